Background: an optimization exercise with open tools, aiming at small area, a short achievable clock period and few clock cycles. Do not read the settings as production practice. Where RTL was checked, it was by simulation tests only, not by an equivalence proof against the original. Order is by start time. A run may have started before the one above it ended, and the first run may already hold edits. The series may have gaps, and a smaller design here may also do less where the tests do not look. The RTL of runs 6 to 9, 13 to 20, 27, 30 to 32 and 35 was laid out without a check of its function.

File: run.sh
#!/bin/bash
# synth_recipe.tcl (not shown) runs the flow's synth.tcl, then flattens the netlist and writes it again
# the make line also repeats each setting of config.mk as NAME=value (left out here)
make -C /OpenROAD-flow-scripts/flow DESIGN_CONFIG=/design/flow/config.mk WORK_HOME=/design/flow/orfs CLKGATE_MAP_FILE= SYNTH_SCRIPT=/design/flow/synth_recipe.tcl finish
File: config.mk
export PLATFORM = sky130hd
export DESIGN_NAME = sprite_render
export DESIGN_NICKNAME = sprite_render
export VERILOG_FILES = /design/flow/design.v
export SDC_FILE = /design/flow/constraint.sdc
export NUM_CORES = 4
export LEC_CHECK = 0
export CAP_MARGIN = 20
export CORE_MARGIN = 2
export CORE_UTILIZATION = 40
export SLEW_MARGIN = 20
File: constraint.sdc
create_clock -name core_clock -period 6.5 [get_ports {clk}]
set_input_delay 1.3000 -clock core_clock [delete_from_list [all_inputs] [get_ports {clk}]]
set_output_delay 1.3000 -clock core_clock [all_outputs]
set_load 0.01 [all_outputs]
File: design.v
module sprite_render (
    input  wire        clk,
    input  wire        rst,
    input  wire        start,
    output wire        busy,
    output reg         done,
    input  wire [2:0]  cfg_grid_w_m1,    
    input  wire [2:0]  cfg_grid_h_m1,    
    input  wire [2:0]  cfg_fb_tx_m1,     
    input  wire [2:0]  cfg_fb_ty_m1,     
    input  wire        cfg_gated,        
    input  wire [10:0] cfg_spr_off,      
    input  wire [10:0] cfg_anim_off,     
    output reg         tbl_re,
    output reg         tbl_we,
    output reg  [10:0] tbl_addr,
    output reg  [7:0]  tbl_wdata,
    input  wire [7:0]  tbl_rdata,
    output reg         def_re,
    output reg  [13:0] def_addr,
    input  wire [7:0]  def_rdata,
    output reg         fb_we,
    output reg  [11:0] fb_addr,
    output reg  [7:0]  fb_wdata
);
    localparam S_IDLE     = 4'd0;
    localparam S_RD_ANIM  = 4'd1;
    localparam S_RD_SPR   = 4'd2;
    localparam S_RD_NEXT  = 4'd3;
    localparam S_RD_K     = 4'd4;
    localparam S_RD_SPEED = 4'd5;
    localparam S_RD_FC    = 4'd6;
    localparam S_CAP_FC   = 4'd7;
    localparam S_ADVANCE  = 4'd8;
    localparam S_CLR_FC   = 4'd9;
    localparam S_PIX_RD   = 4'd10;
    localparam S_PIX_WR   = 4'd11;
    localparam S_CAP_K    = 4'd12;
    localparam S_WR_NEXT  = 4'd13;
    reg [3:0] state;
    reg [5:0] slot;        
    reg [2:0] col;         
    reg [2:0] row;         
    reg [7:0] anim;        
    reg [7:0] spr;         
    reg [7:0] nxt;         
    reg [7:0] k;           
    reg [7:0] speed;       
    reg [7:0] fc;          
    reg [2:0] pr;          
    reg [2:0] pc;          
    assign busy = (state != S_IDLE);
    wire [10:0] entry_addr = cfg_spr_off + {4'd0, slot, 1'b0};
    wire [10:0] def_base   = cfg_gated ? cfg_anim_off + {1'b0, anim, 2'b00}
                                       : cfg_anim_off + {2'b00, anim, 1'b0};
    wire [2:0] xo = k[2:0];
    wire [2:0] yo = k[5:3];
    wire [1:0] so = k[7:6];
    wire [7:0] eff = spr + {6'd0, so};
    wire [3:0] fb_tx = {1'b0, cfg_fb_tx_m1} + 4'd1;
    wire [3:0] fb_ty = {1'b0, cfg_fb_ty_m1} + 4'd1;
    wire [6:0] px = {1'b0, col, 3'b000} + {4'd0, xo} + {4'd0, pc};
    wire [6:0] py = {1'b0, row, 3'b000} + {4'd0, yo} + {4'd0, pr};
    wire       in_fb = (px[6:3] < fb_tx) && (py[6:3] < fb_ty);
    wire [6:0]  tile_row_base = py[6:3] * fb_tx;
    wire [11:0] pix_idx = {tile_row_base[5:0], 6'd0} + {px[5:3], 6'd0} + {6'd0, py[2:0], px[2:0]};
    wire last_pix  = (pr == 3'd7) && (pc == 3'd7);
    wire last_col  = (col == cfg_grid_w_m1);
    wire last_slot = last_col && (row == cfg_grid_h_m1);
    always @* begin
        tbl_re    = 1'b0;
        tbl_we    = 1'b0;
        tbl_addr  = 11'd0;
        tbl_wdata = 8'd0;
        def_re    = 1'b0;
        def_addr  = {eff, pr, pc};
        fb_we     = 1'b0;
        fb_addr   = pix_idx;
        fb_wdata  = def_rdata;
        case (state)
            S_RD_ANIM:  begin tbl_re = 1'b1; tbl_addr = entry_addr;        end
            S_RD_SPR:   begin tbl_re = 1'b1; tbl_addr = entry_addr + 11'd1; end
            S_RD_NEXT:  begin tbl_re = 1'b1; tbl_addr = def_base;           end
            S_RD_K:     begin tbl_re = 1'b1; tbl_addr = def_base + 11'd1;   end
            S_RD_SPEED: begin tbl_re = 1'b1; tbl_addr = def_base + 11'd2;   end
            S_RD_FC:    begin tbl_re = 1'b1; tbl_addr = def_base + 11'd3;   end
            S_WR_NEXT: begin
                tbl_we    = 1'b1;
                tbl_addr  = entry_addr;               
                tbl_wdata = nxt;
            end
            S_ADVANCE: begin
                tbl_we = 1'b1;
                if (fc >= speed) begin
                    tbl_addr  = entry_addr;           
                    tbl_wdata = nxt;
                end else begin
                    tbl_addr  = def_base + 11'd3;     
                    tbl_wdata = fc + 8'd1;
                end
            end
            S_CLR_FC: begin
                tbl_we    = 1'b1;
                tbl_addr  = def_base + 11'd3;         
                tbl_wdata = 8'd0;
            end
            S_PIX_RD: def_re = in_fb;
            S_PIX_WR: fb_we  = 1'b1;
            default: ;
        endcase
    end
    always @(posedge clk) begin
        if (rst) begin
            state <= S_IDLE;
            done  <= 1'b0;
        end else begin
            done <= 1'b0;
            case (state)
                S_IDLE: begin
                    if (start) begin
                        slot  <= 6'd0;
                        col   <= 3'd0;
                        row   <= 3'd0;
                        state <= S_RD_ANIM;
                    end
                end
                S_RD_ANIM:  state <= S_RD_SPR;
                S_RD_SPR:   begin anim  <= tbl_rdata; state <= S_RD_NEXT;  end
                S_RD_NEXT:  begin spr   <= tbl_rdata; state <= S_RD_K;     end
                S_RD_K:     begin nxt   <= tbl_rdata; state <= cfg_gated ? S_RD_SPEED : S_CAP_K; end
                S_RD_SPEED: begin k     <= tbl_rdata; state <= S_RD_FC;    end
                S_RD_FC:    begin speed <= tbl_rdata; state <= S_CAP_FC;   end
                S_CAP_FC:   begin fc    <= tbl_rdata; state <= S_ADVANCE;  end
                S_CAP_K:    begin k     <= tbl_rdata; state <= S_WR_NEXT;  end
                S_WR_NEXT: begin
                    pr <= 3'd0;
                    pc <= 3'd0;
                    state <= S_PIX_RD;
                end
                S_ADVANCE: begin
                    pr <= 3'd0;
                    pc <= 3'd0;
                    state <= (fc >= speed) ? S_CLR_FC : S_PIX_RD;
                end
                S_CLR_FC: state <= S_PIX_RD;
                S_PIX_RD, S_PIX_WR: begin
                    if (state == S_PIX_RD && in_fb) begin
                        state <= S_PIX_WR;
                    end else if (last_pix) begin
                        if (last_slot) begin
                            state <= S_IDLE;
                            done  <= 1'b1;
                        end else begin
                            slot <= slot + 6'd1;
                            if (last_col) begin
                                col <= 3'd0;
                                row <= row + 3'd1;
                            end else begin
                                col <= col + 3'd1;
                            end
                            state <= S_RD_ANIM;
                        end
                    end else begin
                        {pr, pc} <= {pr, pc} + 6'd1;
                        state <= S_PIX_RD;
                    end
                end
                default: state <= S_IDLE;
            endcase
        end
    end
endmodule
==> metrics.md, run 1 <==
| Metric | Value |
|---|---|
| Hold path endpoint | `slot[0]$_SDFFCE_PN0P_` |
| Cells after synthesis | `709` |
| CTS Hold Buffers Added | `0` |
| Clock Latency Late Sink | `340 ps` |
| FF+latch area | `2082 um^2` |
| Async set-or-reset flop fraction in the synthesized netlist | `0%` |
| Die area | `17,370 um^2` |
| Post-Syn Area | `6531 um^2` |
| Root Driver | `clkbuf_16` |
| Status | `finished clean` |
| Starting DRC count in detailed routing | `218` |
| IO Pins | `113` |
| CTS tree | `done` |
| WL/cell | `16.50 um` |
| Ratio of cells with drive above 1 in the final layout | `8.272%` |
| Final Wtd Congestion | `0.9157` |
| Worst R2R Path Depth | `14` |
| FILL cells | `1,493` |
| Initial antenna violation count | `0` |
| Layout Utilization | `50.90%` |
| Kind of critical path | `in2out` |
| Arr. time, crit path | `5080 ps` |
| Multi-input logic area | `4179 um^2` |
| # Post-CTS Setup Buffers | `0` |
| Simple-gate area share of the yosys netlist | `19.12%` |
| Antenna cells | `0` |
| Top-area cell type share of the netlist area | `30.34%` |
| Worst r2r src | `pr[1]$_SDFFCE_PN0P_` |
| DP Cell Count | `1,010` |
| XOR/XNOR share of the synthesized area | `10.59%` |
| First-pass GRT wire length | `27,640 um` |
| Cell variety after synth | `80` |
| TritonCTS Buffers | `9` |
| GRT Residual Overflow | `0` |
| Via Count | `5,516` |
| Hold Crit Start | `slot[0]$_SDFFCE_PN0P_` |
| Crit path cell chain | `clkdlybuf4s50_1 -> ha_1 -> fa_1 -> a211oi_4 -> o211ai_1 -> and4b_1 -> a31o_4 -> or3_4 -> nor4_4 -> xnor2_1 -> a221oi_2 -> o211ai_1 -> clkdlybuf4s50_1` |
| Post-route minimum period | `6377 ps` |
| Synth Register Bits | `71` |
| Residual DRC | `0` |
| Number of buffers and inverters on the critical path | `2` |
| Normalized max-slew margin | `39.98%` |
| Post-DP Area | `7756 um^2` |
| Dominant synthesized flop cell | `edfxtp_1` |
| Maximum clock rate | `0.1568 GHz` |
| Vias in the first global route | `5,556` |
| Starting Density | `40.97%` |
| Clock-pin slew on the worst setup and hold paths | `60 ps` |
| TritonRoute pass-1 iters | `5` |
| Final setup violation count | `0` |
| All-Layer GR Usage | `19.35%` |
| Final Max Tran Viols | `0` |
| CP max FO | `7` |
| Core outline area | `15,940 um^2` |
| Final worst path period share | `98.11%` |
| Yosys warnings | `1` |
| Cell area after layout | `8115 um^2` |
| Syn_nets | `838` |
| Largest net degree at the start of global routing | `30` |
| Fin cells | `1,026` |
| Max Cap Viol | `0` |
| Crit-path max cell delay | `490 ps` |
| Critical Path End Type | `output pin` |
| Drt total wl | `16,930 um` |
| Core Rows | `46` |
| Area Overhead vs Synth | `24.25%` |
| Clock Sinks | `71` |
| Critical Path RT | `5200 ps` |
| Die H | `131.8 um` |
| Share of synthesized area spent on multiplexers | `2.050%` |
| Critical Path Slowest Stage Cell | `clkdlybuf4s50_1` |
| Vias per inst | `5.376` |
| Clock skew | `6.302 ps` |
| CTS H-Tree Depth | `3` |
| Synth cell count leaders | `67 x nor2_1, 66 x edfxtp_1, 65 x ha_1, 63 x nand2_1, 50 x xnor2_1` |
| Slew @ Worst Pin | `893.4 ps` |
| Seq/Total Area, Yosys | `31.88%` |
| Hold Vio Cnt, Final | `0` |
| Syn avg cell area | `9.212 um^2` |
| Worst R2R Setup Slack | `2640 ps` |
| Horiz. Die Dim | `131.8 um` |
| Synth top area cells | `edfxtp_1 30%, ha_1 12%, xnor2_1 6.7%, xor2_1 3.9%, nor2_1 3.9%` |
| Number of synthesized flops with an enable pin | `66` |
| Layout net count | `934` |
| Post-DRT Antenna Nets | `0` |
| Post-synthesis adder-cell area fraction | `15.67%` |
| Delay-heaviest family, CP | `compound AO/OA/AOI/OAI gates` |
| Startpoint class of the critical path | `input port` |
| DPL Wire Length | `13,340 um` |
| Clk buf depth | `2` |
| Top-count cell post-synth | `nor2_1` |
| Unrepaired setup endpoints after global routing | `yes` |
| Largest family of logic cells by synthesized area | `simple AND/OR/NAND/NOR gates` |
| Port bufs | `96` |
| Reg2reg end | `row[0]$_SDFFCE_PN0P_` |
| Hold depth | `1` |
| Min-delay worst type | `reg2reg` |
| Yosys top cell by area | `edfxtp_1` |
| Compound-Gate Fraction of Synth Area | `16.05%` |
[kinds of logic (layout without fill, tap and decap cells)]
group           count (synthesis)  in the layout
compound gates                151            151
xor+xnor                       79             79
fa+ha+maj                      76             76
buf+inv                        72            173
flops                          71             71
mux                            13             13
simple gates                  247            247
[cell type report]
class	count	area share, %
sequential	71	25.66
clock buffer	9	2.775
multi-input combinational	566	51.50
tap	216	3.330
timing repair buffer	114	13.51
clock inverter	7	1.249
inverter	43	1.989
[per-stage QoR]
step	hold WS (ps)	worst slack [ps]	setup TNS, ps
global placement	624.7	14.47	0
detailed placement	627.5	-84.16	-84.16
global route	670.5	-20.39	-20.39
floorplan	588.3	953.2	0
CTS	637.9	137.1	0
finish	627.0	123.1	0
[state kept, by name, indices dropped and copies added, names as in the netlist]
| register | flops |
|---|---|
| k | 8 |
| slot | 6 |
| pr | 3 |
| anim | 8 |
| speed | 8 |
| pc | 3 |
| row | 3 |
| nxt | 8 |
| col | 3 |
| state | 4 |
| fc | 8 |
| done | 1 |
| spr | 8 |
[metal layers]
metal  vias up  share of wire [%]  track usage [%]
li1       2748                  -                -
met1      2599                 46            25.77
met2       154                 48            32.72
met3        15                4.7            4.114
met4         0                1.1            3.744
met5         -                  0                0
[timing repair]
action,in CTS,in global routing
gates resized for setup,1,7
endpoints found under the setup margin,1,6
endpoints found under the hold margin,0,0
[how the worst max path moves through the flow]
stage | start | to | cells past startpoint
floorplan | cfg_fb_tx_m1[0] | fb_addr[11] | 13
global placement | cfg_fb_tx_m1[0] | fb_addr[11] | 15
detailed placement | cfg_fb_tx_m1[0] | fb_addr[11] | 15
CTS | cfg_anim_off[1] | tbl_addr[10] | 13
global route | cfg_anim_off[2] | tbl_addr[10] | 14
finish | cfg_anim_off[1] | tbl_addr[10] | 13
[cells in the final DEF (no fill, tap or decap), types with 6 or more instances in the layout]
master / count
nand2_1: 63
inv_1: 42
o21ai_0: 37
mux2i_1: 9
fa_1: 10
xor2_1: 29
nor2_1: 67
clkbuf_16: 9
a31oi_1: 6
a21o_1: 8
or2_2: 6
or3_1: 6
edfxtp_1: 66
and2_1: 8
buf_4: 18
nand2b_1: 6
ha_1: 65
clkdlybuf4s50_1: 95
xnor2_1: 50
nand4_1: 7
nor2b_1: 14
a21oi_1: 28
nor3_1: 14
nand3_1: 21
o211ai_1: 11
o21ai_1: 6
Testbench counts, summed over its fixed seeds: cycles 217,876.
Power of run 1 is not shown: the default activity estimate is doubtful for this run.
==> run 2, diff against run 1 <==
==> design.v (replaced) <==
module sprite_render (
    input  wire        clk,
    input  wire        rst,
    input  wire        start,
    output wire        busy,
    output reg         done,
    input  wire [2:0]  cfg_grid_w_m1,    
    input  wire [2:0]  cfg_grid_h_m1,    
    input  wire [2:0]  cfg_fb_tx_m1,     
    input  wire [2:0]  cfg_fb_ty_m1,     
    input  wire        cfg_gated,        
    input  wire [10:0] cfg_spr_off,      
    input  wire [10:0] cfg_anim_off,     
    output reg         tbl_re,
    output reg         tbl_we,
    output reg  [10:0] tbl_addr,
    output reg  [7:0]  tbl_wdata,
    input  wire [7:0]  tbl_rdata,
    output reg         def_re,
    output reg  [13:0] def_addr,
    input  wire [7:0]  def_rdata,
    output reg         fb_we,
    output reg  [11:0] fb_addr,
    output reg  [7:0]  fb_wdata
);
    reg busy_r;
    assign busy = busy_r;
    wire accept = start && !busy_r;
    localparam T_IDLE  = 4'd0;
    localparam T_START = 4'd1;    
    localparam T_RA    = 4'd2;    
    localparam T_RS    = 4'd3;    
    localparam T_CD    = 4'd4;    
    localparam T_RN    = 4'd5;    
    localparam T_RK    = 4'd6;    
    localparam T_RSP   = 4'd7;    
    localparam T_RFC   = 4'd8;    
    localparam T_CFC   = 4'd9;    
    localparam T_ADV   = 4'd10;   
    localparam T_WFC   = 4'd11;   
    localparam T_WK    = 4'd12;   
    localparam T_WE    = 4'd13;   
    localparam T_WAIT  = 4'd14;   
    reg [3:0]  tstate;
    reg [10:0] ea;           
    reg [2:0]  tcol, trow;   
    reg        te_fin;       
    reg [7:0]  r_a;          
    reg [7:0]  r_spr;        
    reg [7:0]  r_nxt;        
    reg [7:0]  r_k;          
    reg [7:0]  r_fc;         
    reg        rec_valid;    
    wire [10:0] d_addr = cfg_anim_off + (cfg_gated ? {1'b0, r_a, 2'b00} : {2'b00, r_a, 1'b0});
    wire        fc_ge  = (r_fc >= r_a);
    wire        t_last = (tcol == cfg_grid_w_m1) && (trow == cfg_grid_h_m1);
    reg        p_act;        
    reg        pe_fin;       
    reg [2:0]  p_xo, p_yo;   
    reg [2:0]  p_chi, p_rhi; 
    reg [5:0]  p_t00;        
    reg        p_last;       
    reg [2:0]  n_col, n_row; 
    reg [5:0]  n_t00;        
    reg        v1;           
    reg [11:0] fb_a1;        
    wire [2:0] rr = def_addr[5:3];
    wire [2:0] cc = def_addr[2:0];
    wire       tile_end = (cc == p_chi) && (rr == p_rhi);
    wire       take = rec_valid && (!p_act || tile_end);
    wire [1:0] k_so  = r_k[7:6];
    wire [2:0] k_xo  = r_k[2:0];
    wire [2:0] k_yo  = r_k[5:3];
    wire [7:0] e_new = r_spr + {6'd0, k_so};
    wire       n_clipx = (n_col == cfg_fb_tx_m1);
    wire       n_clipy = (n_row == cfg_fb_ty_m1);
    wire       n_wrap  = (n_col == cfg_grid_w_m1);
    wire [3:0] px = {1'b0, p_xo} + {1'b0, cc};
    wire [3:0] py = {1'b0, p_yo} + {1'b0, rr};
    wire [5:0] fb_tile = p_t00 + {5'd0, px[3]} + (py[3] ? {2'b00, cfg_fb_tx_m1} + 6'd1 : 6'd0);
    always @(posedge clk) begin
        if (rst) begin
            busy_r    <= 1'b0;
            done      <= 1'b0;
            tstate    <= T_IDLE;
            tbl_re    <= 1'b0;
            tbl_we    <= 1'b0;
            rec_valid <= 1'b0;
            te_fin    <= 1'b0;
            p_act     <= 1'b0;
            pe_fin    <= 1'b0;
            def_re    <= 1'b0;
            v1        <= 1'b0;
            fb_we     <= 1'b0;
        end else begin
            done <= 1'b0;
            if (accept) begin
                busy_r <= 1'b1;
                te_fin <= 1'b0;
                pe_fin <= 1'b0;
            end else if (busy_r && te_fin && pe_fin && !def_re && !v1) begin
                busy_r <= 1'b0;
                done   <= 1'b1;
            end
            tbl_re <= 1'b0;
            tbl_we <= 1'b0;
            case (tstate)
                T_IDLE: begin
                    if (accept)
                        tstate <= T_START;
                end
                T_START: begin
                    ea       <= cfg_spr_off;
                    tcol     <= 3'd0;
                    trow     <= 3'd0;
                    tbl_re   <= 1'b1;
                    tbl_addr <= cfg_spr_off;
                    tstate   <= T_RA;
                end
                T_RA: begin
                    tbl_re   <= 1'b1;
                    tbl_addr <= tbl_addr + 11'd1;
                    tstate   <= T_RS;
                end
                T_RS: begin
                    r_a    <= tbl_rdata;
                    tstate <= T_CD;
                end
                T_CD: begin
                    r_spr    <= tbl_rdata;
                    tbl_re   <= 1'b1;
                    tbl_addr <= d_addr;
                    tstate   <= T_RN;
                end
                T_RN: begin
                    tbl_re   <= 1'b1;
                    tbl_addr <= tbl_addr + 11'd1;
                    tstate   <= T_RK;
                end
                T_RK: begin
                    r_nxt <= tbl_rdata;
                    if (cfg_gated) begin
                        tbl_re   <= 1'b1;
                        tbl_addr <= tbl_addr + 11'd1;
                        tstate   <= T_RSP;
                    end else begin
                        tstate   <= T_WK;
                    end
                end
                T_RSP: begin
                    r_k       <= tbl_rdata;
                    rec_valid <= 1'b1;
                    tbl_re    <= 1'b1;
                    tbl_addr  <= tbl_addr + 11'd1;
                    tstate    <= T_RFC;
                end
                T_RFC: begin
                    r_a    <= tbl_rdata;
                    tstate <= T_CFC;
                end
                T_CFC: begin
                    r_fc   <= tbl_rdata;
                    tstate <= T_ADV;
                end
                T_ADV: begin
                    tbl_we    <= 1'b1;
                    tbl_wdata <= fc_ge ? 8'd0 : r_fc + 8'd1;
                    tstate    <= T_WFC;
                end
                T_WFC: begin
                    if (fc_ge) begin
                        tbl_we    <= 1'b1;
                        tbl_addr  <= ea;
                        tbl_wdata <= r_nxt;
                        tstate    <= T_WE;
                    end else begin
                        tstate    <= T_WAIT;
                    end
                end
                T_WK: begin
                    r_k       <= tbl_rdata;
                    rec_valid <= 1'b1;
                    tbl_we    <= 1'b1;
                    tbl_addr  <= ea;
                    tbl_wdata <= r_nxt;
                    tstate    <= T_WE;
                end
                T_WE: begin
                    tstate <= T_WAIT;
                end
                T_WAIT: begin
                    if (t_last) begin
                        te_fin <= 1'b1;
                        tstate <= T_IDLE;
                    end else if (!rec_valid) begin
                        ea       <= ea + 11'd2;
                        tbl_re   <= 1'b1;
                        tbl_addr <= ea + 11'd2;
                        if (tcol == cfg_grid_w_m1) begin
                            tcol <= 3'd0;
                            trow <= trow + 3'd1;
                        end else begin
                            tcol <= tcol + 3'd1;
                        end
                        tstate <= T_RA;
                    end
                end
                default: tstate <= T_IDLE;
            endcase
            if (take)
                rec_valid <= 1'b0;
            if (tstate == T_START) begin
                n_col <= 3'd0;
                n_row <= 3'd0;
                n_t00 <= 6'd0;
            end
            if (take) begin
                p_act    <= 1'b1;
                def_re   <= 1'b1;
                def_addr <= {e_new, 6'd0};
                p_xo     <= k_xo;
                p_yo     <= k_yo;
                p_chi    <= n_clipx ? ~k_xo : 3'd7;
                p_rhi    <= n_clipy ? ~k_yo : 3'd7;
                p_t00    <= n_t00;
                p_last   <= n_wrap && (n_row == cfg_grid_h_m1);
                if (n_wrap) begin
                    n_col <= 3'd0;
                    n_row <= n_row + 3'd1;
                    n_t00 <= n_t00 + {3'd0, cfg_fb_tx_m1} - {3'd0, cfg_grid_w_m1} + 6'd1;
                end else begin
                    n_col <= n_col + 3'd1;
                    n_t00 <= n_t00 + 6'd1;
                end
            end else if (p_act) begin
                if (tile_end) begin
                    p_act  <= 1'b0;
                    def_re <= 1'b0;
                    if (p_last)
                        pe_fin <= 1'b1;
                end else if (cc == p_chi) begin
                    def_addr[5:0] <= {rr + 3'd1, 3'd0};
                end else begin
                    def_addr[2:0] <= cc + 3'd1;
                end
            end
            v1    <= def_re;
            fb_a1 <= {fb_tile, py[2:0], px[2:0]};
            fb_we    <= v1;
            fb_addr  <= fb_a1;
            fb_wdata <= def_rdata;
        end
    end
endmodule
==> run 2 against run 1 <==
Hold slack got worse by 210 ps. Synthesized cell count is 4.2% higher. Flip-flop and latch count up 97. Die area increased by 32%. Critical endpoint is now tbl_addr[5]$_DFFE_PP_.
==> metrics.md, run 2 <==
| Metric | Value |
|---|---|
| Status | `finished clean` |
| Arr. time, crit path | `3920 ps (-1160 ps)` |
| Delay-heaviest family, CP | `compound AO/OA/AOI/OAI gates` |
| Largest net degree at the start of global routing | `39 (+30%)` |
| Critical Path Slowest Stage Cell | `clkdlybuf4s50_1` |
| Min-delay worst type | `reg2reg` |
| Cell variety after synth | `55 (-31%)` |
| Layout net count | `962 (+3.0%)` |
| Initial antenna violation count | `0 (unchanged)` |
| Kind of critical path | `in2reg` |
| WL/cell | `17.19 um (+4.2%)` |
| Clock Sinks | `168 (+140%)` |
| Post-DRT Antenna Nets | `0 (unchanged)` |
| Root Driver | `clkbuf_16` |
| Syn avg cell area | `11.77 um^2 (+28%)` |
| Drt total wl | `19,600 um (+16%)` |
| Area Overhead vs Synth | `23.10%` |
| Normalized max-slew margin | `29.29% (-11 points)` |
| Cells after synthesis | `739 (+4.2%)` |
| Post-route minimum period | `3779 ps (-2598 ps)` |
| CTS tree | `done` |
| Post-Syn Area | `8695 um^2 (+33%)` |
| Max FFs per register | `14` |
| GRT Residual Overflow | `0 (unchanged)` |
| Fin cells | `1,140 (+11%)` |
| Port bufs | `112 (+17%)` |
| Final worst path period share | `58.14% (-40 points)` |
| Hold Vio Cnt, Final | `0 (unchanged)` |
| Clock skew | `11.79 ps (+5.487 ps)` |
| Slew @ Worst Pin | `1061 ps (+167.3 ps)` |
| TritonCTS Buffers | `17 (+8)` |
| All-Layer GR Usage | `17.69% (-1.7 points)` |
| Most frequent cells in the layout | `153 x edfxtp_1, 112 x clkdlybuf4s50_1, 60 x nand2_1` |
| Number of synthesized flops with an enable pin | `153 (+130%)` |
| Post-DP Area | `10,110 um^2 (+30%)` |
| Vias per inst | `5.313 (-1.2%)` |
| First-pass GRT wire length | `30,990 um (+12%)` |
| Synth cell count leaders | `153 x edfxtp_1, 60 x nand2_1, 54 x nor2_1, 47 x ha_1, 47 x inv_1` |
| Dominant synthesized flop cell | `edfxtp_1` |
| Post-CTS sizing | `0 (-1)` |
| Antenna cells | `0 (unchanged)` |
| Final Wtd Congestion | `0.8924 (-2.5%)` |
| Crit path cell chain | `clkdlybuf4s50_1 -> o21ai_0 -> fa_1 -> a21o_1 -> a21oi_1 -> xnor2_1 -> a222oi_1 -> o311ai_0` |
| Vias in the first global route | `6,096 (+9.7%)` |
| Synth top area cells | `edfxtp_1 53%, ha_1 6.8%, xnor2_1 4.4%, dfxtp_1 3.5%, xor2_1 3.3%` |
| Clk buf depth | `2 (unchanged)` |
| Crit-path max cell delay | `830 ps (+340 ps)` |
| Syn_nets | `849 (+1.3%)` |
| CP max FO | `20 (+13)` |
| Yosys warnings | `1 (unchanged)` |
| Commonest non-fill, non-tap cell in the layout | `edfxtp_1` |
| Via Count | `6,057 (+9.8%)` |
| Top-area cell type share of the netlist area | `52.84% (+22 points)` |
| Top-count cell post-synth | `edfxtp_1` |
| CTS H-Tree Depth | `4 (+1)` |
| Starting Density | `41.10% (+0.13 points)` |
| Final Max Tran Viols | `0 (unchanged)` |
| Maximum clock rate | `0.2646 GHz (+69%)` |
| Synth Register Bits | `168 (+140%)` |
| Core Rows | `53 (+15%)` |
| Final setup violation count | `0 (unchanged)` |
| Residual DRC | `0 (unchanged)` |
| Yosys top cell by area | `edfxtp_1` |
| Startpoint class of the critical path | `input port` |
| Critical Path End Type | `flip-flop` |
| Unrepaired setup endpoints after global routing | `no` |
| CTS Hold Buffers Added | `0 (unchanged)` |
| IO Pins | `113 (unchanged)` |
| Seq/Total Area, Yosys | `56.30% (+24 points)` |
| Clock-pin slew on the worst setup and hold paths | `70 ps (about the same)` |
| Async set-or-reset flop fraction in the synthesized netlist | `0% (unchanged)` |
| Die H | `151.4 um (+15%)` |
| TritonRoute pass-1 iters | `5 (unchanged)` |
| # Post-CTS Setup Buffers | `0 (unchanged)` |
| DPL Wire Length | `14,220 um (+6.6%)` |
| FILL cells | `1,806 (+21%)` |
| Max Cap Viol | `0 (unchanged)` |
| Final TNS setup | `0 ps (unchanged)` |
| Largest registers | `def_addr x14, fb_a1 x12, fb_addr x12` |
| Core outline area | `21,150 um^2 (+33%)` |
| Most flops, register | `def_addr` |
| Horiz. Die Dim | `151.4 um (+15%)` |
| Ratio of cells with drive above 1 in the final layout | `5.896% (-2.4 points)` |
| Die area | `22,930 um^2 (+32%)` |
| Number of buffers and inverters on the critical path | `1 (-1)` |
| Cell area after layout | `10,700 um^2 (+32%)` |
| Critical Path RT | `6640 ps (+1440 ps)` |
| DP Cell Count | `1,108 (+9.7%)` |
| Starting DRC count in detailed routing | `450 (+110%)` |
| Clock Latency Late Sink | `430 ps (+90 ps)` |
==> run 2: cell count changes after synthesis, moves of 5 or more <==
cell / previous run / this run
edfxtp_1: 66 / 153
ha_1: 65 / 47
nor2_1: 67 / 54
dfxtp_1: 5 / 15
buf_4: 8 / 0
mux2i_1: 10 / 2
o211ai_1: 11 / 3
and3_1: 5 / 12
xnor2_1: 50 / 44
a21o_1: 8 / 13
a22oi_1: 0 / 5
inv_1: 42 / 47
o21ai_1: 5 / 0
==> run 2: area by class of cell <==
cell class / instances / area, um^2 / area share, %
flip-flops and latches: 168 / 4895 / 45.73
multi-input cells: 500 / 3552 / 33.19
repair buffers: 118 / 1166 / 10.90
clock buffers: 18 / 429.2 / 4.010
well taps: 275 / 344.1 / 3.215
inverters: 47 / 176.4 / 1.648
clock inverters: 14 / 140.1 / 1.309
==> run 2: worst paths after layout <==
kind	start	cells past startpoint	to	slack, ps
max	cfg_gated	8	tbl_addr[5]$_DFFE_PP_	2720
min	fb_a1[2]$_DFFE_PN_	0	fb_addr[2]$_DFFE_PN_	420
max reg2reg	def_addr[4]$_SDFFCE_PP0P_	9	fb_a1[10]$_DFFE_PN_	3460
min reg2reg	fb_a1[2]$_DFFE_PN_	0	fb_addr[2]$_DFFE_PN_	420
==> run 2: logic make-up (layout without fill, tap and decap cells) <==
logic type | after synthesis | count (layout) | share of synthesized area [%]
simple gates | 226 | 226 | 12.75
xor+xnor | 80 | 80 | 8.318
mux | 2 | 2 | 0.2303
fa+ha+maj | 56 | 56 | 8.836
compound gates | 136 | 136 | 10.46
buf+inv | 71 | 197 | 3.108
flops | 168 | 168 | 56.30
==> run 2: per-stage QoR <==
step / utilization, % / setup slack (ps) / hold slack, ps
after floorplan: - / 2982 / 400.3
after CTS: 50.50 / 2706 / 421.5
after detailed placement: 47.81 / 2240 / 405.6
final: 50.59 / 2721 / 419.5
after global routing: 50.59 / 2516 / 423.6
after global placement: 47.81 / 2400 / 401.6
==> run 2: layer usage <==
| metal | global-route usage (%) | vias to the layer above | part of all wire [%] |
|---|---|---|---|
| met5 | 0 | - | 0 |
| met4 | 6.542 | 0 | 2.4 |
| met3 | 3.886 | 34 | 5.5 |
| met2 | 29.80 | 200 | 49 |
| met1 | 22.35 | 2908 | 44 |
| li1 | - | 2915 | - |
Testbench counts for the RTL of run 2, summed over its fixed seeds: cycles 101,792.
Power of run 2 is not shown: the default activity estimate is doubtful for this run.
==> run 3, diff against run 2 <==
--- a/config.mk
+++ b/config.mk
@@ -9,3 +9,4 @@
 export CORE_MARGIN = 2
 export CORE_UTILIZATION = 40
+export SETUP_SLACK_MARGIN = 4
 export SLEW_MARGIN = 20
==> run 3 against run 2 <==
Still clean. First-iteration DRC count decreased by 14%. Setup slack improved by 880 ps. Maximum frequency rose by 31%. Register-to-register slack better by 420 ps. Non-clock buffer count up 48. Area after synthesis is the same.
==> metrics.md, run 3 <==
| Metric | Value |
|---|---|
| GRT Residual Overflow | `0 (unchanged)` |
| Port bufs | `112 (unchanged)` |
| DPL Wire Length | `14,790 um (+4.0%)` |
| Max Cap Viol | `0 (unchanged)` |
| First-pass GRT wire length | `34,210 um (+10%)` |
| Horiz. Die Dim | `151.4 um (unchanged)` |
| Vias per inst | `5.254 (-1.1%)` |
| Post-Syn Area | `8695 um^2 (unchanged)` |
| Clock-pin slew on the worst setup and hold paths | `60 ps (about the same)` |
| Arr. time, crit path | `3180 ps (-740 ps)` |
| Syn avg cell area | `11.77 um^2 (unchanged)` |
| Die area | `22,930 um^2 (unchanged)` |
| CTS Hold Buffers Added | `0 (unchanged)` |
| DRT met1 WL | `9332 um (+9.4%)` |
| Yosys warnings | `1 (unchanged)` |
| WL/cell | `18.32 um (+6.6%)` |
| Worst r2r src | `def_addr[4]$_SDFFCE_PP0P_` |
| Top-count cell post-synth | `edfxtp_1` |
| Starting Density | `41.10% (unchanged)` |
| Synth Register Bits | `168 (unchanged)` |
| TritonCTS Buffers | `17 (unchanged)` |
| Root Driver | `clkbuf_16` |
| Starting DRC count in detailed routing | `389 (-14%)` |
| Residual DRC | `0 (unchanged)` |
| Commonest non-fill, non-tap cell in the layout | `edfxtp_1` |
| Hold WS | `419.6 ps (+0.1080 ps)` |
| Startpoint class of the critical path | `input port` |
| Final worst slack | `3605 ps (+884.3 ps)` |
| Clock Sinks | `168 (unchanged)` |
| IO Pins | `113 (unchanged)` |
| Post-DRT Antenna Nets | `0 (unchanged)` |
| Die H | `151.4 um (unchanged)` |
| Setup crit end | `n_t00[5]$_SDFFCE_PN0P_` |
| Slew @ Worst Pin | `1093 ps (+32.75 ps)` |
| TritonRoute pass-1 iters | `5 (unchanged)` |
| Pre-CTS setup slack | `2471 ps (+231.1 ps)` |
| CTS H-Tree Depth | `4 (unchanged)` |
| Reg2reg end | `fb_a1[10]$_DFFE_PN_` |
| Largest net degree at the start of global routing | `34 (-13%)` |
| Layout net count | `1,011 (+5.1%)` |
| Final TNS setup | `0 ps (unchanged)` |
| Syn_nets | `849 (unchanged)` |
| Normalized max-slew margin | `27.10% (-2.2 points)` |
| CP max FO | `3 (-85%)` |
| Clock Latency Late Sink | `420 ps (about the same)` |
| Area Overhead vs Synth | `35.89%` |
| Worst R2R Setup Slack | `3880 ps (+420 ps)` |
| Ratio of cells with drive above 1 in the final layout | `20.46% (+15 points)` |
| Number of synthesized flops with an enable pin | `153 (unchanged)` |
| Critical Path RT | `6780 ps (+140 ps)` |
| Clock skew | `10.65 ps (-1.139 ps)` |
| Via Count | `6,247 (+3.1%)` |
| Post-route minimum period | `2895 ps (-884.3 ps)` |
| Critical Path Slowest Stage Cell | `fa_1` |
| Met3 wire length | `933 um (-14%)` |
| Antenna cells | `0 (unchanged)` |
| Async set-or-reset flop fraction in the synthesized netlist | `0% (unchanged)` |
| Final worst path period share | `44.54% (-14 points)` |
| Maximum clock rate | `0.3454 GHz (+31%)` |
| Status | `finished clean` |
| Crit-path max cell delay | `520 ps (-310 ps)` |
| Seq/Total Area, Yosys | `56.30% (unchanged)` |
| Final Max Tran Viols | `0 (unchanged)` |
| Initial antenna violation count | `0 (unchanged)` |
| Hold Crit Start | `fb_a1[3]$_DFFE_PN_` |
| All-Layer GR Usage | `19.58% (+1.9 points)` |
| Yosys top cell by area | `edfxtp_1` |
| Min-delay worst type | `reg2reg` |
| Cells after synthesis | `739 (unchanged)` |
| Final Wtd Congestion | `0.8664 (-2.9%)` |
| Top Metal Used | `met4` |
| Most flops, register | `def_addr` |
| Unrepaired setup endpoints after global routing | `yes` |
| Final setup violation count | `0 (unchanged)` |
| Max FFs per register | `14 (unchanged)` |
| Crit path cell chain | `buf_8 -> fa_1 -> inv_2 -> ha_4 -> a21oi_2 -> nand2_2 -> a31oi_1 -> xnor2_1 -> a2111o_1 -> nand2_1` |
| Met2 wire length | `11,310 um (+19%)` |
| Crit. Startpoint | `cfg_grid_w_m1[2]` |
| Dominant synthesized flop cell | `edfxtp_1` |
| Synth cell count leaders | `153 x edfxtp_1, 60 x nand2_1, 54 x nor2_1, 47 x ha_1, 47 x inv_1` |
| Top-area cell type share of the netlist area | `52.84% (unchanged)` |
| Hold Vio Cnt, Final | `0 (unchanged)` |
| Kind of critical path | `in2reg` |
| Cell variety after synth | `55 (unchanged)` |
| Most frequent cells in the layout | `153 x edfxtp_1, 57 x nand2_1, 53 x dlygate4sd2_1` |
| Vias in the first global route | `6,376 (+4.6%)` |
| Drt total wl | `21,780 um (+11%)` |
| Largest registers | `def_addr x14, fb_a1 x12, fb_addr x12` |
| CTS tree | `done` |
| Core outline area | `21,150 um^2 (unchanged)` |
| Core Rows | `53 (unchanged)` |
| Worst R2R Path Depth | `10 (+1)` |
| Synth top area cells | `edfxtp_1 53%, ha_1 6.8%, xnor2_1 4.4%, dfxtp_1 3.5%, xor2_1 3.3%` |
| Critical Path End Type | `flip-flop` |
| Clk buf depth | `2 (unchanged)` |
## run 3: cell counts after synthesis
No cell type changed its count.
## run 3: area by class of cell
cell class | count | area (um^2)
multi-input cells | 501 | 4093
inverters | 47 | 195.2
clock buffers | 18 | 429.2
fillers | 1796 | 9339
flip-flops and latches | 168 | 4896
repair buffers | 166 | 1733
clock inverters | 14 | 125.1
well taps | 275 | 344.1
## run 3: through the flow
step | utilization [%] | area, um^2 | std cells
final | 55.85 | 11820 | 1189
after global routing | 55.85 | 11820 | 1189
after CTS | 54.29 | 11480 | 1176
after global placement | 48.54 | 10270 | 1104
after floorplan | - | 8914 | 739
after detailed placement | 48.57 | 10270 | 1104
## run 3: layer usage
metal | vias up | GRT usage (%)
met4 | 0 | 3.972
met1 | 3060 | 25.00
met2 | 161 | 34.57
li1 | 3007 | -
met3 | 19 | 3.916
met5 | - | 0
## run 3: critical path: cells and delay by family
family / cells / cell delay (ps)
xor+xnor: 1 / 120
buf+inv: 2 / 150
fa+ha+maj: 2 / 770
simple gates: 2 / 130
compound gates: 3 / 690
## run 3: worst min-delay path by stage
stage / endpoint / cells past startpoint
6_report: fb_addr[3]$_DFFE_PN_ / 0
5_1_grt: fb_addr[3]$_DFFE_PN_ / 0
4_1_cts: fb_addr[3]$_DFFE_PN_ / 0
3_5_place_dp: fb_addr[3]$_DFFE_PN_ / 0
3_3_place_gp: fb_addr[2]$_DFFE_PN_ / 0
2_1_floorplan: fb_addr[0]$_DFFE_PN_ / 0
## run 3: kinds of logic (layout without fill, tap and decap cells)
family	after synthesis	after routing	synth area share, %
mux	2	2	0.2303
buf+inv	71	245	3.108
compound gates	136	136	10.46
flops	168	168	56.30
xor+xnor	80	80	8.318
fa+ha+maj	56	56	8.836
simple gates	226	227	12.75
## run 3: timing repair
item,4_1_cts,5_1_grt
pin swaps,36,41
setup endpoints to repair,193,65
resized for setup,176,55
gates cloned,7,0
setup buffers,33,13
Power of run 3 is not shown: the default activity estimate is doubtful for this run.
==> run 4, diff against run 3 <==
==> design.v (replaced) <==
module sprite_render (
    input  wire        clk,
    input  wire        rst,
    input  wire        start,
    output wire        busy,
    output reg         done,
    input  wire [2:0]  cfg_grid_w_m1,    
    input  wire [2:0]  cfg_grid_h_m1,    
    input  wire [2:0]  cfg_fb_tx_m1,     
    input  wire [2:0]  cfg_fb_ty_m1,     
    input  wire        cfg_gated,        
    input  wire [10:0] cfg_spr_off,      
    input  wire [10:0] cfg_anim_off,     
    output reg         tbl_re,
    output reg         tbl_we,
    output reg  [10:0] tbl_addr,
    output reg  [7:0]  tbl_wdata,
    input  wire [7:0]  tbl_rdata,
    output reg         def_re,
    output reg  [13:0] def_addr,
    input  wire [7:0]  def_rdata,
    output reg         fb_we,
    output reg  [11:0] fb_addr,
    output reg  [7:0]  fb_wdata
);
    reg busy_r;
    assign busy = busy_r;
    wire accept = start && !busy_r;
    localparam T_IDLE  = 4'd0;
    localparam T_START = 4'd1;    
    localparam T_RA    = 4'd2;    
    localparam T_RS    = 4'd3;    
    localparam T_CD    = 4'd4;    
    localparam T_RK    = 4'd5;    
    localparam T_RN    = 4'd6;    
    localparam T_RSP   = 4'd7;    
    localparam T_RFC   = 4'd8;    
    localparam T_CFC   = 4'd9;    
    localparam T_ADV   = 4'd10;   
    localparam T_WFC0  = 4'd11;   
    localparam T_WFC1  = 4'd12;   
    localparam T_RN2   = 4'd13;   
    localparam T_CN    = 4'd14;   
    localparam T_WE    = 4'd15;   
    reg [3:0]  tstate;
    reg        te_fin;       
    reg [10:0] ea;           
    reg [2:0]  tcol, trow;   
    reg [5:0]  t00;          
    reg [9:0]  r_a;          
    reg [7:0]  r_spr;        
    reg [7:0]  r_k;          
    reg        rec_valid;    
    wire t_wrap = (tcol == cfg_grid_w_m1);
    wire t_last = t_wrap && (trow == cfg_grid_h_m1);
    wire fc_ge  = (tbl_wdata >= r_a[7:0]);
    reg  [10:0] a_op;
    reg         a_ci;
    always @* begin
        a_op = 11'd0;
        a_ci = 1'b1;                                    
        case (tstate)
            T_CD:    begin a_op = {1'b0, r_a}; a_ci = 1'b1; end   
            T_RK:    if (!cfg_gated) begin a_op = 11'h7FF; a_ci = 1'b0; end   
            T_WFC1:  begin a_op = 11'h7FD; a_ci = 1'b0; end       
            default: ;
        endcase
    end
    wire [10:0] a_sum = tbl_addr + a_op + {10'd0, a_ci};
    reg        pe_fin;       
    reg        v1;           
    reg [2:0]  p_xo, p_yo;   
    reg        p_clipx, p_clipy;
    reg [5:0]  p_row;        
    reg        p_last;       
    reg [11:0] fb_a1;        
    wire [2:0] rr = def_addr[5:3];
    wire [2:0] cc = def_addr[2:0];
    wire [2:0] chi = p_clipx ? ~p_xo : 3'd7;
    wire [2:0] rhi = p_clipy ? ~p_yo : 3'd7;
    wire       row_end  = (cc == chi);
    wire       tile_end = row_end && (rr == rhi);
    wire       take = rec_valid && (!def_re || tile_end);
    wire [3:0] px = {1'b0, p_xo} + {1'b0, cc};
    wire [3:0] py = {1'b0, p_yo} + {1'b0, rr};
    always @(posedge clk) begin
        if (rst) begin
            busy_r    <= 1'b0;
            done      <= 1'b0;
            tstate    <= T_IDLE;
            tbl_re    <= 1'b0;
            tbl_we    <= 1'b0;
            rec_valid <= 1'b0;
            te_fin    <= 1'b0;
            pe_fin    <= 1'b0;
            def_re    <= 1'b0;
            v1        <= 1'b0;
            fb_we     <= 1'b0;
        end else begin
            done <= 1'b0;
            if (accept) begin
                busy_r <= 1'b1;
                te_fin <= 1'b0;
                pe_fin <= 1'b0;
            end else if (busy_r && te_fin && pe_fin && !def_re && !v1) begin
                busy_r <= 1'b0;
                done   <= 1'b1;
            end
            tbl_re <= 1'b0;
            tbl_we <= 1'b0;
            case (tstate)
                T_IDLE:  if (accept) tstate <= T_START;
                T_START: begin tbl_re <= 1'b1; tstate <= T_RA; end
                T_RA:    begin tbl_re <= 1'b1; tstate <= T_RS; end
                T_RS:    tstate <= T_CD;
                T_CD:    begin tbl_re <= 1'b1; tstate <= T_RK; end
                T_RK:    begin tbl_re <= 1'b1; tstate <= cfg_gated ? T_RSP : T_RN; end
                T_RN:    begin rec_valid <= 1'b1; tstate <= T_CN; end
                T_RSP:   begin rec_valid <= 1'b1; tbl_re <= 1'b1; tstate <= T_RFC; end
                T_RFC:   tstate <= T_CFC;
                T_CFC:   tstate <= T_ADV;
                T_ADV:   begin tbl_we <= 1'b1; tstate <= fc_ge ? T_WFC1 : T_WFC0; end
                T_WFC0:  tstate <= T_WE;
                T_WFC1:  begin tbl_re <= 1'b1; tstate <= T_RN2; end
                T_RN2:   tstate <= T_CN;
                T_CN:    begin tbl_we <= 1'b1; tstate <= T_WE; end
                T_WE: begin
                    if (t_last) begin
                        te_fin <= 1'b1;
                        tstate <= T_IDLE;
                    end else if (!rec_valid) begin
                        tbl_re <= 1'b1;
                        tstate <= T_RA;
                    end
                end
                default: tstate <= T_IDLE;
            endcase
            if (take)
                rec_valid <= 1'b0;
            if (take)
                def_re <= 1'b1;
            else if (def_re && tile_end)
                def_re <= 1'b0;
            if (def_re && tile_end && !take && p_last)
                pe_fin <= 1'b1;
            v1    <= def_re;
            fb_we <= v1;
        end
    end
    always @(posedge clk) begin
        case (tstate)
            T_START: begin
                ea       <= cfg_spr_off;
                tbl_addr <= cfg_spr_off;
                tcol     <= 3'd0;
                trow     <= 3'd0;
                t00      <= 6'd0;
            end
            T_RA:  tbl_addr <= a_sum;
            T_RS: begin
                r_a      <= cfg_gated ? {tbl_rdata, 2'b00} : {1'b0, tbl_rdata, 1'b0};
                tbl_addr <= cfg_anim_off;
            end
            T_CD: begin
                r_spr    <= tbl_rdata;
                tbl_addr <= a_sum;
            end
            T_RK:  tbl_addr <= a_sum;
            T_RN:  r_k <= tbl_rdata;
            T_RSP: begin
                r_k      <= tbl_rdata;
                tbl_addr <= a_sum;
            end
            T_RFC: r_a[7:0]  <= tbl_rdata;
            T_CFC: tbl_wdata <= tbl_rdata;
            T_ADV: tbl_wdata <= fc_ge ? 8'd0 : tbl_wdata + 8'd1;
            T_WFC1: tbl_addr <= a_sum;
            T_CN: begin
                tbl_wdata <= tbl_rdata;
                tbl_addr  <= ea;
            end
            T_WE: begin
                if (!t_last && !rec_valid) begin
                    ea       <= ea + 11'd2;
                    tbl_addr <= ea + 11'd2;
                    if (t_wrap) begin
                        tcol <= 3'd0;
                        trow <= trow + 3'd1;
                        t00  <= t00 + {3'd0, cfg_fb_tx_m1} - {3'd0, cfg_grid_w_m1} + 6'd1;
                    end else begin
                        tcol <= tcol + 3'd1;
                        t00  <= t00 + 6'd1;
                    end
                end
            end
            default: ;
        endcase
        if (take) begin
            def_addr <= {r_spr + {6'd0, r_k[7:6]}, 6'd0};
            p_xo     <= r_k[2:0];
            p_yo     <= r_k[5:3];
            p_clipx  <= (tcol == cfg_fb_tx_m1);
            p_clipy  <= (trow == cfg_fb_ty_m1);
            p_last   <= t_last;
            p_row    <= t00;
        end else if (row_end) begin
            def_addr[5:0] <= {rr + 3'd1, 3'd0};
            if (py[2:0] == 3'd7)
                p_row <= p_row + {3'd0, cfg_fb_tx_m1} + 6'd1;
        end else begin
            def_addr[2:0] <= cc + 3'd1;
        end
        fb_a1    <= {p_row + {5'd0, px[3]}, py[2:0], px[2:0]};
        fb_addr  <= fb_a1;
        fb_wdata <= def_rdata;
    end
endmodule
--- a/config.mk
+++ b/config.mk
@@ -9,4 +9,3 @@
 export CORE_MARGIN = 2
 export CORE_UTILIZATION = 40
-export SETUP_SLACK_MARGIN = 4
 export SLEW_MARGIN = 20
==> run 4 against run 3 <==
Non-clock buffer count decreased by 48. Sequential share of layout area decreased by 1.4 points. Final area decreased by 20%. Global-route usage decreased by 1.2 points. Flip-flop and latch count decreased by 25. First-iteration DRC count decreased by 15%. Maximum frequency decreased by 40%. Count of clock-buffer cells in the layout increased by 1. Setup slack got worse by 1900 ps. Still clean. Register-to-register slack got worse by 1600 ps. Via count decreased by 10%. Clock skew decreased by 3.8 ps.
==> metrics.md, run 4 <==
| Metric | Value |
|---|---|
| Status | `finished clean` |
| Top-count cell post-synth | `edfxtp_1` |
| Hold WS | `325.8 ps (-93.82 ps)` |
| Startpoint class of the critical path | `input port` |
| Maximum clock rate | `0.2070 GHz (-40%)` |
| Die area | `19,800 um^2 (-14%)` |
| Unrepaired setup endpoints after global routing | `no` |
| Arr. time, crit path | `4970 ps (+1790 ps)` |
| Syn avg cell area | `10.63 um^2 (-9.6%)` |
| DPL Wire Length | `13,140 um (-11%)` |
| Drt total wl | `17,550 um (-19%)` |
| Via Count | `5,594 (-10%)` |
| Commonest non-fill, non-tap cell in the layout | `clkdlybuf4s50_1` |
| Most flops, register | `def_addr` |
| Post-route minimum period | `4831 ps (+1937 ps)` |
| Clk buf depth | `2 (unchanged)` |
| Async set-or-reset flop fraction in the synthesized netlist | `0% (unchanged)` |
| Starting Density | `41.19% (+0.087 points)` |
| Synth top area cells | `edfxtp_1 37%, dfxtp_1 14%, ha_1 7.2%, xnor2_1 4.8%, nand2_1 3.5%` |
| Cells after synthesis | `703 (-4.9%)` |
| First-pass GRT wire length | `28,770 um (-16%)` |
| IO Pins | `113 (unchanged)` |
| Clock Latency Late Sink | `420 ps (about the same)` |
| Clock Sinks | `143 (-15%)` |
| Port bufs | `112 (unchanged)` |
| Syn_nets | `809 (-4.7%)` |
| Multi-input logic area | `3438 um^2 (-16%)` |
| Final Max Tran Viols | `0 (unchanged)` |
| All-Layer GR Usage | `18.40% (-1.2 points)` |
| Final setup violation count | `0 (unchanged)` |
| Dominant synthesized flop cell | `edfxtp_1` |
| Area Overhead vs Synth | `26.11%` |
| Critical Path RT | `6640 ps (-140 ps)` |
| CTS Hold Buffers Added | `0 (unchanged)` |
| TritonCTS Buffers | `17 (unchanged)` |
| Largest net degree at the start of global routing | `35 (+2.9%)` |
| Core outline area | `18,150 um^2 (-14%)` |
| Starting DRC count in detailed routing | `331 (-15%)` |
| Synth Register Bits | `143 (-15%)` |
| CP max FO | `12 (+9)` |
| Hold Vio Cnt, Final | `0 (unchanged)` |
| CTS H-Tree Depth | `4 (unchanged)` |
| Vias in the first global route | `5,679 (-11%)` |
| FILL cells | `1,608 (-10%)` |
| Critical Path End Type | `flip-flop` |
| Clock skew | `6.845 ps (-3.805 ps)` |
| Antenna cells | `0 (unchanged)` |
| Horiz. Die Dim | `140.7 um (-7.1%)` |
| Synth cell count leaders | `91 x edfxtp_1, 70 x nand2_1, 52 x dfxtp_1, 48 x nor2_1, 45 x inv_1` |
| Max Cap Viol | `0 (unchanged)` |
| Slew @ Worst Pin | `1102 ps (+8.797 ps)` |
| Final worst path period share | `74.33% (+30 points)` |
| Die H | `140.7 um (-7.1%)` |
| Final TNS setup | `0 ps (unchanged)` |
| Seq/Total Area, Yosys | `50.49% (-5.8 points)` |
| Residual DRC | `0 (unchanged)` |
| Most frequent cells in the layout | `112 x clkdlybuf4s50_1, 91 x edfxtp_1, 70 x nand2_1` |
| Yosys warnings | `1 (unchanged)` |
| Min-delay worst type | `reg2reg` |
| # Post-CTS Setup Buffers | `0 (-100%)` |
| Largest registers | `def_addr x14, fb_a1 x12, fb_addr x12` |
| Top-area cell type share of the netlist area | `36.56% (-16 points)` |
| Max FFs per register | `14 (unchanged)` |
| Number of synthesized flops with an enable pin | `91 (-41%)` |
| Vias per inst | `5.282 (+0.54%)` |
| Yosys top cell by area | `edfxtp_1` |
| Initial antenna violation count | `0 (unchanged)` |
| Post-Syn Area | `7475 um^2 (-14%)` |
| GRT Residual Overflow | `0 (unchanged)` |
| FF+latch area | `3774 um^2 (-23%)` |
| Normalized max-slew margin | `25.95% (-1.2 points)` |
| Post-CTS sizing | `0 (-100%)` |
| Post-DRT Antenna Nets | `0 (unchanged)` |
| Cell variety after synth | `57 (+3.6%)` |
| Clock-pin slew on the worst setup and hold paths | `60 ps (about the same)` |
| Final Wtd Congestion | `0.9258 (+6.9%)` |
| Layout net count | `923 (-8.7%)` |
| Ratio of cells with drive above 1 in the final layout | `5.663% (-15 points)` |
| TritonRoute pass-1 iters | `5 (unchanged)` |
| Kind of critical path | `in2reg` |
| Root Driver | `clkbuf_16` |
| CTS tree | `done` |
| Core Rows | `49 (-7.5%)` |
| WL/cell | `16.57 um (-9.5%)` |
[run 4: path summary, 6_finish.rpt]
kind,start,to,slack (ps),cells past startpoint
max,cfg_gated,tbl_addr[10]$_DFFE_PP_,1670,13
min,fb_a1[9]$_DFF_P_,fb_addr[9]$_DFF_P_,330,0
max reg2reg,tstate[0]$_SDFFE_PP0P_,tbl_addr[10]$_DFFE_PP_,2240,11
min reg2reg,fb_a1[9]$_DFF_P_,fb_addr[9]$_DFF_P_,330,0
[run 4: per-layer routing]
metal | up-vias | track usage (%) | share of wire, %
li1 | 2740 | - | -
met1 | 2661 | 23.17 | 44
met2 | 169 | 31.32 | 48
met3 | 24 | 4.789 | 5.6
met4 | 0 | 5.368 | 1.6
met5 | - | 0 | 0
[run 4: layout make-up]
class                           count  area share (%)
Sequential cell                   143           40.03
Clock inverter                     13           1.327
Inverter                           46           1.832
Timing Repair Buffer              118           12.37
Multi-Input combinational cell    491           36.47
Tap cell                          229           3.040
Clock buffer                       19           4.924
[run 4: per-stage QoR]
step           cell area, um^2  std cells  worst slack, ps  util [%]
2_1_floorplan             7475        703             2404         -
3_3_place_gp              8831       1027             1096     48.66
3_5_place_dp              8831       1027            938.3     48.66
4_1_cts                   9420       1059             1344     51.91
5_1_grt                   9427       1059             1366     51.94
6_report                  9427       1059             1669     51.94
[run 4: critical path, stage by stage]
cell and delay, ps:
clkdlybuf4s50_1 460, buf_4 210, nor3b_1 70, o21ai_1 670, nand2_1 170, fa_1 490, fa_1 450, a211oi_1 370
o21ai_0 150, a21oi_1 180, xnor2_1 110, a221oi_1 270, a21oi_1 70
[run 4: cell families (layout without fill, tap and decap cells)]
kind of cell / after synthesis / in the layout / share of synthesized area (%)
and+or+nand+nor: 212 / 212 / 13.53
DFF: 143 / 143 / 50.49
AOI/OAI and AO/OA: 142 / 142 / 12.40
xor gates and xnor gates: 69 / 69 / 8.085
buffers and inverters: 69 / 196 / 3.666
adders and majority gates: 52 / 52 / 9.608
muxes: 16 / 16 / 2.226
Testbench counts for the RTL of run 4, summed over its fixed seeds: cycles 101,744.
Power of run 4 is not shown: the default activity estimate is doubtful for this run.
==> run 5, diff against run 4 <==
--- a/config.mk
+++ b/config.mk
@@ -9,3 +9,4 @@
 export CORE_MARGIN = 2
 export CORE_UTILIZATION = 40
+export SETUP_SLACK_MARGIN = 4
 export SLEW_MARGIN = 20
==> run 5 against run 4 <==
Wire length up 7.8%. Still clean. Area after synthesis unchanged. Setup slack better by 1500 ps. Synthesized cell count unchanged. Core utilization up 3.2 points. Critical endpoint unchanged. Critical path depth down 2. Largest cell class unchanged.
==> metrics.md, run 5 <==
| Metric | Value |
|---|---|
| Final TNS setup | `0 ps (unchanged)` |
| Crit path cell chain | `buf_12 -> nor3b_4 -> o21ai_4 -> fa_2 -> fa_2 -> a211oi_4 -> o21ai_1 -> a21oi_2 -> xnor2_1 -> a221oi_1 -> a21oi_1` |
| CTS Hold Buffers Added | `0 (unchanged)` |
| Hold Vio Cnt, Final | `0 (unchanged)` |
| TritonCTS Buffers | `17 (unchanged)` |
| Startpoint class of the critical path | `input port` |
| Dominant synthesized flop cell | `edfxtp_1` |
| Maximum clock rate | `0.3047 GHz (+47%)` |
| Critical Path RT | `6640 ps (about the same)` |
| Vias per inst | `5.337 (+1.0%)` |
| Worst R2R Setup Slack | `3380 ps (+1140 ps)` |
| Starting DRC count in detailed routing | `311 (-6.0%)` |
| Antenna cells | `0 (unchanged)` |
| Port bufs | `112 (unchanged)` |
| Synth top area cells | `edfxtp_1 37%, dfxtp_1 14%, ha_1 7.2%, xnor2_1 4.8%, nand2_1 3.5%` |
| WL/cell | `17.22 um (+3.9%)` |
| Top-count cell post-synth | `edfxtp_1` |
| Residual DRC | `0 (unchanged)` |
| Top Metal Used | `met4` |
| Drt total wl | `18,910 um (+7.8%)` |
| Largest net degree at the start of global routing | `36 (+2.9%)` |
| All-Layer GR Usage | `19.08% (+0.68 points)` |
| Slew @ Worst Pin | `906.5 ps (-195.7 ps)` |
| Post-Syn Area | `7475 um^2 (unchanged)` |
| Final setup violation count | `0 (unchanged)` |
| Largest registers | `def_addr x14, fb_a1 x12, fb_addr x12` |
| Synth Register Bits | `143 (unchanged)` |
| Commonest non-fill, non-tap cell in the layout | `edfxtp_1` |
| Kind of critical path | `in2reg` |
| CTS H-Tree Depth | `4 (unchanged)` |
| Arr. time, crit path | `3430 ps (-1540 ps)` |
| Number of synthesized flops with an enable pin | `91 (unchanged)` |
| Clock Sinks | `143 (unchanged)` |
| Die H | `140.7 um (unchanged)` |
| Synth cell count leaders | `91 x edfxtp_1, 70 x nand2_1, 52 x dfxtp_1, 48 x nor2_1, 45 x inv_1` |
| DPL Wire Length | `13,450 um (+2.4%)` |
| Post-DRT Antenna Nets | `0 (unchanged)` |
| Top-area cell type share of the netlist area | `36.56% (unchanged)` |
| Via Count | `5,860 (+4.8%)` |
| DRT met1 WL | `8254 um (+5.8%)` |
| Ratio of cells with drive above 1 in the final layout | `17.38% (+12 points)` |
| Vias in the first global route | `5,725 (+0.81%)` |
| Yosys warnings | `1 (unchanged)` |
| Horiz. Die Dim | `140.7 um (unchanged)` |
| Clock skew | `10.10 ps (+3.255 ps)` |
| Status | `finished clean` |
| CTS tree | `done` |
| Max FFs per register | `14 (unchanged)` |
| Min-delay worst type | `reg2reg` |
| Worst r2r src | `tstate[0]$_SDFFE_PP0P_` |
| Layout net count | `962 (+4.2%)` |
| Syn avg cell area | `10.63 um^2 (unchanged)` |
| Max Cap Viol | `0 (unchanged)` |
| FF+latch area | `3792 um^2 (+0.50%)` |
| Core Rows | `49 (unchanged)` |
| Post-route minimum period | `3282 ps (-1549 ps)` |
| Core outline area | `18,150 um^2 (unchanged)` |
| Final Max Tran Viols | `0 (unchanged)` |
| Clk buf depth | `2 (unchanged)` |
| Critical Path Slowest Stage Cell | `fa_2` |
| FILL cells | `1,594 (-0.87%)` |
| Crit. Startpoint | `cfg_gated` |
| Met2 wire length | `9483 um (+12%)` |
| First-pass GRT wire length | `29,730 um (+3.3%)` |
| Setup crit end | `tbl_addr[10]$_DFFE_PP_` |
| Die area | `19,800 um^2 (unchanged)` |
| Critical Path End Type | `flip-flop` |
| Cells after synthesis | `703 (unchanged)` |
| Starting Density | `41.19% (unchanged)` |
| Final Wtd Congestion | `0.8588 (-7.2%)` |
| Clock-pin slew on the worst setup and hold paths | `60 ps (about the same)` |
| Worst R2R Path Depth | `12 (+1)` |
| Reg2reg end | `tbl_addr[10]$_DFFE_PP_` |
| Clock Latency Late Sink | `420 ps (about the same)` |
| Met3 wire length | `843 um (-14%)` |
| Multi-input logic area | `3774 um^2 (+9.8%)` |
| Crit-path max cell delay | `380 ps (-290 ps)` |
| Cell variety after synth | `57 (unchanged)` |
| Unrepaired setup endpoints after global routing | `yes` |
| GRT Residual Overflow | `0 (unchanged)` |
| IO Pins | `113 (unchanged)` |
| Most flops, register | `def_addr` |
| Final worst path period share | `50.50% (-24 points)` |
| Initial antenna violation count | `0 (unchanged)` |
| TritonRoute pass-1 iters | `5 (unchanged)` |
| Syn_nets | `809 (unchanged)` |
| Area Overhead vs Synth | `33.95%` |
| Worst path most repeated cell | `fa_2` |
| Root Driver | `clkbuf_16` |
| CP max FO | `3 (-9)` |
| Normalized max-slew margin | `39.34% (+13 points)` |
| Async set-or-reset flop fraction in the synthesized netlist | `0% (unchanged)` |
| Yosys top cell by area | `edfxtp_1` |
| Seq/Total Area, Yosys | `50.49% (unchanged)` |
| Most frequent cells in the layout | `91 x edfxtp_1, 69 x nand2_1, 60 x dlygate4sd2_1` |
## run 5: timing repair
action | in CTS | in global routing
cloned | 1 | 0
setup buffers | 32 | 7
gates resized for setup | 141 | 34
endpoints found under the setup margin | 145 | 55
pin swaps | 27 | 33
## run 5: worst min-delay path by stage
stage	startpoint	slack, ps	endpoint	depth (start not counted)
finish	fb_a1[7]$_DFF_P_	330	fb_addr[7]$_DFF_P_	0
global route	fb_a1[7]$_DFF_P_	330	fb_addr[7]$_DFF_P_	0
CTS	fb_a1[7]$_DFF_P_	320	fb_addr[7]$_DFF_P_	0
detailed placement	fb_a1[7]$_DFF_P_	310	fb_addr[7]$_DFF_P_	0
global placement	fb_a1[2]$_DFF_P_	310	fb_addr[2]$_DFF_P_	0
floorplan	fb_a1[0]$_DFF_P_	310	fb_addr[0]$_DFF_P_	0
## run 5: final cells by class
type                            instances  area share [%]
Multi-Input combinational cell        492           37.69
Clock buffer                           20           4.786
Timing Repair Buffer                  156           14.10
Clock inverter                         12          0.9373
Inverter                               46           1.750
Tap cell                              229           2.862
Sequential cell                       143           37.88
## run 5: per-layer routing
layer  vias to the layer above  GRT usage [%]
li1                       2825              -
met1                      2851          24.19
met2                       166          32.79
met3                        18          3.736
met4                         0          6.474
met5                         -              0
## run 5: metrics by stage
| stage | utilization, % | instances | hold slack [ps] | cell area, um^2 | worst slack [ps] |
|---|---|---|---|---|---|
| after CTS | 54.10 | 1090 | 324.5 | 9818 | 3236 |
| after floorplan | - | 703 | 309.6 | 7570 | 2853 |
| after detailed placement | 49.03 | 1025 | 312.1 | 8899 | 1354 |
| after global routing | 55.17 | 1098 | 325.5 | 10010 | 3185 |
| after global placement | 49.03 | 1025 | 311.7 | 8899 | 1385 |
| final | 55.17 | 1098 | 326.3 | 10010 | 3218 |
## run 5: worst max-delay path: cells and delay by family
kind	cells	cell delay (ps)
xor gates and xnor gates	1	90
AOI/OAI and AO/OA	6	970
and+or+nand+nor	1	200
adders and majority gates	2	750
buffers and inverters	1	100
## run 5: cell families (layout without fill, tap and decap cells)
group | Yosys count | in the layout | share of synthesized area (%)
flops | 143 | 143 | 50.49
compound gates | 142 | 143 | 12.40
mux | 16 | 16 | 2.226
fa+ha+maj | 52 | 52 | 9.608
xor+xnor | 69 | 69 | 8.085
simple gates | 212 | 212 | 13.53
buf+inv | 69 | 234 | 3.666
Power of run 5 is not shown: the default activity estimate is doubtful for this run.
==> run 6, diff against run 5 <==
--- a/design.v
+++ b/design.v
@@ -47,5 +47,6 @@
     reg [10:0] ea;           
     reg [2:0]  tcol, trow;   
-    reg [5:0]  t00;          
+    reg [5:0]  trb;          
+    reg        r_gated;      
     reg [9:0]  r_a;          
     reg [7:0]  r_spr;        
@@ -62,5 +63,5 @@
         case (tstate)
             T_CD:    begin a_op = {1'b0, r_a}; a_ci = 1'b1; end   
-            T_RK:    if (!cfg_gated) begin a_op = 11'h7FF; a_ci = 1'b0; end   
+            T_RK:    if (!r_gated) begin a_op = 11'h7FF; a_ci = 1'b0; end   
             T_WFC1:  begin a_op = 11'h7FD; a_ci = 1'b0; end       
             default: ;
@@ -115,5 +116,5 @@
                 T_RS:    tstate <= T_CD;
                 T_CD:    begin tbl_re <= 1'b1; tstate <= T_RK; end
-                T_RK:    begin tbl_re <= 1'b1; tstate <= cfg_gated ? T_RSP : T_RN; end
+                T_RK:    begin tbl_re <= 1'b1; tstate <= r_gated ? T_RSP : T_RN; end
                 T_RN:    begin rec_valid <= 1'b1; tstate <= T_CN; end
                 T_RSP:   begin rec_valid <= 1'b1; tbl_re <= 1'b1; tstate <= T_RFC; end
@@ -155,9 +156,10 @@
                 tcol     <= 3'd0;
                 trow     <= 3'd0;
-                t00      <= 6'd0;
+                trb      <= 6'd0;
+                r_gated  <= cfg_gated;
             end
             T_RA:  tbl_addr <= a_sum;
             T_RS: begin
-                r_a      <= cfg_gated ? {tbl_rdata, 2'b00} : {1'b0, tbl_rdata, 1'b0};
+                r_a      <= r_gated ? {tbl_rdata, 2'b00} : {1'b0, tbl_rdata, 1'b0};
                 tbl_addr <= cfg_anim_off;
             end
@@ -187,8 +189,7 @@
                         tcol <= 3'd0;
                         trow <= trow + 3'd1;
-                        t00  <= t00 + {3'd0, cfg_fb_tx_m1} - {3'd0, cfg_grid_w_m1} + 6'd1;
+                        trb  <= trb + {3'd0, cfg_fb_tx_m1} + 6'd1;
                     end else begin
                         tcol <= tcol + 3'd1;
-                        t00  <= t00 + 6'd1;
                     end
                 end
@@ -203,5 +204,5 @@
             p_clipy  <= (trow == cfg_fb_ty_m1);
             p_last   <= t_last;
-            p_row    <= t00;
+            p_row    <= trb + {3'd0, tcol};
         end else if (row_end) begin
             def_addr[5:0] <= {rr + 3'd1, 3'd0};
==> run 6 against run 5 <==
Synthesized cell count fell by 3.8%. Flip-flop and latch count increased by 1. Core utilization down 0.45 points. Area after synthesis down 2.0%. Sequential share of layout area up 1.1 points. Setup slack better by 320 ps. Via count down 2.4%. First-iteration DRC count increased by 20%.
==> metrics.md, run 6 <==
| Metric | Value |
|---|---|
| Number of synthesized flops with an enable pin | `92 (+1.1%)` |
| TritonRoute pass-1 iters | `5 (unchanged)` |
| Final setup violation count | `0 (unchanged)` |
| Port bufs | `112 (unchanged)` |
| Async set-or-reset flop fraction in the synthesized netlist | `0% (unchanged)` |
| Die H | `139.3 um (-0.97%)` |
| Multi-input logic area | `3567 um^2 (-5.5%)` |
| Arr. time, crit path | `3130 ps (-300 ps)` |
| Final Wtd Congestion | `0.8644 (+0.65%)` |
| Synth Register Bits | `144 (+0.70%)` |
| Min-delay worst type | `reg2reg` |
| Die area | `19,420 um^2 (-1.9%)` |
| Yosys warnings | `1 (unchanged)` |
| Top-area cell type share of the netlist area | `37.70% (+1.1 points)` |
| Cell variety after synth | `57 (unchanged)` |
| Final worst path period share | `45.56% (-4.9 points)` |
| Commonest non-fill, non-tap cell in the layout | `edfxtp_1` |
| Final Max Tran Viols | `0 (unchanged)` |
| Critical Path Slowest Stage Cell | `dfxtp_4` |
| Seq/Total Area, Yosys | `51.91% (+1.4 points)` |
| Most flops, register | `def_addr` |
| Ratio of cells with drive above 1 in the final layout | `17.49% (+0.11 points)` |
| Crit path cell chain | `nand2b_4 -> nor3_4 -> buf_6 -> nand2_1 -> nand2_2 -> fa_2 -> fa_2 -> a21oi_2 -> nor2b_2 -> a311o_1 -> buf_4 -> a31oi_4 -> xor2_1 -> a21oi_1` |
| Dominant synthesized flop cell | `edfxtp_1` |
| First-pass GRT wire length | `28,760 um (-3.3%)` |
| Largest net degree at the start of global routing | `23 (-36%)` |
| Yosys top cell by area | `edfxtp_1` |
| Post-DP Area | `8743 um^2 (-1.7%)` |
| Post-route minimum period | `2961 ps (-321.0 ps)` |
| Most frequent cells in the layout | `92 x edfxtp_1, 64 x nand2_1, 60 x dlygate4sd2_1` |
| Vias per inst | `5.291 (-0.85%)` |
| Horiz. Die Dim | `139.3 um (-0.97%)` |
| Hold depth | `0 (unchanged)` |
| Via Count | `5,720 (-2.4%)` |
| WL/cell | `16.91 um (-1.8%)` |
| Normalized max-slew margin | `40.75% (+1.4 points)` |
| Initial antenna violation count | `0 (unchanged)` |
| CTS H-Tree Depth | `4 (unchanged)` |
| Clock Latency Late Sink | `420 ps (about the same)` |
| Vias in the first global route | `5,518 (-3.6%)` |
| All-Layer GR Usage | `18.73% (-0.36 points)` |
| CTS tree | `done` |
| Root Driver | `clkbuf_16` |
| Delay-heaviest family, CP | `adder cells` |
| Antenna cells | `0 (unchanged)` |
| Number of buffers and inverters on the critical path | `2 (+1)` |
| Startpoint class of the critical path | `flip-flop` |
| FF+latch area | `3827 um^2 (+0.92%)` |
| Worst R2R Path Depth | `14 (+2)` |
| Clock Sinks | `144 (+0.70%)` |
| DPL Wire Length | `12,910 um (-4.0%)` |
| Slew @ Worst Pin | `881.9 ps (-24.60 ps)` |
| Cells after synthesis | `676 (-3.8%)` |
| Area Overhead vs Synth | `34.15%` |
| Layout net count | `941 (-2.2%)` |
| Worst path most repeated cell | `fa_2` |
| Synth cell count leaders | `92 x edfxtp_1, 68 x nand2_1, 52 x dfxtp_1, 46 x nor2_1, 41 x o21ai_0` |
| FILL cells | `1,576 (-1.1%)` |
| Critical Path RT | `6670 ps (+30 ps)` |
| Clock skew | `9.342 ps (-0.7588 ps)` |
| Residual DRC | `0 (unchanged)` |
| Final TNS setup | `0 ps (unchanged)` |
| Post-DRT Antenna Nets | `0 (unchanged)` |
| Hold Vio Cnt, Final | `0 (unchanged)` |
| Starting DRC count in detailed routing | `372 (+20%)` |
| Cell area after layout | `9829 um^2 (-1.8%)` |
| Clock-pin slew on the worst setup and hold paths | `60 ps (about the same)` |
| Unrepaired setup endpoints after global routing | `yes` |
| Crit. path cell count | `14 (+3)` |
| Syn avg cell area | `10.84 um^2 (+1.9%)` |
| Crit-path max cell delay | `390 ps (about the same)` |
| Starting Density | `40.79% (-0.40 points)` |
| Top-count cell post-synth | `edfxtp_1` |
| CTS Hold Buffers Added | `0 (unchanged)` |
| GRT Residual Overflow | `0 (unchanged)` |
| Post-Syn Area | `7327 um^2 (-2.0%)` |
| Max FFs per register | `14 (unchanged)` |
| CP max FO | `4 (+1)` |
| Syn_nets | `778 (-3.8%)` |
| Max Cap Viol | `0 (unchanged)` |
| Maximum clock rate | `0.3377 GHz (+11%)` |
| Synth top area cells | `edfxtp_1 38%, dfxtp_1 14%, ha_1 6.8%, xor2_1 4.7%, xnor2_1 3.6%` |
| Core outline area | `17,960 um^2 (-1.0%)` |
| Critical Path End Type | `flip-flop` |
| Core Rows | `49 (unchanged)` |
| Status | `finished clean` |
| IO Pins | `113 (unchanged)` |
| TritonCTS Buffers | `17 (unchanged)` |
| Clk buf depth | `2 (unchanged)` |
| Drt total wl | `18,280 um (-3.4%)` |
| Kind of critical path | `reg2reg` |
| Largest registers | `def_addr x14, fb_a1 x12, fb_addr x12` |
-- run 6: cell types whose count changed in the layout (fill, tap and decap cells not counted), sizes merged, moves of 4 or more --
| cell | previous run | this run |
|---|---|---|
| xnor2 | 41 | 30 |
| a31oi | 5 | 9 |
| a222oi | 6 | 2 |
| xor2 | 28 | 39 |
| inv | 53 | 43 |
| nand3 | 27 | 22 |
| o211ai | 5 | 0 |
-- run 6: routing by layer --
metal / vias to the layer above / track usage, % / wire, um
met5: - / 0 / 0
met4: 0 / 8.347 / 488
met3: 29 / 3.716 / 823
met2: 195 / 29.82 / 8743
met1: 2741 / 24.84 / 8218
li1: 2755 / - / -
-- run 6: worst paths after layout --
| kind | startpoint | to | slack [ps] |
|---|---|---|---|
| min | fb_a1[11]$_DFF_P_ | fb_addr[11]$_DFF_P_ | 330 |
| min reg2reg | fb_a1[11]$_DFF_P_ | fb_addr[11]$_DFF_P_ | 330 |
| max | tstate[3]$_SDFFE_PP0P_ | tbl_addr[8]$_DFFE_PP_ | 3540 |
| max reg2reg | tstate[3]$_SDFFE_PP0P_ | tbl_addr[8]$_DFFE_PP_ | 3540 |
-- run 6: final cells by class --
| type | instances | share of cell area, % |
|---|---|---|
| multi-input cells | 475 | 36.29 |
| repair inverters | 2 | 0.1146 |
| inverters | 37 | 1.617 |
| repair buffers | 162 | 14.55 |
| clock buffers | 21 | 4.799 |
| clock inverters | 11 | 0.7765 |
| flip-flops and latches | 144 | 38.94 |
| well taps | 229 | 2.915 |
-- run 6: kinds of logic (layout without fill, tap and decap cells) --
group | Yosys count | after routing | synth area share, %
buffers and inverters | 57 | 233 | 3.193
XOR/XNOR | 69 | 69 | 8.248
flip-flops | 144 | 144 | 51.91
AO/OA/AOI/OAI | 138 | 138 | 12.18
adder cells (fa/ha/maj) | 48 | 48 | 9.016
multiplexers | 15 | 15 | 2.066
AND/OR/NAND/NOR | 205 | 205 | 13.39
-- run 6: stage by stage --
| step | worst slack (ps) | std cells | utilization (%) | hold slack (ps) |
|---|---|---|---|---|
| floorplan | 3377 | 676 | - | 309.6 |
| global placement | 2968 | 1000 | 48.67 | 310.3 |
| detailed placement | 2883 | 1000 | 48.67 | 312.1 |
| CTS | 3528 | 1073 | 53.80 | 325.9 |
| global route | 3416 | 1081 | 54.72 | 328.5 |
| finish | 3539 | 1081 | 54.72 | 325.7 |
-- run 6: what timing repair did --
item	in CTS	in global routing
endpoints found under the setup margin	133	56
setup buffers	40	7
gates cloned	1	1
hold endpoints to repair	0	0
resized for setup	122	31
pin swaps	18	19
Power of run 6 is not shown: the default activity estimate is doubtful for this run.
==> run 7, diff against run 6 <==
--- a/config.mk
+++ b/config.mk
@@ -6,4 +6,5 @@
 export NUM_CORES = 4
 export LEC_CHECK = 0
+export ABC_CLOCK_PERIOD_IN_PS = 2500
 export CAP_MARGIN = 20
 export CORE_MARGIN = 2
==> run 7 against run 6 <==
Still clean on timing, DRC and antenna. Via count did not move. Wire length did not move. Clock skew did not move. Area after synthesis did not move. Highest routed layer unchanged.
==> metrics.md, run 7 <==
| Metric | Value |
|---|---|
| Final worst path period share | `45.56% (unchanged)` |
| Die H | `139.3 um (unchanged)` |
| Clock skew | `9.342 ps (unchanged)` |
| Drt total wl | `18,280 um (unchanged)` |
| DPL Wire Length | `12,910 um (unchanged)` |
| Most flops, register | `def_addr` |
| Area Overhead vs Synth | `34.15% (unchanged)` |
| Min-delay worst type | `reg2reg` |
| Multi-input logic area | `3567 um^2 (unchanged)` |
| Port bufs | `112 (unchanged)` |
| Normalized max-slew margin | `40.75% (unchanged)` |
| Seq/Total Area, Yosys | `51.91% (unchanged)` |
| Synth Register Bits | `144 (unchanged)` |
| Critical Path End Type | `flip-flop` |
| Status | `finished clean` |
| Maximum clock rate | `0.3377 GHz (unchanged)` |
| Clock-pin slew on the worst setup and hold paths | `60 ps (about the same)` |
| Via Count | `5,720 (unchanged)` |
| Crit path cell chain | `nand2b_4 -> nor3_4 -> buf_6 -> nand2_1 -> nand2_2 -> fa_2 -> fa_2 -> a21oi_2 -> nor2b_2 -> a311o_1 -> buf_4 -> a31oi_4 -> xor2_1 -> a21oi_1` |
| Post-route minimum period | `2961 ps (unchanged)` |
| Clk buf depth | `2 (unchanged)` |
| Async set-or-reset flop fraction in the synthesized netlist | `0% (unchanged)` |
| Post-Syn Area | `7327 um^2 (unchanged)` |
| Starting Density | `40.79% (unchanged)` |
| Critical Path Slowest Stage Cell | `dfxtp_4` |
| Dominant synthesized flop cell | `edfxtp_1` |
| Worst path most repeated cell | `fa_2` |
| TritonCTS Buffers | `17 (unchanged)` |
| Vias in the first global route | `5,518 (unchanged)` |
| Top-area cell type share of the netlist area | `37.70% (unchanged)` |
| Kind of critical path | `reg2reg` |
| Horiz. Die Dim | `139.3 um (unchanged)` |
| Layout net count | `941 (unchanged)` |
| Critical Path RT | `6670 ps (about the same)` |
| Final Max Tran Viols | `0 (unchanged)` |
| FF+latch area | `3827 um^2 (unchanged)` |
| Most frequent cells in the layout | `92 x edfxtp_1, 64 x nand2_1, 60 x dlygate4sd2_1` |
| Core Rows | `49 (unchanged)` |
| Unrepaired setup endpoints after global routing | `yes` |
| Yosys top cell by area | `edfxtp_1` |
| Pre-CTS setup slack | `2883 ps (unchanged)` |
| Final worst slack | `3539 ps (unchanged)` |
| Root Driver | `clkbuf_16` |
| Syn avg cell area | `10.84 um^2 (unchanged)` |
| Die area | `19,420 um^2 (unchanged)` |
| Commonest non-fill, non-tap cell in the layout | `edfxtp_1` |
| Max Cap Viol | `0 (unchanged)` |
| Initial antenna violation count | `0 (unchanged)` |
| Yosys warnings | `1 (unchanged)` |
| IO Pins | `113 (unchanged)` |
| Max FFs per register | `14 (unchanged)` |
| First-pass GRT wire length | `28,760 um (unchanged)` |
| Hold Vio Cnt, Final | `0 (unchanged)` |
| Delay-heaviest family, CP | `adder cells` |
| Clock Latency Late Sink | `420 ps (about the same)` |
| TritonRoute pass-1 iters | `5 (unchanged)` |
| Syn_nets | `778 (unchanged)` |
| Arr. time, crit path | `3130 ps (about the same)` |
| Final TNS setup | `0 ps (unchanged)` |
| Final Wtd Congestion | `0.8644 (unchanged)` |
| Slew @ Worst Pin | `881.9 ps (unchanged)` |
| Ratio of cells with drive above 1 in the final layout | `17.49% (unchanged)` |
| Startpoint class of the critical path | `flip-flop` |
| All-Layer GR Usage | `18.73% (unchanged)` |
| Largest registers | `def_addr x14, fb_a1 x12, fb_addr x12` |
| Number of synthesized flops with an enable pin | `92 (unchanged)` |
| FILL cells | `1,576 (unchanged)` |
| Crit-path max cell delay | `390 ps (about the same)` |
| Residual DRC | `0 (unchanged)` |
| Synth cell count leaders | `92 x edfxtp_1, 68 x nand2_1, 52 x dfxtp_1, 46 x nor2_1, 41 x o21ai_0` |
| Starting DRC count in detailed routing | `372 (unchanged)` |
| Largest net degree at the start of global routing | `23 (unchanged)` |
| Number of buffers and inverters on the critical path | `2 (unchanged)` |
| Antenna cells | `0 (unchanged)` |
| Clock Sinks | `144 (unchanged)` |
| CTS Hold Buffers Added | `0 (unchanged)` |
| CTS tree | `done` |
| Post-DRT Antenna Nets | `0 (unchanged)` |
| Core outline area | `17,960 um^2 (unchanged)` |
| GRT Residual Overflow | `0 (unchanged)` |
| Top-count cell post-synth | `edfxtp_1` |
| WL/cell | `16.91 um (unchanged)` |
| Synth top area cells | `edfxtp_1 38%, dfxtp_1 14%, ha_1 6.8%, xor2_1 4.7%, xnor2_1 3.6%` |
| CTS H-Tree Depth | `4 (unchanged)` |
| Cells after synthesis | `676 (unchanged)` |
| Vias per inst | `5.291 (unchanged)` |
| Final setup violation count | `0 (unchanged)` |
| CP max FO | `4 (unchanged)` |
| Cell variety after synth | `57 (unchanged)` |
-- run 7: cell counts in the layout (fill, tap and decap cells not counted) --
No cell type changed its count.
-- run 7: routing by layer --
metal / wire, um / global-route usage (%)
met1: 8218 / 24.84
met2: 8743 / 29.82
met3: 823 / 3.716
met4: 488 / 8.347
met5: 0 / 0
-- run 7: what timing repair did --
item,in CTS,in global routing
setup buffers,40,7
resized for setup,122,31
gates cloned,1,1
endpoints found under the setup margin,133,56
pin swaps,18,19
-- run 7: cell families after synthesis --
group | after synthesis | share of synthesized area [%]
XOR/XNOR | 69 | 8.248
multiplexers | 15 | 2.066
adder cells (fa/ha/maj) | 48 | 9.016
flip-flops | 144 | 51.91
AO/OA/AOI/OAI | 138 | 12.18
AND/OR/NAND/NOR | 205 | 13.39
buffers and inverters | 57 | 3.193
-- run 7: stage by stage --
stage          hold slack (ps)  instances  area [um^2]  util [%]
2_1_floorplan            309.6        676         7451         -
3_3_place_gp             310.3       1000         8743     48.67
3_5_place_dp             312.1       1000         8743     48.67
4_1_cts                  325.9       1073         9664     53.80
5_1_grt                  328.5       1081         9829     54.72
6_report                 325.7       1081         9829     54.72
-- run 7: layout make-up --
type | count | share of cell area (%)
Multi-Input combinational cell | 475 | 36.29
Sequential cell | 144 | 38.94
Tap cell | 229 | 2.915
Timing Repair inverter | 2 | 0.1146
Clock inverter | 11 | 0.7765
Timing Repair Buffer | 162 | 14.55
Clock buffer | 21 | 4.799
Inverter | 37 | 1.617
-- run 7: final timing paths --
| path | from | endpoint | slack (ps) | depth (start not counted) |
|---|---|---|---|---|
| worst min-delay path | fb_a1[11]$_DFF_P_ | fb_addr[11]$_DFF_P_ | 330 | 0 |
| worst max-delay path | tstate[3]$_SDFFE_PP0P_ | tbl_addr[8]$_DFFE_PP_ | 3540 | 14 |
| worst max register to register | tstate[3]$_SDFFE_PP0P_ | tbl_addr[8]$_DFFE_PP_ | 3540 | 14 |
| worst min register to register | fb_a1[11]$_DFF_P_ | fb_addr[11]$_DFF_P_ | 330 | 0 |
Power of run 7 is not shown: the default activity estimate is doubtful for this run.
==> run 8, diff against run 7 <==
--- a/design.v
+++ b/design.v
@@ -32,12 +32,12 @@
     localparam T_RS    = 4'd3;    
     localparam T_CD    = 4'd4;    
-    localparam T_RK    = 4'd5;    
-    localparam T_RN    = 4'd6;    
-    localparam T_RSP   = 4'd7;    
-    localparam T_RFC   = 4'd8;    
-    localparam T_CFC   = 4'd9;    
-    localparam T_ADV   = 4'd10;   
-    localparam T_WFC0  = 4'd11;   
-    localparam T_WFC1  = 4'd12;   
+    localparam T_RN    = 4'd5;    
+    localparam T_RK    = 4'd6;    
+    localparam T_CK    = 4'd7;    
+    localparam T_RSP   = 4'd8;    
+    localparam T_RFC   = 4'd9;    
+    localparam T_CFC   = 4'd10;   
+    localparam T_WFC   = 4'd11;   
+    localparam T_RD    = 4'd12;   
     localparam T_RN2   = 4'd13;   
     localparam T_CN    = 4'd14;   
@@ -52,21 +52,12 @@
     reg [7:0]  r_spr;        
     reg [7:0]  r_k;          
+    reg        r_ge;         
     reg        rec_valid;    
     wire t_wrap = (tcol == cfg_grid_w_m1);
     wire t_last = t_wrap && (trow == cfg_grid_h_m1);
-    wire fc_ge  = (tbl_wdata >= r_a[7:0]);
-    reg  [10:0] a_op;
-    reg         a_ci;
-    always @* begin
-        a_op = 11'd0;
-        a_ci = 1'b1;                                    
-        case (tstate)
-            T_CD:    begin a_op = {1'b0, r_a}; a_ci = 1'b1; end   
-            T_RK:    if (!r_gated) begin a_op = 11'h7FF; a_ci = 1'b0; end   
-            T_WFC1:  begin a_op = 11'h7FD; a_ci = 1'b0; end       
-            default: ;
-        endcase
-    end
-    wire [10:0] a_sum = tbl_addr + a_op + {10'd0, a_ci};
+    wire        two   = (tstate == T_WE);
+    wire [10:0] a_inc = {tbl_addr[10:1] + {9'd0, two | tbl_addr[0]}, tbl_addr[0] ^ ~two};
+    wire [10:0] a_d   = tbl_addr + {1'b0, r_a} + {10'd0, r_gated && tstate == T_CD};
+    wire        fc_ge = (tbl_rdata >= tbl_wdata);
     reg        pe_fin;       
     reg        v1;           
@@ -75,4 +66,6 @@
     reg [5:0]  p_row;        
     reg        p_last;       
+    reg        p_wrap;       
+    reg [2:0]  p_hi;         
     reg [11:0] fb_a1;        
     wire [2:0] rr = def_addr[5:3];
@@ -80,9 +73,16 @@
     wire [2:0] chi = p_clipx ? ~p_xo : 3'd7;
     wire [2:0] rhi = p_clipy ? ~p_yo : 3'd7;
-    wire       row_end  = (cc == chi);
+    wire       row_end  = (cc == p_hi);
     wire       tile_end = row_end && (rr == rhi);
     wire       take = rec_valid && (!def_re || tile_end);
     wire [3:0] px = {1'b0, p_xo} + {1'b0, cc};
     wire [3:0] py = {1'b0, p_yo} + {1'b0, rr};
+    wire [3:0] py1   = py + 4'd1;                         
+    wire [2:0] n_xo  = r_k[2:0];
+    wire [2:0] n_yo  = r_k[5:3];
+    wire       r_cov = rec_valid && !p_wrap &&
+                       (py1 >= {1'b0, n_yo}) && (py1 <= {1'b0, n_yo} + 4'd7);
+    wire [3:0] r_cut = 4'd7 + {1'b0, n_xo} - {1'b0, p_xo};    
+    wire [2:0] hi1   = (r_cov && r_cut < {1'b0, chi}) ? r_cut[2:0] : chi;
     always @(posedge clk) begin
         if (rst) begin
@@ -115,13 +115,20 @@
                 T_RA:    begin tbl_re <= 1'b1; tstate <= T_RS; end
                 T_RS:    tstate <= T_CD;
-                T_CD:    begin tbl_re <= 1'b1; tstate <= T_RK; end
-                T_RK:    begin tbl_re <= 1'b1; tstate <= r_gated ? T_RSP : T_RN; end
-                T_RN:    begin rec_valid <= 1'b1; tstate <= T_CN; end
+                T_CD:    begin tbl_re <= 1'b1; tstate <= r_gated ? T_RK : T_RN; end
+                T_RN:    begin tbl_re <= 1'b1; tstate <= T_RK; end
+                T_RK: begin
+                    if (r_gated) begin
+                        tbl_re <= 1'b1;
+                        tstate <= T_RSP;
+                    end else begin
+                        tstate <= T_CK;
+                    end
+                end
+                T_CK:    begin rec_valid <= 1'b1; tbl_we <= 1'b1; tstate <= T_WE; end
                 T_RSP:   begin rec_valid <= 1'b1; tbl_re <= 1'b1; tstate <= T_RFC; end
                 T_RFC:   tstate <= T_CFC;
-                T_CFC:   tstate <= T_ADV;
-                T_ADV:   begin tbl_we <= 1'b1; tstate <= fc_ge ? T_WFC1 : T_WFC0; end
-                T_WFC0:  tstate <= T_WE;
-                T_WFC1:  begin tbl_re <= 1'b1; tstate <= T_RN2; end
+                T_CFC:   begin tbl_we <= 1'b1; tstate <= T_WFC; end
+                T_WFC:   tstate <= r_ge ? T_RD : T_WE;
+                T_RD:    begin tbl_re <= 1'b1; tstate <= T_RN2; end
                 T_RN2:   tstate <= T_CN;
                 T_CN:    begin tbl_we <= 1'b1; tstate <= T_WE; end
@@ -159,5 +166,5 @@
                 r_gated  <= cfg_gated;
             end
-            T_RA:  tbl_addr <= a_sum;
+            T_RA:  tbl_addr <= a_inc;
             T_RS: begin
                 r_a      <= r_gated ? {tbl_rdata, 2'b00} : {1'b0, tbl_rdata, 1'b0};
@@ -166,16 +173,26 @@
             T_CD: begin
                 r_spr    <= tbl_rdata;
-                tbl_addr <= a_sum;
-            end
-            T_RK:  tbl_addr <= a_sum;
-            T_RN:  r_k <= tbl_rdata;
+                tbl_addr <= a_d;
+            end
+            T_RN:  tbl_addr <= a_inc;
+            T_RK: begin
+                tbl_wdata <= tbl_rdata;            
+                tbl_addr  <= a_inc;
+            end
+            T_CK: begin
+                r_k      <= tbl_rdata;
+                tbl_addr <= ea;
+            end
             T_RSP: begin
                 r_k      <= tbl_rdata;
-                tbl_addr <= a_sum;
-            end
-            T_RFC: r_a[7:0]  <= tbl_rdata;
-            T_CFC: tbl_wdata <= tbl_rdata;
-            T_ADV: tbl_wdata <= fc_ge ? 8'd0 : tbl_wdata + 8'd1;
-            T_WFC1: tbl_addr <= a_sum;
+                tbl_addr <= a_inc;
+            end
+            T_RFC: tbl_wdata <= tbl_rdata;         
+            T_CFC: begin
+                r_ge      <= fc_ge;
+                tbl_wdata <= fc_ge ? 8'd0 : tbl_rdata + 8'd1;
+            end
+            T_WFC: tbl_addr <= r_ge ? cfg_anim_off : ea;
+            T_RD:  tbl_addr <= a_d;
             T_CN: begin
                 tbl_wdata <= tbl_rdata;
@@ -184,6 +201,6 @@
             T_WE: begin
                 if (!t_last && !rec_valid) begin
-                    ea       <= ea + 11'd2;
-                    tbl_addr <= ea + 11'd2;
+                    ea       <= a_inc;
+                    tbl_addr <= a_inc;
                     if (t_wrap) begin
                         tcol <= 3'd0;
@@ -204,7 +221,10 @@
             p_clipy  <= (trow == cfg_fb_ty_m1);
             p_last   <= t_last;
+            p_wrap   <= t_wrap;
+            p_hi     <= (tcol == cfg_fb_tx_m1) ? ~r_k[2:0] : 3'd7;
             p_row    <= trb + {3'd0, tcol};
         end else if (row_end) begin
             def_addr[5:0] <= {rr + 3'd1, 3'd0};
+            p_hi          <= hi1;
             if (py[2:0] == 3'd7)
                 p_row <= p_row + {3'd0, cfg_fb_tx_m1} + 6'd1;
--- a/config.mk
+++ b/config.mk
@@ -6,8 +6,7 @@
 export NUM_CORES = 4
 export LEC_CHECK = 0
-export ABC_CLOCK_PERIOD_IN_PS = 2500
 export CAP_MARGIN = 20
 export CORE_MARGIN = 2
 export CORE_UTILIZATION = 40
-export SETUP_SLACK_MARGIN = 4
+export SETUP_SLACK_MARGIN = 5
 export SLEW_MARGIN = 20
==> run 8 against run 7 <==
Critical endpoint is now p_hi[0]$_DFFE_PP_. Setup slack lost 300 ps. Largest cell class is now multi-input combinational cells. Critical path depth up 1. First-iteration DRC count grew 41%. Flip-flop and latch count rose by 4.
==> metrics.md, run 8 <==
| Metric | Value |
|---|---|
| Status | `finished clean` |
| DPL Wire Length | `14,690 um (+14%)` |
| Unrepaired setup endpoints after global routing | `yes` |
| Starting DRC count in detailed routing | `526 (+41%)` |
| Critical Path Slowest Stage Cell | `fa_2` |
| Most flops, register | `def_addr` |
| Core Rows | `51 (+4.1%)` |
| Drt total wl | `24,110 um (+32%)` |
| Starting Density | `40.70% (-0.088 points)` |
| TritonRoute pass-1 iters | `5 (unchanged)` |
| Async set-or-reset flop fraction in the synthesized netlist | `0% (unchanged)` |
| IO Pins | `113 (unchanged)` |
| Synth Register Bits | `148 (+2.8%)` |
| Worst path most repeated cell | `buf_4` |
| Hold WS | `324.8 ps (-0.9420 ps)` |
| Clk buf depth | `2 (unchanged)` |
| Post-route minimum period | `3257 ps (+295.6 ps)` |
| Critical Path RT | `6680 ps (about the same)` |
| Seq/Total Area, Yosys | `49.53% (-2.4 points)` |
| Critical Path End Type | `flip-flop` |
| Kind of critical path | `reg2reg` |
| Max Cap Viol | `0 (unchanged)` |
| Syn_nets | `876 (+13%)` |
| Yosys top cell by area | `edfxtp_1` |
| Synth cell count leaders | `96 x edfxtp_1, 80 x nand2_1, 61 x ha_1, 57 x nor2_1, 52 x dfxtp_1` |
| GRT Residual Overflow | `0 (unchanged)` |
| Min-delay worst type | `reg2reg` |
| Maximum clock rate | `0.3070 GHz (-9.1%)` |
| Dominant synthesized flop cell | `edfxtp_1` |
| Root Driver | `clkbuf_16` |
| Area Overhead vs Synth | `59.31%` |
| Worst R2R Setup Slack | `3240 ps (-300 ps)` |
| Post-Syn Area | `7921 um^2 (+8.1%)` |
| FILL cells | `1,502 (-4.7%)` |
| Port bufs | `112 (unchanged)` |
| Final worst path period share | `50.11% (+4.5 points)` |
| Number of synthesized flops with an enable pin | `96 (+4.3%)` |
| Final setup violation count | `0 (unchanged)` |
| Top-area cell type share of the netlist area | `36.39% (-1.3 points)` |
| Max FFs per register | `14 (unchanged)` |
| Most frequent cells in the layout | `96 x edfxtp_1, 85 x buf_4, 74 x buf_6` |
| All-Layer GR Usage | `22.27% (+3.5 points)` |
| Largest net degree at the start of global routing | `19 (-17%)` |
| Yosys warnings | `1 (unchanged)` |
| DP Cell Count | `1,112 (+11%)` |
| CP max FO | `4 (unchanged)` |
| Commonest non-fill, non-tap cell in the layout | `edfxtp_1` |
| Vias per inst | `5.382 (+1.7%)` |
| Startpoint class of the critical path | `flip-flop` |
| Slew @ Worst Pin | `839.1 ps (-42.87 ps)` |
| Arr. time, crit path | `3440 ps (+310 ps)` |
| Horiz. Die Dim | `144.7 um (+3.9%)` |
| CTS tree | `done` |
| Post-DRT Antenna Nets | `0 (unchanged)` |
| Residual DRC | `0 (unchanged)` |
| CTS Hold Buffers Added | `0 (unchanged)` |
| Core outline area | `19,460 um^2 (+8.3%)` |
| TritonCTS Buffers | `17 (unchanged)` |
| Syn avg cell area | `10.52 um^2 (-2.9%)` |
| Layout net count | `1,129 (+20%)` |
| Synth top area cells | `edfxtp_1 36%, dfxtp_1 13%, ha_1 9.6%, xnor2_1 4.1%, nand2_1 3.8%` |
| Clock skew | `11.10 ps (+1.762 ps)` |
| First-pass GRT wire length | `34,970 um (+22%)` |
| Normalized max-slew margin | `44.06% (+3.3 points)` |
| Largest registers | `def_addr x14, fb_a1 x12, fb_addr x12` |
| Top-count cell post-synth | `edfxtp_1` |
| Initial antenna violation count | `0 (unchanged)` |
| Final Wtd Congestion | `0.8863 (+2.5%)` |
| Crit path cell chain | `ha_4 -> fa_2 -> buf_4 -> buf_6 -> a41oi_1 -> o22ai_2 -> buf_4 -> buf_4 -> buf_4 -> buf_4 -> buf_4 -> o221ai_4 -> buf_4 -> o211ai_1 -> a31o_1` |
| WL/cell | `18.78 um (+11%)` |
| CTS H-Tree Depth | `4 (unchanged)` |
| Final TNS setup | `0 ps (unchanged)` |
| Via Count | `6,910 (+21%)` |
| Final Max Tran Viols | `0 (unchanged)` |
| Antenna cells | `0 (unchanged)` |
| Ratio of cells with drive above 1 in the final layout | `46.42% (+29 points)` |
| Clock-pin slew on the worst setup and hold paths | `60 ps (about the same)` |
| Die H | `144.7 um (+3.9%)` |
| Fin cells | `1,284 (+19%)` |
| Crit-path max cell delay | `480 ps (+90 ps)` |
| Die area | `20,950 um^2 (+7.9%)` |
| Cell variety after synth | `58 (+1.8%)` |
| Hold Vio Cnt, Final | `0 (unchanged)` |
| Vias in the first global route | `6,365 (+15%)` |
| Clock Sinks | `148 (+2.8%)` |
| Cells after synthesis | `753 (+11%)` |
| Clock Latency Late Sink | `430 ps (about the same)` |
[run 8: path summary, 6_finish.rpt]
check | from | depth (start not counted) | to
worst max-delay path | p_yo[0]$_DFFE_PP_ | 15 | p_hi[0]$_DFFE_PP_
worst min-delay path | fb_a1[1]$_DFF_P_ | 0 | fb_addr[1]$_DFF_P_
worst max register to register | p_yo[0]$_DFFE_PP_ | 15 | p_hi[0]$_DFFE_PP_
worst min register to register | fb_a1[1]$_DFF_P_ | 0 | fb_addr[1]$_DFF_P_
[run 8: cell type report]
class	instances	area [um^2]	area share, %
clock inverter	13	207.7	1.646
clock buffer	19	432.9	3.430
multi-input combinational	540	4926	39.03
sequential	148	3991	31.63
timing repair inverter	3	38.79	0.3074
inverter	49	247.7	1.963
timing repair buffer	247	2444	19.36
tap	265	331.6	2.627
[run 8: cell families (layout without fill, tap and decap cells)]
| group | after synthesis | count (layout) | share of synthesized area [%] |
|---|---|---|---|
| xor gates and xnor gates | 62 | 62 | 6.855 |
| and+or+nand+nor | 235 | 238 | 13.99 |
| buffers and inverters | 68 | 331 | 3.317 |
| adders and majority gates | 69 | 69 | 11.66 |
| muxes | 10 | 10 | 1.406 |
| DFF | 148 | 148 | 49.53 |
| AOI/OAI and AO/OA | 161 | 161 | 13.24 |
[run 8: what timing repair did]
item                                    4_1_cts  5_1_grt
setup buffers                                88       42
pin swaps                                    70       60
gates cloned                                  6        4
gates resized for setup                     511       99
endpoints found under the setup margin      263      221
[run 8: stage by stage]
step                      cell area, um^2  utilization, %  setup slack, ps
after floorplan                      8547               -             3381
after global placement               9858           50.65             2709
after detailed placement             9863           50.68             2688
after CTS                           11750           60.35             3192
after global routing                12620           64.84             3092
final                               12620           64.84             3243
[run 8: layer usage]
metal / wire, um / GRT usage (%) / vias to the layer above / part of all wire [%]
li1: - / - / 3221 / -
met1: 10040 / 29.35 / 3385 / 42
met2: 12310 / 37.39 / 267 / 51
met3: 1336 / 3.817 / 37 / 5.5
met4: 425 / 7.358 / 0 / 1.8
met5: 0 / 0 / - / 0
[run 8: worst max-delay path: cells and delay by family, from the launching register on]
family / cells / cell delay, ps
adders and majority gates: 2 / 680
DFF: 1 / 440
buffers and inverters: 8 / 1080
AOI/OAI and AO/OA: 5 / 830
Power of run 8 is not shown: the default activity estimate is doubtful for this run.
==> run 9, diff against run 8 <==
--- a/config.mk
+++ b/config.mk
@@ -9,4 +9,4 @@
 export CORE_MARGIN = 2
 export CORE_UTILIZATION = 40
-export SETUP_SLACK_MARGIN = 5
+export SETUP_SLACK_MARGIN = 4
 export SLEW_MARGIN = 20
==> run 9 against run 8 <==
Critical endpoint unchanged. Clock skew up 1.7 ps. Wire length down 14%. Cell count down 6.2%. Critical path type unchanged. Area after synthesis unchanged. Largest cell class unchanged. Maximum frequency up 1.7%.
==> metrics.md, run 9 <==
| Metric | Value |
|---|---|
| Status | `finished clean` |
| FILL cells | `1,674 (+11%)` |
| Residual DRC | `0 (unchanged)` |
| Clk buf depth | `2 (unchanged)` |
| Final TNS setup | `0 ps (unchanged)` |
| Arr. time, crit path | `3390 ps (-50 ps)` |
| GRT Residual Overflow | `0 (unchanged)` |
| CTS H-Tree Depth | `4 (unchanged)` |
| Die area | `20,950 um^2 (unchanged)` |
| First-pass GRT wire length | `32,290 um (-7.7%)` |
| Pre-CTS setup slack | `2872 ps (+184.2 ps)` |
| Root Driver | `clkbuf_16` |
| DP Cell Count | `1,114 (+0.18%)` |
| Commonest non-fill, non-tap cell in the layout | `edfxtp_1` |
| Core Rows | `51 (unchanged)` |
| FF+latch area | `3951 um^2 (-1.0%)` |
| Fin cells | `1,204 (-6.2%)` |
| CTS tree | `done` |
| Post-DRT Antenna Nets | `0 (unchanged)` |
| Kind of critical path | `reg2reg` |
| Clock-pin slew on the worst setup and hold paths | `70 ps (about the same)` |
| Post-Syn Area | `7921 um^2 (unchanged)` |
| Post-route minimum period | `3201 ps (-55.88 ps)` |
| Maximum clock rate | `0.3124 GHz (+1.7%)` |
| Synth cell count leaders | `96 x edfxtp_1, 80 x nand2_1, 61 x ha_1, 57 x nor2_1, 52 x dfxtp_1` |
| TritonRoute pass-1 iters | `7 (+2)` |
| Cell variety after synth | `58 (unchanged)` |
| Starting DRC count in detailed routing | `485 (-7.8%)` |
| Syn_nets | `876 (unchanged)` |
| WL/cell | `17.30 um (-7.9%)` |
| Final Max Tran Viols | `0 (unchanged)` |
| Most frequent cells in the layout | `96 x edfxtp_1, 76 x nand2_1, 58 x buf_4` |
| Critical Path End Type | `flip-flop` |
| IO Pins | `113 (unchanged)` |
| DPL Wire Length | `14,480 um (-1.4%)` |
| Antenna cells | `0 (unchanged)` |
| Top-count cell post-synth | `edfxtp_1` |
| Max FFs per register | `14 (unchanged)` |
| Yosys top cell by area | `edfxtp_1` |
| Syn avg cell area | `10.52 um^2 (unchanged)` |
| Synth Register Bits | `148 (unchanged)` |
| Final Wtd Congestion | `0.8363 (-5.6%)` |
| Synth top area cells | `edfxtp_1 36%, dfxtp_1 13%, ha_1 9.6%, xnor2_1 4.1%, nand2_1 3.8%` |
| Final worst slack | `3299 ps (+55.88 ps)` |
| All-Layer GR Usage | `20.43% (-1.8 points)` |
| Most flops, register | `def_addr` |
| Max Cap Viol | `0 (unchanged)` |
| Cells after synthesis | `753 (unchanged)` |
| Vias per inst | `5.318 (-1.2%)` |
| CTS Hold Buffers Added | `0 (unchanged)` |
| Final worst path period share | `49.25% (-0.86 points)` |
| Clock Sinks | `148 (unchanged)` |
| Starting Density | `40.70% (unchanged)` |
| Seq/Total Area, Yosys | `49.53% (unchanged)` |
| Hold Vio Cnt, Final | `0 (unchanged)` |
| Unrepaired setup endpoints after global routing | `yes` |
| Core outline area | `19,460 um^2 (unchanged)` |
| Largest registers | `def_addr x14, fb_a1 x12, fb_addr x12` |
| Dominant synthesized flop cell | `edfxtp_1` |
| Area Overhead vs Synth | `34.76%` |
| Layout net count | `1,049 (-7.1%)` |
| Startpoint class of the critical path | `flip-flop` |
| Slew @ Worst Pin | `977.0 ps (+138.0 ps)` |
| Async set-or-reset flop fraction in the synthesized netlist | `0% (unchanged)` |
| Die H | `144.7 um (unchanged)` |
| CP max FO | `6 (+2)` |
| Initial antenna violation count | `0 (unchanged)` |
| Vias in the first global route | `6,399 (+0.53%)` |
| Min-delay worst type | `reg2reg` |
| TritonCTS Buffers | `17 (unchanged)` |
| Drt total wl | `20,830 um (-14%)` |
| Top-area cell type share of the netlist area | `36.39% (unchanged)` |
| Multi-input logic area | `4116 um^2 (-16%)` |
| Port bufs | `112 (unchanged)` |
| Largest net degree at the start of global routing | `26 (+7)` |
| Final setup violation count | `0 (unchanged)` |
| Clock Latency Late Sink | `430 ps (about the same)` |
| Yosys warnings | `1 (unchanged)` |
| Horiz. Die Dim | `144.7 um (unchanged)` |
| Ratio of cells with drive above 1 in the final layout | `20.66% (-26 points)` |
| Normalized max-slew margin | `34.86% (-9.2 points)` |
| Via Count | `6,403 (-7.3%)` |
| Critical Path RT | `6690 ps (about the same)` |
| Clock skew | `12.78 ps (+1.677 ps)` |
| Number of synthesized flops with an enable pin | `96 (unchanged)` |
-- run 9: cell counts after synthesis --
Identical to the previous run, type by type.
-- run 9: through the flow --
step                      area (um^2)  hold WS (ps)  util (%)
final                           10680         326.7     54.85
after global routing            10680         335.1     54.85
after CTS                       10440         327.2     53.62
after detailed placement         9447         312.1     48.54
after global placement           9442         310.2     48.51
after floorplan                  8061         309.6         -
-- run 9: timing repair --
| item | CTS | global route |
|---|---|---|
| setup buffers | 42 | 15 |
| pin swaps | 19 | 21 |
| cloned | 1 | 0 |
| gates resized for setup | 170 | 40 |
| setup endpoints to repair | 169 | 94 |
-- run 9: critical path: stages, from the launching register on --
cell	delay (ps)
edfxtp_1	410
ha_2	210
fa_2	570
nand2_2	60
a221o_1	330
o22ai_4	160
ha_4	240
a21oi_2	130
o21a_1	170
o221ai_4	130
or3_1	330
a31o_1	210
-- run 9: worst paths after layout --
kind	start	endpoint	slack, ps	cells after the start
max	p_yo[0]$_DFFE_PP_	p_hi[0]$_DFFE_PP_	3300	11
min	fb_a1[10]$_DFF_P_	fb_addr[10]$_DFF_P_	330	0
max reg2reg	p_yo[0]$_DFFE_PP_	p_hi[0]$_DFFE_PP_	3300	11
min reg2reg	fb_a1[10]$_DFF_P_	fb_addr[10]$_DFF_P_	330	0
-- run 9: kinds of logic (layout without fill, tap and decap cells) --
kind of cell,Yosys count,after routing,share of synthesized area (%)
AO/OA/AOI/OAI,161,161,13.24
XOR/XNOR,62,62,6.855
adder cells (fa/ha/maj),69,69,11.66
buffers and inverters,68,254,3.317
flip-flops,148,148,49.53
multiplexers,10,10,1.406
AND/OR/NAND/NOR,235,235,13.99
-- run 9: cell type report --
cell class / count / share of cell area, %
Inverter: 49 / 1.840
Timing Repair Buffer: 173 / 14.23
Clock buffer: 17 / 3.985
Clock inverter: 15 / 1.266
Multi-Input combinational cell: 537 / 38.56
Sequential cell: 148 / 37.01
Tap cell: 265 / 3.106
-- run 9: routing by layer --
metal	global-route usage [%]	part of all wire (%)	vias to the layer above
met4	7.409	1.7	0
met2	34.75	48	268
met3	4.376	7.0	30
met5	0	0	-
met1	25.71	43	3057
li1	-	-	3048
Power of run 9 is not shown: the default activity estimate is doubtful for this run.
==> run 10, diff against run 9 <==
--- a/design.v
+++ b/design.v
@@ -68,4 +68,5 @@
     reg        p_wrap;       
     reg [2:0]  p_hi;         
+    reg [3:0]  p_py;         
     reg [11:0] fb_a1;        
     wire [2:0] rr = def_addr[5:3];
@@ -77,12 +78,11 @@
     wire       take = rec_valid && (!def_re || tile_end);
     wire [3:0] px = {1'b0, p_xo} + {1'b0, cc};
-    wire [3:0] py = {1'b0, p_yo} + {1'b0, rr};
-    wire [3:0] py1   = py + 4'd1;                         
+    wire [3:0] py = p_py;
     wire [2:0] n_xo  = r_k[2:0];
     wire [2:0] n_yo  = r_k[5:3];
-    wire       r_cov = rec_valid && !p_wrap &&
-                       (py1 >= {1'b0, n_yo}) && (py1 <= {1'b0, n_yo} + 4'd7);
-    wire [3:0] r_cut = 4'd7 + {1'b0, n_xo} - {1'b0, p_xo};    
-    wire [2:0] hi1   = (r_cov && r_cut < {1'b0, chi}) ? r_cut[2:0] : chi;
+    wire [4:0] r_dy  = {1'b0, p_py} + 5'd1 - {2'b00, n_yo};   
+    wire       r_cov = rec_valid && !r_dy[4] && !r_dy[3] && (n_xo < p_xo);
+    wire [2:0] r_cut = n_xo + ~p_xo;                        
+    wire [2:0] hi1   = p_wrap ? chi : (r_cov ? r_cut : 3'd7);
     always @(posedge clk) begin
         if (rst) begin
@@ -218,4 +218,5 @@
             p_xo     <= r_k[2:0];
             p_yo     <= r_k[5:3];
+            p_py     <= {1'b0, r_k[5:3]};
             p_clipx  <= (tcol == cfg_fb_tx_m1);
             p_clipy  <= (trow == cfg_fb_ty_m1);
@@ -227,4 +228,5 @@
             def_addr[5:0] <= {rr + 3'd1, 3'd0};
             p_hi          <= hi1;
+            p_py          <= p_py + 4'd1;
             if (py[2:0] == 3'd7)
                 p_row <= p_row + {3'd0, cfg_fb_tx_m1} + 6'd1;
--- a/config.mk
+++ b/config.mk
@@ -8,5 +8,5 @@
 export CAP_MARGIN = 20
 export CORE_MARGIN = 2
-export CORE_UTILIZATION = 40
+export CORE_UTILIZATION = 60
 export SETUP_SLACK_MARGIN = 4
 export SLEW_MARGIN = 20
==> run 10 against run 9 <==
Final area decreased by 2.6%. Sequential share of layout area rose by 2.0 points. Hold slack worse by 0.90 ps. Core utilization rose by 27 points. Non-clock buffer count shrank 6. Critical path depth grew 2. Via count fell by 1.0%. Wire length up 1.6%. First-iteration DRC count grew 46%. Area after synthesis down 1.3%. Maximum frequency increased by 27%. Global-route usage increased by 8.5 points. Critical endpoint is now tbl_addr[7]$_DFFE_PP_. Highest routed layer unchanged.
==> metrics.md, run 10 <==
| Metric | Value |
|---|---|
| Worst R2R Path Depth | `13 (+2)` |
| CTS tree | `done` |
| Layout Utilization | `82.07% (+27 points)` |
| CP max FO | `7 (+1)` |
| Residual DRC | `0 (unchanged)` |
| Hold path endpoint | `fb_addr[8]$_DFF_P_` |
| Starting Density | `61.72% (+21 points)` |
| Root Driver | `clkbuf_16` |
| Synth cell count leaders | `99 x edfxtp_1, 62 x nor2_1, 57 x nand2_1, 53 x dfxtp_1, 52 x ha_1` |
| Area Overhead vs Synth | `32.98%` |
| WL/cell | `19.80 um (+14%)` |
| Final TNS setup | `0 ps (unchanged)` |
| Final setup violation count | `0 (unchanged)` |
| CTS H-Tree Depth | `4 (unchanged)` |
| Initial antenna violation count | `0 (unchanged)` |
| Worst path most repeated cell | `ha_4` |
| Slew @ Worst Pin | `1043 ps (+65.55 ps)` |
| Synth Register Bits | `152 (+2.7%)` |
| Hold Crit Start | `fb_a1[8]$_DFF_P_` |
| Die area | `13,960 um^2 (-33%)` |
| Clock skew | `11.47 ps (-1.309 ps)` |
| Final Wtd Congestion | `0.8841 (+5.7%)` |
| Seq/Total Area, Yosys | `51.58% (+2.0 points)` |
| Top-area cell type share of the netlist area | `38.02% (+1.6 points)` |
| Final Max Tran Viols | `0 (unchanged)` |
| Commonest non-fill, non-tap cell in the layout | `edfxtp_1` |
| Crit-path max cell delay | `350 ps (-220 ps)` |
| Number of buffers and inverters on the critical path | `3 (+3)` |
| Cell variety after synth | `69 (+19%)` |
| Yosys warnings | `1 (unchanged)` |
| Vias per inst | `5.928 (+11%)` |
| Crit path cell chain | `buf_4 -> nand2_1 -> nor2_4 -> clkinv_8 -> ha_1 -> inv_2 -> ha_4 -> ha_4 -> nand3_2 -> xor2_2 -> o221ai_1 -> a21oi_1 -> o22ai_1` |
| Unrepaired setup endpoints after global routing | `yes` |
| Maximum clock rate | `0.3958 GHz (+27%)` |
| Hold Vio Cnt, Final | `0 (unchanged)` |
| Via Count | `6,337 (-1.0%)` |
| Syn avg cell area | `10.92 um^2 (+3.8%)` |
| Critical Path RT | `6670 ps (-20 ps)` |
| Vias in the first global route | `6,048 (-5.5%)` |
| Core outline area | `12,670 um^2 (-35%)` |
| Normalized max-slew margin | `29.96% (-4.9 points)` |
| Cells after synthesis | `716 (-4.9%)` |
| TritonCTS Buffers | `17 (unchanged)` |
| Post-route minimum period | `2527 ps (-674.3 ps)` |
| Async set-or-reset flop fraction in the synthesized netlist | `0% (unchanged)` |
| Hold WS | `325.8 ps (-0.8980 ps)` |
| GRT Residual Overflow | `0 (unchanged)` |
| Yosys top cell by area | `edfxtp_1` |
| Port bufs | `112 (unchanged)` |
| Status | `finished clean` |
| Largest net degree at the start of global routing | `32 (+23%)` |
| Final worst path period share | `38.87% (-10 points)` |
| Starting DRC count in detailed routing | `707 (+46%)` |
| Max FFs per register | `14 (unchanged)` |
| Hold depth | `0 (unchanged)` |
| Core Rows | `41 (-20%)` |
| Synth top area cells | `edfxtp_1 38%, dfxtp_1 14%, ha_1 8.3%, xor2_1 3.9%, xnor2_1 3.1%` |
| All-Layer GR Usage | `28.97% (+8.5 points)` |
| Arr. time, crit path | `2700 ps (-690 ps)` |
| Number of synthesized flops with an enable pin | `99 (+3.1%)` |
| TritonRoute pass-1 iters | `7 (unchanged)` |
| Post-DRT Antenna Nets | `0 (unchanged)` |
| Horiz. Die Dim | `118.2 um (-18%)` |
| Layout net count | `997 (-5.0%)` |
| Startpoint class of the critical path | `flip-flop` |
| Clock Latency Late Sink | `430 ps (about the same)` |
| Clock-pin slew on the worst setup and hold paths | `70 ps (about the same)` |
| Critical Path Slowest Stage Cell | `dfxtp_4` |
| Post-Syn Area | `7820 um^2 (-1.3%)` |
| IO Pins | `113 (unchanged)` |
| Largest registers | `def_addr x14, fb_a1 x12, fb_addr x12` |
| Kind of critical path | `reg2reg` |
| Die H | `118.2 um (-18%)` |
| First-pass GRT wire length | `31,390 um (-2.8%)` |
| Critical Path End Type | `flip-flop` |
| Most frequent cells in the layout | `99 x edfxtp_1, 61 x dlygate4sd2_1, 58 x nor2_1` |
| Ratio of cells with drive above 1 in the final layout | `20.40% (-0.26 points)` |
| Min-delay worst type | `reg2reg` |
| Most flops, register | `def_addr` |
| Dominant synthesized flop cell | `edfxtp_1` |
| Clk buf depth | `2 (unchanged)` |
| Top-count cell post-synth | `edfxtp_1` |
| Delay-heaviest family, CP | `adder cells` |
| Reg2reg end | `tbl_addr[7]$_DFFE_PP_` |
| Drt total wl | `21,170 um (+1.6%)` |
| Worst R2R Setup Slack | `3970 ps (+670 ps)` |
| DPL Wire Length | `13,120 um (-9.4%)` |
| Worst r2r src | `tstate[2]$_SDFFE_PP0P_` |
| Antenna cells | `0 (unchanged)` |
| Syn_nets | `829 (-5.4%)` |
| Clock Sinks | `152 (+2.7%)` |
| Max Cap Viol | `0 (unchanged)` |
-- run 10: changes by cell type in the layout (fill, tap and decap cells not counted), moves of 5 or more --
cell	previous run	this run
nand2_1	76	55
ha_1	51	40
buf_4	58	49
xnor2_1	36	27
xor2_1	22	31
dlygate4sd2_1	53	61
inv_8	6	0
nor2b_1	12	17
o21ai_1	4	9
-- run 10: cell families (layout without fill, tap and decap cells) --
logic type	after synthesis	after routing	synth area share, %
multiplexers	10	10	1.408
AND/OR/NAND/NOR	225	226	14.45
adder cells (fa/ha/maj)	59	59	10.11
XOR/XNOR	63	63	7.056
flip-flops	152	152	51.58
buffers and inverters	68	246	3.760
AO/OA/AOI/OAI	139	141	11.63
-- run 10: layout make-up --
type,instances,area (um^2)
flip-flops and latches,152,4054
multi-input cells,499,3871
fillers,745,2272
repair buffers,167,1453
clock buffers,18,429.2
well taps,172,215.2
inverters,45,197.7
clock inverters,14,162.7
repair inverters,2,16.27
-- run 10: worst max path at each step --
stage,from,endpoint,slack (ps),depth (start not counted)
after floorplan,tbl_rdata[0],tbl_wdata[0]$_DFFE_PP_,3820,9
after global placement,tbl_rdata[0],tbl_wdata[0]$_DFFE_PP_,2870,9
after detailed placement,tbl_rdata[0],tbl_wdata[0]$_DFFE_PP_,2830,9
after CTS,tstate[1]$_SDFFE_PP0P_,tbl_addr[8]$_DFFE_PP_,3950,11
after global routing,tstate[3]$_SDFFE_PP0P_,tbl_addr[10]$_DFFE_PP_,3910,12
final,tstate[2]$_SDFFE_PP0P_,tbl_addr[7]$_DFFE_PP_,3970,13
-- run 10: per-stage QoR --
| step | instance area (um^2) | setup slack (ps) | cells |
|---|---|---|---|
| after detailed placement | 9133 | 2833 | 978 |
| final | 10400 | 3973 | 1069 |
| after global placement | 9133 | 2867 | 978 |
| after CTS | 10050 | 3954 | 1047 |
| after global routing | 10400 | 3914 | 1069 |
| after floorplan | 7943 | 3824 | 716 |
-- run 10: what timing repair did --
| action | CTS | global route |
|---|---|---|
| hold buffers | 0 | 0 |
| pin swaps | 11 | 27 |
| cloned | 3 | 3 |
| setup buffers | 34 | 19 |
| setup endpoints to repair | 156 | 84 |
| resized for setup | 145 | 52 |
-- run 10: per-layer routing --
metal / global-route usage, % / wire, um / vias to the layer above / part of all wire (%)
met5: 0 / 0 / - / 0
met2: 49.21 / 10700 / 332 / 51
met3: 6.564 / 1603 / 74 / 7.6
li1: - / - / 2901 / -
met1: 35.80 / 8058 / 3030 / 38
met4: 11.52 / 806 / 0 / 3.8
Testbench counts for the RTL of run 10, summed over its fixed seeds: cycles 95,757.
Power of run 10 is not shown: the default activity estimate is doubtful for this run.
==> run 11, diff against run 10 <==
==> flow/run.sh (new file) <==
#!/bin/bash
# Standard layout, with plain buffers (buf_2) on the ports instead of the
# resizer's default choice. Every tool's output goes to flow.log here, and
# ORFS keeps each step's log under orfs/logs/.
set -euo pipefail
export BUFFER_PORTS_ARGS="-buffer_cell sky130_fd_sc_hd__buf_2"
bash standard.sh > flow.log 2>&1
==> standard.sh (new file) <==
#!/bin/bash
# synth_recipe.tcl (not shown) runs the flow's synth.tcl, then flattens the netlist and writes it again
# the make line also repeats each setting of config.mk as NAME=value (left out here)
make -C /OpenROAD-flow-scripts/flow DESIGN_CONFIG=/design/flow/config.mk WORK_HOME=/design/flow/orfs CLKGATE_MAP_FILE= SYNTH_SCRIPT=/design/flow/synth_recipe.tcl "${@:-finish}"
removed: run.sh
==> run 11 against run 10 <==
Area after synthesis stayed put. Wire length is 14% lower. Clock skew is 4.5 ps lower. Core utilization is 7.1 points lower. Register-to-register slack better by 90 ps. Hold slack hardly changed. Critical path depth is 12 lower. Synthesized cell count stayed put. Setup slack better by 44 ps.
==> metrics.md, run 11 <==
| Metric | Value |
|---|---|
| Status | `finished clean` |
| Vias in the first global route | `5,881 (-2.8%)` |
| Met2 wire length | `9068 um (-15%)` |
| CTS Hold Buffers Added | `0 (unchanged)` |
| Most frequent cells in the layout | `113 x buf_2, 99 x edfxtp_1, 60 x nor2_1` |
| DPL Wire Length | `12,680 um (-3.3%)` |
| CTS H-Tree Depth | `4 (unchanged)` |
| Yosys warnings | `1 (unchanged)` |
| Core outline area | `12,670 um^2 (unchanged)` |
| Post-DRT Antenna Nets | `0 (unchanged)` |
| Normalized max-slew margin | `29.67% (-0.29 points)` |
| Post-synthesis adder-cell area fraction | `10.11% (unchanged)` |
| CTS tree | `done` |
| Clock Latency Late Sink | `420 ps (about the same)` |
| Maximum clock rate | `0.4028 GHz (+1.8%)` |
| Commonest non-fill, non-tap cell in the layout | `buf_2` |
| All-Layer GR Usage | `26.34% (-2.6 points)` |
| Seq/Total Area, Yosys | `51.58% (unchanged)` |
| Horiz. Die Dim | `118.2 um (unchanged)` |
| Met3 wire length | `1181 um (-26%)` |
| Critical Path End Type | `output pin` |
| Final worst path period share | `38.20% (-0.67 points)` |
| Slew @ Worst Pin | `1047 ps (+4.313 ps)` |
| Crit path cell chain | `buf_2` |
| Startpoint class of the critical path | `flip-flop` |
| IO Pins | `113 (unchanged)` |
| Die H | `118.2 um (unchanged)` |
| Crit-path max cell delay | `550 ps (+200 ps)` |
| Layout net count | `963 (-3.4%)` |
| Ratio of cells with drive above 1 in the final layout | `26.30% (+5.9 points)` |
| Max FFs per register | `14 (unchanged)` |
| Antenna cells | `0 (unchanged)` |
| Arr. time, crit path | `1180 ps (-1520 ps)` |
| Compound-Gate Fraction of Synth Area | `11.63% (unchanged)` |
| Vias per inst | `5.810 (-2.0%)` |
| Port bufs | `112 (unchanged)` |
| Starting Density | `61.72% (unchanged)` |
| DP Cell Count | `978 (unchanged)` |
| Initial antenna violation count | `0 (unchanged)` |
| Clock-pin slew on the worst setup and hold paths | `60 ps (about the same)` |
| Hold Vio Cnt, Final | `0 (unchanged)` |
| Critical Path RT | `5200 ps (-1470 ps)` |
| Number of buffers and inverters on the critical path | `1 (-2)` |
| Top-count cell post-synth | `edfxtp_1` |
| Cells after synthesis | `716 (unchanged)` |
| Synth cell count leaders | `99 x edfxtp_1, 62 x nor2_1, 57 x nand2_1, 53 x dfxtp_1, 52 x ha_1` |
| Max Cap Viol | `0 (unchanged)` |
| Via Count | `6,013 (-5.1%)` |
| Critical Path Slowest Stage Cell | `edfxtp_1` |
| XOR/XNOR share of the synthesized area | `7.056% (unchanged)` |
| Min-delay worst type | `reg2reg` |
| Area Overhead vs Synth | `21.52%` |
| Clk buf depth | `2 (unchanged)` |
| Share of synthesized area spent on multiplexers | `1.408% (unchanged)` |
| Synth top area cells | `edfxtp_1 38%, dfxtp_1 14%, ha_1 8.3%, xor2_1 3.9%, xnor2_1 3.1%` |
| Final TNS setup | `0 ps (unchanged)` |
| Yosys top cell by area | `edfxtp_1` |
| CP max FO | `7 (unchanged)` |
| Syn avg cell area | `10.92 um^2 (unchanged)` |
| Post-Syn Area | `7820 um^2 (unchanged)` |
| Top Metal Used | `met4` |
| Final Wtd Congestion | `0.9174 (+3.8%)` |
| GRT Residual Overflow | `0 (unchanged)` |
| Residual DRC | `0 (unchanged)` |
| Largest net degree at the start of global routing | `32 (unchanged)` |
| TritonCTS Buffers | `17 (unchanged)` |
| Root Driver | `clkbuf_16` |
| WL/cell | `17.64 um (-11%)` |
| Clock skew | `7.014 ps (-4.457 ps)` |
| Clock Sinks | `152 (unchanged)` |
| Final Max Tran Viols | `0 (unchanged)` |
| First-pass GRT wire length | `29,120 um (-7.2%)` |
| Final setup violation count | `0 (unchanged)` |
| Top-area cell type share of the netlist area | `38.02% (unchanged)` |
| Simple-gate area share of the yosys netlist | `14.45% (unchanged)` |
| Die area | `13,960 um^2 (unchanged)` |
| Worst R2R Setup Slack | `4060 ps (+90 ps)` |
| Post-route minimum period | `2483 ps (-43.82 ps)` |
| Fin cells | `1,035 (-3.2%)` |
| DRT met1 WL | `7458 um (-7.4%)` |
| Synth Register Bits | `152 (unchanged)` |
| Kind of critical path | `reg2out` |
| Core Rows | `41 (unchanged)` |
| Delay-heaviest family, CP | `flip-flops` |
| Async set-or-reset flop fraction in the synthesized netlist | `0% (unchanged)` |
| Largest registers | `def_addr x14, fb_a1 x12, fb_addr x12` |
| Cell variety after synth | `69 (unchanged)` |
| Starting DRC count in detailed routing | `552 (-22%)` |
| FILL cells | `913 (+23%)` |
| Largest family of logic cells by synthesized area | `simple AND/OR/NAND/NOR gates` |
| Syn_nets | `829 (unchanged)` |
| Hold WS | `325.8 ps (+0.05500 ps)` |
| Drt total wl | `18,250 um (-14%)` |
| Unrepaired setup endpoints after global routing | `yes` |
| Most flops, register | `def_addr` |
| Number of synthesized flops with an enable pin | `99 (unchanged)` |
| TritonRoute pass-1 iters | `5 (-2)` |
| Dominant synthesized flop cell | `edfxtp_1` |
[run 11: cell counts after synthesis]
No cell type changed its count.
[run 11: area by class of cell]
type	instances	area, um^2	share of cell area [%]
clock inverter	14	112.6	1.185
inverter	45	197.7	2.080
multi-input combinational	497	3727	39.22
sequential	152	4049	42.61
tap	172	215.2	2.265
clock buffer	18	450.4	4.740
timing repair buffer	135	734.5	7.729
timing repair inverter	2	16.27	0.1712
[run 11: path summary, 6_finish.rpt]
kind	start	to	cells after the start
worst min-delay path	fb_a1[5]$_DFF_P_	fb_addr[5]$_DFF_P_	0
worst min register to register	fb_a1[5]$_DFF_P_	fb_addr[5]$_DFF_P_	0
worst max-delay path	tbl_addr[3]$_DFFE_PP_	tbl_addr[3]	1
worst max register to register	tstate[0]$_SDFFE_PP0P_	tbl_addr[8]$_DFFE_PP_	11
[run 11: cell families after synthesis]
family | Yosys count
multiplexers | 10
AND/OR/NAND/NOR | 225
adder cells (fa/ha/maj) | 59
buffers and inverters | 68
flip-flops | 152
XOR/XNOR | 63
AO/OA/AOI/OAI | 139
[run 11: timing repair]
action | 4_1_cts | 5_1_grt
setup buffers | 15 | 7
setup endpoints to repair | 68 | 29
cloned | 2 | 1
gates resized for setup | 18 | 25
pin swaps | 6 | 8
[run 11: through the flow]
stage / setup slack (ps) / area (um^2) / util [%]
6_report: 4017 / 9503 / 75.00
5_1_grt: 3942 / 9503 / 75.00
3_3_place_gp: 3210 / 8572 / 67.65
3_5_place_dp: 3053 / 8572 / 67.65
2_1_floorplan: 3824 / 7943 / -
4_1_cts: 4011 / 9300 / 73.40
[run 11: layer usage]
| metal | track usage (%) | vias to the layer above |
|---|---|---|
| met4 | 11.82 | 0 |
| met3 | 5.116 | 43 |
| li1 | - | 2827 |
| met2 | 43.61 | 257 |
| met1 | 33.57 | 2886 |
| met5 | 0 | - |
Power of run 11 is not shown: the default activity estimate is doubtful for this run.
==> run 12, diff against run 11 <==
--- a/config.mk
+++ b/config.mk
@@ -8,5 +8,6 @@
 export CAP_MARGIN = 20
 export CORE_MARGIN = 2
-export CORE_UTILIZATION = 60
+export CORE_UTILIZATION = 75
+export CTS_BUF_LIST = sky130_fd_sc_hd__clkbuf_4 sky130_fd_sc_hd__clkbuf_8
 export SETUP_SLACK_MARGIN = 4
 export SLEW_MARGIN = 20
==> run 12 against run 11 <==
First-iteration DRC count is 59% higher. Critical endpoint is now tbl_addr[5]$_DFFE_PP_. Critical path type is now reg2reg. Cell count fell by 2.8%. Die area decreased by 19%.
==> metrics.md, run 12 <==
| Metric | Value |
|---|---|
| Status | `finished clean` |
| Final worst path period share | `39.37% (+1.2 points)` |
| Vias per inst | `6.655 (+15%)` |
| Max FFs per register | `14 (unchanged)` |
| FF+latch area | `4049 um^2 (unchanged)` |
| Syn avg cell area | `10.92 um^2 (unchanged)` |
| Simple-gate area share of the yosys netlist | `14.45% (unchanged)` |
| Starting Density | `76.43% (+15 points)` |
| Largest net degree at the start of global routing | `32 (unchanged)` |
| Top-count cell post-synth | `edfxtp_1` |
| Yosys top cell by area | `edfxtp_1` |
| Clock skew | `16.06 ps (+9.046 ps)` |
| Drt total wl | `22,450 um (+23%)` |
| Die area | `11,260 um^2 (-19%)` |
| Vias in the first global route | `6,352 (+8.0%)` |
| Clock-pin slew on the worst setup and hold paths | `90 ps (+30 ps)` |
| Arr. time, crit path | `2780 ps (+1600 ps)` |
| Cells after synthesis | `716 (unchanged)` |
| Async set-or-reset flop fraction in the synthesized netlist | `0% (unchanged)` |
| Max Cap Viol | `0 (unchanged)` |
| First-pass GRT wire length | `32,460 um (+11%)` |
| TritonCTS Buffers | `17 (unchanged)` |
| Reg2reg end | `tbl_addr[5]$_DFFE_PP_` |
| Layout Utilization | `90.89% (+16 points)` |
| Final setup violation count | `0 (unchanged)` |
| Final Max Tran Viols | `0 (unchanged)` |
| Compound-Gate Fraction of Synth Area | `11.63% (unchanged)` |
| Port bufs | `112 (unchanged)` |
| Worst R2R Path Depth | `13 (+2)` |
| IO Pins | `113 (unchanged)` |
| Synth Register Bits | `152 (unchanged)` |
| Area Overhead vs Synth | `18.91%` |
| XOR/XNOR share of the synthesized area | `7.056% (unchanged)` |
| Clock Latency Late Sink | `470 ps (+50 ps)` |
| CP max FO | `6 (-1)` |
| Initial antenna violation count | `0 (unchanged)` |
| Clk buf depth | `2 (unchanged)` |
| FILL cells | `408 (-55%)` |
| Antenna cells | `0 (unchanged)` |
| Critical Path RT | `6720 ps (+1520 ps)` |
| Residual DRC | `0 (unchanged)` |
| CTS tree | `done` |
| Cell variety after synth | `69 (unchanged)` |
| Post-synthesis adder-cell area fraction | `10.11% (unchanged)` |
| Synth cell count leaders | `99 x edfxtp_1, 62 x nor2_1, 57 x nand2_1, 53 x dfxtp_1, 52 x ha_1` |
| Hold path endpoint | `fb_addr[0]$_DFF_P_` |
| Kind of critical path | `reg2reg` |
| Core outline area | `10,230 um^2 (-19%)` |
| Core Rows | `37 (-9.8%)` |
| Hold Vio Cnt, Final | `0 (unchanged)` |
| Min-delay worst type | `reg2reg` |
| Ratio of cells with drive above 1 in the final layout | `27.24% (+0.94 points)` |
| Root Driver | `clkbuf_8` |
| Share of synthesized area spent on multiplexers | `1.408% (unchanged)` |
| DPL Wire Length | `13,560 um (+7.0%)` |
| Seq/Total Area, Yosys | `51.58% (unchanged)` |
| Top-area cell type share of the netlist area | `38.02% (unchanged)` |
| Maximum clock rate | `0.3908 GHz (-3.0%)` |
| Syn_nets | `829 (unchanged)` |
| Via Count | `6,695 (+11%)` |
| Synth top area cells | `edfxtp_1 38%, dfxtp_1 14%, ha_1 8.3%, xor2_1 3.9%, xnor2_1 3.1%` |
| Number of synthesized flops with an enable pin | `99 (unchanged)` |
| CTS H-Tree Depth | `4 (unchanged)` |
| Starting DRC count in detailed routing | `875 (+59%)` |
| Critical Path End Type | `flip-flop` |
| Post-route minimum period | `2559 ps (+76.03 ps)` |
| CTS Hold Buffers Added | `0 (unchanged)` |
| WL/cell | `22.32 um (+27%)` |
| Most flops, register | `def_addr` |
| Unrepaired setup endpoints after global routing | `yes` |
| Die H | `106.1 um (-10%)` |
| Startpoint class of the critical path | `flip-flop` |
| Slew @ Worst Pin | `1051 ps (+3.655 ps)` |
| GRT Residual Overflow | `0 (unchanged)` |
| Worst R2R Setup Slack | `3940 ps (-120 ps)` |
| All-Layer GR Usage | `37.94% (+12 points)` |
| Final TNS setup | `0 ps (unchanged)` |
| Hold depth | `0 (unchanged)` |
| TritonRoute pass-1 iters | `7 (+2)` |
| Worst r2r src | `tstate[2]$_SDFFE_PP0P_` |
| Horiz. Die Dim | `106.1 um (-10%)` |
| Post-DRT Antenna Nets | `0 (unchanged)` |
| Hold Crit Start | `fb_a1[0]$_DFF_P_` |
| Largest family of logic cells by synthesized area | `simple AND/OR/NAND/NOR gates` |
| Normalized max-slew margin | `29.42% (-0.25 points)` |
| Largest registers | `def_addr x14, fb_a1 x12, fb_addr x12` |
| Layout net count | `970 (+0.73%)` |
| Clock Sinks | `152 (unchanged)` |
| Commonest non-fill, non-tap cell in the layout | `buf_2` |
| Multi-input logic area | `3702 um^2 (-0.67%)` |
| Final Wtd Congestion | `0.9410 (+2.6%)` |
| Yosys warnings | `1 (unchanged)` |
| Post-Syn Area | `7820 um^2 (unchanged)` |
| Most frequent cells in the layout | `113 x buf_2, 99 x edfxtp_1, 60 x nor2_1` |
| Dominant synthesized flop cell | `edfxtp_1` |
run 12: cell counts after synthesis:
No cell type changed its count.
run 12: metrics by stage:
stage	hold slack [ps]	worst slack [ps]	std cells	area, um^2
final	330.0	3941	1006	9299
after global routing	341.2	3862	1006	9299
after CTS	331.8	3990	991	9084
after detailed placement	312.1	3075	942	8532
after global placement	310.0	3261	942	8527
after floorplan	309.6	3824	716	7943
run 12: final cells by class:
type                    instances  share of cell area (%)
flip-flops and latches        152                   43.54
multi-input cells             497                   39.81
repair buffers                142                   8.436
clock buffers                  23                   3.135
inverters                      45                   2.126
well taps                     136                   1.830
clock inverters                 9                  0.9419
repair inverters                2                  0.1749
run 12: critical path, cell delays in order, from the launching register on:
cell      delay (ps)
dfxtp_4          370
buf_4            120
nand2_1           90
nor2_4           230
clkinv_8          80
ha_2             180
inv_2             60
ha_4             150
ha_4             160
nand3_1          100
xor2_1           230
o221ai_1         160
a221oi_1         290
nor2_1            70
run 12: what timing repair did:
item | 4_1_cts | 5_1_grt
gates cloned | 2 | 1
endpoints found under the setup margin | 74 | 48
setup buffers | 15 | 14
pin swaps | 6 | 11
resized for setup | 20 | 24
hold endpoints to repair | 0 | 0
run 12: worst max path at each step:
stage / start / slack, ps / to
4_1_cts: tstate[2]$_SDFFE_PP0P_ / 3990 / tbl_addr[5]$_DFFE_PP_
5_1_grt: tstate[2]$_SDFFE_PP0P_ / 3860 / tbl_addr[5]$_DFFE_PP_
2_1_floorplan: tbl_rdata[0] / 3820 / tbl_wdata[0]$_DFFE_PP_
6_report: tstate[2]$_SDFFE_PP0P_ / 3940 / tbl_addr[5]$_DFFE_PP_
3_5_place_dp: tstate[2]$_SDFFE_PP0P_ / 3070 / tbl_addr[5]$_DFFE_PP_
3_3_place_gp: tstate[2]$_SDFFE_PP0P_ / 3260 / tbl_addr[5]$_DFFE_PP_
run 12: logic make-up (layout without fill, tap and decap cells):
kind of cell             count (synthesis)  count (layout)
multiplexers                            10              10
AND/OR/NAND/NOR                        225             225
XOR/XNOR                                63              63
adder cells (fa/ha/maj)                 59              59
flip-flops                             152             152
AO/OA/AOI/OAI                          139             140
buffers and inverters                   68             221
run 12: metal layers:
metal / vias up / GRT usage, % / routed length (um)
met4: 0 / 18.80 / 1422
li1: 2846 / - / -
met3: 163 / 9.135 / 2356
met5: - / 0 / 0
met1: 3091 / 45.75 / 7714
met2: 595 / 63.87 / 10960
Power of run 12 is not shown: the default activity estimate is doubtful for this run.
==> run 13, diff against run 12 <==
--- a/design.v
+++ b/design.v
@@ -51,5 +51,5 @@
     reg [9:0]  r_a;          
     reg [7:0]  r_spr;        
-    reg [7:0]  r_k;          
+    reg [5:0]  r_k;          
     reg        r_ge;         
     reg        rec_valid;    
@@ -62,6 +62,7 @@
     reg        pe_fin;       
     reg        v1;           
-    reg [2:0]  p_xo, p_yo;   
-    reg        p_clipx, p_clipy;
+    reg [2:0]  p_xo;         
+    reg        p_clipx;
+    reg [2:0]  p_rhi;        
     reg [5:0]  p_row;        
     reg        p_last;       
@@ -73,7 +74,6 @@
     wire [2:0] cc = def_addr[2:0];
     wire [2:0] chi = p_clipx ? ~p_xo : 3'd7;
-    wire [2:0] rhi = p_clipy ? ~p_yo : 3'd7;
     wire       row_end  = (cc == p_hi);
-    wire       tile_end = row_end && (rr == rhi);
+    wire       tile_end = row_end && (rr == p_rhi);
     wire       take = rec_valid && (!def_re || tile_end);
     wire [3:0] px = {1'b0, p_xo} + {1'b0, cc};
@@ -181,9 +181,11 @@
             end
             T_CK: begin
-                r_k      <= tbl_rdata;
+                r_k      <= tbl_rdata[5:0];
+                r_spr    <= r_spr + {6'd0, tbl_rdata[7:6]};
                 tbl_addr <= ea;
             end
             T_RSP: begin
-                r_k      <= tbl_rdata;
+                r_k      <= tbl_rdata[5:0];
+                r_spr    <= r_spr + {6'd0, tbl_rdata[7:6]};
                 tbl_addr <= a_inc;
             end
@@ -215,10 +217,9 @@
         endcase
         if (take) begin
-            def_addr <= {r_spr + {6'd0, r_k[7:6]}, 6'd0};
+            def_addr <= {r_spr, 6'd0};
             p_xo     <= r_k[2:0];
-            p_yo     <= r_k[5:3];
             p_py     <= {1'b0, r_k[5:3]};
             p_clipx  <= (tcol == cfg_fb_tx_m1);
-            p_clipy  <= (trow == cfg_fb_ty_m1);
+            p_rhi    <= (trow == cfg_fb_ty_m1) ? ~r_k[5:3] : 3'd7;
             p_last   <= t_last;
             p_wrap   <= t_wrap;
--- a/config.mk
+++ b/config.mk
@@ -8,5 +8,5 @@
 export CAP_MARGIN = 20
 export CORE_MARGIN = 2
-export CORE_UTILIZATION = 75
+export CORE_UTILIZATION = 60
 export CTS_BUF_LIST = sky130_fd_sc_hd__clkbuf_4 sky130_fd_sc_hd__clkbuf_8
 export SETUP_SLACK_MARGIN = 4
==> run 13 against run 12 <==
Wire length shrank 17%. Setup slack better by 13 ps. Register-to-register slack hardly changed. Still clean. Critical path type unchanged.
==> metrics.md, run 13 <==
| Metric | Value |
|---|---|
| Status | `finished clean` |
| Largest net degree at the start of global routing | `20 (-38%)` |
| Hold Vio Cnt, Final | `0 (unchanged)` |
| Normalized max-slew margin | `33.42% (+4.0 points)` |
| Clock-pin slew on the worst setup and hold paths | `90 ps (about the same)` |
| Maximum clock rate | `0.3928 GHz (+0.52%)` |
| Via Count | `6,075 (-9.3%)` |
| DP Cell Count | `987 (+4.8%)` |
| Final setup violation count | `0 (unchanged)` |
| Yosys top cell by area | `edfxtp_1` |
| Crit-path max cell delay | `530 ps (+160 ps)` |
| WL/cell | `17.71 um (-21%)` |
| Root Driver | `clkbuf_8` |
| Core Rows | `41 (+11%)` |
| FILL cells | `877 (+110%)` |
| Clk buf depth | `2 (unchanged)` |
| TritonCTS Buffers | `17 (unchanged)` |
| Residual DRC | `0 (unchanged)` |
| Layout net count | `979 (+0.93%)` |
| Async set-or-reset flop fraction in the synthesized netlist | `0% (unchanged)` |
| Unrepaired setup endpoints after global routing | `yes` |
| Port bufs | `112 (unchanged)` |
| Commonest non-fill, non-tap cell in the layout | `buf_2` |
| Vias per inst | `5.780 (-13%)` |
| Min-delay worst type | `reg2reg` |
| Post-DRT Antenna Nets | `0 (unchanged)` |
| Die area | `13,700 um^2 (+22%)` |
| Fin cells | `1,051 (+4.5%)` |
| Post-route minimum period | `2546 ps (-13.33 ps)` |
| Critical Path RT | `6720 ps (about the same)` |
| Syn avg cell area | `10.61 um^2 (-2.9%)` |
| Synth top area cells | `edfxtp_1 38%, dfxtp_1 14%, ha_1 8.5%, nand2_1 4.2%, xnor2_1 3.9%` |
| Number of synthesized flops with an enable pin | `96 (-3.0%)` |
| Worst path most repeated cell | `ha_4` |
| Drt total wl | `18,620 um (-17%)` |
| Final TNS setup | `0 ps (unchanged)` |
| Slew @ Worst Pin | `996.5 ps (-54.02 ps)` |
| TritonRoute pass-1 iters | `7 (unchanged)` |
| Starting Density | `61.03% (-15 points)` |
| DPL Wire Length | `12,920 um (-4.8%)` |
| Cells after synthesis | `723 (+0.98%)` |
| CTS Hold Buffers Added | `0 (unchanged)` |
| Die H | `117.1 um (+10%)` |
| GRT Residual Overflow | `0 (unchanged)` |
| Final worst path period share | `39.16% (-0.21 points)` |
| Critical Path End Type | `flip-flop` |
| Crit path cell chain | `inv_2 -> ha_4 -> inv_4 -> ha_4 -> nor4bb_4 -> or4b_4 -> a21oi_4 -> o2111ai_4 -> o311a_1` |
| Area Overhead vs Synth | `22.72%` |
| Horiz. Die Dim | `117.1 um (+10%)` |
| Largest registers | `def_addr x14, fb_a1 x12, fb_addr x12` |
| Max FFs per register | `14 (unchanged)` |
| Final Max Tran Viols | `0 (unchanged)` |
| Synth Register Bits | `149 (-2.0%)` |
| Core outline area | `12,570 um^2 (+23%)` |
| IO Pins | `113 (unchanged)` |
| Clock Sinks | `149 (-2.0%)` |
| Top-area cell type share of the netlist area | `37.59% (-0.43 points)` |
| Critical Path Slowest Stage Cell | `or4b_4` |
| CTS H-Tree Depth | `4 (unchanged)` |
| All-Layer GR Usage | `27.74% (-10 points)` |
| Max Cap Viol | `0 (unchanged)` |
| Final Wtd Congestion | `0.9110 (-3.2%)` |
| Initial antenna violation count | `0 (unchanged)` |
| Yosys warnings | `1 (unchanged)` |
| Kind of critical path | `reg2reg` |
| Antenna cells | `0 (unchanged)` |
| Vias in the first global route | `5,783 (-9.0%)` |
| Startpoint class of the critical path | `flip-flop` |
| CP max FO | `3 (-3)` |
| Top-count cell post-synth | `edfxtp_1` |
| Cell variety after synth | `60 (-13%)` |
| Clock Latency Late Sink | `460 ps (about the same)` |
| Seq/Total Area, Yosys | `51.42% (-0.16 points)` |
| Post-Syn Area | `7670 um^2 (-1.9%)` |
| Synth cell count leaders | `96 x edfxtp_1, 85 x nand2_1, 55 x nor2_1, 53 x dfxtp_1, 52 x ha_1` |
| Arr. time, crit path | `2760 ps (-20 ps)` |
| First-pass GRT wire length | `28,650 um (-12%)` |
| Most flops, register | `def_addr` |
| Ratio of cells with drive above 1 in the final layout | `27.42% (+0.18 points)` |
| Most frequent cells in the layout | `108 x buf_2, 96 x edfxtp_1, 82 x nand2_1` |
| Clock skew | `11.81 ps (-4.255 ps)` |
| Dominant synthesized flop cell | `edfxtp_1` |
| CTS tree | `done` |
| Syn_nets | `836 (+0.84%)` |
| Starting DRC count in detailed routing | `591 (-32%)` |
[run 13: cell count changes after synthesis, moves of 5 or more]
cell,change
nand2_1,+28
nand3_1,+16
o21ai_0,+14
a21oi_1,-8
nor2b_1,-8
xor2_1,-8
nor2_1,-7
o21ai_1,-7
xnor2_1,+6
a211oi_1,+5
o21a_1,+5
[run 13: layout make-up]
cell class              instances  area [um^2]  area share (%)
well taps                     172        215.2           2.286
clock buffers                  17        234.0           2.486
inverters                      43        176.4           1.874
flip-flops and latches        149         3959           42.06
repair buffers                142        830.8           8.826
multi-input cells             511         3799           40.36
clock inverters                15        186.4           1.981
repair inverters                2        12.51          0.1329
[run 13: final timing paths]
path,end,slack [ps],depth (start not counted),startpoint
hold / removal,fb_addr[2]$_DFF_P_,330,0,fb_a1[2]$_DFF_P_
setup / recovery,p_hi[2]$_DFFE_PP_,3950,9,p_py[1]$_DFFE_PP_
hold reg to reg,fb_addr[2]$_DFF_P_,330,0,fb_a1[2]$_DFF_P_
setup reg to reg,p_hi[2]$_DFFE_PP_,3950,9,p_py[1]$_DFFE_PP_
[run 13: critical path: cells and delay by family, from the launching register on]
kind            cells  cell delay [ps]
compound gates      3              670
simple gates        2              680
buf+inv             2              140
flops               1              440
fa+ha+maj           2              370
[run 13: repair_timing]
| action | CTS | global route |
|---|---|---|
| setup buffers | 17 | 13 |
| setup endpoints to repair | 86 | 61 |
| cloned | 2 | 0 |
| pin swaps | 18 | 13 |
| gates resized for setup | 35 | 31 |
[run 13: cells by family after synthesis]
logic type      count (synthesis)  synth area share [%]
fa+ha+maj                      59                 10.31
buf+inv                        63                 3.230
compound gates                141                 12.02
flops                         149                 51.42
simple gates                  240                 14.63
xor+xnor                       61                 6.966
mux                            10                 1.419
[run 13: through the flow]
step / util [%] / hold slack, ps / setup slack, ps / area, um^2
after floorplan: - / 309.6 / 3817 / 7795
after global placement: 67.43 / 310.2 / 2982 / 8474
after detailed placement: 67.43 / 312.1 / 2922 / 8474
after CTS: 72.89 / 331.5 / 3856 / 9161
after global routing: 74.89 / 334.5 / 3852 / 9413
final: 74.89 / 330.2 / 3954 / 9413
[run 13: routing by layer]
metal | up-vias | routed length, um | track usage, %
met4 | 0 | 422 | 12.00
met5 | - | 0 | 0
met3 | 44 | 1104 | 4.634
li1 | 2885 | - | -
met1 | 2924 | 7756 | 35.36
met2 | 222 | 9334 | 46.97
Power of run 13 is not shown: the default activity estimate is doubtful for this run.
==> run 14, diff against run 13 <==
--- a/design.v
+++ b/design.v
@@ -81,6 +81,7 @@
     wire [2:0] n_xo  = r_k[2:0];
     wire [2:0] n_yo  = r_k[5:3];
-    wire [4:0] r_dy  = {1'b0, p_py} + 5'd1 - {2'b00, n_yo};   
-    wire       r_cov = rec_valid && !r_dy[4] && !r_dy[3] && (n_xo < p_xo);
+    wire [4:0] r_dy  = {1'b0, p_py} - {2'b00, n_yo};
+    wire       r_in  = r_dy[4] ? (r_dy == 5'b11111) : !(r_dy[3] || (r_dy[2] && r_dy[1] && r_dy[0]));
+    wire       r_cov = rec_valid && r_in && (n_xo < p_xo);
     wire [2:0] r_cut = n_xo + ~p_xo;                        
     wire [2:0] hi1   = p_wrap ? chi : (r_cov ? r_cut : 3'd7);
--- a/config.mk
+++ b/config.mk
@@ -10,4 +10,4 @@
 export CORE_UTILIZATION = 60
 export CTS_BUF_LIST = sky130_fd_sc_hd__clkbuf_4 sky130_fd_sc_hd__clkbuf_8
-export SETUP_SLACK_MARGIN = 4
+export SETUP_SLACK_MARGIN = 4.3
 export SLEW_MARGIN = 20
==> run 14 against run 13 <==
Count of clock-buffer cells in the layout did not move. Clock skew rose by 0.90 ps. Maximum frequency fell by 3.1%. First-iteration DRC count rose by 39%. Flip-flop and latch count did not move. Still clean. Final area rose by 16%. Global-route usage rose by 2.2 points. Area after synthesis rose by 2.1%. Synthesized cell count rose by 2.4%. Largest cell class is now multi-input combinational cells. Cell count rose by 7.7%. Register-to-register slack got worse by 80 ps. Die area rose by 2.0%.
==> metrics.md, run 14 <==
| Metric | Value |
|---|---|
| Startpoint class of the critical path | `flip-flop` |
| Antenna cells | `0 (unchanged)` |
| Clock skew | `12.71 ps (+0.9001 ps)` |
| Max Cap Viol | `0 (unchanged)` |
| Post-Syn Area | `7828 um^2 (+2.1%)` |
| CTS Hold Buffers Added | `0 (unchanged)` |
| Clock-pin slew on the worst setup and hold paths | `80 ps (about the same)` |
| IO Pins | `113 (unchanged)` |
| Via Count | `6,874 (+13%)` |
| Status | `finished clean` |
| Final TNS setup | `0 ps (unchanged)` |
| Normalized max-slew margin | `48.67% (+15 points)` |
| Critical Path RT | `6720 ps (about the same)` |
| Clk buf depth | `2 (unchanged)` |
| Root Driver | `clkbuf_8` |
| Syn_nets | `853 (+2.0%)` |
| Horiz. Die Dim | `118.2 um (+0.99%)` |
| Core Rows | `41 (unchanged)` |
| Final Max Tran Viols | `0 (unchanged)` |
| Residual DRC | `0 (unchanged)` |
| Arr. time, crit path | `2850 ps (+90 ps)` |
| Kind of critical path | `reg2reg` |
| Clock Sinks | `149 (unchanged)` |
| Final Wtd Congestion | `0.8848 (-2.9%)` |
| Starting DRC count in detailed routing | `824 (+39%)` |
| Slew @ Worst Pin | `764.8 ps (-231.7 ps)` |
| Synth cell count leaders | `96 x edfxtp_1, 68 x nand2_1, 61 x nor2_1, 53 x dfxtp_1, 51 x ha_1` |
| Seq/Total Area, Yosys | `50.38% (-1.0 points)` |
| Yosys warnings | `1 (unchanged)` |
| Yosys top cell by area | `edfxtp_1` |
| Synth top area cells | `edfxtp_1 37%, dfxtp_1 14%, ha_1 8.2%, xnor2_1 3.8%, nand2_1 3.3%` |
| Critical Path End Type | `flip-flop` |
| Vias in the first global route | `6,584 (+14%)` |
| Commonest non-fill, non-tap cell in the layout | `edfxtp_1` |
| Max FFs per register | `14 (unchanged)` |
| Dominant synthesized flop cell | `edfxtp_1` |
| Critical Path Slowest Stage Cell | `fa_1` |
| Hold Vio Cnt, Final | `0 (unchanged)` |
| Top-count cell post-synth | `edfxtp_1` |
| Final setup violation count | `0 (unchanged)` |
| GRT Residual Overflow | `0 (unchanged)` |
| Most flops, register | `def_addr` |
| Final worst path period share | `40.43% (+1.3 points)` |
| Layout net count | `1,060 (+8.3%)` |
| TritonRoute pass-1 iters | `6 (-1)` |
| Ratio of cells with drive above 1 in the final layout | `40.00% (+13 points)` |
| Cells after synthesis | `740 (+2.4%)` |
| Port bufs | `112 (unchanged)` |
| Die H | `118.2 um (+0.99%)` |
| Core outline area | `12,670 um^2 (+0.82%)` |
| Largest net degree at the start of global routing | `23 (+15%)` |
| Cell variety after synth | `65 (+8.3%)` |
| Crit path cell chain | `inv_2 -> ha_2 -> fa_1 -> or3_4 -> o32a_1 -> a2bb2oi_1 -> a21oi_2 -> o2111ai_2 -> o221a_1` |
| Syn avg cell area | `10.58 um^2 (-0.29%)` |
| Synth Register Bits | `149 (unchanged)` |
| Vias per inst | `6.072 (+5.1%)` |
| Initial antenna violation count | `0 (unchanged)` |
| Largest registers | `def_addr x14, fb_a1 x12, fb_addr x12` |
| Drt total wl | `22,210 um (+19%)` |
| Number of synthesized flops with an enable pin | `96 (unchanged)` |
| Async set-or-reset flop fraction in the synthesized netlist | `0% (unchanged)` |
| Post-DRT Antenna Nets | `0 (unchanged)` |
| DP Cell Count | `1,000 (+1.3%)` |
| First-pass GRT wire length | `33,070 um (+15%)` |
| CTS tree | `done` |
| Min-delay worst type | `reg2reg` |
| CTS H-Tree Depth | `4 (unchanged)` |
| Starting Density | `61.78% (+0.75 points)` |
| Top-area cell type share of the netlist area | `36.83% (-0.76 points)` |
| Most frequent cells in the layout | `96 x edfxtp_1, 87 x buf_2, 87 x buf_4` |
| Cell area after layout | `10,880 um^2 (+16%)` |
| Layout Utilization | `85.88% (+11 points)` |
| Crit-path max cell delay | `500 ps (-30 ps)` |
| WL/cell | `19.62 um (+11%)` |
| DPL Wire Length | `13,040 um (+0.97%)` |
| Maximum clock rate | `0.3805 GHz (-3.1%)` |
| Die area | `13,980 um^2 (+2.0%)` |
| Fin cells | `1,132 (+7.7%)` |
| Clock Latency Late Sink | `470 ps (about the same)` |
| Area Overhead vs Synth | `39.02%` |
| Post-DP Area | `8889 um^2 (+4.9%)` |
| Post-route minimum period | `2628 ps (+82.41 ps)` |
| CP max FO | `3 (unchanged)` |
| All-Layer GR Usage | `29.91% (+2.2 points)` |
| TritonCTS Buffers | `17 (unchanged)` |
| Unrepaired setup endpoints after global routing | `yes` |
run 14: cell count changes in the layout (fill, tap and decap cells not counted), moves of 10 or more:
cell     delta
buf_2      -21
buf_4      +59
buf_6      +26
dfxtp_1    -12
ha_1       -10
nand2_1    -19
nand3_1    -16
run 14: per-stage QoR:
stage,hold slack (ps),setup WS (ps)
after global placement,310.4,3344
after detailed placement,312.1,3200
after global routing,336.0,3774
after CTS,330.1,3859
after floorplan,309.6,3756
final,327.8,3872
run 14: logic make-up (layout without fill, tap and decap cells):
kind of cell	count (synthesis)	count (layout)	share of synthesized area, %
compound gates	163	163	13.86
fa+ha+maj	59	59	10.20
buf+inv	76	295	3.756
xor+xnor	63	63	7.049
mux	9	9	1.263
simple gates	221	222	13.49
flops	149	149	50.38
run 14: timing repair:
action                                  in CTS  in global routing
endpoints found under the hold margin        0                  0
gates resized for setup                     98                 69
endpoints found under the setup margin     167                164
setup buffers                               59                 37
pin swaps                                   29                 45
cloned                                       3                  1
run 14: final cells by class:
cell class | count | area [um^2]
clock buffers | 17 | 234.0
flip-flops and latches | 149 | 3989
clock inverters | 15 | 271.5
well taps | 172 | 215.2
multi-input cells | 516 | 4367
inverters | 50 | 227.7
fillers | 640 | 1789
repair inverters | 2 | 16.27
repair buffers | 211 | 1562
run 14: routing by layer:
metal  share of wire (%)  global-route usage (%)  vias up
li1                    -                       -     3065
met3                 6.9                   5.550      103
met2                  50                   50.11      381
met4                 4.4                   14.83        0
met1                  38                   37.18     3325
met5                   0                       0        -
run 14: worst max-delay path, delay by kind of cell, from the launching register on:
| kind | cells | cell delay (ps) |
|---|---|---|
| AOI/OAI and AO/OA | 5 | 900 |
| adders and majority gates | 2 | 700 |
| buffers and inverters | 1 | 50 |
| DFF | 1 | 390 |
| and+or+nand+nor | 1 | 360 |
run 14: path summary, 6_finish.rpt:
path / endpoint / startpoint / slack, ps / cells past startpoint
worst max-delay path: p_hi[0]$_DFFE_PP_ / p_py[0]$_DFFE_PP_ / 3870 / 9
worst min-delay path: fb_addr[1]$_DFF_P_ / fb_a1[1]$_DFF_P_ / 330 / 0
worst max register to register: p_hi[0]$_DFFE_PP_ / p_py[0]$_DFFE_PP_ / 3870 / 9
worst min register to register: fb_addr[1]$_DFF_P_ / fb_a1[1]$_DFF_P_ / 330 / 0
Power of run 14 is not shown: the default activity estimate is doubtful for this run.
==> run 15, diff against run 14 <==
--- a/config.mk
+++ b/config.mk
@@ -10,4 +10,4 @@
 export CORE_UTILIZATION = 60
 export CTS_BUF_LIST = sky130_fd_sc_hd__clkbuf_4 sky130_fd_sc_hd__clkbuf_8
-export SETUP_SLACK_MARGIN = 4.3
+export SETUP_SLACK_MARGIN = 4
 export SLEW_MARGIN = 20
==> run 15 against run 14 <==
Register-to-register slack got worse by 40 ps. Highest routed layer unchanged. Sequential share of layout area increased by 3.9 points. Critical endpoint unchanged. Cell count decreased by 3.8%. Synthesized cell count unchanged.
==> metrics.md, run 15 <==
| Metric | Value |
|---|---|
| Status | `finished clean` |
| Residual DRC | `0 (unchanged)` |
| Drt total wl | `19,230 um (-13%)` |
| Arr. time, crit path | `2870 ps (+20 ps)` |
| Cell variety after synth | `65 (unchanged)` |
| XOR/XNOR share of the synthesized area | `7.049% (unchanged)` |
| Top-area cell type share of the netlist area | `36.83% (unchanged)` |
| Layout Utilization | `76.99% (-8.9 points)` |
| Clock Latency Late Sink | `460 ps (about the same)` |
| Final TNS setup | `0 ps (unchanged)` |
| CTS Hold Buffers Added | `0 (unchanged)` |
| Normalized max-slew margin | `42.20% (-6.5 points)` |
| Final Wtd Congestion | `0.8946 (+1.1%)` |
| TritonCTS Buffers | `17 (unchanged)` |
| Final setup violation count | `0 (unchanged)` |
| Post-synthesis adder-cell area fraction | `10.20% (unchanged)` |
| Final worst slack | `3834 ps (-37.54 ps)` |
| All-Layer GR Usage | `27.26% (-2.7 points)` |
| Syn avg cell area | `10.58 um^2 (unchanged)` |
| Cells after synthesis | `740 (unchanged)` |
| Hold Vio Cnt, Final | `0 (unchanged)` |
| Largest registers | `def_addr x14, fb_a1 x12, fb_addr x12` |
| Die H | `118.2 um (unchanged)` |
| Layout net count | `1,017 (-4.1%)` |
| Starting DRC count in detailed routing | `604 (-27%)` |
| Max Cap Viol | `0 (unchanged)` |
| Number of synthesized flops with an enable pin | `96 (unchanged)` |
| Initial antenna violation count | `0 (unchanged)` |
| DPL Wire Length | `12,990 um (-0.36%)` |
| Largest family of logic cells by synthesized area | `compound AO/OA/AOI/OAI gates` |
| Kind of critical path | `reg2reg` |
| Final Max Tran Viols | `0 (unchanged)` |
| Yosys warnings | `1 (unchanged)` |
| Synth cell count leaders | `96 x edfxtp_1, 68 x nand2_1, 61 x nor2_1, 53 x dfxtp_1, 51 x ha_1` |
| Worst r2r src | `p_py[0]$_DFFE_PP_` |
| Via Count | `6,365 (-7.4%)` |
| First-pass GRT wire length | `30,240 um (-8.6%)` |
| Seq/Total Area, Yosys | `50.38% (unchanged)` |
| TritonRoute pass-1 iters | `5 (-1)` |
| Worst R2R Setup Slack | `3830 ps (-40 ps)` |
| Max FFs per register | `14 (unchanged)` |
| Simple-gate area share of the yosys netlist | `13.49% (unchanged)` |
| Vias in the first global route | `6,286 (-4.5%)` |
| FILL cells | `884 (+38%)` |
| Clock skew | `14.16 ps (+1.456 ps)` |
| WL/cell | `17.66 um (-10%)` |
| IO Pins | `113 (unchanged)` |
| Startpoint class of the critical path | `flip-flop` |
| Unrepaired setup endpoints after global routing | `yes` |
| Slew @ Worst Pin | `867.1 ps (+102.3 ps)` |
| Core Rows | `41 (unchanged)` |
| Post-route minimum period | `2666 ps (+37.54 ps)` |
| Compound-Gate Fraction of Synth Area | `13.86% (unchanged)` |
| Vias per inst | `5.845 (-3.7%)` |
| Area Overhead vs Synth | `24.63%` |
| Die area | `13,980 um^2 (unchanged)` |
| Largest net degree at the start of global routing | `23 (unchanged)` |
| Final worst path period share | `41.01% (+0.58 points)` |
| Async set-or-reset flop fraction in the synthesized netlist | `0% (unchanged)` |
| Top-count cell post-synth | `edfxtp_1` |
| Pre-CTS setup slack | `2705 ps (-494.8 ps)` |
| Antenna cells | `0 (unchanged)` |
| Share of synthesized area spent on multiplexers | `1.263% (unchanged)` |
| Min-delay worst type | `reg2reg` |
| Clk buf depth | `2 (unchanged)` |
| Critical Path RT | `6700 ps (-20 ps)` |
| Post-Syn Area | `7828 um^2 (unchanged)` |
| Starting Density | `61.78% (unchanged)` |
| Horiz. Die Dim | `118.2 um (unchanged)` |
| Setup crit end | `p_hi[0]$_DFFE_PP_` |
| Ratio of cells with drive above 1 in the final layout | `30.75% (-9.2 points)` |
| Yosys top cell by area | `edfxtp_1` |
| Reg2reg end | `p_hi[0]$_DFFE_PP_` |
| CP max FO | `3 (unchanged)` |
| Core outline area | `12,670 um^2 (unchanged)` |
| Most flops, register | `def_addr` |
| Syn_nets | `853 (unchanged)` |
| Clock-pin slew on the worst setup and hold paths | `80 ps (about the same)` |
| Dominant synthesized flop cell | `edfxtp_1` |
| Crit. Startpoint | `p_py[0]$_DFFE_PP_` |
| Synth Register Bits | `149 (unchanged)` |
| Synth top area cells | `edfxtp_1 37%, dfxtp_1 14%, ha_1 8.2%, xnor2_1 3.8%, nand2_1 3.3%` |
| Critical Path End Type | `flip-flop` |
| CTS H-Tree Depth | `4 (unchanged)` |
| Most frequent cells in the layout | `108 x buf_2, 96 x edfxtp_1, 65 x nand2_1` |
| Maximum clock rate | `0.3752 GHz (-1.4%)` |
| GRT Residual Overflow | `0 (unchanged)` |
| Root Driver | `clkbuf_8` |
| Hold WS | `329.0 ps (+1.173 ps)` |
| Port bufs | `112 (unchanged)` |
| Clock Sinks | `149 (unchanged)` |
| Post-DRT Antenna Nets | `0 (unchanged)` |
| Worst R2R Path Depth | `9 (unchanged)` |
| CTS tree | `done` |
| Commonest non-fill, non-tap cell in the layout | `buf_2` |
## run 15: cell counts after synthesis
No cell type changed its count.
## run 15: worst min-delay path by stage
| stage | from | end | slack [ps] | depth (start not counted) |
|---|---|---|---|---|
| 2_1_floorplan | fb_a1[0]$_DFF_P_ | fb_addr[0]$_DFF_P_ | 310 | 0 |
| 3_3_place_gp | fb_a1[6]$_DFF_P_ | fb_addr[6]$_DFF_P_ | 310 | 0 |
| 3_5_place_dp | fb_a1[5]$_DFF_P_ | fb_addr[5]$_DFF_P_ | 310 | 0 |
| 4_1_cts | fb_a1[5]$_DFF_P_ | fb_addr[5]$_DFF_P_ | 330 | 0 |
| 5_1_grt | fb_a1[5]$_DFF_P_ | fb_addr[5]$_DFF_P_ | 330 | 0 |
| 6_report | fb_a1[4]$_DFF_P_ | fb_addr[4]$_DFF_P_ | 330 | 0 |
## run 15: metal layers
layer  GRT usage [%]  vias to the layer above  part of all wire (%)
met4           11.67                        0                   2.7
met3           5.888                       55                   6.4
met1           33.59                     3039                    41
met5               0                        -                     0
li1                -                     2990                     -
met2           46.24                      281                    50
## run 15: timing repair
action                     4_1_cts  5_1_grt
resized for setup               26       51
setup endpoints to repair       94       45
setup buffers                   17       38
pin swaps                        6       27
gates cloned                     2        0
## run 15: through the flow
| stage | instances | cell area (um^2) |
|---|---|---|
| final | 1089 | 9756 |
| after global routing | 1089 | 9756 |
| after CTS | 1051 | 9258 |
| after detailed placement | 1000 | 8657 |
| after global placement | 1000 | 8657 |
| after floorplan | 740 | 7991 |
## run 15: critical path: stages, from the launching register on
cell and delay, ps:
edfxtp_1 400, inv_1 80, ha_2 190, fa_1 440, or3_4 370, o32a_1 190
a2bb2oi_2 140, a21oi_2 160, o2111ai_2 140, o221a_1 310
## run 15: cells by family after synthesis
group / count (synthesis)
flip-flops: 149
AND/OR/NAND/NOR: 221
adder cells (fa/ha/maj): 59
XOR/XNOR: 63
multiplexers: 9
AO/OA/AOI/OAI: 163
buffers and inverters: 76
## run 15: area by class of cell
| cell class | instances | area, um^2 | area share [%] |
|---|---|---|---|
| multi-input combinational | 516 | 3954 | 40.53 |
| tap | 172 | 215.2 | 2.206 |
| clock inverter | 11 | 97.59 | 1.000 |
| timing repair inverter | 1 | 7.507 | 0.07695 |
| timing repair buffer | 169 | 1047 | 10.73 |
| clock buffer | 21 | 276.5 | 2.834 |
| inverter | 50 | 198.9 | 2.039 |
| sequential | 149 | 3959 | 40.58 |
Power of run 15 is not shown: the default activity estimate is doubtful for this run.
==> run 16, diff against run 15 <==
--- a/design.v
+++ b/design.v
@@ -27,21 +27,22 @@
     assign busy = busy_r;
     wire accept = start && !busy_r;
-    localparam T_IDLE  = 4'd0;
-    localparam T_START = 4'd1;    
-    localparam T_RA    = 4'd2;    
-    localparam T_RS    = 4'd3;    
-    localparam T_CD    = 4'd4;    
-    localparam T_RN    = 4'd5;    
-    localparam T_RK    = 4'd6;    
-    localparam T_CK    = 4'd7;    
-    localparam T_RSP   = 4'd8;    
-    localparam T_RFC   = 4'd9;    
-    localparam T_CFC   = 4'd10;   
-    localparam T_WFC   = 4'd11;   
-    localparam T_RD    = 4'd12;   
-    localparam T_RN2   = 4'd13;   
-    localparam T_CN    = 4'd14;   
-    localparam T_WE    = 4'd15;   
-    reg [3:0]  tstate;
+    localparam T_IDLE  = 5'd0;
+    localparam T_START = 5'd1;    
+    localparam T_RA    = 5'd2;    
+    localparam T_RS    = 5'd3;    
+    localparam T_CD    = 5'd4;    
+    localparam T_RN    = 5'd5;    
+    localparam T_RK    = 5'd6;    
+    localparam T_CK    = 5'd7;    
+    localparam T_RSP   = 5'd8;    
+    localparam T_RFC   = 5'd9;    
+    localparam T_CFC   = 5'd10;   
+    localparam T_ADV   = 5'd11;   
+    localparam T_WFC   = 5'd12;   
+    localparam T_RD    = 5'd13;   
+    localparam T_RN2   = 5'd14;   
+    localparam T_CN    = 5'd15;   
+    localparam T_WE    = 5'd16;   
+    reg [4:0]  tstate;
     reg        te_fin;       
     reg [10:0] ea;           
@@ -81,6 +82,7 @@
     wire [2:0] n_xo  = r_k[2:0];
     wire [2:0] n_yo  = r_k[5:3];
-    wire [4:0] r_dy  = {1'b0, p_py} - {2'b00, n_yo};
-    wire       r_in  = r_dy[4] ? (r_dy == 5'b11111) : !(r_dy[3] || (r_dy[2] && r_dy[1] && r_dy[0]));
+    wire [2:0] pl    = p_py[2:0];
+    wire       r_in  = p_py[3] ? ({1'b0, pl} + 4'd2 <= {1'b0, n_yo})
+                               : (({1'b0, pl} + 4'd1 >= {1'b0, n_yo}) && !(pl == 3'd7 && n_yo == 3'd0));
     wire       r_cov = rec_valid && r_in && (n_xo < p_xo);
     wire [2:0] r_cut = n_xo + ~p_xo;                        
@@ -129,5 +131,6 @@
                 T_RSP:   begin rec_valid <= 1'b1; tbl_re <= 1'b1; tstate <= T_RFC; end
                 T_RFC:   tstate <= T_CFC;
-                T_CFC:   begin tbl_we <= 1'b1; tstate <= T_WFC; end
+                T_CFC:   tstate <= T_ADV;
+                T_ADV:   begin tbl_we <= 1'b1; tstate <= T_WFC; end
                 T_WFC:   tstate <= r_ge ? T_RD : T_WE;
                 T_RD:    begin tbl_re <= 1'b1; tstate <= T_RN2; end
@@ -194,5 +197,8 @@
             T_CFC: begin
                 r_ge      <= fc_ge;
-                tbl_wdata <= fc_ge ? 8'd0 : tbl_rdata + 8'd1;
+                tbl_wdata <= tbl_rdata;
+            end
+            T_ADV: begin
+                tbl_wdata <= r_ge ? 8'd0 : tbl_wdata + 8'd1;
             end
             T_WFC: tbl_addr <= r_ge ? cfg_anim_off : ea;
==> run 16 against run 15 <==
Still clean on timing, DRC and antenna. Maximum frequency rose by 4.7%. Via count down 3.8%. Hold slack better by 1.9 ps. Sequential share of layout area up 1.3 points. Cell count down 1.8%. Register-to-register slack better by 160 ps. Global-route usage grew 0.091 points. Die area increased by 2.1%. Wire length fell by 2.3%. Area after synthesis is 2.2% higher. Core utilization down 4.6 points. Critical endpoint is now trb[0]$_SDFFCE_PN0P_.
==> metrics.md, run 16 <==
| Metric | Value |
|---|---|
| CTS H-Tree Depth | `4 (unchanged)` |
| Starting Density | `60.89% (-0.89 points)` |
| Die H | `119.5 um (+1.0%)` |
| TritonRoute pass-1 iters | `7 (+2)` |
| Area Overhead vs Synth | `18.93%` |
| Final TNS setup | `0 ps (unchanged)` |
| Normalized max-slew margin | `33.38% (-8.8 points)` |
| Clock Latency Late Sink | `470 ps (about the same)` |
| Post-route minimum period | `2545 ps (-120.1 ps)` |
| Max Cap Viol | `0 (unchanged)` |
| Vias in the first global route | `6,133 (-2.4%)` |
| TritonCTS Buffers | `17 (unchanged)` |
| Layout net count | `996 (-2.1%)` |
| Yosys warnings | `1 (unchanged)` |
| Seq/Total Area, Yosys | `49.55% (-0.83 points)` |
| Ratio of cells with drive above 1 in the final layout | `27.44% (-3.3 points)` |
| Clock Sinks | `150 (+0.67%)` |
| Cells after synthesis | `747 (+0.95%)` |
| Unrepaired setup endpoints after global routing | `yes` |
| Hold Vio Cnt, Final | `0 (unchanged)` |
| First-pass GRT wire length | `30,460 um (+0.73%)` |
| Async set-or-reset flop fraction in the synthesized netlist | `0% (unchanged)` |
| Clock-pin slew on the worst setup and hold paths | `90 ps (about the same)` |
| Critical Path RT | `6590 ps (-110 ps)` |
| Synth cell count leaders | `96 x edfxtp_1, 73 x nor2_1, 54 x dfxtp_1, 54 x ha_1, 51 x nand2_1` |
| Arr. time, crit path | `2630 ps (-240 ps)` |
| Cell variety after synth | `67 (+3.1%)` |
| Syn_nets | `863 (+1.2%)` |
| Min-delay worst type | `reg2reg` |
| Port bufs | `112 (unchanged)` |
| Final Max Tran Viols | `0 (unchanged)` |
| Syn avg cell area | `10.71 um^2 (+1.2%)` |
| Post-DP Area | `8785 um^2 (+1.5%)` |
| Dominant synthesized flop cell | `edfxtp_1` |
| Final worst path period share | `39.16% (-1.8 points)` |
| Top-area cell type share of the netlist area | `36.04% (-0.79 points)` |
| Clock skew | `15.99 ps (+1.824 ps)` |
| Initial antenna violation count | `0 (unchanged)` |
| Largest registers | `def_addr x14, fb_a1 x12, fb_addr x12` |
| Maximum clock rate | `0.3929 GHz (+4.7%)` |
| Most frequent cells in the layout | `111 x buf_2, 96 x edfxtp_1, 70 x nor2_1` |
| Largest net degree at the start of global routing | `28 (+22%)` |
| Vias per inst | `5.725 (-2.1%)` |
| Max FFs per register | `14 (unchanged)` |
| Core outline area | `13,140 um^2 (+3.7%)` |
| Top-count cell post-synth | `edfxtp_1` |
| Residual DRC | `0 (unchanged)` |
| WL/cell | `17.57 um (-0.51%)` |
| Horiz. Die Dim | `119.5 um (+1.0%)` |
| Synth top area cells | `edfxtp_1 36%, dfxtp_1 14%, ha_1 8.4%, xnor2_1 4.5%, nor2_1 3.4%` |
| Slew @ Worst Pin | `988.5 ps (+121.4 ps)` |
| IO Pins | `113 (unchanged)` |
| Cell area after layout | `9513 um^2 (-2.5%)` |
| Status | `finished clean` |
| Final Wtd Congestion | `0.8760 (-2.1%)` |
| Number of synthesized flops with an enable pin | `96 (unchanged)` |
| Post-Syn Area | `7999 um^2 (+2.2%)` |
| Most flops, register | `def_addr` |
| Clk buf depth | `2 (unchanged)` |
| Commonest non-fill, non-tap cell in the layout | `buf_2` |
| DPL Wire Length | `13,140 um (+1.1%)` |
| GRT Residual Overflow | `0 (unchanged)` |
| Starting DRC count in detailed routing | `698 (+16%)` |
| Startpoint class of the critical path | `input port` |
| Final setup violation count | `0 (unchanged)` |
| CP max FO | `9 (+6)` |
| All-Layer GR Usage | `27.35% (+0.091 points)` |
| Critical Path End Type | `flip-flop` |
| Antenna cells | `0 (unchanged)` |
| Root Driver | `clkbuf_8` |
| Yosys top cell by area | `edfxtp_1` |
| Post-DRT Antenna Nets | `0 (unchanged)` |
| CTS tree | `done` |
| Synth Register Bits | `150 (+0.67%)` |
| Die area | `14,270 um^2 (+2.1%)` |
| Drt total wl | `18,780 um (-2.3%)` |
| Kind of critical path | `in2reg` |
| Via Count | `6,120 (-3.8%)` |
| Core Rows | `42 (+2.4%)` |
run 16: worst max-delay path: stages:
cell	delay, ps
buf_2	100
xnor2_1	180
nand3_2	160
o41ai_2	890
run 16: per-stage QoR:
stage	util, %	hold slack (ps)	instances	setup slack [ps]
floorplan	-	309.6	747	3814
CTS	71.44	334.3	1061	3928
detailed placement	66.87	312.1	1011	2990
finish	72.41	330.8	1069	3955
global route	72.41	341.7	1069	3839
global placement	66.84	310.0	1011	3076
run 16: kinds of logic (layout without fill, tap and decap cells):
kind of cell / Yosys count / count (layout) / synth area share [%]
AND/OR/NAND/NOR: 228 / 228 / 14.00
flip-flops: 150 / 150 / 49.55
AO/OA/AOI/OAI: 141 / 141 / 11.59
buffers and inverters: 77 / 223 / 4.176
XOR/XNOR: 71 / 71 / 7.774
adder cells (fa/ha/maj): 62 / 62 / 10.45
multiplexers: 18 / 18 / 2.456
run 16: timing repair:
item                       in CTS  in global routing
setup endpoints to repair      85                 26
gates resized for setup        20                 19
pin swaps                       5                  8
hold buffers                    0                  0
setup buffers                  18                  8
run 16: path summary, 6_finish.rpt:
check | depth (start not counted) | start | to | slack, ps
worst min register to register | 0 | fb_a1[9]$_DFF_P_ | fb_addr[9]$_DFF_P_ | 330
worst max register to register | 13 | tstate[2]$_SDFFE_PP0P_ | tbl_addr[9]$_DFFE_PP_ | 3990
worst max-delay path | 4 | cfg_grid_w_m1[2] | trb[0]$_SDFFCE_PN0P_ | 3950
worst min-delay path | 0 | fb_a1[9]$_DFF_P_ | fb_addr[9]$_DFF_P_ | 330
run 16: cell type report:
cell class / instances / area (um^2)
Clock buffer: 17 / 234.0
Clock inverter: 15 / 168.9
Fill cell: 977 / 3625
Inverter: 51 / 203.9
Multi-Input combinational cell: 520 / 3918
Sequential cell: 150 / 3983
Tap cell: 176 / 220.2
Timing Repair Buffer: 140 / 785.8
run 16: per-layer routing:
layer / track usage, % / vias up / share of wire [%]
met5: 0 / - / 0
met4: 10.37 / 0 / 2.2
met3: 4.550 / 34 / 5.7
met2: 47.14 / 232 / 51
met1: 34.51 / 2944 / 41
li1: - / 2910 / -
Power of run 16 is not shown: the default activity estimate is doubtful for this run.
==> run 17, diff against run 16 <==
--- a/config.mk
+++ b/config.mk
@@ -10,4 +10,4 @@
 export CORE_UTILIZATION = 60
 export CTS_BUF_LIST = sky130_fd_sc_hd__clkbuf_4 sky130_fd_sc_hd__clkbuf_8
-export SETUP_SLACK_MARGIN = 4
+export SETUP_SLACK_MARGIN = 3.8
 export SLEW_MARGIN = 20
==> run 17 against run 16 <==
Clock skew decreased by 7.3 ps. Area after synthesis unchanged. First-iteration DRC count decreased by 28%. Highest routed layer unchanged. Wire length decreased by 2.4%. Cell count is 1.1% lower.
==> metrics.md, run 17 <==
| Metric | Value |
|---|---|
| Status | `finished clean` |
| Vias per inst | `5.732 (+0.13%)` |
| Seq/Total Area, Yosys | `49.55% (unchanged)` |
| Most frequent cells in the layout | `112 x buf_2, 96 x edfxtp_1, 72 x nor2_1` |
| Clock Sinks | `150 (unchanged)` |
| Crit. Startpoint | `tstate[3]$_SDFFE_PP0P_` |
| Min-delay worst type | `reg2reg` |
| CTS H-Tree Depth | `4 (unchanged)` |
| Normalized max-slew margin | `33.58% (+0.20 points)` |
| GRT Residual Overflow | `0 (unchanged)` |
| Number of synthesized flops with an enable pin | `96 (unchanged)` |
| Max FFs per register | `14 (unchanged)` |
| Critical Path End Type | `flip-flop` |
| Yosys top cell by area | `edfxtp_1` |
| Top-count cell post-synth | `edfxtp_1` |
| Antenna cells | `0 (unchanged)` |
| Core outline area | `13,140 um^2 (unchanged)` |
| CTS Hold Buffers Added | `0 (unchanged)` |
| Commonest non-fill, non-tap cell in the layout | `buf_2` |
| Maximum clock rate | `0.3603 GHz (-8.3%)` |
| Via Count | `6,059 (-1.0%)` |
| Yosys warnings | `1 (unchanged)` |
| Slew @ Worst Pin | `985.5 ps (-3.015 ps)` |
| Starting DRC count in detailed routing | `502 (-28%)` |
| Kind of critical path | `reg2reg` |
| Cell variety after synth | `67 (unchanged)` |
| First-pass GRT wire length | `28,820 um (-5.4%)` |
| Hold WS | `331.1 ps (+0.2800 ps)` |
| Syn_nets | `863 (unchanged)` |
| Pre-CTS setup slack | `2870 ps (-120.5 ps)` |
| Most flops, register | `def_addr` |
| Ratio of cells with drive above 1 in the final layout | `24.18% (-3.3 points)` |
| All-Layer GR Usage | `25.87% (-1.5 points)` |
| Clock Latency Late Sink | `440 ps (-30 ps)` |
| Final TNS setup | `0 ps (unchanged)` |
| Final worst slack | `3724 ps (-230.2 ps)` |
| Cells after synthesis | `747 (unchanged)` |
| Post-DRT Antenna Nets | `0 (unchanged)` |
| Layout net count | `984 (-1.2%)` |
| Area Overhead vs Synth | `16.56%` |
| Core Rows | `42 (unchanged)` |
| Largest registers | `def_addr x14, fb_a1 x12, fb_addr x12` |
| Number of buffers and inverters on the critical path | `3 (+2)` |
| Delay-heaviest family, CP | `adder cells` |
| Max Cap Viol | `0 (unchanged)` |
| Largest net degree at the start of global routing | `28 (unchanged)` |
| Synth Register Bits | `150 (unchanged)` |
| Initial antenna violation count | `0 (unchanged)` |
| CP max FO | `27 (+18)` |
| CTS tree | `done` |
| Startpoint class of the critical path | `flip-flop` |
| Worst r2r src | `tstate[3]$_SDFFE_PP0P_` |
| Root Driver | `clkbuf_8` |
| Top-area cell type share of the netlist area | `36.04% (unchanged)` |
| Syn avg cell area | `10.71 um^2 (unchanged)` |
| Vias in the first global route | `5,699 (-7.1%)` |
| Port bufs | `112 (unchanged)` |
| Hold Crit Start | `fb_a1[6]$_DFF_P_` |
| Final Wtd Congestion | `0.9124 (+4.2%)` |
| DP Cell Count | `1,012 (+0.099%)` |
| Die area | `14,270 um^2 (unchanged)` |
| Crit path cell chain | `nor2_4 -> and3_4 -> inv_6 -> ha_1 -> inv_1 -> ha_4 -> ha_4 -> nand3_1 -> nor2_1 -> xnor2_1 -> inv_1 -> a222oi_1 -> o221ai_1` |
| Residual DRC | `0 (unchanged)` |
| Crit-path max cell delay | `500 ps (-390 ps)` |
| Post-route minimum period | `2776 ps (+230.2 ps)` |
| IO Pins | `113 (unchanged)` |
| Synth top area cells | `edfxtp_1 36%, dfxtp_1 14%, ha_1 8.4%, xnor2_1 4.5%, nor2_1 3.4%` |
| Worst R2R Setup Slack | `3720 ps (-270 ps)` |
| TritonCTS Buffers | `17 (unchanged)` |
| Fin cells | `1,057 (-1.1%)` |
| Final worst path period share | `42.70% (+3.5 points)` |
| Clk buf depth | `2 (unchanged)` |
| Die H | `119.5 um (unchanged)` |
| Horiz. Die Dim | `119.5 um (unchanged)` |
| Clock skew | `8.704 ps (-7.281 ps)` |
| Starting Density | `60.89% (unchanged)` |
| WL/cell | `17.35 um (-1.2%)` |
| Arr. time, crit path | `2950 ps (+320 ps)` |
| Hold Vio Cnt, Final | `0 (unchanged)` |
| DPL Wire Length | `13,070 um (-0.52%)` |
| Clock-pin slew on the worst setup and hold paths | `80 ps (about the same)` |
| Final Max Tran Viols | `0 (unchanged)` |
| Critical Path RT | `6670 ps (+80 ps)` |
| TritonRoute pass-1 iters | `6 (-1)` |
| Critical Path Slowest Stage Cell | `dfxtp_4` |
| Unrepaired setup endpoints after global routing | `yes` |
| Post-Syn Area | `7999 um^2 (unchanged)` |
| Dominant synthesized flop cell | `edfxtp_1` |
| Synth cell count leaders | `96 x edfxtp_1, 73 x nor2_1, 54 x dfxtp_1, 54 x ha_1, 51 x nand2_1` |
| Async set-or-reset flop fraction in the synthesized netlist | `0% (unchanged)` |
| Final setup violation count | `0 (unchanged)` |
| Drt total wl | `18,340 um (-2.4%)` |
run 17: metrics by stage:
step                      utilization [%]  cell area (um^2)
after floorplan                         -              8080
after global placement              66.34              8716
after detailed placement            66.40              8723
after CTS                           70.08              9206
after global routing                70.97              9324
final                               70.97              9324
run 17: area by class of cell:
cell class	count	area, um^2
Inverter	51	197.7
Sequential cell	150	3983
Fill cell	989	3814
Clock buffer	18	241.5
Tap cell	176	220.2
Timing Repair Buffer	128	680.7
Multi-Input combinational cell	520	3839
Clock inverter	14	162.7
run 17: logic make-up after synthesis:
family	count (synthesis)	share of synthesized area, %
AOI/OAI and AO/OA	141	11.59
xor gates and xnor gates	71	7.774
adders and majority gates	62	10.45
buffers and inverters	77	4.176
DFF	150	49.55
muxes	18	2.456
and+or+nand+nor	228	14.00
run 17: final timing paths:
| check | to | cells past startpoint |
|---|---|---|
| hold reg to reg | fb_addr[6]$_DFF_P_ | 0 |
| hold / removal | fb_addr[6]$_DFF_P_ | 0 |
| setup reg to reg | tbl_addr[9]$_DFFE_PP_ | 13 |
| setup / recovery | tbl_addr[9]$_DFFE_PP_ | 13 |
run 17: what timing repair did:
item / CTS / global route
pin swaps: 2 / 6
setup buffers: 3 / 10
gates resized for setup: 20 / 9
endpoints found under the setup margin: 68 / 27
run 17: per-layer routing:
layer,up-vias,track usage [%],part of all wire (%),wire length (um)
li1,2897,-,-,-
met1,2900,33.89,43,7860
met2,231,42.25,49,8951
met3,31,5.699,5.9,1084
met4,0,9.632,2.4,442
met5,-,0,0,0
Power of run 17 is not shown: the default activity estimate is doubtful for this run.
==> run 18, diff against run 17 <==
--- a/design.v
+++ b/design.v
@@ -57,6 +57,26 @@
     wire t_wrap = (tcol == cfg_grid_w_m1);
     wire t_last = t_wrap && (trow == cfg_grid_h_m1);
-    wire        two   = (tstate == T_WE);
-    wire [10:0] a_inc = {tbl_addr[10:1] + {9'd0, two | tbl_addr[0]}, tbl_addr[0] ^ ~two};
+    wire        t_adv = (tstate == T_WE) && !t_last && !rec_valid;    
+    reg  [1:0]  a_step;
+    always @* begin
+        case (tstate)
+            T_RA, T_RN, T_RK, T_RSP: a_step = 2'd1;
+            T_WE:                    a_step = {t_adv, 1'b0};
+            default:                 a_step = 2'd0;
+        endcase
+    end
+    wire [10:0] a_inc = tbl_addr + {9'd0, a_step};
+    reg  [10:0] a_next;
+    always @* begin
+        case (tstate)
+            T_START:      a_next = cfg_spr_off;
+            T_RS:         a_next = cfg_anim_off;
+            T_CD, T_RD:   a_next = a_d;
+            T_CK, T_CN:   a_next = ea;
+            T_WFC:        a_next = r_ge ? cfg_anim_off : ea;
+            default:      a_next = a_inc;
+        endcase
+    end
+    wire        t_nrow = t_adv && t_wrap;                               
     wire [10:0] a_d   = tbl_addr + {1'b0, r_a} + {10'd0, r_gated && tstate == T_CD};
     wire        fc_ge = (tbl_rdata >= tbl_wdata);
@@ -164,33 +184,12 @@
             T_START: begin
                 ea       <= cfg_spr_off;
-                tbl_addr <= cfg_spr_off;
-                tcol     <= 3'd0;
-                trow     <= 3'd0;
-                trb      <= 6'd0;
                 r_gated  <= cfg_gated;
             end
-            T_RA:  tbl_addr <= a_inc;
-            T_RS: begin
-                r_a      <= r_gated ? {tbl_rdata, 2'b00} : {1'b0, tbl_rdata, 1'b0};
-                tbl_addr <= cfg_anim_off;
-            end
-            T_CD: begin
-                r_spr    <= tbl_rdata;
-                tbl_addr <= a_d;
-            end
-            T_RN:  tbl_addr <= a_inc;
-            T_RK: begin
-                tbl_wdata <= tbl_rdata;            
-                tbl_addr  <= a_inc;
-            end
-            T_CK: begin
+            T_RS:  r_a <= r_gated ? {tbl_rdata, 2'b00} : {1'b0, tbl_rdata, 1'b0};
+            T_CD:  r_spr <= tbl_rdata;
+            T_RK:  tbl_wdata <= tbl_rdata;         
+            T_CK, T_RSP: begin
                 r_k      <= tbl_rdata[5:0];
                 r_spr    <= r_spr + {6'd0, tbl_rdata[7:6]};
-                tbl_addr <= ea;
-            end
-            T_RSP: begin
-                r_k      <= tbl_rdata[5:0];
-                r_spr    <= r_spr + {6'd0, tbl_rdata[7:6]};
-                tbl_addr <= a_inc;
             end
             T_RFC: tbl_wdata <= tbl_rdata;         
@@ -202,29 +201,21 @@
                 tbl_wdata <= r_ge ? 8'd0 : tbl_wdata + 8'd1;
             end
-            T_WFC: tbl_addr <= r_ge ? cfg_anim_off : ea;
-            T_RD:  tbl_addr <= a_d;
-            T_CN: begin
-                tbl_wdata <= tbl_rdata;
-                tbl_addr  <= ea;
-            end
-            T_WE: begin
-                if (!t_last && !rec_valid) begin
-                    ea       <= a_inc;
-                    tbl_addr <= a_inc;
-                    if (t_wrap) begin
-                        tcol <= 3'd0;
-                        trow <= trow + 3'd1;
-                        trb  <= trb + {3'd0, cfg_fb_tx_m1} + 6'd1;
-                    end else begin
-                        tcol <= tcol + 3'd1;
-                    end
-                end
-            end
+            T_CN:  tbl_wdata <= tbl_rdata;
+            T_WE:  if (t_adv) ea <= a_inc;
             default: ;
         endcase
+        tbl_addr <= a_next;
+        if (tstate == T_START) begin
+            tcol <= 3'd0;
+            trow <= 3'd0;
+            trb  <= 6'd0;
+        end else begin
+            tcol <= t_nrow ? 3'd0 : tcol + {2'd0, t_adv};
+            trow <= trow + {2'd0, t_nrow};
+            trb  <= trb + (t_nrow ? {3'd0, cfg_fb_tx_m1} + 6'd1 : 6'd0);
+        end
         if (take) begin
-            def_addr <= {r_spr, 6'd0};
+            def_addr[13:6] <= r_spr;
             p_xo     <= r_k[2:0];
-            p_py     <= {1'b0, r_k[5:3]};
             p_clipx  <= (tcol == cfg_fb_tx_m1);
             p_rhi    <= (trow == cfg_fb_ty_m1) ? ~r_k[5:3] : 3'd7;
@@ -232,13 +223,16 @@
             p_wrap   <= t_wrap;
             p_hi     <= (tcol == cfg_fb_tx_m1) ? ~r_k[2:0] : 3'd7;
-            p_row    <= trb + {3'd0, tcol};
         end else if (row_end) begin
-            def_addr[5:0] <= {rr + 3'd1, 3'd0};
-            p_hi          <= hi1;
-            p_py          <= p_py + 4'd1;
-            if (py[2:0] == 3'd7)
-                p_row <= p_row + {3'd0, cfg_fb_tx_m1} + 6'd1;
+            p_hi     <= hi1;
+        end
+        if (take) begin
+            def_addr[5:0] <= 6'd0;
+            p_py          <= {1'b0, r_k[5:3]};
+            p_row         <= trb + {3'd0, tcol};
         end else begin
-            def_addr[2:0] <= cc + 3'd1;
+            def_addr[5:3] <= rr + {2'd0, row_end};
+            def_addr[2:0] <= row_end ? 3'd0 : cc + 3'd1;
+            p_py          <= p_py + {3'd0, row_end};
+            p_row         <= p_row + ((row_end && py[2:0] == 3'd7) ? {3'd0, cfg_fb_tx_m1} + 6'd1 : 6'd0);
         end
         fb_a1    <= {p_row + {5'd0, px[3]}, py[2:0], px[2:0]};
--- a/config.mk
+++ b/config.mk
@@ -10,4 +10,4 @@
 export CORE_UTILIZATION = 60
 export CTS_BUF_LIST = sky130_fd_sc_hd__clkbuf_4 sky130_fd_sc_hd__clkbuf_8
-export SETUP_SLACK_MARGIN = 3.8
+export SETUP_SLACK_MARGIN = 4
 export SLEW_MARGIN = 20
==> run 18 against run 17 <==
Still clean. Area after synthesis shrank 0.61%. Via count grew 5.3%. First-iteration DRC count shrank 22%. Critical path depth is the same. Register-to-register slack gained 200 ps. Count of clock-buffer cells in the layout shrank 1. Die area shrank 0.59%. Critical path type is now in2reg. Critical endpoint is now trb[4]$_SDFF_PP0_. Highest routed layer unchanged.
==> metrics.md, run 18 <==
| Metric | Value |
|---|---|
| Kind of critical path | `in2reg` |
| Hold depth | `0 (unchanged)` |
| Critical Path RT | `6860 ps (+190 ps)` |
| Synth Register Bits | `150 (unchanged)` |
| Starting DRC count in detailed routing | `390 (-22%)` |
| FILL cells | `902 (-8.8%)` |
| Synth top area cells | `edfxtp_1 24%, dfxtp_1 22%, ha_1 9.6%, xnor2_1 4.6%, nand2_1 3.2%` |
| First-pass GRT wire length | `30,150 um (+4.6%)` |
| Worst r2r src | `tstate[2]$_SDFFE_PP0P_` |
| All-Layer GR Usage | `27.20% (+1.3 points)` |
| Post-DRT Antenna Nets | `0 (unchanged)` |
| Hold path endpoint | `fb_addr[1]$_DFF_P_` |
| Worst R2R Setup Slack | `3920 ps (+200 ps)` |
| Vias per inst | `5.730 (about the same)` |
| Top-area cell type share of the netlist area | `24.17% (-12 points)` |
| Hold Vio Cnt, Final | `0 (unchanged)` |
| CTS tree | `done` |
| Startpoint class of the critical path | `input port` |
| Worst R2R Path Depth | `11 (-2)` |
| Final Wtd Congestion | `0.8629 (-5.4%)` |
| Clock Sinks | `150 (unchanged)` |
| Most frequent cells in the layout | `105 x buf_2, 76 x dfxtp_1, 64 x nand2_1, 64 x edfxtp_1, 58 x nor2_1` |
| IO Pins | `113 (unchanged)` |
| Core outline area | `13,090 um^2 (-0.40%)` |
| Number of synthesized flops with an enable pin | `64 (-33%)` |
| Status | `finished clean` |
| Starting Density | `60.76% (-0.13 points)` |
| Commonest non-fill, non-tap cell in the layout | `buf_2` |
| Reg2reg end | `trb[3]$_SDFF_PP0_` |
| Synth cell count leaders | `86 x dfxtp_1, 67 x nand2_1, 64 x edfxtp_1, 61 x ha_1, 61 x nor2_1` |
| GRT Residual Overflow | `0 (unchanged)` |
| TritonCTS Buffers | `17 (unchanged)` |
| Slew @ Worst Pin | `1038 ps (+52.33 ps)` |
| Area Overhead vs Synth | `24.91%` |
| Cell variety after synth | `69 (+3.0%)` |
| Vias in the first global route | `6,108 (+7.2%)` |
| Dominant synthesized flop cell | `dfxtp_1` |
| Largest registers | `def_addr x14, fb_a1 x12, fb_addr x12` |
| Horiz. Die Dim | `119.1 um (-0.29%)` |
| Top-count cell post-synth | `dfxtp_1` |
| Hold WS | `330.0 ps (-1.147 ps)` |
| Initial antenna violation count | `0 (unchanged)` |
| Clk buf depth | `2 (unchanged)` |
| Ratio of cells with drive above 1 in the final layout | `31.48% (+7.3 points)` |
| Clock Latency Late Sink | `470 ps (+30 ps)` |
| Drt total wl | `19,080 um (+4.0%)` |
| Seq/Total Area, Yosys | `45.83% (-3.7 points)` |
| TritonRoute pass-1 iters | `5 (-1)` |
| Clock-pin slew on the worst setup and hold paths | `90 ps (about the same)` |
| Unrepaired setup endpoints after global routing | `yes` |
| Post-route minimum period | `2817 ps (+41.06 ps)` |
| FF+latch area | `3671 um^2 (-7.8%)` |
| Final Max Tran Viols | `0 (unchanged)` |
| Post-Syn Area | `7950 um^2 (-0.61%)` |
| Most flops, register | `def_addr` |
| Hold Crit Start | `fb_a1[1]$_DFF_P_` |
| Clock skew | `11.66 ps (+2.960 ps)` |
| Syn avg cell area | `10.26 um^2 (-4.2%)` |
| Critical Path End Type | `flip-flop` |
| Die H | `119.1 um (-0.29%)` |
| Via Count | `6,378 (+5.3%)` |
| Multi-input logic area | `4531 um^2 (+18%)` |
| CTS H-Tree Depth | `4 (unchanged)` |
| Residual DRC | `0 (unchanged)` |
| Largest net degree at the start of global routing | `41 (+46%)` |
| Max Cap Viol | `0 (unchanged)` |
| WL/cell | `17.14 um (-1.2%)` |
| Port bufs | `112 (unchanged)` |
| Min-delay worst type | `reg2reg` |
| Normalized max-slew margin | `29.03% (-4.6 points)` |
| Syn_nets | `899 (+4.2%)` |
| Cells after synthesis | `775 (+3.7%)` |
| Core Rows | `42 (unchanged)` |
| Arr. time, crit path | `3170 ps (+220 ps)` |
| Yosys top cell by area | `edfxtp_1` |
| Root Driver | `clkbuf_8` |
| Antenna cells | `0 (unchanged)` |
| Final TNS setup | `0 ps (unchanged)` |
| Async set-or-reset flop fraction in the synthesized netlist | `0% (unchanged)` |
| Yosys warnings | `1 (unchanged)` |
| Max FFs per register | `14 (unchanged)` |
| DPL Wire Length | `13,170 um (+0.76%)` |
| Layout net count | `1,049 (+6.6%)` |
| Final setup violation count | `0 (unchanged)` |
| Die area | `14,190 um^2 (-0.59%)` |
| Final worst path period share | `43.33% (+0.63 points)` |
| CP max FO | `5 (-81%)` |
| Maximum clock rate | `0.3550 GHz (-1.5%)` |
-- run 18: cell types whose count changed after synthesis, moves of 6 or more --
cell,delta
nand2_1,+16
xor2_1,-6
nand3_1,-7
a222oi_1,-6
ha_1,+7
nand4_1,+9
edfxtp_1,-32
nand2b_1,-6
clkbuf_1,+6
nor2_1,-12
a221o_1,+9
dfxtp_1,+32
-- run 18: stage by stage --
stage / area [um^2] / worst slack, ps / cells / util [%]
after floorplan: 8242 / 3401 / 775 / -
after global placement: 8921 / 3078 / 1040 / 68.18
after detailed placement: 8921 / 3000 / 1040 / 68.18
after CTS: 9618 / 3732 / 1096 / 73.50
after global routing: 9931 / 3630 / 1113 / 75.89
final: 9931 / 3683 / 1113 / 75.89
-- run 18: timing repair --
item,4_1_cts,5_1_grt
setup endpoints to repair,45,45
gates cloned,0,0
hold buffers,0,0
resized for setup,47,34
pin swaps,16,22
setup buffers,25,17
-- run 18: final cells by class --
| cell class | count | area share [%] |
|---|---|---|
| Clock buffer | 17 | 2.356 |
| Clock inverter | 14 | 1.121 |
| Inverter | 50 | 2.066 |
| Multi-Input combinational cell | 551 | 45.62 |
| Sequential cell | 150 | 36.97 |
| Tap cell | 176 | 2.217 |
| Timing Repair Buffer | 155 | 9.651 |
-- run 18: logic make-up (layout without fill, tap and decap cells) --
| group | count (synthesis) | in the layout | synth area share (%) |
|---|---|---|---|
| simple gates | 242 | 242 | 15.08 |
| flops | 150 | 150 | 45.83 |
| compound gates | 147 | 147 | 12.67 |
| buf+inv | 74 | 236 | 3.746 |
| fa+ha+maj | 70 | 70 | 11.87 |
| xor+xnor | 66 | 66 | 7.271 |
| mux | 26 | 26 | 3.541 |
-- run 18: critical path: stages --
cell and delay, ps:
buf_8 100, xnor2_4 150, nand3_4 140, o21ai_4 170
or3_4 190, nor2_4 40, ha_4 150, fa_2 360
a21oi_2 150, nor2_1 50, nor2_1 110, xor2_1 190
nor2_1 50
-- run 18: how the worst max path moves through the flow --
stage                          start                   end  slack, ps  cells past startpoint
global placement    cfg_grid_h_m1[2]     trb[4]$_SDFF_PP0_       3080                     13
detailed placement  cfg_grid_h_m1[2]     trb[4]$_SDFF_PP0_       3000                     13
CTS                 cfg_grid_w_m1[1]  tbl_addr[10]$_DFF_P_       3730                     11
global route        cfg_grid_h_m1[2]     trb[4]$_SDFF_PP0_       3630                     13
finish              cfg_grid_w_m1[1]     trb[4]$_SDFF_PP0_       3680                     13
floorplan           cfg_grid_w_m1[2]     trb[5]$_SDFF_PP0_       3400                     10
-- run 18: layer usage --
| metal | GRT usage [%] | routed length (um) | vias to the layer above |
|---|---|---|---|
| li1 | - | - | 3073 |
| met5 | 0 | 0 | - |
| met3 | 6.466 | 1102 | 34 |
| met1 | 34.28 | 7971 | 3023 |
| met2 | 45.98 | 9645 | 248 |
| met4 | 9.301 | 359 | 0 |
Power of run 18 is not shown: the default activity estimate is doubtful for this run.
==> run 19, diff against run 18 <==
--- a/config.mk
+++ b/config.mk
@@ -10,4 +10,5 @@
 export CORE_UTILIZATION = 60
 export CTS_BUF_LIST = sky130_fd_sc_hd__clkbuf_4 sky130_fd_sc_hd__clkbuf_8
+export CTS_CLUSTER_SIZE = 30
 export SETUP_SLACK_MARGIN = 4
 export SLEW_MARGIN = 20
==> run 19 against run 18 <==
Still clean. Flip-flop and latch count did not move. Core utilization is the same. Clock skew unchanged.
==> metrics.md, run 19 <==
| Metric | Value |
|---|---|
| DPL Wire Length | `13,170 um (unchanged)` |
| Core outline area | `13,090 um^2 (unchanged)` |
| Seq/Total Area, Yosys | `45.83% (unchanged)` |
| Yosys warnings | `1 (unchanged)` |
| Arr. time, crit path | `3170 ps (about the same)` |
| Ratio of cells with drive above 1 in the final layout | `31.48% (unchanged)` |
| Clock skew | `11.66 ps (unchanged)` |
| Layout net count | `1,049 (unchanged)` |
| Hold path endpoint | `fb_addr[1]$_DFF_P_` |
| Vias in the first global route | `6,108 (unchanged)` |
| Synth Register Bits | `150 (unchanged)` |
| Starting Density | `60.76% (unchanged)` |
| Drt total wl | `19,080 um (unchanged)` |
| Vias per inst | `5.730 (unchanged)` |
| Worst r2r src | `tstate[2]$_SDFFE_PP0P_` |
| WL/cell | `17.14 um (unchanged)` |
| Via Count | `6,378 (unchanged)` |
| Largest registers | `def_addr x14, fb_a1 x12, fb_addr x12` |
| Post-DRT Antenna Nets | `0 (unchanged)` |
| TritonCTS Buffers | `17 (unchanged)` |
| Commonest non-fill, non-tap cell in the layout | `buf_2` |
| Post-Syn Area | `7950 um^2 (unchanged)` |
| Clock-pin slew on the worst setup and hold paths | `90 ps (about the same)` |
| Worst R2R Setup Slack | `3920 ps (about the same)` |
| Hold Crit Start | `fb_a1[1]$_DFF_P_` |
| Normalized max-slew margin | `29.03% (unchanged)` |
| Largest net degree at the start of global routing | `41 (unchanged)` |
| Number of synthesized flops with an enable pin | `64 (unchanged)` |
| Post-route minimum period | `2817 ps (unchanged)` |
| Final worst path period share | `43.33% (unchanged)` |
| Startpoint class of the critical path | `input port` |
| Most flops, register | `def_addr` |
| Root Driver | `clkbuf_8` |
| Most frequent cells in the layout | `105 x buf_2, 76 x dfxtp_1, 64 x nand2_1, 64 x edfxtp_1, 58 x nor2_1` |
| Synth top area cells | `edfxtp_1 24%, dfxtp_1 22%, ha_1 9.6%, xnor2_1 4.6%, nand2_1 3.2%` |
| CP max FO | `5 (unchanged)` |
| Dominant synthesized flop cell | `dfxtp_1` |
| Die area | `14,190 um^2 (unchanged)` |
| Cell variety after synth | `69 (unchanged)` |
| Clock Sinks | `150 (unchanged)` |
| Final Max Tran Viols | `0 (unchanged)` |
| Slew @ Worst Pin | `1038 ps (unchanged)` |
| Die H | `119.1 um (unchanged)` |
| Residual DRC | `0 (unchanged)` |
| Max FFs per register | `14 (unchanged)` |
| Syn_nets | `899 (unchanged)` |
| Kind of critical path | `in2reg` |
| CTS tree | `done` |
| IO Pins | `113 (unchanged)` |
| Async set-or-reset flop fraction in the synthesized netlist | `0% (unchanged)` |
| Unrepaired setup endpoints after global routing | `yes` |
| Top-count cell post-synth | `dfxtp_1` |
| Final setup violation count | `0 (unchanged)` |
| Starting DRC count in detailed routing | `390 (unchanged)` |
| Horiz. Die Dim | `119.1 um (unchanged)` |
| Maximum clock rate | `0.3550 GHz (unchanged)` |
| GRT Residual Overflow | `0 (unchanged)` |
| All-Layer GR Usage | `27.20% (unchanged)` |
| Final Wtd Congestion | `0.8629 (unchanged)` |
| Syn avg cell area | `10.26 um^2 (unchanged)` |
| Critical Path RT | `6860 ps (about the same)` |
| Initial antenna violation count | `0 (unchanged)` |
| Max Cap Viol | `0 (unchanged)` |
| Min-delay worst type | `reg2reg` |
| First-pass GRT wire length | `30,150 um (unchanged)` |
| CTS Hold Buffers Added | `0 (unchanged)` |
| Synth cell count leaders | `86 x dfxtp_1, 67 x nand2_1, 64 x edfxtp_1, 61 x ha_1, 61 x nor2_1` |
| Clock Latency Late Sink | `470 ps (about the same)` |
| Status | `finished clean` |
| Clk buf depth | `2 (unchanged)` |
| TritonRoute pass-1 iters | `5 (unchanged)` |
| Worst R2R Path Depth | `11 (unchanged)` |
| Area Overhead vs Synth | `24.91% (unchanged)` |
| Yosys top cell by area | `edfxtp_1` |
| Cells after synthesis | `775 (unchanged)` |
| Hold Vio Cnt, Final | `0 (unchanged)` |
| Critical Path End Type | `flip-flop` |
| Reg2reg end | `trb[3]$_SDFF_PP0_` |
| Final TNS setup | `0 ps (unchanged)` |
| Port bufs | `112 (unchanged)` |
| CTS H-Tree Depth | `4 (unchanged)` |
| Top-area cell type share of the netlist area | `24.17% (unchanged)` |
| Antenna cells | `0 (unchanged)` |
| Core Rows | `42 (unchanged)` |
| Hold depth | `0 (unchanged)` |
[run 19: cell counts after synthesis]
No cell type changed its count.
[run 19: layout make-up]
type | instances | area, um^2
Tap cell | 176 | 220.2
Inverter | 50 | 205.2
Fill cell | 902 | 3154
Timing Repair Buffer | 155 | 958.4
Sequential cell | 150 | 3671
Clock buffer | 17 | 234.0
Clock inverter | 14 | 111.4
Multi-Input combinational cell | 551 | 4531
[run 19: how the worst max path moves through the flow]
stage / from / endpoint / slack (ps)
floorplan: cfg_grid_w_m1[2] / trb[5]$_SDFF_PP0_ / 3400
global placement: cfg_grid_h_m1[2] / trb[4]$_SDFF_PP0_ / 3080
detailed placement: cfg_grid_h_m1[2] / trb[4]$_SDFF_PP0_ / 3000
CTS: cfg_grid_w_m1[1] / tbl_addr[10]$_DFF_P_ / 3730
global route: cfg_grid_h_m1[2] / trb[4]$_SDFF_PP0_ / 3630
finish: cfg_grid_w_m1[1] / trb[4]$_SDFF_PP0_ / 3680
[run 19: layer usage]
layer	track usage (%)	share of wire [%]
met3	6.466	5.8
met5	0	0
met1	34.28	42
met2	45.98	51
met4	9.301	1.9
[run 19: cells by family after synthesis]
logic type,after synthesis,synth area share (%)
adder cells (fa/ha/maj),70,11.87
flip-flops,150,45.83
AO/OA/AOI/OAI,147,12.67
XOR/XNOR,66,7.271
buffers and inverters,74,3.746
multiplexers,26,3.541
AND/OR/NAND/NOR,242,15.08
[run 19: timing repair]
item	4_1_cts	5_1_grt
resized for setup	47	34
setup endpoints to repair	45	45
pin swaps	16	22
setup buffers	25	17
[run 19: critical path, cell delays in order]
cell and delay (ps):
buf_8 100, xnor2_4 150, nand3_4 140, o21ai_4 170
or3_4 190, nor2_4 40, ha_4 150, fa_2 360
a21oi_2 150, nor2_1 50, nor2_1 110, xor2_1 190
nor2_1 50
[run 19: through the flow]
| stage | std cells | hold slack (ps) | cell area [um^2] | utilization (%) | setup slack (ps) |
|---|---|---|---|---|---|
| final | 1113 | 330.0 | 9931 | 75.89 | 3683 |
| after global routing | 1113 | 347.4 | 9931 | 75.89 | 3630 |
| after CTS | 1096 | 334.3 | 9618 | 73.50 | 3732 |
| after detailed placement | 1040 | 312.1 | 8921 | 68.18 | 3000 |
| after global placement | 1040 | 310.1 | 8921 | 68.18 | 3078 |
| after floorplan | 775 | 309.6 | 8242 | - | 3401 |
Power of run 19 is not shown: the default activity estimate is doubtful for this run.
==> run 20, diff against run 19 <==
--- a/design.v
+++ b/design.v
@@ -55,16 +55,11 @@
     reg        r_ge;         
     reg        rec_valid;    
-    wire t_wrap = (tcol == cfg_grid_w_m1);
-    wire t_last = t_wrap && (trow == cfg_grid_h_m1);
+    reg  t_wrap;             
+    reg  t_last;             
+    reg  t_clipx, t_clipy;   
     wire        t_adv = (tstate == T_WE) && !t_last && !rec_valid;    
-    reg  [1:0]  a_step;
-    always @* begin
-        case (tstate)
-            T_RA, T_RN, T_RK, T_RSP: a_step = 2'd1;
-            T_WE:                    a_step = {t_adv, 1'b0};
-            default:                 a_step = 2'd0;
-        endcase
-    end
-    wire [10:0] a_inc = tbl_addr + {9'd0, a_step};
+    wire        a_step = (tstate == T_RA) || (tstate == T_RN) || (tstate == T_RK) || (tstate == T_RSP);
+    wire [10:0] a_inc  = tbl_addr + {10'd0, a_step};
+    wire [10:0] ea_p2  = {ea[10:1] + 10'd1, ea[0]};                   
     reg  [10:0] a_next;
     always @* begin
@@ -75,8 +70,8 @@
             T_CK, T_CN:   a_next = ea;
             T_WFC:        a_next = r_ge ? cfg_anim_off : ea;
+            T_WE:         a_next = ea_p2;
             default:      a_next = a_inc;
         endcase
     end
-    wire        t_nrow = t_adv && t_wrap;                               
     wire [10:0] a_d   = tbl_addr + {1'b0, r_a} + {10'd0, r_gated && tstate == T_CD};
     wire        fc_ge = (tbl_rdata >= tbl_wdata);
@@ -185,4 +180,7 @@
                 ea       <= cfg_spr_off;
                 r_gated  <= cfg_gated;
+                tcol     <= 3'd0;
+                trow     <= 3'd0;
+                trb      <= 6'd0;
             end
             T_RS:  r_a <= r_gated ? {tbl_rdata, 2'b00} : {1'b0, tbl_rdata, 1'b0};
@@ -202,25 +200,31 @@
             end
             T_CN:  tbl_wdata <= tbl_rdata;
-            T_WE:  if (t_adv) ea <= a_inc;
+            T_WE: begin
+                if (t_adv) begin
+                    ea <= ea_p2;
+                    if (t_wrap) begin
+                        tcol <= 3'd0;
+                        trow <= trow + 3'd1;
+                        trb  <= trb + {3'd0, cfg_fb_tx_m1} + 6'd1;
+                    end else begin
+                        tcol <= tcol + 3'd1;
+                    end
+                end
+            end
             default: ;
         endcase
         tbl_addr <= a_next;
-        if (tstate == T_START) begin
-            tcol <= 3'd0;
-            trow <= 3'd0;
-            trb  <= 6'd0;
-        end else begin
-            tcol <= t_nrow ? 3'd0 : tcol + {2'd0, t_adv};
-            trow <= trow + {2'd0, t_nrow};
-            trb  <= trb + (t_nrow ? {3'd0, cfg_fb_tx_m1} + 6'd1 : 6'd0);
-        end
+        t_wrap  <= (tcol == cfg_grid_w_m1);
+        t_last  <= (tcol == cfg_grid_w_m1) && (trow == cfg_grid_h_m1);
+        t_clipx <= (tcol == cfg_fb_tx_m1);
+        t_clipy <= (trow == cfg_fb_ty_m1);
         if (take) begin
             def_addr[13:6] <= r_spr;
             p_xo     <= r_k[2:0];
-            p_clipx  <= (tcol == cfg_fb_tx_m1);
-            p_rhi    <= (trow == cfg_fb_ty_m1) ? ~r_k[5:3] : 3'd7;
+            p_clipx  <= t_clipx;
+            p_rhi    <= t_clipy ? ~r_k[5:3] : 3'd7;
             p_last   <= t_last;
             p_wrap   <= t_wrap;
-            p_hi     <= (tcol == cfg_fb_tx_m1) ? ~r_k[2:0] : 3'd7;
+            p_hi     <= t_clipx ? ~r_k[2:0] : 3'd7;
         end else if (row_end) begin
             p_hi     <= hi1;
--- a/config.mk
+++ b/config.mk
@@ -10,5 +10,4 @@
 export CORE_UTILIZATION = 60
 export CTS_BUF_LIST = sky130_fd_sc_hd__clkbuf_4 sky130_fd_sc_hd__clkbuf_8
-export CTS_CLUSTER_SIZE = 30
 export SETUP_SLACK_MARGIN = 4
 export SLEW_MARGIN = 20
==> run 20 against run 19 <==
Die area increased by 2.4%. Wire length increased by 2.2%. Critical path depth decreased by 1. Sequential share of layout area increased by 3.2 points. Via count increased by 0.67%. Still clean on timing, DRC and antenna. Global-route usage increased by 0.64 points. First-iteration DRC count increased by 43%. Cell count increased by 0.36%. Core utilization decreased by 3.2 points. Final area decreased by 3.1%. Clock skew decreased by 1.4 ps. Maximum frequency increased by 14%. Critical path type is now reg2reg.
==> metrics.md, run 20 <==
| Metric | Value |
|---|---|
| CP max FO | `3 (-2)` |
| Final TNS setup | `0 ps (unchanged)` |
| Final setup violation count | `0 (unchanged)` |
| CTS Hold Buffers Added | `0 (unchanged)` |
| WL/cell | `17.45 um (+1.8%)` |
| Port bufs | `112 (unchanged)` |
| All-Layer GR Usage | `27.84% (+0.64 points)` |
| Area Overhead vs Synth | `18.12%` |
| Hold Vio Cnt, Final | `0 (unchanged)` |
| Starting DRC count in detailed routing | `556 (+43%)` |
| Cells after synthesis | `795 (+2.6%)` |
| Maximum clock rate | `0.4041 GHz (+14%)` |
| Multi-input logic area | `4185 um^2 (-7.6%)` |
| Critical Path RT | `6890 ps (+30 ps)` |
| Final Wtd Congestion | `0.9091 (+5.4%)` |
| Core outline area | `13,240 um^2 (+1.2%)` |
| Clk buf depth | `2 (unchanged)` |
| Yosys top cell by area | `edfxtp_1` |
| Starting Density | `61.54% (+0.78 points)` |
| Drt total wl | `19,490 um (+2.2%)` |
| FF+latch area | `3867 um^2 (+5.4%)` |
| Dominant synthesized flop cell | `dfxtp_1` |
| Clock-pin slew on the worst setup and hold paths | `90 ps (about the same)` |
| First-pass GRT wire length | `31,450 um (+4.3%)` |
| Async set-or-reset flop fraction in the synthesized netlist | `0% (unchanged)` |
| Status | `finished clean` |
| Via Count | `6,421 (+0.67%)` |
| FILL cells | `992 (+10%)` |
| Seq/Total Area, Yosys | `47.17% (+1.3 points)` |
| Vias in the first global route | `6,373 (+4.3%)` |
| Post-DP Area | `8930 um^2 (about the same)` |
| Normalized max-slew margin | `40.65% (+12 points)` |
| Unrepaired setup endpoints after global routing | `yes` |
| Horiz. Die Dim | `120.5 um (+1.2%)` |
| TritonCTS Buffers | `17 (unchanged)` |
| Delay-heaviest family, CP | `simple AND/OR/NAND/NOR gates` |
| GRT Residual Overflow | `0 (unchanged)` |
| Kind of critical path | `reg2reg` |
| Post-Syn Area | `8149 um^2 (+2.5%)` |
| Number of synthesized flops with an enable pin | `76 (+19%)` |
| Largest net degree at the start of global routing | `39 (-4.9%)` |
| Die H | `120.5 um (+1.2%)` |
| DPL Wire Length | `13,810 um (+4.9%)` |
| Synth Register Bits | `154 (+2.7%)` |
| Antenna cells | `0 (unchanged)` |
| Slew @ Worst Pin | `890.2 ps (-147.6 ps)` |
| Clock skew | `10.28 ps (-1.384 ps)` |
| Most flops, register | `def_addr` |
| Most frequent cells in the layout | `110 x buf_2, 76 x edfxtp_1, 69 x dfxtp_1` |
| Startpoint class of the critical path | `flip-flop` |
| Min-delay worst type | `reg2reg` |
| Final worst path period share | `38.07% (-5.3 points)` |
| Arr. time, crit path | `2870 ps (-300 ps)` |
| Top-area cell type share of the netlist area | `28.01% (+3.8 points)` |
| Max FFs per register | `14 (unchanged)` |
| CTS tree | `done` |
| Synth cell count leaders | `78 x dfxtp_1, 76 x edfxtp_1, 65 x nand2_1, 64 x nor2_1, 59 x ha_1` |
| Crit path cell chain | `nor2b_4 -> nor2b_4 -> and3_4 -> ha_4 -> inv_2 -> fa_2 -> nor2b_4 -> o2111ai_2 -> nand3b_1 -> nand4_1 -> mux2_2 -> a32oi_1` |
| Clock Sinks | `154 (+2.7%)` |
| Critical Path Slowest Stage Cell | `fa_2` |
| Die area | `14,530 um^2 (+2.4%)` |
| IO Pins | `113 (unchanged)` |
| Critical Path End Type | `flip-flop` |
| Synth top area cells | `edfxtp_1 28%, dfxtp_1 19%, ha_1 9.1%, xnor2_1 4.5%, xor2_1 3.9%` |
| Initial antenna violation count | `0 (unchanged)` |
| Cell area after layout | `9625 um^2 (-3.1%)` |
| Vias per inst | `5.748 (+0.31%)` |
| Max Cap Viol | `0 (unchanged)` |
| Post-DRT Antenna Nets | `0 (unchanged)` |
| Largest registers | `def_addr x14, fb_a1 x12, fb_addr x12` |
| TritonRoute pass-1 iters | `5 (unchanged)` |
| Residual DRC | `0 (unchanged)` |
| Worst path most repeated cell | `nor2b_4` |
| Number of buffers and inverters on the critical path | `1 (unchanged)` |
| Root Driver | `clkbuf_8` |
| CTS H-Tree Depth | `4 (unchanged)` |
| Syn avg cell area | `10.25 um^2 (about the same)` |
| Post-route minimum period | `2475 ps (-342.0 ps)` |
| Core Rows | `42 (unchanged)` |
| Final Max Tran Viols | `0 (unchanged)` |
| Syn_nets | `916 (+1.9%)` |
| Top-count cell post-synth | `dfxtp_1` |
| Commonest non-fill, non-tap cell in the layout | `buf_2` |
| Ratio of cells with drive above 1 in the final layout | `25.08% (-6.4 points)` |
| Layout net count | `1,049 (unchanged)` |
| Yosys warnings | `1 (unchanged)` |
| Clock Latency Late Sink | `470 ps (about the same)` |
| Cell variety after synth | `66 (-4.3%)` |
| Crit-path max cell delay | `380 ps (+20 ps)` |
run 20: logic make-up after synthesis:
| group | share of synthesized area (%) |
|---|---|
| buf+inv | 3.608 |
| mux | 2.411 |
| flops | 47.17 |
| simple gates | 15.28 |
| xor+xnor | 8.383 |
| compound gates | 12.13 |
| fa+ha+maj | 11.02 |
run 20: final cells by class:
cell class                 instances  area share, %
clock inverter                    11          1.170
inverter                          48          1.911
tap                              176          2.288
clock buffer                      21          2.873
timing repair buffer             138          8.020
multi-input combinational        568          43.48
sequential                       154          40.18
timing repair inverter             1        0.07799
run 20: path summary, 6_finish.rpt:
check	depth (start not counted)	to	startpoint	slack [ps]
setup / recovery	12	tbl_addr[10]$_DFF_P_	tstate[2]$_SDFFE_PP0P_	4030
hold / removal	0	fb_addr[4]$_DFF_P_	fb_a1[4]$_DFF_P_	330
hold reg to reg	0	fb_addr[4]$_DFF_P_	fb_a1[4]$_DFF_P_	330
setup reg to reg	12	tbl_addr[10]$_DFF_P_	tstate[2]$_SDFFE_PP0P_	4030
run 20: metal layers:
layer	track usage (%)	wire length, um	up-vias
li1	-	-	3104
met5	0	0	-
met1	34.17	8134	3082
met4	11.34	519	0
met2	48.16	9964	187
met3	5.330	874	48
run 20: worst reg2reg max path, cell delays in order, from the launching register on:
cell and delay, ps:
dfxtp_4 370, nor2b_4 140, nor2b_4 160, and3_4 200
ha_4 140, inv_2 40, fa_2 380, nor2b_4 140
o2111ai_2 130, nand3b_1 160, nand4_1 110, mux2_2 290
a32oi_1 160
run 20: through the flow:
step / instances / worst slack, ps / utilization [%] / hold slack (ps)
after floorplan: 795 / 3788 / - / 309.6
after detailed placement: 1063 / 3461 / 67.43 / 312.1
final: 1117 / 4025 / 72.69 / 333.4
after global placement: 1063 / 3532 / 67.43 / 311.3
after CTS: 1110 / 3974 / 71.81 / 333.2
after global routing: 1117 / 3820 / 72.69 / 337.5
run 20: repair_timing:
item / 4_1_cts / 5_1_grt
gates cloned: 1 / 0
setup endpoints to repair: 51 / 45
pin swaps: 11 / 16
setup buffers: 14 / 7
resized for setup: 30 / 16
Power of run 20 is not shown: the default activity estimate is doubtful for this run.
==> run 21, diff against run 20 <==
==> design.v: back to that of run 10 <==
==> run 21 against run 20 <==
Critical path depth is 11 lower. Maximum frequency fell by 0.66%. Area after synthesis down 4.0%. Critical endpoint is now tbl_addr[2]. Flip-flop and latch count is 2 lower. Core utilization increased by 0.50 points. Global-route usage fell by 1.5 points. Still clean. Die area down 3.9%. Hold slack got worse by 2.8 ps. Setup slack lost 17 ps. Wire length shrank 7.2%. Synthesized cell count down 9.9%.
==> metrics.md, run 21 <==
| Metric | Value |
|---|---|
| DPL Wire Length | `12,680 um (-8.2%)` |
| Drt total wl | `18,100 um (-7.2%)` |
| Die area | `13,960 um^2 (-3.9%)` |
| Starting Density | `61.72% (+0.18 points)` |
| Final worst slack | `4009 ps (-16.56 ps)` |
| GRT Residual Overflow | `0 (unchanged)` |
| Final setup violation count | `0 (unchanged)` |
| Hold Vio Cnt, Final | `0 (unchanged)` |
| Starting DRC count in detailed routing | `593 (+6.7%)` |
| Post-route minimum period | `2491 ps (+16.56 ps)` |
| Layout net count | `963 (-8.2%)` |
| Most frequent cells in the layout | `113 x buf_2, 99 x edfxtp_1, 60 x nor2_1` |
| WL/cell | `17.48 um (+0.18%)` |
| Min-delay worst type | `reg2reg` |
| Core Rows | `41 (-2.4%)` |
| Vias per inst | `5.809 (+1.0%)` |
| Unrepaired setup endpoints after global routing | `yes` |
| Clk buf depth | `2 (unchanged)` |
| Slew @ Worst Pin | `1033 ps (+142.7 ps)` |
| Commonest non-fill, non-tap cell in the layout | `buf_2` |
| Top-area cell type share of the netlist area | `38.02% (+10 points)` |
| TritonRoute pass-1 iters | `7 (+2)` |
| Final TNS setup | `0 ps (unchanged)` |
| Clock Latency Late Sink | `460 ps (about the same)` |
| Die H | `118.2 um (-2.0%)` |
| Largest net degree at the start of global routing | `32 (-18%)` |
| Seq/Total Area, Yosys | `51.58% (+4.4 points)` |
| FILL cells | `944 (-4.8%)` |
| Critical Path End Type | `output pin` |
| Largest registers | `def_addr x14, fb_a1 x12, fb_addr x12` |
| Startpoint class of the critical path | `flip-flop` |
| Top-count cell post-synth | `edfxtp_1` |
| Final Wtd Congestion | `0.9174 (+0.91%)` |
| Arr. time, crit path | `1190 ps (-1680 ps)` |
| Clock Sinks | `152 (-1.3%)` |
| Async set-or-reset flop fraction in the synthesized netlist | `0% (unchanged)` |
| Max FFs per register | `14 (unchanged)` |
| Cell variety after synth | `69 (+4.5%)` |
| Port bufs | `112 (unchanged)` |
| Via Count | `6,012 (-6.4%)` |
| Synth Register Bits | `152 (-1.3%)` |
| Post-DRT Antenna Nets | `0 (unchanged)` |
| Cells after synthesis | `716 (-9.9%)` |
| Max Cap Viol | `0 (unchanged)` |
| Post-Syn Area | `7820 um^2 (-4.0%)` |
| Final Max Tran Viols | `0 (unchanged)` |
| Yosys top cell by area | `edfxtp_1` |
| Antenna cells | `0 (unchanged)` |
| Normalized max-slew margin | `30.61% (-10 points)` |
| Clock skew | `8.169 ps (-2.111 ps)` |
| Number of synthesized flops with an enable pin | `99 (+30%)` |
| Residual DRC | `0 (unchanged)` |
| Vias in the first global route | `5,887 (-7.6%)` |
| IO Pins | `113 (unchanged)` |
| CP max FO | `4 (+1)` |
| Number of buffers and inverters on the critical path | `1 (unchanged)` |
| Initial antenna violation count | `0 (unchanged)` |
| TritonCTS Buffers | `17 (unchanged)` |
| Kind of critical path | `reg2out` |
| Root Driver | `clkbuf_8` |
| CTS H-Tree Depth | `4 (unchanged)` |
| Critical Path RT | `5200 ps (-1690 ps)` |
| Syn avg cell area | `10.92 um^2 (+6.5%)` |
| Final worst path period share | `38.33% (+0.25 points)` |
| Syn_nets | `829 (-9.5%)` |
| Area Overhead vs Synth | `18.58%` |
| Ratio of cells with drive above 1 in the final layout | `25.72% (+0.64 points)` |
| Crit-path max cell delay | `530 ps (+150 ps)` |
| Horiz. Die Dim | `118.2 um (-2.0%)` |
| CTS tree | `done` |
| Critical Path Slowest Stage Cell | `edfxtp_1` |
| Maximum clock rate | `0.4014 GHz (-0.66%)` |
| CTS Hold Buffers Added | `0 (unchanged)` |
| Pre-CTS setup slack | `3053 ps (-408.6 ps)` |
| Synth cell count leaders | `99 x edfxtp_1, 62 x nor2_1, 57 x nand2_1, 53 x dfxtp_1, 52 x ha_1` |
| Clock-pin slew on the worst setup and hold paths | `80 ps (about the same)` |
| Hold WS | `330.6 ps (-2.837 ps)` |
| Yosys warnings | `1 (unchanged)` |
| Most flops, register | `def_addr` |
| Crit path cell chain | `buf_2` |
| Dominant synthesized flop cell | `edfxtp_1` |
| All-Layer GR Usage | `26.32% (-1.5 points)` |
| Synth top area cells | `edfxtp_1 38%, dfxtp_1 14%, ha_1 8.3%, xor2_1 3.9%, xnor2_1 3.1%` |
| Core outline area | `12,670 um^2 (-4.3%)` |
| First-pass GRT wire length | `28,940 um (-8.0%)` |
| Status | `finished clean` |
| Delay-heaviest family, CP | `flip-flops` |
-- run 21: cell count changes after synthesis, moves of 8 or more --
cell | previous run | this run
o21ai_0 | 40 | 25
nand3_1 | 33 | 17
nand2_1 | 65 | 57
edfxtp_1 | 76 | 99
dfxtp_1 | 78 | 53
xnor2_1 | 42 | 28
-- run 21: cell type report --
class | count | area [um^2] | share of cell area [%]
Clock buffer | 17 | 234.0 | 2.523
Multi-Input combinational cell | 498 | 3695 | 39.85
Timing Repair inverter | 2 | 16.27 | 0.1754
Sequential cell | 152 | 4049 | 43.66
Timing Repair Buffer | 134 | 723.2 | 7.799
Clock inverter | 15 | 142.6 | 1.538
Inverter | 45 | 197.7 | 2.132
Tap cell | 172 | 215.2 | 2.321
-- run 21: what timing repair did --
action	in CTS	in global routing
cloned	2	2
endpoints found under the setup margin	70	29
pin swaps	5	7
setup buffers	15	6
gates resized for setup	17	20
-- run 21: cells by family (layout without fill, tap and decap cells) --
kind of cell             count (synthesis)  in the layout  synth area share (%)
AND/OR/NAND/NOR                        225            225                 14.45
flip-flops                             152            152                 51.58
AO/OA/AOI/OAI                          139            141                 11.63
buffers and inverters                   68            213                 3.760
XOR/XNOR                                63             63                 7.056
adder cells (fa/ha/maj)                 59             59                 10.11
multiplexers                            10             10                 1.408
-- run 21: stage by stage --
| stage | std cells | util [%] | area, um^2 |
|---|---|---|---|
| 2_1_floorplan | 716 | - | 7943 |
| 3_3_place_gp | 978 | 67.65 | 8572 |
| 3_5_place_dp | 978 | 67.65 | 8572 |
| 4_1_cts | 1027 | 71.90 | 9110 |
| 5_1_grt | 1035 | 73.18 | 9273 |
| 6_report | 1035 | 73.18 | 9273 |
-- run 21: routing by layer --
layer  part of all wire (%)  vias to the layer above  GRT usage [%]
li1                       -                     2834              -
met3                    6.7                       49          5.454
met4                    3.2                        0          12.50
met1                     40                     2863          32.94
met5                      0                        -              0
met2                     50                      266          43.68
-- run 21: worst paths after layout --
check | start | to | slack (ps) | cells past startpoint
setup / recovery | tbl_addr[2]$_DFFE_PP_ | tbl_addr[2] | 4010 | 1
hold / removal | fb_a1[5]$_DFF_P_ | fb_addr[5]$_DFF_P_ | 330 | 0
setup reg to reg | tstate[2]$_SDFFE_PP0P_ | tbl_addr[7]$_DFFE_PP_ | 4050 | 13
hold reg to reg | fb_a1[5]$_DFF_P_ | fb_addr[5]$_DFF_P_ | 330 | 0
Testbench counts for the RTL of run 21, summed over its fixed seeds: cycles 95,757.
Power of run 21 is not shown: the default activity estimate is doubtful for this run.
==> run 22, diff against run 21 <==
--- a/config.mk
+++ b/config.mk
@@ -10,4 +10,4 @@
 export CORE_UTILIZATION = 60
 export CTS_BUF_LIST = sky130_fd_sc_hd__clkbuf_4 sky130_fd_sc_hd__clkbuf_8
-export SETUP_SLACK_MARGIN = 4
+export SETUP_SLACK_MARGIN = 4.1
 export SLEW_MARGIN = 20
==> run 22 against run 21 <==
Still clean. Global-route usage rose by 0.54 points. Clock skew is 2.2 ps higher. Register-to-register slack better by 60 ps. Count of clock-buffer cells in the layout is 3 higher. Area after synthesis unchanged. First-iteration DRC count fell by 9.1%. Critical path depth unchanged. Setup slack better by 63 ps. Die area is the same. Final area rose by 3.4%. Hold slack worse by 1.1 ps. Largest cell class unchanged. Highest routed layer unchanged.
==> metrics.md, run 22 <==
| Metric | Value |
|---|---|
| Hold Vio Cnt, Final | `0 (unchanged)` |
| Most flops, register | `def_addr` |
| Worst R2R Setup Slack | `4110 ps (+60 ps)` |
| Critical Path End Type | `output pin` |
| Die H | `118.2 um (unchanged)` |
| Final TNS setup | `0 ps (unchanged)` |
| Seq/Total Area, Yosys | `51.58% (unchanged)` |
| Area Overhead vs Synth | `22.66%` |
| CTS H-Tree Depth | `4 (unchanged)` |
| Cells after synthesis | `716 (unchanged)` |
| TritonRoute pass-1 iters | `5 (-2)` |
| Cell variety after synth | `69 (unchanged)` |
| Clock Sinks | `152 (unchanged)` |
| Final worst path period share | `37.35% (-0.97 points)` |
| Max FFs per register | `14 (unchanged)` |
| TritonCTS Buffers | `17 (unchanged)` |
| IO Pins | `113 (unchanged)` |
| Yosys warnings | `1 (unchanged)` |
| Async set-or-reset flop fraction in the synthesized netlist | `0% (unchanged)` |
| Vias per inst | `5.797 (-0.20%)` |
| CP max FO | `3 (-1)` |
| Syn avg cell area | `10.92 um^2 (unchanged)` |
| All-Layer GR Usage | `26.85% (+0.54 points)` |
| Worst R2R Path Depth | `11 (-2)` |
| Starting Density | `61.72% (unchanged)` |
| Min-delay worst type | `reg2reg` |
| Core Rows | `41 (unchanged)` |
| Crit path cell chain | `buf_2` |
| Initial antenna violation count | `0 (unchanged)` |
| Core outline area | `12,670 um^2 (unchanged)` |
| CTS tree | `done` |
| Reg2reg end | `tbl_addr[8]$_DFFE_PP_` |
| Normalized max-slew margin | `34.24% (+3.6 points)` |
| Final worst slack | `4072 ps (+63.17 ps)` |
| Top-count cell post-synth | `edfxtp_1` |
| Dominant synthesized flop cell | `edfxtp_1` |
| Maximum clock rate | `0.4119 GHz (+2.6%)` |
| WL/cell | `17.86 um (+2.2%)` |
| Horiz. Die Dim | `118.2 um (unchanged)` |
| Number of buffers and inverters on the critical path | `1 (unchanged)` |
| Ratio of cells with drive above 1 in the final layout | `29.48% (+3.8 points)` |
| Layout net count | `982 (+2.0%)` |
| Clock-pin slew on the worst setup and hold paths | `80 ps (about the same)` |
| Post-DRT Antenna Nets | `0 (unchanged)` |
| Synth cell count leaders | `99 x edfxtp_1, 62 x nor2_1, 57 x nand2_1, 53 x dfxtp_1, 52 x ha_1` |
| CTS Hold Buffers Added | `0 (unchanged)` |
| Commonest non-fill, non-tap cell in the layout | `buf_2` |
| Synth top area cells | `edfxtp_1 38%, dfxtp_1 14%, ha_1 8.3%, xor2_1 3.9%, xnor2_1 3.1%` |
| Residual DRC | `0 (unchanged)` |
| GRT Residual Overflow | `0 (unchanged)` |
| Slew @ Worst Pin | `978.9 ps (-54.07 ps)` |
| Clock Latency Late Sink | `470 ps (about the same)` |
| Delay-heaviest family, CP | `flip-flops` |
| Root Driver | `clkbuf_8` |
| Die area | `13,960 um^2 (unchanged)` |
| Hold Crit Start | `fb_a1[11]$_DFF_P_` |
| Startpoint class of the critical path | `flip-flop` |
| Clock skew | `10.40 ps (+2.231 ps)` |
| Crit-path max cell delay | `480 ps (-50 ps)` |
| Top-area cell type share of the netlist area | `38.02% (unchanged)` |
| Max Cap Viol | `0 (unchanged)` |
| Drt total wl | `18,830 um (+4.0%)` |
| Synth Register Bits | `152 (unchanged)` |
| Critical Path Slowest Stage Cell | `edfxtp_1` |
| Antenna cells | `0 (unchanged)` |
| Final Wtd Congestion | `0.9426 (+2.7%)` |
| Hold depth | `0 (unchanged)` |
| Starting DRC count in detailed routing | `539 (-9.1%)` |
| Final Max Tran Viols | `0 (unchanged)` |
| Number of synthesized flops with an enable pin | `99 (unchanged)` |
| Pre-CTS setup slack | `3006 ps (-46.32 ps)` |
| Worst r2r src | `tstate[2]$_SDFFE_PP0P_` |
| Status | `finished clean` |
| DPL Wire Length | `12,570 um (-0.82%)` |
| Kind of critical path | `reg2out` |
| Vias in the first global route | `5,938 (+0.87%)` |
| Most frequent cells in the layout | `112 x buf_2, 99 x edfxtp_1, 60 x nor2_1` |
| Via Count | `6,110 (+1.6%)` |
| Yosys top cell by area | `edfxtp_1` |
| Clk buf depth | `2 (unchanged)` |
| Post-Syn Area | `7820 um^2 (unchanged)` |
| Syn_nets | `829 (unchanged)` |
| Critical Path RT | `5200 ps (about the same)` |
| Final setup violation count | `0 (unchanged)` |
| Arr. time, crit path | `1130 ps (-60 ps)` |
| Hold WS | `329.4 ps (-1.118 ps)` |
| Hold path endpoint | `fb_addr[11]$_DFF_P_` |
| Largest net degree at the start of global routing | `32 (unchanged)` |
| Largest registers | `def_addr x14, fb_a1 x12, fb_addr x12` |
| Unrepaired setup endpoints after global routing | `yes` |
| Port bufs | `112 (unchanged)` |
| First-pass GRT wire length | `29,440 um (+1.7%)` |
| Post-route minimum period | `2428 ps (-63.17 ps)` |
==> run 22: changes by cell type in the layout (fill, tap and decap cells not counted), sizes merged <==
cell and delta:
buf +20, clkbuf +3, clkinvlp -1, o22a -1, bufinv +4, inv -6
==> run 22: cell type report <==
| type | instances | area, um^2 |
|---|---|---|
| sequential | 152 | 4055 |
| multi-input combinational | 497 | 3762 |
| fill | 857 | 3079 |
| timing repair buffer | 154 | 879.6 |
| clock buffer | 20 | 269.0 |
| tap | 172 | 215.2 |
| inverter | 45 | 197.7 |
| clock inverter | 12 | 196.4 |
| timing repair inverter | 2 | 16.27 |
==> run 22: worst max path at each step <==
| stage | slack (ps) | depth (start not counted) | from | to |
|---|---|---|---|---|
| 2_1_floorplan | 3820 | 9 | tbl_rdata[0] | tbl_wdata[0]$_DFFE_PP_ |
| 3_3_place_gp | 3220 | 12 | tstate[2]$_SDFFE_PP0P_ | tbl_addr[5]$_DFFE_PP_ |
| 3_5_place_dp | 3010 | 12 | tstate[2]$_SDFFE_PP0P_ | tbl_addr[5]$_DFFE_PP_ |
| 4_1_cts | 4070 | 1 | tbl_addr[6]$_DFFE_PP_ | tbl_addr[6] |
| 5_1_grt | 4040 | 12 | tstate[2]$_SDFFE_PP0P_ | tbl_addr[6]$_DFFE_PP_ |
| 6_report | 4070 | 1 | tbl_addr[6]$_DFFE_PP_ | tbl_addr[6] |
==> run 22: cell families after synthesis <==
group / Yosys count / synth area share, %
and+or+nand+nor: 225 / 14.45
buffers and inverters: 68 / 3.760
muxes: 10 / 1.408
DFF: 152 / 51.58
xor gates and xnor gates: 63 / 7.056
AOI/OAI and AO/OA: 139 / 11.63
adders and majority gates: 59 / 10.11
==> run 22: timing repair <==
| action | 4_1_cts | 5_1_grt |
|---|---|---|
| setup endpoints to repair | 111 | 65 |
| setup buffers | 30 | 11 |
| pin swaps | 13 | 9 |
| resized for setup | 21 | 23 |
| cloned | 2 | 1 |
==> run 22: stage by stage <==
stage | cells | cell area [um^2] | util [%]
detailed placement | 978 | 8625 | 68.07
global route | 1054 | 9592 | 75.70
CTS | 1042 | 9388 | 74.09
global placement | 978 | 8625 | 68.07
finish | 1054 | 9592 | 75.70
floorplan | 716 | 8015 | -
==> run 22: per-layer routing <==
metal / global-route usage, % / vias to the layer above / part of all wire [%] / wire [um]
li1: - / 2863 / - / -
met1: 32.65 / 2942 / 41 / 7691
met2: 46.06 / 250 / 50 / 9503
met3: 5.598 / 55 / 5.6 / 1057
met4: 11.82 / 0 / 3.0 / 574
met5: 0 / - / 0 / 0
Power of run 22 is not shown: the default activity estimate is doubtful for this run.
==> run 23, diff against run 22 <==
--- a/config.mk
+++ b/config.mk
@@ -10,4 +10,4 @@
 export CORE_UTILIZATION = 60
 export CTS_BUF_LIST = sky130_fd_sc_hd__clkbuf_4 sky130_fd_sc_hd__clkbuf_8
-export SETUP_SLACK_MARGIN = 4.1
+export SETUP_SLACK_MARGIN = 4.2
 export SLEW_MARGIN = 20
==> run 23 against run 22 <==
Sequential share of layout area decreased by 1.7 points. Global-route usage increased by 0.30 points. Die area unchanged. Synthesized cell count unchanged. Clock skew increased by 2.5 ps. Area after synthesis unchanged. First-iteration DRC count decreased by 14%. Critical path depth unchanged. Final area increased by 4.6%. Cell count increased by 2.4%. Via count increased by 1.9%. Critical path type unchanged.
==> metrics.md, run 23 <==
| Metric | Value |
|---|---|
| Post-Syn Area | `7820 um^2 (unchanged)` |
| Crit path cell chain | `buf_2` |
| Status | `finished clean` |
| Normalized max-slew margin | `32.66% (-1.6 points)` |
| Critical Path RT | `5200 ps (about the same)` |
| Largest registers | `def_addr x14, fb_a1 x12, fb_addr x12` |
| GRT Residual Overflow | `0 (unchanged)` |
| Dominant synthesized flop cell | `edfxtp_1` |
| Yosys warnings | `1 (unchanged)` |
| Yosys top cell by area | `edfxtp_1` |
| Max FFs per register | `14 (unchanged)` |
| Worst R2R Setup Slack | `4100 ps (about the same)` |
| Worst R2R Path Depth | `9 (-2)` |
| CTS Hold Buffers Added | `0 (unchanged)` |
| Startpoint class of the critical path | `flip-flop` |
| Unrepaired setup endpoints after global routing | `yes` |
| Critical Path Slowest Stage Cell | `edfxtp_1` |
| Async set-or-reset flop fraction in the synthesized netlist | `0% (unchanged)` |
| Final TNS setup | `0 ps (unchanged)` |
| Critical Path End Type | `output pin` |
| DPL Wire Length | `12,620 um (+0.37%)` |
| All-Layer GR Usage | `27.15% (+0.30 points)` |
| Hold Vio Cnt, Final | `0 (unchanged)` |
| Via Count | `6,225 (+1.9%)` |
| Synth Register Bits | `152 (unchanged)` |
| Delay-heaviest family, CP | `flip-flops` |
| IO Pins | `113 (unchanged)` |
| Vias per inst | `5.769 (-0.48%)` |
| Vias in the first global route | `6,031 (+1.6%)` |
| Min-delay worst type | `reg2reg` |
| WL/cell | `17.86 um (about the same)` |
| Cell variety after synth | `69 (unchanged)` |
| Horiz. Die Dim | `118.2 um (unchanged)` |
| Setup crit end | `tbl_addr[6]` |
| Clock Latency Late Sink | `460 ps (about the same)` |
| Root Driver | `clkbuf_8` |
| Number of buffers and inverters on the critical path | `1 (unchanged)` |
| CP max FO | `3 (unchanged)` |
| Arr. time, crit path | `1140 ps (about the same)` |
| Layout net count | `1,007 (+2.5%)` |
| Slew @ Worst Pin | `1002 ps (+23.53 ps)` |
| Starting Density | `61.72% (unchanged)` |
| Seq/Total Area, Yosys | `51.58% (unchanged)` |
| Die H | `118.2 um (unchanged)` |
| Residual DRC | `0 (unchanged)` |
| Clk buf depth | `2 (unchanged)` |
| Max Cap Viol | `0 (unchanged)` |
| Port bufs | `112 (unchanged)` |
| Reg2reg end | `tbl_addr[10]$_DFFE_PP_` |
| Clock skew | `12.95 ps (+2.546 ps)` |
| First-pass GRT wire length | `29,870 um (+1.5%)` |
| Crit-path max cell delay | `490 ps (about the same)` |
| Post-route minimum period | `2437 ps (+9.250 ps)` |
| Area Overhead vs Synth | `28.34%` |
| Maximum clock rate | `0.4103 GHz (-0.38%)` |
| Kind of critical path | `reg2out` |
| Commonest non-fill, non-tap cell in the layout | `buf_2` |
| TritonCTS Buffers | `17 (unchanged)` |
| Post-DRT Antenna Nets | `0 (unchanged)` |
| Top-count cell post-synth | `edfxtp_1` |
| Crit. Startpoint | `tbl_addr[6]$_DFFE_PP_` |
| Most flops, register | `def_addr` |
| Cells after synthesis | `716 (unchanged)` |
| Clock Sinks | `152 (unchanged)` |
| Initial antenna violation count | `0 (unchanged)` |
| Core outline area | `12,670 um^2 (unchanged)` |
| Number of synthesized flops with an enable pin | `99 (unchanged)` |
| Clock-pin slew on the worst setup and hold paths | `90 ps (about the same)` |
| Top-area cell type share of the netlist area | `38.02% (unchanged)` |
| Ratio of cells with drive above 1 in the final layout | `34.40% (+4.9 points)` |
| Final Wtd Congestion | `0.9010 (-4.4%)` |
| Core Rows | `41 (unchanged)` |
| Starting DRC count in detailed routing | `462 (-14%)` |
| Crit. path cell count | `1 (unchanged)` |
| Syn_nets | `829 (unchanged)` |
| Final setup violation count | `0 (unchanged)` |
| CTS H-Tree Depth | `4 (unchanged)` |
| Final worst path period share | `37.50% (+0.14 points)` |
| Worst r2r src | `tbl_addr[7]$_DFFE_PP_` |
| TritonRoute pass-1 iters | `6 (+1)` |
| Antenna cells | `0 (unchanged)` |
| FILL cells | `832 (-2.9%)` |
| Largest net degree at the start of global routing | `18 (-44%)` |
| Synth top area cells | `edfxtp_1 38%, dfxtp_1 14%, ha_1 8.3%, xor2_1 3.9%, xnor2_1 3.1%` |
| CTS tree | `done` |
| Die area | `13,960 um^2 (unchanged)` |
| Drt total wl | `19,270 um (+2.4%)` |
| Most frequent cells in the layout | `102 x buf_2, 99 x edfxtp_1, 67 x buf_4` |
| Syn avg cell area | `10.92 um^2 (unchanged)` |
| Synth cell count leaders | `99 x edfxtp_1, 62 x nor2_1, 57 x nand2_1, 53 x dfxtp_1, 52 x ha_1` |
| Final Max Tran Viols | `0 (unchanged)` |
## run 23: per-layer routing
| metal | wire, um | up-vias | global-route usage, % |
|---|---|---|---|
| met5 | 0 | - | 0 |
| met4 | 687 | 0 | 11.67 |
| met3 | 1279 | 57 | 5.405 |
| met2 | 9538 | 265 | 45.88 |
| met1 | 7765 | 2974 | 33.94 |
| li1 | - | 2929 | - |
## run 23: cell type report
cell class              count  area (um^2)  share of cell area, %
repair inverters            2        13.76                 0.1371
inverters                  45        211.5                  2.107
well taps                 172        215.2                  2.144
repair buffers            178         1155                  11.51
clock inverters            15        175.2                  1.745
multi-input cells         498         3960                  39.46
clock buffers              17        234.0                  2.331
flip-flops and latches    152         4071                  40.57
## run 23: worst min path at each step
stage,startpoint,end,cells past startpoint,slack (ps)
final,fb_a1[6]$_DFF_P_,fb_addr[6]$_DFF_P_,0,330
after CTS,fb_a1[6]$_DFF_P_,fb_addr[6]$_DFF_P_,0,330
after detailed placement,fb_a1[3]$_DFF_P_,fb_addr[3]$_DFF_P_,0,310
after global placement,fb_a1[2]$_DFF_P_,fb_addr[2]$_DFF_P_,0,310
after global routing,fb_a1[6]$_DFF_P_,fb_addr[6]$_DFF_P_,0,340
after floorplan,fb_a1[0]$_DFF_P_,fb_addr[0]$_DFF_P_,0,310
## run 23: timing repair
action,in CTS,in global routing
gates cloned,3,2
pin swaps,19,32
setup endpoints to repair,136,120
resized for setup,50,48
setup buffers,43,21
## run 23: logic make-up after synthesis
family	share of synthesized area (%)
flops	51.58
simple gates	14.45
fa+ha+maj	10.11
mux	1.408
xor+xnor	7.056
buf+inv	3.760
compound gates	11.63
## run 23: stage by stage
stage,hold WS [ps],cells,area (um^2),utilization [%],setup WS (ps)
floorplan,309.6,716,8117,-,3825
global placement,310.9,978,8726,68.87,3192
detailed placement,312.1,978,8731,68.90,3054
CTS,331.9,1056,9635,76.04,4077
global route,338.5,1079,10040,79.20,4028
finish,330.5,1079,10040,79.20,4063
Power of run 23 is not shown: the default activity estimate is doubtful for this run.
==> run 24, diff against run 23 <==
--- a/config.mk
+++ b/config.mk
@@ -10,4 +10,5 @@
 export CORE_UTILIZATION = 60
 export CTS_BUF_LIST = sky130_fd_sc_hd__clkbuf_4 sky130_fd_sc_hd__clkbuf_8
-export SETUP_SLACK_MARGIN = 4.2
+export SETUP_SLACK_MARGIN = 4.1
 export SLEW_MARGIN = 20
+export TNS_END_PERCENT = 10
==> run 24 against run 23 <==
Critical endpoint is now tbl_addr[8]. Critical path type unchanged. Highest routed layer unchanged. Die area did not move. Setup slack got worse by 59 ps. Still clean on timing, DRC and antenna. Largest cell class unchanged. First-iteration DRC count is 0.43% higher.
==> metrics.md, run 24 <==
| Metric | Value |
|---|---|
| Post-DRT Antenna Nets | `0 (unchanged)` |
| Largest net degree at the start of global routing | `32 (+14)` |
| Number of synthesized flops with an enable pin | `99 (unchanged)` |
| Critical Path End Type | `output pin` |
| Clock Sinks | `152 (unchanged)` |
| Crit-path max cell delay | `530 ps (+40 ps)` |
| Final setup violation count | `0 (unchanged)` |
| Min-delay worst type | `reg2reg` |
| CTS H-Tree Depth | `4 (unchanged)` |
| Reg2reg end | `tbl_addr[9]$_DFFE_PP_` |
| All-Layer GR Usage | `26.23% (-0.92 points)` |
| Crit path cell chain | `buf_2` |
| Final TNS setup | `0 ps (unchanged)` |
| Clock skew | `14.82 ps (+1.869 ps)` |
| Synth Register Bits | `152 (unchanged)` |
| Via Count | `5,990 (-3.8%)` |
| XOR/XNOR share of the synthesized area | `7.056% (unchanged)` |
| Die area | `13,960 um^2 (unchanged)` |
| Slew @ Worst Pin | `991.8 ps (-10.65 ps)` |
| Horiz. Die Dim | `118.2 um (unchanged)` |
| Clk buf depth | `2 (unchanged)` |
| Ratio of cells with drive above 1 in the final layout | `27.51% (-6.9 points)` |
| Starting DRC count in detailed routing | `464 (+0.43%)` |
| Worst r2r src | `tbl_addr[4]$_DFFE_PP_` |
| Initial antenna violation count | `0 (unchanged)` |
| Kind of critical path | `reg2out` |
| First-pass GRT wire length | `28,850 um (-3.4%)` |
| Vias per inst | `5.716 (-0.93%)` |
| Core outline area | `12,670 um^2 (unchanged)` |
| Seq/Total Area, Yosys | `51.58% (unchanged)` |
| DPL Wire Length | `12,620 um (about the same)` |
| Startpoint class of the critical path | `flip-flop` |
| Cell area after layout | `9440 um^2 (-5.9%)` |
| Simple-gate area share of the yosys netlist | `14.45% (unchanged)` |
| Final Wtd Congestion | `0.8956 (-0.60%)` |
| Maximum clock rate | `0.4006 GHz (-2.4%)` |
| Post-synthesis adder-cell area fraction | `10.11% (unchanged)` |
| Critical Path Slowest Stage Cell | `edfxtp_1` |
| Final Max Tran Viols | `0 (unchanged)` |
| Status | `finished clean` |
| Residual DRC | `0 (unchanged)` |
| Hold Crit Start | `fb_a1[3]$_DFF_P_` |
| CTS tree | `done` |
| Compound-Gate Fraction of Synth Area | `11.63% (unchanged)` |
| WL/cell | `17.50 um (-2.0%)` |
| Top-area cell type share of the netlist area | `38.02% (unchanged)` |
| Delay-heaviest family, CP | `flip-flops` |
| Clock Latency Late Sink | `460 ps (about the same)` |
| Worst R2R Path Depth | `7 (-2)` |
| Arr. time, crit path | `1200 ps (+60 ps)` |
| Post-DP Area | `8543 um^2 (-2.1%)` |
| Unrepaired setup endpoints after global routing | `yes` |
| Async set-or-reset flop fraction in the synthesized netlist | `0% (unchanged)` |
| Largest registers | `def_addr x14, fb_a1 x12, fb_addr x12` |
| Cells after synthesis | `716 (unchanged)` |
| Hold path endpoint | `fb_addr[3]$_DFF_P_` |
| Synth top area cells | `edfxtp_1 38%, dfxtp_1 14%, ha_1 8.3%, xor2_1 3.9%, xnor2_1 3.1%` |
| Normalized max-slew margin | `33.37% (+0.72 points)` |
| Post-Syn Area | `7820 um^2 (unchanged)` |
| Syn avg cell area | `10.92 um^2 (unchanged)` |
| Clock-pin slew on the worst setup and hold paths | `90 ps (about the same)` |
| GRT Residual Overflow | `0 (unchanged)` |
| Synth cell count leaders | `99 x edfxtp_1, 62 x nor2_1, 57 x nand2_1, 53 x dfxtp_1, 52 x ha_1` |
| Layout net count | `976 (-3.1%)` |
| CTS Hold Buffers Added | `0 (unchanged)` |
| Commonest non-fill, non-tap cell in the layout | `buf_2` |
| Most frequent cells in the layout | `112 x buf_2, 99 x edfxtp_1, 60 x nor2_1` |
| Top-count cell post-synth | `edfxtp_1` |
| Yosys top cell by area | `edfxtp_1` |
| Post-route minimum period | `2496 ps (+59.00 ps)` |
| Vias in the first global route | `5,794 (-3.9%)` |
| Final worst path period share | `38.40% (+0.91 points)` |
| Share of synthesized area spent on multiplexers | `1.408% (unchanged)` |
| Syn_nets | `829 (unchanged)` |
| Antenna cells | `0 (unchanged)` |
| Yosys warnings | `1 (unchanged)` |
| Most flops, register | `def_addr` |
| Dominant synthesized flop cell | `edfxtp_1` |
| TritonCTS Buffers | `17 (unchanged)` |
| Core Rows | `41 (unchanged)` |
| IO Pins | `113 (unchanged)` |
| Hold Vio Cnt, Final | `0 (unchanged)` |
| Max FFs per register | `14 (unchanged)` |
| Drt total wl | `18,340 um (-4.8%)` |
| Area Overhead vs Synth | `20.72%` |
| CP max FO | `5 (+2)` |
| Largest family of logic cells by synthesized area | `simple AND/OR/NAND/NOR gates` |
| Root Driver | `clkbuf_8` |
| Max Cap Viol | `0 (unchanged)` |
| TritonRoute pass-1 iters | `5 (-1)` |
| Cell variety after synth | `69 (unchanged)` |
| Critical Path RT | `5200 ps (about the same)` |
| Number of buffers and inverters on the critical path | `1 (unchanged)` |
| Port bufs | `112 (unchanged)` |
| Hold depth | `0 (unchanged)` |
| Worst R2R Setup Slack | `4120 ps (+20 ps)` |
| Die H | `118.2 um (unchanged)` |
| Starting Density | `61.72% (unchanged)` |
==> run 24: worst max path at each step <==
| stage | start | endpoint | slack, ps | cells after the start |
|---|---|---|---|---|
| after floorplan | tbl_rdata[0] | tbl_wdata[0]$_DFFE_PP_ | 3820 | 9 |
| after detailed placement | tstate[2]$_SDFFE_PP0P_ | tbl_addr[5]$_DFFE_PP_ | 2910 | 12 |
| after global placement | tstate[2]$_SDFFE_PP0P_ | tbl_addr[5]$_DFFE_PP_ | 3090 | 12 |
| after global routing | tbl_addr[8]$_DFFE_PP_ | tbl_addr[8] | 3980 | 1 |
| after CTS | tbl_addr[3]$_DFFE_PP_ | tbl_addr[3] | 3970 | 1 |
| final | tbl_addr[8]$_DFFE_PP_ | tbl_addr[8] | 4000 | 1 |
==> run 24: layout make-up <==
type / count / area, um^2
sequential: 152 / 4049
multi-input combinational: 497 / 3749
fill: 945 / 3231
timing repair buffer: 148 / 843.3
clock buffer: 17 / 234.0
tap: 172 / 215.2
inverter: 45 / 197.7
clock inverter: 15 / 136.4
timing repair inverter: 2 / 16.27
==> run 24: cells by family after synthesis <==
group	Yosys count
AO/OA/AOI/OAI	139
AND/OR/NAND/NOR	225
multiplexers	10
XOR/XNOR	63
flip-flops	152
adder cells (fa/ha/maj)	59
buffers and inverters	68
==> run 24: timing repair <==
| item | in CTS | in global routing |
|---|---|---|
| cloned | 2 | 1 |
| gates resized for setup | 30 | 28 |
| setup endpoints to repair | 99 | 78 |
| setup buffers | 18 | 17 |
| pin swaps | 10 | 10 |
| hold endpoints to repair | 0 | 0 |
==> run 24: through the flow <==
step / worst slack, ps / utilization, % / hold slack (ps) / cells
after global placement: 3093 / 67.38 / 311.6 / 978
after CTS: 3968 / 72.28 / 331.8 / 1030
after global routing: 3979 / 74.50 / 337.7 / 1048
after detailed placement: 2915 / 67.42 / 312.1 / 978
after floorplan: 3824 / - / 309.6 / 716
final: 4004 / 74.50 / 331.6 / 1048
==> run 24: metal layers <==
metal,global-route usage [%],up-vias,wire length [um]
met5,0,-,0
met4,12.80,0,548
met3,4.971,46,860
met2,44.76,202,9295
met1,31.90,2882,7640
li1,-,2860,-
Power of run 24 is not shown: the default activity estimate is doubtful for this run.
==> run 25, diff against run 24 <==
==> flow/run.sh (replaced) <==
#!/bin/bash
# Standard layout, with plain buffers (buf_1) on the ports instead of the
# resizer's default choice. Every tool's output goes to flow.log here, and
# ORFS keeps each step's log under orfs/logs/.
set -euo pipefail
export BUFFER_PORTS_ARGS="-buffer_cell sky130_fd_sc_hd__buf_1"
bash standard.sh > flow.log 2>&1
--- a/config.mk
+++ b/config.mk
@@ -12,3 +12,2 @@
 export SETUP_SLACK_MARGIN = 4.1
 export SLEW_MARGIN = 20
-export TNS_END_PERCENT = 10
==> run 25 against run 24 <==
Still clean. First-iteration DRC count shrank 8.2%. Die area is the same. Sequential share of layout area grew 0.40 points. Flip-flop and latch count is the same. Synthesized cell count is the same. Critical path type is now reg2reg.
==> metrics.md, run 25 <==
| Metric | Value |
|---|---|
| Maximum clock rate | `0.4096 GHz (+2.2%)` |
| Number of synthesized flops with an enable pin | `99 (unchanged)` |
| First-pass GRT wire length | `29,630 um (+2.7%)` |
| Initial antenna violation count | `0 (unchanged)` |
| Cells after synthesis | `716 (unchanged)` |
| Largest registers | `def_addr x14, fb_a1 x12, fb_addr x12` |
| Most flops, register | `def_addr` |
| Hold Vio Cnt, Final | `0 (unchanged)` |
| Clock skew | `14.90 ps (+0.08040 ps)` |
| Kind of critical path | `reg2reg` |
| Drt total wl | `18,540 um (+1.1%)` |
| Top-area cell type share of the netlist area | `38.02% (unchanged)` |
| Reg2reg end | `tbl_addr[5]$_DFFE_PP_` |
| Yosys warnings | `1 (unchanged)` |
| GRT Residual Overflow | `0 (unchanged)` |
| Final TNS setup | `0 ps (unchanged)` |
| Vias per inst | `5.665 (-0.88%)` |
| Vias in the first global route | `5,933 (+2.4%)` |
| Normalized max-slew margin | `34.98% (+1.6 points)` |
| Ratio of cells with drive above 1 in the final layout | `17.12% (-10 points)` |
| Arr. time, crit path | `2650 ps (+1450 ps)` |
| Die H | `118.2 um (unchanged)` |
| Status | `finished clean` |
| Critical Path RT | `6710 ps (+1510 ps)` |
| Horiz. Die Dim | `118.2 um (unchanged)` |
| CTS Hold Buffers Added | `0 (unchanged)` |
| Hold Crit Start | `fb_a1[4]$_DFF_P_` |
| Most frequent cells in the layout | `103 x buf_1, 99 x edfxtp_1, 60 x nor2_1` |
| Clock Latency Late Sink | `460 ps (about the same)` |
| Clock-pin slew on the worst setup and hold paths | `80 ps (about the same)` |
| Port bufs | `112 (unchanged)` |
| Post-route minimum period | `2442 ps (-54.71 ps)` |
| Post-Syn Area | `7820 um^2 (unchanged)` |
| CTS tree | `done` |
| Layout net count | `976 (unchanged)` |
| Via Count | `5,937 (-0.88%)` |
| WL/cell | `17.69 um (+1.1%)` |
| Startpoint class of the critical path | `flip-flop` |
| Top-count cell post-synth | `edfxtp_1` |
| Min-delay worst type | `reg2reg` |
| Slew @ Worst Pin | `967.8 ps (-23.95 ps)` |
| Antenna cells | `0 (unchanged)` |
| Starting Density | `61.72% (unchanged)` |
| Worst R2R Path Depth | `12 (+5)` |
| Post-DRT Antenna Nets | `0 (unchanged)` |
| CP max FO | `31 (+26)` |
| Max Cap Viol | `0 (unchanged)` |
| Worst R2R Setup Slack | `4060 ps (-60 ps)` |
| Synth cell count leaders | `99 x edfxtp_1, 62 x nor2_1, 57 x nand2_1, 53 x dfxtp_1, 52 x ha_1` |
| TritonRoute pass-1 iters | `5 (unchanged)` |
| Final Wtd Congestion | `0.9869 (+10%)` |
| Hold depth | `0 (unchanged)` |
| Max FFs per register | `14 (unchanged)` |
| Residual DRC | `0 (unchanged)` |
| Unrepaired setup endpoints after global routing | `yes` |
| Synth top area cells | `edfxtp_1 38%, dfxtp_1 14%, ha_1 8.3%, xor2_1 3.9%, xnor2_1 3.1%` |
| Syn avg cell area | `10.92 um^2 (unchanged)` |
| Final setup violation count | `0 (unchanged)` |
| Critical Path End Type | `flip-flop` |
| Worst r2r src | `tstate[1]$_SDFFE_PP0P_` |
| Seq/Total Area, Yosys | `51.58% (unchanged)` |
| Largest net degree at the start of global routing | `32 (unchanged)` |
| Final worst path period share | `37.56% (-0.84 points)` |
| Clk buf depth | `2 (unchanged)` |
| Area Overhead vs Synth | `19.79%` |
| Cell variety after synth | `69 (unchanged)` |
| Yosys top cell by area | `edfxtp_1` |
| All-Layer GR Usage | `26.77% (+0.54 points)` |
| Commonest non-fill, non-tap cell in the layout | `buf_1` |
| Clock Sinks | `152 (unchanged)` |
| Hold path endpoint | `fb_addr[4]$_DFF_P_` |
| Synth Register Bits | `152 (unchanged)` |
| IO Pins | `113 (unchanged)` |
| Syn_nets | `829 (unchanged)` |
| Starting DRC count in detailed routing | `426 (-8.2%)` |
| DPL Wire Length | `12,620 um (unchanged)` |
| Root Driver | `clkbuf_8` |
| CTS H-Tree Depth | `4 (unchanged)` |
| TritonCTS Buffers | `17 (unchanged)` |
| Core outline area | `12,670 um^2 (unchanged)` |
| Core Rows | `41 (unchanged)` |
| Die area | `13,960 um^2 (unchanged)` |
| Dominant synthesized flop cell | `edfxtp_1` |
| Final Max Tran Viols | `0 (unchanged)` |
| Async set-or-reset flop fraction in the synthesized netlist | `0% (unchanged)` |
-- run 25: cell counts after synthesis --
No cell type changed its count.
-- run 25: routing by layer --
layer | track usage (%) | vias to the layer above | share of wire, %
li1 | - | 2847 | -
met1 | 32.32 | 2850 | 41
met2 | 47.04 | 195 | 51
met3 | 4.971 | 45 | 4.7
met4 | 10.99 | 0 | 2.8
met5 | 0 | - | 0
-- run 25: cells by family after synthesis --
logic type                 Yosys count  synth area share [%]
and+or+nand+nor                    225                 14.45
DFF                                152                 51.58
AOI/OAI and AO/OA                  139                 11.63
buffers and inverters               68                 3.760
xor gates and xnor gates            63                 7.056
adders and majority gates           59                 10.11
muxes                               10                 1.408
-- run 25: timing repair --
action / 4_1_cts / 5_1_grt
endpoints found under the setup margin: 113 / 65
setup buffers: 30 / 6
pin swaps: 10 / 6
endpoints found under the hold margin: 0 / 0
resized for setup: 30 / 22
cloned: 2 / 0
-- run 25: final cells by class --
type / count / area (um^2)
clock buffer: 21 / 270.3
clock inverter: 11 / 142.6
fill: 877 / 3303
inverter: 45 / 190.2
multi-input combinational: 497 / 3759
sequential: 152 / 4055
tap: 172 / 215.2
timing repair buffer: 149 / 728.2
timing repair inverter: 1 / 7.507
-- run 25: stage by stage --
step                instances  cell area [um^2]  util (%)  hold WS [ps]  worst slack [ps]
finish                   1048              9368     73.93         328.7              4058
global route             1048              9368     73.93         336.0              3966
CTS                      1042              9219     72.76         330.0              4044
detailed placement        978              8484     66.96         312.1              3038
global placement          978              8484     66.96         311.2              3199
floorplan                 716              8015         -         309.6              3824
-- run 25: worst max-delay path by stage --
| stage | startpoint | end | slack, ps |
|---|---|---|---|
| global route | tstate[3]$_SDFFE_PP0P_ | tbl_addr[5]$_DFFE_PP_ | 3970 |
| CTS | tstate[1]$_SDFFE_PP0P_ | tbl_addr[5]$_DFFE_PP_ | 4040 |
| floorplan | tbl_rdata[0] | tbl_wdata[0]$_DFFE_PP_ | 3820 |
| detailed placement | tstate[2]$_SDFFE_PP0P_ | tbl_addr[5]$_DFFE_PP_ | 3040 |
| finish | tstate[1]$_SDFFE_PP0P_ | tbl_addr[5]$_DFFE_PP_ | 4060 |
| global placement | tbl_rdata[0] | tbl_wdata[0]$_DFFE_PP_ | 3200 |
-- run 25: worst max-delay path, cell delays in order, from the launching register on --
cell      delay, ps
dfxtp_4         390
nand2_2         110
nor2_4          170
inv_6           120
ha_1            200
inv_1            70
ha_2            220
ha_4            160
nand3_1          90
xor2_1          220
o221ai_1        180
a221oi_2        190
nor2_1           60
Power of run 25 is not shown: the default activity estimate is doubtful for this run.
==> run 26, diff against run 25 <==
--- a/config.mk
+++ b/config.mk
@@ -10,4 +10,4 @@
 export CORE_UTILIZATION = 60
 export CTS_BUF_LIST = sky130_fd_sc_hd__clkbuf_4 sky130_fd_sc_hd__clkbuf_8
-export SETUP_SLACK_MARGIN = 4.1
+export SETUP_SLACK_MARGIN = 4
 export SLEW_MARGIN = 20
==> run 26 against run 25 <==
Register-to-register slack worse by 20 ps. Count of clock-buffer cells in the layout down 3. Synthesized cell count unchanged. Clock skew up 4.2 ps. Wire length down 2.5%. Die area unchanged. Critical path depth down 3. First-iteration DRC count up 6.1%. Hold slack better by 1.1 ps. Flip-flop and latch count unchanged. Final area down 1.6%. Global-route usage down 1.2 points. Critical endpoint is now tbl_wdata[0]$_DFFE_PP_.
==> metrics.md, run 26 <==
| Metric | Value |
|---|---|
| Kind of critical path | `in2reg` |
| Core Rows | `41 (unchanged)` |
| Die H | `118.2 um (unchanged)` |
| Crit-path max cell delay | `270 ps (-120 ps)` |
| Vias per inst | `5.728 (+1.1%)` |
| Startpoint class of the critical path | `input port` |
| Initial antenna violation count | `0 (unchanged)` |
| Via Count | `5,957 (+0.34%)` |
| Min-delay worst type | `reg2reg` |
| Max FFs per register | `14 (unchanged)` |
| Clock Latency Late Sink | `450 ps (about the same)` |
| Unrepaired setup endpoints after global routing | `no` |
| IO Pins | `113 (unchanged)` |
| First-pass GRT wire length | `28,240 um (-4.7%)` |
| Yosys top cell by area | `edfxtp_1` |
| Layout net count | `968 (-0.82%)` |
| Hold Crit Start | `fb_a1[7]$_DFF_P_` |
| CTS tree | `done` |
| Root Driver | `clkbuf_8` |
| DPL Wire Length | `12,420 um (-1.6%)` |
| Slew @ Worst Pin | `1018 ps (+50.35 ps)` |
| GRT Residual Overflow | `0 (unchanged)` |
| Post-Syn Area | `7820 um^2 (unchanged)` |
| Final Wtd Congestion | `0.9059 (-8.2%)` |
| Syn_nets | `829 (unchanged)` |
| Commonest non-fill, non-tap cell in the layout | `buf_1` |
| Clock skew | `19.11 ps (+4.212 ps)` |
| Seq/Total Area, Yosys | `51.58% (unchanged)` |
| Maximum clock rate | `0.4057 GHz (-0.96%)` |
| Worst r2r src | `tstate[2]$_SDFFE_PP0P_` |
| Ratio of cells with drive above 1 in the final layout | `14.40% (-2.7 points)` |
| TritonCTS Buffers | `17 (unchanged)` |
| Critical Path Slowest Stage Cell | `mux2_4` |
| Residual DRC | `0 (unchanged)` |
| Max Cap Viol | `0 (unchanged)` |
| Multi-input logic area | `3702 um^2 (-1.5%)` |
| Final Max Tran Viols | `0 (unchanged)` |
| Met2 Resource Use GR | `43.46% (-3.6 points)` |
| Arr. time, crit path | `2680 ps (+30 ps)` |
| Cell variety after synth | `69 (unchanged)` |
| All-Layer GR Usage | `25.59% (-1.2 points)` |
| Top-count cell post-synth | `edfxtp_1` |
| Synth top area cells | `edfxtp_1 38%, dfxtp_1 14%, ha_1 8.3%, xor2_1 3.9%, xnor2_1 3.1%` |
| CP max FO | `8 (-74%)` |
| TritonRoute pass-1 iters | `6 (+1)` |
| Most frequent cells in the layout | `104 x buf_1, 99 x edfxtp_1, 60 x nor2_1` |
| Synth cell count leaders | `99 x edfxtp_1, 62 x nor2_1, 57 x nand2_1, 53 x dfxtp_1, 52 x ha_1` |
| Post-route minimum period | `2465 ps (+23.59 ps)` |
| Critical Path RT | `6710 ps (about the same)` |
| Clk buf depth | `2 (unchanged)` |
| Crit path cell chain | `buf_4 -> inv_12 -> ha_4 -> nand2b_4 -> nand3_2 -> a21oi_1 -> o22a_2 -> nor2_4 -> mux2_4` |
| Antenna cells | `0 (unchanged)` |
| Horiz. Die Dim | `118.2 um (unchanged)` |
| Drt total wl | `18,090 um (-2.5%)` |
| Delay-heaviest family, CP | `compound AO/OA/AOI/OAI gates` |
| Final setup violation count | `0 (unchanged)` |
| Normalized max-slew margin | `31.60% (-3.4 points)` |
| Top-area cell type share of the netlist area | `38.02% (unchanged)` |
| Number of synthesized flops with an enable pin | `99 (unchanged)` |
| Cells after synthesis | `716 (unchanged)` |
| Syn avg cell area | `10.92 um^2 (unchanged)` |
| Synth Register Bits | `152 (unchanged)` |
| Crit. Startpoint | `tbl_rdata[0]` |
| Yosys warnings | `1 (unchanged)` |
| Hold Vio Cnt, Final | `0 (unchanged)` |
| GRT busiest layer | `met2` |
| Vias in the first global route | `5,677 (-4.3%)` |
| Dominant synthesized flop cell | `edfxtp_1` |
| FF+latch area | `4049 um^2 (-0.15%)` |
| CTS H-Tree Depth | `4 (unchanged)` |
| Largest net degree at the start of global routing | `32 (unchanged)` |
| FILL cells | `952 (+8.6%)` |
| Core outline area | `12,670 um^2 (unchanged)` |
| Critical Path End Type | `flip-flop` |
| Clock Sinks | `152 (unchanged)` |
| Die area | `13,960 um^2 (unchanged)` |
| Most flops, register | `def_addr` |
| WL/cell | `17.39 um (-1.7%)` |
| Clock-pin slew on the worst setup and hold paths | `100 ps (+20 ps)` |
| Post-DRT Antenna Nets | `0 (unchanged)` |
| Starting DRC count in detailed routing | `452 (+6.1%)` |
| Final TNS setup | `0 ps (unchanged)` |
| Async set-or-reset flop fraction in the synthesized netlist | `0% (unchanged)` |
| Final worst path period share | `37.93% (+0.36 points)` |
| GR Util met1 | `32.53% (+0.21 points)` |
| Number of buffers and inverters on the critical path | `2 (unchanged)` |
| Status | `finished clean` |
| Largest registers | `def_addr x14, fb_a1 x12, fb_addr x12` |
| Starting Density | `61.72% (unchanged)` |
| Port bufs | `112 (unchanged)` |
| Routing usage on met3 | `4.199% (-0.77 points)` |
| Area Overhead vs Synth | `17.84%` |
==> run 26: worst register-to-register path: stages, from the launching register on <==
cell      delay (ps)
dfxtp_4          360
buf_12           140
nand2_2           70
nor2_4           250
clkinv_8         100
ha_1             190
inv_1             90
ha_4             150
ha_4             150
nand3_1           90
xor2_1           190
o221ai_1         150
a221oi_1         240
nor2_1            80
==> run 26: logic make-up after synthesis <==
group,after synthesis,synth area share (%)
flops,152,51.58
simple gates,225,14.45
fa+ha+maj,59,10.11
xor+xnor,63,7.056
buf+inv,68,3.760
mux,10,1.408
compound gates,139,11.63
==> run 26: per-stage QoR <==
step	util (%)	std cells	area (um^2)	hold slack [ps]	worst slack [ps]
floorplan	-	716	7943	309.6	3824
global placement	66.54	978	8432	310.7	3154
detailed placement	66.58	978	8437	312.1	3059
CTS	70.94	1024	8989	330.7	3990
global route	72.73	1040	9215	336.8	3965
finish	72.73	1040	9215	329.8	4035
==> run 26: final cells by class <==
cell class                      instances  area share, %
Tap cell                              172          2.335
Sequential cell                       152          43.94
Inverter                               45          2.145
Clock inverter                         14          1.480
Clock buffer                           18          2.688
Timing Repair Buffer                  140          7.060
Multi-Input combinational cell        497          40.18
Timing Repair inverter                  2         0.1765
==> run 26: path summary, 6_finish.rpt <==
check / endpoint / slack (ps) / cells after the start
worst max register to register: tbl_addr[5]$_DFFE_PP_ / 4040 / 13
worst min register to register: fb_addr[7]$_DFF_P_ / 330 / 0
worst max-delay path: tbl_wdata[0]$_DFFE_PP_ / 4030 / 9
worst min-delay path: fb_addr[7]$_DFF_P_ / 330 / 0
==> run 26: what timing repair did <==
action / in CTS / in global routing
endpoints found under the setup margin: 82 / 47
pin swaps: 4 / 7
hold buffers: 0 / 0
gates resized for setup: 27 / 22
cloned: 1 / 2
setup buffers: 13 / 14
endpoints found under the hold margin: 0 / 0
==> run 26: routing by layer <==
metal  wire length [um]  up-vias
met1               7552     2810
met5                  0        -
met3                999       45
met4                485        0
li1                   -     2852
met2               9047      250
Power of run 26 is not shown: the default activity estimate is doubtful for this run.
==> run 27, diff against run 26 <==
--- a/design.v
+++ b/design.v
@@ -51,5 +51,5 @@
     reg [9:0]  r_a;          
     reg [7:0]  r_spr;        
-    reg [7:0]  r_k;          
+    reg [5:0]  r_k;          
     reg        r_ge;         
     reg        rec_valid;    
@@ -62,6 +62,7 @@
     reg        pe_fin;       
     reg        v1;           
-    reg [2:0]  p_xo, p_yo;   
-    reg        p_clipx, p_clipy;
+    reg [2:0]  p_xo;         
+    reg        p_clipx;
+    reg [2:0]  p_rhi;        
     reg [5:0]  p_row;        
     reg        p_last;       
@@ -73,7 +74,6 @@
     wire [2:0] cc = def_addr[2:0];
     wire [2:0] chi = p_clipx ? ~p_xo : 3'd7;
-    wire [2:0] rhi = p_clipy ? ~p_yo : 3'd7;
     wire       row_end  = (cc == p_hi);
-    wire       tile_end = row_end && (rr == rhi);
+    wire       tile_end = row_end && (rr == p_rhi);
     wire       take = rec_valid && (!def_re || tile_end);
     wire [3:0] px = {1'b0, p_xo} + {1'b0, cc};
@@ -181,9 +181,11 @@
             end
             T_CK: begin
-                r_k      <= tbl_rdata;
+                r_k      <= tbl_rdata[5:0];
+                r_spr    <= r_spr + {6'd0, tbl_rdata[7:6]};
                 tbl_addr <= ea;
             end
             T_RSP: begin
-                r_k      <= tbl_rdata;
+                r_k      <= tbl_rdata[5:0];
+                r_spr    <= r_spr + {6'd0, tbl_rdata[7:6]};
                 tbl_addr <= a_inc;
             end
@@ -215,10 +217,9 @@
         endcase
         if (take) begin
-            def_addr <= {r_spr + {6'd0, r_k[7:6]}, 6'd0};
+            def_addr <= {r_spr, 6'd0};
             p_xo     <= r_k[2:0];
-            p_yo     <= r_k[5:3];
             p_py     <= {1'b0, r_k[5:3]};
             p_clipx  <= (tcol == cfg_fb_tx_m1);
-            p_clipy  <= (trow == cfg_fb_ty_m1);
+            p_rhi    <= (trow == cfg_fb_ty_m1) ? ~r_k[5:3] : 3'd7;
             p_last   <= t_last;
             p_wrap   <= t_wrap;
==> run 27 against run 26 <==
Hold slack improved by 0.79 ps. Flip-flop and latch count shrank 3. Critical endpoint is now p_hi[2]$_DFFE_PP_. Critical path type is now reg2reg. Register-to-register slack got worse by 220 ps. Die area shrank 1.9%.
==> metrics.md, run 27 <==
| Metric | Value |
|---|---|
| Status | `finished clean` |
| Share of synthesized area spent on multiplexers | `1.419% (+0.011 points)` |
| XOR/XNOR share of the synthesized area | `6.966% (-0.090 points)` |
| Area Overhead vs Synth | `20.03%` |
| Critical Path RT | `6710 ps (about the same)` |
| Slew @ Worst Pin | `1010 ps (-8.197 ps)` |
| Maximum clock rate | `0.3725 GHz (-8.2%)` |
| Unrepaired setup endpoints after global routing | `yes` |
| Ratio of cells with drive above 1 in the final layout | `15.34% (+0.94 points)` |
| Final TNS setup | `0 ps (unchanged)` |
| Starting Density | `61.03% (-0.69 points)` |
| Die H | `117.1 um (-0.94%)` |
| Most flops, register | `def_addr` |
| Antenna cells | `0 (unchanged)` |
| WL/cell | `17.86 um (+2.7%)` |
| Final Max Tran Viols | `0 (unchanged)` |
| Max Cap Viol | `0 (unchanged)` |
| Port bufs | `112 (unchanged)` |
| Number of synthesized flops with an enable pin | `96 (-3.0%)` |
| Commonest non-fill, non-tap cell in the layout | `buf_1` |
| First-pass GRT wire length | `28,420 um (+0.64%)` |
| Normalized max-slew margin | `32.22% (+0.62 points)` |
| Layout Utilization | `73.25% (+0.52 points)` |
| Syn_nets | `836 (+0.84%)` |
| Initial antenna violation count | `0 (unchanged)` |
| Core outline area | `12,570 um^2 (-0.81%)` |
| Most frequent cells in the layout | `104 x buf_1, 96 x edfxtp_1, 82 x nand2_1` |
| Hold Vio Cnt, Final | `0 (unchanged)` |
| TritonCTS Buffers | `17 (unchanged)` |
| Vias in the first global route | `5,719 (+0.74%)` |
| Seq/Total Area, Yosys | `51.42% (-0.16 points)` |
| Syn avg cell area | `10.61 um^2 (-2.9%)` |
| Clk buf depth | `2 (unchanged)` |
| Cell variety after synth | `60 (-13%)` |
| Startpoint class of the critical path | `flip-flop` |
| Post-route minimum period | `2685 ps (+219.4 ps)` |
| Post-synthesis adder-cell area fraction | `10.31% (+0.20 points)` |
| IO Pins | `113 (unchanged)` |
| Max FFs per register | `14 (unchanged)` |
| All-Layer GR Usage | `27.39% (+1.8 points)` |
| Die area | `13,700 um^2 (-1.9%)` |
| Number of buffers and inverters on the critical path | `0 (-2)` |
| Drt total wl | `18,790 um (+3.9%)` |
| Arr. time, crit path | `2900 ps (+220 ps)` |
| Top-area cell type share of the netlist area | `37.59% (-0.43 points)` |
| Largest net degree at the start of global routing | `20 (-38%)` |
| Crit path cell chain | `ha_1 -> ha_1 -> nor4bb_4 -> or4b_4 -> a21oi_4 -> o2111ai_2 -> o311a_1` |
| Largest registers | `def_addr x14, fb_a1 x12, fb_addr x12` |
| CP max FO | `3 (-5)` |
| Largest family of logic cells by synthesized area | `simple AND/OR/NAND/NOR gates` |
| Clock skew | `15.05 ps (-4.053 ps)` |
| GRT Residual Overflow | `0 (unchanged)` |
| Post-DRT Antenna Nets | `0 (unchanged)` |
| Simple-gate area share of the yosys netlist | `14.63% (+0.18 points)` |
| Worst path most repeated cell | `ha_1` |
| Delay-heaviest family, CP | `simple AND/OR/NAND/NOR gates` |
| Synth Register Bits | `149 (-2.0%)` |
| Final Wtd Congestion | `0.9224 (+1.8%)` |
| Yosys warnings | `1 (unchanged)` |
| Crit-path max cell delay | `560 ps (+290 ps)` |
| Post-Syn Area | `7670 um^2 (-1.9%)` |
| Synth cell count leaders | `96 x edfxtp_1, 85 x nand2_1, 55 x nor2_1, 53 x dfxtp_1, 52 x ha_1` |
| Compound-Gate Fraction of Synth Area | `12.02% (+0.39 points)` |
| Clock-pin slew on the worst setup and hold paths | `90 ps (about the same)` |
| Final worst path period share | `41.30% (+3.4 points)` |
| Clock Latency Late Sink | `470 ps (+20 ps)` |
| Dominant synthesized flop cell | `edfxtp_1` |
| Starting DRC count in detailed routing | `506 (+12%)` |
| Critical Path End Type | `flip-flop` |
| Root Driver | `clkbuf_8` |
| Core Rows | `41 (unchanged)` |
| Min-delay worst type | `reg2reg` |
| Kind of critical path | `reg2reg` |
| Vias per inst | `5.796 (+1.2%)` |
| Async set-or-reset flop fraction in the synthesized netlist | `0% (unchanged)` |
| Yosys top cell by area | `edfxtp_1` |
| CTS H-Tree Depth | `4 (unchanged)` |
| Synth top area cells | `edfxtp_1 38%, dfxtp_1 14%, ha_1 8.5%, nand2_1 4.2%, xnor2_1 3.9%` |
| Residual DRC | `0 (unchanged)` |
| DPL Wire Length | `13,010 um (+4.7%)` |
| Cells after synthesis | `723 (+0.98%)` |
| CTS tree | `done` |
| Clock Sinks | `149 (-2.0%)` |
| TritonRoute pass-1 iters | `6 (unchanged)` |
| Top-count cell post-synth | `edfxtp_1` |
| Via Count | `6,097 (+2.4%)` |
| Final setup violation count | `0 (unchanged)` |
| Critical Path Slowest Stage Cell | `or4b_4` |
| Layout net count | `980 (+1.2%)` |
| Horiz. Die Dim | `117.1 um (-0.94%)` |
## run 27: cell types whose count changed after synthesis, moves of 5 or more
cell and delta:
nand2_1 +28, nand3_1 +16, o21ai_0 +14, a21oi_1 -8, nor2b_1 -8, xor2_1 -8
nor2_1 -7, o21ai_1 -7, xnor2_1 +6, a211oi_1 +5, o21a_1 +5
## run 27: through the flow
stage	instances	hold WS [ps]	setup WS, ps	cell area (um^2)
4_1_cts	1034	331.2	3828	8917
6_report	1052	330.6	3815	9206
3_5_place_dp	989	312.1	2895	8347
3_3_place_gp	988	310.3	2985	8342
2_1_floorplan	723	309.6	3817	7795
5_1_grt	1052	334.3	3750	9206
## run 27: repair_timing
item | in CTS | in global routing
gates cloned | 2 | 0
setup buffers | 11 | 18
gates resized for setup | 32 | 35
pin swaps | 11 | 22
hold buffers | 0 | 0
endpoints found under the setup margin | 83 | 49
endpoints found under the hold margin | 0 | 0
## run 27: worst register-to-register path, stage by stage, from the launching register on
cell and delay [ps]:
edfxtp_1 440, ha_1 300, ha_1 280, nor4bb_4 160
or4b_4 560, a21oi_4 180, o2111ai_2 140, o311a_1 380
## run 27: cell families after synthesis
| family | count (synthesis) |
|---|---|
| AND/OR/NAND/NOR | 240 |
| flip-flops | 149 |
| AO/OA/AOI/OAI | 141 |
| buffers and inverters | 63 |
| XOR/XNOR | 61 |
| adder cells (fa/ha/maj) | 59 |
| multiplexers | 10 |
## run 27: per-layer routing
layer,GRT usage [%],up-vias,routed length (um)
met4,10.20,0,484
met5,0,-,0
li1,-,2885,-
met2,46.24,248,9374
met3,5.716,44,1215
met1,34.95,2920,7713
## run 27: path summary, 6_finish.rpt
check	from	endpoint	slack, ps	cells past startpoint
min reg2reg	fb_a1[6]$_DFF_P_	fb_addr[6]$_DFF_P_	330	0
max	p_py[2]$_DFFE_PP_	p_hi[2]$_DFFE_PP_	3820	7
min	fb_a1[6]$_DFF_P_	fb_addr[6]$_DFF_P_	330	0
max reg2reg	p_py[2]$_DFFE_PP_	p_hi[2]$_DFFE_PP_	3820	7
## run 27: final cells by class
class	instances	area, um^2
tap	172	215.2
sequential	149	3959
inverter	43	176.4
multi-input combinational	511	3761
clock buffer	17	234.0
clock inverter	15	163.9
fill	896	3362
timing repair buffer	143	684.4
timing repair inverter	2	12.51
Power of run 27 is not shown: the default activity estimate is doubtful for this run.
==> run 28, diff against run 27 <==
--- a/design.v
+++ b/design.v
@@ -51,5 +51,5 @@
     reg [9:0]  r_a;          
     reg [7:0]  r_spr;        
-    reg [5:0]  r_k;          
+    reg [7:0]  r_k;          
     reg        r_ge;         
     reg        rec_valid;    
@@ -62,7 +62,6 @@
     reg        pe_fin;       
     reg        v1;           
-    reg [2:0]  p_xo;         
-    reg        p_clipx;
-    reg [2:0]  p_rhi;        
+    reg [2:0]  p_xo, p_yo;   
+    reg        p_clipx, p_clipy;
     reg [5:0]  p_row;        
     reg        p_last;       
@@ -74,6 +73,7 @@
     wire [2:0] cc = def_addr[2:0];
     wire [2:0] chi = p_clipx ? ~p_xo : 3'd7;
+    wire [2:0] rhi = p_clipy ? ~p_yo : 3'd7;
     wire       row_end  = (cc == p_hi);
-    wire       tile_end = row_end && (rr == p_rhi);
+    wire       tile_end = row_end && (rr == rhi);
     wire       take = rec_valid && (!def_re || tile_end);
     wire [3:0] px = {1'b0, p_xo} + {1'b0, cc};
@@ -181,11 +181,9 @@
             end
             T_CK: begin
-                r_k      <= tbl_rdata[5:0];
-                r_spr    <= r_spr + {6'd0, tbl_rdata[7:6]};
+                r_k      <= tbl_rdata;
                 tbl_addr <= ea;
             end
             T_RSP: begin
-                r_k      <= tbl_rdata[5:0];
-                r_spr    <= r_spr + {6'd0, tbl_rdata[7:6]};
+                r_k      <= tbl_rdata;
                 tbl_addr <= a_inc;
             end
@@ -217,9 +215,10 @@
         endcase
         if (take) begin
-            def_addr <= {r_spr, 6'd0};
+            def_addr <= {r_spr + {6'd0, r_k[7:6]}, 6'd0};
             p_xo     <= r_k[2:0];
+            p_yo     <= r_k[5:3];
             p_py     <= {1'b0, r_k[5:3]};
             p_clipx  <= (tcol == cfg_fb_tx_m1);
-            p_rhi    <= (trow == cfg_fb_ty_m1) ? ~r_k[5:3] : 3'd7;
+            p_clipy  <= (trow == cfg_fb_ty_m1);
             p_last   <= t_last;
             p_wrap   <= t_wrap;
--- a/config.mk
+++ b/config.mk
@@ -8,5 +8,5 @@
 export CAP_MARGIN = 20
 export CORE_MARGIN = 2
-export CORE_UTILIZATION = 60
+export CORE_UTILIZATION = 70
 export CTS_BUF_LIST = sky130_fd_sc_hd__clkbuf_4 sky130_fd_sc_hd__clkbuf_8
 export SETUP_SLACK_MARGIN = 4
==> run 28 against run 27 <==
Core utilization grew 12 points. Cell count shrank 4.1%. Register-to-register slack gained 150 ps. Maximum frequency grew 6.1%. Critical endpoint is now ea[5]$_DFFE_PP_.
==> metrics.md, run 28 <==
| Metric | Value |
|---|---|
| First-pass GRT wire length | `28,770 um (+1.2%)` |
| Synth Register Bits | `152 (+2.0%)` |
| Horiz. Die Dim | `109.7 um (-6.3%)` |
| Seq/Total Area, Yosys | `51.58% (+0.16 points)` |
| Startpoint class of the critical path | `flip-flop` |
| Yosys top cell by area | `edfxtp_1` |
| Hold path endpoint | `fb_addr[6]$_DFF_P_` |
| Initial antenna violation count | `0 (unchanged)` |
| Port bufs | `112 (unchanged)` |
| Vias in the first global route | `5,922 (+3.5%)` |
| Final TNS setup | `0 ps (unchanged)` |
| Residual DRC | `0 (unchanged)` |
| Clk buf depth | `2 (unchanged)` |
| Normalized max-slew margin | `29.28% (-2.9 points)` |
| CTS H-Tree Depth | `4 (unchanged)` |
| Reg2reg end | `ea[5]$_DFFE_PP_` |
| Hold WS | `331.3 ps (+0.7070 ps)` |
| Most flops, register | `def_addr` |
| IO Pins | `113 (unchanged)` |
| TritonRoute pass-1 iters | `6 (unchanged)` |
| Core outline area | `10,890 um^2 (-13%)` |
| Clock Sinks | `152 (+2.0%)` |
| Pre-CTS setup slack | `3033 ps (+138.0 ps)` |
| Slew @ Worst Pin | `1053 ps (+42.71 ps)` |
| Max Cap Viol | `0 (unchanged)` |
| Most frequent cells in the layout | `103 x buf_1, 99 x edfxtp_1, 60 x nor2_1` |
| Worst R2R Setup Slack | `3970 ps (+150 ps)` |
| Kind of critical path | `reg2reg` |
| Max FFs per register | `14 (unchanged)` |
| CP max FO | `5 (+2)` |
| All-Layer GR Usage | `31.88% (+4.5 points)` |
| Drt total wl | `19,270 um (+2.6%)` |
| Critical Path End Type | `flip-flop` |
| Starting DRC count in detailed routing | `749 (+48%)` |
| Dominant synthesized flop cell | `edfxtp_1` |
| Final setup violation count | `0 (unchanged)` |
| Multi-input logic area | `3697 um^2 (-1.7%)` |
| Maximum clock rate | `0.3953 GHz (+6.1%)` |
| TritonCTS Buffers | `17 (unchanged)` |
| Status | `finished clean` |
| FILL cells | `597 (-33%)` |
| Clock-pin slew on the worst setup and hold paths | `90 ps (about the same)` |
| DP Cell Count | `946 (-4.3%)` |
| Die H | `109.7 um (-6.3%)` |
| WL/cell | `19.10 um (+6.9%)` |
| Final worst path period share | `38.92% (-2.4 points)` |
| Worst r2r src | `tstate[2]$_SDFFE_PP0P_` |
| Top-count cell post-synth | `edfxtp_1` |
| Hold Vio Cnt, Final | `0 (unchanged)` |
| Starting Density | `71.82% (+11 points)` |
| Unrepaired setup endpoints after global routing | `yes` |
| Clock skew | `11.79 ps (-3.270 ps)` |
| Arr. time, crit path | `2790 ps (-110 ps)` |
| Critical Path RT | `6760 ps (+50 ps)` |
| Antenna cells | `0 (unchanged)` |
| Ratio of cells with drive above 1 in the final layout | `14.61% (-0.73 points)` |
| Post-route minimum period | `2530 ps (-154.6 ps)` |
| Fin cells | `1,009 (-4.1%)` |
| DPL Wire Length | `12,730 um (-2.2%)` |
| GRT Residual Overflow | `0 (unchanged)` |
| CTS Hold Buffers Added | `0 (unchanged)` |
| Vias per inst | `6.181 (+6.7%)` |
| Clock Latency Late Sink | `450 ps (-20 ps)` |
| Worst R2R Path Depth | `13 (+6)` |
| Synth top area cells | `edfxtp_1 38%, dfxtp_1 14%, ha_1 8.3%, xor2_1 3.9%, xnor2_1 3.1%` |
| Via Count | `6,237 (+2.3%)` |
| Core Rows | `38 (-7.3%)` |
| Synth cell count leaders | `99 x edfxtp_1, 62 x nor2_1, 57 x nand2_1, 53 x dfxtp_1, 52 x ha_1` |
| Async set-or-reset flop fraction in the synthesized netlist | `0% (unchanged)` |
| FF+latch area | `4049 um^2 (+2.3%)` |
| Post-DRT Antenna Nets | `0 (unchanged)` |
| Commonest non-fill, non-tap cell in the layout | `buf_1` |
| Yosys warnings | `1 (unchanged)` |
| Number of synthesized flops with an enable pin | `99 (+3.1%)` |
| Layout net count | `969 (-1.1%)` |
| Syn avg cell area | `10.92 um^2 (+3.0%)` |
| Die area | `12,030 um^2 (-12%)` |
| Top-area cell type share of the netlist area | `38.02% (+0.43 points)` |
| Area Overhead vs Synth | `18.11%` |
| Post-Syn Area | `7820 um^2 (+2.0%)` |
| Root Driver | `clkbuf_8` |
| Min-delay worst type | `reg2reg` |
| Final Max Tran Viols | `0 (unchanged)` |
| Cell variety after synth | `69 (+15%)` |
| Cells after synthesis | `716 (-0.97%)` |
| Hold Crit Start | `fb_a1[6]$_DFF_P_` |
| Largest registers | `def_addr x14, fb_a1 x12, fb_addr x12` |
| Final Wtd Congestion | `0.9068 (-1.7%)` |
| Hold depth | `0 (unchanged)` |
| CTS tree | `done` |
| Final worst slack | `3970 ps (+154.6 ps)` |
| Largest net degree at the start of global routing | `32 (+60%)` |
| Syn_nets | `829 (-0.84%)` |
run 28: cell count changes in the layout (fill, tap and decap cells not counted), moves of 5 or more:
cell | previous run | this run
nand3_1 | 33 | 15
xnor2_1 | 33 | 28
nor3_1 | 7 | 12
xor2_1 | 26 | 33
nor2b_1 | 9 | 17
a21oi_1 | 27 | 37
o21ai_0 | 31 | 24
nand2_1 | 82 | 56
nor2_1 | 49 | 60
nor2_2 | 5 | 0
a31oi_1 | 2 | 7
run 28: logic make-up (layout without fill, tap and decap cells):
group,after synthesis,count (layout),share of synthesized area (%)
buffers and inverters,68,220,3.760
and+or+nand+nor,225,225,14.45
xor gates and xnor gates,63,63,7.056
adders and majority gates,59,59,10.11
muxes,10,10,1.408
AOI/OAI and AO/OA,139,140,11.63
DFF,152,152,51.58
run 28: worst max-delay path: stages, from the launching register on:
cell	delay, ps
dfxtp_4	360
buf_4	110
nand2_1	80
nor2_4	240
clkinv_8	90
ha_1	190
inv_1	60
ha_2	200
ha_4	160
nand3_2	100
xor2_2	210
buf_4	160
buf_4	130
o21ai_0	250
run 28: cell type report:
| class | instances | share of cell area, % |
|---|---|---|
| clock buffer | 20 | 2.845 |
| clock inverter | 12 | 2.032 |
| inverter | 45 | 2.140 |
| multi-input combinational | 497 | 40.03 |
| sequential | 152 | 43.84 |
| tap | 140 | 1.897 |
| timing repair buffer | 141 | 7.044 |
| timing repair inverter | 2 | 0.1761 |
run 28: worst max-delay path by stage:
stage	from	to	slack (ps)	cells past startpoint
2_1_floorplan	tbl_rdata[0]	tbl_wdata[0]$_DFFE_PP_	3820	9
3_3_place_gp	tbl_rdata[0]	tbl_wdata[0]$_DFFE_PP_	3230	9
3_5_place_dp	tstate[2]$_SDFFE_PP0P_	tbl_addr[5]$_DFFE_PP_	3030	12
4_1_cts	tstate[2]$_SDFFE_PP0P_	tbl_addr[5]$_DFFE_PP_	3990	13
5_1_grt	tstate[2]$_SDFFE_PP0P_	tbl_addr[7]$_DFFE_PP_	3890	13
6_report	tstate[2]$_SDFFE_PP0P_	ea[5]$_DFFE_PP_	3970	13
run 28: repair_timing:
item	in CTS	in global routing
setup buffers	15	13
pin swaps	8	8
endpoints found under the setup margin	71	20
gates resized for setup	26	21
cloned	2	1
run 28: metal layers:
metal	routed length (um)	global-route usage, %
met4	719	14.10
met3	1596	7.232
met5	0	0
met1	7047	38.64
met2	9905	54.45
run 28: per-stage QoR:
stage	instance area, um^2	util [%]
3_3_place_gp	8392	77.07
4_1_cts	9041	83.04
5_1_grt	9236	84.83
6_report	9236	84.83
2_1_floorplan	7943	-
3_5_place_dp	8392	77.07
Testbench counts for the RTL of run 28, summed over its fixed seeds: cycles 95,757.
Power of run 28 is not shown: the default activity estimate is doubtful for this run.
==> run 29, diff against run 28 <==
--- a/config.mk
+++ b/config.mk
@@ -8,6 +8,7 @@
 export CAP_MARGIN = 20
 export CORE_MARGIN = 2
-export CORE_UTILIZATION = 70
+export CORE_UTILIZATION = 60
 export CTS_BUF_LIST = sky130_fd_sc_hd__clkbuf_4 sky130_fd_sc_hd__clkbuf_8
+export GPL_TIMING_DRIVEN = 0
 export SETUP_SLACK_MARGIN = 4
 export SLEW_MARGIN = 20
==> run 29 against run 28 <==
Global-route usage decreased by 5.5 points. Flip-flop and latch count unchanged. Setup slack got worse by 46 ps. Wire length decreased by 4.9%. Die area increased by 16%. Via count decreased by 2.5%. Core utilization decreased by 9.6 points. Maximum frequency decreased by 1.8%. Sequential share of layout area decreased by 1.5 points. Synthesized cell count unchanged.
==> metrics.md, run 29 <==
| Metric | Value |
|---|---|
| Clock Sinks | `152 (unchanged)` |
| First-pass GRT wire length | `28,940 um (+0.60%)` |
| Unrepaired setup endpoints after global routing | `yes` |
| Final worst slack | `3924 ps (-45.74 ps)` |
| Cell variety after synth | `69 (unchanged)` |
| Startpoint class of the critical path | `flip-flop` |
| DPL Wire Length | `12,980 um (+2.0%)` |
| CTS H-Tree Depth | `4 (unchanged)` |
| Final Max Tran Viols | `0 (unchanged)` |
| Top-count cell post-synth | `edfxtp_1` |
| CTS tree | `done` |
| Layout net count | `989 (+2.1%)` |
| Synth top area cells | `edfxtp_1 38%, dfxtp_1 14%, ha_1 8.3%, xor2_1 3.9%, xnor2_1 3.1%` |
| Yosys warnings | `1 (unchanged)` |
| CTS Hold Buffers Added | `0 (unchanged)` |
| Dominant synthesized flop cell | `edfxtp_1` |
| Pre-CTS setup slack | `3157 ps (+124.0 ps)` |
| Post-route minimum period | `2576 ps (+45.74 ps)` |
| Die H | `118.2 um (+7.7%)` |
| Worst R2R Path Depth | `12 (-1)` |
| Worst path most repeated cell | `nor2b_4` |
| TritonRoute pass-1 iters | `6 (unchanged)` |
| Crit-path max cell delay | `360 ps (about the same)` |
| Crit. Startpoint | `tstate[2]$_SDFFE_PP0P_` |
| Top-area cell type share of the netlist area | `38.02% (unchanged)` |
| FF+latch area | `4038 um^2 (-0.28%)` |
| FILL cells | `901 (+51%)` |
| Cells after synthesis | `716 (unchanged)` |
| Min-delay worst type | `reg2reg` |
| Commonest non-fill, non-tap cell in the layout | `buf_1` |
| Horiz. Die Dim | `118.2 um (+7.7%)` |
| Clk buf depth | `2 (unchanged)` |
| Area Overhead vs Synth | `21.82%` |
| Cell area after layout | `9527 um^2 (+3.1%)` |
| Clock-pin slew on the worst setup and hold paths | `90 ps (about the same)` |
| Normalized max-slew margin | `34.73% (+5.4 points)` |
| Layout Utilization | `75.19% (-9.6 points)` |
| TritonCTS Buffers | `17 (unchanged)` |
| Most flops, register | `def_addr` |
| Seq/Total Area, Yosys | `51.58% (unchanged)` |
| Final Wtd Congestion | `0.8876 (-2.1%)` |
| Status | `finished clean` |
| Syn_nets | `829 (unchanged)` |
| Slew @ Worst Pin | `971.6 ps (-81.08 ps)` |
| Number of synthesized flops with an enable pin | `99 (unchanged)` |
| Max FFs per register | `14 (unchanged)` |
| Root Driver | `clkbuf_8` |
| CP max FO | `3 (-2)` |
| Kind of critical path | `reg2reg` |
| Max Cap Viol | `0 (unchanged)` |
| WL/cell | `17.28 um (-9.5%)` |
| Yosys top cell by area | `edfxtp_1` |
| Vias per inst | `5.730 (-7.3%)` |
| Crit path cell chain | `buf_6 -> nor2b_4 -> and3_4 -> ha_4 -> inv_2 -> fa_2 -> nor2b_4 -> o31ai_4 -> o21ai_2 -> xnor2_1 -> nor2_1 -> o32a_1` |
| Ratio of cells with drive above 1 in the final layout | `16.99% (+2.4 points)` |
| Vias in the first global route | `5,867 (-0.93%)` |
| IO Pins | `113 (unchanged)` |
| Post-Syn Area | `7820 um^2 (unchanged)` |
| Critical Path RT | `6700 ps (-60 ps)` |
| Async set-or-reset flop fraction in the synthesized netlist | `0% (unchanged)` |
| Final TNS setup | `0 ps (unchanged)` |
| Clock skew | `11.72 ps (-0.06980 ps)` |
| Critical Path End Type | `flip-flop` |
| Post-DP Area | `8578 um^2 (+2.2%)` |
| Core Rows | `41 (+7.9%)` |
| Clock Latency Late Sink | `450 ps (about the same)` |
| Starting DRC count in detailed routing | `497 (-34%)` |
| Synth cell count leaders | `99 x edfxtp_1, 62 x nor2_1, 57 x nand2_1, 53 x dfxtp_1, 52 x ha_1` |
| GRT Residual Overflow | `0 (unchanged)` |
| Die area | `13,960 um^2 (+16%)` |
| Reg2reg end | `tbl_addr[8]$_DFFE_PP_` |
| Residual DRC | `0 (unchanged)` |
| Worst R2R Setup Slack | `3920 ps (-50 ps)` |
| Hold depth | `0 (unchanged)` |
| Antenna cells | `0 (unchanged)` |
| Final setup violation count | `0 (unchanged)` |
| Final worst path period share | `39.63% (+0.70 points)` |
| Multi-input logic area | `3784 um^2 (+2.3%)` |
| Starting Density | `61.72% (-10 points)` |
| Post-DRT Antenna Nets | `0 (unchanged)` |
| Syn avg cell area | `10.92 um^2 (unchanged)` |
| Drt total wl | `18,330 um (-4.9%)` |
| Largest net degree at the start of global routing | `23 (-28%)` |
| All-Layer GR Usage | `26.35% (-5.5 points)` |
| Critical Path Slowest Stage Cell | `fa_2` |
| Core outline area | `12,670 um^2 (+16%)` |
| Via Count | `6,079 (-2.5%)` |
| Worst r2r src | `tstate[2]$_SDFFE_PP0P_` |
| Setup crit end | `tbl_addr[8]$_DFFE_PP_` |
| Hold Vio Cnt, Final | `0 (unchanged)` |
| Arr. time, crit path | `2780 ps (about the same)` |
| Port bufs | `112 (unchanged)` |
| Most frequent cells in the layout | `104 x buf_1, 99 x edfxtp_1, 60 x nor2_1` |
| Largest registers | `def_addr x14, fb_a1 x12, fb_addr x12` |
| Initial antenna violation count | `0 (unchanged)` |
| Maximum clock rate | `0.3882 GHz (-1.8%)` |
| Synth Register Bits | `152 (unchanged)` |
[run 29: per-stage QoR]
| step | instances | hold slack, ps |
|---|---|---|
| finish | 1061 | 332.1 |
| global route | 1061 | 336.6 |
| CTS | 1048 | 333.4 |
| detailed placement | 1000 | 312.1 |
| global placement | 1000 | 310.6 |
| floorplan | 716 | 309.6 |
[run 29: what timing repair did]
item                       in CTS  in global routing
gates cloned                    0                  1
resized for setup              34                 31
setup buffers                  16                 12
setup endpoints to repair      25                 63
pin swaps                      10                 14
[run 29: layout make-up]
class	count	area share, %
flip-flops and latches	152	42.38
multi-input cells	496	39.72
repair buffers	141	7.342
clock buffers	17	2.456
well taps	172	2.259
plain buffers	23	1.996
inverters	45	1.944
clock inverters	15	1.904
[run 29: worst max-delay path, delay by kind of cell (launching register included)]
family | cells | cell delay (ps)
AO/OA/AOI/OAI | 3 | 620
AND/OR/NAND/NOR | 4 | 580
adder cells (fa/ha/maj) | 2 | 490
flip-flops | 1 | 330
XOR/XNOR | 1 | 150
buffers and inverters | 2 | 140
[run 29: worst min-delay path by stage]
| stage | to | start | slack (ps) |
|---|---|---|---|
| 6_report | fb_addr[10]$_DFF_P_ | fb_a1[10]$_DFF_P_ | 330 |
| 5_1_grt | fb_addr[7]$_DFF_P_ | fb_a1[7]$_DFF_P_ | 340 |
| 4_1_cts | fb_addr[5]$_DFF_P_ | fb_a1[5]$_DFF_P_ | 330 |
| 3_5_place_dp | fb_addr[5]$_DFF_P_ | fb_a1[5]$_DFF_P_ | 310 |
| 3_3_place_gp | fb_addr[2]$_DFF_P_ | fb_a1[2]$_DFF_P_ | 310 |
| 2_1_floorplan | fb_addr[0]$_DFF_P_ | fb_a1[0]$_DFF_P_ | 310 |
[run 29: routing by layer]
metal	global-route usage, %	part of all wire, %
met1	32.59	41
met2	45.74	50
met3	4.102	5.9
met4	11.37	3.2
met5	0	0
[run 29: cells by family after synthesis]
| logic type | count (synthesis) | share of synthesized area [%] |
|---|---|---|
| compound gates | 139 | 11.63 |
| xor+xnor | 63 | 7.056 |
| fa+ha+maj | 59 | 10.11 |
| buf+inv | 68 | 3.760 |
| flops | 152 | 51.58 |
| mux | 10 | 1.408 |
| simple gates | 225 | 14.45 |
Power of run 29 is not shown: the default activity estimate is doubtful for this run.
==> run 30, diff against run 29 <==
==> design.v: back to that of run 20 <==
--- a/config.mk
+++ b/config.mk
@@ -10,5 +10,4 @@
 export CORE_UTILIZATION = 60
 export CTS_BUF_LIST = sky130_fd_sc_hd__clkbuf_4 sky130_fd_sc_hd__clkbuf_8
-export GPL_TIMING_DRIVEN = 0
-export SETUP_SLACK_MARGIN = 4
+export SETUP_SLACK_MARGIN = 4.35
 export SLEW_MARGIN = 20
==> run 30 against run 29 <==
Die area increased by 4.1%. Hold slack got worse by 1.3 ps. Non-clock buffer count increased by 20. Synthesized cell count increased by 11%. Via count increased by 9.8%. Global-route usage increased by 2.0 points. Cell count increased by 9.6%. Flip-flop and latch count increased by 2. Register-to-register slack about the same. First-iteration DRC count decreased by 1.2%. Area after synthesis increased by 4.2%. Critical endpoint is now tbl_addr[10]$_DFF_P_. Largest cell class is now multi-input combinational cells.
==> metrics.md, run 30 <==
| Metric | Value |
|---|---|
| Syn avg cell area | `10.25 um^2 (-6.1%)` |
| Crit path cell chain | `nor2b_4 -> nor2b_4 -> and3_4 -> ha_4 -> inv_2 -> fa_2 -> nor2b_4 -> o2111ai_2 -> nand3b_1 -> nand4_1 -> mux2_2 -> a32oi_1` |
| Final setup violation count | `0 (unchanged)` |
| WL/cell | `17.62 um (+2.0%)` |
| Startpoint class of the critical path | `flip-flop` |
| FF+latch area | `3920 um^2 (-2.9%)` |
| Cell variety after synth | `66 (-4.3%)` |
| Worst R2R Setup Slack | `3920 ps (about the same)` |
| Yosys top cell by area | `edfxtp_1` |
| Critical Path RT | `6890 ps (+190 ps)` |
| Post-Syn Area | `8149 um^2 (+4.2%)` |
| Slew @ Worst Pin | `635.4 ps (-336.2 ps)` |
| Die H | `120.5 um (+2.0%)` |
| DP Cell Count | `1,062 (+6.2%)` |
| DPL Wire Length | `13,060 um (+0.60%)` |
| Vias per inst | `5.738 (+0.14%)` |
| Largest net degree at the start of global routing | `39 (+70%)` |
| Cells after synthesis | `795 (+11%)` |
| Fin cells | `1,163 (+9.6%)` |
| Max Cap Viol | `0 (unchanged)` |
| Core outline area | `13,240 um^2 (+4.5%)` |
| Starting Density | `61.54% (-0.18 points)` |
| Arr. time, crit path | `2970 ps (+190 ps)` |
| TritonRoute pass-1 iters | `5 (-1)` |
| Top-area cell type share of the netlist area | `28.01% (-10 points)` |
| Horiz. Die Dim | `120.5 um (+2.0%)` |
| Dominant synthesized flop cell | `dfxtp_1` |
| Clock Sinks | `154 (+1.3%)` |
| Synth cell count leaders | `78 x dfxtp_1, 76 x edfxtp_1, 65 x nand2_1, 64 x nor2_1, 59 x ha_1` |
| Via Count | `6,673 (+9.8%)` |
| GRT Residual Overflow | `0 (unchanged)` |
| Final TNS setup | `0 ps (unchanged)` |
| Synth Register Bits | `154 (+1.3%)` |
| Final Wtd Congestion | `0.9083 (+2.3%)` |
| Final Max Tran Viols | `0 (unchanged)` |
| All-Layer GR Usage | `28.31% (+2.0 points)` |
| Synth top area cells | `edfxtp_1 28%, dfxtp_1 19%, ha_1 9.1%, xnor2_1 4.5%, xor2_1 3.9%` |
| Syn_nets | `916 (+10%)` |
| Starting DRC count in detailed routing | `491 (-1.2%)` |
| Ratio of cells with drive above 1 in the final layout | `29.89% (+13 points)` |
| First-pass GRT wire length | `31,630 um (+9.3%)` |
| Number of synthesized flops with an enable pin | `76 (-23%)` |
| Initial antenna violation count | `0 (unchanged)` |
| Async set-or-reset flop fraction in the synthesized netlist | `0% (unchanged)` |
| FILL cells | `831 (-7.8%)` |
| Status | `finished clean` |
| Layout Utilization | `79.71% (+4.5 points)` |
| Port bufs | `112 (unchanged)` |
| Clk buf depth | `2 (unchanged)` |
| Crit-path max cell delay | `380 ps (+20 ps)` |
| Multi-input logic area | `4458 um^2 (+18%)` |
| Clock Latency Late Sink | `470 ps (+20 ps)` |
| CTS tree | `done` |
| Largest registers | `def_addr x14, fb_a1 x12, fb_addr x12` |
| Kind of critical path | `reg2reg` |
| Area Overhead vs Synth | `29.54%` |
| CTS H-Tree Depth | `4 (unchanged)` |
| Drt total wl | `20,490 um (+12%)` |
| Residual DRC | `0 (unchanged)` |
| Clock skew | `13.33 ps (+1.610 ps)` |
| TritonCTS Buffers | `17 (unchanged)` |
| IO Pins | `113 (unchanged)` |
| Post-route minimum period | `2577 ps (+1.170 ps)` |
| Clock-pin slew on the worst setup and hold paths | `100 ps (about the same)` |
| Worst path most repeated cell | `nor2b_4` |
| Min-delay worst type | `reg2reg` |
| Maximum clock rate | `0.3881 GHz (about the same)` |
| Layout net count | `1,095 (+11%)` |
| Core Rows | `42 (+2.4%)` |
| Root Driver | `clkbuf_8` |
| Die area | `14,530 um^2 (+4.1%)` |
| Top-count cell post-synth | `dfxtp_1` |
| Critical Path End Type | `flip-flop` |
| Critical Path Slowest Stage Cell | `dfxtp_4` |
| Yosys warnings | `1 (unchanged)` |
| Normalized max-slew margin | `57.64% (+23 points)` |
| Most frequent cells in the layout | `76 x edfxtp_1, 63 x nand2_1, 59 x buf_4` |
| CP max FO | `3 (unchanged)` |
| Antenna cells | `0 (unchanged)` |
| Seq/Total Area, Yosys | `47.17% (-4.4 points)` |
| Most flops, register | `def_addr` |
| Max FFs per register | `14 (unchanged)` |
| Vias in the first global route | `6,362 (+8.4%)` |
| Unrepaired setup endpoints after global routing | `yes` |
| Hold Vio Cnt, Final | `0 (unchanged)` |
| Final worst path period share | `39.64% (about the same)` |
| Commonest non-fill, non-tap cell in the layout | `edfxtp_1` |
| Post-DRT Antenna Nets | `0 (unchanged)` |
## run 30: critical path, delay by kind of cell, from the launching register on
kind                     cells  cell delay [ps]
AO/OA/AOI/OAI                2              350
adder cells (fa/ha/maj)      2              490
buffers and inverters        1               30
flip-flops                   1              380
multiplexers                 1              290
AND/OR/NAND/NOR              6              950
## run 30: per-stage QoR
step                instance area, um^2  hold WS (ps)  worst slack (ps)
floorplan                          8367         309.6              3793
global placement                   8900         310.2              3156
detailed placement                 8900         312.1              3101
CTS                               10160         334.7              3950
global route                      10560         338.5              3819
finish                            10560         330.9              3923
## run 30: cell type report
type / instances / area share [%]
multi-input combinational: 568 / 42.23
tap: 176 / 2.086
timing repair inverter: 1 / 0.07112
inverter: 48 / 1.908
clock inverter: 15 / 1.612
clock buffer: 17 / 2.216
timing repair buffer: 184 / 12.74
sequential: 154 / 37.13
## run 30: what timing repair did
action,in CTS,in global routing
setup endpoints to repair,174,142
pin swaps,37,35
cloned,1,0
resized for setup,166,65
hold buffers,0,0
setup buffers,47,21
## run 30: final timing paths
path | depth (start not counted) | startpoint | endpoint
max | 12 | tstate[2]$_SDFFE_PP0P_ | tbl_addr[10]$_DFF_P_
min | 0 | fb_a1[4]$_DFF_P_ | fb_addr[4]$_DFF_P_
max reg2reg | 12 | tstate[2]$_SDFFE_PP0P_ | tbl_addr[10]$_DFF_P_
min reg2reg | 0 | fb_a1[4]$_DFF_P_ | fb_addr[4]$_DFF_P_
## run 30: kinds of logic after synthesis
logic type / Yosys count / synth area share, %
adders and majority gates: 67 / 11.02
AOI/OAI and AO/OA: 149 / 12.13
DFF: 154 / 47.17
buffers and inverters: 73 / 3.608
and+or+nand+nor: 256 / 15.28
xor gates and xnor gates: 78 / 8.383
muxes: 18 / 2.411
## run 30: routing by layer
metal	up-vias	wire length (um)	GRT usage [%]
li1	3210	-	-
met5	-	0	0
met1	3180	8316	34.87
met4	0	606	11.92
met3	50	1101	5.377
met2	233	10470	48.69
Power of run 30 is not shown: the default activity estimate is doubtful for this run.
==> run 31, diff against run 30 <==
--- a/config.mk
+++ b/config.mk
@@ -10,4 +10,4 @@
 export CORE_UTILIZATION = 60
 export CTS_BUF_LIST = sky130_fd_sc_hd__clkbuf_4 sky130_fd_sc_hd__clkbuf_8
-export SETUP_SLACK_MARGIN = 4.35
+export SETUP_SLACK_MARGIN = 4.2
 export SLEW_MARGIN = 20
==> run 31 against run 30 <==
Hold slack improved by 1.9 ps. Still clean. Sequential share of layout area rose by 1.5 points. Count of clock-buffer cells in the layout rose by 2. Maximum frequency rose by 2.7%. Core utilization fell by 3.0 points. Final area fell by 3.7%. Die area did not move. Register-to-register slack improved by 70 ps. Synthesized cell count did not move.
==> metrics.md, run 31 <==
| Metric | Value |
|---|---|
| Seq/Total Area, Yosys | `47.17% (unchanged)` |
| FF+latch area | `3923 um^2 (about the same)` |
| Hold Vio Cnt, Final | `0 (unchanged)` |
| Startpoint class of the critical path | `flip-flop` |
| Worst path most repeated cell | `nor2b_4` |
| Vias in the first global route | `6,482 (+1.9%)` |
| Die area | `14,530 um^2 (unchanged)` |
| Starting DRC count in detailed routing | `501 (+2.0%)` |
| Synth top area cells | `edfxtp_1 28%, dfxtp_1 19%, ha_1 9.1%, xnor2_1 4.5%, xor2_1 3.9%` |
| Via Count | `6,674 (+0.015%)` |
| GRT Residual Overflow | `0 (unchanged)` |
| Syn_nets | `916 (unchanged)` |
| Ratio of cells with drive above 1 in the final layout | `25.15% (-4.7 points)` |
| CTS Hold Buffers Added | `0 (unchanged)` |
| Final worst path period share | `38.60% (-1.0 points)` |
| Die H | `120.5 um (unchanged)` |
| Horiz. Die Dim | `120.5 um (unchanged)` |
| Clock-pin slew on the worst setup and hold paths | `90 ps (about the same)` |
| Top-area cell type share of the netlist area | `28.01% (unchanged)` |
| Number of synthesized flops with an enable pin | `76 (unchanged)` |
| Vias per inst | `5.763 (+0.45%)` |
| Core Rows | `42 (unchanged)` |
| Critical Path End Type | `flip-flop` |
| Starting Density | `61.54% (unchanged)` |
| Core outline area | `13,240 um^2 (unchanged)` |
| Synth cell count leaders | `78 x dfxtp_1, 76 x edfxtp_1, 65 x nand2_1, 64 x nor2_1, 59 x ha_1` |
| Yosys top cell by area | `edfxtp_1` |
| Final TNS setup | `0 ps (unchanged)` |
| Multi-input logic area | `4345 um^2 (-2.5%)` |
| Final setup violation count | `0 (unchanged)` |
| Min-delay worst type | `reg2reg` |
| Syn avg cell area | `10.25 um^2 (unchanged)` |
| CTS tree | `done` |
| TritonRoute pass-1 iters | `6 (+1)` |
| CTS H-Tree Depth | `4 (unchanged)` |
| Critical Path Slowest Stage Cell | `dfxtp_4` |
| Cell variety after synth | `66 (unchanged)` |
| Async set-or-reset flop fraction in the synthesized netlist | `0% (unchanged)` |
| FILL cells | `930 (+12%)` |
| Most frequent cells in the layout | `76 x edfxtp_1, 74 x buf_1, 63 x nand2_1` |
| IO Pins | `113 (unchanged)` |
| Layout net count | `1,090 (-0.46%)` |
| Final Wtd Congestion | `0.8693 (-4.3%)` |
| Largest registers | `def_addr x14, fb_a1 x12, fb_addr x12` |
| Top-count cell post-synth | `dfxtp_1` |
| Normalized max-slew margin | `41.54% (-16 points)` |
| Post-DRT Antenna Nets | `0 (unchanged)` |
| Initial antenna violation count | `0 (unchanged)` |
| Final Max Tran Viols | `0 (unchanged)` |
| WL/cell | `17.73 um (+0.64%)` |
| TritonCTS Buffers | `17 (unchanged)` |
| Clock Sinks | `154 (unchanged)` |
| Crit-path max cell delay | `380 ps (about the same)` |
| Kind of critical path | `reg2reg` |
| Dominant synthesized flop cell | `dfxtp_1` |
| Arr. time, crit path | `2850 ps (-120 ps)` |
| Critical Path RT | `6840 ps (-50 ps)` |
| Port bufs | `112 (unchanged)` |
| Maximum clock rate | `0.3985 GHz (+2.7%)` |
| First-pass GRT wire length | `31,620 um (about the same)` |
| All-Layer GR Usage | `28.18% (-0.13 points)` |
| Synth Register Bits | `154 (unchanged)` |
| Max Cap Viol | `0 (unchanged)` |
| Cells after synthesis | `795 (unchanged)` |
| Crit path cell chain | `nor2b_4 -> nor2b_4 -> and3_4 -> ha_4 -> inv_2 -> fa_2 -> nor2b_4 -> o2111ai_2 -> nand3b_1 -> xor2_1 -> a222oi_1 -> a31oi_1` |
| Root Driver | `clkbuf_8` |
| Status | `finished clean` |
| Post-Syn Area | `8149 um^2 (unchanged)` |
| Slew @ Worst Pin | `876.8 ps (+241.5 ps)` |
| Max FFs per register | `14 (unchanged)` |
| CP max FO | `4 (+1)` |
| Area Overhead vs Synth | `24.70%` |
| Unrepaired setup endpoints after global routing | `yes` |
| Drt total wl | `20,530 um (+0.20%)` |
| Most flops, register | `def_addr` |
| Yosys warnings | `1 (unchanged)` |
| Antenna cells | `0 (unchanged)` |
| Commonest non-fill, non-tap cell in the layout | `edfxtp_1` |
| Largest net degree at the start of global routing | `39 (unchanged)` |
| Residual DRC | `0 (unchanged)` |
| Clock skew | `11.56 ps (-1.767 ps)` |
| DPL Wire Length | `13,430 um (+2.8%)` |
| Post-route minimum period | `2509 ps (-67.78 ps)` |
| Clk buf depth | `2 (unchanged)` |
| Clock Latency Late Sink | `450 ps (-20 ps)` |
run 31: path summary, 6_finish.rpt:
kind | from | end | slack, ps | cells past startpoint
worst max-delay path | tstate[2]$_SDFFE_PP0P_ | tbl_addr[6]$_DFF_P_ | 3990 | 12
worst min-delay path | fb_a1[5]$_DFF_P_ | fb_addr[5]$_DFF_P_ | 330 | 0
worst max register to register | tstate[2]$_SDFFE_PP0P_ | tbl_addr[6]$_DFF_P_ | 3990 | 12
worst min register to register | fb_a1[5]$_DFF_P_ | fb_addr[5]$_DFF_P_ | 330 | 0
run 31: routing by layer:
layer	vias to the layer above	wire length (um)	GRT usage, %
met5	-	0	0
met2	248	10580	49.12
met3	49	1102	5.236
li1	3187	-	-
met4	0	623	12.06
met1	3190	8230	34.11
run 31: what timing repair did:
| item | CTS | global route |
|---|---|---|
| pin swaps | 23 | 31 |
| resized for setup | 101 | 55 |
| setup buffers | 39 | 24 |
| cloned | 1 | 0 |
| endpoints found under the setup margin | 120 | 90 |
run 31: logic make-up (layout without fill, tap and decap cells):
logic type | Yosys count | after routing | share of synthesized area, %
AOI/OAI and AO/OA | 149 | 149 | 12.13
and+or+nand+nor | 256 | 256 | 15.28
DFF | 154 | 154 | 47.17
buffers and inverters | 73 | 260 | 3.608
muxes | 18 | 18 | 2.411
xor gates and xnor gates | 78 | 78 | 8.383
adders and majority gates | 67 | 67 | 11.02
run 31: cell type report:
type                       instances  area share [%]
multi-input combinational        568           42.76
sequential                       154           38.60
timing repair buffer             179           10.64
clock buffer                      19           2.512
tap                              176           2.167
inverter                          48           1.982
clock inverter                    13           1.268
timing repair inverter             1         0.07387
run 31: critical path: cells and delay by family (launching register included):
family	cells	cell delay (ps)
adder cells (fa/ha/maj)	2	500
XOR/XNOR	1	100
AND/OR/NAND/NOR	5	810
buffers and inverters	1	40
AO/OA/AOI/OAI	3	570
flip-flops	1	380
run 31: per-stage QoR:
step	cells	hold WS, ps	worst slack (ps)	util, %	area [um^2]
final	1158	332.8	3991	76.74	10160
after global routing	1158	342.7	3915	76.74	10160
after CTS	1134	332.6	4034	73.91	9788
after detailed placement	1062	312.1	3143	66.95	8866
after global placement	1062	310.7	3219	66.95	8866
after floorplan	795	309.6	3793	-	8332
Power of run 31 is not shown: the default activity estimate is doubtful for this run.
==> run 32, diff against run 31 <==
--- a/design.v
+++ b/design.v
@@ -186,18 +186,9 @@
             T_RS:  r_a <= r_gated ? {tbl_rdata, 2'b00} : {1'b0, tbl_rdata, 1'b0};
             T_CD:  r_spr <= tbl_rdata;
-            T_RK:  tbl_wdata <= tbl_rdata;         
             T_CK, T_RSP: begin
                 r_k      <= tbl_rdata[5:0];
                 r_spr    <= r_spr + {6'd0, tbl_rdata[7:6]};
             end
-            T_RFC: tbl_wdata <= tbl_rdata;         
-            T_CFC: begin
-                r_ge      <= fc_ge;
-                tbl_wdata <= tbl_rdata;
-            end
-            T_ADV: begin
-                tbl_wdata <= r_ge ? 8'd0 : tbl_wdata + 8'd1;
-            end
-            T_CN:  tbl_wdata <= tbl_rdata;
+            T_CFC: r_ge <= fc_ge;
             T_WE: begin
                 if (t_adv) begin
@@ -215,4 +206,10 @@
         endcase
         tbl_addr <= a_next;
+        if ((tstate == T_RK) || (tstate == T_RFC) || (tstate == T_CFC) || (tstate == T_CN))
+            tbl_wdata <= tbl_rdata;
+        else if ((tstate == T_ADV) && r_ge)
+            tbl_wdata <= 8'd0;
+        else
+            tbl_wdata <= tbl_wdata + {7'd0, tstate == T_ADV};
         t_wrap  <= (tcol == cfg_grid_w_m1);
         t_last  <= (tcol == cfg_grid_w_m1) && (trow == cfg_grid_h_m1);
--- a/config.mk
+++ b/config.mk
@@ -10,4 +10,4 @@
 export CORE_UTILIZATION = 60
 export CTS_BUF_LIST = sky130_fd_sc_hd__clkbuf_4 sky130_fd_sc_hd__clkbuf_8
-export SETUP_SLACK_MARGIN = 4.2
+export SETUP_SLACK_MARGIN = 4.1
 export SLEW_MARGIN = 20
==> run 32 against run 31 <==
Still clean on timing, DRC and antenna. Maximum frequency down 0.34%. Die area is 2.3% lower. Non-clock buffer count is 31 lower. Area after synthesis shrank 2.4%. Wire length is 4.9% lower. Clock skew up 2.0 ps. Critical path type is now in2reg.
==> metrics.md, run 32 <==
| Metric | Value |
|---|---|
| GRT busiest layer | `met2` |
| Worst r2r src | `tstate[2]$_SDFFE_PP0P_` |
| IO Pins | `113 (unchanged)` |
| Via Count | `6,357 (-4.7%)` |
| Crit. path cell count | `9 (-3)` |
| Clock Latency Late Sink | `460 ps (about the same)` |
| Delay-heaviest family, CP | `compound AO/OA/AOI/OAI gates` |
| Fin cells | `1,112 (-4.0%)` |
| Initial antenna violation count | `0 (unchanged)` |
| Synth cell count leaders | `86 x dfxtp_1, 68 x edfxtp_1, 68 x nand2_1, 60 x ha_1, 56 x nor2_1` |
| Crit-path max cell delay | `340 ps (-40 ps)` |
| Final Max Tran Viols | `0 (unchanged)` |
| Post-Syn Area | `7951 um^2 (-2.4%)` |
| Ratio of cells with drive above 1 in the final layout | `18.38% (-6.8 points)` |
| GR Util met1 | `34.04% (-0.071 points)` |
| Vias per inst | `5.717 (-0.81%)` |
| Vias in the first global route | `6,058 (-6.5%)` |
| Max Cap Viol | `0 (unchanged)` |
| Yosys top cell by area | `edfxtp_1` |
| Syn avg cell area | `10.21 um^2 (-0.42%)` |
| Hold path endpoint | `fb_addr[9]$_DFF_P_` |
| Worst R2R Path Depth | `12 (unchanged)` |
| Final setup violation count | `0 (unchanged)` |
| Crit path cell chain | `buf_1 -> xnor2_2 -> nor2_1 -> ha_1 -> a21oi_2 -> nor2b_1 -> o21ai_1 -> xor2_1 -> a21oi_1` |
| Die H | `119.1 um (-1.2%)` |
| Dominant synthesized flop cell | `dfxtp_1` |
| Critical Path Slowest Stage Cell | `ha_1` |
| All-Layer GR Usage | `27.51% (-0.67 points)` |
| CTS tree | `done` |
| Syn_nets | `901 (-1.6%)` |
| Normalized max-slew margin | `37.97% (-3.6 points)` |
| Final worst path period share | `38.73% (+0.13 points)` |
| Largest net degree at the start of global routing | `38 (-2.6%)` |
| Critical Path RT | `6840 ps (about the same)` |
| Unrepaired setup endpoints after global routing | `yes` |
| DPL Wire Length | `13,430 um (about the same)` |
| Residual DRC | `0 (unchanged)` |
| First-pass GRT wire length | `30,360 um (-4.0%)` |
| Worst R2R Setup Slack | `4010 ps (+20 ps)` |
| Slew @ Worst Pin | `930.5 ps (+53.66 ps)` |
| CTS H-Tree Depth | `4 (unchanged)` |
| Pre-CTS setup slack | `3245 ps (+101.7 ps)` |
| Met2 Resource Use GR | `46.98% (-2.1 points)` |
| Clk buf depth | `2 (unchanged)` |
| CP max FO | `4 (unchanged)` |
| Area Overhead vs Synth | `20.44%` |
| Hold Vio Cnt, Final | `0 (unchanged)` |
| Core Rows | `42 (unchanged)` |
| TritonRoute pass-1 iters | `9 (+3)` |
| Horiz. Die Dim | `119.1 um (-1.2%)` |
| Cell variety after synth | `68 (+3.0%)` |
| Starting Density | `60.77% (-0.77 points)` |
| Drt total wl | `19,520 um (-4.9%)` |
| Clock Sinks | `154 (unchanged)` |
| Post-DRT Antenna Nets | `0 (unchanged)` |
| Die area | `14,190 um^2 (-2.3%)` |
| Commonest non-fill, non-tap cell in the layout | `buf_1` |
| Synth Register Bits | `154 (unchanged)` |
| Hold Crit Start | `fb_a1[9]$_DFF_P_` |
| Reg2reg end | `tbl_addr[8]$_DFF_P_` |
| Status | `finished clean` |
| GRT Residual Overflow | `0 (unchanged)` |
| Most frequent cells in the layout | `106 x buf_1, 68 x edfxtp_1, 64 x nand2_1` |
| Core outline area | `13,090 um^2 (-1.2%)` |
| Routing usage on met3 | `5.220% (-0.016 points)` |
| Number of buffers and inverters on the critical path | `1 (unchanged)` |
| Kind of critical path | `in2reg` |
| Antenna cells | `0 (unchanged)` |
| Clock skew | `13.60 ps (+2.038 ps)` |
| TritonCTS Buffers | `17 (unchanged)` |
| Top-area cell type share of the netlist area | `25.68% (-2.3 points)` |
| CTS Hold Buffers Added | `0 (unchanged)` |
| Number of synthesized flops with an enable pin | `68 (-11%)` |
| Post-route minimum period | `2518 ps (+8.480 ps)` |
| Top-count cell post-synth | `dfxtp_1` |
| Final TNS setup | `0 ps (unchanged)` |
| WL/cell | `17.55 um (-0.99%)` |
| DP Cell Count | `1,048 (-1.3%)` |
| Hold depth | `0 (unchanged)` |
| Starting DRC count in detailed routing | `747 (+49%)` |
| Max FFs per register | `14 (unchanged)` |
| Synth top area cells | `edfxtp_1 26%, dfxtp_1 22%, ha_1 9.4%, xor2_1 4.7%, xnor2_1 4.4%` |
| Clock-pin slew on the worst setup and hold paths | `80 ps (about the same)` |
| Critical Path End Type | `flip-flop` |
| Root Driver | `clkbuf_8` |
| Final worst slack | `3982 ps (-8.480 ps)` |
| Maximum clock rate | `0.3972 GHz (-0.34%)` |
| Most flops, register | `def_addr` |
| Async set-or-reset flop fraction in the synthesized netlist | `0% (unchanged)` |
| Arr. time, crit path | `2850 ps (about the same)` |
| Final Wtd Congestion | `0.9084 (+4.5%)` |
| Seq/Total Area, Yosys | `47.33% (+0.17 points)` |
| Cells after synthesis | `779 (-2.0%)` |
| Layout net count | `1,045 (-4.1%)` |
| Min-delay worst type | `reg2reg` |
| Yosys warnings | `1 (unchanged)` |
| Largest registers | `def_addr x14, fb_a1 x12, fb_addr x12` |
| Startpoint class of the critical path | `input port` |
| Port bufs | `112 (unchanged)` |
[run 32: cell types whose count changed after synthesis, moves of 5 or more]
cell      delta
o21ai_0      -6
xor2_1       +7
a21oi_1     +11
o21ai_1      +9
edfxtp_1     -8
mux2_2       -6
or3_1        -5
nor2_1       -8
dfxtp_1      +8
[run 32: per-stage QoR]
step / hold slack, ps / area (um^2) / utilization, %
5_1_grt: 344.4 / 9577 / 73.19
3_3_place_gp: 310.9 / 8607 / 65.78
4_1_cts: 334.2 / 9392 / 71.77
3_5_place_dp: 313.5 / 8616 / 65.84
6_report: 333.5 / 9577 / 73.19
2_1_floorplan: 309.6 / 8059 / -
[run 32: layout make-up]
cell class                      instances  area, um^2
Clock inverter                         14       210.2
Tap cell                              176       220.2
Multi-Input combinational cell        556        4164
Timing Repair Buffer                  148       749.5
Inverter                               46       182.7
Clock buffer                           18       241.5
Sequential cell                       154        3809
Fill cell                             945        3508
[run 32: worst max-delay path by stage]
stage,start,endpoint,slack (ps)
6_report,cfg_fb_tx_m1[2],p_row[5]$_DFF_P_,3980
5_1_grt,tstate[2]$_SDFFE_PP0P_,tbl_addr[4]$_DFF_P_,3910
4_1_cts,tstate[2]$_SDFFE_PP0P_,tbl_addr[8]$_DFF_P_,4040
3_5_place_dp,cfg_fb_tx_m1[1],p_row[5]$_DFF_P_,3250
3_3_place_gp,cfg_fb_tx_m1[1],p_row[5]$_DFF_P_,3290
2_1_floorplan,cfg_fb_tx_m1[0],p_row[5]$_DFF_P_,3770
[run 32: logic make-up after synthesis]
kind of cell / after synthesis / synth area share (%)
buffers and inverters: 69 / 3.604
flip-flops: 154 / 47.33
multiplexers: 9 / 1.243
AND/OR/NAND/NOR: 241 / 14.81
XOR/XNOR: 83 / 9.142
adder cells (fa/ha/maj): 68 / 11.46
AO/OA/AOI/OAI: 155 / 12.42
[run 32: layer usage]
layer  part of all wire (%)  wire length (um)
met5                      0                 0
met4                    3.0               583
met3                    5.3              1040
met1                     41              7948
met2                     51              9949
[run 32: what timing repair did]
action                                  CTS  global route
pin swaps                                18            23
cloned                                    0             0
endpoints found under the setup margin   59            50
resized for setup                        59            33
setup buffers                            21            11
Power of run 32 is not shown: the default activity estimate is doubtful for this run.
==> run 33, diff against run 32 <==
--- a/design.v
+++ b/design.v
@@ -59,5 +59,5 @@
     reg  t_clipx, t_clipy;   
     wire        t_adv = (tstate == T_WE) && !t_last && !rec_valid;    
-    wire        a_step = (tstate == T_RA) || (tstate == T_RN) || (tstate == T_RK) || (tstate == T_RSP);
+    reg         a_step;      
     wire [10:0] a_inc  = tbl_addr + {10'd0, a_step};
     wire [10:0] ea_p2  = {ea[10:1] + 10'd1, ea[0]};                   
@@ -108,4 +108,5 @@
             done      <= 1'b0;
             tstate    <= T_IDLE;
+            a_step    <= 1'b0;
             tbl_re    <= 1'b0;
             tbl_we    <= 1'b0;
@@ -128,14 +129,16 @@
             tbl_re <= 1'b0;
             tbl_we <= 1'b0;
+            a_step <= 1'b0;
             case (tstate)
                 T_IDLE:  if (accept) tstate <= T_START;
-                T_START: begin tbl_re <= 1'b1; tstate <= T_RA; end
+                T_START: begin tbl_re <= 1'b1; a_step <= 1'b1; tstate <= T_RA; end
                 T_RA:    begin tbl_re <= 1'b1; tstate <= T_RS; end
                 T_RS:    tstate <= T_CD;
-                T_CD:    begin tbl_re <= 1'b1; tstate <= r_gated ? T_RK : T_RN; end
-                T_RN:    begin tbl_re <= 1'b1; tstate <= T_RK; end
+                T_CD:    begin tbl_re <= 1'b1; a_step <= 1'b1; tstate <= r_gated ? T_RK : T_RN; end
+                T_RN:    begin tbl_re <= 1'b1; a_step <= 1'b1; tstate <= T_RK; end
                 T_RK: begin
                     if (r_gated) begin
                         tbl_re <= 1'b1;
+                        a_step <= 1'b1;
                         tstate <= T_RSP;
                     end else begin
@@ -158,4 +161,5 @@
                     end else if (!rec_valid) begin
                         tbl_re <= 1'b1;
+                        a_step <= 1'b1;
                         tstate <= T_RA;
                     end
@@ -234,6 +238,9 @@
             def_addr[5:3] <= rr + {2'd0, row_end};
             def_addr[2:0] <= row_end ? 3'd0 : cc + 3'd1;
-            p_py          <= p_py + {3'd0, row_end};
-            p_row         <= p_row + ((row_end && py[2:0] == 3'd7) ? {3'd0, cfg_fb_tx_m1} + 6'd1 : 6'd0);
+            if (row_end) begin
+                p_py <= p_py + 4'd1;
+                if (py[2:0] == 3'd7)
+                    p_row <= p_row + {3'd0, cfg_fb_tx_m1} + 6'd1;
+            end
         end
         fb_a1    <= {p_row + {5'd0, px[3]}, py[2:0], px[2:0]};
--- a/config.mk
+++ b/config.mk
@@ -10,4 +10,4 @@
 export CORE_UTILIZATION = 60
 export CTS_BUF_LIST = sky130_fd_sc_hd__clkbuf_4 sky130_fd_sc_hd__clkbuf_8
-export SETUP_SLACK_MARGIN = 4.1
+export SETUP_SLACK_MARGIN = 4.3
 export SLEW_MARGIN = 20
==> run 33 against run 32 <==
Still clean. Via count up 4.4%. Die area up 1.6%. Clock skew rose by 2.8 ps. Sequential share of layout area is 0.85 points lower. Synthesized cell count shrank 0.51%. Critical endpoint is now tbl_addr[10]$_DFF_P_.
==> metrics.md, run 33 <==
| Metric | Value |
|---|---|
| Worst r2r src | `r_gated$_DFFE_PP_` |
| Top-area cell type share of the netlist area | `28.60% (+2.9 points)` |
| TritonCTS Buffers | `17 (unchanged)` |
| Startpoint class of the critical path | `flip-flop` |
| Most frequent cells in the layout | `77 x edfxtp_1, 61 x buf_4, 58 x nor2_1` |
| Largest family of logic cells by synthesized area | `simple AND/OR/NAND/NOR gates` |
| Clk buf depth | `2 (unchanged)` |
| Final worst path period share | `35.20% (-3.5 points)` |
| Share of synthesized area spent on multiplexers | `1.347% (+0.10 points)` |
| Dominant synthesized flop cell | `dfxtp_1` |
| Largest net degree at the start of global routing | `28 (-26%)` |
| Clock Latency Late Sink | `460 ps (about the same)` |
| Vias in the first global route | `6,287 (+3.8%)` |
| Number of synthesized flops with an enable pin | `77 (+13%)` |
| Cells after synthesis | `775 (-0.51%)` |
| Yosys warnings | `1 (unchanged)` |
| XOR/XNOR share of the synthesized area | `8.342% (-0.80 points)` |
| Slew @ Worst Pin | `806.3 ps (-124.3 ps)` |
| Max FFs per register | `14 (unchanged)` |
| IO Pins | `113 (unchanged)` |
| Hold Crit Start | `fb_a1[5]$_DFF_P_` |
| Layout net count | `1,061 (+1.5%)` |
| Simple-gate area share of the yosys netlist | `14.32% (-0.49 points)` |
| Port bufs | `112 (unchanged)` |
| Status | `finished clean` |
| Crit path cell chain | `inv_2 -> nor4_4 -> ha_2 -> fa_2 -> a211oi_4 -> o211ai_1 -> a31oi_1 -> mux2i_1 -> nand2_1 -> nand4_1` |
| Largest registers | `def_addr x14, fb_a1 x12, fb_addr x12` |
| Post-Syn Area | `8084 um^2 (+1.7%)` |
| Horiz. Die Dim | `120.1 um (+0.80%)` |
| Yosys top cell by area | `edfxtp_1` |
| All-Layer GR Usage | `28.29% (+0.79 points)` |
| Synth top area cells | `edfxtp_1 29%, dfxtp_1 19%, ha_1 8.7%, xnor2_1 4.9%, xor2_1 3.5%` |
| Final Wtd Congestion | `0.9239 (+1.7%)` |
| Maximum clock rate | `0.4371 GHz (+10%)` |
| Critical Path RT | `6890 ps (+50 ps)` |
| Normalized max-slew margin | `46.25% (+8.3 points)` |
| Final setup violation count | `0 (unchanged)` |
| Final worst slack | `4212 ps (+229.6 ps)` |
| Arr. time, crit path | `2680 ps (-170 ps)` |
| Syn_nets | `893 (-0.89%)` |
| Hold depth | `0 (unchanged)` |
| Seq/Total Area, Yosys | `47.92% (+0.59 points)` |
| Compound-Gate Fraction of Synth Area | `13.48% (+1.1 points)` |
| CP max FO | `3 (-1)` |
| Vias per inst | `5.860 (+2.5%)` |
| CTS tree | `done` |
| Syn avg cell area | `10.43 um^2 (+2.2%)` |
| Synth cell count leaders | `78 x dfxtp_1, 77 x edfxtp_1, 60 x nor2_1, 56 x ha_1, 56 x nand2_1` |
| Top-count cell post-synth | `dfxtp_1` |
| Final Max Tran Viols | `0 (unchanged)` |
| Worst R2R Path Depth | `10 (-2)` |
| Min-delay worst type | `reg2reg` |
| Post-route minimum period | `2288 ps (-229.6 ps)` |
| Pre-CTS setup slack | `3402 ps (+156.8 ps)` |
| Most flops, register | `def_addr` |
| Hold Vio Cnt, Final | `0 (unchanged)` |
| Async set-or-reset flop fraction in the synthesized netlist | `0% (unchanged)` |
| Critical Path Slowest Stage Cell | `edfxtp_1` |
| Die area | `14,420 um^2 (+1.6%)` |
| Clock skew | `16.36 ps (+2.759 ps)` |
| Final TNS setup | `0 ps (unchanged)` |
| TritonRoute pass-1 iters | `5 (-4)` |
| Post-synthesis adder-cell area fraction | `10.65% (-0.81 points)` |
| Initial antenna violation count | `0 (unchanged)` |
| GRT Residual Overflow | `0 (unchanged)` |
| Root Driver | `clkbuf_8` |
| Clock Sinks | `155 (+0.65%)` |
| Kind of critical path | `reg2reg` |
| Ratio of cells with drive above 1 in the final layout | `27.93% (+9.6 points)` |
| First-pass GRT wire length | `32,030 um (+5.5%)` |
| Residual DRC | `0 (unchanged)` |
| Cell variety after synth | `67 (-1.5%)` |
| Crit. Startpoint | `r_gated$_DFFE_PP_` |
| Unrepaired setup endpoints after global routing | `yes` |
| Die H | `120.1 um (+0.80%)` |
| Commonest non-fill, non-tap cell in the layout | `edfxtp_1` |
| DPL Wire Length | `13,250 um (-1.3%)` |
| Crit-path max cell delay | `440 ps (+100 ps)` |
| Max Cap Viol | `0 (unchanged)` |
| Post-DRT Antenna Nets | `0 (unchanged)` |
| Critical Path End Type | `flip-flop` |
| Drt total wl | `20,100 um (+3.0%)` |
| Core Rows | `42 (unchanged)` |
| Synth Register Bits | `155 (+0.65%)` |
| Area Overhead vs Synth | `26.02%` |
| Via Count | `6,634 (+4.4%)` |
| Starting Density | `61.29% (+0.52 points)` |
| CTS H-Tree Depth | `4 (unchanged)` |
| Core outline area | `13,190 um^2 (+0.80%)` |
| Antenna cells | `0 (unchanged)` |
| Clock-pin slew on the worst setup and hold paths | `90 ps (about the same)` |
| WL/cell | `17.76 um (+1.2%)` |
| Starting DRC count in detailed routing | `620 (-17%)` |
run 33: changes by cell type after synthesis, sizes merged, moves of 5 or more:
| cell | delta |
|---|---|
| and3 | -9 |
| o2bb2ai | +8 |
| buf | +7 |
| edfxtp | +9 |
| xor2 | -11 |
| dfxtp | -8 |
| xnor2 | +5 |
| nand2b | +6 |
| nand2 | -12 |
run 33: worst paths after layout:
check | end | slack, ps
worst min register to register | fb_addr[5]$_DFF_P_ | 330
worst min-delay path | fb_addr[5]$_DFF_P_ | 330
worst max register to register | tbl_addr[10]$_DFF_P_ | 4210
worst max-delay path | tbl_addr[10]$_DFF_P_ | 4210
run 33: layer usage:
metal	up-vias	global-route usage, %	part of all wire (%)
li1	3131	-	-
met1	3203	37.78	42
met2	263	48.08	50
met3	37	4.658	5.9
met4	0	7.206	1.6
met5	-	0	0
run 33: through the flow:
stage / instance area (um^2) / utilization (%) / hold WS (ps) / cells
6_report: 10190 / 77.23 / 330.4 / 1132
5_1_grt: 10190 / 77.23 / 334.7 / 1132
4_1_cts: 9898 / 75.04 / 330.5 / 1113
3_5_place_dp: 8735 / 66.22 / 312.1 / 1038
3_3_place_gp: 8735 / 66.22 / 310.4 / 1038
2_1_floorplan: 8265 / - / 309.6 / 775
run 33: critical path, delay by kind of cell, from the launching register on:
kind	cells	cell delay [ps]
AND/OR/NAND/NOR	3	200
flip-flops	1	440
buffers and inverters	1	120
AO/OA/AOI/OAI	3	640
multiplexers	1	210
adder cells (fa/ha/maj)	2	620
run 33: cell type report:
cell class	count	area, um^2
Timing Repair Buffer	174	1219
Clock inverter	15	172.7
Fill cell	870	3003
Tap cell	176	220.2
Multi-Input combinational cell	550	4173
Timing Repair inverter	1	7.507
Clock buffer	17	234.0
Inverter	44	196.4
Sequential cell	155	3965
run 33: cells by family after synthesis:
logic type | count (synthesis)
AO/OA/AOI/OAI | 166
multiplexers | 10
XOR/XNOR | 77
buffers and inverters | 71
AND/OR/NAND/NOR | 232
adder cells (fa/ha/maj) | 64
flip-flops | 155
run 33: what timing repair did:
item | CTS | global route
endpoints found under the setup margin | 175 | 122
setup buffers | 41 | 19
hold buffers | 0 | 0
pin swaps | 22 | 20
gates resized for setup | 164 | 38
cloned | 2 | 0
Testbench counts for the RTL of run 33, summed over its fixed seeds: cycles 95,757.
Power of run 33 is not shown: the default activity estimate is doubtful for this run.
==> run 34, diff against run 33 <==
--- a/config.mk
+++ b/config.mk
@@ -10,4 +10,4 @@
 export CORE_UTILIZATION = 60
 export CTS_BUF_LIST = sky130_fd_sc_hd__clkbuf_4 sky130_fd_sc_hd__clkbuf_8
-export SETUP_SLACK_MARGIN = 4.3
+export SETUP_SLACK_MARGIN = 4.2
 export SLEW_MARGIN = 20
==> run 34 against run 33 <==
Area after synthesis stayed put. Core utilization is 3.7 points lower. Wire length is 4.6% lower. Flip-flop and latch count stayed put. Die area stayed put. Via count is 3.7% lower. First-iteration DRC count is 30% lower. Cell count is 2.2% lower. Hold slack better by 1.9 ps. Sequential share of layout area is 1.9 points higher. Critical path type unchanged. Critical endpoint is now tbl_addr[4]$_DFF_P_.
==> metrics.md, run 34 <==
| Metric | Value |
|---|---|
| Maximum clock rate | `0.4311 GHz (-1.4%)` |
| Worst R2R Setup Slack | `4180 ps (-30 ps)` |
| Hold Vio Cnt, Final | `0 (unchanged)` |
| Reg2reg end | `tbl_addr[4]$_DFF_P_` |
| First-pass GRT wire length | `29,670 um (-7.4%)` |
| Post-Syn Area | `8084 um^2 (unchanged)` |
| Status | `finished clean` |
| Synth cell count leaders | `78 x dfxtp_1, 77 x edfxtp_1, 60 x nor2_1, 56 x ha_1, 56 x nand2_1` |
| Clock Latency Late Sink | `470 ps (about the same)` |
| Die area | `14,420 um^2 (unchanged)` |
| CTS H-Tree Depth | `4 (unchanged)` |
| Area Overhead vs Synth | `19.90%` |
| CP max FO | `3 (unchanged)` |
| TritonRoute pass-1 iters | `5 (unchanged)` |
| Cell variety after synth | `67 (unchanged)` |
| Clock skew | `11.86 ps (-4.492 ps)` |
| Startpoint class of the critical path | `flip-flop` |
| Hold Crit Start | `fb_a1[3]$_DFF_P_` |
| Critical Path RT | `6860 ps (-30 ps)` |
| Pre-CTS setup slack | `3416 ps (+14.40 ps)` |
| Normalized max-slew margin | `45.17% (-1.1 points)` |
| IO Pins | `113 (unchanged)` |
| TritonCTS Buffers | `17 (unchanged)` |
| Syn avg cell area | `10.43 um^2 (unchanged)` |
| Kind of critical path | `reg2reg` |
| DPL Wire Length | `13,150 um (-0.81%)` |
| Final setup violation count | `0 (unchanged)` |
| Crit-path max cell delay | `450 ps (about the same)` |
| Delay-heaviest family, CP | `compound AO/OA/AOI/OAI gates` |
| All-Layer GR Usage | `26.53% (-1.8 points)` |
| Residual DRC | `0 (unchanged)` |
| Slew @ Worst Pin | `822.4 ps (+16.13 ps)` |
| Cells after synthesis | `775 (unchanged)` |
| Final Max Tran Viols | `0 (unchanged)` |
| Synth Register Bits | `155 (unchanged)` |
| FILL cells | `986 (+13%)` |
| Max FFs per register | `14 (unchanged)` |
| Largest registers | `def_addr x14, fb_a1 x12, fb_addr x12` |
| Yosys top cell by area | `edfxtp_1` |
| Port bufs | `112 (unchanged)` |
| Async set-or-reset flop fraction in the synthesized netlist | `0% (unchanged)` |
| Core outline area | `13,190 um^2 (unchanged)` |
| Ratio of cells with drive above 1 in the final layout | `21.16% (-6.8 points)` |
| Most flops, register | `def_addr` |
| Top-count cell post-synth | `dfxtp_1` |
| Hold depth | `0 (unchanged)` |
| Critical Path Slowest Stage Cell | `edfxtp_1` |
| Worst r2r src | `r_gated$_DFFE_PP_` |
| Worst R2R Path Depth | `10 (unchanged)` |
| Via Count | `6,390 (-3.7%)` |
| Clock-pin slew on the worst setup and hold paths | `90 ps (about the same)` |
| Max Cap Viol | `0 (unchanged)` |
| Starting Density | `61.29% (unchanged)` |
| Vias per inst | `5.772 (-1.5%)` |
| Syn_nets | `893 (unchanged)` |
| Most frequent cells in the layout | `77 x edfxtp_1, 68 x buf_1, 58 x nor2_1` |
| Number of synthesized flops with an enable pin | `77 (unchanged)` |
| Final Wtd Congestion | `0.9097 (-1.5%)` |
| Core Rows | `42 (unchanged)` |
| Drt total wl | `19,190 um (-4.6%)` |
| Vias in the first global route | `5,905 (-6.1%)` |
| Hold WS | `332.4 ps (+1.911 ps)` |
| Commonest non-fill, non-tap cell in the layout | `edfxtp_1` |
| Critical Path End Type | `flip-flop` |
| Final worst path period share | `35.68% (+0.48 points)` |
| Unrepaired setup endpoints after global routing | `yes` |
| Seq/Total Area, Yosys | `47.92% (unchanged)` |
| Post-route minimum period | `2319 ps (+31.47 ps)` |
| CTS Hold Buffers Added | `0 (unchanged)` |
| Synth top area cells | `edfxtp_1 29%, dfxtp_1 19%, ha_1 8.7%, xnor2_1 4.9%, xor2_1 3.5%` |
| Clk buf depth | `2 (unchanged)` |
| GRT Residual Overflow | `0 (unchanged)` |
| Layout net count | `1,036 (-2.4%)` |
| Antenna cells | `0 (unchanged)` |
| Post-DP Area | `8733 um^2 (about the same)` |
| Post-DRT Antenna Nets | `0 (unchanged)` |
| Crit path cell chain | `inv_2 -> nor4_4 -> ha_2 -> fa_2 -> buf_4 -> a21o_1 -> a211o_1 -> o211ai_1 -> o2111ai_1 -> a21boi_2` |
| Min-delay worst type | `reg2reg` |
| Cell area after layout | `9693 um^2 (-4.9%)` |
| Final worst slack | `4181 ps (-31.47 ps)` |
| Horiz. Die Dim | `120.1 um (unchanged)` |
| Final TNS setup | `0 ps (unchanged)` |
| Die H | `120.1 um (unchanged)` |
| Hold path endpoint | `fb_addr[3]$_DFF_P_` |
| Arr. time, crit path | `2680 ps (about the same)` |
| Yosys warnings | `1 (unchanged)` |
| Top-area cell type share of the netlist area | `28.60% (unchanged)` |
| Dominant synthesized flop cell | `dfxtp_1` |
| Number of buffers and inverters on the critical path | `2 (+1)` |
| Root Driver | `clkbuf_8` |
| Clock Sinks | `155 (unchanged)` |
| FF+latch area | `3960 um^2 (-0.13%)` |
| Starting DRC count in detailed routing | `432 (-30%)` |
| Initial antenna violation count | `0 (unchanged)` |
| WL/cell | `17.33 um (-2.4%)` |
| CTS tree | `done` |
| Multi-input logic area | `4099 um^2 (-1.8%)` |
| Largest net degree at the start of global routing | `43 (+54%)` |
run 34: cell count changes in the layout (fill, tap and decap cells not counted), sizes merged:
| cell | delta |
|---|---|
| inv | -1 |
| buf | -27 |
| clkinv | -1 |
| clkbuf | +2 |
| bufinv | +2 |
run 34: kinds of logic (layout without fill, tap and decap cells):
family,Yosys count,count (layout),synth area share (%)
fa+ha+maj,64,64,10.65
flops,155,155,47.92
xor+xnor,77,77,8.342
simple gates,232,233,14.32
compound gates,166,166,13.48
mux,10,10,1.347
buf+inv,71,226,3.947
run 34: worst max path at each step:
stage | from | endpoint | slack (ps) | depth (start not counted)
2_1_floorplan | cfg_fb_tx_m1[0] | p_row[4]$_DFFE_PP_ | 3990 | 8
3_3_place_gp | tbl_rdata[0] | r_ge$_DFFE_PP_ | 3550 | 9
3_5_place_dp | tstate[4]$_SDFFE_PP0P_ | trow[2]$_SDFFCE_PN0P_ | 3420 | 4
4_1_cts | tstate[3]$_SDFFE_PP0P_ | trow[1]$_SDFFCE_PN0P_ | 4160 | 6
5_1_grt | r_gated$_DFFE_PP_ | tbl_addr[10]$_DFF_P_ | 4090 | 10
6_report | r_gated$_DFFE_PP_ | tbl_addr[4]$_DFF_P_ | 4180 | 10
run 34: layout make-up:
class / instances / share of cell area (%)
multi-input combinational: 550 / 42.29
timing repair buffer: 149 / 8.055
clock buffer: 17 / 2.414
tap: 176 / 2.272
sequential: 155 / 40.85
inverter: 44 / 2.001
timing repair inverter: 1 / 0.07745
clock inverter: 15 / 2.040
run 34: routing by layer:
layer | vias up | global-route usage [%] | routed length, um
li1 | 3071 | - | -
met1 | 3080 | 35.04 | 8350
met2 | 216 | 44.11 | 9522
met3 | 23 | 5.228 | 962
met4 | 0 | 8.382 | 350
met5 | - | 0 | 0
run 34: repair_timing:
item	4_1_cts	5_1_grt
pin swaps	4	9
endpoints found under the setup margin	118	50
setup buffers	17	17
cloned	1	1
resized for setup	87	30
hold endpoints to repair	0	0
run 34: worst register-to-register path, stage by stage (launching register included):
cell and delay [ps]:
edfxtp_1 450, inv_2 130, nor4_4 60, ha_2 190, fa_2 390, buf_4 160
a21o_1 150, a211o_1 280, o211ai_1 120, o2111ai_1 140, a21boi_2 170
run 34: through the flow:
stage | std cells | util, %
floorplan | 775 | -
CTS | 1088 | 71.71
global placement | 1038 | 66.21
finish | 1107 | 73.49
global route | 1107 | 73.49
detailed placement | 1038 | 66.21
Power of run 34 is not shown: the default activity estimate is doubtful for this run.
==> run 35, diff against run 34 <==
--- a/design.v
+++ b/design.v
@@ -97,7 +97,6 @@
     wire [2:0] n_xo  = r_k[2:0];
     wire [2:0] n_yo  = r_k[5:3];
-    wire [2:0] pl    = p_py[2:0];
-    wire       r_in  = p_py[3] ? ({1'b0, pl} + 4'd2 <= {1'b0, n_yo})
-                               : (({1'b0, pl} + 4'd1 >= {1'b0, n_yo}) && !(pl == 3'd7 && n_yo == 3'd0));
+    wire [4:0] r_dy  = {1'b0, p_py} + 5'd1 - {2'b00, n_yo};   
+    wire       r_in  = !r_dy[4] && !r_dy[3];
     wire       r_cov = rec_valid && r_in && (n_xo < p_xo);
     wire [2:0] r_cut = n_xo + ~p_xo;                        
==> run 35 against run 34 <==
Still clean. Non-clock buffer count up 4. Sequential share of layout area fell by 0.34 points. Area after synthesis fell by 1.5%. Highest routed layer unchanged.
==> metrics.md, run 35 <==
| Metric | Value |
|---|---|
| Core outline area | `13,090 um^2 (-0.80%)` |
| Yosys top cell by area | `edfxtp_1` |
| Dominant synthesized flop cell | `dfxtp_1` |
| Final Max Tran Viols | `0 (unchanged)` |
| Synth Register Bits | `155 (unchanged)` |
| Normalized max-slew margin | `41.26% (-3.9 points)` |
| Max FFs per register | `14 (unchanged)` |
| Crit-path max cell delay | `520 ps (+70 ps)` |
| Largest net degree at the start of global routing | `40 (-7.0%)` |
| Antenna cells | `0 (unchanged)` |
| TritonRoute pass-1 iters | `6 (+1)` |
| Clock Sinks | `155 (unchanged)` |
| Crit path cell chain | `inv_1 -> ha_1 -> inv_1 -> ha_4 -> nor4bb_4 -> or4b_4 -> a21oi_2 -> o2111a_2 -> nand2b_1 -> a31o_2` |
| First-pass GRT wire length | `30,290 um (+2.1%)` |
| Core Rows | `42 (unchanged)` |
| Syn avg cell area | `10.48 um^2 (+0.47%)` |
| CTS H-Tree Depth | `4 (unchanged)` |
| Horiz. Die Dim | `119.2 um (-0.71%)` |
| IO Pins | `113 (unchanged)` |
| Arr. time, crit path | `2860 ps (+180 ps)` |
| Max Cap Viol | `0 (unchanged)` |
| Clock skew | `11.98 ps (+0.1160 ps)` |
| Status | `finished clean` |
| Most frequent cells in the layout | `77 x edfxtp_1, 75 x buf_1, 58 x nor2_1` |
| Async set-or-reset flop fraction in the synthesized netlist | `0% (unchanged)` |
| Unrepaired setup endpoints after global routing | `yes` |
| Post-Syn Area | `7965 um^2 (-1.5%)` |
| Maximum clock rate | `0.3770 GHz (-13%)` |
| Final setup violation count | `0 (unchanged)` |
| Top-count cell post-synth | `dfxtp_1` |
| Post-route minimum period | `2652 ps (+332.9 ps)` |
| Layout net count | `1,025 (-1.1%)` |
| Startpoint class of the critical path | `flip-flop` |
| Starting Density | `60.87% (-0.42 points)` |
| Top-area cell type share of the netlist area | `29.03% (+0.43 points)` |
| Hold Crit Start | `fb_a1[6]$_DFF_P_` |
| Final worst path period share | `40.81% (+5.1 points)` |
| GRT Residual Overflow | `0 (unchanged)` |
| Vias in the first global route | `6,285 (+6.4%)` |
| Starting DRC count in detailed routing | `509 (+18%)` |
| Synth top area cells | `edfxtp_1 29%, dfxtp_1 20%, ha_1 8.5%, xnor2_1 4.5%, xor2_1 4.0%` |
| Cell variety after synth | `67 (unchanged)` |
| Port bufs | `112 (unchanged)` |
| Residual DRC | `0 (unchanged)` |
| Slew @ Worst Pin | `881.1 ps (+58.69 ps)` |
| Largest registers | `def_addr x14, fb_a1 x12, fb_addr x12` |
| Final Wtd Congestion | `0.9382 (+3.1%)` |
| Syn_nets | `875 (-2.0%)` |
| Critical Path End Type | `flip-flop` |
| Die H | `119.2 um (-0.71%)` |
| Clock-pin slew on the worst setup and hold paths | `90 ps (about the same)` |
| Critical Path Slowest Stage Cell | `or4b_4` |
| Most flops, register | `def_addr` |
| Yosys warnings | `1 (unchanged)` |
| Clock Latency Late Sink | `450 ps (-20 ps)` |
| FF+latch area | `3968 um^2 (+0.19%)` |
| Kind of critical path | `reg2reg` |
| Synth cell count leaders | `78 x dfxtp_1, 77 x edfxtp_1, 60 x nor2_1, 54 x ha_1, 50 x a21oi_1` |
| WL/cell | `18.27 um (+5.4%)` |
| TritonCTS Buffers | `17 (unchanged)` |
| Area Overhead vs Synth | `22.95%` |
| Worst r2r src | `p_py[1]$_DFFE_PP_` |
| Commonest non-fill, non-tap cell in the layout | `edfxtp_1` |
| Die area | `14,210 um^2 (-1.4%)` |
| Ratio of cells with drive above 1 in the final layout | `23.40% (+2.2 points)` |
| CP max FO | `3 (unchanged)` |
| Hold Vio Cnt, Final | `0 (unchanged)` |
| Cells after synthesis | `760 (-1.9%)` |
| Critical Path RT | `6700 ps (-160 ps)` |
| Post-DRT Antenna Nets | `0 (unchanged)` |
| Final TNS setup | `0 ps (unchanged)` |
| Number of synthesized flops with an enable pin | `77 (unchanged)` |
| Min-delay worst type | `reg2reg` |
| DPL Wire Length | `13,160 um (+0.13%)` |
| Drt total wl | `20,070 um (+4.6%)` |
| Worst path most repeated cell | `inv_1` |
| Root Driver | `clkbuf_8` |
| All-Layer GR Usage | `27.11% (+0.58 points)` |
| Clk buf depth | `2 (unchanged)` |
| CTS tree | `done` |
| Initial antenna violation count | `0 (unchanged)` |
| Seq/Total Area, Yosys | `48.63% (+0.72 points)` |
| Via Count | `6,467 (+1.2%)` |
| Multi-input logic area | `4203 um^2 (+2.5%)` |
| Vias per inst | `5.884 (+1.9%)` |
| FILL cells | `887 (-10%)` |
| Crit. Startpoint | `p_py[1]$_DFFE_PP_` |
==> run 35: repair_timing <==
action | in CTS | in global routing
endpoints found under the setup margin | 119 | 87
pin swaps | 6 | 19
endpoints found under the hold margin | 0 | 0
gates resized for setup | 87 | 48
gates cloned | 0 | 1
setup buffers | 24 | 13
hold buffers | 0 | 0
==> run 35: worst max-delay path, delay by kind of cell, from the launching register on <==
kind | cells | cell delay, ps
adder cells (fa/ha/maj) | 2 | 410
flip-flops | 1 | 430
AO/OA/AOI/OAI | 3 | 650
buffers and inverters | 2 | 170
AND/OR/NAND/NOR | 3 | 740
==> run 35: cell type report <==
type	instances	area share (%)
Sequential cell	155	40.51
Timing Repair Buffer	153	8.292
Tap cell	176	2.249
Clock inverter	15	1.814
Clock buffer	17	2.389
Inverter	39	1.827
Multi-Input combinational cell	544	42.92
==> run 35: cell families (layout without fill, tap and decap cells) <==
logic type,count (synthesis),after routing,share of synthesized area (%)
multiplexers,9,9,1.241
flip-flops,155,155,48.63
buffers and inverters,62,224,3.079
AND/OR/NAND/NOR,235,235,15.16
XOR/XNOR,77,77,8.467
AO/OA/AOI/OAI,161,162,13.18
adder cells (fa/ha/maj),61,61,10.24
==> run 35: per-stage QoR <==
step	setup WS, ps	hold WS, ps	instances	area (um^2)	utilization [%]
floorplan	3942	309.6	760	8174	-
global placement	3525	312.1	1029	8738	66.78
detailed placement	3422	314.4	1029	8738	66.78
CTS	3918	336.0	1085	9490	72.53
global route	3792	342.1	1099	9793	74.84
finish	3848	334.9	1099	9793	74.84
==> run 35: path summary, 6_finish.rpt <==
kind | cells after the start | endpoint | slack [ps]
worst min register to register | 0 | fb_addr[6]$_DFF_P_ | 330
worst max-delay path | 10 | p_hi[1]$_DFFE_PP_ | 3850
worst min-delay path | 0 | fb_addr[6]$_DFF_P_ | 330
worst max register to register | 10 | p_hi[1]$_DFFE_PP_ | 3850
==> run 35: metal layers <==
layer,vias to the layer above,track usage (%),share of wire [%]
met5,-,0,0
met4,0,11.98,3.0
met3,54,5.603,5.7
met2,258,45.11,49
met1,3110,34.21,42
li1,3045,-,-
Power of run 35 is not shown: the default activity estimate is doubtful for this run.
==> run 36, diff against run 35 <==
--- a/design.v
+++ b/design.v
@@ -97,6 +97,7 @@
     wire [2:0] n_xo  = r_k[2:0];
     wire [2:0] n_yo  = r_k[5:3];
-    wire [4:0] r_dy  = {1'b0, p_py} + 5'd1 - {2'b00, n_yo};   
-    wire       r_in  = !r_dy[4] && !r_dy[3];
+    wire [2:0] pl    = p_py[2:0];
+    wire       r_in  = p_py[3] ? ({1'b0, pl} + 4'd2 <= {1'b0, n_yo})
+                               : (({1'b0, pl} + 4'd1 >= {1'b0, n_yo}) && !(pl == 3'd7 && n_yo == 3'd0));
     wire       r_cov = rec_valid && r_in && (n_xo < p_xo);
     wire [2:0] r_cut = n_xo + ~p_xo;                        
--- a/config.mk
+++ b/config.mk
@@ -10,4 +10,4 @@
 export CORE_UTILIZATION = 60
 export CTS_BUF_LIST = sky130_fd_sc_hd__clkbuf_4 sky130_fd_sc_hd__clkbuf_8
-export SETUP_SLACK_MARGIN = 4.2
+export SETUP_SLACK_MARGIN = 4.25
 export SLEW_MARGIN = 20
==> run 36 against run 35 <==
Maximum frequency rose by 15%. Cell count increased by 2.8%. Core utilization increased by 1.4 points. Register-to-register slack improved by 350 ps. Flip-flop and latch count is the same. Via count is 1.6% higher. Global-route usage up 0.89 points. Hold slack lost 3.3 ps. Critical path type unchanged.
==> metrics.md, run 36 <==
| Metric | Value |
|---|---|
| Async set-or-reset flop fraction in the synthesized netlist | `0% (unchanged)` |
| Critical Path RT | `6820 ps (+120 ps)` |
| Seq/Total Area, Yosys | `47.92% (-0.72 points)` |
| Reg2reg end | `tbl_addr[4]$_DFF_P_` |
| Normalized max-slew margin | `41.87% (+0.60 points)` |
| Most frequent cells in the layout | `77 x edfxtp_1, 58 x nor2_1, 57 x buf_4` |
| Core Rows | `42 (unchanged)` |
| TritonRoute pass-1 iters | `6 (unchanged)` |
| FILL cells | `961 (+8.3%)` |
| Port bufs | `112 (unchanged)` |
| Pre-CTS setup slack | `3401 ps (-21.24 ps)` |
| Via Count | `6,568 (+1.6%)` |
| Synth Register Bits | `155 (unchanged)` |
| TritonCTS Buffers | `17 (unchanged)` |
| DPL Wire Length | `13,320 um (+1.2%)` |
| Unrepaired setup endpoints after global routing | `yes` |
| Crit. Startpoint | `r_gated$_DFFE_PP_` |
| Clock skew | `12.70 ps (+0.7226 ps)` |
| Arr. time, crit path | `2620 ps (-240 ps)` |
| Die area | `14,420 um^2 (+1.4%)` |
| Synth cell count leaders | `78 x dfxtp_1, 77 x edfxtp_1, 60 x nor2_1, 56 x ha_1, 56 x nand2_1` |
| Vias in the first global route | `6,447 (+2.6%)` |
| Horiz. Die Dim | `120.1 um (+0.72%)` |
| Cell variety after synth | `67 (unchanged)` |
| Hold Vio Cnt, Final | `0 (unchanged)` |
| Top-area cell type share of the netlist area | `28.60% (-0.43 points)` |
| Final worst slack | `4202 ps (+354.4 ps)` |
| CTS tree | `done` |
| Max FFs per register | `14 (unchanged)` |
| Clock Latency Late Sink | `460 ps (about the same)` |
| All-Layer GR Usage | `28.00% (+0.89 points)` |
| Commonest non-fill, non-tap cell in the layout | `edfxtp_1` |
| Layout Utilization | `76.20% (+1.4 points)` |
| Multi-input logic area | `4128 um^2 (-1.8%)` |
| Dominant synthesized flop cell | `dfxtp_1` |
| Antenna cells | `0 (unchanged)` |
| Worst R2R Path Depth | `9 (-1)` |
| Cells after synthesis | `775 (+2.0%)` |
| Root Driver | `clkbuf_8` |
| Largest net degree at the start of global routing | `28 (-30%)` |
| Starting Density | `61.29% (+0.42 points)` |
| Setup crit end | `tbl_addr[4]$_DFF_P_` |
| Syn avg cell area | `10.43 um^2 (-0.47%)` |
| Vias per inst | `5.812 (-1.2%)` |
| Critical Path End Type | `flip-flop` |
| Worst R2R Setup Slack | `4200 ps (+350 ps)` |
| Synth top area cells | `edfxtp_1 29%, dfxtp_1 19%, ha_1 8.7%, xnor2_1 4.9%, xor2_1 3.5%` |
| Max Cap Viol | `0 (unchanged)` |
| Post-DP Area | `8741 um^2 (about the same)` |
| FF+latch area | `3965 um^2 (about the same)` |
| Drt total wl | `19,980 um (-0.49%)` |
| Final Wtd Congestion | `0.9017 (-3.9%)` |
| Maximum clock rate | `0.4352 GHz (+15%)` |
| Yosys top cell by area | `edfxtp_1` |
| Cell area after layout | `10,050 um^2 (+2.6%)` |
| CP max FO | `3 (unchanged)` |
| Slew @ Worst Pin | `872.0 ps (-9.069 ps)` |
| Starting DRC count in detailed routing | `465 (-8.6%)` |
| Core outline area | `13,190 um^2 (+0.80%)` |
| Clock-pin slew on the worst setup and hold paths | `100 ps (about the same)` |
| Clock Sinks | `155 (unchanged)` |
| First-pass GRT wire length | `31,750 um (+4.8%)` |
| Final worst path period share | `35.35% (-5.5 points)` |
| Worst r2r src | `r_gated$_DFFE_PP_` |
| Top-count cell post-synth | `dfxtp_1` |
| IO Pins | `113 (unchanged)` |
| Residual DRC | `0 (unchanged)` |
| Number of synthesized flops with an enable pin | `77 (unchanged)` |
| Yosys warnings | `1 (unchanged)` |
| Largest registers | `def_addr x14, fb_a1 x12, fb_addr x12` |
| CTS H-Tree Depth | `4 (unchanged)` |
| Kind of critical path | `reg2reg` |
| Area Overhead vs Synth | `24.33%` |
| Startpoint class of the critical path | `flip-flop` |
| Most flops, register | `def_addr` |
| Post-DRT Antenna Nets | `0 (unchanged)` |
| Final setup violation count | `0 (unchanged)` |
| Initial antenna violation count | `0 (unchanged)` |
| Status | `finished clean` |
| Min-delay worst type | `reg2reg` |
| Layout net count | `1,059 (+3.3%)` |
| WL/cell | `17.68 um (-3.2%)` |
| Ratio of cells with drive above 1 in the final layout | `27.57% (+4.2 points)` |
| Die H | `120.1 um (+0.72%)` |
| Final TNS setup | `0 ps (unchanged)` |
| GRT Residual Overflow | `0 (unchanged)` |
| Final Max Tran Viols | `0 (unchanged)` |
| Clk buf depth | `2 (unchanged)` |
| Post-Syn Area | `8084 um^2 (+1.5%)` |
| Post-route minimum period | `2298 ps (-354.4 ps)` |
| Syn_nets | `893 (+2.1%)` |
==> run 36: metrics by stage <==
| step | hold WS [ps] | instances |
|---|---|---|
| finish | 331.6 | 1130 |
| global route | 340.3 | 1130 |
| CTS | 334.1 | 1110 |
| detailed placement | 312.1 | 1039 |
| global placement | 311.2 | 1039 |
| floorplan | 309.6 | 775 |
==> run 36: what timing repair did <==
item | CTS | global route
setup buffers | 37 | 20
setup endpoints to repair | 141 | 117
hold buffers | 0 | 0
gates cloned | 2 | 0
pin swaps | 6 | 19
resized for setup | 123 | 61
==> run 36: cell type report <==
| class | instances | share of cell area (%) |
|---|---|---|
| timing repair buffer | 172 | 11.49 |
| clock inverter | 15 | 1.469 |
| inverter | 44 | 1.930 |
| multi-input combinational | 550 | 41.07 |
| timing repair inverter | 1 | 0.07469 |
| sequential | 155 | 39.45 |
| tap | 176 | 2.191 |
| clock buffer | 17 | 2.328 |
==> run 36: cell families after synthesis <==
group,Yosys count,synth area share [%]
simple gates,232,14.32
compound gates,166,13.48
flops,155,47.92
xor+xnor,77,8.342
buf+inv,71,3.947
fa+ha+maj,64,10.65
mux,10,1.347
==> run 36: worst min-delay path by stage <==
stage                      from                  to  slack [ps]  cells after the start
3_5_place_dp   fb_a1[3]$_DFF_P_  fb_addr[3]$_DFF_P_         310                      0
6_report       fb_a1[4]$_DFF_P_  fb_addr[4]$_DFF_P_         330                      0
5_1_grt        fb_a1[4]$_DFF_P_  fb_addr[4]$_DFF_P_         340                      0
4_1_cts        fb_a1[3]$_DFF_P_  fb_addr[3]$_DFF_P_         330                      0
2_1_floorplan  fb_a1[0]$_DFF_P_  fb_addr[0]$_DFF_P_         310                      0
3_3_place_gp   fb_a1[6]$_DFF_P_  fb_addr[6]$_DFF_P_         310                      0
==> run 36: per-layer routing <==
metal / track usage, % / up-vias / routed length (um)
li1: - / 3108 / -
met5: 0 / - / 0
met3: 5.276 / 31 / 1021
met1: 35.96 / 3202 / 8585
met4: 8.824 / 0 / 304
met2: 47.90 / 227 / 10060
==> run 36: worst max-delay path: stages (launching register included) <==
cell       delay (ps)
edfxtp_1          460
inv_2             130
nor4_4             60
ha_2              190
fa_2              370
a21o_1            200
a211o_1           250
o211ai_1          140
o2111ai_1         180
a21boi_2          190
Testbench counts for the RTL of run 36, summed over its fixed seeds: cycles 95,757.
Power of run 36 is not shown: the default activity estimate is doubtful for this run.
==> run 37, diff against run 36 <==
--- a/config.mk
+++ b/config.mk
@@ -10,4 +10,4 @@
 export CORE_UTILIZATION = 60
 export CTS_BUF_LIST = sky130_fd_sc_hd__clkbuf_4 sky130_fd_sc_hd__clkbuf_8
-export SETUP_SLACK_MARGIN = 4.25
+export SETUP_SLACK_MARGIN = 4.15
 export SLEW_MARGIN = 20
==> run 37 against run 36 <==
Count of clock-buffer cells in the layout rose by 1. Synthesized cell count unchanged. First-iteration DRC count up 23%. Non-clock buffer count is 43 lower. Critical path depth fell by 4. Wire length down 5.5%. Die area is the same. Critical path type is now in2reg. Critical endpoint is now r_ge$_DFFE_PP_. Largest cell class unchanged. Highest routed layer unchanged.
==> metrics.md, run 37 <==
| Metric | Value |
|---|---|
| Clock skew | `7.831 ps (-4.873 ps)` |
| DPL Wire Length | `13,100 um (-1.7%)` |
| Commonest non-fill, non-tap cell in the layout | `buf_1` |
| Post-Syn Area | `8084 um^2 (unchanged)` |
| Die area | `14,420 um^2 (unchanged)` |
| Seq/Total Area, Yosys | `47.92% (unchanged)` |
| Final TNS setup | `0 ps (unchanged)` |
| Critical Path RT | `6690 ps (-130 ps)` |
| Starting DRC count in detailed routing | `573 (+23%)` |
| All-Layer GR Usage | `25.96% (-2.0 points)` |
| Syn avg cell area | `10.43 um^2 (unchanged)` |
| Hold Vio Cnt, Final | `0 (unchanged)` |
| Clock Latency Late Sink | `440 ps (-20 ps)` |
| Most flops, register | `def_addr` |
| Synth cell count leaders | `78 x dfxtp_1, 77 x edfxtp_1, 60 x nor2_1, 56 x ha_1, 56 x nand2_1` |
| First-pass GRT wire length | `29,110 um (-8.3%)` |
| Drt total wl | `18,880 um (-5.5%)` |
| Residual DRC | `0 (unchanged)` |
| Startpoint class of the critical path | `input port` |
| Clk buf depth | `2 (unchanged)` |
| IO Pins | `113 (unchanged)` |
| Multi-input logic area | `4090 um^2 (-0.91%)` |
| Top-area cell type share of the netlist area | `28.60% (unchanged)` |
| Die H | `120.1 um (unchanged)` |
| Root Driver | `clkbuf_8` |
| Arr. time, crit path | `2570 ps (-50 ps)` |
| Kind of critical path | `in2reg` |
| Max Cap Viol | `0 (unchanged)` |
| Clock-pin slew on the worst setup and hold paths | `80 ps (-20 ps)` |
| FF+latch area | `3924 um^2 (-1.0%)` |
| Largest net degree at the start of global routing | `43 (+54%)` |
| Core outline area | `13,190 um^2 (unchanged)` |
| Layout net count | `1,016 (-4.1%)` |
| Slew @ Worst Pin | `810.8 ps (-61.22 ps)` |
| Clock Sinks | `155 (unchanged)` |
| Cell variety after synth | `67 (unchanged)` |
| Final Wtd Congestion | `0.8995 (-0.24%)` |
| Final Max Tran Viols | `0 (unchanged)` |
| Async set-or-reset flop fraction in the synthesized netlist | `0% (unchanged)` |
| Yosys top cell by area | `edfxtp_1` |
| Syn_nets | `893 (unchanged)` |
| Min-delay worst type | `reg2reg` |
| DP Cell Count | `1,040 (+0.096%)` |
| Final worst path period share | `36.70% (+1.3 points)` |
| Antenna cells | `0 (unchanged)` |
| Horiz. Die Dim | `120.1 um (unchanged)` |
| Most frequent cells in the layout | `102 x buf_1, 77 x edfxtp_1, 58 x nor2_1` |
| Port bufs | `112 (unchanged)` |
| Starting Density | `61.29% (unchanged)` |
| Post-route minimum period | `2385 ps (+87.49 ps)` |
| Post-DRT Antenna Nets | `0 (unchanged)` |
| Synth top area cells | `edfxtp_1 29%, dfxtp_1 19%, ha_1 8.7%, xnor2_1 4.9%, xor2_1 3.5%` |
| CTS tree | `done` |
| WL/cell | `17.37 um (-1.8%)` |
| Status | `finished clean` |
| Initial antenna violation count | `0 (unchanged)` |
| Max FFs per register | `14 (unchanged)` |
| Ratio of cells with drive above 1 in the final layout | `15.37% (-12 points)` |
| CTS Hold Buffers Added | `0 (unchanged)` |
| Fin cells | `1,087 (-3.8%)` |
| Normalized max-slew margin | `45.95% (+4.1 points)` |
| Unrepaired setup endpoints after global routing | `yes` |
| Largest registers | `def_addr x14, fb_a1 x12, fb_addr x12` |
| GRT Residual Overflow | `0 (unchanged)` |
| Dominant synthesized flop cell | `dfxtp_1` |
| Yosys warnings | `1 (unchanged)` |
| TritonCTS Buffers | `17 (unchanged)` |
| CTS H-Tree Depth | `4 (unchanged)` |
| Area Overhead vs Synth | `16.03%` |
| FILL cells | `1,013 (+5.4%)` |
| TritonRoute pass-1 iters | `5 (-1)` |
| Vias per inst | `5.782 (-0.52%)` |
| Via Count | `6,285 (-4.3%)` |
| Final setup violation count | `0 (unchanged)` |
| Top-count cell post-synth | `dfxtp_1` |
| CP max FO | `6 (+3)` |
| Number of synthesized flops with an enable pin | `77 (unchanged)` |
| Cells after synthesis | `775 (unchanged)` |
| Vias in the first global route | `5,822 (-9.7%)` |
| Core Rows | `42 (unchanged)` |
| Synth Register Bits | `155 (unchanged)` |
| Critical Path End Type | `flip-flop` |
| Maximum clock rate | `0.4192 GHz (-3.7%)` |
run 37: cell counts after synthesis:
No cell type changed its count.
run 37: per-layer routing:
| metal | wire, um | vias to the layer above | track usage, % |
|---|---|---|---|
| li1 | - | 3030 | - |
| met1 | 8208 | 2992 | 34.16 |
| met2 | 9291 | 222 | 42.33 |
| met3 | 896 | 41 | 4.610 |
| met4 | 482 | 0 | 11.03 |
| met5 | 0 | - | 0 |
run 37: per-stage QoR:
stage,hold WS [ps],setup slack (ps),area [um^2],utilization (%)
after floorplan,309.6,3991,8242,-
after global placement,311.4,3549,8746,66.31
after detailed placement,313.6,3434,8746,66.31
after CTS,333.3,4151,9234,70.01
after global routing,336.3,4038,9380,71.12
final,330.9,4115,9380,71.12
run 37: area by class of cell:
class                   count  share of cell area, %
multi-input cells         550                  43.60
flip-flops and latches    155                  41.83
repair buffers            129                  6.002
clock buffers              18                  2.574
well taps                 176                  2.348
inverters                  44                  2.067
clock inverters            14                  1.494
repair inverters            1                0.08003
run 37: final timing paths:
path / from / end / slack [ps] / cells after the start
max reg2reg: tstate[0]$_SDFFE_PP0P_ / tbl_addr[8]$_DFF_P_ / 4220 / 10
min reg2reg: fb_a1[3]$_DFF_P_ / fb_addr[3]$_DFF_P_ / 330 / 0
min: fb_a1[3]$_DFF_P_ / fb_addr[3]$_DFF_P_ / 330 / 0
max: tbl_rdata[4] / r_ge$_DFFE_PP_ / 4110 / 5
run 37: critical path, stage by stage:
cell and delay, ps:
buf_1 400, ha_1 330, o21ai_0 170, a21oi_1 70, o41a_1 300
run 37: cells by family (layout without fill, tap and decap cells):
| logic type | Yosys count | count (layout) | share of synthesized area, % |
|---|---|---|---|
| xor gates and xnor gates | 77 | 77 | 8.342 |
| adders and majority gates | 64 | 64 | 10.65 |
| muxes | 10 | 10 | 1.347 |
| and+or+nand+nor | 232 | 233 | 14.32 |
| DFF | 155 | 155 | 47.92 |
| buffers and inverters | 71 | 206 | 3.947 |
| AOI/OAI and AO/OA | 166 | 166 | 13.48 |
run 37: what timing repair did:
item,in CTS,in global routing
gates cloned,1,1
pin swaps,1,15
endpoints found under the hold margin,0,0
gates resized for setup,40,24
setup buffers,4,9
setup endpoints to repair,92,35
Power of run 37 is not shown: the default activity estimate is doubtful for this run.
==> run 38, diff against run 37 <==
--- a/design.v
+++ b/design.v
@@ -60,4 +60,5 @@
     wire        t_adv = (tstate == T_WE) && !t_last && !rec_valid;    
     reg         a_step;      
+    reg         a_ci;        
     wire [10:0] a_inc  = tbl_addr + {10'd0, a_step};
     wire [10:0] ea_p2  = {ea[10:1] + 10'd1, ea[0]};                   
@@ -74,5 +75,5 @@
         endcase
     end
-    wire [10:0] a_d   = tbl_addr + {1'b0, r_a} + {10'd0, r_gated && tstate == T_CD};
+    wire [10:0] a_d   = tbl_addr + {1'b0, r_a} + {10'd0, a_ci};
     wire        fc_ge = (tbl_rdata >= tbl_wdata);
     reg        pe_fin;       
@@ -109,4 +110,5 @@
             tstate    <= T_IDLE;
             a_step    <= 1'b0;
+            a_ci      <= 1'b0;
             tbl_re    <= 1'b0;
             tbl_we    <= 1'b0;
@@ -130,9 +132,10 @@
             tbl_we <= 1'b0;
             a_step <= 1'b0;
+            a_ci   <= 1'b0;
             case (tstate)
                 T_IDLE:  if (accept) tstate <= T_START;
                 T_START: begin tbl_re <= 1'b1; a_step <= 1'b1; tstate <= T_RA; end
                 T_RA:    begin tbl_re <= 1'b1; tstate <= T_RS; end
-                T_RS:    tstate <= T_CD;
+                T_RS:    begin a_ci <= r_gated; tstate <= T_CD; end
                 T_CD:    begin tbl_re <= 1'b1; a_step <= 1'b1; tstate <= r_gated ? T_RK : T_RN; end
                 T_RN:    begin tbl_re <= 1'b1; a_step <= 1'b1; tstate <= T_RK; end
--- a/config.mk
+++ b/config.mk
@@ -10,4 +10,4 @@
 export CORE_UTILIZATION = 60
 export CTS_BUF_LIST = sky130_fd_sc_hd__clkbuf_4 sky130_fd_sc_hd__clkbuf_8
-export SETUP_SLACK_MARGIN = 4.15
+export SETUP_SLACK_MARGIN = 4.2
 export SLEW_MARGIN = 20
==> run 38 against run 37 <==
Die area increased by 0.73%. Critical path depth is 4 lower. Hold slack better by 1.5 ps. Core utilization is 1.1 points higher. Global-route usage increased by 0.65 points. Flip-flop and latch count increased by 1. Sequential share of layout area down 0.33 points. Via count is 2.0% lower. Final area up 2.0%.
==> metrics.md, run 38 <==
| Metric | Value |
|---|---|
| Cells after synthesis | `765 (-1.3%)` |
| Fin cells | `1,086 (-0.092%)` |
| Final Max Tran Viols | `0 (unchanged)` |
| Clock-pin slew on the worst setup and hold paths | `80 ps (about the same)` |
| Synth cell count leaders | `79 x dfxtp_1, 77 x edfxtp_1, 58 x nor2_1, 56 x ha_1, 54 x nand2_1` |
| Most flops, register | `def_addr` |
| Crit. Startpoint | `tbl_wdata[0]$_DFF_P_` |
| Normalized max-slew margin | `45.49% (-0.46 points)` |
| Yosys top cell by area | `edfxtp_1` |
| Vias in the first global route | `5,901 (+1.4%)` |
| DP Cell Count | `1,028 (-1.2%)` |
| Root Driver | `clkbuf_8` |
| Clock Latency Late Sink | `460 ps (+20 ps)` |
| IO Pins | `113 (unchanged)` |
| DPL Wire Length | `13,310 um (+1.7%)` |
| Port bufs | `112 (unchanged)` |
| Worst r2r src | `tbl_addr[0]$_DFF_P_` |
| Min-delay worst type | `reg2reg` |
| Seq/Total Area, Yosys | `47.80% (-0.11 points)` |
| Hold Vio Cnt, Final | `0 (unchanged)` |
| Syn avg cell area | `10.65 um^2 (+2.1%)` |
| Via Count | `6,157 (-2.0%)` |
| Maximum clock rate | `0.4366 GHz (+4.1%)` |
| Top-count cell post-synth | `dfxtp_1` |
| Critical Path Slowest Stage Cell | `dfxtp_2` |
| WL/cell | `17.21 um (-0.89%)` |
| Residual DRC | `0 (unchanged)` |
| Slew @ Worst Pin | `817.6 ps (+6.836 ps)` |
| Critical Path RT | `5200 ps (-1490 ps)` |
| Crit-path max cell delay | `390 ps (about the same)` |
| Max Cap Viol | `0 (unchanged)` |
| Synth Register Bits | `156 (+0.65%)` |
| Antenna cells | `0 (unchanged)` |
| Kind of critical path | `reg2out` |
| Vias per inst | `5.669 (-1.9%)` |
| Initial antenna violation count | `0 (unchanged)` |
| TritonRoute pass-1 iters | `5 (unchanged)` |
| Hold Crit Start | `fb_a1[6]$_DFF_P_` |
| Post-DRT Antenna Nets | `0 (unchanged)` |
| Layout Utilization | `72.22% (+1.1 points)` |
| Delay-heaviest family, CP | `flip-flops` |
| CTS H-Tree Depth | `4 (unchanged)` |
| Final Wtd Congestion | `0.8808 (-2.1%)` |
| Ratio of cells with drive above 1 in the final layout | `21.32% (+6.0 points)` |
| Die area | `14,520 um^2 (+0.73%)` |
| Syn_nets | `883 (-1.1%)` |
| Post-DP Area | `8747 um^2 (about the same)` |
| Dominant synthesized flop cell | `dfxtp_1` |
| Most frequent cells in the layout | `77 x edfxtp_1, 69 x buf_1, 56 x nor2_1` |
| Clock Sinks | `156 (+0.65%)` |
| Layout net count | `1,015 (-0.098%)` |
| Largest net degree at the start of global routing | `39 (-9.3%)` |
| Horiz. Die Dim | `120.5 um (+0.37%)` |
| Max FFs per register | `14 (unchanged)` |
| Top-area cell type share of the netlist area | `28.39% (-0.22 points)` |
| Cell variety after synth | `77 (+15%)` |
| Crit path cell chain | `buf_2` |
| Final setup violation count | `0 (unchanged)` |
| Post-Syn Area | `8145 um^2 (+0.76%)` |
| Startpoint class of the critical path | `flip-flop` |
| Largest registers | `def_addr x14, fb_a1 x12, fb_addr x12` |
| Number of synthesized flops with an enable pin | `77 (unchanged)` |
| Area Overhead vs Synth | `17.42%` |
| CTS tree | `done` |
| First-pass GRT wire length | `29,930 um (+2.8%)` |
| Critical Path End Type | `output pin` |
| Async set-or-reset flop fraction in the synthesized netlist | `0% (unchanged)` |
| Core Rows | `42 (unchanged)` |
| Yosys warnings | `1 (unchanged)` |
| Final worst path period share | `35.24% (-1.5 points)` |
| Commonest non-fill, non-tap cell in the layout | `edfxtp_1` |
| All-Layer GR Usage | `26.61% (+0.65 points)` |
| Synth top area cells | `edfxtp_1 28%, dfxtp_1 19%, ha_1 8.6%, xnor2_1 4.4%, xor2_1 3.9%` |
| Starting Density | `61.51% (+0.22 points)` |
| Post-route minimum period | `2290 ps (-95.03 ps)` |
| Drt total wl | `18,690 um (-0.98%)` |
| TritonCTS Buffers | `17 (unchanged)` |
| Clk buf depth | `2 (unchanged)` |
| Cell area after layout | `9564 um^2 (+2.0%)` |
| Die H | `120.5 um (+0.37%)` |
| Clock skew | `13.99 ps (+6.158 ps)` |
| Status | `finished clean` |
| GRT Residual Overflow | `0 (unchanged)` |
| Starting DRC count in detailed routing | `429 (-25%)` |
| FILL cells | `973 (-3.9%)` |
| Arr. time, crit path | `990 ps (-1580 ps)` |
| CP max FO | `3 (-3)` |
| Final TNS setup | `0 ps (unchanged)` |
| Unrepaired setup endpoints after global routing | `yes` |
| Number of buffers and inverters on the critical path | `1 (unchanged)` |
| Core outline area | `13,240 um^2 (+0.40%)` |
-- run 38: changes by cell type after synthesis, moves of 4 or more --
| cell | previous run | this run |
|---|---|---|
| nand3_1 | 30 | 26 |
| buf_6 | 4 | 8 |
| and3_1 | 4 | 8 |
| o2bb2ai_1 | 8 | 0 |
| a221oi_1 | 6 | 2 |
| o22ai_1 | 6 | 2 |
| xnor2_1 | 45 | 41 |
| xor2_1 | 32 | 36 |
| a22o_1 | 0 | 4 |
| buf_2 | 15 | 6 |
| a22oi_1 | 5 | 1 |
| buf_4 | 1 | 5 |
-- run 38: final cells by class --
| cell class | count | area, um^2 | area share [%] |
|---|---|---|---|
| clock buffers | 17 | 234.0 | 2.446 |
| inverters | 45 | 188.9 | 1.975 |
| multi-input cells | 538 | 4093 | 42.79 |
| repair buffers | 138 | 703.2 | 7.352 |
| well taps | 176 | 220.2 | 2.302 |
| repair inverters | 1 | 7.507 | 0.07849 |
| clock inverters | 15 | 148.9 | 1.557 |
| flip-flops and latches | 156 | 3969 | 41.50 |
-- run 38: layer usage --
metal	GRT usage [%]	up-vias	part of all wire (%)
li1	-	2997	-
met3	4.009	36	4.3
met2	42.55	190	48
met4	11.77	0	2.7
met5	0	-	0
met1	36.09	2934	45
-- run 38: cell families (layout without fill, tap and decap cells) --
| family | after synthesis | count (layout) | synth area share (%) |
|---|---|---|---|
| buffers and inverters | 71 | 216 | 4.332 |
| and+or+nand+nor | 228 | 228 | 13.98 |
| AOI/OAI and AO/OA | 158 | 158 | 13.59 |
| DFF | 156 | 156 | 47.80 |
| adders and majority gates | 64 | 64 | 10.57 |
| muxes | 11 | 11 | 1.444 |
| xor gates and xnor gates | 77 | 77 | 8.279 |
-- run 38: timing repair --
item / 4_1_cts / 5_1_grt
gates cloned: 1 / 0
gates resized for setup: 86 / 27
setup endpoints to repair: 100 / 63
hold buffers: 0 / 0
setup buffers: 11 / 14
hold endpoints to repair: 0 / 0
pin swaps: 3 / 6
-- run 38: final timing paths --
check,to,slack (ps),cells after the start
worst max-delay path,tbl_wdata[0],4210,1
worst min register to register,fb_addr[6]$_DFF_P_,330,0
worst min-delay path,fb_addr[6]$_DFF_P_,330,0
worst max register to register,tbl_addr[10]$_DFF_P_,4270,9
-- run 38: per-stage QoR --
stage                     setup slack, ps  hold WS [ps]
after global placement               3618         310.6
after global routing                 4175         337.1
final                                4210         332.5
after floorplan                      3902         309.6
after detailed placement             3528         312.1
after CTS                            4190         333.3
Testbench counts for the RTL of run 38, summed over its fixed seeds: cycles 95,757.
Power of run 38 is not shown: the default activity estimate is doubtful for this run.
==> run 39, diff against run 38 <==
--- a/config.mk
+++ b/config.mk
@@ -10,4 +10,4 @@
 export CORE_UTILIZATION = 60
 export CTS_BUF_LIST = sky130_fd_sc_hd__clkbuf_4 sky130_fd_sc_hd__clkbuf_8
-export SETUP_SLACK_MARGIN = 4.2
+export SETUP_SLACK_MARGIN = 4.25
 export SLEW_MARGIN = 20
==> run 39 against run 38 <==
Core utilization is 2.5 points higher. Non-clock buffer count increased by 13. Register-to-register slack improved by 50 ps. Highest routed layer unchanged.
==> metrics.md, run 39 <==
| Metric | Value |
|---|---|
| Min-delay worst type | `reg2reg` |
| Top-area cell type share of the netlist area | `28.39% (unchanged)` |
| Most flops, register | `def_addr` |
| Post-route minimum period | `2320 ps (+29.33 ps)` |
| Unrepaired setup endpoints after global routing | `yes` |
| Via Count | `6,230 (+1.2%)` |
| Clock Latency Late Sink | `470 ps (about the same)` |
| Drt total wl | `19,100 um (+2.2%)` |
| Most frequent cells in the layout | `77 x edfxtp_1, 56 x nor2_1, 54 x nand2_1` |
| Clock-pin slew on the worst setup and hold paths | `90 ps (about the same)` |
| Clock Sinks | `156 (unchanged)` |
| Top-count cell post-synth | `dfxtp_1` |
| Hold Vio Cnt, Final | `0 (unchanged)` |
| Final Wtd Congestion | `0.8528 (-3.2%)` |
| Crit. Startpoint | `tbl_rdata[0]` |
| CP max FO | `4 (+1)` |
| Seq/Total Area, Yosys | `47.80% (unchanged)` |
| Synth cell count leaders | `79 x dfxtp_1, 77 x edfxtp_1, 58 x nor2_1, 56 x ha_1, 54 x nand2_1` |
| Kind of critical path | `in2reg` |
| Normalized max-slew margin | `43.67% (-1.8 points)` |
| Final worst path period share | `35.69% (+0.45 points)` |
| Syn_nets | `883 (unchanged)` |
| Synth Register Bits | `156 (unchanged)` |
| Max FFs per register | `14 (unchanged)` |
| Residual DRC | `0 (unchanged)` |
| Async set-or-reset flop fraction in the synthesized netlist | `0% (unchanged)` |
| Arr. time, crit path | `2540 ps (+1550 ps)` |
| Final setup violation count | `0 (unchanged)` |
| Antenna cells | `0 (unchanged)` |
| Die area | `14,520 um^2 (unchanged)` |
| Crit-path max cell delay | `300 ps (-90 ps)` |
| Multi-input logic area | `4113 um^2 (+0.49%)` |
| Yosys warnings | `1 (unchanged)` |
| Final TNS setup | `0 ps (unchanged)` |
| First-pass GRT wire length | `29,200 um (-2.4%)` |
| Max Cap Viol | `0 (unchanged)` |
| FILL cells | `937 (-3.7%)` |
| Clock skew | `15.11 ps (+1.122 ps)` |
| Largest registers | `def_addr x14, fb_a1 x12, fb_addr x12` |
| Core Rows | `42 (unchanged)` |
| FF+latch area | `3976 um^2 (+0.19%)` |
| Critical Path RT | `6720 ps (+1520 ps)` |
| Yosys top cell by area | `edfxtp_1` |
| Critical Path Slowest Stage Cell | `o41a_1` |
| Root Driver | `clkbuf_8` |
| Worst R2R Setup Slack | `4320 ps (+50 ps)` |
| Status | `finished clean` |
| Delay-heaviest family, CP | `compound AO/OA/AOI/OAI gates` |
| Clk buf depth | `2 (unchanged)` |
| Number of buffers and inverters on the critical path | `2 (+1)` |
| GRT Residual Overflow | `0 (unchanged)` |
| Horiz. Die Dim | `120.5 um (unchanged)` |
| WL/cell | `17.38 um (+0.98%)` |
| Cells after synthesis | `765 (unchanged)` |
| CTS tree | `done` |
| Dominant synthesized flop cell | `dfxtp_1` |
| Area Overhead vs Synth | `21.54%` |
| Largest net degree at the start of global routing | `39 (unchanged)` |
| TritonCTS Buffers | `17 (unchanged)` |
| Starting Density | `61.51% (unchanged)` |
| Number of synthesized flops with an enable pin | `77 (unchanged)` |
| Syn avg cell area | `10.65 um^2 (unchanged)` |
| Core outline area | `13,240 um^2 (unchanged)` |
| Hold Crit Start | `fb_a1[7]$_DFF_P_` |
| Vias per inst | `5.669 (about the same)` |
| Crit path cell chain | `buf_6 -> inv_2 -> ha_1 -> nand2b_4 -> a21oi_2 -> nor2b_1 -> o21ai_1 -> a21oi_1 -> o41a_1` |
| Post-DRT Antenna Nets | `0 (unchanged)` |
| Cell variety after synth | `77 (unchanged)` |
| Commonest non-fill, non-tap cell in the layout | `edfxtp_1` |
| Initial antenna violation count | `0 (unchanged)` |
| CTS Hold Buffers Added | `0 (unchanged)` |
| Post-Syn Area | `8145 um^2 (unchanged)` |
| Starting DRC count in detailed routing | `468 (+9.1%)` |
| Slew @ Worst Pin | `845.0 ps (+27.39 ps)` |
| DPL Wire Length | `13,010 um (-2.3%)` |
| Maximum clock rate | `0.4311 GHz (-1.3%)` |
| Critical Path End Type | `flip-flop` |
| Worst r2r src | `def_addr[1]$_SDFF_PP0_` |
| Port bufs | `112 (unchanged)` |
| IO Pins | `113 (unchanged)` |
| Startpoint class of the critical path | `input port` |
| All-Layer GR Usage | `25.75% (-0.86 points)` |
| Ratio of cells with drive above 1 in the final layout | `26.33% (+5.0 points)` |
| Vias in the first global route | `5,902 (+0.017%)` |
| Die H | `120.5 um (unchanged)` |
| Synth top area cells | `edfxtp_1 28%, dfxtp_1 19%, ha_1 8.6%, xnor2_1 4.4%, xor2_1 3.9%` |
| CTS H-Tree Depth | `4 (unchanged)` |
| TritonRoute pass-1 iters | `5 (unchanged)` |
| Layout net count | `1,028 (+1.3%)` |
| Final Max Tran Viols | `0 (unchanged)` |
-- run 39: cell count changes in the layout (fill, tap and decap cells not counted), sizes merged --
cell | before | now
buf | 127 | 140
inv | 56 | 54
clkinv | 1 | 4
bufinv | 1 | 0
-- run 39: metrics by stage --
step	hold WS, ps	setup WS [ps]	instances	area [um^2]	util (%)
3_5_place_dp	312.1	3530	1028	8747	66.05
6_report	331.3	4180	1099	9899	74.75
2_1_floorplan	309.6	3902	765	8283	-
5_1_grt	334.4	4105	1099	9899	74.75
3_3_place_gp	312.9	3592	1028	8747	66.05
4_1_cts	332.9	4176	1087	9687	73.15
-- run 39: cells by family after synthesis --
group / after synthesis / share of synthesized area (%)
compound gates: 158 / 13.59
xor+xnor: 77 / 8.279
fa+ha+maj: 64 / 10.57
buf+inv: 71 / 4.332
flops: 156 / 47.80
mux: 11 / 1.444
simple gates: 228 / 13.98
-- run 39: cell type report --
class                           count  share of cell area (%)
Timing Repair inverter              1                 0.07583
Inverter                           45                   1.959
Sequential cell                   156                   40.17
Clock inverter                     15                   1.517
Multi-Input combinational cell    538                   41.54
Clock buffer                       17                   2.363
Timing Repair Buffer              151                   10.15
Tap cell                          176                   2.224
-- run 39: worst paths after layout --
check                          end  depth (start not counted)
max                 r_ge$_DFFE_PP_                          9
min             fb_addr[7]$_DFF_P_                          0
max reg2reg  def_addr[6]$_DFFE_PP_                          7
min reg2reg     fb_addr[7]$_DFF_P_                          0
-- run 39: worst reg2reg max path: stages (launching register included) --
cell and delay, ps:
dfxtp_4 360, buf_4 150, xor2_1 180, nor3_4 270
nand4_1 210, a21bo_4 390, clkinvlp_4 180, buf_4 170
-- run 39: timing repair --
action | in CTS | in global routing
gates resized for setup | 139 | 41
setup endpoints to repair | 140 | 70
pin swaps | 6 | 11
gates cloned | 1 | 0
hold endpoints to repair | 0 | 0
setup buffers | 26 | 12
-- run 39: layer usage --
| layer | track usage [%] | share of wire, % | vias up |
|---|---|---|---|
| met5 | 0 | 0 | - |
| met4 | 7.776 | 1.7 | 0 |
| met3 | 5.189 | 4.9 | 33 |
| met2 | 43.08 | 49 | 185 |
| met1 | 33.90 | 44 | 2995 |
| li1 | - | - | 3017 |
Power of run 39 is not shown: the default activity estimate is doubtful for this run.
==> run 40, diff against run 39 <==
--- a/config.mk
+++ b/config.mk
@@ -9,5 +9,5 @@
 export CORE_MARGIN = 2
 export CORE_UTILIZATION = 60
-export CTS_BUF_LIST = sky130_fd_sc_hd__clkbuf_4 sky130_fd_sc_hd__clkbuf_8
-export SETUP_SLACK_MARGIN = 4.25
+export CTS_BUF_LIST = sky130_fd_sc_hd__clkbuf_8 sky130_fd_sc_hd__clkbuf_16
+export SETUP_SLACK_MARGIN = 4.2
 export SLEW_MARGIN = 20
==> run 40 against run 39 <==
Core utilization is 2.5 points lower. Critical path depth unchanged. Synthesized cell count stayed put. Count of clock-buffer cells in the layout up 1. Global-route usage rose by 0.84 points. Clock skew down 5.0 ps. Largest cell class unchanged. Via count down 2.3%. Cell count is 2.7% lower. Critical endpoint unchanged. Hold slack lost 4.5 ps. Critical path type unchanged. Die area did not move. Wire length decreased by 2.5%. Highest routed layer unchanged.
==> metrics.md, run 40 <==
| Metric | Value |
|---|---|
| TritonCTS Buffers | `17 (unchanged)` |
| Final Wtd Congestion | `0.8808 (+3.3%)` |
| Synth cell count leaders | `79 x dfxtp_1, 77 x edfxtp_1, 58 x nor2_1, 56 x ha_1, 54 x nand2_1` |
| Arr. time, crit path | `2490 ps (-50 ps)` |
| Reg2reg end | `tbl_addr[10]$_DFF_P_` |
| Die H | `120.5 um (unchanged)` |
| Drt total wl | `18,630 um (-2.5%)` |
| Worst R2R Path Depth | `9 (+2)` |
| WL/cell | `17.43 um (+0.26%)` |
| Clock skew | `10.12 ps (-4.989 ps)` |
| All-Layer GR Usage | `26.59% (+0.84 points)` |
| Residual DRC | `0 (unchanged)` |
| GRT Residual Overflow | `0 (unchanged)` |
| Antenna cells | `0 (unchanged)` |
| Top-count cell post-synth | `dfxtp_1` |
| Initial antenna violation count | `0 (unchanged)` |
| Root Driver | `clkbuf_16` |
| Most flops, register | `def_addr` |
| Final worst slack | `4184 ps (+4.170 ps)` |
| Syn avg cell area | `10.65 um^2 (unchanged)` |
| Dominant synthesized flop cell | `dfxtp_1` |
| Hold Crit Start | `fb_a1[9]$_DFF_P_` |
| Most frequent cells in the layout | `86 x buf_1, 77 x edfxtp_1, 56 x nor2_1` |
| Final TNS setup | `0 ps (unchanged)` |
| Starting Density | `61.51% (unchanged)` |
| Share of synthesized area spent on multiplexers | `1.444% (unchanged)` |
| Compound-Gate Fraction of Synth Area | `13.59% (unchanged)` |
| Delay-heaviest family, CP | `compound AO/OA/AOI/OAI gates` |
| Crit-path max cell delay | `300 ps (about the same)` |
| Synth top area cells | `edfxtp_1 28%, dfxtp_1 19%, ha_1 8.6%, xnor2_1 4.4%, xor2_1 3.9%` |
| Critical Path RT | `6680 ps (-40 ps)` |
| Core Rows | `42 (unchanged)` |
| Layout net count | `998 (-2.9%)` |
| IO Pins | `113 (unchanged)` |
| Largest registers | `def_addr x14, fb_a1 x12, fb_addr x12` |
| Worst r2r src | `tbl_addr[0]$_DFF_P_` |
| Post-Syn Area | `8145 um^2 (unchanged)` |
| Commonest non-fill, non-tap cell in the layout | `buf_1` |
| Crit path cell chain | `buf_8 -> inv_4 -> ha_1 -> nand2b_4 -> a21oi_2 -> nor2b_1 -> o21ai_1 -> a21oi_1 -> o41a_1` |
| Yosys warnings | `1 (unchanged)` |
| Area Overhead vs Synth | `17.42%` |
| Normalized max-slew margin | `45.18% (+1.5 points)` |
| TritonRoute pass-1 iters | `5 (unchanged)` |
| Clock Latency Late Sink | `430 ps (-40 ps)` |
| Number of synthesized flops with an enable pin | `77 (unchanged)` |
| Unrepaired setup endpoints after global routing | `yes` |
| Synth Register Bits | `156 (unchanged)` |
| Final setup violation count | `0 (unchanged)` |
| Max FFs per register | `14 (unchanged)` |
| Via Count | `6,087 (-2.3%)` |
| CP max FO | `4 (unchanged)` |
| Clock Sinks | `156 (unchanged)` |
| Status | `finished clean` |
| Largest net degree at the start of global routing | `39 (unchanged)` |
| Top-area cell type share of the netlist area | `28.39% (unchanged)` |
| Vias per inst | `5.694 (+0.45%)` |
| Largest family of logic cells by synthesized area | `simple AND/OR/NAND/NOR gates` |
| Final worst path period share | `35.62% (-0.064 points)` |
| DPL Wire Length | `13,310 um (+2.4%)` |
| Top Metal Used | `met4` |
| Port bufs | `112 (unchanged)` |
| Met3 wire length | `952 um (+1.8%)` |
| Vias in the first global route | `5,916 (+0.24%)` |
| Kind of critical path | `in2reg` |
| Post-route minimum period | `2316 ps (-4.170 ps)` |
| Clock-pin slew on the worst setup and hold paths | `70 ps (-20 ps)` |
| Number of buffers and inverters on the critical path | `2 (unchanged)` |
| Maximum clock rate | `0.4319 GHz (+0.18%)` |
| Pre-CTS setup slack | `3528 ps (-1.770 ps)` |
| Post-DRT Antenna Nets | `0 (unchanged)` |
| First-pass GRT wire length | `29,800 um (+2.1%)` |
| Simple-gate area share of the yosys netlist | `13.98% (unchanged)` |
| Met2 wire length | `8914 um (-5.1%)` |
| Worst R2R Setup Slack | `4280 ps (-40 ps)` |
| Final Max Tran Viols | `0 (unchanged)` |
| Die area | `14,520 um^2 (unchanged)` |
| Critical Path Slowest Stage Cell | `o41a_1` |
| CTS H-Tree Depth | `4 (unchanged)` |
| Hold depth | `0 (unchanged)` |
| CTS tree | `done` |
| XOR/XNOR share of the synthesized area | `8.280% (unchanged)` |
| Critical Path End Type | `flip-flop` |
| Syn_nets | `883 (unchanged)` |
| Starting DRC count in detailed routing | `465 (-0.64%)` |
| Post-synthesis adder-cell area fraction | `10.57% (unchanged)` |
| Async set-or-reset flop fraction in the synthesized netlist | `0% (unchanged)` |
| Seq/Total Area, Yosys | `47.80% (unchanged)` |
| Hold path endpoint | `fb_addr[9]$_DFF_P_` |
| Hold Vio Cnt, Final | `0 (unchanged)` |
| Clk buf depth | `2 (unchanged)` |
| Core outline area | `13,240 um^2 (unchanged)` |
| Yosys top cell by area | `edfxtp_1` |
| Startpoint class of the critical path | `input port` |
| Horiz. Die Dim | `120.5 um (unchanged)` |
| Ratio of cells with drive above 1 in the final layout | `17.36% (-9.0 points)` |
| DRT met1 WL | `8185 um (-3.1%)` |
| Max Cap Viol | `0 (unchanged)` |
| Min-delay worst type | `reg2reg` |
| Cell variety after synth | `77 (unchanged)` |
| Slew @ Worst Pin | `822.3 ps (-22.75 ps)` |
| Cells after synthesis | `765 (unchanged)` |
[run 40: changes by cell type in the layout (fill, tap and decap cells not counted), sizes merged]
cell    previous run  this run
buf              140       106
clkbuf            28        33
clkinv             4         1
inv               54        56
[run 40: repair_timing]
| item | 4_1_cts | 5_1_grt |
|---|---|---|
| setup buffers | 1 | 7 |
| hold buffers | 0 | 0 |
| gates resized for setup | 45 | 44 |
| cloned | 1 | 0 |
| setup endpoints to repair | 92 | 61 |
| pin swaps | 3 | 13 |
[run 40: worst max-delay path by stage]
stage / depth (start not counted) / start / slack [ps] / end
final: 9 / tbl_rdata[0] / 4180 / r_ge$_DFFE_PP_
after global routing: 9 / tbl_rdata[0] / 4140 / r_ge$_DFFE_PP_
after CTS: 9 / tbl_rdata[0] / 4170 / r_ge$_DFFE_PP_
after detailed placement: 9 / tbl_rdata[0] / 3530 / r_ge$_DFFE_PP_
after global placement: 9 / tbl_rdata[0] / 3620 / r_ge$_DFFE_PP_
after floorplan: 8 / tbl_rdata[0] / 3900 / r_ge$_DFFE_PP_
[run 40: cell families (layout without fill, tap and decap cells)]
group | Yosys count | after routing
AND/OR/NAND/NOR | 228 | 228
AO/OA/AOI/OAI | 158 | 158
flip-flops | 156 | 156
XOR/XNOR | 77 | 77
buffers and inverters | 71 | 199
adder cells (fa/ha/maj) | 64 | 64
multiplexers | 11 | 11
[run 40: stage by stage]
stage,hold slack [ps],util (%),cells,area (um^2)
2_1_floorplan,309.6,-,765,8283
3_3_place_gp,310.6,66.05,1028,8747
3_5_place_dp,312.1,66.05,1028,8747
4_1_cts,327.4,71.09,1062,9414
5_1_grt,331.2,72.22,1069,9564
6_report,326.8,72.22,1069,9564
[run 40: layout make-up]
type	instances	area, um^2
inverters	45	193.9
well taps	176	220.2
multi-input cells	538	4078
clock buffers	18	450.4
clock inverters	14	118.9
repair buffers	121	550.5
repair inverters	1	7.507
flip-flops and latches	156	3945
fillers	949	3679
[run 40: metal layers]
metal,global-route usage [%],vias up
li1,-,2968
met2,42.16,191
met5,0,-
met3,5.236,42
met1,35.29,2886
met4,12.43,0
Power of run 40 is not shown: the default activity estimate is doubtful for this run.
==> run 41, diff against run 40 <==
--- a/config.mk
+++ b/config.mk
@@ -8,6 +8,6 @@
 export CAP_MARGIN = 20
 export CORE_MARGIN = 2
-export CORE_UTILIZATION = 60
-export CTS_BUF_LIST = sky130_fd_sc_hd__clkbuf_8 sky130_fd_sc_hd__clkbuf_16
+export CORE_UTILIZATION = 65
+export CTS_BUF_LIST = sky130_fd_sc_hd__clkbuf_4 sky130_fd_sc_hd__clkbuf_8
 export SETUP_SLACK_MARGIN = 4.2
 export SLEW_MARGIN = 20
==> run 41 against run 40 <==
Synthesized cell count did not move. Setup slack got worse by 1.1 ps. Maximum frequency is essentially flat. Critical path depth stayed put. Core utilization rose by 6.2 points. Area after synthesis unchanged. Critical endpoint unchanged. Highest routed layer unchanged.
==> metrics.md, run 41 <==
| Metric | Value |
|---|---|
| Status | `finished clean` |
| Starting Density | `67.25% (+5.7 points)` |
| Syn avg cell area | `10.65 um^2 (unchanged)` |
| Drt total wl | `18,850 um (+1.2%)` |
| WL/cell | `17.62 um (+1.1%)` |
| Unrepaired setup endpoints after global routing | `yes` |
| Most flops, register | `def_addr` |
| DPL Wire Length | `13,380 um (+0.50%)` |
| Synth cell count leaders | `79 x dfxtp_1, 77 x edfxtp_1, 58 x nor2_1, 56 x ha_1, 54 x nand2_1` |
| Hold Vio Cnt, Final | `0 (unchanged)` |
| IO Pins | `113 (unchanged)` |
| Pre-CTS setup slack | `3523 ps (-5.340 ps)` |
| Final TNS setup | `0 ps (unchanged)` |
| Simple-gate area share of the yosys netlist | `13.98% (unchanged)` |
| Crit path cell chain | `buf_6 -> inv_2 -> ha_1 -> nand2b_4 -> a21oi_2 -> nor2b_1 -> o21ai_1 -> a21oi_1 -> o41a_1` |
| Horiz. Die Dim | `115.9 um (-3.8%)` |
| Final worst path period share | `35.64% (about the same)` |
| Clock Sinks | `156 (unchanged)` |
| FILL cells | `838 (-12%)` |
| Clock Latency Late Sink | `450 ps (+20 ps)` |
| Yosys warnings | `1 (unchanged)` |
| Crit-path max cell delay | `300 ps (about the same)` |
| Initial antenna violation count | `0 (unchanged)` |
| Slew @ Worst Pin | `805.1 ps (-17.13 ps)` |
| Crit. Startpoint | `tbl_rdata[0]` |
| Cell variety after synth | `77 (unchanged)` |
| Layout net count | `1,007 (+0.90%)` |
| Max Cap Viol | `0 (unchanged)` |
| Dominant synthesized flop cell | `dfxtp_1` |
| Syn_nets | `883 (unchanged)` |
| Normalized max-slew margin | `46.32% (+1.1 points)` |
| Largest net degree at the start of global routing | `39 (unchanged)` |
| Residual DRC | `0 (unchanged)` |
| Number of buffers and inverters on the critical path | `2 (unchanged)` |
| Synth top area cells | `edfxtp_1 28%, dfxtp_1 19%, ha_1 8.6%, xnor2_1 4.4%, xor2_1 3.9%` |
| Clk buf depth | `2 (unchanged)` |
| Final worst slack | `4183 ps (-1.130 ps)` |
| Number of synthesized flops with an enable pin | `77 (unchanged)` |
| Critical Path RT | `6710 ps (+30 ps)` |
| Post-DRT Antenna Nets | `0 (unchanged)` |
| Hold Crit Start | `fb_a1[6]$_DFF_P_` |
| Arr. time, crit path | `2520 ps (+30 ps)` |
| Delay-heaviest family, CP | `compound AO/OA/AOI/OAI gates` |
| Commonest non-fill, non-tap cell in the layout | `edfxtp_1` |
| Die area | `13,440 um^2 (-7.4%)` |
| Maximum clock rate | `0.4317 GHz (about the same)` |
| Yosys top cell by area | `edfxtp_1` |
| Worst r2r src | `tbl_addr[0]$_DFF_P_` |
| CTS tree | `done` |
| Ratio of cells with drive above 1 in the final layout | `20.18% (+2.8 points)` |
| Die H | `115.9 um (-3.8%)` |
| Critical Path Slowest Stage Cell | `o41a_1` |
| Final Max Tran Viols | `0 (unchanged)` |
| Final Wtd Congestion | `0.8833 (+0.28%)` |
| Max FFs per register | `14 (unchanged)` |
| Antenna cells | `0 (unchanged)` |
| Critical Path End Type | `flip-flop` |
| Most frequent cells in the layout | `77 x edfxtp_1, 72 x buf_1, 56 x nor2_1` |
| Startpoint class of the critical path | `input port` |
| Largest family of logic cells by synthesized area | `simple AND/OR/NAND/NOR gates` |
| Share of synthesized area spent on multiplexers | `1.444% (unchanged)` |
| CTS H-Tree Depth | `4 (unchanged)` |
| Vias per inst | `5.802 (+1.9%)` |
| Clock skew | `8.460 ps (-1.662 ps)` |
| Area Overhead vs Synth | `16.59%` |
| All-Layer GR Usage | `28.49% (+1.9 points)` |
| Fin cells | `1,070 (+0.094%)` |
| Async set-or-reset flop fraction in the synthesized netlist | `0% (unchanged)` |
| CTS Hold Buffers Added | `0 (unchanged)` |
| TritonRoute pass-1 iters | `7 (+2)` |
| Top-count cell post-synth | `dfxtp_1` |
| CP max FO | `4 (unchanged)` |
| Starting DRC count in detailed routing | `485 (+4.3%)` |
| Post-route minimum period | `2317 ps (+1.130 ps)` |
| Post-synthesis adder-cell area fraction | `10.57% (unchanged)` |
| GRT Residual Overflow | `0 (unchanged)` |
| Top-area cell type share of the netlist area | `28.39% (unchanged)` |
| Largest registers | `def_addr x14, fb_a1 x12, fb_addr x12` |
| Vias in the first global route | `5,893 (-0.39%)` |
| TritonCTS Buffers | `17 (unchanged)` |
| Final setup violation count | `0 (unchanged)` |
| Post-Syn Area | `8145 um^2 (unchanged)` |
| Core outline area | `12,110 um^2 (-8.5%)` |
| Core Rows | `40 (-4.8%)` |
| XOR/XNOR share of the synthesized area | `8.280% (unchanged)` |
| Clock-pin slew on the worst setup and hold paths | `80 ps (about the same)` |
| Cells after synthesis | `765 (unchanged)` |
| Via Count | `6,208 (+2.0%)` |
| Kind of critical path | `in2reg` |
| Seq/Total Area, Yosys | `47.80% (unchanged)` |
| Worst R2R Setup Slack | `4270 ps (about the same)` |
| Min-delay worst type | `reg2reg` |
| Compound-Gate Fraction of Synth Area | `13.59% (unchanged)` |
| Root Driver | `clkbuf_8` |
| First-pass GRT wire length | `29,330 um (-1.6%)` |
| Port bufs | `112 (unchanged)` |
| DP Cell Count | `1,020 (-0.78%)` |
| Synth Register Bits | `156 (unchanged)` |
-- run 41: metrics by stage --
stage	hold WS, ps	util (%)	instance area (um^2)
after detailed placement	314.3	72.14	8737
after floorplan	309.6	-	8283
after global routing	341.1	78.41	9497
final	330.7	78.41	9497
after CTS	332.6	76.42	9255
after global placement	310.5	72.14	8737
-- run 41: layout make-up --
| cell class | count | area (um^2) | share of cell area, % |
|---|---|---|---|
| clock buffers | 23 | 297.8 | 3.136 |
| clock inverters | 9 | 87.58 | 0.9223 |
| inverters | 45 | 193.9 | 2.042 |
| multi-input cells | 538 | 4079 | 42.95 |
| flip-flops and latches | 156 | 3970 | 41.81 |
| well taps | 168 | 210.2 | 2.213 |
| repair buffers | 130 | 650.6 | 6.851 |
| repair inverters | 1 | 7.507 | 0.07905 |
-- run 41: logic make-up (layout without fill, tap and decap cells) --
family / count (synthesis) / in the layout
compound gates: 158 / 158
mux: 11 / 11
buf+inv: 71 / 208
xor+xnor: 77 / 77
fa+ha+maj: 64 / 64
simple gates: 228 / 228
flops: 156 / 156
-- run 41: repair_timing --
action	CTS	global route
gates cloned	1	0
pin swaps	3	12
setup buffers	0	17
gates resized for setup	74	41
endpoints found under the setup margin	105	70
-- run 41: routing by layer --
metal / routed length, um / global-route usage, % / up-vias
met5: 0 / 0 / -
met4: 517 / 10.56 / 0
met3: 1076 / 6.747 / 48
met2: 9291 / 46.86 / 240
met1: 7967 / 36.93 / 2946
li1: - / - / 2974
-- run 41: worst reg2reg max path, stage by stage (launching register included) --
cell	delay [ps]
dfxtp_2	350
ha_1	160
inv_1	50
fa_1	360
nand2b_1	170
nand2b_1	110
a41o_1	250
o2111ai_2	140
mux2i_1	140
or3_1	380
-- run 41: final timing paths --
kind / cells after the start / end
setup / recovery: 9 / r_ge$_DFFE_PP_
hold / removal: 0 / fb_addr[6]$_DFF_P_
setup reg to reg: 9 / tbl_addr[10]$_DFF_P_
hold reg to reg: 0 / fb_addr[6]$_DFF_P_
Power of run 41 is not shown: the default activity estimate is doubtful for this run.

## re-timing with driven ports
How much do the figures lean on ideal ports? The routed layouts below were timed once more, with nothing changed but the port constraints. Step 1 sets driving cells, clkbuf_16 on the clock port and buf_2 on the other inputs (assumed; they add their load-dependent delay and slew). Step 2 moves the port delays by t, midway between the first and last clock arrival at a register: inputs arrive t later, outputs are due t later. That takes back most of the time a late clock gives input paths. Three values: no drivers, after step 1, after step 2; two values: the first two.
run	shift t [ns]	slack for setup (ns)	worst register clock-pin slew, ns	worst data-port slew with drivers (ns)	pins driven straight from the clock port
run 1	0.370	0.123 / 0.100 / 0.100	0.06 / 0.06	0.06	1
run 2	0.468	2.721 / 2.746 / 2.278	0.07 / 0.07	0.05	1
run 3	0.463	3.605 / 3.594 / 3.131	0.07 / 0.07	0.14	1
run 4	0.464	1.669 / 1.683 / 1.219	0.06 / 0.06	0.04	1
run 5	0.459	3.218 / 3.192 / 2.733	0.07 / 0.07	0.09	1
run 6	0.455	3.539 / 3.539 / 3.539	0.06 / 0.06	0.04	1
run 7	0.455	3.539 / 3.539 / 3.539	0.06 / 0.06	0.04	1
run 8	0.469	3.243 / 3.243 / 3.243	0.07 / 0.07	0.07	1
run 9	0.473	3.299 / 3.299 / 3.299	0.07 / 0.07	0.06	1
run 10	0.473	3.973 / 3.973 / 3.540	0.07 / 0.07	0.05	1
run 11	0.459	4.017 / 3.976 / 3.600	0.07 / 0.07	0.04	1
run 12	0.499	3.941 / 3.941 / 3.535	0.09 / 0.09	0.05	1
run 13	0.496	3.954 / 3.953 / 3.524	0.09 / 0.09	0.05	1
run 14	0.504	3.872 / 3.872 / 3.520	0.09 / 0.09	0.08	1
run 15	0.488	3.834 / 3.834 / 3.408	0.09 / 0.09	0.08	1
run 16	0.503	3.955 / 3.972 / 3.469	0.10 / 0.10	0.04	1
run 17	0.474	3.724 / 3.724 / 3.398	0.09 / 0.09	0.05	1
run 18	0.504	3.683 / 3.678 / 3.174	0.09 / 0.09	0.07	1
run 19	0.504	3.683 / 3.678 / 3.174	0.09 / 0.09	0.07	1
run 20	0.506	4.025 / 4.017 / 3.563	0.09 / 0.09	0.05	1
run 21	0.495	4.009 / 3.970 / 3.542	0.09 / 0.09	0.03	1
run 22	0.498	4.072 / 4.034 / 3.619	0.09 / 0.09	0.05	1
run 23	0.491	4.063 / 4.026 / 3.673	0.10 / 0.10	0.06	1
run 24	0.492	4.004 / 3.966 / 3.546	0.09 / 0.09	0.08	1
run 25	0.494	4.058 / 4.050 / 3.619	0.09 / 0.09	0.06	1
run 26	0.480	4.035 / 4.001 / 3.565	0.10 / 0.10	0.04	1
run 27	0.496	3.815 / 3.815 / 3.419	0.10 / 0.10	0.08	1
run 28	0.482	3.970 / 3.970 / 3.564	0.09 / 0.09	0.04	1
run 29	0.482	3.924 / 3.924 / 3.557	0.09 / 0.09	0.06	1
run 30	0.502	3.923 / 3.923 / 3.581	0.10 / 0.10	0.07	1
run 31	0.488	3.991 / 3.991 / 3.563	0.09 / 0.09	0.07	1
run 32	0.489	3.982 / 3.997 / 3.507	0.09 / 0.09	0.07	1
run 33	0.493	4.212 / 4.188 / 3.731	0.10 / 0.10	0.06	1
run 34	0.499	4.180 / 4.180 / 3.760	0.10 / 0.10	0.05	1
run 35	0.477	3.848 / 3.848 / 3.726	0.09 / 0.09	0.05	1
run 36	0.489	4.202 / 4.178 / 3.760	0.10 / 0.10	0.06	1
run 37	0.473	4.115 / 4.123 / 3.650	0.09 / 0.09	0.05	1
run 38	0.487	4.210 / 4.172 / 3.737	0.10 / 0.10	0.05	1
run 39	0.499	4.180 / 4.165 / 3.666	0.10 / 0.10	0.06	1
run 40	0.467	4.184 / 4.171 / 3.704	0.07 / 0.07	0.07	1
run 41	0.483	4.183 / 4.171 / 3.688	0.08 / 0.08	0.06	1
After both steps setup and hold are still met in every run listed. For run 39, which loses most, drivers alone change the setup slack by -0.015 ns; drivers and shift together by -0.514 ns.
